Background: an optimization exercise with open tools, aiming at small area, a short achievable clock period and few clock cycles per item. Do not read the settings as production practice. The RTL was checked by simulation tests, not by an equivalence proof against the original design. Runs are listed by start time; runs that overlapped did not see each other's results, and the first one shown may already differ from the original design. Not every run is shown, and edits may drop behaviour that the tests do not exercise.

## design.v

```verilog
module xarm_codec_b (
    input  wire        clk,
    input  wire        rst,
    input  wire        req_valid,
    output wire        req_ready,
    input  wire [7:0]  req_op,
    input  wire [7:0]  req_cmd,
    input  wire [7:0]  req_id,
    input  wire [8:0]  req_len,
    input  wire [15:0] req_a,
    input  wire [15:0] req_b,
    input  wire        in_valid,
    output wire        in_ready,
    input  wire [7:0]  in_data,
    output wire        out_valid,
    input  wire        out_ready,
    output wire [7:0]  out_data,
    output wire        out_last,
    output wire        resp_valid,
    input  wire        resp_ready,
    output wire [7:0]  resp_status,
    output wire [7:0]  resp_arg,
    output wire [15:0] resp_lo,
    output wire [15:0] resp_hi,
    output wire [7:0]  resp_reason,
    output wire [7:0]  resp_byte,
    output wire [7:0]  resp_plen,
    output wire [8:0]  resp_len
);
    localparam [7:0] OP_ENC     = 8'h10;
    localparam [7:0] OP_MOVE    = 8'h11;
    localparam [7:0] OP_MOVEW   = 8'h12;
    localparam [7:0] OP_ANGLIM  = 8'h13;
    localparam [7:0] OP_VINLIM  = 8'h14;
    localparam [7:0] OP_TEMPLIM = 8'h15;
    localparam [7:0] OP_DEC     = 8'h18;
    localparam [7:0] OP_CHK     = 8'h19;
    localparam [7:0] CMD_MOVE    = 8'd1;
    localparam [7:0] CMD_MOVEW   = 8'd7;
    localparam [7:0] CMD_ID_READ = 8'd14;
    localparam [7:0] CMD_ANGLIM  = 8'd20;
    localparam [7:0] CMD_VINLIM  = 8'd22;
    localparam [7:0] CMD_TEMPLIM = 8'd24;
    localparam [7:0] SIG = 8'h55;
    localparam [7:0] ST_OK      = 8'h00;
    localparam [7:0] ST_POR     = 8'h01;
    localparam [7:0] ST_NORESP  = 8'h03;
    localparam [7:0] ST_BADSIG  = 8'h05;
    localparam [7:0] ST_BADID   = 8'h06;
    localparam [7:0] ST_BADLEN  = 8'h07;
    localparam [7:0] ST_BADCMD  = 8'h08;
    localparam [7:0] ST_BADSUM  = 8'h09;
    localparam [7:0] ST_BADREQ  = 8'h10;
    localparam [7:0] ST_REFUSED = 8'hFF;
    localparam [7:0] RS_TOOLONG  = 8'd1;
    localparam [7:0] RS_LENMISM  = 8'd3;
    localparam [7:0] RS_RXTOOLNG = 8'd11;
    localparam [3:0] S_IDLE   = 4'd0;
    localparam [3:0] S_GATHER = 4'd1;    
    localparam [3:0] S_DRAIN  = 4'd2;    
    localparam [3:0] S_CHECK  = 4'd3;    
    localparam [3:0] S_HDR    = 4'd4;    
    localparam [3:0] S_PAY    = 4'd5;    
    localparam [3:0] S_CSUM   = 4'd6;    
    localparam [3:0] S_RX     = 4'd7;    
    localparam [3:0] S_RESP   = 4'd8;    
    reg [3:0]  state;
    reg [7:0]  op;
    reg [7:0]  cmd;
    reg [7:0]  id;
    reg [8:0]  len;
    reg [15:0] a;
    reg [15:0] b;
    reg        pass;         
    reg [8:0]  cnt;
    reg [7:0]  sum;
    reg        sig_ok;
    reg [7:0]  rx_id;
    reg [7:0]  rx_len;
    reg [7:0]  rx_cmd;
    reg [7:0]  r_status;
    reg [7:0]  r_arg;
    reg [15:0] r_lo;
    reg [15:0] r_hi;
    reg [7:0]  r_reason;
    reg [7:0]  r_byte;
    reg [7:0]  r_plen;
    reg [8:0]  r_len;
    function is_bounded(input [7:0] c);
        is_bounded = (c == CMD_MOVE) || (c == CMD_MOVEW) || (c == CMD_ANGLIM) ||
                     (c == CMD_VINLIM) || (c == CMD_TEMPLIM);
    endfunction
    function [8:0] preq(input [7:0] c);
        preq = (c == CMD_TEMPLIM) ? 9'd1 : 9'd4;
    endfunction
    reg        v_fail;
    reg [7:0]  v_arg;
    reg [15:0] v_lo;
    reg [15:0] v_hi;
    always @(*) begin
        v_fail = 1'b0;
        v_arg  = 8'd0;
        v_lo   = 16'd0;
        v_hi   = 16'd0;
        case (cmd)
            CMD_MOVE, CMD_MOVEW: begin
                if (a > 16'd1000) begin
                    v_fail = 1'b1; v_arg = 8'd1; v_lo = 16'd0; v_hi = 16'd1000;
                end else if (b > 16'd30000) begin
                    v_fail = 1'b1; v_arg = 8'd2; v_lo = 16'd0; v_hi = 16'd30000;
                end
            end
            CMD_ANGLIM: begin
                if (a > 16'd1000) begin
                    v_fail = 1'b1; v_arg = 8'd3; v_lo = 16'd0; v_hi = 16'd1000;
                end else if (b > 16'd1000) begin
                    v_fail = 1'b1; v_arg = 8'd4; v_lo = 16'd0; v_hi = 16'd1000;
                end else if (a > b) begin
                    v_fail = 1'b1; v_arg = 8'd3; v_lo = 16'd0; v_hi = b;
                end
            end
            CMD_VINLIM: begin
                if (a < 16'd4500 || a > 16'd12000) begin
                    v_fail = 1'b1; v_arg = 8'd5; v_lo = 16'd4500; v_hi = 16'd12000;
                end else if (b < 16'd4500 || b > 16'd12000) begin
                    v_fail = 1'b1; v_arg = 8'd6; v_lo = 16'd4500; v_hi = 16'd12000;
                end
            end
            CMD_TEMPLIM: begin
                if (a < 16'd50 || a > 16'd100) begin
                    v_fail = 1'b1; v_arg = 8'd7; v_lo = 16'd50; v_hi = 16'd100;
                end
            end
            default: ;
        endcase
    end
    reg [7:0] d_status;
    reg [7:0] d_reason;
    always @(*) begin
        d_reason = 8'd0;
        if (len > 9'd258) begin
            d_status = ST_BADREQ;
            d_reason = RS_RXTOOLNG;
        end else if (len == 9'd0)
            d_status = ST_NORESP;
        else if (len < 9'd2 || !sig_ok)
            d_status = ST_BADSIG;
        else if (len < 9'd6)
            d_status = ST_BADLEN;
        else if (sum != 8'hFF)
            d_status = ST_BADSUM;
        else if (cmd != CMD_ID_READ && rx_id != id)
            d_status = ST_BADID;
        else if ({1'b0, rx_len} + 9'd3 != len)
            d_status = ST_BADLEN;
        else if (rx_cmd != cmd)
            d_status = ST_BADCMD;
        else
            d_status = ST_OK;
    end
    wire dec_pay = (op == OP_DEC) && (len >= 9'd6) && (len <= 9'd258) &&
                   (cnt >= 9'd5) && (cnt <= len - 9'd2);
    reg [7:0] hdr_byte;
    always @(*) begin
        case (cnt[2:0])
            3'd0:    hdr_byte = SIG;
            3'd1:    hdr_byte = SIG;
            3'd2:    hdr_byte = id;
            3'd3:    hdr_byte = len[7:0] + 8'd3;
            default: hdr_byte = cmd;
        endcase
    end
    reg [7:0] reg_pay_byte;
    always @(*) begin
        case (cnt[1:0])
            2'd0:    reg_pay_byte = a[7:0];
            2'd1:    reg_pay_byte = a[15:8];
            2'd2:    reg_pay_byte = b[7:0];
            default: reg_pay_byte = b[15:8];
        endcase
    end
    assign req_ready = (state == S_IDLE);
    assign in_ready = (state == S_GATHER) ? (cnt != len) :
                      (state == S_DRAIN)  ? (cnt != len) :
                      (state == S_PAY)    ? (pass && out_ready) :
                      (state == S_RX)     ? ((cnt != len) && (!dec_pay || out_ready)) :
                      1'b0;
    assign out_valid = (state == S_HDR)  ? 1'b1 :
                       (state == S_PAY)  ? (pass ? in_valid : 1'b1) :
                       (state == S_CSUM) ? 1'b1 :
                       (state == S_RX)   ? ((cnt != len) && dec_pay && in_valid) :
                       1'b0;
    assign out_data = (state == S_HDR)  ? hdr_byte :
                      (state == S_PAY)  ? (pass ? in_data : reg_pay_byte) :
                      (state == S_CSUM) ? ~sum :
                      in_data;
    assign out_last = (state == S_CSUM) ||
                      ((state == S_RX) && (cnt == len - 9'd2));
    wire in_fire  = in_valid && in_ready;
    wire out_fire = out_valid && out_ready;
    assign resp_valid  = (state == S_RESP);
    assign resp_status = r_status;
    assign resp_arg    = r_arg;
    assign resp_lo     = r_lo;
    assign resp_hi     = r_hi;
    assign resp_reason = r_reason;
    assign resp_byte   = r_byte;
    assign resp_plen   = r_plen;
    assign resp_len    = r_len;
    task set_resp(input [7:0] st, input [7:0] rs);
        begin
            r_status <= st;
            r_reason <= rs;
            r_arg    <= 8'd0;
            r_lo     <= 16'd0;
            r_hi     <= 16'd0;
        end
    endtask
    always @(posedge clk) begin
        if (rst) begin
            state <= S_IDLE;
        end else begin
            case (state)
                S_IDLE: begin
                    if (req_valid) begin
                        op   <= req_op;
                        id   <= req_id;
                        cnt  <= 9'd0;
                        sum  <= 8'd0;
                        pass <= 1'b0;
                        a    <= req_a;
                        b    <= req_b;
                        set_resp(ST_OK, 8'd0);
                        case (req_op)
                            OP_ENC: begin
                                cmd <= req_cmd;
                                len <= req_len;
                                if (req_len > 9'd252) begin
                                    set_resp(ST_BADREQ, RS_TOOLONG);
                                    state <= S_DRAIN;
                                end else if (is_bounded(req_cmd)) begin
                                    if (req_len != preq(req_cmd)) begin
                                        set_resp(ST_BADREQ, RS_LENMISM);
                                        state <= (req_len == 9'd0) ? S_RESP : S_DRAIN;
                                    end else begin
                                        a     <= 16'd0;
                                        b     <= 16'd0;
                                        state <= S_GATHER;
                                    end
                                end else begin
                                    pass  <= 1'b1;
                                    state <= S_HDR;
                                end
                            end
                            OP_MOVE: begin
                                cmd <= CMD_MOVE;   len <= 9'd4; state <= S_CHECK;
                            end
                            OP_MOVEW: begin
                                cmd <= CMD_MOVEW;  len <= 9'd4; state <= S_CHECK;
                            end
                            OP_ANGLIM: begin
                                cmd <= CMD_ANGLIM; len <= 9'd4; state <= S_CHECK;
                            end
                            OP_VINLIM: begin
                                cmd <= CMD_VINLIM; len <= 9'd4; state <= S_CHECK;
                            end
                            OP_TEMPLIM: begin
                                cmd <= CMD_TEMPLIM; len <= 9'd1; state <= S_CHECK;
                            end
                            OP_DEC, OP_CHK: begin
                                cmd    <= req_cmd;
                                len    <= req_len;
                                sig_ok <= 1'b1;
                                state  <= S_RX;
                            end
                            default: begin
                                set_resp(ST_REFUSED, 8'd0);
                                state <= S_RESP;
                            end
                        endcase
                    end
                end
                S_GATHER: begin
                    if (cnt == len) begin
                        state <= S_CHECK;
                    end else if (in_fire) begin
                        case (cnt[1:0])
                            2'd0: a[7:0]  <= in_data;
                            2'd1: a[15:8] <= in_data;
                            2'd2: b[7:0]  <= in_data;
                            default: b[15:8] <= in_data;
                        endcase
                        cnt <= cnt + 9'd1;
                    end
                end
                S_DRAIN: begin
                    if (cnt == len)
                        state <= S_RESP;
                    else if (in_fire)
                        cnt <= cnt + 9'd1;
                end
                S_CHECK: begin
                    cnt <= 9'd0;
                    if (v_fail) begin
                        r_status <= ST_POR;
                        r_arg    <= v_arg;
                        r_lo     <= v_lo;
                        r_hi     <= v_hi;
                        state    <= S_RESP;
                    end else begin
                        state <= S_HDR;
                    end
                end
                S_HDR: begin
                    if (out_fire) begin
                        if (cnt >= 9'd2)
                            sum <= sum + out_data;
                        if (cnt == 9'd4) begin
                            cnt   <= 9'd0;
                            state <= (len == 9'd0) ? S_CSUM : S_PAY;
                        end else begin
                            cnt <= cnt + 9'd1;
                        end
                    end
                end
                S_PAY: begin
                    if (out_fire) begin
                        sum <= sum + out_data;
                        cnt <= cnt + 9'd1;
                        if (cnt == len - 9'd1)
                            state <= S_CSUM;
                    end
                end
                S_CSUM: begin
                    if (out_fire) begin
                        r_len <= len + 9'd6;
                        state <= S_RESP;
                    end
                end
                S_RX: begin
                    if (cnt == len) begin
                        if (op == OP_CHK) begin
                            r_byte <= ~sum;
                        end else begin
                            r_status <= d_status;
                            r_reason <= d_reason;
                            r_byte   <= rx_id;
                            r_plen   <= len[7:0] - 8'd6;
                        end
                        state <= S_RESP;
                    end else if (in_fire) begin
                        cnt <= cnt + 9'd1;
                        if (op == OP_CHK || cnt >= 9'd2)
                            sum <= sum + in_data;
                        if ((cnt == 9'd0 || cnt == 9'd1) && in_data != SIG)
                            sig_ok <= 1'b0;
                        if (cnt == 9'd2) rx_id  <= in_data;
                        if (cnt == 9'd3) rx_len <= in_data;
                        if (cnt == 9'd4) rx_cmd <= in_data;
                    end
                end
                S_RESP: begin
                    if (resp_ready)
                        state <= S_IDLE;
                end
                default: state <= S_IDLE;
            endcase
        end
    end
endmodule
```

## run.sh

```bash
#!/bin/bash
# synth_recipe.tcl (not shown) runs the flow's synth.tcl, then flattens the netlist and writes it again
# the make line also repeats each setting of config.mk as NAME=value (left out here)
make -C /OpenROAD-flow-scripts/flow DESIGN_CONFIG=/design/flow/config.mk WORK_HOME=/design/flow/orfs CLKGATE_MAP_FILE= SYNTH_SCRIPT=/design/flow/synth_recipe.tcl finish
```

## config.mk

```make
export PLATFORM = sky130hd
export DESIGN_NAME = xarm_codec_b
export DESIGN_NICKNAME = xarm_codec_b
export VERILOG_FILES = /design/flow/design.v
export SDC_FILE = /design/flow/constraint.sdc
export NUM_CORES = 4
export LEC_CHECK = 0
export CAP_MARGIN = 20
export CORE_MARGIN = 2
export CORE_UTILIZATION = 40
export SLEW_MARGIN = 20
```

## constraint.sdc

```tcl
create_clock -name core_clock -period 5.0 [get_ports {clk}]
set_input_delay 1.0000 -clock core_clock [delete_from_list [all_inputs] [get_ports {clk}]]
set_output_delay 1.0000 -clock core_clock [all_outputs]
set_load 0.01 [all_outputs]
```

==> qor.tcl, run 1 <==
set qor(clkSlewWorstSetupHoldPaths_ns) 0.07
set qor(initial_utilization) 0.405
set qor(hold_class) {register to register}
set qor(die-area_um2) 28600
set qor(final.period_utilization) 0.955
set qor(first_global_vias) 8770
set qor(grt_setup_unrepaired) {false}
set qor(critical_path_class) {register to output pin}
set qor(post_synth.cell_area_avg_um2) 10.1
set qor(insertion_delay_ns) 0.45
set qor(end_kind) {output pin}
set qor(total_of_flip_flops_plus_latches_after_synthesis) 168
set qor(slowest_stage) {sky130_fd_sc_hd__clkdlybuf4s50_1}
set qor(clk_root_buffer_cell) {sky130_fd_sc_hd__clkbuf_16}
set qor(globalplace.congestion) 0.976
set qor(first_pass_grt_wire_length_um) 53800
set qor(numClockSinks) 168
set qor(largest_registers) {a x16, b x16, r_hi x16}
set qor(layout-drive-gt1-share) 0.0861
set qor(timing.critical_path.required_ns) 4.00
set qor(inserted_clock_buffers) 17
set qor(die_width_um) 169
set qor(netlist_area_um2) 10900
set qor(multi_input_comb_area_um2) 5410
set qor(total_congestion_overflow_after_global_routing) 0
set qor(synth-edff-count) 164
set qor(grt_max_degree) 33
set qor(core_region_area_um2) 26900
set qor(fin_nets) 1356
set qor(initial_antenna_violation_count) 2
set qor(timing.critical_path.slowest_cell_delay_ns) 0.60
set qor(routed_via_density) 5.85
set qor(post_synth_num_cell_types) 92
set qor(slew_headroom) 0.262
set qor(route.vias.total) 9270
set qor(synthArstFlopShare) 0
set qor(synth_largest_type_area_fraction) 0.452
set qor(tightest_slew_ns) 1.08
set qor(clock_tree_from_tritoncts) {done}
set qor(placement.io_buffers) 153
set qor(crit_fanout) 19
set qor(slew_viol_final) 0
set qor(cp_data_arrival_time_ns) 3.78
set qor(wl_per_cell_um) 22.9
set qor(place.detailed.hpwl_um) 27900
set qor(status) {timing/DRC/antenna clean}
set qor(final_core_utilization) 0.500
set qor(drt_first_pass_iters) 7
set qor(die_outline_height_um) 169
set qor(non_filler_cells_in_the_finished_layout) 1584
set qor(setup_viol_count_final) 0
set qor(floorplan.io_pins) 173
set qor(detail_route.wirelength_um) 36200
set qor(max_freq_ghz) 0.209
set qor(fin_skew_ns) 0.0155
set qor(drcViolationCount) 0
set qor(synth-main-ff-cell) {sky130_fd_sc_hd__edfxtp_1}
set qor(ant_nets) 0
set qor(sequential_cell_area_um2) 5000
set qor(drtIter0Drc) 1085
set qor(cts-htree-levels) 4
set qor(yosysMostFrequentCell) {sky130_fd_sc_hd__edfxtp_1}
set qor(cts_hold_buffers) 0
set qor(syn-instance-count) 1076
set qor(final-hold-violation-count) 0
set qor(flow.area_growth_from_synthesis_pct) 23.3
set qor(grt_usage) 0.252
set qor(max-clock-path-buffers) 2
set qor(largest_area_contributor_in_the_synthesized_netlist) {sky130_fd_sc_hd__edfxtp_1}
set qor(synth_top_cells_by_area) {sky130_fd_sc_hd__edfxtp_1 (45%), sky130_fd_sc_hd__ha_1 (5.3%), sky130_fd_sc_hd__nor2_1 (2.9%)}
set qor(number_of_placed_instances_with_taps_included) 1552
set qor(most_frequent_cells_after_synthesis) {sky130_fd_sc_hd__edfxtp_1 (164), sky130_fd_sc_hd__nor2_1 (84), sky130_fd_sc_hd__nand2_1 (74)}
set qor(rows) 60
set qor(finalSetupTns_ns) 0
set qor(fin_crit_ns) 4.78
set qor(startpoint_type) {register}
set qor(maxCapViolations) 0
set qor(timing.critical_path.cells) {buf_4 > nor4_2 > nand2_1 > xor2_1 > ha_1 > a211oi_1 > nor2_1 > a2111oi_2 > o2111ai_1 > a31oi_1 > clkdlybuf4s50_1}
set qor(synth.yosys.warnings) 1
set qor(fillers) 2465
set qor(antenna_diode_count) 0
set qor(yosysSeqAreaShare) 0.459
-- area by class of cell --
cell class              instances  area share
clock buffers                  17      0.0317
repair buffers                188       0.134
well taps                     341      0.0318
multi-input cells             800       0.403
inverters                      55      0.0154
clock inverters                15      0.0117
flip-flops and latches        168       0.373
-- critical path: cells and delay by family (launching register included) --
family / cells / cell delay (ns)
flops: 1 / 0.37
xor+xnor: 1 / 0.17
compound gates: 4 / 1.21
fa+ha+maj: 1 / 0.20
buf+inv: 2 / 0.82
simple gates: 3 / 0.57
-- metrics by stage --
| stage | cell area [um^2] | hold WS, ns | setup slack, ns |
|---|---|---|---|
| after floorplan | 11000 | 0.543 | 0.501 |
| after global placement | 12800 | 0.582 | 0.489 |
| after detailed placement | 12800 | 0.582 | 0.475 |
| after CTS | 13400 | 0.608 | 0.00466 |
| after global routing | 13400 | 0.642 | 0.0119 |
| final | 13400 | 0.600 | 0.224 |
-- placed cells by master, fill, tap and decap left out, types with 5 or more instances in the layout --
cell type / Yosys / layout
sky130_fd_sc_hd__buf_4: 25 / 35
sky130_fd_sc_hd__nor4_1: 12 / 11
sky130_fd_sc_hd__a222oi_1: 8 / 8
sky130_fd_sc_hd__clkdlybuf4s50_1: 0 / 153
sky130_fd_sc_hd__a31oi_1: 8 / 8
sky130_fd_sc_hd__clkbuf_16: 0 / 17
sky130_fd_sc_hd__o211ai_1: 8 / 8
sky130_fd_sc_hd__ha_1: 46 / 46
sky130_fd_sc_hd__o31a_1: 5 / 5
sky130_fd_sc_hd__inv_6: 0 / 6
sky130_fd_sc_hd__a22oi_1: 5 / 5
sky130_fd_sc_hd__a211o_1: 5 / 5
sky130_fd_sc_hd__xor2_1: 36 / 36
sky130_fd_sc_hd__mux2i_1: 5 / 5
sky130_fd_sc_hd__nor3_1: 36 / 33
sky130_fd_sc_hd__a22o_1: 29 / 29
sky130_fd_sc_hd__o21a_1: 5 / 5
sky130_fd_sc_hd__o21ai_0: 57 / 57
sky130_fd_sc_hd__xnor2_1: 36 / 36
sky130_fd_sc_hd__and3_1: 13 / 13
sky130_fd_sc_hd__a221oi_1: 12 / 12
sky130_fd_sc_hd__a21o_1: 7 / 7
sky130_fd_sc_hd__nor2b_1: 33 / 33
sky130_fd_sc_hd__or2_2: 6 / 6
sky130_fd_sc_hd__nand2b_1: 12 / 12
sky130_fd_sc_hd__or3_1: 7 / 7
sky130_fd_sc_hd__nand3_1: 23 / 23
sky130_fd_sc_hd__edfxtp_1: 164 / 164
sky130_fd_sc_hd__nand2_1: 74 / 74
sky130_fd_sc_hd__conb_1: 1 / 20
sky130_fd_sc_hd__nand4_1: 20 / 20
sky130_fd_sc_hd__o31ai_1: 11 / 10
sky130_fd_sc_hd__nor3_2: 2 / 5
sky130_fd_sc_hd__inv_1: 53 / 53
sky130_fd_sc_hd__a21oi_1: 61 / 61
sky130_fd_sc_hd__nor2_1: 84 / 82
sky130_fd_sc_hd__a211oi_1: 15 / 15
-- routing by layer --
| layer | track usage | wire length, um | vias up | share of wire |
|---|---|---|---|---|
| met2 | 0.388 | 16400 | 387 | 0.45 |
| met3 | 0.0482 | 2640 | 56 | 0.073 |
| met4 | 0.0762 | 788 | 0 | 0.022 |
| met1 | 0.361 | 16400 | 4480 | 0.45 |
| li1 | - | - | 4347 | - |
| met5 | 0 | 0 | - | 0 |
-- cells by family (layout without fill, tap and decap cells) --
family          count (synthesis)  in the layout  synth area share
mux                             6              6           0.00563
buf+inv                       127            275            0.0549
simple gates                  362            362             0.177
flops                         168            168             0.459
other cells                     1             20          0.000344
xor+xnor                       72             72            0.0579
compound gates                292            292             0.189
fa+ha+maj                      48             48            0.0556
-- worst paths after layout --
path	startpoint	endpoint	slack (ns)	cells after the start
worst max-delay path	len[3]$_DFFE_PP_	out_valid	0.22	11
worst min-delay path	rx_id[2]$_DFFE_PP_	r_byte[2]$_DFFE_PP_	0.60	2
worst max register to register	cnt[1]$_DFFE_PP_	sum[7]$_SDFFCE_PN0P_	0.86	14
worst min register to register	rx_id[2]$_DFFE_PP_	r_byte[2]$_DFFE_PP_	0.60	2
-- timing repair --
item,4_1_cts,5_1_grt
setup endpoints to repair,0,2
resized for setup,0,4
setup buffers,0,0
Testbench counts, summed over its fixed seeds: cycles 35,280, items 3,200.
Power of run 1 is not shown: the default activity estimate is doubtful for this run.
==> run 2: changes to the inputs <==
==> design.v (replaced) <==
module xarm_codec_b (
    input  wire        clk,
    input  wire        rst,
    input  wire        req_valid,
    output wire        req_ready,
    input  wire [7:0]  req_op,
    input  wire [7:0]  req_cmd,
    input  wire [7:0]  req_id,
    input  wire [8:0]  req_len,
    input  wire [15:0] req_a,
    input  wire [15:0] req_b,
    input  wire        in_valid,
    output wire        in_ready,
    input  wire [7:0]  in_data,
    output wire        out_valid,
    input  wire        out_ready,
    output wire [7:0]  out_data,
    output wire        out_last,
    output wire        resp_valid,
    input  wire        resp_ready,
    output wire [7:0]  resp_status,
    output wire [7:0]  resp_arg,
    output wire [15:0] resp_lo,
    output wire [15:0] resp_hi,
    output wire [7:0]  resp_reason,
    output wire [7:0]  resp_byte,
    output wire [7:0]  resp_plen,
    output wire [8:0]  resp_len
);
    localparam [7:0] OP_ENC     = 8'h10;
    localparam [7:0] OP_MOVE    = 8'h11;
    localparam [7:0] OP_MOVEW   = 8'h12;
    localparam [7:0] OP_ANGLIM  = 8'h13;
    localparam [7:0] OP_VINLIM  = 8'h14;
    localparam [7:0] OP_TEMPLIM = 8'h15;
    localparam [7:0] OP_DEC     = 8'h18;
    localparam [7:0] OP_CHK     = 8'h19;
    localparam [7:0] CMD_MOVE    = 8'd1;
    localparam [7:0] CMD_MOVEW   = 8'd7;
    localparam [7:0] CMD_ID_READ = 8'd14;
    localparam [7:0] CMD_ANGLIM  = 8'd20;
    localparam [7:0] CMD_VINLIM  = 8'd22;
    localparam [7:0] CMD_TEMPLIM = 8'd24;
    localparam [7:0] SIG = 8'h55;
    localparam [1:0] C_ENC = 2'd0;    
    localparam [1:0] C_DEC = 2'd1;
    localparam [1:0] C_CHK = 2'd2;
    localparam [1:0] C_REF = 2'd3;
    localparam [3:0] S_IDLE   = 4'd0;
    localparam [3:0] S_GATHER = 4'd1;    
    localparam [3:0] S_DRAIN  = 4'd2;    
    localparam [3:0] S_CHECK  = 4'd3;    
    localparam [3:0] S_H0     = 4'd4;    
    localparam [3:0] S_H1     = 4'd5;
    localparam [3:0] S_H2     = 4'd6;
    localparam [3:0] S_H3     = 4'd7;
    localparam [3:0] S_H4     = 4'd8;
    localparam [3:0] S_PAY    = 4'd9;    
    localparam [3:0] S_CSUM   = 4'd10;   
    localparam [3:0] S_RX     = 4'd11;   
    localparam [3:0] S_FIN    = 4'd12;   
    reg [3:0]  state;
    reg [1:0]  cls;
    reg [7:0]  cmd;
    reg [7:0]  id;
    reg [8:0]  len;
    reg [15:0] a;           
    reg [15:0] b;
    reg        pass;        
    reg        pay_ok;      
    reg [8:0]  cnt;
    reg [7:0]  sum;
    reg        sig_ok;
    function is_bounded(input [7:0] c);
        is_bounded = (c == CMD_MOVE) || (c == CMD_MOVEW) || (c == CMD_ANGLIM) ||
                     (c == CMD_VINLIM) || (c == CMD_TEMPLIM);
    endfunction
    function [8:0] preq(input [7:0] c);
        preq = (c == CMD_TEMPLIM) ? 9'd1 : 9'd4;
    endfunction
    function [4:0] validate(input [7:0] c, input [15:0] va, input [15:0] vb);
        begin
            validate = 5'd0;
            case (c)
                CMD_MOVE, CMD_MOVEW: begin
                    if (va > 16'd1000)       validate = {1'b1, 3'd1, 1'b0};
                    else if (vb > 16'd30000) validate = {1'b1, 3'd2, 1'b0};
                end
                CMD_ANGLIM: begin
                    if (va > 16'd1000)      validate = {1'b1, 3'd3, 1'b0};
                    else if (vb > 16'd1000) validate = {1'b1, 3'd4, 1'b0};
                    else if (va > vb)       validate = {1'b1, 3'd3, 1'b1};
                end
                CMD_VINLIM: begin
                    if (va < 16'd4500 || va > 16'd12000)      validate = {1'b1, 3'd5, 1'b0};
                    else if (vb < 16'd4500 || vb > 16'd12000) validate = {1'b1, 3'd6, 1'b0};
                end
                CMD_TEMPLIM: begin
                    if (va < 16'd50 || va > 16'd100) validate = {1'b1, 3'd7, 1'b0};
                end
                default: ;
            endcase
        end
    endfunction
    reg  [1:0] fcnt;
    reg  [7:0] fd0, fd1;
    reg        fl0, fl1;
    reg        rv;
    reg  [1:0] owed;         
    reg  [3:0] r_st;         
    reg        r_br;         
    reg        r_ff;         
    reg  [2:0] r_arg;
    reg        r_hib;        
    reg        r_rs3;        
    reg        r_rs11;       
    reg  [7:0] r_byte;
    reg  [8:0] r_len;
    wire push_ok = !fcnt[1];
    wire pop     = (fcnt != 2'd0) && out_ready;
    assign out_valid = (fcnt != 2'd0);
    assign out_data  = fd0;
    assign out_last  = fl0;
    assign resp_valid  = rv && (owed == 2'd0);
    assign resp_status = r_ff ? 8'hFF : {3'b000, r_br, r_st};
    assign resp_arg    = {5'd0, r_arg};
    assign resp_reason = r_br ? {4'd0, r_rs11, 1'b0, r_rs3, 1'b1} : 8'd0;
    assign resp_byte   = r_byte;
    assign resp_plen   = r_len[7:0];
    assign resp_len    = r_len;
    assign resp_lo     = (r_arg == 3'd5 || r_arg == 3'd6) ? 16'd4500 :
                         (r_arg == 3'd7) ? 16'd50 : 16'd0;
    assign resp_hi     = (r_arg == 3'd0) ? 16'd0 :
                         (r_arg == 3'd2) ? 16'd30000 :
                         (r_arg == 3'd5 || r_arg == 3'd6) ? 16'd12000 :
                         (r_arg == 3'd7) ? 16'd100 :
                         r_hib ? b : 16'd1000;
    wire [8:0] cnt1   = cnt + 9'd1;
    wire       at_end = (cnt1 == len);
    wire dec_pay = pay_ok && (cnt >= 9'd5) && !at_end;
    wire [4:0] v_reg = validate(cmd, a, b);
    wire free_csum = (state == S_CSUM) && push_ok && !rv;
    wire free_fin  = (state == S_FIN) && !rv && (cls != C_ENC);
    wire free_idle = (state == S_IDLE) && !(rv && r_hib);
    assign req_ready = free_idle || free_csum || free_fin;
    wire acc = req_valid && req_ready;
    assign in_ready = (state == S_GATHER) || (state == S_DRAIN) ||
                      ((state == S_PAY) && pass && push_ok) ||
                      ((state == S_RX) && (!dec_pay || push_ok));
    wire in_fire = in_valid && in_ready;
    reg       push;
    reg [7:0] pdata;
    reg       plast;
    always @(*) begin
        push  = 1'b0;
        pdata = in_data;
        plast = 1'b0;
        case (state)
            S_H0, S_H1: begin push = push_ok; pdata = SIG; end
            S_H2:       begin push = push_ok; pdata = id; end
            S_H3:       begin push = push_ok; pdata = len[7:0] + 8'd3; end
            S_H4:       begin push = push_ok; pdata = cmd; end
            S_PAY: begin
                if (pass) begin
                    push = push_ok && in_valid;
                end else begin
                    push = push_ok;
                    case (cnt[1:0])
                        2'd0:    pdata = a[7:0];
                        2'd1:    pdata = a[15:8];
                        2'd2:    pdata = b[7:0];
                        default: pdata = b[15:8];
                    endcase
                end
            end
            S_CSUM: begin push = push_ok && !rv; pdata = ~sum; plast = 1'b1; end
            S_RX: begin
                push  = in_valid && dec_pay && push_ok;
                plast = (cnt + 9'd2 == len);
            end
            default: ;
        endcase
    end
    wire done = (state == S_FIN && !rv) || (state == S_CSUM && push_ok && !rv);
    reg [3:0] n_st;
    reg       n_br, n_ff, n_hib, n_rs3, n_rs11;
    reg [2:0] n_arg;
    always @(*) begin
        n_st = 4'h0; n_br = 1'b0; n_ff = 1'b0; n_hib = 1'b0; n_rs3 = 1'b0; n_rs11 = 1'b0;
        n_arg = 3'd0;
        case (cls)
            C_ENC: begin
                if (len > 9'd252) begin
                    n_br = 1'b1;
                end else if (is_bounded(cmd) && len != preq(cmd)) begin
                    n_br = 1'b1; n_rs3 = 1'b1;
                end else if (v_reg[4]) begin
                    n_st = 4'h1; n_arg = v_reg[3:1]; n_hib = v_reg[0];
                end
            end
            C_DEC: begin
                if (len > 9'd258) begin
                    n_br = 1'b1; n_rs3 = 1'b1; n_rs11 = 1'b1;
                end else if (len == 9'd0)
                    n_st = 4'h3;
                else if (len < 9'd2 || !sig_ok)
                    n_st = 4'h5;
                else if (len < 9'd6)
                    n_st = 4'h7;
                else if (sum != 8'hFF)
                    n_st = 4'h9;
                else if (cmd != CMD_ID_READ && a[7:0] != id)
                    n_st = 4'h6;
                else if ({1'b0, a[15:8]} + 9'd3 != len)
                    n_st = 4'h7;
                else if (b[7:0] != cmd)
                    n_st = 4'h8;
            end
            C_CHK: ;
            default: n_ff = 1'b1;
        endcase
    end
    reg [7:0] q_cmd;
    always @(*) begin
        case (req_op[2:0])
            3'd1:    q_cmd = CMD_MOVE;
            3'd2:    q_cmd = CMD_MOVEW;
            3'd3:    q_cmd = CMD_ANGLIM;
            3'd4:    q_cmd = CMD_VINLIM;
            default: q_cmd = CMD_TEMPLIM;
        endcase
    end
    wire [4:0] v_req = validate(q_cmd, req_a, req_b);
    always @(posedge clk) begin
        if (rst) begin
            state <= S_IDLE;
            fcnt  <= 2'd0;
            rv    <= 1'b0;
            owed  <= 2'd0;
        end else begin
            fcnt <= fcnt + {1'b0, push} - {1'b0, pop};
            if (pop && fcnt == 2'd2) begin
                fd0 <= fd1; fl0 <= fl1;
            end
            if (push) begin
                if (fcnt == 2'd0 || (fcnt == 2'd1 && pop)) begin
                    fd0 <= pdata; fl0 <= plast;
                end else begin
                    fd1 <= pdata; fl1 <= plast;
                end
            end
            if (done) begin
                rv    <= 1'b1;
                owed  <= fcnt + {1'b0, push} - {1'b0, pop};
                r_st  <= n_st;
                r_br  <= n_br;
                r_ff  <= n_ff;
                r_arg <= n_arg;
                r_hib <= n_hib;
                r_rs3 <= n_rs3;
                r_rs11 <= n_rs11;
                r_byte <= (cls == C_DEC) ? a[7:0] : ~sum;
                r_len  <= (cls == C_DEC) ? (len - 9'd6) : (len + 9'd6);
            end else begin
                if (resp_valid && resp_ready)
                    rv <= 1'b0;
                if (pop && owed != 2'd0)
                    owed <= owed - 2'd1;
            end
            if (push && state != S_RX && state != S_CSUM && state != S_H0 && state != S_H1)
                sum <= sum + pdata;
            case (state)
                S_GATHER: begin
                    if (in_fire) begin
                        case (cnt[1:0])
                            2'd0:    a       <= {8'd0, in_data};
                            2'd1:    a[15:8] <= in_data;
                            2'd2:    b[7:0]  <= in_data;
                            default: b[15:8] <= in_data;
                        endcase
                        cnt <= cnt1;
                        if (at_end) state <= S_CHECK;
                    end
                end
                S_DRAIN: begin
                    if (in_fire) begin
                        cnt <= cnt1;
                        if (at_end) state <= S_FIN;
                    end
                end
                S_CHECK: begin
                    cnt   <= 9'd0;
                    state <= v_reg[4] ? S_FIN : S_H0;
                end
                S_H0: if (push) state <= S_H1;
                S_H1: if (push) state <= S_H2;
                S_H2: if (push) state <= S_H3;
                S_H3: if (push) state <= S_H4;
                S_H4: if (push) state <= (len == 9'd0) ? S_CSUM : S_PAY;
                S_PAY: begin
                    if (push) begin
                        cnt <= cnt1;
                        if (at_end) state <= S_CSUM;
                    end
                end
                S_RX: begin
                    if (in_fire) begin
                        cnt <= cnt1;
                        if (cls == C_CHK || cnt >= 9'd2)
                            sum <= sum + in_data;
                        if ((cnt == 9'd0 || cnt == 9'd1) && in_data != SIG)
                            sig_ok <= 1'b0;
                        if (cnt == 9'd2) a[7:0]  <= in_data;
                        if (cnt == 9'd3) a[15:8] <= in_data;
                        if (cnt == 9'd4) b[7:0]  <= in_data;
                        if (at_end) state <= S_FIN;
                    end
                end
                S_CSUM: if (done) state <= S_IDLE;
                S_FIN:  if (done) state <= S_IDLE;
                default: ;
            endcase
            if (acc) begin
                id     <= req_id;
                cnt    <= 9'd0;
                sum    <= 8'd0;
                pass   <= 1'b0;
                sig_ok <= 1'b1;
                pay_ok <= (req_op == OP_DEC) && (req_len >= 9'd6) && (req_len <= 9'd258);
                a      <= req_a;
                b      <= req_b;
                cls    <= C_ENC;
                cmd    <= req_cmd;
                len    <= req_len;
                case (req_op)
                    OP_ENC: begin
                        if (req_len > 9'd252)
                            state <= S_DRAIN;
                        else if (is_bounded(req_cmd)) begin
                            if (req_len != preq(req_cmd))
                                state <= (req_len == 9'd0) ? S_FIN : S_DRAIN;
                            else
                                state <= S_GATHER;
                        end else begin
                            pass  <= 1'b1;
                            state <= S_H0;
                        end
                    end
                    OP_MOVE, OP_MOVEW, OP_ANGLIM, OP_VINLIM, OP_TEMPLIM: begin
                        cmd   <= q_cmd;
                        len   <= (req_op == OP_TEMPLIM) ? 9'd1 : 9'd4;
                        state <= v_req[4] ? S_FIN : S_H0;
                    end
                    OP_DEC: begin
                        cls   <= C_DEC;
                        state <= (req_len == 9'd0) ? S_FIN : S_RX;
                    end
                    OP_CHK: begin
                        cls   <= C_CHK;
                        state <= (req_len == 9'd0) ? S_FIN : S_RX;
                    end
                    default: begin
                        cls   <= C_REF;
                        state <= S_FIN;
                    end
                endcase
            end
        end
    end
endmodule
==> qor.tcl, run 2 <==
set qor(clock_tree_from_tritoncts) {done} ;# unchanged
set qor(hold_class) {register to register} ;# unchanged
set qor(yosysSeqAreaShare) 0.342 ;# was 0.459
set qor(first_global_vias) 9999 ;# was 8770
set qor(cts_hold_buffers) 0 ;# unchanged
set qor(global_route.usage.met1) 0.372 ;# was 0.361
set qor(drt_first_pass_iters) 7 ;# unchanged
set qor(post_synth_num_cell_types) 94 ;# was 92
set qor(slowest_stage) {sky130_fd_sc_hd__ha_1} ;# was sky130_fd_sc_hd__clkdlybuf4s50_1
set qor(reg2reg_depth) 14 ;# unchanged
set qor(setup_viol_count_final) 0 ;# unchanged
set qor(most_frequent_cells_after_synthesis) {sky130_fd_sc_hd__edfxtp_1 (126), sky130_fd_sc_hd__nand2_1 (120), sky130_fd_sc_hd__nor2_1 (116)} ;# was sky130_fd_sc_hd__edfxtp_1 (164), sky130_fd_sc_hd__nor2_1 (84), sky130_fd_sc_hd__nand2_1 (74)
set qor(detail_route.wirelength_um) 38900 ;# was 36200 um
set qor(synth_largest_type_area_fraction) 0.326 ;# was 0.452
set qor(grt_max_degree) 46 ;# was 33
set qor(drcViolationCount) 0 ;# unchanged
set qor(total_congestion_overflow_after_global_routing) 0 ;# unchanged
set qor(fillers) 2713 ;# was 2465
set qor(maxCapViolations) 0 ;# unchanged
set qor(synth.yosys.warnings) 1 ;# unchanged
set qor(synth-edff-count) 126 ;# was 164
set qor(max_freq_ghz) 0.219 ;# was 0.209 GHz
set qor(timing.critical_path.slowest_cell_delay_ns) 0.72 ;# was 0.60 ns
set qor(critPathMostFrequentCell) {sky130_fd_sc_hd__nand2_1}
set qor(yosysMostFrequentCell) {sky130_fd_sc_hd__edfxtp_1} ;# unchanged
set qor(netlist_area_um2) 11600 ;# was 10900 um^2
set qor(initial_antenna_violation_count) 0 ;# was 2
set qor(die_outline_height_um) 174 ;# was 169 um
set qor(critical_path_class) {register to output pin} ;# unchanged
set qor(die_width_um) 174 ;# was 169 um
set qor(cp_top_family) {simple AND/OR/NAND/NOR gates} ;# was compound AO/OA/AOI/OAI gates
set qor(initial_utilization) 0.405 ;# about the same
set qor(reg2reg_setup_slack_ns) 0.81 ;# was 0.86 ns
set qor(fraction_of_met2_tracks_used_by_global_routing) 0.396 ;# was 0.388
set qor(floorplan.io_pins) 173 ;# unchanged
set qor(largest_registers) {a x16, b x16} ;# was a x16, b x16, r_hi x16
set qor(final_core_utilization) 0.486 ;# was 0.500
set qor(fin_skew_ns) 0.0115 ;# was 0.0155 ns
set qor(layout.cells.most_common) {sky130_fd_sc_hd__clkdlybuf4s50_1} ;# was sky130_fd_sc_hd__edfxtp_1
set qor(post_cts_resize_count) 0 ;# unchanged
set qor(final.period_utilization) 0.915 ;# was 0.955
set qor(final-hold-violation-count) 0 ;# unchanged
set qor(critical_path.n_buffers_inverters) 1 ;# was 2
set qor(placement.io_buffers) 153 ;# unchanged
set qor(grt_usage) 0.256 ;# was 0.252
set qor(crit_fanout) 22 ;# was 19
set qor(rows) 62 ;# was 60
set qor(syn-instance-count) 1338 ;# was 1076
set qor(timing.critical_path.required_ns) 4.00 ;# about the same
set qor(post_cts.repair.setup_buffers) 0 ;# unchanged
set qor(largest_area_contributor_in_the_synthesized_netlist) {sky130_fd_sc_hd__edfxtp_1} ;# unchanged
set qor(cp_data_arrival_time_ns) 3.58 ;# was 3.78 ns
set qor(core_region_area_um2) 28600 ;# was 26900 um^2
set qor(fin_nets) 1605 ;# was 1356
set qor(antenna_diode_count) 0 ;# unchanged
set qor(wl_per_cell_um) 21.0 ;# was 22.9 um
set qor(status) {timing/DRC/antenna clean} ;# unchanged
set qor(cts-htree-levels) 4 ;# unchanged
set qor(synth_top_cells_by_area) {sky130_fd_sc_hd__edfxtp_1 (33%), sky130_fd_sc_hd__ha_1 (7.9%), sky130_fd_sc_hd__a21oi_1 (4.4%)} ;# was sky130_fd_sc_hd__edfxtp_1 (45%), sky130_fd_sc_hd__ha_1 (5.3%), sky130_fd_sc_hd__nor2_1 (2.9%)
set qor(clk_root_buffer_cell) {sky130_fd_sc_hd__clkbuf_16} ;# unchanged
set qor(slew_headroom) 0.351 ;# was 0.262
set qor(insertion_delay_ns) 0.44 ;# was 0.45 ns
set qor(total_of_flip_flops_plus_latches_after_synthesis) 135 ;# was 168
set qor(finalSetupTns_ns) 0 ;# unchanged
set qor(clkSlewWorstSetupHoldPaths_ns) 0.07 ;# about the same
set qor(routed_via_density) 5.83 ;# was 5.85
set qor(numClockSinks) 135 ;# was 168
set qor(fin_crit_ns) 4.58 ;# was 4.78 ns
set qor(tightest_slew_ns) 0.966 ;# was 1.08 ns
set qor(place.detailed.hpwl_um) 30300 ;# was 27900 um
set qor(inserted_clock_buffers) 17 ;# unchanged
set qor(globalRoute.busiestLayer) {met2} ;# unchanged
set qor(startpoint_type) {register} ;# unchanged
set qor(post_synth.cell_area_avg_um2) 8.67 ;# was 10.1 um^2
set qor(layout-drive-gt1-share) 0.0656 ;# was 0.0861
set qor(end_kind) {output pin} ;# unchanged
set qor(ant_nets) 0 ;# unchanged
set qor(first_pass_grt_wire_length_um) 59800 ;# was 53800 um
set qor(cell_count_of_the_worst_hold_path) 2 ;# unchanged
set qor(slew_viol_final) 0 ;# unchanged
set qor(flow.area_growth_from_synthesis_pct) 19.8 ;# was 23.3%
set qor(worst_hold_path.endpoint) {state[2]$_SDFFE_PP0P_} ;# was r_byte[2]$_DFFE_PP_
set qor(r2r_end) {sum[7]$_SDFFCE_PP0N_} ;# was sum[7]$_SDFFCE_PN0P_
set qor(grt_setup_unrepaired) {false} ;# unchanged
set qor(most_used_cells_in_the_layout_excluding_fill_and_tap_cells) {sky130_fd_sc_hd__clkdlybuf4s50_1 (153), sky130_fd_sc_hd__edfxtp_1 (126), sky130_fd_sc_hd__nand2_1 (120)} ;# was sky130_fd_sc_hd__edfxtp_1 (164), sky130_fd_sc_hd__clkdlybuf4s50_1 (153), sky130_fd_sc_hd__nor2_1 (82)
set qor(min-delay-start) {state[2]$_SDFFE_PP0P_} ;# was rx_id[2]$_DFFE_PP_
set qor(synthArstFlopShare) 0 ;# unchanged
set qor(timing.critical_path.cells) {ha_1 > nand3_1 > o21a_1 > nor4_2 > nand4_2 > nand2_1 > nand2_1 > nand2_1 > clkdlybuf4s50_1} ;# was buf_4 > nor4_2 > nand2_1 > xor2_1 > ha_1 > a211oi_1 > nor2_1 > a2111oi_2 > o2111ai_1 > a31oi_1 > clkdlybuf4s50_1
set qor(max-clock-path-buffers) 2 ;# unchanged
set qor(globalplace.congestion) 0.958 ;# was 0.976
set qor(timing.rr.start) {cnt[1]$_SDFFCE_PP0P_} ;# was cnt[1]$_DFFE_PP_
set qor(route.vias.total) 10782 ;# was 9270
set qor(grt.met3_usage) 0.0300 ;# was 0.0482
set qor(synth-main-ff-cell) {sky130_fd_sc_hd__edfxtp_1} ;# unchanged
set qor(drtIter0Drc) 1211 ;# was 1085
set qor(die-area_um2) 30400 ;# was 28600 um^2
==> run 2: worst max-delay path by stage <==
stage	startpoint	endpoint	slack (ns)	cells past startpoint
after floorplan	cnt[0]$_SDFFCE_PP0P_	cnt[0]$_SDFFCE_PP0P_	0.96	10
after global placement	cnt[0]$_SDFFCE_PP0P_	in_ready	1.01	9
after detailed placement	cnt[1]$_SDFFCE_PP0P_	sum[7]$_SDFFCE_PP0N_	0.87	14
after CTS	cnt[0]$_SDFFCE_PP0P_	in_ready	0.44	9
after global routing	cnt[0]$_SDFFCE_PP0P_	in_ready	0.17	9
final	cnt[0]$_SDFFCE_PP0P_	in_ready	0.42	9
==> run 2: kinds of logic (layout without fill, tap and decap cells) <==
family                     after synthesis  count (layout)  synth area share
muxes                                   22              22            0.0190
xor gates and xnor gates                82              82            0.0637
and+or+nand+nor                        489             489             0.219
AOI/OAI and AO/OA                      350             350             0.199
buffers and inverters                  184             292            0.0748
other                                    1              19          0.000323
DFF                                    135             135             0.342
adders and majority gates               75              75            0.0822
==> run 2: per-stage QoR <==
step	hold WS (ns)	std cells	setup WS [ns]	area (um^2)
final	0.549	1848	0.424	13900
after global routing	0.569	1848	0.175	13900
after CTS	0.548	1848	0.443	13900
after detailed placement	0.537	1816	0.869	13300
after global placement	0.519	1816	1.01	13300
after floorplan	0.501	1356	0.962	11700
==> run 2: area by class of cell <==
cell class,instances,area [um^2],share of cell area
multi-input cells,1037,6850,0.493
flip-flops and latches,135,3960,0.285
repair buffers,181,1740,0.125
well taps,384,480,0.0346
clock buffers,18,429,0.0309
inverters,79,297,0.0213
clock inverters,14,141,0.0102
==> run 2: layer usage <==
layer / vias to the layer above / wire [um]
met1: 5130 / 17600
met4: 0 / 1090
met3: 66 / 2910
met2: 499 / 17300
li1: 5087 / -
met5: - / 0
==> run 2: worst register-to-register path: stages, from the launching register on <==
cell	delay [ns]
sky130_fd_sc_hd__edfxtp_1	0.52
sky130_fd_sc_hd__inv_1	0.18
sky130_fd_sc_hd__ha_1	0.46
sky130_fd_sc_hd__a222oi_1	0.19
sky130_fd_sc_hd__o21ai_0	0.26
sky130_fd_sc_hd__a21oi_1	0.12
sky130_fd_sc_hd__o21ai_0	0.56
sky130_fd_sc_hd__ha_1	0.36
sky130_fd_sc_hd__a21o_1	0.17
sky130_fd_sc_hd__a21oi_1	0.22
sky130_fd_sc_hd__o21ai_0	0.16
sky130_fd_sc_hd__o41ai_1	0.32
sky130_fd_sc_hd__xor2_1	0.11
sky130_fd_sc_hd__a2bb2oi_1	0.21
sky130_fd_sc_hd__mux2i_1	0.20
Testbench counts for the RTL of run 2, summed over its fixed seeds: cycles 27,536, items 3,200.
Power of run 2 is not shown: the default activity estimate is doubtful for this run.
==> run 3: changes to the inputs <==
--- a/config.mk
+++ b/config.mk
@@ -7,2 +7,3 @@
 export LEC_CHECK = 0
+export ABC_CLOCK_PERIOD_IN_PS = 2200
 export CAP_MARGIN = 20
@@ -10,2 +11,3 @@
 export CORE_UTILIZATION = 40
+export SETUP_SLACK_MARGIN = 2.6
 export SLEW_MARGIN = 20
==> qor.tcl, run 3 <==
set qor(final-hold-violation-count) 0 ;# unchanged
set qor(place.detailed.hpwl_um) 29500 ;# was 30300 um
set qor(slowest_stage) {sky130_fd_sc_hd__edfxtp_1} ;# was sky130_fd_sc_hd__ha_1
set qor(yosysMostFrequentCell) {sky130_fd_sc_hd__edfxtp_1} ;# unchanged
set qor(antenna_diode_count) 0 ;# unchanged
set qor(wl_per_cell_um) 21.1 ;# was 21.0 um
set qor(fin_crit_ns) 3.42 ;# was 4.58 ns
set qor(clkSlewWorstSetupHoldPaths_ns) 0.07 ;# about the same
set qor(layout-drive-gt1-share) 0.313 ;# was 0.0656
set qor(tightest_slew_ns) 0.986 ;# was 0.966 ns
set qor(total_congestion_overflow_after_global_routing) 0 ;# unchanged
set qor(critPathMostFrequentCell) {sky130_fd_sc_hd__nand2_1} ;# unchanged
set qor(synth-main-ff-cell) {sky130_fd_sc_hd__edfxtp_1} ;# unchanged
set qor(synth.yosys.warnings) 1 ;# unchanged
set qor(ant_nets) 0 ;# unchanged
set qor(synth_top_cells_by_area) {sky130_fd_sc_hd__edfxtp_1 (33%), sky130_fd_sc_hd__ha_1 (7.9%), sky130_fd_sc_hd__a21oi_1 (4.4%)} ;# unchanged
set qor(global_route.usage.met1) 0.392 ;# was 0.372
set qor(critical_path_class) {register to output pin} ;# unchanged
set qor(synth-edff-count) 126 ;# unchanged
set qor(core_region_area_um2) 28600 ;# unchanged
set qor(post_synth_num_cell_types) 94 ;# unchanged
set qor(fraction_of_met2_tracks_used_by_global_routing) 0.440 ;# was 0.396
set qor(grt_max_degree) 42 ;# was 46
set qor(most_used_cells_in_the_layout_excluding_fill_and_tap_cells) {sky130_fd_sc_hd__buf_4 (196), sky130_fd_sc_hd__edfxtp_1 (126), sky130_fd_sc_hd__nand2_1 (112)} ;# was sky130_fd_sc_hd__clkdlybuf4s50_1 (153), sky130_fd_sc_hd__edfxtp_1 (126), sky130_fd_sc_hd__nand2_1 (120)
set qor(drt_first_pass_iters) 6 ;# was 7
set qor(clk_root_buffer_cell) {sky130_fd_sc_hd__clkbuf_16} ;# unchanged
set qor(layout.cells.most_common) {sky130_fd_sc_hd__buf_4} ;# was sky130_fd_sc_hd__clkdlybuf4s50_1
set qor(timing.critical_path.cells) {buf_4 > ha_4 > nand2_1 > o31a_1 > nor4_2 > nand4_2 > nand2_1 > nand2_1 > nand2_1 > buf_2} ;# was ha_1 > nand3_1 > o21a_1 > nor4_2 > nand4_2 > nand2_1 > nand2_1 > nand2_1 > clkdlybuf4s50_1
set qor(grt_setup_unrepaired) {true} ;# was false
set qor(startpoint_type) {register} ;# unchanged
set qor(routed_via_density) 5.90 ;# was 5.83
set qor(synthArstFlopShare) 0 ;# unchanged
set qor(synth_largest_type_area_fraction) 0.326 ;# unchanged
set qor(max_freq_ghz) 0.292 ;# was 0.219 GHz
set qor(timing.rr.start) {cnt[1]$_SDFFCE_PP0P_} ;# unchanged
set qor(clock_tree_from_tritoncts) {done} ;# unchanged
set qor(inserted_clock_buffers) 17 ;# unchanged
set qor(r2r_end) {sum[7]$_SDFFCE_PP0N_} ;# unchanged
set qor(cts-htree-levels) 4 ;# unchanged
set qor(initial_utilization) 0.405 ;# unchanged
set qor(end_kind) {output pin} ;# unchanged
set qor(die-area_um2) 30400 ;# unchanged
set qor(detail_route.wirelength_um) 44100 ;# was 38900 um
set qor(reg2reg_depth) 14 ;# unchanged
set qor(cp_data_arrival_time_ns) 2.42 ;# was 3.58 ns
set qor(worst_hold_path.endpoint) {state[2]$_SDFFE_PP0P_} ;# unchanged
set qor(status) {timing/DRC/antenna clean} ;# unchanged
set qor(final.period_utilization) 0.684 ;# was 0.915
set qor(slew_viol_final) 0 ;# unchanged
set qor(cell_count_of_the_worst_hold_path) 2 ;# unchanged
set qor(hold_ws_ns) 0.548 ;# was 0.549 ns
set qor(globalplace.congestion) 0.975 ;# was 0.958
set qor(crit_fanout) 6 ;# was 22
set qor(die_outline_height_um) 174 ;# unchanged
set qor(globalRoute.busiestLayer) {met2} ;# unchanged
set qor(timing.critical_path.required_ns) 4.00 ;# about the same
set qor(grt.met3_usage) 0.0308 ;# was 0.0300
set qor(flow.area_growth_from_synthesis_pct) 47.0 ;# was 19.8%
set qor(floorplan.io_pins) 173 ;# unchanged
set qor(rows) 62 ;# unchanged
set qor(hold_class) {register to register} ;# unchanged
set qor(fin_skew_ns) 0.0185 ;# was 0.0115 ns
set qor(max-clock-path-buffers) 2 ;# unchanged
set qor(fin_nets) 1847 ;# was 1605
set qor(drtIter0Drc) 1440 ;# was 1211
set qor(numClockSinks) 135 ;# unchanged
set qor(min-delay-start) {state[2]$_SDFFE_PP0P_} ;# unchanged
set qor(timing.critical_path.slowest_cell_delay_ns) 0.49 ;# was 0.72 ns
set qor(netlist_area_um2) 11600 ;# unchanged
set qor(yosysSeqAreaShare) 0.342 ;# unchanged
set qor(post_synth.cell_area_avg_um2) 8.67 ;# unchanged
set qor(most_frequent_cells_after_synthesis) {sky130_fd_sc_hd__edfxtp_1 (126), sky130_fd_sc_hd__nand2_1 (120), sky130_fd_sc_hd__nor2_1 (116)} ;# unchanged
set qor(largest_area_contributor_in_the_synthesized_netlist) {sky130_fd_sc_hd__edfxtp_1} ;# unchanged
set qor(finalSetupTns_ns) 0 ;# unchanged
set qor(final_core_utilization) 0.596 ;# was 0.486
set qor(insertion_delay_ns) 0.45 ;# was 0.44 ns
set qor(placement.io_buffers) 153 ;# unchanged
set qor(reg2reg_setup_slack_ns) 1.61 ;# was 0.81 ns
set qor(setup_viol_count_final) 0 ;# unchanged
set qor(route.vias.total) 12325 ;# was 10782
set qor(first_global_vias) 11403 ;# was 9999
set qor(critical_path.n_buffers_inverters) 2 ;# was 1
set qor(die_width_um) 174 ;# unchanged
set qor(first_pass_grt_wire_length_um) 65600 ;# was 59800 um
set qor(cp_top_family) {simple AND/OR/NAND/NOR gates} ;# unchanged
set qor(total_of_flip_flops_plus_latches_after_synthesis) 135 ;# unchanged
set qor(initial_antenna_violation_count) 0 ;# unchanged
set qor(largest_registers) {a x16, b x16} ;# unchanged
set qor(cts_hold_buffers) 0 ;# unchanged
set qor(grt_usage) 0.278 ;# was 0.256
set qor(maxCapViolations) 0 ;# unchanged
set qor(drcViolationCount) 0 ;# unchanged
set qor(slew_headroom) 0.342 ;# was 0.351
set qor(syn-instance-count) 1338 ;# unchanged
[run 3: cell counts after synthesis]
No cell type changed its count.
[run 3: cell type report]
cell class,count,area [um^2]
clock buffers,18,429
inverters,79,309
fillers,2372,11600
multi-input cells,1042,7950
repair buffers,418,3760
clock inverters,14,149
well taps,384,480
flip-flops and latches,135,3970
[run 3: kinds of logic after synthesis]
group                      count (synthesis)  synth area share
AOI/OAI and AO/OA                        350             0.199
buffers and inverters                    184            0.0748
muxes                                     22            0.0190
DFF                                      135             0.342
xor gates and xnor gates                  82            0.0637
and+or+nand+nor                          489             0.219
other                                      1          0.000323
adders and majority gates                 75            0.0822
[run 3: how the worst max path moves through the flow]
stage                              start                    to  slack (ns)  cells past startpoint
detailed placement  cnt[0]$_SDFFCE_PP0P_              in_ready        0.90                      9
finish              cnt[1]$_SDFFCE_PP0P_              in_ready        1.58                     10
floorplan           cnt[0]$_SDFFCE_PP0P_  sum[7]$_SDFFCE_PP0N_        1.90                     14
global route        cnt[1]$_SDFFCE_PP0P_  sum[6]$_SDFFCE_PP0N_        1.40                     15
CTS                 cnt[1]$_SDFFCE_PP0P_              in_ready        1.64                      9
global placement    cnt[0]$_SDFFCE_PP0P_              in_ready        0.94                      9
[run 3: what timing repair did]
action                                  4_1_cts  5_1_grt
setup buffers                               188       66
pin swaps                                    80       60
gates cloned                                  4        1
endpoints found under the setup margin      238      231
hold endpoints to repair                      0        0
resized for setup                           320      137
[run 3: routing by layer]
layer / vias up / wire, um
li1: 5594 / -
met3: 125 / 3390
met2: 679 / 20000
met4: 0 / 1650
met1: 5927 / 19000
met5: - / 0
[run 3: worst min-delay path: cells and delay by family, from the launching register on]
kind,cells,cell delay (ns)
flip-flops,1,0.36
AND/OR/NAND/NOR,1,0.08
AO/OA/AOI/OAI,1,0.07
[run 3: per-stage QoR]
stage / std cells / setup WS, ns / area, um^2
detailed placement: 1799 / 0.896 / 13400
global placement: 1799 / 0.938 / 13400
finish: 2090 / 1.58 / 17100
floorplan: 1356 / 1.90 / 12000
global route: 2090 / 1.40 / 17100
CTS: 2023 / 1.64 / 16100
Power of run 3 is not shown: the default activity estimate is doubtful for this run.
==> run 4: changes to the inputs <==
==> design.v (replaced) <==
module xarm_codec_b (
    input  wire        clk,
    input  wire        rst,
    input  wire        req_valid,
    output wire        req_ready,
    input  wire [7:0]  req_op,
    input  wire [7:0]  req_cmd,
    input  wire [7:0]  req_id,
    input  wire [8:0]  req_len,
    input  wire [15:0] req_a,
    input  wire [15:0] req_b,
    input  wire        in_valid,
    output wire        in_ready,
    input  wire [7:0]  in_data,
    output wire        out_valid,
    input  wire        out_ready,
    output wire [7:0]  out_data,
    output wire        out_last,
    output wire        resp_valid,
    input  wire        resp_ready,
    output wire [7:0]  resp_status,
    output wire [7:0]  resp_arg,
    output wire [15:0] resp_lo,
    output wire [15:0] resp_hi,
    output wire [7:0]  resp_reason,
    output wire [7:0]  resp_byte,
    output wire [7:0]  resp_plen,
    output wire [8:0]  resp_len
);
    localparam [7:0] OP_ENC     = 8'h10;
    localparam [7:0] OP_TEMPLIM = 8'h15;
    localparam [7:0] OP_DEC     = 8'h18;
    localparam [7:0] OP_CHK     = 8'h19;
    localparam [7:0] CMD_MOVE    = 8'd1;
    localparam [7:0] CMD_MOVEW   = 8'd7;
    localparam [7:0] CMD_ID_READ = 8'd14;
    localparam [7:0] CMD_ANGLIM  = 8'd20;
    localparam [7:0] CMD_VINLIM  = 8'd22;
    localparam [7:0] CMD_TEMPLIM = 8'd24;
    localparam [7:0] SIG = 8'h55;
    localparam [1:0] C_ENC = 2'd0;    
    localparam [1:0] C_DEC = 2'd1;
    localparam [1:0] C_CHK = 2'd2;
    localparam [1:0] C_REF = 2'd3;
    localparam [3:0] S_IDLE   = 4'd0;
    localparam [3:0] S_GATHER = 4'd1;    
    localparam [3:0] S_DRAIN  = 4'd2;    
    localparam [3:0] S_CHECK  = 4'd3;    
    localparam [3:0] S_CHECK2 = 4'd4;    
    localparam [3:0] S_H0     = 4'd5;    
    localparam [3:0] S_H1     = 4'd6;
    localparam [3:0] S_H2     = 4'd7;
    localparam [3:0] S_H3     = 4'd8;
    localparam [3:0] S_H4     = 4'd9;
    localparam [3:0] S_PAY    = 4'd10;   
    localparam [3:0] S_CSUM   = 4'd11;   
    localparam [3:0] S_RX     = 4'd12;   
    localparam [3:0] S_FIN    = 4'd13;   
    function [4:0] validate(input [3:0] k, input [15:0] va, input [15:0] vb);
        begin
            validate = 5'd0;
            if (k[3]) begin
                if (va > 16'd1000)       validate = {1'b1, 3'd1, 1'b0};
                else if (vb > 16'd30000) validate = {1'b1, 3'd2, 1'b0};
            end
            if (k[2]) begin
                if (va > 16'd1000)      validate = {1'b1, 3'd3, 1'b0};
                else if (vb > 16'd1000) validate = {1'b1, 3'd4, 1'b0};
                else if (va > vb)       validate = {1'b1, 3'd3, 1'b1};
            end
            if (k[1]) begin
                if (va < 16'd4500 || va > 16'd12000)      validate = {1'b1, 3'd5, 1'b0};
                else if (vb < 16'd4500 || vb > 16'd12000) validate = {1'b1, 3'd6, 1'b0};
            end
            if (k[0]) begin
                if (va < 16'd50 || va > 16'd100) validate = {1'b1, 3'd7, 1'b0};
            end
        end
    endfunction
    function [3:0] cmd_kind(input [7:0] c);
        cmd_kind = {(c == CMD_MOVE) || (c == CMD_MOVEW), c == CMD_ANGLIM,
                    c == CMD_VINLIM, c == CMD_TEMPLIM};
    endfunction
    reg [3:0]  state;
    reg [1:0]  cls;
    reg [7:0]  cmd;
    reg [7:0]  id;
    reg [8:0]  len;
    reg [15:0] a;           
    reg [15:0] b;
    reg        pass;        
    reg        pay_ok;      
    reg        sig_ok;
    reg [8:0]  cnt;
    reg        lastq;       
    reg        dpay;        
    reg [7:0]  sum;
    reg        e_br, e_rs3;  
    reg [4:0]  v_reg;       
    reg [1:0]  fcnt;
    reg [7:0]  fd0, fd1;
    reg        fl0, fl1;
    reg        ov;
    reg        rv, rvo;
    reg [1:0]  owed;        
    reg [3:0]  r_st;
    reg        r_s4, r_ff;
    reg [2:0]  r_arg;
    reg        r_f56, r_f7, r_h1000, r_h30000, r_hib;
    reg        r_rb, r_rs3, r_rs11;
    reg [7:0]  r_byte;
    reg [8:0]  r_len;
    reg        req_ready_q, in_ready_q;
    reg        pc_valid;
    reg [3:0]  pq_state;
    reg [1:0]  pq_cls;
    reg        pq_typed, pq_pass, pq_payok, pq_ebr, pq_ers3, pq_len1;
    reg [4:0]  vq;
    assign req_ready   = req_ready_q;
    assign in_ready    = in_ready_q;
    assign out_valid   = ov;
    assign out_data    = fd0;
    assign out_last    = fl0;
    assign resp_valid  = rvo;
    assign resp_status = {r_ff, r_ff, r_ff, r_s4, r_st};
    assign resp_arg    = {5'd0, r_arg};
    assign resp_reason = {4'd0, r_rs11, 1'b0, r_rs3, r_rb};
    assign resp_byte   = r_byte;
    assign resp_plen   = r_len[7:0];
    assign resp_len    = r_len;
    assign resp_lo     = ({16{r_f56}} & 16'd4500) | ({16{r_f7}} & 16'd50);
    assign resp_hi     = ({16{r_h1000}} & 16'd1000) | ({16{r_h30000}} & 16'd30000) |
                         ({16{r_f56}} & 16'd12000) | ({16{r_f7}} & 16'd100) |
                         ({16{r_hib}} & b);
    wire       v_sel  = (state == S_CHECK);
    wire       typed  = (req_op >= 8'h11) && (req_op <= OP_TEMPLIM);
    wire [3:0] op_kind = !typed ? 4'd0 :
                         (req_op[2:0] == 3'd1 || req_op[2:0] == 3'd2) ? 4'b1000 :
                         (req_op[2:0] == 3'd3) ? 4'b0100 :
                         (req_op[2:0] == 3'd4) ? 4'b0010 : 4'b0001;
    wire [3:0] rc_kind = cmd_kind(req_cmd);
    wire       rc_bnd  = |rc_kind;
    wire [4:0] v_now   = validate(v_sel ? cmd_kind(cmd) : op_kind,
                                  v_sel ? a : req_a, v_sel ? b : req_b);
    reg [3:0] d_state;
    reg [1:0] d_cls;
    reg       d_pass, d_ebr, d_ers3;
    always @(*) begin
        d_state = S_FIN; d_cls = C_REF; d_pass = 1'b0; d_ebr = 1'b0; d_ers3 = 1'b0;
        if (req_op == OP_ENC) begin
            d_cls = C_ENC;
            if (req_len > 9'd252) begin
                d_state = S_DRAIN; d_ebr = 1'b1;
            end else if (rc_bnd) begin
                if (req_len != (rc_kind[0] ? 9'd1 : 9'd4)) begin
                    d_ebr = 1'b1; d_ers3 = 1'b1;
                    d_state = (req_len == 9'd0) ? S_FIN : S_DRAIN;
                end else
                    d_state = S_GATHER;
            end else begin
                d_state = S_H0; d_pass = 1'b1;
            end
        end else if (typed) begin
            d_cls = C_ENC;
            d_state = v_now[4] ? S_FIN : S_H0;
        end else if (req_op == OP_DEC || req_op == OP_CHK) begin
            d_cls = req_op[0] ? C_CHK : C_DEC;
            d_state = (req_len == 9'd0) ? S_FIN : S_RX;
        end
    end
    wire push_ok = !fcnt[1];
    wire pop     = ov && out_ready;
    wire acc     = req_valid && req_ready_q;
    wire in_fire = in_valid && in_ready_q;
    wire nlast   = (cnt + 9'd2 == len);    
    wire [8:0] cnt1 = cnt + 9'd1;
    reg       push;
    reg [7:0] pdata;
    always @(*) begin
        push  = 1'b0;
        pdata = in_data;
        case (state)
            S_H0, S_H1: begin push = push_ok; pdata = SIG; end
            S_H2:       begin push = push_ok; pdata = id; end
            S_H3:       begin push = push_ok; pdata = len[7:0] + 8'd3; end
            S_H4:       begin push = push_ok; pdata = cmd; end
            S_PAY: begin
                if (pass) begin
                    push = in_fire;
                end else begin
                    push = push_ok;
                    case (cnt[1:0])
                        2'd0:    pdata = a[7:0];
                        2'd1:    pdata = a[15:8];
                        2'd2:    pdata = b[7:0];
                        default: pdata = b[15:8];
                    endcase
                end
            end
            S_CSUM: begin push = push_ok && !rv; pdata = ~sum; end
            S_RX:   push = in_fire && dpay;
            default: ;
        endcase
    end
    wire plast = (state == S_CSUM) || (state == S_RX && nlast);
    wire sum_en = (push && (state == S_H2 || state == S_H3 || state == S_H4 || state == S_PAY)) ||
                  (state == S_RX && in_fire && (cls == C_CHK || cnt >= 9'd2));
    wire done = !rv && ((state == S_FIN) || (state == S_CSUM && push_ok));
    reg [7:0] nst;
    reg [2:0] narg;
    reg       nhib, nrb, nrs3, nrs11;
    always @(*) begin
        nst = 8'h00; narg = 3'd0; nhib = 1'b0; nrb = 1'b0; nrs3 = 1'b0; nrs11 = 1'b0;
        if (state == S_FIN) begin
            case (cls)
                C_ENC: begin
                    if (e_br) begin
                        nst = 8'h10; nrb = 1'b1; nrs3 = e_rs3;
                    end else if (v_reg[4]) begin
                        nst = 8'h01; narg = v_reg[3:1]; nhib = v_reg[0];
                    end
                end
                C_DEC: begin
                    if (len > 9'd258) begin
                        nst = 8'h10; nrb = 1'b1; nrs3 = 1'b1; nrs11 = 1'b1;
                    end else if (len == 9'd0)
                        nst = 8'h03;
                    else if (len < 9'd2 || !sig_ok)
                        nst = 8'h05;
                    else if (len < 9'd6)
                        nst = 8'h07;
                    else if (sum != 8'hFF)
                        nst = 8'h09;
                    else if (cmd != CMD_ID_READ && a[7:0] != id)
                        nst = 8'h06;
                    else if ({1'b0, a[15:8]} + 9'd3 != len)
                        nst = 8'h07;
                    else if (b[7:0] != cmd)
                        nst = 8'h08;
                end
                C_CHK: ;
                default: nst = 8'hFF;
            endcase
        end
    end
    reg [3:0] state_n;
    reg [8:0] cnt_n;
    reg       lastq_n, dpay_n;
    always @(*) begin
        state_n = state;
        cnt_n   = cnt;
        lastq_n = lastq;
        dpay_n  = dpay;
        case (state)
            S_GATHER, S_DRAIN: begin
                if (in_fire) begin
                    cnt_n = cnt1; lastq_n = nlast;
                    if (lastq) state_n = (state == S_GATHER) ? S_CHECK : S_FIN;
                end
            end
            S_CHECK: state_n = S_CHECK2;
            S_CHECK2: begin
                cnt_n = 9'd0; lastq_n = (len == 9'd1);
                state_n = vq[4] ? S_FIN : S_H0;
            end
            S_H0, S_H1, S_H2, S_H3: if (push) state_n = state + 4'd1;
            S_H4: if (push) state_n = (len == 9'd0) ? S_CSUM : S_PAY;
            S_PAY: begin
                if (push) begin
                    cnt_n = cnt1; lastq_n = nlast;
                    if (lastq) state_n = S_CSUM;
                end
            end
            S_RX: begin
                if (in_fire) begin
                    cnt_n = cnt1; lastq_n = nlast;
                    dpay_n = pay_ok && (cnt >= 9'd4) && !nlast;
                    if (lastq) state_n = S_FIN;
                end
            end
            S_CSUM, S_FIN: if (done) state_n = S_IDLE;
            default: ;
        endcase
        if (acc) begin
            state_n = pq_state;
            cnt_n   = 9'd0;
            lastq_n = pq_len1;
            dpay_n  = 1'b0;
        end
    end
    wire [1:0] cls_n  = acc ? pq_cls : cls;
    wire       pass_n = acc ? pq_pass : pass;
    wire [1:0] fcnt_n = fcnt + {1'b0, push} - {1'b0, pop};
    wire       rv_n   = done ? 1'b1 : (rvo && resp_ready) ? 1'b0 : rv;
    wire [1:0] owed_n = done ? fcnt_n : (pop && owed != 2'd0) ? owed - 2'd1 : owed;
    wire       hib_n  = done ? nhib : r_hib;
    wire pc_valid_n = req_valid && !acc && !v_sel;
    wire req_ready_n = pc_valid_n && (
        (state_n == S_IDLE && !(rv_n && hib_n)) ||
        (state_n == S_CSUM && !fcnt_n[1] && !rv_n) ||
        (state_n == S_FIN && !rv_n && cls_n != C_ENC));
    wire in_ready_n = (state_n == S_GATHER) || (state_n == S_DRAIN) ||
                      (state_n == S_PAY && pass_n && !fcnt_n[1]) ||
                      (state_n == S_RX && (!dpay_n || !fcnt_n[1]));
    always @(posedge clk) begin
        if (rst) begin
            state       <= S_IDLE;
            fcnt        <= 2'd0;
            ov          <= 1'b0;
            rv          <= 1'b0;
            rvo         <= 1'b0;
            owed        <= 2'd0;
            req_ready_q <= 1'b0;
            in_ready_q  <= 1'b0;
            pc_valid    <= 1'b0;
        end else begin
            state       <= state_n;
            fcnt        <= fcnt_n;
            ov          <= (fcnt_n != 2'd0);
            rv          <= rv_n;
            rvo         <= rv_n && (owed_n == 2'd0);
            owed        <= owed_n;
            req_ready_q <= req_ready_n;
            in_ready_q  <= in_ready_n;
            pc_valid    <= pc_valid_n;
        end
        if (pop && fcnt == 2'd2) begin
            fd0 <= fd1; fl0 <= fl1;
        end
        if (push) begin
            if (fcnt == 2'd0 || (fcnt == 2'd1 && pop)) begin
                fd0 <= pdata; fl0 <= plast;
            end else begin
                fd1 <= pdata; fl1 <= plast;
            end
        end
        if (done) begin
            r_st     <= nst[3:0];
            r_s4     <= nst[4];
            r_ff     <= nst[7];
            r_arg    <= narg;
            r_f56    <= (narg == 3'd5) || (narg == 3'd6);
            r_f7     <= (narg == 3'd7);
            r_h1000  <= (narg == 3'd1 || narg == 3'd3 || narg == 3'd4) && !nhib;
            r_h30000 <= (narg == 3'd2);
            r_hib    <= nhib;
            r_rb     <= nrb;
            r_rs3    <= nrs3;
            r_rs11   <= nrs11;
            r_byte   <= (cls == C_DEC) ? a[7:0] : ~sum;
            r_len    <= (cls == C_DEC) ? (len - 9'd6) : (len + 9'd6);
        end
        vq <= v_now;
        pq_state <= d_state;
        pq_cls   <= d_cls;
        pq_typed <= typed;
        pq_pass  <= d_pass;
        pq_ebr   <= d_ebr;
        pq_ers3  <= d_ers3;
        pq_payok <= (req_op == OP_DEC) && (req_len >= 9'd6) && (req_len <= 9'd258);
        pq_len1  <= typed ? (req_op[2:0] == 3'd5) : (req_len == 9'd1);
        cnt   <= cnt_n;
        lastq <= lastq_n;
        dpay  <= dpay_n;
        if (sum_en)
            sum <= sum + pdata;
        if (state == S_CHECK2)
            v_reg <= vq;
        if (in_fire) begin
            if (state == S_GATHER) begin
                case (cnt[1:0])
                    2'd0:    a       <= {8'd0, in_data};
                    2'd1:    a[15:8] <= in_data;
                    2'd2:    b[7:0]  <= in_data;
                    default: b[15:8] <= in_data;
                endcase
            end
            if (state == S_RX) begin
                if ((cnt == 9'd0 || cnt == 9'd1) && in_data != SIG)
                    sig_ok <= 1'b0;
                if (cnt == 9'd2) a[7:0]  <= in_data;
                if (cnt == 9'd3) a[15:8] <= in_data;
                if (cnt == 9'd4) b[7:0]  <= in_data;
            end
        end
        if (acc) begin
            id     <= req_id;
            sum    <= 8'd0;
            sig_ok <= 1'b1;
            a      <= req_a;
            b      <= req_b;
            cls    <= pq_cls;
            pass   <= pq_pass;
            pay_ok <= pq_payok;
            e_br   <= pq_ebr;
            e_rs3  <= pq_ers3;
            v_reg  <= vq;
            cmd    <= pq_typed ? ((req_op[2:0] == 3'd1) ? CMD_MOVE :
                                  (req_op[2:0] == 3'd2) ? CMD_MOVEW :
                                  (req_op[2:0] == 3'd3) ? CMD_ANGLIM :
                                  (req_op[2:0] == 3'd4) ? CMD_VINLIM : CMD_TEMPLIM) : req_cmd;
            len    <= pq_typed ? ((req_op[2:0] == 3'd5) ? 9'd1 : 9'd4) : req_len;
        end
    end
endmodule
--- a/config.mk
+++ b/config.mk
@@ -7,3 +7,2 @@
 export LEC_CHECK = 0
-export ABC_CLOCK_PERIOD_IN_PS = 2200
 export CAP_MARGIN = 20
@@ -11,3 +10,2 @@
 export CORE_UTILIZATION = 40
-export SETUP_SLACK_MARGIN = 2.6
 export SLEW_MARGIN = 20
==> qor.tcl, run 4 <==
set qor(status) {timing/DRC/antenna clean} ;# unchanged
set qor(fin_crit_ns) 4.41 ;# was 3.42 ns
set qor(max-clock-path-buffers) 2 ;# unchanged
set qor(post_cts.repair.setup_buffers) 0 ;# was 188
set qor(fin_nets) 1579 ;# was 1847
set qor(floorplan.io_pins) 173 ;# unchanged
set qor(placement.io_buffers) 153 ;# unchanged
set qor(die_width_um) 178 ;# was 174 um
set qor(die_outline_height_um) 178 ;# was 174 um
set qor(layout.cells.most_common) {sky130_fd_sc_hd__nand2_1} ;# was sky130_fd_sc_hd__buf_4
set qor(post_synth.cell_area_avg_um2) 8.72 ;# was 8.67 um^2
set qor(drcViolationCount) 0 ;# unchanged
set qor(finalWorstSetupSlack_ns) 0.590 ;# was 1.58 ns
set qor(place.detailed.hpwl_um) 30900 ;# was 29500 um
set qor(cts_hold_buffers) 0 ;# unchanged
set qor(cts-htree-levels) 4 ;# unchanged
set qor(most_frequent_cells_after_synthesis) {sky130_fd_sc_hd__nand2_1 (155), sky130_fd_sc_hd__nor2_1 (114), sky130_fd_sc_hd__edfxtp_1 (108)} ;# was sky130_fd_sc_hd__edfxtp_1 (126), sky130_fd_sc_hd__nand2_1 (120), sky130_fd_sc_hd__nor2_1 (116)
set qor(finalSetupTns_ns) 0 ;# unchanged
set qor(slew_viol_final) 0 ;# unchanged
set qor(initial_antenna_violation_count) 0 ;# unchanged
set qor(first_global_vias) 10339 ;# was 11403
set qor(detail_route.wirelength_um) 41600 ;# was 44100 um
set qor(post_synth_num_cell_types) 90 ;# was 94
set qor(drt_first_pass_iters) 7 ;# was 6
set qor(grt_setup_unrepaired) {false} ;# was true
set qor(most_used_cells_in_the_layout_excluding_fill_and_tap_cells) {sky130_fd_sc_hd__nand2_1 (154), sky130_fd_sc_hd__clkdlybuf4s50_1 (153), sky130_fd_sc_hd__nor2_1 (113)} ;# was sky130_fd_sc_hd__buf_4 (196), sky130_fd_sc_hd__edfxtp_1 (126), sky130_fd_sc_hd__nand2_1 (112)
set qor(syn-instance-count) 1382 ;# was 1338
set qor(routed_via_density) 5.91 ;# was 5.90
set qor(initial_utilization) 0.407 ;# was 0.405
set qor(max_freq_ghz) 0.227 ;# was 0.292 GHz
set qor(total_congestion_overflow_after_global_routing) 0 ;# unchanged
set qor(final-hold-violation-count) 0 ;# unchanged
set qor(maxCapViolations) 0 ;# unchanged
set qor(numClockSinks) 170 ;# was 135
set qor(clkSlewWorstSetupHoldPaths_ns) 0.07 ;# about the same
set qor(crit_fanout) 11 ;# was 6
set qor(inserted_clock_buffers) 17 ;# unchanged
set qor(first_pass_grt_wire_length_um) 62800 ;# was 65600 um
set qor(post_cts_resize_count) 0 ;# was 320
set qor(fin_skew_ns) 0.0142 ;# was 0.0185 ns
set qor(timing.critical_path.required_ns) 5.35 ;# was 4.00 ns
set qor(wl_per_cell_um) 22.4 ;# was 21.1 um
set qor(critical_path_class) {register to register} ;# was register to output pin
set qor(synth_top_cells_by_area) {sky130_fd_sc_hd__edfxtp_1 (27%), sky130_fd_sc_hd__dfxtp_1 (10%), sky130_fd_sc_hd__nand2_1 (4.8%)} ;# was sky130_fd_sc_hd__edfxtp_1 (33%), sky130_fd_sc_hd__ha_1 (7.9%), sky130_fd_sc_hd__a21oi_1 (4.4%)
set qor(largest_registers) {a x16, b x16} ;# unchanged
set qor(grt_usage) 0.265 ;# was 0.278
set qor(netlist_area_um2) 12100 ;# was 11600 um^2
set qor(die-area_um2) 31500 ;# was 30400 um^2
set qor(synth-edff-count) 108 ;# was 126
set qor(clk_root_buffer_cell) {sky130_fd_sc_hd__clkbuf_16} ;# unchanged
set qor(insertion_delay_ns) 0.46 ;# was 0.45 ns
set qor(drtIter0Drc) 1261 ;# was 1440
set qor(min-delay-start) {pq_ebr$_SDFF_PN0_} ;# was state[2]$_SDFFE_PP0P_
set qor(tightest_slew_ns) 1.01 ;# was 0.986 ns
set qor(synth.yosys.warnings) 1 ;# unchanged
set qor(rows) 63 ;# was 62
set qor(setup_viol_count_final) 0 ;# unchanged
set qor(yosysSeqAreaShare) 0.372 ;# was 0.342
set qor(cp_data_arrival_time_ns) 4.76 ;# was 2.42 ns
set qor(antenna_diode_count) 0 ;# unchanged
set qor(hold_class) {register to register} ;# unchanged
set qor(layout-drive-gt1-share) 0.0688 ;# was 0.313
set qor(non_filler_cells_in_the_finished_layout) 1859 ;# was 2090
set qor(globalplace.congestion) 0.922 ;# was 0.975
set qor(largest_area_contributor_in_the_synthesized_netlist) {sky130_fd_sc_hd__edfxtp_1} ;# unchanged
set qor(number_of_placed_instances_with_taps_included) 1826 ;# was 1799
set qor(cell_count_of_the_worst_hold_path) 0 ;# was 2
set qor(slew_headroom) 0.323 ;# was 0.342
set qor(ant_nets) 0 ;# unchanged
set qor(fillers) 2865 ;# was 2372
set qor(r2r_end) {sum[7]$_SDFFE_PP0P_} ;# was sum[7]$_SDFFCE_PP0N_
set qor(end_kind) {register} ;# was output pin
set qor(route.vias.total) 10978 ;# was 12325
set qor(synth_largest_type_area_fraction) 0.269 ;# was 0.326
set qor(timing.rr.start) {state[1]$_SDFF_PP0_} ;# was cnt[1]$_SDFFCE_PP0P_
set qor(grt_max_degree) 53 ;# was 42
set qor(synthArstFlopShare) 0 ;# unchanged
set qor(synth-main-ff-cell) {sky130_fd_sc_hd__edfxtp_1} ;# unchanged
set qor(total_placed_instance_area_um2) 13600 ;# was 13400 um^2
set qor(flow.area_growth_from_synthesis_pct) 18.0 ;# was 47.0%
set qor(final.period_utilization) 0.882 ;# was 0.684
set qor(reg2reg_depth) 16 ;# was 14
set qor(finish.instance_area_um2) 14200 ;# was 17100 um^2
set qor(reg2reg_setup_slack_ns) 0.59 ;# was 1.61 ns
set qor(core_region_area_um2) 29600 ;# was 28600 um^2
set qor(worst_hold_path.endpoint) {e_br$_DFFE_PP_} ;# was state[2]$_SDFFE_PP0P_
set qor(pre_cts_slack_ns) 0.695 ;# was 0.896 ns
set qor(total_of_flip_flops_plus_latches_after_synthesis) 170 ;# was 135
set qor(clock_tree_from_tritoncts) {done} ;# unchanged
set qor(startpoint_type) {register} ;# unchanged
set qor(yosysMostFrequentCell) {sky130_fd_sc_hd__nand2_1} ;# was sky130_fd_sc_hd__edfxtp_1
==> run 4: layer usage <==
| metal | up-vias | part of all wire | global-route usage |
|---|---|---|---|
| met3 | 82 | 0.085 | 0.0578 |
| li1 | 5144 | - | - |
| met4 | 0 | 0.032 | 0.105 |
| met1 | 5246 | 0.45 | 0.373 |
| met5 | - | 0 | 0 |
| met2 | 506 | 0.43 | 0.395 |
==> run 4: through the flow <==
stage,utilization,hold WS (ns)
floorplan,-,0.386
global placement,0.459,0.387
detailed placement,0.459,0.389
CTS,0.479,0.405
global route,0.480,0.416
finish,0.480,0.404
==> run 4: critical path: stages, from the launching register on <==
cell and delay, ns:
sky130_fd_sc_hd__dfxtp_1 0.43, sky130_fd_sc_hd__ha_1 0.45, sky130_fd_sc_hd__nor3_2 0.15, sky130_fd_sc_hd__o22a_1 0.34, sky130_fd_sc_hd__o21bai_1 0.25, sky130_fd_sc_hd__a2111oi_0 0.57
sky130_fd_sc_hd__a21oi_1 0.15, sky130_fd_sc_hd__a2bb2oi_1 0.19, sky130_fd_sc_hd__ha_1 0.28, sky130_fd_sc_hd__a21o_1 0.18, sky130_fd_sc_hd__a21oi_1 0.22, sky130_fd_sc_hd__nor2b_1 0.08
sky130_fd_sc_hd__o21a_1 0.18, sky130_fd_sc_hd__o41ai_1 0.33, sky130_fd_sc_hd__xnor2_1 0.19, sky130_fd_sc_hd__a21oi_1 0.09, sky130_fd_sc_hd__a31o_1 0.21
==> run 4: kinds of logic after synthesis <==
logic type,synth area share
adders and majority gates,0.0463
xor gates and xnor gates,0.0516
muxes,0.0512
other,0.000311
and+or+nand+nor,0.220
DFF,0.372
buffers and inverters,0.0741
AOI/OAI and AO/OA,0.185
==> run 4: worst max path at each step <==
stage / endpoint / depth (start not counted) / startpoint / slack (ns)
2_1_floorplan: sum[6]$_SDFFE_PP0P_ / 18 / state[1]$_SDFF_PP0_ / 1.12
3_3_place_gp: sum[7]$_SDFFE_PP0P_ / 16 / state[1]$_SDFF_PP0_ / 0.87
3_5_place_dp: sum[7]$_SDFFE_PP0P_ / 16 / state[1]$_SDFF_PP0_ / 0.70
4_1_cts: sum[7]$_SDFFE_PP0P_ / 16 / state[1]$_SDFF_PP0_ / 0.67
5_1_grt: sum[7]$_SDFFE_PP0P_ / 17 / state[0]$_SDFF_PP0_ / 0.25
6_report: sum[7]$_SDFFE_PP0P_ / 16 / state[1]$_SDFF_PP0_ / 0.59
==> run 4: layout make-up <==
type	instances	area, um^2	area share
Sequential cell	170	4480	0.315
Multi-Input combinational cell	1046	6760	0.475
Tap cell	390	488	0.0343
Inverter	45	169	0.0119
Timing Repair Buffer	176	1720	0.121
Clock buffer	19	453	0.0318
Clock inverter	13	151	0.0106
Testbench counts for the RTL of run 4, summed over its fixed seeds: cycles 27,544, items 3,200.
Power of run 4 is not shown: the default activity estimate is doubtful for this run.
==> run 5: changes to the inputs <==
--- a/config.mk
+++ b/config.mk
@@ -7,2 +7,3 @@
 export LEC_CHECK = 0
+export ABC_CLOCK_PERIOD_IN_PS = 2000
 export CAP_MARGIN = 20
@@ -10,2 +11,3 @@
 export CORE_UTILIZATION = 40
+export SETUP_SLACK_MARGIN = 2.8
 export SLEW_MARGIN = 20
==> qor.tcl, run 5 <==
set qor(fillers) 2537 ;# was 2865
set qor(first_pass_grt_wire_length_um) 70300 ;# was 62800 um
set qor(layout-drive-gt1-share) 0.317 ;# was 0.0688
set qor(placement.io_buffers) 153 ;# unchanged
set qor(layout.cells.most_common) {sky130_fd_sc_hd__nand2_1} ;# unchanged
set qor(total_placed_instance_area_um2) 13700 ;# was 13600 um^2
set qor(max_freq_ghz) 0.283 ;# was 0.227 GHz
set qor(fin_crit_ns) 3.53 ;# was 4.41 ns
set qor(detail_route.wirelength_um) 50500 ;# was 41600 um
set qor(end_kind) {register} ;# unchanged
set qor(finalWorstSetupSlack_ns) 1.47 ;# was 0.590 ns
set qor(reg2reg_depth) 18 ;# was 16
set qor(first_global_vias) 11432 ;# was 10339
set qor(synth_top_cells_by_area) {sky130_fd_sc_hd__edfxtp_1 (27%), sky130_fd_sc_hd__dfxtp_1 (10%), sky130_fd_sc_hd__nand2_1 (4.8%)} ;# unchanged
set qor(finalSetupTns_ns) 0 ;# unchanged
set qor(timing.critical_path.required_ns) 5.34 ;# was 5.35 ns
set qor(floorplan.io_pins) 173 ;# unchanged
set qor(critPathMostFrequentCell) {sky130_fd_sc_hd__a21o_1} ;# was sky130_fd_sc_hd__a21oi_1
set qor(largest_registers) {a x16, b x16} ;# unchanged
set qor(timing.critical_path.slowest_cell_delay_ns) 0.36 ;# was 0.57 ns
set qor(critical_path_class) {register to register} ;# unchanged
set qor(pre_cts_slack_ns) 1.03 ;# was 0.695 ns
set qor(grt_usage) 0.298 ;# was 0.265
set qor(post_synth_num_cell_types) 90 ;# unchanged
set qor(synth.yosys.warnings) 1 ;# unchanged
set qor(total_of_flip_flops_plus_latches_after_synthesis) 170 ;# unchanged
set qor(yosysSeqAreaShare) 0.372 ;# unchanged
set qor(post_synth.cell_area_avg_um2) 8.72 ;# unchanged
set qor(largest_area_contributor_in_the_synthesized_netlist) {sky130_fd_sc_hd__edfxtp_1} ;# unchanged
set qor(synthArstFlopShare) 0 ;# unchanged
set qor(maxCapViolations) 0 ;# unchanged
set qor(route.vias.total) 12743 ;# was 10978
set qor(inserted_clock_buffers) 17 ;# unchanged
set qor(synth-edff-count) 108 ;# unchanged
set qor(clock_tree_from_tritoncts) {done} ;# unchanged
set qor(finish.instance_area_um2) 17700 ;# was 14200 um^2
set qor(grt_max_degree) 49 ;# was 53
set qor(tightest_slew_ns) 0.833 ;# was 1.01 ns
set qor(crit_fanout) 5 ;# was 11
set qor(final-hold-violation-count) 0 ;# unchanged
set qor(numClockSinks) 170 ;# unchanged
set qor(clkSlewWorstSetupHoldPaths_ns) 0.07 ;# about the same
set qor(die-area_um2) 31500 ;# unchanged
set qor(startpoint_type) {register} ;# unchanged
set qor(synth_comb_area_leader) {simple AND/OR/NAND/NOR gates} ;# unchanged
set qor(drtIter0Drc) 2020 ;# was 1261
set qor(rows) 63 ;# unchanged
set qor(yosysMostFrequentCell) {sky130_fd_sc_hd__nand2_1} ;# unchanged
set qor(r2r_end) {sum[6]$_SDFFE_PP0P_} ;# was sum[7]$_SDFFE_PP0P_
set qor(yosys.area_share.simple) 0.220 ;# unchanged
set qor(max-clock-path-buffers) 2 ;# unchanged
set qor(slew_viol_final) 0 ;# unchanged
set qor(drt_first_pass_iters) 10 ;# was 7
set qor(grt_setup_unrepaired) {true} ;# was false
set qor(most_used_cells_in_the_layout_excluding_fill_and_tap_cells) {sky130_fd_sc_hd__nand2_1 (142), sky130_fd_sc_hd__buf_4 (139), sky130_fd_sc_hd__edfxtp_1 (108)} ;# was sky130_fd_sc_hd__nand2_1 (154), sky130_fd_sc_hd__clkdlybuf4s50_1 (153), sky130_fd_sc_hd__nor2_1 (113)
set qor(synth-xor-area-share) 0.0516 ;# unchanged
set qor(timing.rr.start) {state[1]$_SDFF_PP0_} ;# unchanged
set qor(routed_via_density) 6.16 ;# was 5.91
set qor(final.period_utilization) 0.706 ;# was 0.882
set qor(syn-instance-count) 1382 ;# unchanged
set qor(reg2reg_setup_slack_ns) 1.47 ;# was 0.59 ns
set qor(timing.critical_path.cells) {buf_6 > inv_6 > ha_4 > nor3_4 > o22a_2 > o21bai_4 > a2111oi_4 > a21oi_2 > a2bb2oi_4 > ha_4 > fa_2 > a21o_1 > a21o_1 > a21o_1 > a21oi_2 > xnor2_1 > mux2i_1 > nor2_1} ;# was ha_1 > nor3_2 > o22a_1 > o21bai_1 > a2111oi_0 > a21oi_1 > a2bb2oi_1 > ha_1 > a21o_1 > a21oi_1 > nor2b_1 > o21a_1 > o41ai_1 > xnor2_1 > a21oi_1 > a31o_1
set qor(flow.area_growth_from_synthesis_pct) 47.0 ;# was 18.0%
set qor(core_region_area_um2) 29600 ;# unchanged
set qor(synthesized_area_fraction_occupied_by_ao_oa_aoi_and_oai_cells) 0.185 ;# unchanged
set qor(multi_input_comb_area_um2) 8170 ;# was 6760 um^2
set qor(netlist_area_um2) 12100 ;# unchanged
set qor(hold_ws_ns) 0.410 ;# was 0.404 ns
set qor(slew_headroom) 0.445 ;# was 0.323
set qor(clk_root_buffer_cell) {sky130_fd_sc_hd__clkbuf_16} ;# unchanged
set qor(place.detailed.hpwl_um) 30900 ;# about the same
set qor(globalplace.congestion) 0.964 ;# was 0.922
set qor(hold_class) {register to register} ;# unchanged
set qor(initial_antenna_violation_count) 1 ;# was 0
set qor(most_frequent_cells_after_synthesis) {sky130_fd_sc_hd__nand2_1 (155), sky130_fd_sc_hd__nor2_1 (114), sky130_fd_sc_hd__edfxtp_1 (108)} ;# unchanged
set qor(initial_utilization) 0.407 ;# unchanged
set qor(synth-main-ff-cell) {sky130_fd_sc_hd__edfxtp_1} ;# unchanged
set qor(fin_skew_ns) 0.0179 ;# was 0.0142 ns
set qor(slowest_stage) {sky130_fd_sc_hd__dfxtp_4} ;# was sky130_fd_sc_hd__a2111oi_0
set qor(total_congestion_overflow_after_global_routing) 0 ;# unchanged
set qor(status) {timing/DRC/antenna clean} ;# unchanged
set qor(cp_data_arrival_time_ns) 3.87 ;# was 4.76 ns
set qor(insertion_delay_ns) 0.46 ;# about the same
set qor(synth_largest_type_area_fraction) 0.269 ;# unchanged
set qor(sequential_cell_area_um2) 4520 ;# was 4480 um^2
set qor(wl_per_cell_um) 24.4 ;# was 22.4 um
set qor(ant_nets) 0 ;# unchanged
set qor(die_outline_height_um) 178 ;# unchanged
set qor(cts-htree-levels) 4 ;# unchanged
set qor(setup_viol_count_final) 0 ;# unchanged
set qor(synthMuxAreaShare) 0.0512 ;# unchanged
set qor(die_width_um) 178 ;# unchanged
set qor(fin_nets) 1788 ;# was 1579
set qor(critPathCapture) {sum[6]$_SDFFE_PP0P_} ;# was sum[7]$_SDFFE_PP0P_
set qor(post_synthesis_share_of_cell_area_spent_on_full_adders_half_adders_and_majority_gates) 0.0463 ;# unchanged
set qor(setup.worst_path.start) {state[1]$_SDFF_PP0_} ;# unchanged
set qor(drcViolationCount) 0 ;# unchanged
-- run 5: cell count changes in the layout (fill, tap and decap cells not counted), moves of 22 or more --
| cell | delta |
|---|---|
| sky130_fd_sc_hd__buf_6 | +64 |
| sky130_fd_sc_hd__nor2_1 | -26 |
| sky130_fd_sc_hd__a21oi_1 | -22 |
| sky130_fd_sc_hd__clkdlybuf4s50_1 | -97 |
| sky130_fd_sc_hd__dlygate4sd2_1 | +63 |
| sky130_fd_sc_hd__buf_4 | +117 |
-- run 5: metal layers --
layer  vias to the layer above  routed length (um)  global-route usage
met5                         -                   0                   0
li1                       5573                   -                   -
met2                       954               22500               0.461
met1                      6001               20200               0.418
met3                       215                5300              0.0523
met4                         0                2560               0.105
-- run 5: how the worst min path moves through the flow --
stage	startpoint	endpoint	slack, ns	cells past startpoint
5_1_grt	pq_ers3$_SDFF_PP0_	e_rs3$_DFFE_PP_	0.41	0
3_3_place_gp	pq_ers3$_SDFF_PP0_	e_rs3$_DFFE_PP_	0.39	0
3_5_place_dp	pq_ers3$_SDFF_PP0_	e_rs3$_DFFE_PP_	0.39	0
6_report	pq_ers3$_SDFF_PP0_	e_rs3$_DFFE_PP_	0.41	0
4_1_cts	pq_ers3$_SDFF_PP0_	e_rs3$_DFFE_PP_	0.41	0
2_1_floorplan	pq_ebr$_SDFF_PN0_	e_br$_DFFE_PP_	0.39	0
-- run 5: layout make-up --
cell class,count,share of cell area
diodes,1,0.000141
clock buffers,17,0.0240
clock inverters,15,0.0112
inverters,45,0.0115
multi-input cells,1054,0.461
flip-flops and latches,170,0.255
well taps,390,0.0275
repair buffers,377,0.210
-- run 5: cells by family (layout without fill, tap and decap cells) --
| family | after synthesis | after routing |
|---|---|---|
| other | 1 | 20 |
| muxes | 61 | 61 |
| AOI/OAI and AO/OA | 325 | 325 |
| and+or+nand+nor | 526 | 534 |
| buffers and inverters | 184 | 454 |
| adders and majority gates | 44 | 44 |
| DFF | 170 | 170 |
| xor gates and xnor gates | 71 | 71 |
-- run 5: through the flow --
step,cells,utilization
4_1_cts,2000,0.550
5_1_grt,2069,0.598
6_report,2069,0.598
2_1_floorplan,1400,-
3_3_place_gp,1816,0.463
3_5_place_dp,1816,0.463
-- run 5: worst max-delay path: cells and delay by family, from the launching register on --
kind | cells | cell delay (ns)
AO/OA/AOI/OAI | 9 | 1.78
XOR/XNOR | 1 | 0.09
adder cells (fa/ha/maj) | 3 | 0.73
buffers and inverters | 2 | 0.17
flip-flops | 1 | 0.36
multiplexers | 1 | 0.15
AND/OR/NAND/NOR | 2 | 0.12
-- run 5: timing repair --
item                       in CTS  in global routing
pin swaps                      66                 80
hold buffers                    0                  0
resized for setup             352                180
cloned                          6                 10
setup buffers                 146                 58
setup endpoints to repair     294                151
Power of run 5 is not shown: the default activity estimate is doubtful for this run.
==> run 6: changes to the inputs <==
--- a/design.v
+++ b/design.v
@@ -44,16 +44,27 @@
     localparam [1:0] C_REF = 2'd3;
-    localparam [3:0] S_IDLE   = 4'd0;
-    localparam [3:0] S_GATHER = 4'd1;    
-    localparam [3:0] S_DRAIN  = 4'd2;    
-    localparam [3:0] S_CHECK  = 4'd3;    
-    localparam [3:0] S_CHECK2 = 4'd4;    
-    localparam [3:0] S_H0     = 4'd5;    
-    localparam [3:0] S_H1     = 4'd6;
-    localparam [3:0] S_H2     = 4'd7;
-    localparam [3:0] S_H3     = 4'd8;
-    localparam [3:0] S_H4     = 4'd9;
-    localparam [3:0] S_PAY    = 4'd10;   
-    localparam [3:0] S_CSUM   = 4'd11;   
-    localparam [3:0] S_RX     = 4'd12;   
-    localparam [3:0] S_FIN    = 4'd13;   
+    localparam I_IDLE   = 0;
+    localparam I_GATHER = 1;     
+    localparam I_DRAIN  = 2;     
+    localparam I_CHECK  = 3;     
+    localparam I_CHECK2 = 4;     
+    localparam I_H0     = 5;     
+    localparam I_H1     = 6;
+    localparam I_H2     = 7;
+    localparam I_H3     = 8;
+    localparam I_H4     = 9;
+    localparam I_PAY    = 10;    
+    localparam I_CSUM   = 11;    
+    localparam I_RX     = 12;    
+    localparam I_FIN    = 13;    
+    localparam NS       = 14;
+    localparam [NS-1:0] S_IDLE   = 1 << I_IDLE;
+    localparam [NS-1:0] S_GATHER = 1 << I_GATHER;
+    localparam [NS-1:0] S_DRAIN  = 1 << I_DRAIN;
+    localparam [NS-1:0] S_CHECK2 = 1 << I_CHECK2;
+    localparam [NS-1:0] S_CHECK  = 1 << I_CHECK;
+    localparam [NS-1:0] S_H0     = 1 << I_H0;
+    localparam [NS-1:0] S_PAY    = 1 << I_PAY;
+    localparam [NS-1:0] S_CSUM   = 1 << I_CSUM;
+    localparam [NS-1:0] S_RX     = 1 << I_RX;
+    localparam [NS-1:0] S_FIN    = 1 << I_FIN;
     function [4:0] validate(input [3:0] k, input [15:0] va, input [15:0] vb);
@@ -83,3 +94,3 @@
     endfunction
-    reg [3:0]  state;
+    reg [NS-1:0] st;
     reg [1:0]  cls;
@@ -96,3 +107,5 @@
     reg        dpay;        
-    reg [7:0]  sum;
+    reg [7:0]  sum;         
+    reg [7:0]  addq;        
+    reg        len0;        
     reg        e_br, e_rs3;  
@@ -114,3 +127,3 @@
     reg        pc_valid;
-    reg [3:0]  pq_state;
+    reg [NS-1:0] pq_st;
     reg [1:0]  pq_cls;
@@ -134,3 +147,3 @@
                          ({16{r_hib}} & b);
-    wire       v_sel  = (state == S_CHECK);
+    wire       v_sel  = st[I_CHECK];
     wire       typed  = (req_op >= 8'h11) && (req_op <= OP_TEMPLIM);
@@ -144,3 +157,3 @@
                                   v_sel ? a : req_a, v_sel ? b : req_b);
-    reg [3:0] d_state;
+    reg [NS-1:0] d_state;
     reg [1:0] d_cls;
@@ -176,2 +189,3 @@
     wire [8:0] cnt1 = cnt + 9'd1;
+    wire [7:0] sum_t = sum + addq;         
     reg       push;
@@ -181,8 +195,8 @@
         pdata = in_data;
-        case (state)
-            S_H0, S_H1: begin push = push_ok; pdata = SIG; end
-            S_H2:       begin push = push_ok; pdata = id; end
-            S_H3:       begin push = push_ok; pdata = len[7:0] + 8'd3; end
-            S_H4:       begin push = push_ok; pdata = cmd; end
-            S_PAY: begin
+        case (1'b1)
+            st[I_H0], st[I_H1]: begin push = push_ok; pdata = SIG; end
+            st[I_H2]:   begin push = push_ok; pdata = id; end
+            st[I_H3]:   begin push = push_ok; pdata = len[7:0] + 8'd3; end
+            st[I_H4]:   begin push = push_ok; pdata = cmd; end
+            st[I_PAY]: begin
                 if (pass) begin
@@ -199,4 +213,4 @@
             end
-            S_CSUM: begin push = push_ok && !rv; pdata = ~sum; end
-            S_RX:   push = in_fire && dpay;
+            st[I_CSUM]: begin push = push_ok && !rv; pdata = ~sum_t; end
+            st[I_RX]:   push = in_fire && dpay;
             default: ;
@@ -204,6 +218,6 @@
     end
-    wire plast = (state == S_CSUM) || (state == S_RX && nlast);
-    wire sum_en = (push && (state == S_H2 || state == S_H3 || state == S_H4 || state == S_PAY)) ||
-                  (state == S_RX && in_fire && (cls == C_CHK || cnt >= 9'd2));
-    wire done = !rv && ((state == S_FIN) || (state == S_CSUM && push_ok));
+    wire plast = st[I_CSUM] || (st[I_RX] && nlast);
+    wire sum_en = (push && (st[I_H2] || st[I_H3] || st[I_H4] || st[I_PAY])) ||
+                  (st[I_RX] && in_fire && (cls == C_CHK || cnt >= 9'd2));
+    wire done = !rv && (st[I_FIN] || (st[I_CSUM] && push_ok));
     reg [7:0] nst;
@@ -213,3 +227,3 @@
         nst = 8'h00; narg = 3'd0; nhib = 1'b0; nrb = 1'b0; nrs3 = 1'b0; nrs11 = 1'b0;
-        if (state == S_FIN) begin
+        if (st[I_FIN]) begin
             case (cls)
@@ -231,3 +245,3 @@
                         nst = 8'h07;
-                    else if (sum != 8'hFF)
+                    else if (sum_t != 8'hFF)
                         nst = 8'h09;
@@ -245,7 +259,7 @@
     end
-    reg [3:0] state_n;
-    reg [8:0] cnt_n;
-    reg       lastq_n, dpay_n;
+    reg [NS-1:0] st_n;
+    reg [8:0]    cnt_n;
+    reg          lastq_n, dpay_n;
     always @(*) begin
-        state_n = state;
+        st_n    = st;
         cnt_n   = cnt;
@@ -253,34 +267,35 @@
         dpay_n  = dpay;
-        case (state)
-            S_GATHER, S_DRAIN: begin
-                if (in_fire) begin
-                    cnt_n = cnt1; lastq_n = nlast;
-                    if (lastq) state_n = (state == S_GATHER) ? S_CHECK : S_FIN;
-                end
-            end
-            S_CHECK: state_n = S_CHECK2;
-            S_CHECK2: begin
-                cnt_n = 9'd0; lastq_n = (len == 9'd1);
-                state_n = vq[4] ? S_FIN : S_H0;
-            end
-            S_H0, S_H1, S_H2, S_H3: if (push) state_n = state + 4'd1;
-            S_H4: if (push) state_n = (len == 9'd0) ? S_CSUM : S_PAY;
-            S_PAY: begin
-                if (push) begin
-                    cnt_n = cnt1; lastq_n = nlast;
-                    if (lastq) state_n = S_CSUM;
-                end
-            end
-            S_RX: begin
-                if (in_fire) begin
-                    cnt_n = cnt1; lastq_n = nlast;
-                    dpay_n = pay_ok && (cnt >= 9'd4) && !nlast;
-                    if (lastq) state_n = S_FIN;
-                end
+        if ((st[I_GATHER] || st[I_DRAIN] || st[I_RX]) && in_fire) begin
+            cnt_n = cnt1; lastq_n = nlast;
+        end
+        if (st[I_RX] && in_fire)
+            dpay_n = pay_ok && (cnt >= 9'd4) && !nlast;
+        if (st[I_PAY] && push) begin
+            cnt_n = cnt1; lastq_n = nlast;
+        end
+        if (st[I_CHECK2]) begin
+            cnt_n = 9'd0; lastq_n = (len == 9'd1);
+        end
+        if (st[I_GATHER] && in_fire && lastq) begin st_n[I_GATHER] = 1'b0; st_n[I_CHECK] = 1'b1; end
+        if (st[I_DRAIN] && in_fire && lastq)  begin st_n[I_DRAIN] = 1'b0; st_n[I_FIN] = 1'b1; end
+        if (st[I_RX] && in_fire && lastq)     begin st_n[I_RX] = 1'b0; st_n[I_FIN] = 1'b1; end
+        if (st[I_CHECK]) begin st_n[I_CHECK] = 1'b0; st_n[I_CHECK2] = 1'b1; end
+        if (st[I_CHECK2]) begin
+            st_n[I_CHECK2] = 1'b0;
+            if (vq[4]) st_n[I_FIN] = 1'b1; else st_n[I_H0] = 1'b1;
+        end
+        if (push_ok) begin
+            if (st[I_H0]) begin st_n[I_H0] = 1'b0; st_n[I_H1] = 1'b1; end
+            if (st[I_H1]) begin st_n[I_H1] = 1'b0; st_n[I_H2] = 1'b1; end
+            if (st[I_H2]) begin st_n[I_H2] = 1'b0; st_n[I_H3] = 1'b1; end
+            if (st[I_H3]) begin st_n[I_H3] = 1'b0; st_n[I_H4] = 1'b1; end
+            if (st[I_H4]) begin
+                st_n[I_H4] = 1'b0;
+                if (len0) st_n[I_CSUM] = 1'b1; else st_n[I_PAY] = 1'b1;
             end
-            S_CSUM, S_FIN: if (done) state_n = S_IDLE;
-            default: ;
-        endcase
+        end
+        if (st[I_PAY] && push && lastq) begin st_n[I_PAY] = 1'b0; st_n[I_CSUM] = 1'b1; end
+        if (done) begin st_n[I_CSUM] = 1'b0; st_n[I_FIN] = 1'b0; st_n[I_IDLE] = 1'b1; end
         if (acc) begin
-            state_n = pq_state;
+            st_n    = pq_st;
             cnt_n   = 9'd0;
@@ -290,2 +305,3 @@
     end
+    wire [8:0] len_n  = !acc ? len : pq_typed ? ((req_op[2:0] == 3'd5) ? 9'd1 : 9'd4) : req_len;
     wire [1:0] cls_n  = acc ? pq_cls : cls;
@@ -298,11 +314,11 @@
     wire req_ready_n = pc_valid_n && (
-        (state_n == S_IDLE && !(rv_n && hib_n)) ||
-        (state_n == S_CSUM && !fcnt_n[1] && !rv_n) ||
-        (state_n == S_FIN && !rv_n && cls_n != C_ENC));
-    wire in_ready_n = (state_n == S_GATHER) || (state_n == S_DRAIN) ||
-                      (state_n == S_PAY && pass_n && !fcnt_n[1]) ||
-                      (state_n == S_RX && (!dpay_n || !fcnt_n[1]));
+        (st_n[I_IDLE] && !(rv_n && hib_n)) ||
+        (st_n[I_CSUM] && !fcnt_n[1] && !rv_n) ||
+        (st_n[I_FIN] && !rv_n && cls_n != C_ENC));
+    wire in_ready_n = st_n[I_GATHER] || st_n[I_DRAIN] ||
+                      (st_n[I_PAY] && pass_n && !fcnt_n[1]) ||
+                      (st_n[I_RX] && (!dpay_n || !fcnt_n[1]));
     always @(posedge clk) begin
         if (rst) begin
-            state       <= S_IDLE;
+            st          <= S_IDLE;
             fcnt        <= 2'd0;
@@ -316,3 +332,3 @@
         end else begin
-            state       <= state_n;
+            st          <= st_n;
             fcnt        <= fcnt_n;
@@ -349,3 +365,3 @@
             r_rs11   <= nrs11;
-            r_byte   <= (cls == C_DEC) ? a[7:0] : ~sum;
+            r_byte   <= (cls == C_DEC) ? a[7:0] : ~sum_t;
             r_len    <= (cls == C_DEC) ? (len - 9'd6) : (len + 9'd6);
@@ -353,3 +369,3 @@
         vq <= v_now;
-        pq_state <= d_state;
+        pq_st    <= d_state;
         pq_cls   <= d_cls;
@@ -364,8 +380,9 @@
         dpay  <= dpay_n;
-        if (sum_en)
-            sum <= sum + pdata;
-        if (state == S_CHECK2)
+        addq <= sum_en ? pdata : 8'd0;
+        sum  <= sum_t;
+        len0 <= (len_n == 9'd0);
+        if (st[I_CHECK2])
             v_reg <= vq;
         if (in_fire) begin
-            if (state == S_GATHER) begin
+            if (st[I_GATHER]) begin
                 case (cnt[1:0])
@@ -377,3 +394,3 @@
             end
-            if (state == S_RX) begin
+            if (st[I_RX]) begin
                 if ((cnt == 9'd0 || cnt == 9'd1) && in_data != SIG)
@@ -388,2 +405,3 @@
             sum    <= 8'd0;
+            addq   <= 8'd0;
             sig_ok <= 1'b1;
@@ -401,3 +419,3 @@
                                   (req_op[2:0] == 3'd4) ? CMD_VINLIM : CMD_TEMPLIM) : req_cmd;
-            len    <= pq_typed ? ((req_op[2:0] == 3'd5) ? 9'd1 : 9'd4) : req_len;
+            len    <= len_n;
         end
--- a/config.mk
+++ b/config.mk
@@ -7,3 +7,2 @@
 export LEC_CHECK = 0
-export ABC_CLOCK_PERIOD_IN_PS = 2000
 export CAP_MARGIN = 20
@@ -11,3 +10,2 @@
 export CORE_UTILIZATION = 40
-export SETUP_SLACK_MARGIN = 2.8
 export SLEW_MARGIN = 20
==> qor.tcl, run 6 <==
set qor(routed_via_density) 5.77 ;# was 6.16
set qor(min-delay-start) {pq_payok$_DFF_P_} ;# was pq_ers3$_SDFF_PP0_
set qor(die_width_um) 180 ;# was 178 um
set qor(most_frequent_cells_after_synthesis) {sky130_fd_sc_hd__nand2_1 (135), sky130_fd_sc_hd__nor2_1 (117), sky130_fd_sc_hd__edfxtp_1 (108)} ;# was sky130_fd_sc_hd__nand2_1 (155), sky130_fd_sc_hd__nor2_1 (114), sky130_fd_sc_hd__edfxtp_1 (108)
set qor(slowest_stage) {sky130_fd_sc_hd__clkdlybuf4s50_1} ;# was sky130_fd_sc_hd__dfxtp_4
set qor(first_global_vias) 9970 ;# was 11432
set qor(synth-edff-count) 108 ;# unchanged
set qor(maxCapViolations) 0 ;# unchanged
set qor(finalWorstSetupSlack_ns) 1.46 ;# was 1.47 ns
set qor(r2r_end) {pq_st[13]$_DFF_P_} ;# was sum[6]$_SDFFE_PP0P_
set qor(yosysMostFrequentCell) {sky130_fd_sc_hd__nand2_1} ;# unchanged
set qor(timing.critical_path.slowest_cell_delay_ns) 0.46 ;# was 0.36 ns
set qor(drtIter0Drc) 1082 ;# was 2020
set qor(placement.io_buffers) 153 ;# unchanged
set qor(grt_max_degree) 68 ;# was 49
set qor(detail_route.wirelength_um) 39800 ;# was 50500 um
set qor(hold_class) {register to register} ;# unchanged
set qor(synth_largest_type_area_fraction) 0.263 ;# was 0.269
set qor(reg2reg_setup_slack_ns) 1.49 ;# was 1.47 ns
set qor(insertion_delay_ns) 0.46 ;# about the same
set qor(slew_viol_final) 0 ;# unchanged
set qor(fin_crit_ns) 3.54 ;# was 3.53 ns
set qor(layout-drive-gt1-share) 0.0620 ;# was 0.317
set qor(final.period_utilization) 0.709 ;# was 0.706
set qor(drt_first_pass_iters) 8 ;# was 10
set qor(fin_skew_ns) 0.0156 ;# was 0.0179 ns
set qor(synthArstFlopShare) 0 ;# unchanged
set qor(slew_headroom) 0.316 ;# was 0.445
set qor(netlist_area_um2) 12300 ;# was 12100 um^2
set qor(timing.critical_path.required_ns) 5.34 ;# about the same
set qor(clkSlewWorstSetupHoldPaths_ns) 0.07 ;# about the same
set qor(tightest_slew_ns) 1.02 ;# was 0.833 ns
set qor(antenna_diode_count) 0 ;# was 1
set qor(status) {timing/DRC/antenna clean} ;# unchanged
set qor(setup_viol_count_final) 0 ;# unchanged
set qor(reg2reg_depth) 9 ;# was 18
set qor(inserted_clock_buffers) 17 ;# unchanged
set qor(pre_cts_slack_ns) 1.06 ;# was 1.03 ns
set qor(final-hold-violation-count) 0 ;# unchanged
set qor(floorplan.io_pins) 173 ;# unchanged
set qor(timing.rr.start) {st[3]$_SDFF_PP0_} ;# was state[1]$_SDFF_PP0_
set qor(synth-main-ff-cell) {sky130_fd_sc_hd__edfxtp_1} ;# unchanged
set qor(initial_utilization) 0.405 ;# was 0.407
set qor(syn-instance-count) 1371 ;# was 1382
set qor(die-area_um2) 32200 ;# was 31500 um^2
set qor(cell_count_of_the_worst_hold_path) 0 ;# unchanged
set qor(core_region_area_um2) 30400 ;# was 29600 um^2
set qor(yosysSeqAreaShare) 0.396 ;# was 0.372
set qor(synth_top_cells_by_area) {sky130_fd_sc_hd__edfxtp_1 (26%), sky130_fd_sc_hd__dfxtp_1 (13%), sky130_fd_sc_hd__ha_1 (4.2%)} ;# was sky130_fd_sc_hd__edfxtp_1 (27%), sky130_fd_sc_hd__dfxtp_1 (10%), sky130_fd_sc_hd__nand2_1 (4.8%)
set qor(numClockSinks) 190 ;# was 170
set qor(total_of_flip_flops_plus_latches_after_synthesis) 190 ;# was 170
set qor(die_outline_height_um) 180 ;# was 178 um
set qor(route.vias.total) 10670 ;# was 12743
set qor(most_used_cells_in_the_layout_excluding_fill_and_tap_cells) {sky130_fd_sc_hd__clkdlybuf4s50_1 (153), sky130_fd_sc_hd__nand2_1 (135), sky130_fd_sc_hd__nor2_1 (117)} ;# was sky130_fd_sc_hd__nand2_1 (142), sky130_fd_sc_hd__buf_4 (139), sky130_fd_sc_hd__edfxtp_1 (108)
set qor(largest_area_contributor_in_the_synthesized_netlist) {sky130_fd_sc_hd__edfxtp_1} ;# unchanged
set qor(grt_setup_unrepaired) {false} ;# was true
set qor(post_synth.cell_area_avg_um2) 8.99 ;# was 8.72 um^2
set qor(post_cts_resize_count) 0 ;# was 352
set qor(total_congestion_overflow_after_global_routing) 0 ;# unchanged
set qor(fin_nets) 1560 ;# was 1788
set qor(startpoint_type) {input port} ;# was register
set qor(wl_per_cell_um) 21.5 ;# was 24.4 um
set qor(synth.yosys.warnings) 1 ;# unchanged
set qor(grt_usage) 0.242 ;# was 0.298
set qor(post_cts.repair.setup_buffers) 0 ;# was 146
set qor(drcViolationCount) 0 ;# unchanged
set qor(cp_data_arrival_time_ns) 3.88 ;# was 3.87 ns
set qor(critical_path_class) {input port to register} ;# was register to register
set qor(layout.cells.most_common) {sky130_fd_sc_hd__clkdlybuf4s50_1} ;# was sky130_fd_sc_hd__nand2_1
set qor(rows) 64 ;# was 63
set qor(worst_hold_path.endpoint) {pay_ok$_DFFE_PP_} ;# was e_rs3$_DFFE_PP_
set qor(flow.area_growth_from_synthesis_pct) 17.0 ;# was 47.0%
set qor(largest_registers) {a x16, b x16, st x14} ;# was a x16, b x16
set qor(initial_antenna_violation_count) 0 ;# was 1
set qor(max_freq_ghz) 0.282 ;# was 0.283 GHz
set qor(crit_fanout) 5 ;# unchanged
set qor(finalSetupTns_ns) 0 ;# unchanged
set qor(clk_root_buffer_cell) {sky130_fd_sc_hd__clkbuf_16} ;# unchanged
set qor(globalplace.congestion) 0.970 ;# was 0.964
set qor(cts-htree-levels) 4 ;# unchanged
set qor(first_pass_grt_wire_length_um) 60200 ;# was 70300 um
set qor(post_synth_num_cell_types) 93 ;# was 90
set qor(end_kind) {register} ;# unchanged
set qor(cts_hold_buffers) 0 ;# unchanged
set qor(timing.critical_path.cells) {clkdlybuf4s50_1 > nand3_1 > o32ai_1 > and2_1 > a211oi_1 > ha_1 > inv_1 > ha_1 > xnor2_1 > xnor2_1 > nor2_1 > or2_2} ;# was buf_6 > inv_6 > ha_4 > nor3_4 > o22a_2 > o21bai_4 > a2111oi_4 > a21oi_2 > a2bb2oi_4 > ha_4 > fa_2 > a21o_1 > a21o_1 > a21o_1 > a21oi_2 > xnor2_1 > mux2i_1 > nor2_1
set qor(place.detailed.hpwl_um) 29800 ;# was 30900 um
set qor(max-clock-path-buffers) 2 ;# unchanged
set qor(ant_nets) 0 ;# unchanged
set qor(clock_tree_from_tritoncts) {done} ;# unchanged
[run 6: cell types whose count changed after synthesis, moves of 9 or more]
cell / change
sky130_fd_sc_hd__mux2_2: +16
sky130_fd_sc_hd__a211oi_1: +10
sky130_fd_sc_hd__a31oi_1: +9
sky130_fd_sc_hd__dfxtp_1: +20
sky130_fd_sc_hd__o21ai_0: -14
sky130_fd_sc_hd__nand2_1: -20
sky130_fd_sc_hd__inv_1: +13
sky130_fd_sc_hd__clkbuf_1: -14
sky130_fd_sc_hd__mux2i_1: -21
sky130_fd_sc_hd__a21oi_1: +16
[run 6: worst max path at each step]
stage                                   to               from  cells after the start  slack [ns]
floorplan           req_ready_q$_SDFF_PP0_  st[11]$_SDFF_PP0_                      7        1.58
global placement             ov$_SDFF_PP0_           in_valid                     12        1.21
detailed placement           ov$_SDFF_PP0_           in_valid                     12        1.06
CTS                      pq_st[13]$_DFF_P_   st[3]$_SDFF_PP0_                      9        1.52
global route                 ov$_SDFF_PP0_           in_valid                     12        1.27
finish                       ov$_SDFF_PP0_           in_valid                     12        1.46
[run 6: kinds of logic (layout without fill, tap and decap cells)]
family	Yosys count	after routing	share of synthesized area
other	1	19	0.000304
AO/OA/AOI/OAI	321	321	0.174
multiplexers	60	60	0.0526
XOR/XNOR	71	71	0.0505
buffers and inverters	189	252	0.0741
adder cells (fa/ha/maj)	42	42	0.0433
flip-flops	190	190	0.396
AND/OR/NAND/NOR	497	497	0.209
[run 6: cell type report]
cell class | instances | area, um^2
clock inverter | 12 | 134
multi-input combinational | 1010 | 6610
tap | 396 | 495
fill | 2952 | 16000
timing repair buffer | 161 | 1610
clock buffer | 20 | 458
inverter | 59 | 221
sequential | 190 | 4890
[run 6: metrics by stage]
stage	std cells	hold WS (ns)	cell area (um^2)	utilization
5_1_grt	1848	0.424	14400	0.474
3_5_place_dp	1816	0.392	13800	0.454
3_3_place_gp	1815	0.389	13800	0.454
2_1_floorplan	1389	0.386	12400	-
6_report	1848	0.416	14400	0.474
4_1_cts	1848	0.415	14400	0.474
[run 6: worst max-delay path, delay by kind of cell]
| kind | cells | cell delay (ns) |
|---|---|---|
| simple gates | 4 | 0.83 |
| compound gates | 2 | 0.55 |
| xor+xnor | 2 | 0.53 |
| buf+inv | 2 | 0.52 |
| fa+ha+maj | 2 | 0.46 |
[run 6: layer usage]
| layer | global-route usage | part of all wire |
|---|---|---|
| met3 | 0.0444 | 0.074 |
| met5 | 0 | 0 |
| met1 | 0.325 | 0.43 |
| met2 | 0.385 | 0.46 |
| met4 | 0.0966 | 0.033 |
Testbench counts for the RTL of run 6, summed over its fixed seeds: cycles 27,544, items 3,200.
Power of run 6 is not shown: the default activity estimate is doubtful for this run.
==> run 7: changes to the inputs <==
--- a/config.mk
+++ b/config.mk
@@ -10,2 +10,3 @@
 export CORE_UTILIZATION = 40
+export SETUP_SLACK_MARGIN = 2.6
 export SLEW_MARGIN = 20
==> qor.tcl, run 7 <==
set qor(clk_root_buffer_cell) {sky130_fd_sc_hd__clkbuf_16} ;# unchanged
set qor(route.vias.total) 11616 ;# was 10670
set qor(fin_skew_ns) 0.0167 ;# was 0.0156 ns
set qor(place.detailed.hpwl_um) 29600 ;# was 29800 um
set qor(layout.cells.most_common) {sky130_fd_sc_hd__nand2_1} ;# was sky130_fd_sc_hd__clkdlybuf4s50_1
set qor(fin_nets) 1709 ;# was 1560
set qor(first_global_vias) 11112 ;# was 9970
set qor(layout-drive-gt1-share) 0.276 ;# was 0.0620
set qor(final.period_utilization) 0.545 ;# was 0.709
set qor(numClockSinks) 190 ;# unchanged
set qor(timing.rr.start) {st[3]$_SDFF_PP0_} ;# unchanged
set qor(cp_top_family) {compound AO/OA/AOI/OAI gates} ;# was simple AND/OR/NAND/NOR gates
set qor(detail_route.wirelength_um) 43900 ;# was 39800 um
set qor(placement.io_buffers) 153 ;# unchanged
set qor(synth_top_cells_by_area) {sky130_fd_sc_hd__edfxtp_1 (26%), sky130_fd_sc_hd__dfxtp_1 (13%), sky130_fd_sc_hd__ha_1 (4.2%)} ;# unchanged
set qor(slew_headroom) 0.273 ;# was 0.316
set qor(min-delay-start) {pq_ebr$_SDFF_PN0_} ;# was pq_payok$_DFF_P_
set qor(final-hold-violation-count) 0 ;# unchanged
set qor(worst_hold_path.endpoint) {e_br$_DFFE_PP_} ;# was pay_ok$_DFFE_PP_
set qor(most_frequent_cells_after_synthesis) {sky130_fd_sc_hd__nand2_1 (135), sky130_fd_sc_hd__nor2_1 (117), sky130_fd_sc_hd__edfxtp_1 (108)} ;# unchanged
set qor(clock_tree_from_tritoncts) {done} ;# unchanged
set qor(synth-edff-count) 108 ;# unchanged
set qor(cts-htree-levels) 4 ;# unchanged
set qor(first_pass_grt_wire_length_um) 65100 ;# was 60200 um
set qor(pre_cts_slack_ns) 1.34 ;# was 1.06 ns
set qor(reg2reg_depth) 12 ;# was 9
set qor(floorplan.io_pins) 173 ;# unchanged
set qor(globalplace.congestion) 0.945 ;# was 0.970
set qor(synthArstFlopShare) 0 ;# unchanged
set qor(critical_path_class) {input port to register} ;# unchanged
set qor(die_outline_height_um) 180 ;# unchanged
set qor(grt_setup_unrepaired) {true} ;# was false
set qor(finalWorstSetupSlack_ns) 2.27 ;# was 1.46 ns
set qor(end_kind) {register} ;# unchanged
set qor(cp_data_arrival_time_ns) 3.07 ;# was 3.88 ns
set qor(grt_max_degree) 64 ;# was 68
set qor(r2r_end) {vq[1]$_DFF_P_} ;# was pq_st[13]$_DFF_P_
set qor(drt_first_pass_iters) 8 ;# unchanged
set qor(rows) 64 ;# unchanged
set qor(sequential_cell_area_um2) 4930 ;# was 4890 um^2
set qor(flow.area_growth_from_synthesis_pct) 36.5 ;# was 17.0%
set qor(die-area_um2) 32200 ;# unchanged
set qor(slew_viol_final) 0 ;# unchanged
set qor(routed_via_density) 5.82 ;# was 5.77
set qor(synth.yosys.warnings) 1 ;# unchanged
set qor(die_width_um) 180 ;# unchanged
set qor(antenna_diode_count) 0 ;# unchanged
set qor(tightest_slew_ns) 1.08 ;# was 1.02 ns
set qor(total_of_flip_flops_plus_latches_after_synthesis) 190 ;# unchanged
set qor(slowest_stage) {sky130_fd_sc_hd__clkdlybuf4s15_1} ;# was sky130_fd_sc_hd__clkdlybuf4s50_1
set qor(yosysMostFrequentCell) {sky130_fd_sc_hd__nand2_1} ;# unchanged
set qor(initial_utilization) 0.405 ;# unchanged
set qor(fin_crit_ns) 2.73 ;# was 3.54 ns
set qor(grt_usage) 0.260 ;# was 0.242
set qor(fillers) 2728 ;# was 2952
set qor(most_used_cells_in_the_layout_excluding_fill_and_tap_cells) {sky130_fd_sc_hd__nand2_1 (134), sky130_fd_sc_hd__buf_4 (124), sky130_fd_sc_hd__edfxtp_1 (108)} ;# was sky130_fd_sc_hd__clkdlybuf4s50_1 (153), sky130_fd_sc_hd__nand2_1 (135), sky130_fd_sc_hd__nor2_1 (117)
set qor(initial_antenna_violation_count) 1 ;# was 0
set qor(post_synth.cell_area_avg_um2) 8.99 ;# unchanged
set qor(drtIter0Drc) 1139 ;# was 1082
set qor(startpoint_type) {input port} ;# unchanged
set qor(synth-main-ff-cell) {sky130_fd_sc_hd__edfxtp_1} ;# unchanged
set qor(core_region_area_um2) 30400 ;# unchanged
set qor(finalSetupTns_ns) 0 ;# unchanged
set qor(multi_input_comb_area_um2) 7720 ;# was 6610 um^2
set qor(yosysSeqAreaShare) 0.396 ;# unchanged
set qor(largest_registers) {a x16, b x16, st x14} ;# unchanged
set qor(max-clock-path-buffers) 2 ;# unchanged
set qor(hold_ws_ns) 0.402 ;# was 0.416 ns
set qor(status) {timing/DRC/antenna clean} ;# unchanged
set qor(clkSlewWorstSetupHoldPaths_ns) 0.08 ;# was 0.07 ns
set qor(insertion_delay_ns) 0.45 ;# was 0.46 ns
set qor(syn-instance-count) 1371 ;# unchanged
set qor(ant_nets) 0 ;# unchanged
set qor(netlist_area_um2) 12300 ;# unchanged
set qor(drcViolationCount) 0 ;# unchanged
set qor(synth_largest_type_area_fraction) 0.263 ;# unchanged
set qor(timing.critical_path.cells) {clkdlybuf4s15_1 > mux2i_2 > ha_4 > a21oi_1 > o21ai_1 > a221oi_2 > or3_4 > a41o_1 > nand4_4 > a21o_1} ;# was clkdlybuf4s50_1 > nand3_1 > o32ai_1 > and2_1 > a211oi_1 > ha_1 > inv_1 > ha_1 > xnor2_1 > xnor2_1 > nor2_1 > or2_2
set qor(post_synth_num_cell_types) 93 ;# unchanged
set qor(wl_per_cell_um) 22.0 ;# was 21.5 um
set qor(maxCapViolations) 0 ;# unchanged
set qor(hold_class) {register to register} ;# unchanged
set qor(setup_viol_count_final) 0 ;# unchanged
set qor(reg2reg_setup_slack_ns) 2.33 ;# was 1.49 ns
set qor(timing.critical_path.slowest_cell_delay_ns) 0.28 ;# was 0.46 ns
set qor(inserted_clock_buffers) 17 ;# unchanged
set qor(largest_area_contributor_in_the_synthesized_netlist) {sky130_fd_sc_hd__edfxtp_1} ;# unchanged
set qor(critical_path.n_buffers_inverters) 1 ;# was 2
set qor(timing.critical_path.required_ns) 5.34 ;# about the same
set qor(cts_hold_buffers) 0 ;# unchanged
set qor(cell_count_of_the_worst_hold_path) 0 ;# unchanged
set qor(crit_fanout) 5 ;# unchanged
set qor(total_congestion_overflow_after_global_routing) 0 ;# unchanged
set qor(max_freq_ghz) 0.367 ;# was 0.282 GHz
[run 7: cell counts after synthesis]
Identical to the previous run, type by type.
[run 7: cell families (layout without fill, tap and decap cells)]
family	Yosys count	after routing	synth area share
AOI/OAI and AO/OA	321	321	0.174
DFF	190	190	0.396
adders and majority gates	42	42	0.0433
muxes	60	60	0.0526
xor gates and xnor gates	71	71	0.0505
buffers and inverters	189	401	0.0741
and+or+nand+nor	497	497	0.209
other	1	19	0.000304
[run 7: cell type report]
class,count,area share
Clock inverter,14,0.00640
Timing Repair Buffer,310,0.172
Tap cell,396,0.0295
Multi-Input combinational cell,1010,0.459
Clock buffer,18,0.0255
Inverter,59,0.0145
Sequential cell,190,0.293
[run 7: worst max path at each step]
stage	start	to	slack, ns	cells after the start
final	req_b[7]	pq_st[13]$_DFF_P_	2.27	10
after global routing	st[3]$_SDFF_PP0_	vq[1]$_DFF_P_	2.25	10
after CTS	st[3]$_SDFF_PP0_	pq_st[13]$_DFF_P_	2.37	10
after detailed placement	in_valid	rvo$_SDFF_PP0_	1.34	12
after global placement	in_valid	rvo$_SDFF_PP0_	1.41	12
after floorplan	in_valid	rvo$_SDFF_PP0_	2.12	11
[run 7: worst register-to-register path, cell delays in order (launching register included)]
cell and delay (ns):
sky130_fd_sc_hd__dfxtp_4 0.41, sky130_fd_sc_hd__buf_6 0.15, sky130_fd_sc_hd__buf_12 0.14, sky130_fd_sc_hd__buf_12 0.14, sky130_fd_sc_hd__a21o_1 0.19, sky130_fd_sc_hd__ha_1 0.30
sky130_fd_sc_hd__nand4_1 0.14, sky130_fd_sc_hd__buf_4 0.15, sky130_fd_sc_hd__nor4_4 0.04, sky130_fd_sc_hd__or3_4 0.40, sky130_fd_sc_hd__a21bo_2 0.25, sky130_fd_sc_hd__o21a_1 0.17
sky130_fd_sc_hd__o21ai_1 0.12
[run 7: what timing repair did]
| action | 4_1_cts | 5_1_grt |
|---|---|---|
| endpoints found under the setup margin | 145 | 97 |
| pin swaps | 68 | 55 |
| gates cloned | 3 | 0 |
| gates resized for setup | 356 | 122 |
| setup buffers | 97 | 48 |
[run 7: metrics by stage]
stage	utilization	instance area [um^2]	std cells
2_1_floorplan	-	12600	1389
3_5_place_dp	0.460	14000	1817
3_3_place_gp	0.460	14000	1817
5_1_grt	0.553	16800	1997
6_report	0.553	16800	1997
4_1_cts	0.524	15900	1949
[run 7: per-layer routing]
metal,up-vias,GRT usage,share of wire
li1,5372,-,-
met5,-,0,0.00030
met3,114,0.0535,0.088
met4,2,0.106,0.038
met1,5547,0.340,0.41
met2,581,0.422,0.47
Power of run 7 is not shown: the default activity estimate is doubtful for this run.
==> run 8: changes to the inputs <==
--- a/design.v
+++ b/design.v
@@ -47,14 +47,12 @@
     localparam I_DRAIN  = 2;     
-    localparam I_CHECK  = 3;     
-    localparam I_CHECK2 = 4;     
-    localparam I_H0     = 5;     
-    localparam I_H1     = 6;
-    localparam I_H2     = 7;
-    localparam I_H3     = 8;
-    localparam I_H4     = 9;
-    localparam I_PAY    = 10;    
-    localparam I_CSUM   = 11;    
-    localparam I_RX     = 12;    
-    localparam I_FIN    = 13;    
-    localparam NS       = 14;
+    localparam I_H0     = 3;     
+    localparam I_H1     = 4;
+    localparam I_H2     = 5;
+    localparam I_H3     = 6;
+    localparam I_H4     = 7;
+    localparam I_PAY    = 8;     
+    localparam I_CSUM   = 9;     
+    localparam I_RX     = 10;    
+    localparam I_FIN    = 11;    
+    localparam NS       = 12;
     localparam [NS-1:0] S_IDLE   = 1 << I_IDLE;
@@ -62,4 +60,2 @@
     localparam [NS-1:0] S_DRAIN  = 1 << I_DRAIN;
-    localparam [NS-1:0] S_CHECK2 = 1 << I_CHECK2;
-    localparam [NS-1:0] S_CHECK  = 1 << I_CHECK;
     localparam [NS-1:0] S_H0     = 1 << I_H0;
@@ -111,3 +107,3 @@
     reg        e_br, e_rs3;  
-    reg [4:0]  v_reg;       
+    reg [3:0]  kind;        
     reg [1:0]  fcnt;
@@ -130,3 +126,3 @@
     reg        pq_typed, pq_pass, pq_payok, pq_ebr, pq_ers3, pq_len1;
-    reg [4:0]  vq;
+    reg [3:0]  pq_kind;
     assign req_ready   = req_ready_q;
@@ -147,3 +143,2 @@
                          ({16{r_hib}} & b);
-    wire       v_sel  = st[I_CHECK];
     wire       typed  = (req_op >= 8'h11) && (req_op <= OP_TEMPLIM);
@@ -155,4 +150,3 @@
     wire       rc_bnd  = |rc_kind;
-    wire [4:0] v_now   = validate(v_sel ? cmd_kind(cmd) : op_kind,
-                                  v_sel ? a : req_a, v_sel ? b : req_b);
+    wire [4:0] v_now   = validate(kind, a, b);    
     reg [NS-1:0] d_state;
@@ -177,3 +171,3 @@
             d_cls = C_ENC;
-            d_state = v_now[4] ? S_FIN : S_H0;
+            d_state = S_H0;
         end else if (req_op == OP_DEC || req_op == OP_CHK) begin
@@ -196,3 +190,4 @@
         case (1'b1)
-            st[I_H0], st[I_H1]: begin push = push_ok; pdata = SIG; end
+            st[I_H0]:   begin push = push_ok && !v_now[4]; pdata = SIG; end
+            st[I_H1]:   begin push = push_ok; pdata = SIG; end
             st[I_H2]:   begin push = push_ok; pdata = id; end
@@ -232,4 +227,4 @@
                         nst = 8'h10; nrb = 1'b1; nrs3 = e_rs3;
-                    end else if (v_reg[4]) begin
-                        nst = 8'h01; narg = v_reg[3:1]; nhib = v_reg[0];
+                    end else if (v_now[4]) begin
+                        nst = 8'h01; narg = v_now[3:1]; nhib = v_now[0];
                     end
@@ -275,15 +270,11 @@
         end
-        if (st[I_CHECK2]) begin
+        if (st[I_GATHER] && in_fire && lastq) begin
+            st_n[I_GATHER] = 1'b0; st_n[I_H0] = 1'b1;
             cnt_n = 9'd0; lastq_n = (len == 9'd1);
         end
-        if (st[I_GATHER] && in_fire && lastq) begin st_n[I_GATHER] = 1'b0; st_n[I_CHECK] = 1'b1; end
         if (st[I_DRAIN] && in_fire && lastq)  begin st_n[I_DRAIN] = 1'b0; st_n[I_FIN] = 1'b1; end
         if (st[I_RX] && in_fire && lastq)     begin st_n[I_RX] = 1'b0; st_n[I_FIN] = 1'b1; end
-        if (st[I_CHECK]) begin st_n[I_CHECK] = 1'b0; st_n[I_CHECK2] = 1'b1; end
-        if (st[I_CHECK2]) begin
-            st_n[I_CHECK2] = 1'b0;
-            if (vq[4]) st_n[I_FIN] = 1'b1; else st_n[I_H0] = 1'b1;
-        end
+        if (st[I_H0] && v_now[4]) begin st_n[I_H0] = 1'b0; st_n[I_FIN] = 1'b1; end
         if (push_ok) begin
-            if (st[I_H0]) begin st_n[I_H0] = 1'b0; st_n[I_H1] = 1'b1; end
+            if (st[I_H0] && !v_now[4]) begin st_n[I_H0] = 1'b0; st_n[I_H1] = 1'b1; end
             if (st[I_H1]) begin st_n[I_H1] = 1'b0; st_n[I_H2] = 1'b1; end
@@ -308,3 +299,6 @@
     wire       pass_n = acc ? pq_pass : pass;
-    wire [1:0] fcnt_n = fcnt + {1'b0, push} - {1'b0, pop};
+    wire [1:0] fcnt_n = {(fcnt[1] | (fcnt[0] & push)) & !out_ready,
+                         (!fcnt[1] & !fcnt[0] & push) | (fcnt[0] & (push ~^ out_ready)) |
+                         (fcnt[1] & out_ready)};
+    wire       ov_n   = push | fcnt[1] | (fcnt[0] & !out_ready);
     wire       rv_n   = done ? 1'b1 : (rvo && resp_ready) ? 1'b0 : rv;
@@ -312,3 +306,3 @@
     wire       hib_n  = done ? nhib : r_hib;
-    wire pc_valid_n = req_valid && !acc && !v_sel;
+    wire pc_valid_n = req_valid && !acc;
     wire req_ready_n = pc_valid_n && (
@@ -334,3 +328,3 @@
             fcnt        <= fcnt_n;
-            ov          <= (fcnt_n != 2'd0);
+            ov          <= ov_n;
             rv          <= rv_n;
@@ -368,3 +362,3 @@
         end
-        vq <= v_now;
+        pq_kind  <= typed ? op_kind : (req_op == OP_ENC) ? rc_kind : 4'd0;
         pq_st    <= d_state;
@@ -383,4 +377,2 @@
         len0 <= (len_n == 9'd0);
-        if (st[I_CHECK2])
-            v_reg <= vq;
         if (in_fire) begin
@@ -414,3 +406,3 @@
             e_rs3  <= pq_ers3;
-            v_reg  <= vq;
+            kind   <= pq_kind;
             cmd    <= pq_typed ? ((req_op[2:0] == 3'd1) ? CMD_MOVE :
--- a/config.mk
+++ b/config.mk
@@ -10,3 +10,2 @@
 export CORE_UTILIZATION = 40
-export SETUP_SLACK_MARGIN = 2.6
 export SLEW_MARGIN = 20
==> qor.tcl, run 8 <==
set qor(status) {timing/DRC/antenna clean} ;# unchanged
set qor(startpoint_type) {register} ;# was input port
set qor(initial_antenna_violation_count) 0 ;# was 1
set qor(floorplan.io_pins) 173 ;# unchanged
set qor(post_cts.repair.setup_buffers) 0 ;# was 97
set qor(fin_crit_ns) 3.69 ;# was 2.73 ns
set qor(synth.yosys.warnings) 1 ;# unchanged
set qor(die-area_um2) 29900 ;# was 32200 um^2
set qor(insertion_delay_ns) 0.45 ;# about the same
set qor(post_synth_num_cell_types) 76 ;# was 93
set qor(rows) 61 ;# was 64
set qor(syn-instance-count) 1267 ;# was 1371
set qor(cp_data_arrival_time_ns) 4.02 ;# was 3.07 ns
set qor(fin_skew_ns) 0.0123 ;# was 0.0167 ns
set qor(synth_largest_type_area_fraction) 0.282 ;# was 0.263
set qor(yosysMostFrequentCell) {sky130_fd_sc_hd__nand2_1} ;# unchanged
set qor(drt_first_pass_iters) 7 ;# was 8
set qor(layout-drive-gt1-share) 0.0493 ;# was 0.276
set qor(tightest_slew_ns) 1.09 ;# was 1.08 ns
set qor(clkSlewWorstSetupHoldPaths_ns) 0.08 ;# about the same
set qor(layout.cells.most_common) {sky130_fd_sc_hd__clkdlybuf4s50_1} ;# was sky130_fd_sc_hd__nand2_1
set qor(final.period_utilization) 0.737 ;# was 0.545
set qor(slew_viol_final) 0 ;# unchanged
set qor(critical_path.n_buffers_inverters) 1 ;# unchanged
set qor(post_synth.cell_area_avg_um2) 9.00 ;# was 8.99 um^2
set qor(flow.area_growth_from_synthesis_pct) 19.3 ;# was 36.5%
set qor(timing.critical_path.cells) {inv_1 > ha_1 > nor2b_1 > o211ai_1 > a2111o_1 > a31oi_1 > nor2_1 > a31oi_1 > nand2b_1 > nand2b_1 > mux2_2} ;# was clkdlybuf4s15_1 > mux2i_2 > ha_4 > a21oi_1 > o21ai_1 > a221oi_2 > or3_4 > a41o_1 > nand4_4 > a21o_1
set qor(grt_setup_unrepaired) {false} ;# was true
set qor(netlist_area_um2) 11400 ;# was 12300 um^2
set qor(total_congestion_overflow_after_global_routing) 0 ;# unchanged
set qor(largest_area_contributor_in_the_synthesized_netlist) {sky130_fd_sc_hd__edfxtp_1} ;# unchanged
set qor(first_global_vias) 9400 ;# was 11112
set qor(most_used_cells_in_the_layout_excluding_fill_and_tap_cells) {sky130_fd_sc_hd__clkdlybuf4s50_1 (153), sky130_fd_sc_hd__nand2_1 (132), sky130_fd_sc_hd__edfxtp_1 (107)} ;# was sky130_fd_sc_hd__nand2_1 (134), sky130_fd_sc_hd__buf_4 (124), sky130_fd_sc_hd__edfxtp_1 (108)
set qor(reg2reg_depth) 11 ;# was 12
set qor(initial_utilization) 0.408 ;# was 0.405
set qor(cts_hold_buffers) 0 ;# unchanged
set qor(synth-edff-count) 107 ;# was 108
set qor(timing.critical_path.required_ns) 5.34 ;# about the same
set qor(synth-main-ff-cell) {sky130_fd_sc_hd__edfxtp_1} ;# unchanged
set qor(post_cts_resize_count) 0 ;# was 356
set qor(ant_nets) 0 ;# unchanged
set qor(end_kind) {register} ;# unchanged
set qor(numClockSinks) 186 ;# was 190
set qor(final-hold-violation-count) 0 ;# unchanged
set qor(maxCapViolations) 0 ;# unchanged
set qor(most_frequent_cells_after_synthesis) {sky130_fd_sc_hd__nand2_1 (132), sky130_fd_sc_hd__edfxtp_1 (107), sky130_fd_sc_hd__nor2_1 (95)} ;# was sky130_fd_sc_hd__nand2_1 (135), sky130_fd_sc_hd__nor2_1 (117), sky130_fd_sc_hd__edfxtp_1 (108)
set qor(route.vias.total) 10043 ;# was 11616
set qor(first_pass_grt_wire_length_um) 57100 ;# was 65100 um
set qor(max_freq_ghz) 0.271 ;# was 0.367 GHz
set qor(place.detailed.hpwl_um) 28000 ;# was 29600 um
set qor(wl_per_cell_um) 21.6 ;# was 22.0 um
set qor(crit_fanout) 9 ;# was 5
set qor(drtIter0Drc) 1175 ;# was 1139
set qor(inserted_clock_buffers) 17 ;# unchanged
set qor(detail_route.wirelength_um) 37500 ;# was 43900 um
set qor(slowest_stage) {sky130_fd_sc_hd__edfxtp_1} ;# was sky130_fd_sc_hd__clkdlybuf4s15_1
set qor(total_of_flip_flops_plus_latches_after_synthesis) 186 ;# was 190
set qor(worst_hold_path.endpoint) {e_br$_DFFE_PP_} ;# unchanged
set qor(clock_tree_from_tritoncts) {done} ;# unchanged
set qor(min-delay-start) {pq_ebr$_SDFF_PN0_} ;# unchanged
set qor(setup_viol_count_final) 0 ;# unchanged
set qor(finish.instance_area_um2) 13600 ;# was 16800 um^2
set qor(synth_top_cells_by_area) {sky130_fd_sc_hd__edfxtp_1 (28%), sky130_fd_sc_hd__dfxtp_1 (14%), sky130_fd_sc_hd__ha_1 (4.7%)} ;# was sky130_fd_sc_hd__edfxtp_1 (26%), sky130_fd_sc_hd__dfxtp_1 (13%), sky130_fd_sc_hd__ha_1 (4.2%)
set qor(antenna_diode_count) 0 ;# unchanged
set qor(cts-htree-levels) 4 ;# unchanged
set qor(cp_top_family) {compound AO/OA/AOI/OAI gates} ;# unchanged
set qor(finalSetupTns_ns) 0 ;# unchanged
set qor(synthArstFlopShare) 0 ;# unchanged
set qor(slew_headroom) 0.274 ;# was 0.273
set qor(timing.rr.start) {b[1]$_DFFE_PP_} ;# was st[3]$_SDFF_PP0_
set qor(reg2reg_setup_slack_ns) 1.31 ;# was 2.33 ns
set qor(die_width_um) 173 ;# was 180 um
set qor(core_region_area_um2) 27900 ;# was 30400 um^2
set qor(yosysSeqAreaShare) 0.420 ;# was 0.396
set qor(largest_registers) {a x16, b x16, st x12} ;# was a x16, b x16, st x14
set qor(placement.io_buffers) 153 ;# unchanged
set qor(drcViolationCount) 0 ;# unchanged
set qor(total_placed_instance_area_um2) 12900 ;# was 14000 um^2
set qor(r2r_end) {fd0[1]$_DFF_P_} ;# was vq[1]$_DFF_P_
set qor(fin_nets) 1470 ;# was 1709
set qor(critical_path_class) {register to register} ;# was input port to register
set qor(cell_count_of_the_worst_hold_path) 0 ;# unchanged
set qor(grt_usage) 0.247 ;# was 0.260
set qor(timing.critical_path.slowest_cell_delay_ns) 0.59 ;# was 0.28 ns
set qor(grt_max_degree) 116 ;# was 64
set qor(clk_root_buffer_cell) {sky130_fd_sc_hd__clkbuf_16} ;# unchanged
set qor(max-clock-path-buffers) 2 ;# unchanged
set qor(hold_class) {register to register} ;# unchanged
set qor(globalplace.congestion) 0.980 ;# was 0.945
set qor(die_outline_height_um) 173 ;# was 180 um
set qor(routed_via_density) 5.78 ;# was 5.82
==> run 8: changes by cell type after synthesis, moves of 9 or more <==
cell | before | now
sky130_fd_sc_hd__nor2_1 | 117 | 95
sky130_fd_sc_hd__o21ai_1 | 11 | 1
sky130_fd_sc_hd__a21oi_1 | 87 | 77
sky130_fd_sc_hd__inv_1 | 58 | 67
sky130_fd_sc_hd__mux2_2 | 21 | 12
sky130_fd_sc_hd__a211oi_1 | 18 | 28
sky130_fd_sc_hd__o21ai_0 | 60 | 80
sky130_fd_sc_hd__nand2b_1 | 24 | 12
==> run 8: through the flow <==
stage                     std cells   util  setup WS (ns)  hold WS (ns)
after floorplan                1285      -           1.79         0.386
after global placement         1706  0.463           1.45         0.388
after detailed placement       1706  0.463           1.43         0.389
after CTS                      1738  0.487           1.43         0.407
after global routing           1738  0.487           1.16         0.412
final                          1738  0.487           1.31         0.407
==> run 8: worst max path at each step <==
| stage | end | cells after the start | start | slack, ns |
|---|---|---|---|---|
| floorplan | cmd[0]$_DFFE_PP_ | 5 | req_valid | 1.79 |
| global placement | fd0[5]$_DFF_P_ | 10 | b[9]$_DFFE_PP_ | 1.45 |
| detailed placement | cnt[8]$_SDFFE_PP0P_ | 10 | in_valid | 1.43 |
| CTS | fd0[6]$_DFF_P_ | 11 | b[1]$_DFFE_PP_ | 1.43 |
| global route | fd0[1]$_DFF_P_ | 11 | b[1]$_DFFE_PP_ | 1.16 |
| finish | fd0[1]$_DFF_P_ | 11 | b[1]$_DFFE_PP_ | 1.31 |
==> run 8: layout make-up <==
type	instances	area, um^2
Sequential cell	186	4790
Fill cell	2634	14300
Inverter	69	260
Clock inverter	15	231
Tap cell	378	473
Multi-Input combinational cell	913	5820
Timing Repair Buffer	160	1600
Clock buffer	17	425
==> run 8: kinds of logic after synthesis <==
family	Yosys count	share of synthesized area
flops	186	0.420
other cells	1	0.000329
fa+ha+maj	44	0.0489
simple gates	440	0.193
compound gates	309	0.178
mux	40	0.0364
xor+xnor	61	0.0468
buf+inv	186	0.0753
==> run 8: per-layer routing <==
layer / share of wire / track usage / vias up
met2: 0.44 / 0.385 / 558
met4: 0.032 / 0.0812 / 0
met3: 0.090 / 0.0504 / 73
li1: - / - / 4723
met1: 0.44 / 0.344 / 4689
met5: 0 / 0 / -
Testbench counts for the RTL of run 8, summed over its fixed seeds: cycles 27,544, items 3,200.
Power of run 8 is not shown: the default activity estimate is doubtful for this run.
==> run 9: changes to the inputs <==
--- a/config.mk
+++ b/config.mk
@@ -10,2 +10,3 @@
 export CORE_UTILIZATION = 40
+export SETUP_SLACK_MARGIN = 2.8
 export SLEW_MARGIN = 20
==> qor.tcl, run 9 <==
set qor(floorplan.io_pins) 173 ;# unchanged
set qor(r2r_end) {cnt[6]$_SDFFE_PP0P_} ;# was fd0[1]$_DFF_P_
set qor(setup_viol_count_final) 0 ;# unchanged
set qor(fin_nets) 1643 ;# was 1470
set qor(yosysMostFrequentCell) {sky130_fd_sc_hd__nand2_1} ;# unchanged
set qor(hold_class) {register to register} ;# unchanged
set qor(initial_antenna_violation_count) 1 ;# was 0
set qor(largest_registers) {a x16, b x16, st x12} ;# unchanged
set qor(reg2reg_depth) 10 ;# was 11
set qor(core_region_area_um2) 27900 ;# unchanged
set qor(post_synth.cell_area_avg_um2) 9.00 ;# unchanged
set qor(most_frequent_cells_after_synthesis) {sky130_fd_sc_hd__nand2_1 (132), sky130_fd_sc_hd__edfxtp_1 (107), sky130_fd_sc_hd__nor2_1 (95)} ;# unchanged
set qor(route.vias.total) 11228 ;# was 10043
set qor(post_synth_num_cell_types) 76 ;# unchanged
set qor(die_outline_height_um) 173 ;# unchanged
set qor(crit_fanout) 5 ;# was 9
set qor(syn-instance-count) 1267 ;# unchanged
set qor(finalSetupTns_ns) 0 ;# unchanged
set qor(first_pass_grt_wire_length_um) 61700 ;# was 57100 um
set qor(worst_hold_path.endpoint) {e_rs3$_DFFE_PP_} ;# was e_br$_DFFE_PP_
set qor(synth-edff-count) 107 ;# unchanged
set qor(most_used_cells_in_the_layout_excluding_fill_and_tap_cells) {sky130_fd_sc_hd__buf_4 (134), sky130_fd_sc_hd__nand2_1 (124), sky130_fd_sc_hd__edfxtp_1 (107)} ;# was sky130_fd_sc_hd__clkdlybuf4s50_1 (153), sky130_fd_sc_hd__nand2_1 (132), sky130_fd_sc_hd__edfxtp_1 (107)
set qor(status) {timing/DRC/antenna clean} ;# unchanged
set qor(layout-drive-gt1-share) 0.284 ;# was 0.0493
set qor(initial_utilization) 0.408 ;# unchanged
set qor(min-delay-start) {pq_ers3$_SDFF_PP0_} ;# was pq_ebr$_SDFF_PN0_
set qor(globalplace.congestion) 0.952 ;# was 0.980
set qor(yosysSeqAreaShare) 0.420 ;# unchanged
set qor(fillers) 2496 ;# was 2634
set qor(clk_root_buffer_cell) {sky130_fd_sc_hd__clkbuf_16} ;# unchanged
set qor(drtIter0Drc) 1087 ;# was 1175
set qor(placement.io_buffers) 153 ;# unchanged
set qor(synthesized_area_fraction_occupied_by_ao_oa_aoi_and_oai_cells) 0.178 ;# unchanged
set qor(netlist_area_um2) 11400 ;# unchanged
set qor(layout.cells.most_common) {sky130_fd_sc_hd__buf_4} ;# was sky130_fd_sc_hd__clkdlybuf4s50_1
set qor(cts-htree-levels) 4 ;# unchanged
set qor(die-area_um2) 29900 ;# unchanged
set qor(final.period_utilization) 0.623 ;# was 0.737
set qor(cp_data_arrival_time_ns) 3.49 ;# was 4.02 ns
set qor(inserted_clock_buffers) 17 ;# unchanged
set qor(wl_per_cell_um) 22.0 ;# was 21.6 um
set qor(first_global_vias) 10510 ;# was 9400
set qor(synth.yosys.warnings) 1 ;# unchanged
set qor(fin_skew_ns) 0.0145 ;# was 0.0123 ns
set qor(final-hold-violation-count) 0 ;# unchanged
set qor(rows) 61 ;# unchanged
set qor(grt_max_degree) 54 ;# was 116
set qor(synth_largest_type_area_fraction) 0.282 ;# unchanged
set qor(synth_top_cells_by_area) {sky130_fd_sc_hd__edfxtp_1 (28%), sky130_fd_sc_hd__dfxtp_1 (14%), sky130_fd_sc_hd__ha_1 (4.7%)} ;# unchanged
set qor(total_congestion_overflow_after_global_routing) 0 ;# unchanged
set qor(antenna_diode_count) 0 ;# unchanged
set qor(detail_route.wirelength_um) 42000 ;# was 37500 um
set qor(reg2reg_setup_slack_ns) 1.88 ;# was 1.31 ns
set qor(yosys.area_share.simple) 0.193 ;# unchanged
set qor(grt_setup_unrepaired) {true} ;# was false
set qor(total_of_flip_flops_plus_latches_after_synthesis) 186 ;# unchanged
set qor(slew_headroom) 0.136 ;# was 0.274
set qor(clock_tree_from_tritoncts) {done} ;# unchanged
set qor(drcViolationCount) 0 ;# unchanged
set qor(largest_area_contributor_in_the_synthesized_netlist) {sky130_fd_sc_hd__edfxtp_1} ;# unchanged
set qor(max-clock-path-buffers) 2 ;# unchanged
set qor(grt_usage) 0.267 ;# was 0.247
set qor(critical_path_class) {register to register} ;# unchanged
set qor(routed_via_density) 5.88 ;# was 5.78
set qor(end_kind) {register} ;# unchanged
set qor(die_width_um) 173 ;# unchanged
set qor(insertion_delay_ns) 0.45 ;# about the same
set qor(post_synthesis_share_of_cell_area_spent_on_full_adders_half_adders_and_majority_gates) 0.0489 ;# unchanged
set qor(synthMuxAreaShare) 0.0364 ;# unchanged
set qor(synth-xor-area-share) 0.0468 ;# unchanged
set qor(cts_hold_buffers) 0 ;# unchanged
set qor(synth-main-ff-cell) {sky130_fd_sc_hd__edfxtp_1} ;# unchanged
set qor(flow.area_growth_from_synthesis_pct) 40.2 ;# was 19.3%
set qor(tightest_slew_ns) 1.29 ;# was 1.09 ns
set qor(synth_comb_area_leader) {simple AND/OR/NAND/NOR gates} ;# unchanged
set qor(drt_first_pass_iters) 9 ;# was 7
set qor(place.detailed.hpwl_um) 27600 ;# was 28000 um
set qor(fin_crit_ns) 3.12 ;# was 3.69 ns
set qor(cell_count_of_the_worst_hold_path) 0 ;# unchanged
set qor(timing.rr.start) {b[3]$_DFFE_PP_} ;# was b[1]$_DFFE_PP_
set qor(max_freq_ghz) 0.321 ;# was 0.271 GHz
set qor(startpoint_type) {register} ;# unchanged
set qor(synthArstFlopShare) 0 ;# unchanged
set qor(ant_nets) 0 ;# unchanged
set qor(clkSlewWorstSetupHoldPaths_ns) 0.08 ;# about the same
set qor(maxCapViolations) 0 ;# unchanged
set qor(timing.critical_path.required_ns) 5.37 ;# was 5.34 ns
set qor(slew_viol_final) 0 ;# unchanged
set qor(numClockSinks) 186 ;# unchanged
-- run 9: area by class of cell --
cell class | instances | area [um^2] | area share
Timing Repair inverter | 2 | 16.3 | 0.00102
Clock buffer | 18 | 450 | 0.0282
Multi-Input combinational cell | 913 | 6800 | 0.425
Sequential cell | 186 | 4820 | 0.301
Tap cell | 378 | 473 | 0.0296
Inverter | 69 | 285 | 0.0178
Timing Repair Buffer | 331 | 2970 | 0.186
Clock inverter | 14 | 175 | 0.0110
-- run 9: worst max-delay path by stage --
stage	from	depth (start not counted)	slack [ns]	end
after floorplan	b[3]$_DFFE_PP_	10	1.98	cnt[6]$_SDFFE_PP0P_
after global placement	in_valid	10	1.44	cnt[6]$_SDFFE_PP0P_
after detailed placement	in_valid	8	1.38	fd0[5]$_DFF_P_
after CTS	b[3]$_DFFE_PP_	10	1.94	cnt[6]$_SDFFE_PP0P_
after global routing	b[1]$_DFFE_PP_	11	1.81	cnt[3]$_SDFFE_PP0P_
final	b[3]$_DFFE_PP_	10	1.88	cnt[6]$_SDFFE_PP0P_
-- run 9: critical path, stage by stage (launching register included) --
cell,delay (ns)
sky130_fd_sc_hd__edfxtp_1,0.48
sky130_fd_sc_hd__or4_4,0.59
sky130_fd_sc_hd__o2111ai_2,0.17
sky130_fd_sc_hd__nor2_1,0.06
sky130_fd_sc_hd__or3_4,0.34
sky130_fd_sc_hd__nor3b_4,0.18
sky130_fd_sc_hd__buf_6,0.15
sky130_fd_sc_hd__a41oi_4,0.13
sky130_fd_sc_hd__o22a_4,0.29
sky130_fd_sc_hd__or4_4,0.52
sky130_fd_sc_hd__a21oi_2,0.13
-- run 9: through the flow --
step	instances	area [um^2]	setup slack (ns)	utilization	hold slack, ns
finish	1911	16000	1.88	0.573	0.407
global route	1911	16000	1.81	0.573	0.411
CTS	1861	15100	1.94	0.541	0.407
detailed placement	1705	13100	1.38	0.467	0.389
global placement	1705	13100	1.44	0.467	0.388
floorplan	1285	11600	1.98	-	0.386
-- run 9: cell families (layout without fill, tap and decap cells) --
group,Yosys count,count (layout)
AO/OA/AOI/OAI,309,309
other,1,19
multiplexers,40,40
buffers and inverters,186,434
flip-flops,186,186
adder cells (fa/ha/maj),44,44
XOR/XNOR,61,61
AND/OR/NAND/NOR,440,440
-- run 9: timing repair --
item	4_1_cts	5_1_grt
resized for setup	303	134
setup buffers	121	50
pin swaps	55	42
endpoints found under the setup margin	263	145
gates cloned	3	0
-- run 9: layer usage --
| layer | global-route usage | vias up | routed length (um) |
|---|---|---|---|
| met5 | 0 | - | 13 |
| met4 | 0.138 | 2 | 2270 |
| met3 | 0.0462 | 151 | 3680 |
| met2 | 0.421 | 657 | 18900 |
| met1 | 0.353 | 5344 | 17100 |
| li1 | - | 5074 | - |
Power of run 9 is not shown: the default activity estimate is doubtful for this run.
==> run 10: changes to the inputs <==
--- a/design.v
+++ b/design.v
@@ -75,3 +75,3 @@
                 else if (vb > 16'd1000) validate = {1'b1, 3'd4, 1'b0};
-                else if (va > vb)       validate = {1'b1, 3'd3, 1'b1};
+                else if (va[9:0] > vb[9:0]) validate = {1'b1, 3'd3, 1'b1};    
             end
@@ -151,2 +151,8 @@
     wire [4:0] v_now   = validate(kind, a, b);    
+    wire a_gt1000 = (a > 16'd1000);
+    wire b_gt1000 = (b > 16'd1000);
+    wire vfail = (kind[3] && (a_gt1000 || b > 16'd30000)) ||
+                 (kind[2] && (a_gt1000 || b_gt1000 || a[9:0] > b[9:0])) ||
+                 (kind[1] && (a < 16'd4500 || a > 16'd12000 || b < 16'd4500 || b > 16'd12000)) ||
+                 (kind[0] && (a < 16'd50 || a > 16'd100));
     reg [NS-1:0] d_state;
@@ -190,3 +196,3 @@
         case (1'b1)
-            st[I_H0]:   begin push = push_ok && !v_now[4]; pdata = SIG; end
+            st[I_H0]:   pdata = SIG;
             st[I_H1]:   begin push = push_ok; pdata = SIG; end
@@ -213,4 +219,6 @@
     end
+    wire push_h0 = st[I_H0] && push_ok && !vfail;
+    wire push_a  = push || push_h0;
     wire plast = st[I_CSUM] || (st[I_RX] && nlast);
-    wire sum_en = (push && (st[I_H2] || st[I_H3] || st[I_H4] || st[I_PAY])) ||
+    wire sum_en = (push_a && (st[I_H2] || st[I_H3] || st[I_H4] || st[I_PAY])) ||
                   (st[I_RX] && in_fire && (cls == C_CHK || cnt >= 9'd2));
@@ -276,5 +284,5 @@
         if (st[I_RX] && in_fire && lastq)     begin st_n[I_RX] = 1'b0; st_n[I_FIN] = 1'b1; end
-        if (st[I_H0] && v_now[4]) begin st_n[I_H0] = 1'b0; st_n[I_FIN] = 1'b1; end
+        if (st[I_H0] && vfail) begin st_n[I_H0] = 1'b0; st_n[I_FIN] = 1'b1; end
         if (push_ok) begin
-            if (st[I_H0] && !v_now[4]) begin st_n[I_H0] = 1'b0; st_n[I_H1] = 1'b1; end
+            if (st[I_H0] && !vfail) begin st_n[I_H0] = 1'b0; st_n[I_H1] = 1'b1; end
             if (st[I_H1]) begin st_n[I_H1] = 1'b0; st_n[I_H2] = 1'b1; end
@@ -299,17 +307,18 @@
     wire       pass_n = acc ? pq_pass : pass;
-    wire [1:0] fcnt_n = {(fcnt[1] | (fcnt[0] & push)) & !out_ready,
+    wire [1:0] fcnt_n = {(fcnt[1] | (fcnt[0] & push_a)) & !out_ready,
+                         (!fcnt[1] & !fcnt[0] & push_a) | (fcnt[0] & (push_a ~^ out_ready)) |
+                         (fcnt[1] & out_ready)};
+    wire [1:0] fcnt_x = {(fcnt[1] | (fcnt[0] & push)) & !out_ready,
                          (!fcnt[1] & !fcnt[0] & push) | (fcnt[0] & (push ~^ out_ready)) |
                          (fcnt[1] & out_ready)};
-    wire       ov_n   = push | fcnt[1] | (fcnt[0] & !out_ready);
+    wire       ov_n   = push_a | fcnt[1] | (fcnt[0] & !out_ready);
     wire       rv_n   = done ? 1'b1 : (rvo && resp_ready) ? 1'b0 : rv;
-    wire [1:0] owed_n = done ? fcnt_n : (pop && owed != 2'd0) ? owed - 2'd1 : owed;
-    wire       hib_n  = done ? nhib : r_hib;
+    wire [1:0] owed_n = done ? fcnt_x : (pop && owed != 2'd0) ? owed - 2'd1 : owed;
     wire pc_valid_n = req_valid && !acc;
-    wire req_ready_n = pc_valid_n && (
-        (st_n[I_IDLE] && !(rv_n && hib_n)) ||
-        (st_n[I_CSUM] && !fcnt_n[1] && !rv_n) ||
-        (st_n[I_FIN] && !rv_n && cls_n != C_ENC));
+    wire fin_take_n = acc ? (pq_st[I_FIN] && pq_cls != C_ENC) :
+                      ((st[I_FIN] && !done) || (st[I_RX] && in_fire && lastq)) && cls != C_ENC;
+    wire req_ready_n = pc_valid_n && !rv_n && (st_n[I_IDLE] || (st_n[I_CSUM] && !fcnt_x[1]) || fin_take_n);
     wire in_ready_n = st_n[I_GATHER] || st_n[I_DRAIN] ||
-                      (st_n[I_PAY] && pass_n && !fcnt_n[1]) ||
-                      (st_n[I_RX] && (!dpay_n || !fcnt_n[1]));
+                      (st_n[I_PAY] && pass_n && !fcnt_x[1]) ||
+                      (st_n[I_RX] && (!dpay_n || !fcnt_x[1]));
     always @(posedge clk) begin
@@ -336,11 +345,9 @@
         end
-        if (pop && fcnt == 2'd2) begin
+        if (fcnt == 2'd0 || (fcnt[0] && out_ready)) begin
+            fd0 <= pdata; fl0 <= plast;
+        end else if (fcnt[1] && out_ready) begin
             fd0 <= fd1; fl0 <= fl1;
         end
-        if (push) begin
-            if (fcnt == 2'd0 || (fcnt == 2'd1 && pop)) begin
-                fd0 <= pdata; fl0 <= plast;
-            end else begin
-                fd1 <= pdata; fl1 <= plast;
-            end
+        if (fcnt[0] && !out_ready) begin
+            fd1 <= pdata; fl1 <= plast;
         end
--- a/config.mk
+++ b/config.mk
@@ -10,3 +10,3 @@
 export CORE_UTILIZATION = 40
-export SETUP_SLACK_MARGIN = 2.8
+export SETUP_SLACK_MARGIN = 2.9
 export SLEW_MARGIN = 20
==> qor.tcl, run 10 <==
set qor(die_width_um) 173 ;# about the same
set qor(reg2reg_depth) 10 ;# unchanged
set qor(max-clock-path-buffers) 2 ;# unchanged
set qor(route.vias.total) 11102 ;# was 11228
set qor(setup.worst_path.start) {b[2]$_DFFE_PP_} ;# was b[3]$_DFFE_PP_
set qor(largest_registers) {a x16, b x16, st x12} ;# unchanged
set qor(post_synth.cell_area_avg_um2) 9.15 ;# was 9.00 um^2
set qor(layout-drive-gt1-share) 0.332 ;# was 0.284
set qor(crit_fanout) 7 ;# was 5
set qor(end_kind) {register} ;# unchanged
set qor(grt_usage) 0.261 ;# was 0.267
set qor(hold_class) {register to register} ;# unchanged
set qor(final.period_utilization) 0.560 ;# was 0.623
set qor(fin_crit_ns) 2.80 ;# was 3.12 ns
set qor(flow.area_growth_from_synthesis_pct) 43.1 ;# was 40.2%
set qor(inserted_clock_buffers) 17 ;# unchanged
set qor(place.detailed.hpwl_um) 26000 ;# was 27600 um
set qor(finalWorstSetupSlack_ns) 2.20 ;# was 1.88 ns
set qor(setup_viol_count_final) 0 ;# unchanged
set qor(cts-htree-levels) 4 ;# unchanged
set qor(detail_route.wirelength_um) 41200 ;# was 42000 um
set qor(globalplace.congestion) 0.952 ;# about the same
set qor(synthArstFlopShare) 0 ;# unchanged
set qor(most_frequent_cells_after_synthesis) {sky130_fd_sc_hd__nand2_1 (131), sky130_fd_sc_hd__edfxtp_1 (119), sky130_fd_sc_hd__nor2_1 (109)} ;# was sky130_fd_sc_hd__nand2_1 (132), sky130_fd_sc_hd__edfxtp_1 (107), sky130_fd_sc_hd__nor2_1 (95)
set qor(slew_viol_final) 0 ;# unchanged
set qor(maxCapViolations) 0 ;# unchanged
set qor(grt_max_degree) 38 ;# was 54
set qor(pre_cts_slack_ns) 1.40 ;# was 1.38 ns
set qor(die_outline_height_um) 173 ;# about the same
set qor(synth_top_cells_by_area) {sky130_fd_sc_hd__edfxtp_1 (31%), sky130_fd_sc_hd__dfxtp_1 (12%), sky130_fd_sc_hd__nand2_1 (4.3%)} ;# was sky130_fd_sc_hd__edfxtp_1 (28%), sky130_fd_sc_hd__dfxtp_1 (14%), sky130_fd_sc_hd__ha_1 (4.7%)
set qor(routed_via_density) 5.78 ;# was 5.88
set qor(fin_skew_ns) 0.0100 ;# was 0.0145 ns
set qor(fillers) 2416 ;# was 2496
set qor(core_region_area_um2) 27900 ;# unchanged
set qor(first_pass_grt_wire_length_um) 60700 ;# was 61700 um
set qor(reg2reg_setup_slack_ns) 2.20 ;# was 1.88 ns
set qor(cp_data_arrival_time_ns) 3.00 ;# was 3.49 ns
set qor(fin_nets) 1648 ;# was 1643
set qor(most_used_cells_in_the_layout_excluding_fill_and_tap_cells) {sky130_fd_sc_hd__buf_4 (160), sky130_fd_sc_hd__nand2_1 (119), sky130_fd_sc_hd__edfxtp_1 (119)} ;# was sky130_fd_sc_hd__buf_4 (134), sky130_fd_sc_hd__nand2_1 (124), sky130_fd_sc_hd__edfxtp_1 (107)
set qor(clk_root_buffer_cell) {sky130_fd_sc_hd__clkbuf_16} ;# unchanged
set qor(slew_headroom) 0.579 ;# was 0.136
set qor(worst_hold_path.endpoint) {pay_ok$_DFFE_PP_} ;# was e_rs3$_DFFE_PP_
set qor(first_global_vias) 10368 ;# was 10510
set qor(largest_area_contributor_in_the_synthesized_netlist) {sky130_fd_sc_hd__edfxtp_1} ;# unchanged
set qor(total_congestion_overflow_after_global_routing) 0 ;# unchanged
set qor(final-hold-violation-count) 0 ;# unchanged
set qor(synth.yosys.warnings) 1 ;# unchanged
set qor(wl_per_cell_um) 21.4 ;# was 22.0 um
set qor(total_of_flip_flops_plus_latches_after_synthesis) 186 ;# unchanged
set qor(insertion_delay_ns) 0.44 ;# was 0.45 ns
set qor(synth-edff-count) 119 ;# was 107
set qor(timing.critical_path.required_ns) 5.20 ;# was 5.37 ns
set qor(synth-main-ff-cell) {sky130_fd_sc_hd__edfxtp_1} ;# unchanged
set qor(drt_first_pass_iters) 8 ;# was 9
set qor(layout.cells.most_common) {sky130_fd_sc_hd__buf_4} ;# unchanged
set qor(sequential_cell_area_um2) 4960 ;# was 4820 um^2
set qor(synth_largest_type_area_fraction) 0.313 ;# was 0.282
set qor(cell_count_of_the_worst_hold_path) 0 ;# unchanged
set qor(hold_ws_ns) 0.408 ;# was 0.407 ns
set qor(post_synth_num_cell_types) 86 ;# was 76
set qor(netlist_area_um2) 11400 ;# about the same
set qor(placement.io_buffers) 153 ;# unchanged
set qor(clkSlewWorstSetupHoldPaths_ns) 0.08 ;# about the same
set qor(syn-instance-count) 1247 ;# was 1267
set qor(r2r_end) {r_h30000$_DFFE_PP_} ;# was cnt[6]$_SDFFE_PP0P_
set qor(antenna_diode_count) 0 ;# unchanged
set qor(initial_antenna_violation_count) 2 ;# was 1
set qor(drtIter0Drc) 1245 ;# was 1087
set qor(yosysMostFrequentCell) {sky130_fd_sc_hd__nand2_1} ;# unchanged
set qor(die-area_um2) 29900 ;# about the same
set qor(numClockSinks) 186 ;# unchanged
set qor(min-delay-start) {pq_payok$_DFF_P_} ;# was pq_ers3$_SDFF_PP0_
set qor(startpoint_type) {register} ;# unchanged
set qor(drcViolationCount) 0 ;# unchanged
set qor(multi_input_comb_area_um2) 6860 ;# was 6800 um^2
set qor(status) {timing/DRC/antenna clean} ;# unchanged
set qor(clock_tree_from_tritoncts) {done} ;# unchanged
set qor(initial_utilization) 0.408 ;# about the same
set qor(grt_setup_unrepaired) {true} ;# unchanged
set qor(floorplan.io_pins) 173 ;# unchanged
set qor(rows) 61 ;# unchanged
set qor(yosysSeqAreaShare) 0.431 ;# was 0.420
set qor(critical_path_class) {register to register} ;# unchanged
set qor(max_freq_ghz) 0.357 ;# was 0.321 GHz
set qor(timing.rr.start) {b[2]$_DFFE_PP_} ;# was b[3]$_DFFE_PP_
set qor(ant_nets) 0 ;# unchanged
set qor(tightest_slew_ns) 0.632 ;# was 1.29 ns
set qor(finalSetupTns_ns) 0 ;# unchanged
==> run 10: how the worst max path moves through the flow <==
stage                                  endpoint  slack, ns  cells after the start
after CTS                 r_st[0]$_SDFFCE_PN0P_       2.24                      9
after global routing      r_st[0]$_SDFFCE_PN0P_       2.12                     10
final                        r_h30000$_DFFE_PP_       2.20                     10
after detailed placement        a[14]$_DFFE_PP_       1.40                      6
after floorplan           r_st[0]$_SDFFCE_PN0P_       2.38                      9
after global placement          a[11]$_DFFE_PP_       1.43                      6
==> run 10: cell type report <==
| class | instances | share of cell area |
|---|---|---|
| Multi-Input combinational cell | 902 | 0.420 |
| Timing Repair inverter | 1 | 0.000996 |
| Clock inverter | 14 | 0.0127 |
| Inverter | 62 | 0.0166 |
| Timing Repair Buffer | 361 | 0.190 |
| Clock buffer | 18 | 0.0263 |
| Tap cell | 378 | 0.0290 |
| Sequential cell | 186 | 0.304 |
==> run 10: metal layers <==
metal / up-vias / global-route usage / share of wire
li1: 5049 / - / -
met2: 626 / 0.418 / 0.46
met3: 127 / 0.0530 / 0.089
met4: 2 / 0.113 / 0.045
met5: - / 0 / 0.00032
met1: 5298 / 0.344 / 0.41
==> run 10: repair_timing <==
action / 4_1_cts / 5_1_grt
gates cloned: 2 / 0
pin swaps: 74 / 81
setup buffers: 149 / 53
hold buffers: 0 / 0
resized for setup: 381 / 191
endpoints found under the setup margin: 291 / 132
==> run 10: logic make-up after synthesis <==
family / count (synthesis) / synth area share
mux: 23 / 0.0209
compound gates: 310 / 0.184
fa+ha+maj: 38 / 0.0423
buf+inv: 178 / 0.0753
simple gates: 445 / 0.195
xor+xnor: 66 / 0.0507
other cells: 1 / 0.000329
flops: 186 / 0.431
==> run 10: worst max-delay path, stage by stage (launching register included) <==
cell	delay [ns]
sky130_fd_sc_hd__edfxtp_1	0.42
sky130_fd_sc_hd__buf_6	0.15
sky130_fd_sc_hd__buf_6	0.11
sky130_fd_sc_hd__o21ai_0	0.13
sky130_fd_sc_hd__a311oi_1	0.51
sky130_fd_sc_hd__o41ai_1	0.12
sky130_fd_sc_hd__a31o_2	0.36
sky130_fd_sc_hd__nor4_4	0.32
sky130_fd_sc_hd__buf_4	0.18
sky130_fd_sc_hd__nor4_2	0.04
sky130_fd_sc_hd__and3_1	0.22
==> run 10: stage by stage <==
| step | instances | area (um^2) | utilization |
|---|---|---|---|
| 2_1_floorplan | 1265 | 11800 | - |
| 3_3_place_gp | 1686 | 13200 | 0.471 |
| 3_5_place_dp | 1686 | 13200 | 0.471 |
| 4_1_cts | 1869 | 15500 | 0.554 |
| 5_1_grt | 1922 | 16300 | 0.585 |
| 6_report | 1922 | 16300 | 0.585 |
Testbench counts for the RTL of run 10, summed over its fixed seeds: cycles 27,544, items 3,200.
Power of run 10 is not shown: the default activity estimate is doubtful for this run.
==> run 11: changes to the inputs <==
==> flow/run.sh (new file) <==
#!/bin/bash
# The standard layout, with plain buf_1 cells as the port buffers (every input
# and output port still gets its own buffer; repair may resize them).
set -euo pipefail
bash standard.sh "BUFFER_PORTS_ARGS=-buffer_cell sky130_fd_sc_hd__buf_1" finish > standard_flow.log 2>&1
==> standard.sh (new file) <==
#!/bin/bash
# synth_recipe.tcl (not shown) runs the flow's synth.tcl, then flattens the netlist and writes it again
# the make line also repeats each setting of config.mk as NAME=value (left out here)
make -C /OpenROAD-flow-scripts/flow DESIGN_CONFIG=/design/flow/config.mk WORK_HOME=/design/flow/orfs CLKGATE_MAP_FILE= SYNTH_SCRIPT=/design/flow/synth_recipe.tcl "${@:-finish}"
removed: run.sh
==> qor.tcl, run 11 <==
set qor(finalWorstSetupSlack_ns) 2.19 ;# was 2.20 ns
set qor(reg2reg_depth) 11 ;# was 10
set qor(grt_max_degree) 38 ;# unchanged
set qor(critical_path.n_buffers_inverters) 2 ;# was 3
set qor(place.detailed.hpwl_um) 25900 ;# was 26000 um
set qor(first_pass_grt_wire_length_um) 59600 ;# was 60700 um
set qor(first_global_vias) 10107 ;# was 10368
set qor(worst-path-stages) 11 ;# was 10
set qor(netlist_area_um2) 11400 ;# unchanged
set qor(timing.critical_path.slowest_cell_delay_ns) 0.39 ;# was 0.51 ns
set qor(drtIter0Drc) 1211 ;# was 1245
set qor(setup_viol_count_final) 0 ;# unchanged
set qor(end_kind) {register} ;# unchanged
set qor(startpoint_type) {register} ;# unchanged
set qor(crit_fanout) 3 ;# was 7
set qor(synth_top_cells_by_area) {sky130_fd_sc_hd__edfxtp_1 (31%), sky130_fd_sc_hd__dfxtp_1 (12%), sky130_fd_sc_hd__nand2_1 (4.3%)} ;# unchanged
set qor(largest_area_contributor_in_the_synthesized_netlist) {sky130_fd_sc_hd__edfxtp_1} ;# unchanged
set qor(multi_input_comb_area_um2) 6970 ;# was 6860 um^2
set qor(layout-drive-gt1-share) 0.301 ;# was 0.332
set qor(grt_usage) 0.257 ;# was 0.261
set qor(drcViolationCount) 0 ;# unchanged
set qor(route.vias.total) 10906 ;# was 11102
set qor(hold_class) {register to register} ;# unchanged
set qor(detail_route.wirelength_um) 41500 ;# was 41200 um
set qor(timing.rr.start) {sum[0]$_SDFF_PP0_} ;# was b[2]$_DFFE_PP_
set qor(total_of_flip_flops_plus_latches_after_synthesis) 186 ;# unchanged
set qor(numClockSinks) 186 ;# unchanged
set qor(total_placed_instance_area_um2) 12200 ;# was 13200 um^2
set qor(routed_via_density) 5.74 ;# was 5.78
set qor(most_frequent_cells_after_synthesis) {sky130_fd_sc_hd__nand2_1 (131), sky130_fd_sc_hd__edfxtp_1 (119), sky130_fd_sc_hd__nor2_1 (109)} ;# unchanged
set qor(floorplan.io_pins) 173 ;# unchanged
set qor(slew_headroom) 0.446 ;# was 0.579
set qor(initial_utilization) 0.408 ;# unchanged
set qor(post_synth.cell_area_avg_um2) 9.15 ;# unchanged
set qor(fin_skew_ns) 0.0103 ;# was 0.0100 ns
set qor(timing.critical_path.cells) {ha_4 > fa_2 > a211oi_4 > nor2_2 > nor2_2 > nand3_2 > nor4_4 > buf_4 > buf_6 > o21ai_4 > a31o_4} ;# was buf_6 > buf_6 > o21ai_0 > a311oi_1 > o41ai_1 > a31o_2 > nor4_4 > buf_4 > nor4_2 > and3_1
set qor(synth-edff-count) 119 ;# unchanged
set qor(slew_viol_final) 0 ;# unchanged
set qor(most_used_cells_in_the_layout_excluding_fill_and_tap_cells) {sky130_fd_sc_hd__buf_4 (134), sky130_fd_sc_hd__buf_1 (127), sky130_fd_sc_hd__nand2_1 (119), sky130_fd_sc_hd__edfxtp_1 (119), sky130_fd_sc_hd__nor2_1 (98)} ;# was sky130_fd_sc_hd__buf_4 (160), sky130_fd_sc_hd__nand2_1 (119), sky130_fd_sc_hd__edfxtp_1 (119)
set qor(reg2reg_setup_slack_ns) 2.19 ;# was 2.20 ns
set qor(syn-instance-count) 1247 ;# unchanged
set qor(layout.cells.most_common) {sky130_fd_sc_hd__buf_4} ;# unchanged
set qor(initial_antenna_violation_count) 1 ;# was 2
set qor(total_congestion_overflow_after_global_routing) 0 ;# unchanged
set qor(placement.io_buffers) 153 ;# unchanged
set qor(fin_nets) 1625 ;# was 1648
set qor(die_outline_height_um) 173 ;# unchanged
set qor(post_synth_num_cell_types) 86 ;# unchanged
set qor(synthArstFlopShare) 0 ;# unchanged
set qor(yosysMostFrequentCell) {sky130_fd_sc_hd__nand2_1} ;# unchanged
set qor(cts-htree-levels) 4 ;# unchanged
set qor(final-hold-violation-count) 0 ;# unchanged
set qor(drt_first_pass_iters) 6 ;# was 8
set qor(critPathMostFrequentCell) {sky130_fd_sc_hd__nor2_2} ;# was sky130_fd_sc_hd__buf_6
set qor(antenna_diode_count) 0 ;# unchanged
set qor(max-clock-path-buffers) 2 ;# unchanged
set qor(status) {timing/DRC/antenna clean} ;# unchanged
set qor(tightest_slew_ns) 0.831 ;# was 0.632 ns
set qor(synth.yosys.warnings) 1 ;# unchanged
set qor(die-area_um2) 29900 ;# unchanged
set qor(fillers) 2432 ;# was 2416
set qor(yosysSeqAreaShare) 0.431 ;# unchanged
set qor(clock_tree_from_tritoncts) {done} ;# unchanged
set qor(r2r_end) {r_st[3]$_SDFFCE_PN0P_} ;# was r_h30000$_DFFE_PP_
set qor(synth_largest_type_area_fraction) 0.313 ;# unchanged
set qor(cp_top_family) {compound AO/OA/AOI/OAI gates} ;# unchanged
set qor(final.period_utilization) 0.562 ;# was 0.560
set qor(inserted_clock_buffers) 17 ;# unchanged
set qor(fin_crit_ns) 2.81 ;# was 2.80 ns
set qor(insertion_delay_ns) 0.45 ;# was 0.44 ns
set qor(synth-main-ff-cell) {sky130_fd_sc_hd__edfxtp_1} ;# unchanged
set qor(max_freq_ghz) 0.356 ;# was 0.357 GHz
set qor(sequential_cell_area_um2) 4970 ;# was 4960 um^2
set qor(ant_nets) 0 ;# unchanged
set qor(wl_per_cell_um) 21.9 ;# was 21.4 um
set qor(finish.instance_area_um2) 15600 ;# was 16300 um^2
set qor(die_width_um) 173 ;# unchanged
set qor(core_region_area_um2) 27900 ;# unchanged
set qor(critical_path_class) {register to register} ;# unchanged
set qor(slowest_stage) {sky130_fd_sc_hd__fa_2} ;# was sky130_fd_sc_hd__a311oi_1
set qor(pre_cts_slack_ns) 1.73 ;# was 1.40 ns
set qor(cp_data_arrival_time_ns) 3.01 ;# was 3.00 ns
set qor(grt_setup_unrepaired) {true} ;# unchanged
set qor(globalplace.congestion) 0.954 ;# was 0.952
set qor(setup.worst_path.start) {sum[0]$_SDFF_PP0_} ;# was b[2]$_DFFE_PP_
set qor(largest_registers) {a x16, b x16, st x12} ;# unchanged
set qor(flow.area_growth_from_synthesis_pct) 36.5 ;# was 43.1%
set qor(clk_root_buffer_cell) {sky130_fd_sc_hd__clkbuf_16} ;# unchanged
set qor(rows) 61 ;# unchanged
set qor(critPathCapture) {r_st[3]$_SDFFCE_PN0P_} ;# was r_h30000$_DFFE_PP_
set qor(timing.critical_path.required_ns) 5.20 ;# about the same
set qor(finalSetupTns_ns) 0 ;# unchanged
set qor(clkSlewWorstSetupHoldPaths_ns) 0.08 ;# about the same
set qor(maxCapViolations) 0 ;# unchanged
## run 11: layer usage
metal	wire length (um)	share of wire	global-route usage
met4	1640	0.039	0.0943
met1	17300	0.42	0.351
met2	19200	0.46	0.414
met5	0	0	0
met3	3410	0.082	0.0391
## run 11: layout make-up
class                      count  share of cell area
multi-input combinational    902               0.448
clock buffer                  17              0.0273
inverter                      62              0.0174
timing repair inverter         1             0.00104
sequential                   186               0.319
clock inverter                15             0.00996
tap                          378              0.0304
timing repair buffer         338               0.147
## run 11: repair_timing
action,in CTS,in global routing
pin swaps,74,95
cloned,2,2
hold buffers,0,0
setup endpoints to repair,204,131
gates resized for setup,158,173
setup buffers,115,61
## run 11: logic make-up (layout without fill, tap and decap cells)
family / count (synthesis) / after routing / synth area share
and+or+nand+nor: 445 / 446 / 0.195
AOI/OAI and AO/OA: 310 / 310 / 0.184
DFF: 186 / 186 / 0.431
buffers and inverters: 178 / 433 / 0.0753
xor gates and xnor gates: 66 / 66 / 0.0507
adders and majority gates: 38 / 38 / 0.0423
muxes: 23 / 23 / 0.0209
other: 1 / 19 / 0.000329
## run 11: how the worst min path moves through the flow
stage,start,to,slack [ns],depth (start not counted)
2_1_floorplan,pq_ebr$_SDFF_PN0_,e_br$_DFFE_PP_,0.39,0
3_3_place_gp,pq_ebr$_SDFF_PN0_,e_br$_DFFE_PP_,0.39,0
3_5_place_dp,pq_ebr$_SDFF_PN0_,e_br$_DFFE_PP_,0.39,0
4_1_cts,pq_kind[1]$_DFF_P_,kind[1]$_DFFE_PP_,0.41,0
5_1_grt,pq_ebr$_SDFF_PN0_,e_br$_DFFE_PP_,0.41,0
6_report,pq_kind[1]$_DFF_P_,kind[1]$_DFFE_PP_,0.40,0
## run 11: metrics by stage
| stage | util | hold WS, ns | std cells |
|---|---|---|---|
| after floorplan | - | 0.386 | 1265 |
| after global placement | 0.437 | 0.390 | 1687 |
| after detailed placement | 0.437 | 0.389 | 1687 |
| after CTS | 0.514 | 0.407 | 1836 |
| after global routing | 0.558 | 0.415 | 1899 |
| final | 0.558 | 0.404 | 1899 |
## run 11: worst reg2reg max path, stage by stage (launching register included)
cell                       delay, ns
sky130_fd_sc_hd__dfxtp_2        0.34
sky130_fd_sc_hd__ha_4           0.17
sky130_fd_sc_hd__fa_2           0.39
sky130_fd_sc_hd__a211oi_4       0.35
sky130_fd_sc_hd__nor2_2         0.09
sky130_fd_sc_hd__nor2_2         0.17
sky130_fd_sc_hd__nand3_2        0.12
sky130_fd_sc_hd__nor4_4         0.29
sky130_fd_sc_hd__buf_4          0.19
sky130_fd_sc_hd__buf_6          0.11
sky130_fd_sc_hd__o21ai_4        0.07
sky130_fd_sc_hd__a31o_4         0.28
Power of run 11 is not shown: the default activity estimate is doubtful for this run.
==> run 12: changes to the inputs <==
--- a/design.v
+++ b/design.v
@@ -107,3 +107,4 @@
     reg        e_br, e_rs3;  
-    reg [3:0]  kind;        
+    reg [3:0]  kind;
+    reg [4:0]  v_reg;       
     reg [1:0]  fcnt;
@@ -235,4 +236,4 @@
                         nst = 8'h10; nrb = 1'b1; nrs3 = e_rs3;
-                    end else if (v_now[4]) begin
-                        nst = 8'h01; narg = v_now[3:1]; nhib = v_now[0];
+                    end else if (v_reg[4]) begin
+                        nst = 8'h01; narg = v_reg[3:1]; nhib = v_reg[0];
                     end
@@ -248,3 +249,3 @@
                         nst = 8'h07;
-                    else if (sum_t != 8'hFF)
+                    else if (addq != ~sum)         
                         nst = 8'h09;
@@ -384,2 +385,4 @@
         len0 <= (len_n == 9'd0);
+        if (st[I_H0])
+            v_reg <= v_now;
         if (in_fire) begin
--- a/config.mk
+++ b/config.mk
@@ -10,3 +10,3 @@
 export CORE_UTILIZATION = 40
-export SETUP_SLACK_MARGIN = 2.9
+export SETUP_SLACK_MARGIN = 2.6
 export SLEW_MARGIN = 20
==> qor.tcl, run 12 <==
set qor(timing.critical_path.slowest_cell_delay_ns) 0.63 ;# was 0.39 ns
set qor(setup_viol_count_final) 0 ;# unchanged
set qor(end_kind) {register} ;# unchanged
set qor(grt_setup_unrepaired) {true} ;# unchanged
set qor(die-area_um2) 29900 ;# about the same
set qor(post_synth.cell_area_avg_um2) 9.33 ;# was 9.15 um^2
set qor(status) {timing/DRC/antenna clean} ;# unchanged
set qor(final.period_utilization) 0.541 ;# was 0.562
set qor(synthArstFlopShare) 0 ;# unchanged
set qor(die_outline_height_um) 173 ;# about the same
set qor(netlist_area_um2) 11400 ;# about the same
set qor(total_of_flip_flops_plus_latches_after_synthesis) 191 ;# was 186
set qor(core_region_area_um2) 27900 ;# unchanged
set qor(timing.rr.start) {a[1]$_DFFE_PP_} ;# was sum[0]$_SDFF_PP0_
set qor(slowest_stage) {sky130_fd_sc_hd__edfxtp_1} ;# was sky130_fd_sc_hd__fa_2
set qor(cp_data_arrival_time_ns) 3.08 ;# was 3.01 ns
set qor(initial_antenna_violation_count) 0 ;# was 1
set qor(globalplace.congestion) 0.923 ;# was 0.954
set qor(fin_nets) 1541 ;# was 1625
set qor(drcViolationCount) 0 ;# unchanged
set qor(initial_utilization) 0.409 ;# was 0.408
set qor(most_used_cells_in_the_layout_excluding_fill_and_tap_cells) {sky130_fd_sc_hd__buf_1 (139), sky130_fd_sc_hd__nand2_1 (125), sky130_fd_sc_hd__edfxtp_1 (124)} ;# was sky130_fd_sc_hd__buf_4 (134), sky130_fd_sc_hd__buf_1 (127), sky130_fd_sc_hd__nand2_1 (119), sky130_fd_sc_hd__edfxtp_1 (119), sky130_fd_sc_hd__nor2_1 (98)
set qor(timing.critical_path.required_ns) 5.38 ;# was 5.20 ns
set qor(insertion_delay_ns) 0.46 ;# was 0.45 ns
set qor(crit_fanout) 9 ;# was 3
set qor(maxCapViolations) 0 ;# unchanged
set qor(slew_headroom) 0.389 ;# was 0.446
set qor(wl_per_cell_um) 20.8 ;# was 21.9 um
set qor(clkSlewWorstSetupHoldPaths_ns) 0.07 ;# was 0.08 ns
set qor(drtIter0Drc) 1032 ;# was 1211
set qor(route.met3.wl_um) 2950 ;# was 3410 um
set qor(fin_skew_ns) 0.0283 ;# was 0.0103 ns
set qor(hold_class) {register to register} ;# unchanged
set qor(ant_nets) 0 ;# unchanged
set qor(inserted_clock_buffers) 17 ;# unchanged
set qor(synth_largest_type_area_fraction) 0.326 ;# was 0.313
set qor(clock_tree_from_tritoncts) {done} ;# unchanged
set qor(critical_path_class) {register to register} ;# unchanged
set qor(fin_crit_ns) 2.70 ;# was 2.81 ns
set qor(number_of_placed_instances_with_taps_included) 1660 ;# was 1687
set qor(syn-instance-count) 1224 ;# was 1247
set qor(largest_registers) {a x16, b x16, st x12} ;# unchanged
set qor(synth-edff-count) 124 ;# was 119
set qor(antenna_diode_count) 0 ;# unchanged
set qor(non_filler_cells_in_the_finished_layout) 1815 ;# was 1899
set qor(startpoint_type) {register} ;# unchanged
set qor(final-hold-violation-count) 0 ;# unchanged
set qor(max-clock-path-buffers) 2 ;# unchanged
set qor(first_pass_grt_wire_length_um) 56700 ;# was 59600 um
set qor(rows) 61 ;# unchanged
set qor(wl_met2_um) 17500 ;# was 19200 um
set qor(timing.critical_path.cells) {or4_4 > or4_1 > nand4_1 > o211a_4 > nand4_4 > or3_1 > a21boi_1} ;# was ha_4 > fa_2 > a211oi_4 > nor2_2 > nor2_2 > nand3_2 > nor4_4 > buf_4 > buf_6 > o21ai_4 > a31o_4
set qor(min-delay-start) {pq_ers3$_SDFF_PP0_} ;# was pq_kind[1]$_DFF_P_
set qor(clk_root_buffer_cell) {sky130_fd_sc_hd__clkbuf_16} ;# unchanged
set qor(tightest_slew_ns) 0.911 ;# was 0.831 ns
set qor(grt_max_degree) 60 ;# was 38
set qor(final_core_utilization) 0.515 ;# was 0.558
set qor(place.detailed.hpwl_um) 25600 ;# was 25900 um
set qor(numClockSinks) 191 ;# was 186
set qor(first_global_vias) 9771 ;# was 10107
set qor(m1WireLength_um) 16000 ;# was 17300 um
set qor(largest_area_contributor_in_the_synthesized_netlist) {sky130_fd_sc_hd__edfxtp_1} ;# unchanged
set qor(synth_top_cells_by_area) {sky130_fd_sc_hd__edfxtp_1 (33%), sky130_fd_sc_hd__dfxtp_1 (12%), sky130_fd_sc_hd__nand2_1 (4.3%)} ;# was sky130_fd_sc_hd__edfxtp_1 (31%), sky130_fd_sc_hd__dfxtp_1 (12%), sky130_fd_sc_hd__nand2_1 (4.3%)
set qor(cts-htree-levels) 4 ;# unchanged
set qor(slew_viol_final) 0 ;# unchanged
set qor(cp_top_family) {simple AND/OR/NAND/NOR gates} ;# was compound AO/OA/AOI/OAI gates
set qor(layout-drive-gt1-share) 0.213 ;# was 0.301
set qor(drt_first_pass_iters) 6 ;# unchanged
set qor(route.vias.total) 10345 ;# was 10906
set qor(synth.yosys.warnings) 1 ;# unchanged
set qor(dr.max_layer_used) {met4} ;# unchanged
set qor(critical_path.n_buffers_inverters) 0 ;# was 2
set qor(setup.worst_path.start) {a[1]$_DFFE_PP_} ;# was sum[0]$_SDFF_PP0_
set qor(finalSetupTns_ns) 0 ;# unchanged
set qor(post_synth_num_cell_types) 74 ;# was 86
set qor(grt_usage) 0.244 ;# was 0.257
set qor(layout.cells.most_common) {sky130_fd_sc_hd__buf_1} ;# was sky130_fd_sc_hd__buf_4
set qor(floorplan.io_pins) 173 ;# unchanged
set qor(max_freq_ghz) 0.370 ;# was 0.356 GHz
set qor(placement.io_buffers) 153 ;# unchanged
set qor(yosysSeqAreaShare) 0.443 ;# was 0.431
set qor(detail_route.wirelength_um) 37800 ;# was 41500 um
set qor(synth-main-ff-cell) {sky130_fd_sc_hd__edfxtp_1} ;# unchanged
set qor(die_width_um) 173 ;# about the same
set qor(routed_via_density) 5.70 ;# was 5.74
set qor(total_congestion_overflow_after_global_routing) 0 ;# unchanged
set qor(yosysMostFrequentCell) {sky130_fd_sc_hd__nand2_1} ;# unchanged
set qor(most_frequent_cells_after_synthesis) {sky130_fd_sc_hd__nand2_1 (130), sky130_fd_sc_hd__edfxtp_1 (124), sky130_fd_sc_hd__nor2_1 (87)} ;# was sky130_fd_sc_hd__nand2_1 (131), sky130_fd_sc_hd__edfxtp_1 (119), sky130_fd_sc_hd__nor2_1 (109)
set qor(flow.area_growth_from_synthesis_pct) 25.9 ;# was 36.5%
[run 12: cell types whose count changed after synthesis, sizes merged, moves of 4 or more]
cell	change
mux2i	+4
nand3	-7
and2	+10
nor3b	+8
buf	-4
nor2	-22
o211a	+4
o21a	-4
clkbuf	+9
o31ai	-4
a21oi	-4
o21ai	-10
o22ai	-6
edfxtp	+5
[run 12: logic make-up (layout without fill, tap and decap cells)]
family,after synthesis,after routing,synth area share
buf+inv,179,374,0.0738
simple gates,430,430,0.190
other cells,1,19,0.000328
mux,26,26,0.0234
compound gates,290,290,0.173
xor+xnor,69,69,0.0529
flops,191,191,0.443
fa+ha+maj,38,38,0.0423
[run 12: path summary, 6_finish.rpt]
| path | end | slack [ns] | cells after the start |
|---|---|---|---|
| max | st[4]$_SDFFE_PP0P_ | 2.30 | 7 |
| min | e_rs3$_DFFE_PP_ | 0.41 | 0 |
| max reg2reg | st[4]$_SDFFE_PP0P_ | 2.30 | 7 |
| min reg2reg | e_rs3$_DFFE_PP_ | 0.41 | 0 |
[run 12: per-layer routing]
| layer | vias to the layer above | global-route usage |
|---|---|---|
| li1 | 4803 | - |
| met1 | 4931 | 0.327 |
| met2 | 513 | 0.394 |
| met3 | 98 | 0.0427 |
| met4 | 0 | 0.0936 |
| met5 | - | 0 |
[run 12: layout make-up]
cell class,count,area (um^2)
fill,2626,13600
tap,378,473
multi-input combinational,872,6290
timing repair buffer,284,1720
sequential,191,5090
inverter,58,229
clock inverter,14,151
clock buffer,18,429
[run 12: through the flow]
stage          instance area (um^2)  hold WS, ns  worst slack, ns
2_1_floorplan                 11600        0.386             2.46
3_3_place_gp                  12100        0.388             1.87
3_5_place_dp                  12100        0.389             1.77
4_1_cts                       13900        0.407             2.34
5_1_grt                       14400        0.413             2.25
6_report                      14400        0.406             2.30
[run 12: repair_timing]
| item | 4_1_cts | 5_1_grt |
|---|---|---|
| hold buffers | 0 | 0 |
| resized for setup | 119 | 66 |
| endpoints found under the setup margin | 99 | 90 |
| gates cloned | 0 | 0 |
| setup buffers | 94 | 29 |
| pin swaps | 46 | 38 |
Testbench counts for the RTL of run 12, summed over its fixed seeds: cycles 27,544, items 3,200.
Power of run 12 is not shown: the default activity estimate is doubtful for this run.
==> run 13: changes to the inputs <==
--- a/design.v
+++ b/design.v
@@ -118,3 +118,7 @@
     reg [2:0]  r_arg;
-    reg        r_f56, r_f7, r_h1000, r_h30000, r_hib;
+    reg        r_hib;
+    wire r_f56 = (r_arg == 3'd5) || (r_arg == 3'd6);
+    wire r_f7 = (r_arg == 3'd7);
+    wire r_h1000 = (r_arg == 3'd1 || r_arg == 3'd3 || r_arg == 3'd4) && !r_hib;
+    wire r_h30000 = (r_arg == 3'd2);
     reg        r_rb, r_rs3, r_rs11;
@@ -123,7 +127,6 @@
     reg        req_ready_q, in_ready_q;
-    reg        pc_valid;
-    reg [NS-1:0] pq_st;
-    reg [1:0]  pq_cls;
-    reg        pq_typed, pq_pass, pq_payok, pq_ebr, pq_ers3, pq_len1;
-    reg [3:0]  pq_kind;
+    wire [NS-1:0] pq_st;
+    wire [1:0]    pq_cls;
+    wire          pq_typed, pq_pass, pq_payok, pq_ebr, pq_ers3, pq_len1;
+    wire [3:0]    pq_kind;
     assign req_ready   = req_ready_q;
@@ -317,6 +320,14 @@
     wire [1:0] owed_n = done ? fcnt_x : (pop && owed != 2'd0) ? owed - 2'd1 : owed;
-    wire pc_valid_n = req_valid && !acc;
+    assign pq_kind  = typed ? op_kind : (req_op == OP_ENC) ? rc_kind : 4'd0;
+    assign pq_st    = d_state;
+    assign pq_cls   = d_cls;
+    assign pq_typed = typed;
+    assign pq_pass  = d_pass;
+    assign pq_ebr   = d_ebr;
+    assign pq_ers3  = d_ers3;
+    assign pq_payok = (req_op == OP_DEC) && (req_len >= 9'd6) && (req_len <= 9'd258);
+    assign pq_len1  = typed ? (req_op[2:0] == 3'd5) : (req_len == 9'd1);
     wire fin_take_n = acc ? (pq_st[I_FIN] && pq_cls != C_ENC) :
                       ((st[I_FIN] && !done) || (st[I_RX] && in_fire && lastq)) && cls != C_ENC;
-    wire req_ready_n = pc_valid_n && !rv_n && (st_n[I_IDLE] || (st_n[I_CSUM] && !fcnt_x[1]) || fin_take_n);
+    wire req_ready_n = !rv_n && (st_n[I_IDLE] || (st_n[I_CSUM] && !fcnt_x[1]) || fin_take_n);
     wire in_ready_n = st_n[I_GATHER] || st_n[I_DRAIN] ||
@@ -334,3 +345,2 @@
             in_ready_q  <= 1'b0;
-            pc_valid    <= 1'b0;
         end else begin
@@ -344,3 +354,2 @@
             in_ready_q  <= in_ready_n;
-            pc_valid    <= pc_valid_n;
         end
@@ -359,6 +368,2 @@
             r_arg    <= narg;
-            r_f56    <= (narg == 3'd5) || (narg == 3'd6);
-            r_f7     <= (narg == 3'd7);
-            r_h1000  <= (narg == 3'd1 || narg == 3'd3 || narg == 3'd4) && !nhib;
-            r_h30000 <= (narg == 3'd2);
             r_hib    <= nhib;
@@ -370,11 +375,2 @@
         end
-        pq_kind  <= typed ? op_kind : (req_op == OP_ENC) ? rc_kind : 4'd0;
-        pq_st    <= d_state;
-        pq_cls   <= d_cls;
-        pq_typed <= typed;
-        pq_pass  <= d_pass;
-        pq_ebr   <= d_ebr;
-        pq_ers3  <= d_ers3;
-        pq_payok <= (req_op == OP_DEC) && (req_len >= 9'd6) && (req_len <= 9'd258);
-        pq_len1  <= typed ? (req_op[2:0] == 3'd5) : (req_len == 9'd1);
         cnt   <= cnt_n;
==> qor.tcl, run 13 <==
set qor(synth_largest_type_area_fraction) 0.329 ;# was 0.326
set qor(floorplan.io_pins) 173 ;# unchanged
set qor(first_pass_grt_wire_length_um) 54600 ;# was 56700 um
set qor(most_frequent_cells_after_synthesis) {sky130_fd_sc_hd__nand2_1 (147), sky130_fd_sc_hd__edfxtp_1 (120), sky130_fd_sc_hd__nor2_1 (83)} ;# was sky130_fd_sc_hd__nand2_1 (130), sky130_fd_sc_hd__edfxtp_1 (124), sky130_fd_sc_hd__nor2_1 (87)
set qor(slew_headroom) 0.396 ;# was 0.389
set qor(finalWorstSetupSlack_ns) 2.29 ;# was 2.30 ns
set qor(yosysMostFrequentCell) {sky130_fd_sc_hd__nand2_1} ;# unchanged
set qor(fin_crit_ns) 2.71 ;# was 2.70 ns
set qor(netlist_area_um2) 10900 ;# was 11400 um^2
set qor(synth.yosys.warnings) 1 ;# unchanged
set qor(hold_class) {register to register} ;# unchanged
set qor(finish.instance_area_um2) 14100 ;# was 14400 um^2
set qor(most_used_cells_in_the_layout_excluding_fill_and_tap_cells) {sky130_fd_sc_hd__nand2_1 (140), sky130_fd_sc_hd__buf_1 (127), sky130_fd_sc_hd__buf_4 (121)} ;# was sky130_fd_sc_hd__buf_1 (139), sky130_fd_sc_hd__nand2_1 (125), sky130_fd_sc_hd__edfxtp_1 (124)
set qor(die-area_um2) 28700 ;# was 29900 um^2
set qor(timing.critical_path.required_ns) 5.18 ;# was 5.38 ns
set qor(clkSlewWorstSetupHoldPaths_ns) 0.07 ;# about the same
set qor(total_placed_instance_area_um2) 11600 ;# was 12100 um^2
set qor(globalplace.congestion) 0.946 ;# was 0.923
set qor(initial_utilization) 0.406 ;# was 0.409
set qor(fin_skew_ns) 0.0121 ;# was 0.0283 ns
set qor(post_synth.cell_area_avg_um2) 9.03 ;# was 9.33 um^2
set qor(layout.cells.most_common) {sky130_fd_sc_hd__nand2_1} ;# was sky130_fd_sc_hd__buf_1
set qor(placement.io_buffers) 153 ;# unchanged
set qor(wl_per_cell_um) 21.0 ;# was 20.8 um
set qor(die_outline_height_um) 169 ;# was 173 um
set qor(pre_cts_slack_ns) 1.79 ;# was 1.77 ns
set qor(routed_via_density) 5.85 ;# was 5.70
set qor(largest_registers) {a x16, b x16, st x12} ;# unchanged
set qor(global_route.usage.met1) 0.335 ;# was 0.327
set qor(slew_viol_final) 0 ;# unchanged
set qor(drtIter0Drc) 1241 ;# was 1032
set qor(largest_area_contributor_in_the_synthesized_netlist) {sky130_fd_sc_hd__edfxtp_1} ;# unchanged
set qor(end_kind) {register} ;# unchanged
set qor(cts-htree-levels) 4 ;# unchanged
set qor(insertion_delay_ns) 0.45 ;# was 0.46 ns
set qor(post_synth_num_cell_types) 80 ;# was 74
set qor(layout-drive-gt1-share) 0.258 ;# was 0.213
set qor(route.vias.total) 10474 ;# was 10345
set qor(clk_root_buffer_cell) {sky130_fd_sc_hd__clkbuf_16} ;# unchanged
set qor(grt_max_degree) 50 ;# was 60
set qor(tightest_slew_ns) 0.904 ;# was 0.911 ns
set qor(max_freq_ghz) 0.369 ;# was 0.370 GHz
set qor(antenna_diode_count) 0 ;# unchanged
set qor(grt.met3_usage) 0.0331 ;# was 0.0427
set qor(critical_path_class) {register to register} ;# unchanged
set qor(status) {timing/DRC/antenna clean} ;# unchanged
set qor(synth-edff-count) 120 ;# was 124
set qor(cp_data_arrival_time_ns) 2.89 ;# was 3.08 ns
set qor(min-delay-start) {dpay$_DFF_P_} ;# was pq_ers3$_SDFF_PP0_
set qor(synth-main-ff-cell) {sky130_fd_sc_hd__edfxtp_1} ;# unchanged
set qor(synthArstFlopShare) 0 ;# unchanged
set qor(syn-instance-count) 1212 ;# was 1224
set qor(inserted_clock_buffers) 17 ;# unchanged
set qor(core_region_area_um2) 27000 ;# was 27900 um^2
set qor(finalSetupTns_ns) 0 ;# unchanged
set qor(ant_nets) 0 ;# unchanged
set qor(clock_tree_from_tritoncts) {done} ;# unchanged
set qor(cell_count_of_the_worst_hold_path) 2 ;# was 0
set qor(place.detailed.hpwl_um) 25200 ;# was 25600 um
set qor(numClockSinks) 170 ;# was 191
set qor(drcViolationCount) 0 ;# unchanged
set qor(synth_top_cells_by_area) {sky130_fd_sc_hd__edfxtp_1 (33%), sky130_fd_sc_hd__dfxtp_1 (9.1%), sky130_fd_sc_hd__nand2_1 (5.0%)} ;# was sky130_fd_sc_hd__edfxtp_1 (33%), sky130_fd_sc_hd__dfxtp_1 (12%), sky130_fd_sc_hd__nand2_1 (4.3%)
set qor(detail_route.wirelength_um) 37500 ;# was 37800 um
set qor(first_global_vias) 9478 ;# was 9771
set qor(rows) 60 ;# was 61
set qor(crit_fanout) 5 ;# was 9
set qor(flow.area_growth_from_synthesis_pct) 29.2 ;# was 25.9%
set qor(total_of_flip_flops_plus_latches_after_synthesis) 170 ;# was 191
set qor(timing.rr.start) {a[9]$_DFFE_PP_} ;# was a[1]$_DFFE_PP_
set qor(final-hold-violation-count) 0 ;# unchanged
set qor(fraction_of_met2_tracks_used_by_global_routing) 0.405 ;# was 0.394
set qor(drt_first_pass_iters) 9 ;# was 6
set qor(fin_nets) 1552 ;# was 1541
set qor(yosysSeqAreaShare) 0.421 ;# was 0.443
set qor(grt_setup_unrepaired) {true} ;# unchanged
set qor(grt_usage) 0.250 ;# was 0.244
set qor(final.period_utilization) 0.543 ;# was 0.541
set qor(reg2reg_depth) 10 ;# was 7
set qor(fillers) 2420 ;# was 2626
set qor(setup_viol_count_final) 0 ;# unchanged
set qor(maxCapViolations) 0 ;# unchanged
set qor(total_congestion_overflow_after_global_routing) 0 ;# unchanged
set qor(initial_antenna_violation_count) 1 ;# was 0
set qor(setup.worst_path.start) {a[9]$_DFFE_PP_} ;# was a[1]$_DFFE_PP_
set qor(max-clock-path-buffers) 2 ;# unchanged
set qor(startpoint_type) {register} ;# unchanged
set qor(die_width_um) 169 ;# was 173 um
set qor(globalRoute.busiestLayer) {met2} ;# unchanged
==> run 13: cell count changes in the layout (fill, tap and decap cells not counted), moves of 7 or more <==
cell                       delta
sky130_fd_sc_hd__buf_1       -12
sky130_fd_sc_hd__nor3b_1      -8
sky130_fd_sc_hd__a211o_1     -10
sky130_fd_sc_hd__nand2_1     +15
sky130_fd_sc_hd__o21ai_0      +9
sky130_fd_sc_hd__nand3b_1     -8
sky130_fd_sc_hd__a211oi_1     -7
sky130_fd_sc_hd__buf_6        +9
sky130_fd_sc_hd__buf_4       +21
sky130_fd_sc_hd__dfxtp_1     -16
==> run 13: logic make-up (layout without fill, tap and decap cells) <==
kind of cell    after synthesis  after routing  synth area share
simple gates                447            447             0.204
compound gates              295            295             0.182
flops                       170            170             0.421
buf+inv                     169            388            0.0718
xor+xnor                     65             65            0.0520
fa+ha+maj                    37             37            0.0430
mux                          28             28            0.0267
other cells                   1             19          0.000342
==> run 13: worst paths after layout <==
kind / end / slack [ns]
worst min register to register: dpay$_DFF_P_ / 0.49
worst max register to register: r_st[1]$_SDFFCE_PN0P_ / 2.29
worst min-delay path: dpay$_DFF_P_ / 0.49
worst max-delay path: r_st[1]$_SDFFCE_PN0P_ / 2.29
==> run 13: metal layers <==
| metal | wire, um | up-vias |
|---|---|---|
| met5 | 0 | - |
| met3 | 2890 | 102 |
| met2 | 17500 | 561 |
| li1 | - | 4815 |
| met1 | 15600 | 4996 |
| met4 | 1510 | 0 |
==> run 13: repair_timing <==
| item | in CTS | in global routing |
|---|---|---|
| gates resized for setup | 125 | 133 |
| pin swaps | 51 | 56 |
| hold endpoints to repair | 0 | 0 |
| setup endpoints to repair | 91 | 90 |
| hold buffers | 0 | 0 |
| setup buffers | 86 | 50 |
| gates cloned | 0 | 1 |
==> run 13: per-stage QoR <==
| step | std cells | hold WS [ns] | utilization |
|---|---|---|---|
| after floorplan | 1230 | 0.454 | - |
| after global placement | 1621 | 0.473 | 0.431 |
| after detailed placement | 1621 | 0.479 | 0.431 |
| after CTS | 1739 | 0.488 | 0.493 |
| after global routing | 1790 | 0.511 | 0.525 |
| final | 1790 | 0.488 | 0.525 |
==> run 13: critical path, stage by stage (launching register included) <==
cell and delay [ns]:
sky130_fd_sc_hd__edfxtp_1 0.51, sky130_fd_sc_hd__buf_6 0.16, sky130_fd_sc_hd__inv_4 0.03, sky130_fd_sc_hd__ha_4 0.16, sky130_fd_sc_hd__nand2b_4 0.14, sky130_fd_sc_hd__or4_4 0.49
sky130_fd_sc_hd__a211oi_4 0.24, sky130_fd_sc_hd__o2111ai_2 0.14, sky130_fd_sc_hd__o21ai_2 0.26, sky130_fd_sc_hd__a21oi_2 0.08, sky130_fd_sc_hd__o22a_1 0.23
==> run 13: layout make-up <==
cell class | instances | area, um^2 | share of cell area
multi-input cells | 891 | 6410 | 0.453
flip-flops and latches | 170 | 4640 | 0.328
repair buffers | 298 | 1880 | 0.133
well taps | 341 | 427 | 0.0302
clock buffers | 17 | 425 | 0.0301
inverters | 58 | 229 | 0.0162
clock inverters | 15 | 133 | 0.00938
Testbench counts for the RTL of run 13, summed over its fixed seeds: cycles 27,536, items 3,200.
Power of run 13 is not shown: the default activity estimate is doubtful for this run.
==> run 14: changes to the inputs <==
--- a/design.v
+++ b/design.v
@@ -56,3 +56,4 @@
     localparam I_FIN    = 11;    
-    localparam NS       = 12;
+    localparam I_CHECK  = 12;    
+    localparam NS       = 13;
     localparam [NS-1:0] S_IDLE   = 1 << I_IDLE;
@@ -109,2 +110,4 @@
     reg [4:0]  v_reg;       
+    reg        vfail_q;     
+    reg        idok, lenok, cmdok;    
     reg [1:0]  fcnt;
@@ -155,8 +158,9 @@
     wire [4:0] v_now   = validate(kind, a, b);    
-    wire a_gt1000 = (a > 16'd1000);
-    wire b_gt1000 = (b > 16'd1000);
-    wire vfail = (kind[3] && (a_gt1000 || b > 16'd30000)) ||
-                 (kind[2] && (a_gt1000 || b_gt1000 || a[9:0] > b[9:0])) ||
-                 (kind[1] && (a < 16'd4500 || a > 16'd12000 || b < 16'd4500 || b > 16'd12000)) ||
-                 (kind[0] && (a < 16'd50 || a > 16'd100));
+    wire vfail = vfail_q;
+    wire qa_gt1000 = (req_a > 16'd1000);
+    wire vfail_in = (op_kind[3] && (qa_gt1000 || req_b > 16'd30000)) ||
+                    (op_kind[2] && (qa_gt1000 || req_b > 16'd1000 || req_a[9:0] > req_b[9:0])) ||
+                    (op_kind[1] && (req_a < 16'd4500 || req_a > 16'd12000 ||
+                                    req_b < 16'd4500 || req_b > 16'd12000)) ||
+                    (op_kind[0] && (req_a < 16'd50 || req_a > 16'd100));
     reg [NS-1:0] d_state;
@@ -226,3 +230,3 @@
     wire plast = st[I_CSUM] || (st[I_RX] && nlast);
-    wire sum_en = (push_a && (st[I_H2] || st[I_H3] || st[I_H4] || st[I_PAY])) ||
+    wire sum_en = (push && (st[I_H2] || st[I_H3] || st[I_H4] || st[I_PAY])) ||
                   (st[I_RX] && in_fire && (cls == C_CHK || cnt >= 9'd2));
@@ -254,7 +258,7 @@
                         nst = 8'h09;
-                    else if (cmd != CMD_ID_READ && a[7:0] != id)
+                    else if (cmd != CMD_ID_READ && !idok)
                         nst = 8'h06;
-                    else if ({1'b0, a[15:8]} + 9'd3 != len)
+                    else if (!lenok)
                         nst = 8'h07;
-                    else if (b[7:0] != cmd)
+                    else if (!cmdok)
                         nst = 8'h08;
@@ -283,3 +287,3 @@
         if (st[I_GATHER] && in_fire && lastq) begin
-            st_n[I_GATHER] = 1'b0; st_n[I_H0] = 1'b1;
+            st_n[I_GATHER] = 1'b0; st_n[I_CHECK] = 1'b1;
             cnt_n = 9'd0; lastq_n = (len == 9'd1);
@@ -288,2 +292,3 @@
         if (st[I_RX] && in_fire && lastq)     begin st_n[I_RX] = 1'b0; st_n[I_FIN] = 1'b1; end
+        if (st[I_CHECK]) begin st_n[I_CHECK] = 1'b0; st_n[I_H0] = 1'b1; end
         if (st[I_H0] && vfail) begin st_n[I_H0] = 1'b0; st_n[I_FIN] = 1'b1; end
@@ -383,2 +388,4 @@
             v_reg <= v_now;
+        if (st[I_CHECK])
+            vfail_q <= v_now[4];
         if (in_fire) begin
@@ -395,5 +402,8 @@
                     sig_ok <= 1'b0;
-                if (cnt == 9'd2) a[7:0]  <= in_data;
-                if (cnt == 9'd3) a[15:8] <= in_data;
-                if (cnt == 9'd4) b[7:0]  <= in_data;
+                if (cnt == 9'd2) begin
+                    a[7:0] <= in_data;
+                    idok   <= (in_data == id);
+                end
+                if (cnt == 9'd3) lenok <= ({1'b0, in_data} + 9'd3 == len);
+                if (cnt == 9'd4) cmdok <= (in_data == cmd);
             end
@@ -413,2 +423,3 @@
             kind   <= pq_kind;
+            vfail_q <= vfail_in;
             cmd    <= pq_typed ? ((req_op[2:0] == 3'd1) ? CMD_MOVE :
==> qor.tcl, run 14 <==
set qor(antenna_diode_count) 0 ;# unchanged
set qor(synth_comb_area_leader) {simple AND/OR/NAND/NOR gates} ;# unchanged
set qor(crit_fanout) 5 ;# unchanged
set qor(die-area_um2) 29900 ;# was 28700 um^2
set qor(reg2reg_depth) 11 ;# was 10
set qor(cell_count_of_the_worst_hold_path) 1 ;# was 2
set qor(fin_nets) 1609 ;# was 1552
set qor(finalSetupTns_ns) 0 ;# unchanged
set qor(synth_largest_type_area_fraction) 0.326 ;# was 0.329
set qor(flow.area_growth_from_synthesis_pct) 28.0 ;# was 29.2%
set qor(setup_viol_count_final) 0 ;# unchanged
set qor(layout-drive-gt1-share) 0.230 ;# was 0.258
set qor(fin_crit_ns) 2.74 ;# was 2.71 ns
set qor(grt.met3_usage) 0.0369 ;# was 0.0331
set qor(slew_headroom) 0.333 ;# was 0.396
set qor(slowest_stage) {sky130_fd_sc_hd__edfxtp_1} ;# unchanged
set qor(slew_viol_final) 0 ;# unchanged
set qor(synthArstFlopShare) 0 ;# unchanged
set qor(largest_registers) {a x16, b x16, st x13} ;# was a x16, b x16, st x12
set qor(place.detailed.hpwl_um) 26900 ;# was 25200 um
set qor(die_width_um) 173 ;# was 169 um
set qor(netlist_area_um2) 11400 ;# was 10900 um^2
set qor(total_of_flip_flops_plus_latches_after_synthesis) 175 ;# was 170
set qor(most_frequent_cells_after_synthesis) {sky130_fd_sc_hd__nand2_1 (150), sky130_fd_sc_hd__edfxtp_1 (124), sky130_fd_sc_hd__nor2_1 (118)} ;# was sky130_fd_sc_hd__nand2_1 (147), sky130_fd_sc_hd__edfxtp_1 (120), sky130_fd_sc_hd__nor2_1 (83)
set qor(drt_first_pass_iters) 6 ;# was 9
set qor(yosys.area_share.simple) 0.207 ;# was 0.204
set qor(startpoint_type) {register} ;# unchanged
set qor(max_freq_ghz) 0.365 ;# was 0.369 GHz
set qor(largest_area_contributor_in_the_synthesized_netlist) {sky130_fd_sc_hd__edfxtp_1} ;# unchanged
set qor(critical_path.n_buffers_inverters) 1 ;# was 2
set qor(insertion_delay_ns) 0.45 ;# about the same
set qor(initial_utilization) 0.408 ;# was 0.406
set qor(max-clock-path-buffers) 2 ;# unchanged
set qor(synth_top_cells_by_area) {sky130_fd_sc_hd__edfxtp_1 (33%), sky130_fd_sc_hd__dfxtp_1 (9.0%), sky130_fd_sc_hd__nand2_1 (4.9%)} ;# was sky130_fd_sc_hd__edfxtp_1 (33%), sky130_fd_sc_hd__dfxtp_1 (9.1%), sky130_fd_sc_hd__nand2_1 (5.0%)
set qor(timing.critical_path.required_ns) 4.00 ;# was 5.18 ns
set qor(maxCapViolations) 0 ;# unchanged
set qor(first_global_vias) 9673 ;# was 9478
set qor(global_route.usage.met1) 0.355 ;# was 0.335
set qor(yosysMostFrequentCell) {sky130_fd_sc_hd__nand2_1} ;# unchanged
set qor(fraction_of_met2_tracks_used_by_global_routing) 0.375 ;# was 0.405
set qor(drcViolationCount) 0 ;# unchanged
set qor(layout.cells.most_common) {sky130_fd_sc_hd__nand2_1} ;# unchanged
set qor(clock_tree_from_tritoncts) {done} ;# unchanged
set qor(rows) 61 ;# was 60
set qor(ant_nets) 0 ;# unchanged
set qor(placement.io_buffers) 153 ;# unchanged
set qor(final-hold-violation-count) 0 ;# unchanged
set qor(reg2reg_setup_slack_ns) 2.49 ;# was 2.29 ns
set qor(numClockSinks) 175 ;# was 170
set qor(timing.critical_path.cells) {nand2b_1 > o21ai_1 > nor2_1 > a21oi_1 > or2_4 > buf_6} ;# was buf_6 > inv_4 > ha_4 > nand2b_4 > or4_4 > a211oi_4 > o2111ai_2 > o21ai_2 > a21oi_2 > o22a_1
set qor(post_synth.cell_area_avg_um2) 8.95 ;# was 9.03 um^2
set qor(grt_usage) 0.244 ;# was 0.250
set qor(min-delay-start) {st[12]$_SDFF_PP0_} ;# was dpay$_DFF_P_
set qor(synthesized_area_fraction_occupied_by_ao_oa_aoi_and_oai_cells) 0.192 ;# was 0.182
set qor(initial_antenna_violation_count) 0 ;# was 1
set qor(synth-edff-count) 124 ;# was 120
set qor(fin_skew_ns) 0.0128 ;# was 0.0121 ns
set qor(route.vias.total) 10750 ;# was 10474
set qor(routed_via_density) 5.73 ;# was 5.85
set qor(grt_max_degree) 58 ;# was 50
set qor(status) {timing/DRC/antenna clean} ;# unchanged
set qor(inserted_clock_buffers) 17 ;# unchanged
set qor(syn-instance-count) 1274 ;# was 1212
set qor(cp_data_arrival_time_ns) 1.74 ;# was 2.89 ns
set qor(synth-xor-area-share) 0.0491 ;# was 0.0520
set qor(drtIter0Drc) 1194 ;# was 1241
set qor(r2r_end) {fd0[6]$_DFFE_PP_} ;# was r_st[1]$_SDFFCE_PN0P_
set qor(synth.yosys.warnings) 1 ;# unchanged
set qor(yosysSeqAreaShare) 0.416 ;# was 0.421
set qor(cts-htree-levels) 4 ;# unchanged
set qor(core_region_area_um2) 27900 ;# was 27000 um^2
set qor(cp_top_family) {simple AND/OR/NAND/NOR gates} ;# was compound AO/OA/AOI/OAI gates
set qor(final.period_utilization) 0.548 ;# was 0.543
set qor(synthMuxAreaShare) 0.0166 ;# was 0.0267
set qor(first_pass_grt_wire_length_um) 56300 ;# was 54600 um
set qor(most_used_cells_in_the_layout_excluding_fill_and_tap_cells) {sky130_fd_sc_hd__nand2_1 (147), sky130_fd_sc_hd__edfxtp_1 (124), sky130_fd_sc_hd__buf_1 (115)} ;# was sky130_fd_sc_hd__nand2_1 (140), sky130_fd_sc_hd__buf_1 (127), sky130_fd_sc_hd__buf_4 (121)
set qor(worst_hold_path.endpoint) {st[12]$_SDFF_PP0_} ;# was dpay$_DFF_P_
set qor(grt_setup_unrepaired) {true} ;# unchanged
set qor(tightest_slew_ns) 0.999 ;# was 0.904 ns
set qor(floorplan.io_pins) 173 ;# unchanged
set qor(synth-main-ff-cell) {sky130_fd_sc_hd__edfxtp_1} ;# unchanged
set qor(globalplace.congestion) 0.943 ;# was 0.946
set qor(globalRoute.busiestLayer) {met2} ;# unchanged
set qor(post_synthesis_share_of_cell_area_spent_on_full_adders_half_adders_and_majority_gates) 0.0500 ;# was 0.0430
set qor(hold_class) {register to register} ;# unchanged
set qor(total_congestion_overflow_after_global_routing) 0 ;# unchanged
set qor(clk_root_buffer_cell) {sky130_fd_sc_hd__clkbuf_16} ;# unchanged
set qor(post_synth_num_cell_types) 81 ;# was 80
set qor(die_outline_height_um) 173 ;# was 169 um
set qor(detail_route.wirelength_um) 38200 ;# was 37500 um
set qor(timing.critical_path.slowest_cell_delay_ns) 0.51 ;# about the same
set qor(end_kind) {output pin} ;# was register
set qor(clkSlewWorstSetupHoldPaths_ns) 0.07 ;# about the same
set qor(critical_path_class) {register to output pin} ;# was register to register
set qor(wl_per_cell_um) 20.4 ;# was 21.0 um
set qor(timing.rr.start) {sum[0]$_SDFF_PP0_} ;# was a[9]$_DFFE_PP_
## run 14: cell types whose count changed in the layout (fill, tap and decap cells not counted), sizes merged, moves of 7 or more
cell,delta
mux2i,-7
nor2,+36
nor2b,-13
and2,-7
o21a,+7
clkbuf,+10
nand3,+17
buf,-31
ha,+8
## run 14: worst reg2reg max path, stage by stage, from the launching register on
cell                        delay, ns
sky130_fd_sc_hd__dfxtp_2         0.33
sky130_fd_sc_hd__ha_4            0.16
sky130_fd_sc_hd__fa_2            0.35
sky130_fd_sc_hd__a21o_1          0.23
sky130_fd_sc_hd__a21oi_4         0.19
sky130_fd_sc_hd__buf_6           0.12
sky130_fd_sc_hd__o211a_1         0.17
sky130_fd_sc_hd__a2111oi_4       0.06
sky130_fd_sc_hd__buf_4           0.18
sky130_fd_sc_hd__a211oi_2        0.17
sky130_fd_sc_hd__o21a_2          0.22
sky130_fd_sc_hd__a21oi_1         0.08
## run 14: timing repair
action                     CTS  global route
cloned                       1             0
setup buffers               68            47
setup endpoints to repair   94            77
resized for setup          152           106
hold buffers                 0             0
pin swaps                   32            43
## run 14: worst max path at each step
stage | startpoint | end | slack (ns) | depth (start not counted)
4_1_cts | r_arg[0]$_SDFFCE_PP0P_ | resp_hi[13] | 2.29 | 5
6_report | r_arg[0]$_SDFFCE_PP0P_ | resp_hi[8] | 2.26 | 6
2_1_floorplan | req_op[5] | vfail_q$_DFFE_PP_ | 2.08 | 7
5_1_grt | r_arg[2]$_SDFFCE_PP0P_ | resp_hi[8] | 2.21 | 6
3_3_place_gp | req_op[1] | vfail_q$_DFFE_PP_ | 1.45 | 8
3_5_place_dp | req_op[1] | vfail_q$_DFFE_PP_ | 1.35 | 8
## run 14: final cells by class
type | instances | area [um^2]
Multi-Input combinational cell | 951 | 6760
Tap cell | 378 | 473
Sequential cell | 175 | 4770
Timing Repair Buffer | 275 | 1740
Clock buffer | 19 | 443
Inverter | 65 | 254
Clock inverter | 13 | 160
Fill cell | 2650 | 13300
## run 14: stage by stage
stage / util / hold slack (ns) / cell area, um^2 / instances / worst slack [ns]
after floorplan: - / 0.400 / 11700 / 1292 / 2.08
after global placement: 0.438 / 0.418 / 12200 / 1728 / 1.45
after CTS: 0.497 / 0.433 / 13900 / 1829 / 2.29
final: 0.523 / 0.435 / 14600 / 1876 / 2.26
after detailed placement: 0.438 / 0.424 / 12200 / 1728 / 1.35
after global routing: 0.523 / 0.459 / 14600 / 1876 / 2.21
## run 14: cells by family (layout without fill, tap and decap cells)
logic type                 count (synthesis)  count (layout)
AOI/OAI and AO/OA                        318             318
xor gates and xnor gates                  64              64
adders and majority gates                 45              45
buffers and inverters                    167             372
DFF                                      175             175
muxes                                     18              18
other                                      1              19
and+or+nand+nor                          486             487
## run 14: layer usage
layer	share of wire	wire [um]
met5	0	0
met4	0.019	728
met3	0.085	3260
met2	0.46	17400
met1	0.44	16800
Testbench counts for the RTL of run 14, summed over its fixed seeds: cycles 27,536, items 3,200.
Power of run 14 is not shown: the default activity estimate is doubtful for this run.
==> run 15: changes to the inputs <==
--- a/config.mk
+++ b/config.mk
@@ -10,3 +10,3 @@
 export CORE_UTILIZATION = 40
-export SETUP_SLACK_MARGIN = 2.6
+export SETUP_SLACK_MARGIN = 3.0
 export SLEW_MARGIN = 20
==> qor.tcl, run 15 <==
set qor(critPathMostFrequentCell) {sky130_fd_sc_hd__buf_6}
set qor(timing.critical_path.required_ns) 5.34 ;# was 4.00 ns
set qor(fin_crit_ns) 2.68 ;# was 2.74 ns
set qor(setup_viol_count_final) 0 ;# unchanged
set qor(total_placed_instance_area_um2) 12500 ;# was 12200 um^2
set qor(total_of_flip_flops_plus_latches_after_synthesis) 175 ;# unchanged
set qor(slew_viol_final) 0 ;# unchanged
set qor(yosysMostFrequentCell) {sky130_fd_sc_hd__nand2_1} ;# unchanged
set qor(startpoint_type) {input port} ;# was register
set qor(fin_nets) 1688 ;# was 1609
set qor(netlist_area_um2) 11400 ;# unchanged
set qor(grt_setup_unrepaired) {true} ;# unchanged
set qor(cell_count_of_the_worst_hold_path) 1 ;# unchanged
set qor(synth.yosys.warnings) 1 ;# unchanged
set qor(crit_fanout) 6 ;# was 5
set qor(numClockSinks) 175 ;# unchanged
set qor(drt_first_pass_iters) 7 ;# was 6
set qor(drtIter0Drc) 1199 ;# was 1194
set qor(worst_hold_path.endpoint) {st[12]$_SDFF_PP0_} ;# unchanged
set qor(globalplace.congestion) 0.934 ;# was 0.943
set qor(synth_top_cells_by_area) {sky130_fd_sc_hd__edfxtp_1 (33%), sky130_fd_sc_hd__dfxtp_1 (9.0%), sky130_fd_sc_hd__nand2_1 (4.9%)} ;# unchanged
set qor(final_core_utilization) 0.583 ;# was 0.523
set qor(fillers) 2422 ;# was 2650
set qor(antenna_diode_count) 0 ;# unchanged
set qor(hold_class) {register to register} ;# unchanged
set qor(clock_tree_from_tritoncts) {done} ;# unchanged
set qor(placement.io_buffers) 153 ;# unchanged
set qor(most_frequent_cells_after_synthesis) {sky130_fd_sc_hd__nand2_1 (150), sky130_fd_sc_hd__edfxtp_1 (124), sky130_fd_sc_hd__nor2_1 (118)} ;# unchanged
set qor(die_outline_height_um) 173 ;# unchanged
set qor(initial_antenna_violation_count) 0 ;# unchanged
set qor(route.vias.total) 11336 ;# was 10750
set qor(die_width_um) 173 ;# unchanged
set qor(synth-main-ff-cell) {sky130_fd_sc_hd__edfxtp_1} ;# unchanged
set qor(drcViolationCount) 0 ;# unchanged
set qor(detail_route.wirelength_um) 43000 ;# was 38200 um
set qor(cts-htree-levels) 4 ;# unchanged
set qor(die-area_um2) 29900 ;# unchanged
set qor(finalWorstSetupSlack_ns) 2.32 ;# was 2.26 ns
set qor(status) {timing/DRC/antenna clean} ;# unchanged
set qor(rows) 61 ;# unchanged
set qor(clk_root_buffer_cell) {sky130_fd_sc_hd__clkbuf_16} ;# unchanged
set qor(max_freq_ghz) 0.373 ;# was 0.365 GHz
set qor(syn-instance-count) 1274 ;# unchanged
set qor(routed_via_density) 5.80 ;# was 5.73
set qor(finalSetupTns_ns) 0 ;# unchanged
set qor(core_region_area_um2) 27900 ;# unchanged
set qor(most_used_cells_in_the_layout_excluding_fill_and_tap_cells) {sky130_fd_sc_hd__buf_4 (133), sky130_fd_sc_hd__nand2_1 (127), sky130_fd_sc_hd__edfxtp_1 (124)} ;# was sky130_fd_sc_hd__nand2_1 (147), sky130_fd_sc_hd__edfxtp_1 (124), sky130_fd_sc_hd__buf_1 (115)
set qor(fin_skew_ns) 0.0162 ;# was 0.0128 ns
set qor(max-clock-path-buffers) 2 ;# unchanged
set qor(slowest_stage) {sky130_fd_sc_hd__or4b_4} ;# was sky130_fd_sc_hd__edfxtp_1
set qor(clkSlewWorstSetupHoldPaths_ns) 0.07 ;# about the same
set qor(layout-drive-gt1-share) 0.355 ;# was 0.230
set qor(wl_per_cell_um) 22.0 ;# was 20.4 um
set qor(insertion_delay_ns) 0.44 ;# was 0.45 ns
set qor(timing.rr.start) {sum[0]$_SDFF_PP0_} ;# unchanged
set qor(grt_usage) 0.273 ;# was 0.244
set qor(first_global_vias) 10627 ;# was 9673
set qor(post_synth.cell_area_avg_um2) 8.95 ;# unchanged
set qor(flow.area_growth_from_synthesis_pct) 42.8 ;# was 28.0%
set qor(pre_cts_slack_ns) 1.26 ;# was 1.35 ns
set qor(synth_largest_type_area_fraction) 0.326 ;# unchanged
set qor(synthArstFlopShare) 0 ;# unchanged
set qor(layout.cells.most_common) {sky130_fd_sc_hd__buf_4} ;# was sky130_fd_sc_hd__nand2_1
set qor(finish.instance_area_um2) 16300 ;# was 14600 um^2
set qor(multi_input_comb_area_um2) 7540 ;# was 6760 um^2
set qor(reg2reg_setup_slack_ns) 2.52 ;# was 2.49 ns
set qor(post_synth_num_cell_types) 81 ;# unchanged
set qor(end_kind) {register} ;# was output pin
set qor(first_pass_grt_wire_length_um) 63100 ;# was 56300 um
set qor(ant_nets) 0 ;# unchanged
set qor(slew_headroom) 0.266 ;# was 0.333
set qor(synth-edff-count) 124 ;# unchanged
set qor(min-delay-start) {st[12]$_SDFF_PP0_} ;# unchanged
set qor(cp_data_arrival_time_ns) 3.03 ;# was 1.74 ns
set qor(timing.critical_path.cells) {buf_8 > or4b_4 > a2111oi_4 > buf_6 > buf_6 > buf_6 > o21ai_2 > or3_4 > nor4_4} ;# was nand2b_1 > o21ai_1 > nor2_1 > a21oi_1 > or2_4 > buf_6
set qor(tightest_slew_ns) 1.10 ;# was 0.999 ns
set qor(timing.critical_path.slowest_cell_delay_ns) 0.57 ;# was 0.51 ns
set qor(largest_registers) {a x16, b x16, st x13} ;# unchanged
set qor(initial_utilization) 0.408 ;# unchanged
set qor(maxCapViolations) 0 ;# unchanged
set qor(yosysSeqAreaShare) 0.416 ;# unchanged
set qor(critical_path_class) {input port to register} ;# was register to output pin
set qor(grt_max_degree) 51 ;# was 58
set qor(reg2reg_depth) 10 ;# was 11
set qor(floorplan.io_pins) 173 ;# unchanged
set qor(place.detailed.hpwl_um) 27500 ;# was 26900 um
set qor(final-hold-violation-count) 0 ;# unchanged
set qor(sequential_cell_area_um2) 4780 ;# was 4770 um^2
set qor(total_congestion_overflow_after_global_routing) 0 ;# unchanged
set qor(largest_area_contributor_in_the_synthesized_netlist) {sky130_fd_sc_hd__edfxtp_1} ;# unchanged
set qor(r2r_end) {fd0[6]$_DFFE_PP_} ;# unchanged
set qor(inserted_clock_buffers) 17 ;# unchanged
set qor(final.period_utilization) 0.537 ;# was 0.548
==> run 15: changes by cell type in the layout (fill, tap and decap cells not counted), sizes merged <==
cell | previous run | this run
clkinv | 5 | 4
clkinvlp | 5 | 4
inv | 65 | 68
bufinv | 3 | 4
nand2 | 150 | 151
clkbuf | 30 | 41
buf | 264 | 329
==> run 15: worst max-delay path, delay by kind of cell <==
| kind | cells | cell delay (ns) |
|---|---|---|
| AO/OA/AOI/OAI | 2 | 0.33 |
| buffers and inverters | 4 | 0.51 |
| AND/OR/NAND/NOR | 3 | 1.19 |
==> run 15: repair_timing <==
action                     4_1_cts  5_1_grt
pin swaps                       87       77
setup buffers                  137       54
setup endpoints to repair      230      153
cloned                           5        0
hold endpoints to repair         0        0
hold buffers                     0        0
gates resized for setup        273      148
==> run 15: worst max path at each step <==
stage,from,to,slack [ns],cells after the start
floorplan,req_op[5],vfail_q$_DFFE_PP_,2.08,7
CTS,req_a[5],vfail_q$_DFFE_PP_,2.33,8
global placement,req_op[1],vfail_q$_DFFE_PP_,1.35,8
global route,req_op[6],len0$_DFF_P_,2.27,9
detailed placement,req_op[1],vfail_q$_DFFE_PP_,1.26,8
finish,req_op[6],len0$_DFF_P_,2.32,9
==> run 15: cell families (layout without fill, tap and decap cells) <==
kind of cell | after synthesis | in the layout | synth area share
fa+ha+maj | 45 | 45 | 0.0500
simple gates | 486 | 488 | 0.207
buf+inv | 167 | 450 | 0.0690
xor+xnor | 64 | 64 | 0.0491
flops | 175 | 175 | 0.416
mux | 18 | 18 | 0.0166
other cells | 1 | 19 | 0.000329
compound gates | 318 | 318 | 0.192
==> run 15: cell type report <==
class,instances,area share
clock buffers,18,0.0264
repair inverters,1,0.000461
inverters,65,0.0170
multi-input cells,952,0.463
well taps,378,0.0290
flip-flops and latches,175,0.294
clock inverters,14,0.0125
repair buffers,352,0.158
==> run 15: metrics by stage <==
stage / cells / hold WS, ns
after global placement: 1727 / 0.418
after floorplan: 1292 / 0.400
final: 1955 / 0.439
after CTS: 1901 / 0.430
after global routing: 1955 / 0.448
after detailed placement: 1727 / 0.416
==> run 15: layer usage <==
layer	GRT usage	share of wire	up-vias
li1	-	-	5200
met1	0.376	0.43	5451
met2	0.415	0.45	580
met3	0.0512	0.081	105
met4	0.127	0.042	0
met5	0	0	-
Power of run 15 is not shown: the default activity estimate is doubtful for this run.
==> run 16: changes to the inputs <==
--- a/design.v
+++ b/design.v
@@ -121,7 +121,3 @@
     reg [2:0]  r_arg;
-    reg        r_hib;
-    wire r_f56 = (r_arg == 3'd5) || (r_arg == 3'd6);
-    wire r_f7 = (r_arg == 3'd7);
-    wire r_h1000 = (r_arg == 3'd1 || r_arg == 3'd3 || r_arg == 3'd4) && !r_hib;
-    wire r_h30000 = (r_arg == 3'd2);
+    reg        r_f56, r_f7, r_h1000, r_h30000, r_hib;    
     reg        r_rb, r_rs3, r_rs11;
@@ -374,2 +370,6 @@
             r_hib    <= nhib;
+            r_f56    <= (narg == 3'd5) || (narg == 3'd6);
+            r_f7     <= (narg == 3'd7);
+            r_h1000  <= (narg == 3'd1 || narg == 3'd3 || narg == 3'd4) && !nhib;
+            r_h30000 <= (narg == 3'd2);
             r_rb     <= nrb;
--- a/config.mk
+++ b/config.mk
@@ -10,3 +10,3 @@
 export CORE_UTILIZATION = 40
-export SETUP_SLACK_MARGIN = 3.0
+export SETUP_SLACK_MARGIN = 2.5
 export SLEW_MARGIN = 20
==> qor.tcl, run 16 <==
set qor(synth-main-ff-cell) {sky130_fd_sc_hd__edfxtp_1} ;# unchanged
set qor(final-hold-violation-count) 0 ;# unchanged
set qor(max_freq_ghz) 0.369 ;# was 0.373 GHz
set qor(max-clock-path-buffers) 2 ;# unchanged
set qor(wl_per_cell_um) 21.2 ;# was 22.0 um
set qor(total_of_flip_flops_plus_latches_after_synthesis) 179 ;# was 175
set qor(drt_first_pass_iters) 9 ;# was 7
set qor(post_synthesis_share_of_cell_area_spent_on_full_adders_half_adders_and_majority_gates) 0.0497 ;# was 0.0500
set qor(final.period_utilization) 0.542 ;# was 0.537
set qor(grt_max_degree) 57 ;# was 51
set qor(most_frequent_cells_after_synthesis) {sky130_fd_sc_hd__nand2_1 (147), sky130_fd_sc_hd__edfxtp_1 (128), sky130_fd_sc_hd__nor2_1 (110)} ;# was sky130_fd_sc_hd__nand2_1 (150), sky130_fd_sc_hd__edfxtp_1 (124), sky130_fd_sc_hd__nor2_1 (118)
set qor(tightest_slew_ns) 0.978 ;# was 1.10 ns
set qor(post_synth_num_cell_types) 76 ;# was 81
set qor(end_kind) {register} ;# unchanged
set qor(flow.area_growth_from_synthesis_pct) 20.0 ;# was 42.8%
set qor(initial_utilization) 0.403 ;# was 0.408
set qor(most_used_cells_in_the_layout_excluding_fill_and_tap_cells) {sky130_fd_sc_hd__nand2_1 (146), sky130_fd_sc_hd__buf_1 (145), sky130_fd_sc_hd__edfxtp_1 (128)} ;# was sky130_fd_sc_hd__buf_4 (133), sky130_fd_sc_hd__nand2_1 (127), sky130_fd_sc_hd__edfxtp_1 (124)
set qor(critical_path_class) {register to register} ;# was input port to register
set qor(netlist_area_um2) 11500 ;# was 11400 um^2
set qor(fin_nets) 1560 ;# was 1688
set qor(dr.max_layer_used) {met4} ;# unchanged
set qor(cts-htree-levels) 4 ;# unchanged
set qor(detail_route.wirelength_um) 38800 ;# was 43000 um
set qor(clock_tree_from_tritoncts) {done} ;# unchanged
set qor(clkSlewWorstSetupHoldPaths_ns) 0.07 ;# about the same
set qor(grt_usage) 0.250 ;# was 0.273
set qor(synth-edff-count) 128 ;# was 124
set qor(placement.io_buffers) 153 ;# unchanged
set qor(yosysMostFrequentCell) {sky130_fd_sc_hd__nand2_1} ;# unchanged
set qor(finish.instance_area_um2) 13800 ;# was 16300 um^2
set qor(synthesized_area_fraction_occupied_by_ao_oa_aoi_and_oai_cells) 0.177 ;# was 0.192
set qor(floorplan.io_pins) 173 ;# unchanged
set qor(total_placed_instance_area_um2) 12200 ;# was 12500 um^2
set qor(ant_nets) 0 ;# unchanged
set qor(inserted_clock_buffers) 17 ;# unchanged
set qor(fin_crit_ns) 2.71 ;# was 2.68 ns
set qor(slew_viol_final) 0 ;# unchanged
set qor(m1WireLength_um) 16600 ;# was 18300 um
set qor(largest_registers) {a x16, b x16, st x13} ;# unchanged
set qor(timing.critical_path.required_ns) 5.16 ;# was 5.34 ns
set qor(cp_data_arrival_time_ns) 2.87 ;# was 3.03 ns
set qor(setup_viol_count_final) 0 ;# unchanged
set qor(synth_top_cells_by_area) {sky130_fd_sc_hd__edfxtp_1 (33%), sky130_fd_sc_hd__dfxtp_1 (8.9%), sky130_fd_sc_hd__nand2_1 (4.8%)} ;# was sky130_fd_sc_hd__edfxtp_1 (33%), sky130_fd_sc_hd__dfxtp_1 (9.0%), sky130_fd_sc_hd__nand2_1 (4.9%)
set qor(crit_fanout) 2 ;# was 6
set qor(die_outline_height_um) 173 ;# about the same
set qor(initial_antenna_violation_count) 2 ;# was 0
set qor(die_width_um) 173 ;# about the same
set qor(maxCapViolations) 0 ;# unchanged
set qor(synth.yosys.warnings) 1 ;# unchanged
set qor(first_pass_grt_wire_length_um) 57500 ;# was 63100 um
set qor(finalSetupTns_ns) 0 ;# unchanged
set qor(place.detailed.hpwl_um) 28100 ;# was 27500 um
set qor(yosysSeqAreaShare) 0.424 ;# was 0.416
set qor(slew_headroom) 0.346 ;# was 0.266
set qor(hold_class) {register to register} ;# unchanged
set qor(core_region_area_um2) 28500 ;# was 27900 um^2
set qor(sequential_cell_area_um2) 4880 ;# was 4780 um^2
set qor(first_global_vias) 9735 ;# was 10627
set qor(synth_largest_type_area_fraction) 0.335 ;# was 0.326
set qor(synthMuxAreaShare) 0.0199 ;# was 0.0166
set qor(drcViolationCount) 0 ;# unchanged
set qor(grt_setup_unrepaired) {true} ;# unchanged
set qor(startpoint_type) {register} ;# was input port
set qor(numClockSinks) 179 ;# was 175
set qor(rows) 62 ;# was 61
set qor(routed_via_density) 5.83 ;# was 5.80
set qor(largest_area_contributor_in_the_synthesized_netlist) {sky130_fd_sc_hd__edfxtp_1} ;# unchanged
set qor(fillers) 2733 ;# was 2422
set qor(clk_root_buffer_cell) {sky130_fd_sc_hd__clkbuf_16} ;# unchanged
set qor(post_synth.cell_area_avg_um2) 8.97 ;# was 8.95 um^2
set qor(status) {timing/DRC/antenna clean} ;# unchanged
set qor(wl_met2_um) 17400 ;# was 19300 um
set qor(drtIter0Drc) 1231 ;# was 1199
set qor(fin_skew_ns) 0.0160 ;# was 0.0162 ns
set qor(synth-xor-area-share) 0.0519 ;# was 0.0491
set qor(synth_comb_area_leader) {simple AND/OR/NAND/NOR gates} ;# unchanged
set qor(layout.cells.most_common) {sky130_fd_sc_hd__nand2_1} ;# was sky130_fd_sc_hd__buf_4
set qor(route.met3.wl_um) 3730 ;# was 3490 um
set qor(route.vias.total) 10686 ;# was 11336
set qor(multi_input_comb_area_um2) 6370 ;# was 7540 um^2
set qor(globalplace.congestion) 0.964 ;# was 0.934
set qor(syn-instance-count) 1280 ;# was 1274
set qor(layout-drive-gt1-share) 0.150 ;# was 0.355
set qor(die-area_um2) 30100 ;# was 29900 um^2
set qor(total_congestion_overflow_after_global_routing) 0 ;# unchanged
set qor(synthArstFlopShare) 0 ;# unchanged
set qor(insertion_delay_ns) 0.45 ;# was 0.44 ns
set qor(yosys.area_share.simple) 0.208 ;# was 0.207
==> run 16: changes by cell type in the layout (fill, tap and decap cells not counted), sizes merged, moves of 6 or more <==
cell / change
nor2: -9
inv: -8
buf: -107
nand2b: +6
nor3: -8
a21oi: +17
nor3b: +6
clkbuf: -16
nand4: +7
==> run 16: final timing paths <==
path,from,endpoint,slack [ns],depth (start not counted)
worst max register to register,a[14]$_DFFE_PP_,vfail_q$_DFFE_PP_,2.29,7
worst max-delay path,a[14]$_DFFE_PP_,vfail_q$_DFFE_PP_,2.29,7
worst min register to register,st[12]$_SDFF_PP0_,st[12]$_SDFF_PP0_,0.45,1
worst min-delay path,st[12]$_SDFF_PP0_,st[12]$_SDFF_PP0_,0.45,1
==> run 16: worst max-delay path, cell delays in order, from the launching register on <==
cell                       delay (ns)
sky130_fd_sc_hd__edfxtp_1        0.40
sky130_fd_sc_hd__or4_4           0.56
sky130_fd_sc_hd__or3_4           0.34
sky130_fd_sc_hd__or4_4           0.43
sky130_fd_sc_hd__o21ai_4         0.14
sky130_fd_sc_hd__nor3b_4         0.22
sky130_fd_sc_hd__and4_4          0.30
sky130_fd_sc_hd__a41oi_2         0.04
==> run 16: logic make-up (layout without fill, tap and decap cells) <==
kind of cell / after synthesis / after routing
buffers and inverters: 169 / 320
AO/OA/AOI/OAI: 312 / 312
flip-flops: 179 / 179
adder cells (fa/ha/maj): 45 / 45
XOR/XNOR: 68 / 68
other: 1 / 20
multiplexers: 22 / 22
AND/OR/NAND/NOR: 484 / 484
==> run 16: per-layer routing <==
metal,vias up,global-route usage
met2,564,0.385
met5,-,0
met3,71,0.0675
li1,4916,-
met4,0,0.0851
met1,5135,0.341
==> run 16: repair_timing <==
item,in CTS,in global routing
hold buffers,0,0
endpoints found under the setup margin,53,50
gates resized for setup,39,79
pin swaps,10,38
setup buffers,22,44
==> run 16: final cells by class <==
cell class | instances | share of cell area
antenna | 1 | 0.000182
clock buffer | 20 | 0.0324
clock inverter | 12 | 0.0128
inverter | 61 | 0.0175
multi-input combinational | 950 | 0.463
sequential | 179 | 0.355
tap | 384 | 0.0349
timing repair buffer | 227 | 0.0850
==> run 16: per-stage QoR <==
step	util	hold WS, ns	std cells	setup WS [ns]
6_report	0.484	0.445	1834	2.29
5_1_grt	0.484	0.455	1833	2.24
4_1_cts	0.461	0.447	1789	2.28
3_5_place_dp	0.428	0.439	1735	1.97
3_3_place_gp	0.428	0.412	1735	2.00
2_1_floorplan	-	0.401	1298	2.34
Testbench counts for the RTL of run 16, summed over its fixed seeds: cycles 27,536, items 3,200.
Power of run 16 is not shown: the default activity estimate is doubtful for this run.
==> run 17: changes to the inputs <==
--- a/config.mk
+++ b/config.mk
@@ -10,3 +10,3 @@
 export CORE_UTILIZATION = 40
-export SETUP_SLACK_MARGIN = 2.5
+export SETUP_SLACK_MARGIN = 2.2
 export SLEW_MARGIN = 20
==> qor.tcl, run 17 <==
set qor(flow.area_growth_from_synthesis_pct) 13.2 ;# was 20.0%
set qor(floorplan.io_pins) 173 ;# unchanged
set qor(insertion_delay_ns) 0.45 ;# about the same
set qor(core_region_area_um2) 28500 ;# unchanged
set qor(die-area_um2) 30100 ;# unchanged
set qor(reg2reg_setup_slack_ns) 2.27 ;# was 2.29 ns
set qor(most_frequent_cells_after_synthesis) {sky130_fd_sc_hd__nand2_1 (147), sky130_fd_sc_hd__edfxtp_1 (128), sky130_fd_sc_hd__nor2_1 (110)} ;# unchanged
set qor(initial_utilization) 0.403 ;# unchanged
set qor(grt_setup_unrepaired) {true} ;# unchanged
set qor(largest_registers) {a x16, b x16, st x13} ;# unchanged
set qor(cell_count_of_the_worst_hold_path) 1 ;# unchanged
set qor(synth_largest_type_area_fraction) 0.335 ;# unchanged
set qor(drtIter0Drc) 1293 ;# was 1231
set qor(final.period_utilization) 0.551 ;# was 0.542
set qor(finalSetupTns_ns) 0 ;# unchanged
set qor(final-hold-violation-count) 0 ;# unchanged
set qor(drt_first_pass_iters) 9 ;# unchanged
set qor(largest_area_contributor_in_the_synthesized_netlist) {sky130_fd_sc_hd__edfxtp_1} ;# unchanged
set qor(slew_viol_final) 0 ;# unchanged
set qor(numClockSinks) 179 ;# unchanged
set qor(critical_path_class) {input port to register} ;# was register to register
set qor(slew_headroom) 0.279 ;# was 0.346
set qor(synth-edff-count) 128 ;# unchanged
set qor(total_of_flip_flops_plus_latches_after_synthesis) 179 ;# unchanged
set qor(detail_route.wirelength_um) 36200 ;# was 38800 um
set qor(fin_nets) 1517 ;# was 1560
set qor(synth-main-ff-cell) {sky130_fd_sc_hd__edfxtp_1} ;# unchanged
set qor(place.detailed.hpwl_um) 27400 ;# was 28100 um
set qor(yosysMostFrequentCell) {sky130_fd_sc_hd__nand2_1} ;# unchanged
set qor(setup_viol_count_final) 0 ;# unchanged
set qor(routed_via_density) 5.71 ;# was 5.83
set qor(clk_root_buffer_cell) {sky130_fd_sc_hd__clkbuf_16} ;# unchanged
set qor(inserted_clock_buffers) 17 ;# unchanged
set qor(yosysSeqAreaShare) 0.424 ;# unchanged
set qor(first_global_vias) 9361 ;# was 9735
set qor(fillers) 2831 ;# was 2733
set qor(grt_max_degree) 57 ;# unchanged
set qor(post_synth.cell_area_avg_um2) 8.97 ;# unchanged
set qor(rows) 62 ;# unchanged
set qor(layout-drive-gt1-share) 0.0789 ;# was 0.150
set qor(initial_antenna_violation_count) 1 ;# was 2
set qor(synth.yosys.warnings) 1 ;# unchanged
set qor(globalplace.congestion) 1.03 ;# was 0.964
set qor(fin_skew_ns) 0.0181 ;# was 0.0160 ns
set qor(die_width_um) 173 ;# unchanged
set qor(die_outline_height_um) 173 ;# unchanged
set qor(clkSlewWorstSetupHoldPaths_ns) 0.07 ;# about the same
set qor(most_used_cells_in_the_layout_excluding_fill_and_tap_cells) {sky130_fd_sc_hd__buf_1 (150), sky130_fd_sc_hd__nand2_1 (146), sky130_fd_sc_hd__edfxtp_1 (128)} ;# was sky130_fd_sc_hd__nand2_1 (146), sky130_fd_sc_hd__buf_1 (145), sky130_fd_sc_hd__edfxtp_1 (128)
set qor(clock_tree_from_tritoncts) {done} ;# unchanged
set qor(netlist_area_um2) 11500 ;# unchanged
set qor(startpoint_type) {input port} ;# was register
set qor(tightest_slew_ns) 1.07 ;# was 0.978 ns
set qor(layout.cells.most_common) {sky130_fd_sc_hd__buf_1} ;# was sky130_fd_sc_hd__nand2_1
set qor(first_pass_grt_wire_length_um) 54500 ;# was 57500 um
set qor(reg2reg_depth) 9 ;# was 7
set qor(status) {timing/DRC/antenna clean} ;# unchanged
set qor(syn-instance-count) 1280 ;# unchanged
set qor(timing.critical_path.required_ns) 5.36 ;# was 5.16 ns
set qor(cp_data_arrival_time_ns) 3.11 ;# was 2.87 ns
set qor(route.vias.total) 10224 ;# was 10686
set qor(crit_fanout) 10 ;# was 2
set qor(max_freq_ghz) 0.363 ;# was 0.369 GHz
set qor(wl_per_cell_um) 20.2 ;# was 21.2 um
set qor(finish.instance_area_um2) 13000 ;# was 13800 um^2
set qor(grt_usage) 0.236 ;# was 0.250
set qor(synthArstFlopShare) 0 ;# unchanged
set qor(fin_crit_ns) 2.75 ;# was 2.71 ns
set qor(synth_top_cells_by_area) {sky130_fd_sc_hd__edfxtp_1 (33%), sky130_fd_sc_hd__dfxtp_1 (8.9%), sky130_fd_sc_hd__nand2_1 (4.8%)} ;# unchanged
set qor(ant_nets) 0 ;# unchanged
set qor(placement.io_buffers) 153 ;# unchanged
set qor(drcViolationCount) 0 ;# unchanged
set qor(maxCapViolations) 0 ;# unchanged
set qor(total_placed_instance_area_um2) 12100 ;# was 12200 um^2
set qor(post_synth_num_cell_types) 76 ;# unchanged
set qor(total_congestion_overflow_after_global_routing) 0 ;# unchanged
set qor(end_kind) {register} ;# unchanged
set qor(cts-htree-levels) 4 ;# unchanged
set qor(hold_class) {register to register} ;# unchanged
set qor(max-clock-path-buffers) 2 ;# unchanged
run 17: metal layers:
metal / GRT usage / share of wire / vias to the layer above / wire [um]
li1: - / - / 4829 / -
met1: 0.337 / 0.45 / 4842 / 16200
met2: 0.361 / 0.44 / 478 / 15800
met3: 0.0336 / 0.085 / 75 / 3070
met4: 0.0907 / 0.032 / 0 / 1150
met5: 0 / 0 / - / 0
run 17: metrics by stage:
stage	utilization	instances	hold WS, ns	worst slack (ns)
floorplan	-	1298	0.401	2.28
global placement	0.426	1737	0.408	1.79
detailed placement	0.426	1737	0.416	1.67
CTS	0.449	1772	0.426	2.12
global route	0.456	1790	0.468	2.15
finish	0.457	1791	0.427	2.25
run 17: timing repair:
item,4_1_cts,5_1_grt
hold buffers,0,0
setup buffers,3,18
resized for setup,13,20
pin swaps,0,2
endpoints found under the hold margin,0,0
setup endpoints to repair,13,34
run 17: final timing paths:
kind	from	to
setup / recovery	in_valid	cnt[8]$_SDFFE_PP0P_
hold / removal	st[12]$_SDFF_PP0_	st[12]$_SDFF_PP0_
setup reg to reg	sum[0]$_SDFF_PP0_	fd0[4]$_DFFE_PP_
hold reg to reg	st[12]$_SDFF_PP0_	st[12]$_SDFF_PP0_
run 17: area by class of cell:
| type | count | area, um^2 | area share |
|---|---|---|---|
| clock buffers | 18 | 450 | 0.0347 |
| clock inverters | 14 | 131 | 0.0101 |
| inverters | 61 | 233 | 0.0179 |
| diodes | 1 | 2.50 | 0.000193 |
| well taps | 384 | 480 | 0.0370 |
| flip-flops and latches | 179 | 4870 | 0.375 |
| repair buffers | 184 | 811 | 0.0624 |
| multi-input cells | 950 | 6020 | 0.463 |
run 17: worst max-delay path: stages:
cell and delay (ns):
sky130_fd_sc_hd__buf_1 0.20, sky130_fd_sc_hd__and3_1 0.31, sky130_fd_sc_hd__a311o_1 0.23, sky130_fd_sc_hd__a31oi_2 0.13
sky130_fd_sc_hd__o32ai_4 0.47, sky130_fd_sc_hd__nand4_1 0.24, sky130_fd_sc_hd__or3_1 0.35, sky130_fd_sc_hd__a21oi_1 0.17
run 17: logic make-up after synthesis:
kind of cell | Yosys count | share of synthesized area
AND/OR/NAND/NOR | 484 | 0.208
XOR/XNOR | 68 | 0.0519
AO/OA/AOI/OAI | 312 | 0.177
flip-flops | 179 | 0.424
other | 1 | 0.000327
multiplexers | 22 | 0.0199
adder cells (fa/ha/maj) | 45 | 0.0497
buffers and inverters | 169 | 0.0687
Power of run 17 is not shown: the default activity estimate is doubtful for this run.
==> run 18: changes to the inputs <==
--- a/design.v
+++ b/design.v
@@ -57,3 +57,4 @@
     localparam I_CHECK  = 12;    
-    localparam NS       = 13;
+    localparam I_CHECK2 = 13;
+    localparam NS       = 14;
     localparam [NS-1:0] S_IDLE   = 1 << I_IDLE;
@@ -66,3 +67,8 @@
     localparam [NS-1:0] S_FIN    = 1 << I_FIN;
-    function [4:0] validate(input [3:0] k, input [15:0] va, input [15:0] vb);
+    function [6:0] compares(input [15:0] va, input [15:0] vb);
+        compares = {va > 16'd1000, vb > 16'd30000, vb > 16'd1000, va[9:0] > vb[9:0],
+                    va < 16'd4500 || va > 16'd12000, vb < 16'd4500 || vb > 16'd12000,
+                    va < 16'd50 || va > 16'd100};
+    endfunction
+    function [4:0] validate(input [3:0] k, input [6:0] c);
         begin
@@ -70,16 +76,16 @@
             if (k[3]) begin
-                if (va > 16'd1000)       validate = {1'b1, 3'd1, 1'b0};
-                else if (vb > 16'd30000) validate = {1'b1, 3'd2, 1'b0};
+                if (c[6])      validate = {1'b1, 3'd1, 1'b0};
+                else if (c[5]) validate = {1'b1, 3'd2, 1'b0};
             end
             if (k[2]) begin
-                if (va > 16'd1000)      validate = {1'b1, 3'd3, 1'b0};
-                else if (vb > 16'd1000) validate = {1'b1, 3'd4, 1'b0};
-                else if (va[9:0] > vb[9:0]) validate = {1'b1, 3'd3, 1'b1};    
+                if (c[6])      validate = {1'b1, 3'd3, 1'b0};
+                else if (c[4]) validate = {1'b1, 3'd4, 1'b0};
+                else if (c[3]) validate = {1'b1, 3'd3, 1'b1};    
             end
             if (k[1]) begin
-                if (va < 16'd4500 || va > 16'd12000)      validate = {1'b1, 3'd5, 1'b0};
-                else if (vb < 16'd4500 || vb > 16'd12000) validate = {1'b1, 3'd6, 1'b0};
+                if (c[2])      validate = {1'b1, 3'd5, 1'b0};
+                else if (c[1]) validate = {1'b1, 3'd6, 1'b0};
             end
             if (k[0]) begin
-                if (va < 16'd50 || va > 16'd100) validate = {1'b1, 3'd7, 1'b0};
+                if (c[0]) validate = {1'b1, 3'd7, 1'b0};
             end
@@ -109,3 +115,3 @@
     reg [3:0]  kind;
-    reg [4:0]  v_reg;       
+    reg [6:0]  cmpq;        
     reg        vfail_q;     
@@ -147,3 +153,4 @@
     wire       typed  = (req_op >= 8'h11) && (req_op <= OP_TEMPLIM);
-    wire [3:0] op_kind = !typed ? 4'd0 :
+    wire       tlo    = !req_op[3] && (req_op[2:0] != 3'd0) && (req_op[2:0] <= 3'd5);
+    wire [3:0] op_kind = !tlo ? 4'd0 :
                          (req_op[2:0] == 3'd1 || req_op[2:0] == 3'd2) ? 4'b1000 :
@@ -153,3 +160,3 @@
     wire       rc_bnd  = |rc_kind;
-    wire [4:0] v_now   = validate(kind, a, b);    
+    wire [4:0] v_now   = validate(kind, cmpq);    
     wire vfail = vfail_q;
@@ -194,31 +201,23 @@
     wire [7:0] sum_t = sum + addq;         
-    reg       push;
-    reg [7:0] pdata;
+    reg [7:0] pay_byte;
     always @(*) begin
-        push  = 1'b0;
-        pdata = in_data;
-        case (1'b1)
-            st[I_H0]:   pdata = SIG;
-            st[I_H1]:   begin push = push_ok; pdata = SIG; end
-            st[I_H2]:   begin push = push_ok; pdata = id; end
-            st[I_H3]:   begin push = push_ok; pdata = len[7:0] + 8'd3; end
-            st[I_H4]:   begin push = push_ok; pdata = cmd; end
-            st[I_PAY]: begin
-                if (pass) begin
-                    push = in_fire;
-                end else begin
-                    push = push_ok;
-                    case (cnt[1:0])
-                        2'd0:    pdata = a[7:0];
-                        2'd1:    pdata = a[15:8];
-                        2'd2:    pdata = b[7:0];
-                        default: pdata = b[15:8];
-                    endcase
-                end
-            end
-            st[I_CSUM]: begin push = push_ok && !rv; pdata = ~sum_t; end
-            st[I_RX]:   push = in_fire && dpay;
-            default: ;
+        case (cnt[1:0])
+            2'd0:    pay_byte = a[7:0];
+            2'd1:    pay_byte = a[15:8];
+            2'd2:    pay_byte = b[7:0];
+            default: pay_byte = b[15:8];
         endcase
     end
+    wire from_in = st[I_RX] || (st[I_PAY] && pass);
+    wire [7:0] pdata = ({8{st[I_H0] || st[I_H1]}} & SIG) |
+                       ({8{st[I_H2]}} & id) |
+                       ({8{st[I_H3]}} & (len[7:0] + 8'd3)) |
+                       ({8{st[I_H4]}} & cmd) |
+                       ({8{st[I_PAY] && !pass}} & pay_byte) |
+                       ({8{st[I_CSUM]}} & ~sum_t) |
+                       ({8{from_in}} & in_data);
+    wire push = ((st[I_H1] || st[I_H2] || st[I_H3] || st[I_H4] || (st[I_PAY] && !pass)) && push_ok) ||
+                (st[I_PAY] && pass && in_fire) ||
+                (st[I_CSUM] && push_ok && !rv) ||
+                (st[I_RX] && in_fire && dpay);
     wire push_h0 = st[I_H0] && push_ok && !vfail;
@@ -239,4 +238,4 @@
                         nst = 8'h10; nrb = 1'b1; nrs3 = e_rs3;
-                    end else if (v_reg[4]) begin
-                        nst = 8'h01; narg = v_reg[3:1]; nhib = v_reg[0];
+                    end else if (v_now[4]) begin
+                        nst = 8'h01; narg = v_now[3:1]; nhib = v_now[0];
                     end
@@ -288,3 +287,4 @@
         if (st[I_RX] && in_fire && lastq)     begin st_n[I_RX] = 1'b0; st_n[I_FIN] = 1'b1; end
-        if (st[I_CHECK]) begin st_n[I_CHECK] = 1'b0; st_n[I_H0] = 1'b1; end
+        if (st[I_CHECK])  begin st_n[I_CHECK] = 1'b0; st_n[I_CHECK2] = 1'b1; end
+        if (st[I_CHECK2]) begin st_n[I_CHECK2] = 1'b0; st_n[I_H0] = 1'b1; end
         if (st[I_H0] && vfail) begin st_n[I_H0] = 1'b0; st_n[I_FIN] = 1'b1; end
@@ -321,6 +321,6 @@
     wire [1:0] owed_n = done ? fcnt_x : (pop && owed != 2'd0) ? owed - 2'd1 : owed;
-    assign pq_kind  = typed ? op_kind : (req_op == OP_ENC) ? rc_kind : 4'd0;
+    assign pq_kind  = tlo ? op_kind : (!req_op[3] && req_op[2:0] == 3'd0) ? rc_kind : 4'd0;
     assign pq_st    = d_state;
     assign pq_cls   = d_cls;
-    assign pq_typed = typed;
+    assign pq_typed = tlo;
     assign pq_pass  = d_pass;
@@ -328,6 +328,6 @@
     assign pq_ers3  = d_ers3;
-    assign pq_payok = (req_op == OP_DEC) && (req_len >= 9'd6) && (req_len <= 9'd258);
-    assign pq_len1  = typed ? (req_op[2:0] == 3'd5) : (req_len == 9'd1);
-    wire fin_take_n = acc ? (pq_st[I_FIN] && pq_cls != C_ENC) :
-                      ((st[I_FIN] && !done) || (st[I_RX] && in_fire && lastq)) && cls != C_ENC;
+    assign pq_payok = req_op[3] && !req_op[0] && (req_len >= 9'd6) && (req_len <= 9'd258);
+    assign pq_len1  = tlo ? (req_op[2:0] == 3'd5) : (req_len == 9'd1);
+    wire fin_take_n = !acc && ((st[I_FIN] && !done) || (st[I_RX] && in_fire && lastq)) &&
+                      cls != C_ENC;
     wire req_ready_n = !rv_n && (st_n[I_IDLE] || (st_n[I_CSUM] && !fcnt_x[1]) || fin_take_n);
@@ -385,6 +385,6 @@
         sum  <= sum_t;
-        len0 <= (len_n == 9'd0);
-        if (st[I_H0])
-            v_reg <= v_now;
-        if (st[I_CHECK])
+        if (acc)
+            len0 <= !tlo && (req_len == 9'd0);
+        cmpq <= compares(a, b);
+        if (st[I_CHECK2])
             vfail_q <= v_now[4];
==> qor.tcl, run 18 <==
set qor(grt_usage) 0.228 ;# was 0.236
set qor(reg2reg_depth) 8 ;# was 9
set qor(insertion_delay_ns) 0.45 ;# about the same
set qor(yosysMostFrequentCell) {sky130_fd_sc_hd__nand2_1} ;# unchanged
set qor(synth-main-ff-cell) {sky130_fd_sc_hd__edfxtp_1} ;# unchanged
set qor(max_freq_ghz) 0.369 ;# was 0.363 GHz
set qor(detail_route.wirelength_um) 34400 ;# was 36200 um
set qor(final.period_utilization) 0.542 ;# was 0.551
set qor(floorplan.io_pins) 173 ;# unchanged
set qor(route.vias.total) 9757 ;# was 10224
set qor(cell_count_of_the_worst_hold_path) 1 ;# unchanged
set qor(synth.yosys.warnings) 1 ;# unchanged
set qor(routed_via_density) 5.68 ;# was 5.71
set qor(post_synth_num_cell_types) 86 ;# was 76
set qor(synthArstFlopShare) 0 ;# unchanged
set qor(die-area_um2) 29800 ;# was 30100 um^2
set qor(pre_cts_slack_ns) 1.63 ;# was 1.67 ns
set qor(fin_crit_ns) 2.71 ;# was 2.75 ns
set qor(worst_hold_path.endpoint) {st[12]$_SDFF_PP0_} ;# unchanged
set qor(status) {timing/DRC/antenna clean} ;# unchanged
set qor(timing.critical_path.required_ns) 5.24 ;# was 5.36 ns
set qor(final-hold-violation-count) 0 ;# unchanged
set qor(place.detailed.hpwl_um) 26200 ;# was 27400 um
set qor(most_used_cells_in_the_layout_excluding_fill_and_tap_cells) {sky130_fd_sc_hd__buf_1 (150), sky130_fd_sc_hd__nand2_1 (132), sky130_fd_sc_hd__edfxtp_1 (124)} ;# was sky130_fd_sc_hd__buf_1 (150), sky130_fd_sc_hd__nand2_1 (146), sky130_fd_sc_hd__edfxtp_1 (128)
set qor(maxCapViolations) 0 ;# unchanged
set qor(critical_path_class) {input port to register} ;# unchanged
set qor(min-delay-start) {st[12]$_SDFF_PP0_} ;# unchanged
set qor(cts_hold_buffers) 0 ;# unchanged
set qor(flow.area_growth_from_synthesis_pct) 11.2 ;# was 13.2%
set qor(end_kind) {register} ;# unchanged
set qor(clk_root_buffer_cell) {sky130_fd_sc_hd__clkbuf_16} ;# unchanged
set qor(initial_antenna_violation_count) 0 ;# was 1
set qor(drt_first_pass_iters) 7 ;# was 9
set qor(r2r_end) {fd0[7]$_DFFE_PP_} ;# was fd0[4]$_DFFE_PP_
set qor(inserted_clock_buffers) 17 ;# unchanged
set qor(drcViolationCount) 0 ;# unchanged
set qor(finalWorstSetupSlack_ns) 2.29 ;# was 2.25 ns
set qor(synth-edff-count) 124 ;# was 128
set qor(post_synth.cell_area_avg_um2) 9.25 ;# was 8.97 um^2
set qor(largest_area_contributor_in_the_synthesized_netlist) {sky130_fd_sc_hd__edfxtp_1} ;# unchanged
set qor(wl_per_cell_um) 20.0 ;# was 20.2 um
set qor(most_frequent_cells_after_synthesis) {sky130_fd_sc_hd__nand2_1 (132), sky130_fd_sc_hd__edfxtp_1 (124), sky130_fd_sc_hd__nor2_1 (104)} ;# was sky130_fd_sc_hd__nand2_1 (147), sky130_fd_sc_hd__edfxtp_1 (128), sky130_fd_sc_hd__nor2_1 (110)
set qor(initial_utilization) 0.408 ;# was 0.403
set qor(die_width_um) 173 ;# about the same
set qor(clkSlewWorstSetupHoldPaths_ns) 0.08 ;# was 0.07 ns
set qor(max-clock-path-buffers) 2 ;# unchanged
set qor(fillers) 2687 ;# was 2831
set qor(grt_max_degree) 66 ;# was 57
set qor(syn-instance-count) 1230 ;# was 1280
set qor(placement.io_buffers) 153 ;# unchanged
set qor(layout-drive-gt1-share) 0.0583 ;# was 0.0789
set qor(fin_nets) 1450 ;# was 1517
set qor(reg2reg_setup_slack_ns) 2.30 ;# was 2.27 ns
set qor(synth_top_cells_by_area) {sky130_fd_sc_hd__edfxtp_1 (33%), sky130_fd_sc_hd__dfxtp_1 (10%), sky130_fd_sc_hd__ha_1 (4.8%)} ;# was sky130_fd_sc_hd__edfxtp_1 (33%), sky130_fd_sc_hd__dfxtp_1 (8.9%), sky130_fd_sc_hd__nand2_1 (4.8%)
set qor(finalSetupTns_ns) 0 ;# unchanged
set qor(core_region_area_um2) 27900 ;# was 28500 um^2
set qor(first_pass_grt_wire_length_um) 52800 ;# was 54500 um
set qor(hold_class) {register to register} ;# unchanged
set qor(first_global_vias) 9170 ;# was 9361
set qor(fin_skew_ns) 0.0170 ;# was 0.0181 ns
set qor(tightest_slew_ns) 1.06 ;# was 1.07 ns
set qor(yosysSeqAreaShare) 0.429 ;# was 0.424
set qor(synth_largest_type_area_fraction) 0.327 ;# was 0.335
set qor(setup_viol_count_final) 0 ;# unchanged
set qor(globalplace.congestion) 0.932 ;# was 1.03
set qor(drtIter0Drc) 798 ;# was 1293
set qor(cp_data_arrival_time_ns) 2.95 ;# was 3.11 ns
set qor(startpoint_type) {input port} ;# unchanged
set qor(largest_registers) {a x16, b x16, st x14} ;# was a x16, b x16, st x13
set qor(clock_tree_from_tritoncts) {done} ;# unchanged
set qor(ant_nets) 0 ;# unchanged
set qor(die_outline_height_um) 173 ;# about the same
set qor(grt_setup_unrepaired) {true} ;# unchanged
set qor(netlist_area_um2) 11400 ;# was 11500 um^2
set qor(layout.cells.most_common) {sky130_fd_sc_hd__buf_1} ;# unchanged
set qor(total_of_flip_flops_plus_latches_after_synthesis) 182 ;# was 179
set qor(setup.worst_path.start) {in_data[1]} ;# was in_valid
set qor(slew_viol_final) 0 ;# unchanged
set qor(numClockSinks) 182 ;# was 179
set qor(timing.rr.start) {cnt[1]$_SDFFE_PP0P_} ;# was sum[0]$_SDFF_PP0_
set qor(total_congestion_overflow_after_global_routing) 0 ;# unchanged
set qor(slew_headroom) 0.284 ;# was 0.279
set qor(antenna_diode_count) 0 ;# was 1
set qor(rows) 61 ;# was 62
set qor(cts-htree-levels) 4 ;# unchanged
set qor(crit_fanout) 8 ;# was 10
[run 18: critical path, stage by stage]
cell and delay [ns]:
sky130_fd_sc_hd__buf_2 0.23, sky130_fd_sc_hd__inv_1 0.10, sky130_fd_sc_hd__ha_2 0.20, sky130_fd_sc_hd__nor2b_1 0.20, sky130_fd_sc_hd__and4_2 0.30, sky130_fd_sc_hd__mux2i_1 0.20
sky130_fd_sc_hd__nor2_1 0.06, sky130_fd_sc_hd__a211o_1 0.28, sky130_fd_sc_hd__a2111oi_0 0.37
[run 18: what timing repair did]
| action | 4_1_cts | 5_1_grt |
|---|---|---|
| gates resized for setup | 1 | 8 |
| setup buffers | 2 | 0 |
| setup endpoints to repair | 2 | 6 |
[run 18: final cells by class]
type	instances	area, um^2	share of cell area
Inverter	56	210	0.0166
Clock inverter	14	154	0.0122
Tap cell	378	473	0.0374
Timing Repair Buffer	162	646	0.0511
Sequential cell	182	4880	0.386
Multi-Input combinational cell	907	5830	0.461
Clock buffer	18	450	0.0356
[run 18: how the worst max path moves through the flow]
stage | slack, ns | end | cells past startpoint
global placement | 1.64 | lenok$_DFFE_PP_ | 9
finish | 2.29 | lenok$_DFFE_PP_ | 9
global route | 2.16 | fd0[7]$_DFFE_PP_ | 8
detailed placement | 1.63 | lenok$_DFFE_PP_ | 9
floorplan | 2.20 | lenok$_DFFE_PP_ | 9
CTS | 2.16 | lenok$_DFFE_PP_ | 9
[run 18: stage by stage]
step | util | cells | cell area, um^2 | hold slack [ns]
2_1_floorplan | - | 1248 | 11500 | 0.392
5_1_grt | 0.454 | 1717 | 12600 | 0.444
6_report | 0.454 | 1717 | 12600 | 0.422
3_5_place_dp | 0.431 | 1683 | 12000 | 0.411
4_1_cts | 0.453 | 1717 | 12600 | 0.423
3_3_place_gp | 0.431 | 1683 | 12000 | 0.408
[run 18: cells by family after synthesis]
family	after synthesis	share of synthesized area
AO/OA/AOI/OAI	302	0.184
XOR/XNOR	63	0.0485
adder cells (fa/ha/maj)	45	0.0502
buffers and inverters	159	0.0670
flip-flops	182	0.429
multiplexers	23	0.0212
other	1	0.000330
AND/OR/NAND/NOR	455	0.199
[run 18: routing by layer]
layer | vias to the layer above | share of wire | wire length, um | global-route usage
li1 | 4651 | - | - | -
met1 | 4648 | 0.45 | 15400 | 0.316
met2 | 398 | 0.45 | 15400 | 0.350
met3 | 60 | 0.073 | 2510 | 0.0506
met4 | 0 | 0.030 | 1030 | 0.0816
met5 | - | 0 | 0 | 0
Testbench counts for the RTL of run 18, summed over its fixed seeds: cycles 27,536, items 3,200.
Power of run 18 is not shown: the default activity estimate is doubtful for this run.
==> run 19: changes to the inputs <==
--- a/config.mk
+++ b/config.mk
@@ -10,3 +10,3 @@
 export CORE_UTILIZATION = 40
-export SETUP_SLACK_MARGIN = 2.2
+export SETUP_SLACK_MARGIN = 1.9
 export SLEW_MARGIN = 20
==> qor.tcl, run 19 <==
set qor(final-hold-violation-count) 0 ;# unchanged
set qor(final.period_utilization) 0.591 ;# was 0.542
set qor(post_cts.repair.setup_buffers) 0 ;# was 2
set qor(rows) 61 ;# unchanged
set qor(grt_max_degree) 66 ;# unchanged
set qor(synth-main-ff-cell) {sky130_fd_sc_hd__edfxtp_1} ;# unchanged
set qor(slew_headroom) 0.451 ;# was 0.284
set qor(flow.area_growth_from_synthesis_pct) 11.4 ;# was 11.2%
set qor(yosysSeqAreaShare) 0.429 ;# unchanged
set qor(inserted_clock_buffers) 17 ;# unchanged
set qor(slowest_stage) {sky130_fd_sc_hd__edfxtp_1} ;# was sky130_fd_sc_hd__a2111oi_0
set qor(drt_first_pass_iters) 5 ;# was 7
set qor(initial_utilization) 0.408 ;# unchanged
set qor(yosysMostFrequentCell) {sky130_fd_sc_hd__nand2_1} ;# unchanged
set qor(netlist_area_um2) 11400 ;# unchanged
set qor(route.vias.total) 9619 ;# was 9757
set qor(timing.critical_path.required_ns) 5.19 ;# was 5.24 ns
set qor(globalplace.congestion) 0.929 ;# was 0.932
set qor(die-area_um2) 29800 ;# unchanged
set qor(most_used_cells_in_the_layout_excluding_fill_and_tap_cells) {sky130_fd_sc_hd__buf_1 (151), sky130_fd_sc_hd__nand2_1 (132), sky130_fd_sc_hd__edfxtp_1 (124)} ;# was sky130_fd_sc_hd__buf_1 (150), sky130_fd_sc_hd__nand2_1 (132), sky130_fd_sc_hd__edfxtp_1 (124)
set qor(final_core_utilization) 0.455 ;# was 0.454
set qor(maxCapViolations) 0 ;# unchanged
set qor(critical_path.n_buffers_inverters) 1 ;# was 2
set qor(core_region_area_um2) 27900 ;# unchanged
set qor(drtIter0Drc) 862 ;# was 798
set qor(timing.critical_path.cells) {inv_1 > ha_1 > nand2b_1 > or2_2 > xnor2_1 > a221oi_1 > o211ai_1 > mux2_2} ;# was buf_2 > inv_1 > ha_2 > nor2b_1 > and4_2 > mux2i_1 > nor2_1 > a211o_1 > a2111oi_0
set qor(max_freq_ghz) 0.339 ;# was 0.369 GHz
set qor(wl_per_cell_um) 20.0 ;# about the same
set qor(layout.cells.most_common) {sky130_fd_sc_hd__buf_1} ;# unchanged
set qor(clk_root_buffer_cell) {sky130_fd_sc_hd__clkbuf_16} ;# unchanged
set qor(cp_data_arrival_time_ns) 3.15 ;# was 2.95 ns
set qor(placement.io_buffers) 153 ;# unchanged
set qor(max-clock-path-buffers) 2 ;# unchanged
set qor(hold_ws_ns) 0.422 ;# about the same
set qor(routed_via_density) 5.60 ;# was 5.68
set qor(synth.yosys.warnings) 1 ;# unchanged
set qor(syn-instance-count) 1230 ;# unchanged
set qor(crit_fanout) 6 ;# was 8
set qor(finalSetupTns_ns) 0 ;# unchanged
set qor(startpoint_type) {register} ;# was input port
set qor(critical_path_class) {register to register} ;# was input port to register
set qor(clkSlewWorstSetupHoldPaths_ns) 0.07 ;# was 0.08 ns
set qor(fin_crit_ns) 2.95 ;# was 2.71 ns
set qor(post_cts_resize_count) 0 ;# was 1
set qor(fin_nets) 1450 ;# unchanged
set qor(initial_antenna_violation_count) 1 ;# was 0
set qor(setup_viol_count_final) 0 ;# unchanged
set qor(synthArstFlopShare) 0 ;# unchanged
set qor(tightest_slew_ns) 0.813 ;# was 1.06 ns
set qor(total_of_flip_flops_plus_latches_after_synthesis) 182 ;# unchanged
set qor(fin_skew_ns) 0.0132 ;# was 0.0170 ns
set qor(timing.critical_path.slowest_cell_delay_ns) 0.68 ;# was 0.37 ns
set qor(total_congestion_overflow_after_global_routing) 0 ;# unchanged
set qor(cp_top_family) {flip-flops} ;# was compound AO/OA/AOI/OAI gates
set qor(layout-drive-gt1-share) 0.0515 ;# was 0.0583
set qor(number_of_placed_instances_with_taps_included) 1685 ;# was 1683
set qor(first_global_vias) 9107 ;# was 9170
set qor(slew_viol_final) 0 ;# unchanged
set qor(grt_usage) 0.226 ;# was 0.228
set qor(most_frequent_cells_after_synthesis) {sky130_fd_sc_hd__nand2_1 (132), sky130_fd_sc_hd__edfxtp_1 (124), sky130_fd_sc_hd__nor2_1 (104)} ;# unchanged
set qor(numClockSinks) 182 ;# unchanged
set qor(largest_registers) {a x16, b x16, st x14} ;# unchanged
set qor(end_kind) {register} ;# unchanged
set qor(die_outline_height_um) 173 ;# unchanged
set qor(fillers) 2732 ;# was 2687
set qor(place.detailed.hpwl_um) 26400 ;# was 26200 um
set qor(status) {timing/DRC/antenna clean} ;# unchanged
set qor(cts_hold_buffers) 0 ;# unchanged
set qor(post_synth_num_cell_types) 86 ;# unchanged
set qor(die_width_um) 173 ;# unchanged
set qor(detail_route.wirelength_um) 34300 ;# was 34400 um
set qor(synth_largest_type_area_fraction) 0.327 ;# unchanged
set qor(first_pass_grt_wire_length_um) 52600 ;# was 52800 um
set qor(synth_top_cells_by_area) {sky130_fd_sc_hd__edfxtp_1 (33%), sky130_fd_sc_hd__dfxtp_1 (10%), sky130_fd_sc_hd__ha_1 (4.8%)} ;# unchanged
set qor(largest_area_contributor_in_the_synthesized_netlist) {sky130_fd_sc_hd__edfxtp_1} ;# unchanged
set qor(cts-htree-levels) 4 ;# unchanged
set qor(insertion_delay_ns) 0.44 ;# was 0.45 ns
set qor(synth-edff-count) 124 ;# unchanged
set qor(hold_class) {register to register} ;# unchanged
set qor(grt_setup_unrepaired) {false} ;# was true
set qor(post_synth.cell_area_avg_um2) 9.25 ;# unchanged
set qor(ant_nets) 0 ;# unchanged
set qor(floorplan.io_pins) 173 ;# unchanged
set qor(drcViolationCount) 0 ;# unchanged
set qor(non_filler_cells_in_the_finished_layout) 1718 ;# was 1717
set qor(clock_tree_from_tritoncts) {done} ;# unchanged
## run 19: path summary, 6_finish.rpt
| path | slack [ns] | end | cells past startpoint | startpoint |
|---|---|---|---|---|
| hold reg to reg | 0.42 | st[12]$_SDFF_PP0_ | 1 | st[12]$_SDFF_PP0_ |
| hold / removal | 0.42 | st[12]$_SDFF_PP0_ | 1 | st[12]$_SDFF_PP0_ |
| setup / recovery | 2.05 | fd0[4]$_DFFE_PP_ | 8 | len[0]$_DFFE_PP_ |
| setup reg to reg | 2.05 | fd0[4]$_DFFE_PP_ | 8 | len[0]$_DFFE_PP_ |
## run 19: final cells by class
type                            count  area [um^2]  share of cell area
Tap cell                          378          473              0.0373
Sequential cell                   182         4880               0.386
Timing Repair Buffer              162          644              0.0509
Clock buffer                       22          495              0.0391
Multi-Input combinational cell    907         5800               0.458
Antenna cell                        1         2.50            0.000198
Inverter                           56          210              0.0166
Clock inverter                     10          154              0.0121
## run 19: cell families after synthesis
group / synth area share
AND/OR/NAND/NOR: 0.199
AO/OA/AOI/OAI: 0.184
flip-flops: 0.429
buffers and inverters: 0.0670
XOR/XNOR: 0.0485
adder cells (fa/ha/maj): 0.0502
multiplexers: 0.0212
other: 0.000330
## run 19: metal layers
| layer | share of wire | GRT usage | vias up |
|---|---|---|---|
| met5 | 0 | 0 | - |
| met4 | 0.022 | 0.0769 | 0 |
| met3 | 0.076 | 0.0462 | 54 |
| met2 | 0.45 | 0.352 | 368 |
| met1 | 0.45 | 0.313 | 4553 |
| li1 | - | - | 4644 |
## run 19: metrics by stage
stage / cell area (um^2) / setup WS (ns)
floorplan: 11400 / 1.93
global placement: 12000 / 1.65
detailed placement: 12000 / 1.55
CTS: 12700 / 2.00
global route: 12700 / 1.96
finish: 12700 / 2.05
Power of run 19 is not shown: the default activity estimate is doubtful for this run.
==> run 20: changes to the inputs <==
--- a/design.v
+++ b/design.v
@@ -200,12 +200,4 @@
     wire [8:0] cnt1 = cnt + 9'd1;
+    wire [8:0] len_m3 = len - 9'd3;
     wire [7:0] sum_t = sum + addq;         
-    reg [7:0] pay_byte;
-    always @(*) begin
-        case (cnt[1:0])
-            2'd0:    pay_byte = a[7:0];
-            2'd1:    pay_byte = a[15:8];
-            2'd2:    pay_byte = b[7:0];
-            default: pay_byte = b[15:8];
-        endcase
-    end
     wire from_in = st[I_RX] || (st[I_PAY] && pass);
@@ -215,3 +207,3 @@
                        ({8{st[I_H4]}} & cmd) |
-                       ({8{st[I_PAY] && !pass}} & pay_byte) |
+                       ({8{st[I_PAY] && !pass}} & a[7:0]) |
                        ({8{st[I_CSUM]}} & ~sum_t) |
@@ -333,5 +325,8 @@
     wire req_ready_n = !rv_n && (st_n[I_IDLE] || (st_n[I_CSUM] && !fcnt_x[1]) || fin_take_n);
-    wire in_ready_n = st_n[I_GATHER] || st_n[I_DRAIN] ||
-                      (st_n[I_PAY] && pass_n && !fcnt_x[1]) ||
-                      (st_n[I_RX] && (!dpay_n || !fcnt_x[1]));
+    wire f_hold     = fcnt[1] || (fcnt[0] && push);    
+    wire in_ready_1 = st_n[I_GATHER] || st_n[I_DRAIN] || (st_n[I_PAY] && pass_n) || st_n[I_RX];
+    wire in_ready_0 = st_n[I_GATHER] || st_n[I_DRAIN] ||
+                      (st_n[I_PAY] && pass_n && !f_hold) ||
+                      (st_n[I_RX] && (!dpay_n || !f_hold));
+    wire in_ready_n = out_ready ? in_ready_1 : in_ready_0;
     always @(posedge clk) begin
@@ -390,2 +385,6 @@
             vfail_q <= v_now[4];
+        if (st[I_PAY] && !pass && push) begin
+            a <= {b[7:0], a[15:8]};
+            b[7:0] <= b[15:8];
+        end
         if (in_fire) begin
@@ -406,3 +405,3 @@
                 end
-                if (cnt == 9'd3) lenok <= ({1'b0, in_data} + 9'd3 == len);
+                if (cnt == 9'd3) lenok <= !len_m3[8] && (in_data == len_m3[7:0]);    
                 if (cnt == 9'd4) cmdok <= (in_data == cmd);
--- a/config.mk
+++ b/config.mk
@@ -10,3 +10,3 @@
 export CORE_UTILIZATION = 40
-export SETUP_SLACK_MARGIN = 1.9
+export SETUP_SLACK_MARGIN = 2.2
 export SLEW_MARGIN = 20
==> qor.tcl, run 20 <==
set qor(max_freq_ghz) 0.368 ;# was 0.339 GHz
set qor(final.period_utilization) 0.544 ;# was 0.591
set qor(drcViolationCount) 0 ;# unchanged
set qor(route.vias.total) 9947 ;# was 9619
set qor(cp_data_arrival_time_ns) 3.03 ;# was 3.15 ns
set qor(reg2reg_depth) 6 ;# was 8
set qor(hold_class) {register to register} ;# unchanged
set qor(numClockSinks) 182 ;# unchanged
set qor(post_synth_num_cell_types) 81 ;# was 86
set qor(total_of_flip_flops_plus_latches_after_synthesis) 182 ;# unchanged
set qor(timing.critical_path.slowest_cell_delay_ns) 0.62 ;# was 0.68 ns
set qor(initial_antenna_violation_count) 0 ;# was 1
set qor(ant_nets) 0 ;# unchanged
set qor(reg2reg_setup_slack_ns) 2.28 ;# was 2.05 ns
set qor(die-area_um2) 29700 ;# was 29800 um^2
set qor(globalplace.congestion) 0.916 ;# was 0.929
set qor(routed_via_density) 5.65 ;# was 5.60
set qor(die_outline_height_um) 172 ;# was 173 um
set qor(timing.critical_path.cells) {nand4_1 > or4_1 > o22a_1 > a211oi_2 > a21o_1 > mux2_2} ;# was inv_1 > ha_1 > nand2b_1 > or2_2 > xnor2_1 > a221oi_1 > o211ai_1 > mux2_2
set qor(status) {timing/DRC/antenna clean} ;# unchanged
set qor(critical_path.n_buffers_inverters) 0 ;# was 1
set qor(non_filler_cells_in_the_finished_layout) 1760 ;# was 1718
set qor(layout.cells.most_common) {sky130_fd_sc_hd__buf_1} ;# unchanged
set qor(slew_viol_final) 0 ;# unchanged
set qor(slowest_stage) {sky130_fd_sc_hd__dfxtp_1} ;# was sky130_fd_sc_hd__edfxtp_1
set qor(layout-drive-gt1-share) 0.0572 ;# was 0.0515
set qor(core_region_area_um2) 27900 ;# unchanged
set qor(insertion_delay_ns) 0.44 ;# about the same
set qor(floorplan.io_pins) 173 ;# unchanged
set qor(startpoint_type) {register} ;# unchanged
set qor(place.detailed.hpwl_um) 25600 ;# was 26400 um
set qor(largest_area_contributor_in_the_synthesized_netlist) {sky130_fd_sc_hd__edfxtp_1} ;# unchanged
set qor(inserted_clock_buffers) 17 ;# unchanged
set qor(drtIter0Drc) 1111 ;# was 862
set qor(crit_fanout) 11 ;# was 6
set qor(maxCapViolations) 0 ;# unchanged
set qor(critical_path_class) {register to register} ;# unchanged
set qor(yosysMostFrequentCell) {sky130_fd_sc_hd__nand2_1} ;# unchanged
set qor(final-hold-violation-count) 0 ;# unchanged
set qor(rows) 61 ;# unchanged
set qor(timing.critical_path.required_ns) 5.31 ;# was 5.19 ns
set qor(syn-instance-count) 1269 ;# was 1230
set qor(worst-path-stages) 6 ;# was 8
set qor(total_congestion_overflow_after_global_routing) 0 ;# unchanged
set qor(fin_skew_ns) 0.0110 ;# was 0.0132 ns
set qor(setup_viol_count_final) 0 ;# unchanged
set qor(initial_utilization) 0.407 ;# was 0.408
set qor(largest_registers) {a x16, b x16, st x14} ;# unchanged
set qor(clock_tree_from_tritoncts) {done} ;# unchanged
set qor(flow.area_growth_from_synthesis_pct) 11.4 ;# about the same
set qor(number_of_placed_instances_with_taps_included) 1717 ;# was 1685
set qor(synth-main-ff-cell) {sky130_fd_sc_hd__edfxtp_1} ;# unchanged
set qor(synth_top_cells_by_area) {sky130_fd_sc_hd__edfxtp_1 (26%), sky130_fd_sc_hd__dfxtp_1 (14%), sky130_fd_sc_hd__ha_1 (5.0%)} ;# was sky130_fd_sc_hd__edfxtp_1 (33%), sky130_fd_sc_hd__dfxtp_1 (10%), sky130_fd_sc_hd__ha_1 (4.8%)
set qor(synth_largest_type_area_fraction) 0.265 ;# was 0.327
set qor(timing.rr.start) {cnt[2]$_SDFFE_PP0P_} ;# was len[0]$_DFFE_PP_
set qor(end_kind) {register} ;# unchanged
set qor(netlist_area_um2) 11300 ;# was 11400 um^2
set qor(synth-edff-count) 100 ;# was 124
set qor(grt_setup_unrepaired) {true} ;# was false
set qor(first_pass_grt_wire_length_um) 52100 ;# was 52600 um
set qor(first_global_vias) 9194 ;# was 9107
set qor(wl_per_cell_um) 19.4 ;# was 20.0 um
set qor(antenna_diode_count) 0 ;# was 1
set qor(fin_crit_ns) 2.72 ;# was 2.95 ns
set qor(drt_first_pass_iters) 9 ;# was 5
set qor(grt_usage) 0.231 ;# was 0.226
set qor(tightest_slew_ns) 1.01 ;# was 0.813 ns
set qor(cts_hold_buffers) 0 ;# unchanged
set qor(synth.yosys.warnings) 1 ;# unchanged
set qor(most_frequent_cells_after_synthesis) {sky130_fd_sc_hd__nand2_1 (132), sky130_fd_sc_hd__nor2_1 (103), sky130_fd_sc_hd__edfxtp_1 (100)} ;# was sky130_fd_sc_hd__nand2_1 (132), sky130_fd_sc_hd__edfxtp_1 (124), sky130_fd_sc_hd__nor2_1 (104)
set qor(finalSetupTns_ns) 0 ;# unchanged
set qor(cp_top_family) {compound AO/OA/AOI/OAI gates} ;# was flip-flops
set qor(cts-htree-levels) 4 ;# unchanged
set qor(detail_route.wirelength_um) 34100 ;# was 34300 um
set qor(grt_max_degree) 56 ;# was 66
set qor(most_used_cells_in_the_layout_excluding_fill_and_tap_cells) {sky130_fd_sc_hd__buf_1 (153), sky130_fd_sc_hd__nand2_1 (132), sky130_fd_sc_hd__nor2_1 (102)} ;# was sky130_fd_sc_hd__buf_1 (151), sky130_fd_sc_hd__nand2_1 (132), sky130_fd_sc_hd__edfxtp_1 (124)
set qor(synthArstFlopShare) 0 ;# unchanged
set qor(critPathCapture) {fl0$_DFFE_PP_} ;# was fd0[4]$_DFFE_PP_
set qor(post_synth.cell_area_avg_um2) 8.93 ;# was 9.25 um^2
set qor(yosysSeqAreaShare) 0.410 ;# was 0.429
set qor(fin_nets) 1494 ;# was 1450
set qor(clkSlewWorstSetupHoldPaths_ns) 0.07 ;# about the same
set qor(r2r_end) {fl0$_DFFE_PP_} ;# was fd0[4]$_DFFE_PP_
set qor(setup.worst_path.start) {cnt[2]$_SDFFE_PP0P_} ;# was len[0]$_DFFE_PP_
set qor(placement.io_buffers) 153 ;# unchanged
set qor(slew_headroom) 0.325 ;# was 0.451
set qor(clk_root_buffer_cell) {sky130_fd_sc_hd__clkbuf_16} ;# unchanged
set qor(max-clock-path-buffers) 2 ;# unchanged
set qor(die_width_um) 172 ;# was 173 um
[run 20: worst min path at each step]
stage	start	endpoint	slack, ns	cells past startpoint
5_1_grt	st[12]$_SDFF_PP0_	st[12]$_SDFF_PP0_	0.47	1
3_3_place_gp	st[12]$_SDFF_PP0_	st[12]$_SDFF_PP0_	0.40	1
4_1_cts	st[12]$_SDFF_PP0_	st[12]$_SDFF_PP0_	0.43	1
2_1_floorplan	st[12]$_SDFF_PP0_	st[12]$_SDFF_PP0_	0.39	1
3_5_place_dp	st[12]$_SDFF_PP0_	st[12]$_SDFF_PP0_	0.42	1
6_report	st[12]$_SDFF_PP0_	st[12]$_SDFF_PP0_	0.43	1
[run 20: final cells by class]
cell class / count / area (um^2)
inverter: 59 / 221
clock inverter: 13 / 125
fill: 2752 / 15200
tap: 378 / 473
sequential: 182 / 4640
multi-input combinational: 938 / 6020
clock buffer: 19 / 433
timing repair buffer: 171 / 709
[run 20: cells by family after synthesis]
| logic type | Yosys count | synth area share |
|---|---|---|
| compound gates | 318 | 0.187 |
| xor+xnor | 66 | 0.0510 |
| fa+ha+maj | 46 | 0.0514 |
| buf+inv | 167 | 0.0689 |
| flops | 182 | 0.410 |
| mux | 36 | 0.0329 |
| other cells | 1 | 0.000331 |
| simple gates | 453 | 0.199 |
[run 20: through the flow]
| step | worst slack [ns] | area, um^2 | util | hold WS, ns |
|---|---|---|---|---|
| 6_report | 2.28 | 12600 | 0.453 | 0.428 |
| 5_1_grt | 2.18 | 12600 | 0.453 | 0.466 |
| 2_1_floorplan | 2.17 | 11400 | - | 0.392 |
| 4_1_cts | 2.28 | 12500 | 0.450 | 0.433 |
| 3_3_place_gp | 1.85 | 12000 | 0.429 | 0.402 |
| 3_5_place_dp | 1.81 | 12000 | 0.429 | 0.423 |
[run 20: layer usage]
| metal | wire length, um | vias up | part of all wire | track usage |
|---|---|---|---|---|
| met5 | 0 | - | 0 | 0 |
| met4 | 733 | 0 | 0.022 | 0.0745 |
| met3 | 2560 | 52 | 0.075 | 0.0398 |
| met2 | 15200 | 404 | 0.44 | 0.349 |
| met1 | 15600 | 4729 | 0.46 | 0.335 |
| li1 | - | 4762 | - | - |
[run 20: repair_timing]
| action | in CTS | in global routing |
|---|---|---|
| pin swaps | 0 | 0 |
| setup endpoints to repair | 2 | 5 |
| setup buffers | 0 | 10 |
| resized for setup | 2 | 4 |
Testbench counts for the RTL of run 20, summed over its fixed seeds: cycles 27,536, items 3,200.
Power of run 20 is not shown: the default activity estimate is doubtful for this run.
==> run 21: changes to the inputs <==
--- a/config.mk
+++ b/config.mk
@@ -10,3 +10,3 @@
 export CORE_UTILIZATION = 40
-export SETUP_SLACK_MARGIN = 2.2
+export SETUP_SLACK_MARGIN = 2.4
 export SLEW_MARGIN = 20
==> qor.tcl, run 21 <==
set qor(status) {timing/DRC/antenna clean} ;# unchanged
set qor(clk_root_buffer_cell) {sky130_fd_sc_hd__clkbuf_16} ;# unchanged
set qor(startpoint_type) {register} ;# unchanged
set qor(slew_viol_final) 0 ;# unchanged
set qor(layout.cells.most_common) {sky130_fd_sc_hd__buf_1} ;# unchanged
set qor(core_region_area_um2) 27900 ;# unchanged
set qor(die_outline_height_um) 172 ;# unchanged
set qor(post_synth_num_cell_types) 81 ;# unchanged
set qor(synth_largest_type_area_fraction) 0.265 ;# unchanged
set qor(yosysSeqAreaShare) 0.410 ;# unchanged
set qor(post_synth.cell_area_avg_um2) 8.93 ;# unchanged
set qor(die-area_um2) 29700 ;# unchanged
set qor(cts_hold_buffers) 0 ;# unchanged
set qor(numClockSinks) 182 ;# unchanged
set qor(wl_per_cell_um) 19.6 ;# was 19.4 um
set qor(critical_path_class) {register to register} ;# unchanged
set qor(maxCapViolations) 0 ;# unchanged
set qor(synth.yosys.warnings) 1 ;# unchanged
set qor(synthArstFlopShare) 0 ;# unchanged
set qor(min-delay-start) {st[12]$_SDFF_PP0_} ;# unchanged
set qor(fin_skew_ns) 0.00955 ;# was 0.0110 ns
set qor(synth_top_cells_by_area) {sky130_fd_sc_hd__edfxtp_1 (26%), sky130_fd_sc_hd__dfxtp_1 (14%), sky130_fd_sc_hd__ha_1 (5.0%)} ;# unchanged
set qor(synth-main-ff-cell) {sky130_fd_sc_hd__edfxtp_1} ;# unchanged
set qor(final.period_utilization) 0.512 ;# was 0.544
set qor(global_route.usage.met1) 0.337 ;# was 0.335
set qor(tightest_slew_ns) 1.05 ;# was 1.01 ns
set qor(insertion_delay_ns) 0.44 ;# about the same
set qor(r2r_end) {fl0$_DFFE_PP_} ;# unchanged
set qor(route.vias.total) 10020 ;# was 9947
set qor(reg2reg_setup_slack_ns) 2.44 ;# was 2.28 ns
set qor(setup_viol_count_final) 0 ;# unchanged
set qor(end_kind) {register} ;# unchanged
set qor(crit_fanout) 8 ;# was 11
set qor(max_freq_ghz) 0.390 ;# was 0.368 GHz
set qor(hold_ws_ns) 0.448 ;# was 0.428 ns
set qor(finalSetupTns_ns) 0 ;# unchanged
set qor(largest_registers) {a x16, b x16, st x14} ;# unchanged
set qor(first_pass_grt_wire_length_um) 52800 ;# was 52100 um
set qor(detail_route.wirelength_um) 34800 ;# was 34100 um
set qor(final_core_utilization) 0.460 ;# was 0.453
set qor(grt_usage) 0.233 ;# was 0.231
set qor(total_congestion_overflow_after_global_routing) 0 ;# unchanged
set qor(layout-drive-gt1-share) 0.0781 ;# was 0.0572
set qor(fin_nets) 1508 ;# was 1494
set qor(number_of_placed_instances_with_taps_included) 1719 ;# was 1717
set qor(cell_count_of_the_worst_hold_path) 1 ;# unchanged
set qor(flow.area_growth_from_synthesis_pct) 13.0 ;# was 11.4%
set qor(ant_nets) 0 ;# unchanged
set qor(syn-instance-count) 1269 ;# unchanged
set qor(die_width_um) 172 ;# unchanged
set qor(netlist_area_um2) 11300 ;# unchanged
set qor(place.detailed.hpwl_um) 25600 ;# about the same
set qor(grt_max_degree) 49 ;# was 56
set qor(total_of_flip_flops_plus_latches_after_synthesis) 182 ;# unchanged
set qor(yosysMostFrequentCell) {sky130_fd_sc_hd__nand2_1} ;# unchanged
set qor(routed_via_density) 5.65 ;# about the same
set qor(globalplace.congestion) 0.918 ;# was 0.916
set qor(inserted_clock_buffers) 17 ;# unchanged
set qor(fin_crit_ns) 2.56 ;# was 2.72 ns
set qor(synth-edff-count) 100 ;# unchanged
set qor(clock_tree_from_tritoncts) {done} ;# unchanged
set qor(largest_area_contributor_in_the_synthesized_netlist) {sky130_fd_sc_hd__edfxtp_1} ;# unchanged
set qor(globalRoute.busiestLayer) {met2} ;# unchanged
set qor(cts-htree-levels) 4 ;# unchanged
set qor(drt_first_pass_iters) 6 ;# was 9
set qor(worst_hold_path.endpoint) {st[12]$_SDFF_PP0_} ;# unchanged
set qor(rows) 61 ;# unchanged
set qor(initial_utilization) 0.407 ;# unchanged
set qor(most_used_cells_in_the_layout_excluding_fill_and_tap_cells) {sky130_fd_sc_hd__buf_1 (147), sky130_fd_sc_hd__nand2_1 (132), sky130_fd_sc_hd__nor2_1 (102)} ;# was sky130_fd_sc_hd__buf_1 (153), sky130_fd_sc_hd__nand2_1 (132), sky130_fd_sc_hd__nor2_1 (102)
set qor(drtIter0Drc) 1164 ;# was 1111
set qor(clkSlewWorstSetupHoldPaths_ns) 0.07 ;# about the same
set qor(drcViolationCount) 0 ;# unchanged
set qor(placement.io_buffers) 153 ;# unchanged
set qor(timing.critical_path.required_ns) 5.31 ;# about the same
set qor(initial_antenna_violation_count) 0 ;# unchanged
set qor(floorplan.io_pins) 173 ;# unchanged
set qor(timing.rr.start) {cnt[1]$_SDFFE_PP0P_} ;# was cnt[2]$_SDFFE_PP0P_
set qor(grt_setup_unrepaired) {true} ;# unchanged
set qor(non_filler_cells_in_the_finished_layout) 1775 ;# was 1760
set qor(reg2reg_depth) 8 ;# was 6
set qor(slew_headroom) 0.298 ;# was 0.325
set qor(first_global_vias) 9156 ;# was 9194
set qor(hold_class) {register to register} ;# unchanged
set qor(cp_data_arrival_time_ns) 2.87 ;# was 3.03 ns
set qor(grt.met3_usage) 0.0320 ;# was 0.0398
set qor(most_frequent_cells_after_synthesis) {sky130_fd_sc_hd__nand2_1 (132), sky130_fd_sc_hd__nor2_1 (103), sky130_fd_sc_hd__edfxtp_1 (100)} ;# unchanged
set qor(fraction_of_met2_tracks_used_by_global_routing) 0.361 ;# was 0.349
set qor(final-hold-violation-count) 0 ;# unchanged
set qor(max-clock-path-buffers) 2 ;# unchanged
## run 21: cell counts after synthesis
No cell type changed its count.
## run 21: timing repair
action                     4_1_cts  5_1_grt
setup buffers                    5       18
pin swaps                        0        8
gates cloned                     0        0
gates resized for setup          6       36
setup endpoints to repair       13       27
## run 21: worst max path at each step
stage                             start                    end  slack, ns  depth (start not counted)
floorplan                    req_cmd[3]  in_ready_q$_SDFF_PP0_       2.17                          7
global placement             req_len[2]  in_ready_q$_SDFF_PP0_       1.85                          7
detailed placement           req_len[2]  in_ready_q$_SDFF_PP0_       1.82                          7
CTS                 cnt[2]$_SDFFE_PP0P_          fl0$_DFFE_PP_       2.41                          6
global route        cnt[1]$_SDFFE_PP0P_          fl0$_DFFE_PP_       2.26                          8
finish              cnt[1]$_SDFFE_PP0P_          fl0$_DFFE_PP_       2.44                          8
## run 21: cell type report
cell class                      instances  area, um^2
Sequential cell                       182        4650
Timing Repair Buffer                  185         847
Clock buffer                           19         433
Multi-Input combinational cell        938        6060
Antenna cell                            1        2.50
Fill cell                            2761       15000
Tap cell                              378         473
Clock inverter                         13         123
Inverter                               59         221
## run 21: critical path, stage by stage (launching register included)
cell and delay, ns:
sky130_fd_sc_hd__dfxtp_1 0.51, sky130_fd_sc_hd__inv_1 0.22, sky130_fd_sc_hd__ha_1 0.35, sky130_fd_sc_hd__xor2_1 0.14, sky130_fd_sc_hd__nor3_1 0.22, sky130_fd_sc_hd__nand4b_1 0.16, sky130_fd_sc_hd__a211oi_2 0.38, sky130_fd_sc_hd__a21o_1 0.28
sky130_fd_sc_hd__mux2_2 0.17
## run 21: layer usage
layer,up-vias,routed length (um)
met5,-,0
met4,0,784
met3,51,2090
met2,375,15700
met1,4782,16300
li1,4812,-
## run 21: logic make-up (layout without fill, tap and decap cells)
kind of cell / count (synthesis) / count (layout) / synth area share
buffers and inverters: 167 / 276 / 0.0689
XOR/XNOR: 66 / 66 / 0.0510
flip-flops: 182 / 182 / 0.410
multiplexers: 36 / 36 / 0.0329
AND/OR/NAND/NOR: 453 / 453 / 0.199
AO/OA/AOI/OAI: 318 / 318 / 0.187
adder cells (fa/ha/maj): 46 / 46 / 0.0514
other: 1 / 20 / 0.000331
## run 21: per-stage QoR
step | worst slack [ns] | instance area [um^2]
floorplan | 2.17 | 11400
global placement | 1.85 | 12000
detailed placement | 1.82 | 12000
CTS | 2.41 | 12600
global route | 2.26 | 12800
finish | 2.44 | 12800
Power of run 21 is not shown: the default activity estimate is doubtful for this run.
==> run 22: changes to the inputs <==
--- a/design.v
+++ b/design.v
@@ -109,2 +109,3 @@
     reg        lastq;       
+    reg        l2q;         
     reg        dpay;        
@@ -198,3 +199,4 @@
     wire in_fire = in_valid && in_ready_q;
-    wire nlast   = (cnt + 9'd2 == len);    
+    wire nlast   = l2q;                    
+    wire nlast2  = (cnt + 9'd3 == len);
     wire [8:0] cnt1 = cnt + 9'd1;
@@ -259,3 +261,4 @@
     reg [8:0]    cnt_n;
-    reg          lastq_n, dpay_n;
+    reg          lastq_n, l2q_n, dpay_n;
+    reg [NS-1:0] st_na;     
     always @(*) begin
@@ -264,5 +267,6 @@
         lastq_n = lastq;
+        l2q_n   = l2q;
         dpay_n  = dpay;
         if ((st[I_GATHER] || st[I_DRAIN] || st[I_RX]) && in_fire) begin
-            cnt_n = cnt1; lastq_n = nlast;
+            cnt_n = cnt1; lastq_n = nlast; l2q_n = nlast2;
         end
@@ -271,3 +275,3 @@
         if (st[I_PAY] && push) begin
-            cnt_n = cnt1; lastq_n = nlast;
+            cnt_n = cnt1; lastq_n = nlast; l2q_n = nlast2;
         end
@@ -275,3 +279,3 @@
             st_n[I_GATHER] = 1'b0; st_n[I_CHECK] = 1'b1;
-            cnt_n = 9'd0; lastq_n = (len == 9'd1);
+            cnt_n = 9'd0; lastq_n = (len == 9'd1); l2q_n = (len == 9'd2);
         end
@@ -294,2 +298,3 @@
         if (done) begin st_n[I_CSUM] = 1'b0; st_n[I_FIN] = 1'b0; st_n[I_IDLE] = 1'b1; end
+        st_na = st_n;
         if (acc) begin
@@ -298,2 +303,3 @@
             lastq_n = pq_len1;
+            l2q_n   = !tlo && (req_len == 9'd2);
             dpay_n  = 1'b0;
@@ -324,9 +330,10 @@
                       cls != C_ENC;
-    wire req_ready_n = !rv_n && (st_n[I_IDLE] || (st_n[I_CSUM] && !fcnt_x[1]) || fin_take_n);
+    wire req_ready_n = !acc && !rv_n && (st_na[I_IDLE] || (st_na[I_CSUM] && !fcnt_x[1]) || fin_take_n);
     wire f_hold     = fcnt[1] || (fcnt[0] && push);    
-    wire in_ready_1 = st_n[I_GATHER] || st_n[I_DRAIN] || (st_n[I_PAY] && pass_n) || st_n[I_RX];
-    wire in_ready_0 = st_n[I_GATHER] || st_n[I_DRAIN] ||
-                      (st_n[I_PAY] && pass_n && !f_hold) ||
-                      (st_n[I_RX] && (!dpay_n || !f_hold));
-    wire in_ready_n = out_ready ? in_ready_1 : in_ready_0;
+    wire in_ready_1 = st_na[I_GATHER] || st_na[I_DRAIN] || (st_na[I_PAY] && pass) || st_na[I_RX];
+    wire in_ready_0 = st_na[I_GATHER] || st_na[I_DRAIN] ||
+                      (st_na[I_PAY] && pass && !f_hold) ||
+                      (st_na[I_RX] && (!dpay_n || !f_hold));
+    wire acc_inr    = (req_op[7:1] == 7'b0001100) && (req_len != 9'd0);
+    wire in_ready_n = acc ? acc_inr : out_ready ? in_ready_1 : in_ready_0;
     always @(posedge clk) begin
@@ -377,2 +384,3 @@
         lastq <= lastq_n;
+        l2q   <= l2q_n;
         dpay  <= dpay_n;
==> qor.tcl, run 22 <==
set qor(total_congestion_overflow_after_global_routing) 0 ;# unchanged
set qor(timing.critical_path.required_ns) 5.20 ;# was 5.31 ns
set qor(final.period_utilization) 0.507 ;# was 0.512
set qor(cts_hold_buffers) 0 ;# unchanged
set qor(multi_input_comb_area_um2) 5890 ;# was 6060 um^2
set qor(drt_first_pass_iters) 6 ;# unchanged
set qor(route.vias.total) 9827 ;# was 10020
set qor(cp_data_arrival_time_ns) 2.73 ;# was 2.87 ns
set qor(grt_setup_unrepaired) {true} ;# unchanged
set qor(routed_via_density) 5.66 ;# was 5.65
set qor(place.detailed.hpwl_um) 25600 ;# about the same
set qor(flow.area_growth_from_synthesis_pct) 11.6 ;# was 13.0%
set qor(initial_utilization) 0.406 ;# was 0.407
set qor(wl_per_cell_um) 19.6 ;# about the same
set qor(layout-drive-gt1-share) 0.0604 ;# was 0.0781
set qor(end_kind) {register} ;# unchanged
set qor(tightest_slew_ns) 0.972 ;# was 1.05 ns
set qor(synthArstFlopShare) 0 ;# unchanged
set qor(inserted_clock_buffers) 17 ;# unchanged
set qor(crit_fanout) 10 ;# was 8
set qor(yosysSeqAreaShare) 0.416 ;# was 0.410
set qor(cts-htree-levels) 4 ;# unchanged
set qor(post_synth.cell_area_avg_um2) 9.07 ;# was 8.93 um^2
set qor(fin_nets) 1466 ;# was 1508
set qor(ant_nets) 0 ;# unchanged
set qor(hold_ws_ns) 0.461 ;# was 0.448 ns
set qor(synth_top_cells_by_area) {sky130_fd_sc_hd__edfxtp_1 (27%), sky130_fd_sc_hd__dfxtp_1 (14%), sky130_fd_sc_hd__ha_1 (4.7%)} ;# was sky130_fd_sc_hd__edfxtp_1 (26%), sky130_fd_sc_hd__dfxtp_1 (14%), sky130_fd_sc_hd__ha_1 (5.0%)
set qor(max_freq_ghz) 0.394 ;# was 0.390 GHz
set qor(layout.cells.most_common) {sky130_fd_sc_hd__buf_1} ;# unchanged
set qor(startpoint_type) {register} ;# unchanged
set qor(slew_viol_final) 0 ;# unchanged
set qor(insertion_delay_ns) 0.45 ;# was 0.44 ns
set qor(setup.worst_path.start) {len[0]$_DFFE_PP_} ;# was cnt[1]$_SDFFE_PP0P_
set qor(status) {timing/DRC/antenna clean} ;# unchanged
set qor(netlist_area_um2) 11300 ;# about the same
set qor(largest_area_contributor_in_the_synthesized_netlist) {sky130_fd_sc_hd__edfxtp_1} ;# unchanged
set qor(largest_registers) {a x16, b x16, st x14} ;# unchanged
set qor(clock_tree_from_tritoncts) {done} ;# unchanged
set qor(fin_skew_ns) 0.0134 ;# was 0.00955 ns
set qor(numClockSinks) 183 ;# was 182
set qor(fillers) 2748 ;# was 2761
set qor(grt_usage) 0.228 ;# was 0.233
set qor(finalSetupTns_ns) 0 ;# unchanged
set qor(synth-main-ff-cell) {sky130_fd_sc_hd__edfxtp_1} ;# unchanged
set qor(die_width_um) 172 ;# about the same
set qor(critical_path_class) {register to register} ;# unchanged
set qor(clkSlewWorstSetupHoldPaths_ns) 0.07 ;# about the same
set qor(maxCapViolations) 0 ;# unchanged
set qor(die_outline_height_um) 172 ;# about the same
set qor(reg2reg_depth) 6 ;# was 8
set qor(initial_antenna_violation_count) 1 ;# was 0
set qor(r2r_end) {fd0[4]$_DFFE_PP_} ;# was fl0$_DFFE_PP_
set qor(core_region_area_um2) 27800 ;# was 27900 um^2
set qor(synth_largest_type_area_fraction) 0.272 ;# was 0.265
set qor(fin_crit_ns) 2.54 ;# was 2.56 ns
set qor(drtIter0Drc) 1077 ;# was 1164
set qor(yosysMostFrequentCell) {sky130_fd_sc_hd__nand2_1} ;# unchanged
set qor(final-hold-violation-count) 0 ;# unchanged
set qor(timing.rr.start) {len[0]$_DFFE_PP_} ;# was cnt[1]$_SDFFE_PP0P_
set qor(total_of_flip_flops_plus_latches_after_synthesis) 183 ;# was 182
set qor(die-area_um2) 29500 ;# was 29700 um^2
set qor(rows) 61 ;# unchanged
set qor(first_global_vias) 8789 ;# was 9156
set qor(slew_headroom) 0.352 ;# was 0.298
set qor(syn-instance-count) 1243 ;# was 1269
set qor(sequential_cell_area_um2) 4680 ;# was 4650 um^2
set qor(critPathCapture) {fd0[4]$_DFFE_PP_} ;# was fl0$_DFFE_PP_
set qor(synth.yosys.warnings) 1 ;# unchanged
set qor(detail_route.wirelength_um) 34100 ;# was 34800 um
set qor(max-clock-path-buffers) 2 ;# unchanged
set qor(most_used_cells_in_the_layout_excluding_fill_and_tap_cells) {sky130_fd_sc_hd__buf_1 (153), sky130_fd_sc_hd__nand2_1 (133), sky130_fd_sc_hd__edfxtp_1 (102)} ;# was sky130_fd_sc_hd__buf_1 (147), sky130_fd_sc_hd__nand2_1 (132), sky130_fd_sc_hd__nor2_1 (102)
set qor(placement.io_buffers) 153 ;# unchanged
set qor(setup_viol_count_final) 0 ;# unchanged
set qor(grt_max_degree) 38 ;# was 49
set qor(first_pass_grt_wire_length_um) 51300 ;# was 52800 um
set qor(reg2reg_setup_slack_ns) 2.46 ;# was 2.44 ns
set qor(most_frequent_cells_after_synthesis) {sky130_fd_sc_hd__nand2_1 (133), sky130_fd_sc_hd__edfxtp_1 (102), sky130_fd_sc_hd__nor2_1 (92)} ;# was sky130_fd_sc_hd__nand2_1 (132), sky130_fd_sc_hd__nor2_1 (103), sky130_fd_sc_hd__edfxtp_1 (100)
set qor(globalplace.congestion) 0.907 ;# was 0.918
set qor(floorplan.io_pins) 173 ;# unchanged
set qor(hold_class) {register to register} ;# unchanged
set qor(clk_root_buffer_cell) {sky130_fd_sc_hd__clkbuf_16} ;# unchanged
set qor(synth-edff-count) 102 ;# was 100
set qor(drcViolationCount) 0 ;# unchanged
set qor(post_synth_num_cell_types) 84 ;# was 81
[run 22: cell types whose count changed in the layout (fill, tap and decap cells not counted), sizes merged, moves of 4 or more]
cell / previous run / this run
a21oi: 78 / 71
nor2b: 19 / 32
nor2: 103 / 92
or3: 5 / 9
nor4: 20 / 12
and2: 22 / 8
buf: 183 / 171
o2111ai: 6 / 13
o31ai: 4 / 8
nor3: 22 / 26
a221oi: 6 / 1
nand2b: 18 / 11
o21ai: 77 / 87
[run 22: worst min-delay path by stage]
stage | end | slack (ns) | start | cells after the start
after floorplan | st[12]$_SDFF_PP0_ | 0.39 | st[12]$_SDFF_PP0_ | 1
after global placement | st[12]$_SDFF_PP0_ | 0.44 | st[12]$_SDFF_PP0_ | 1
after detailed placement | st[12]$_SDFF_PP0_ | 0.45 | st[12]$_SDFF_PP0_ | 1
after CTS | st[12]$_SDFF_PP0_ | 0.46 | st[12]$_SDFF_PP0_ | 1
after global routing | sig_ok$_SDFFE_PP1P_ | 0.49 | sig_ok$_SDFFE_PP1P_ | 2
final | st[13]$_SDFF_PP0_ | 0.46 | st[13]$_SDFF_PP0_ | 1
[run 22: metal layers]
layer | track usage | vias up | wire length, um
met2 | 0.348 | 428 | 15000
li1 | - | 4681 | -
met5 | 0 | - | 0
met4 | 0.0585 | 0 | 488
met3 | 0.0393 | 36 | 2680
met1 | 0.335 | 4682 | 15900
[run 22: final cells by class]
class	count	area share
Antenna cell	1	0.000199
Timing Repair Buffer	172	0.0568
Clock inverter	15	0.0146
Inverter	55	0.0164
Multi-Input combinational cell	915	0.468
Clock buffer	17	0.0338
Sequential cell	183	0.372
Tap cell	378	0.0376
[run 22: per-stage QoR]
step	setup WS, ns	std cells	area (um^2)	util
finish	2.46	1736	12600	0.453
global route	2.40	1735	12600	0.453
CTS	2.43	1730	12500	0.451
detailed placement	1.91	1696	11900	0.428
global placement	1.95	1696	11900	0.428
floorplan	2.40	1261	11300	-
[run 22: cells by family after synthesis]
group | Yosys count | share of synthesized area
and+or+nand+nor | 427 | 0.189
AOI/OAI and AO/OA | 325 | 0.193
DFF | 183 | 0.416
buffers and inverters | 163 | 0.0701
xor gates and xnor gates | 67 | 0.0521
adders and majority gates | 43 | 0.0484
muxes | 34 | 0.0313
other | 1 | 0.000333
[run 22: what timing repair did]
| action | 4_1_cts | 5_1_grt |
|---|---|---|
| gates resized for setup | 1 | 5 |
| setup buffers | 2 | 5 |
| pin swaps | 0 | 1 |
| endpoints found under the hold margin | 0 | 0 |
| endpoints found under the setup margin | 3 | 10 |
[run 22: critical path, stage by stage (launching register included)]
cell and delay (ns):
sky130_fd_sc_hd__edfxtp_1 0.69, sky130_fd_sc_hd__inv_1 0.22, sky130_fd_sc_hd__ha_1 0.29, sky130_fd_sc_hd__nand3b_1 0.18
sky130_fd_sc_hd__xnor2_1 0.19, sky130_fd_sc_hd__a221o_1 0.44, sky130_fd_sc_hd__mux2_2 0.28
Testbench counts for the RTL of run 22, summed over its fixed seeds: cycles 27,536, items 3,200.
Power of run 22 is not shown: the default activity estimate is doubtful for this run.
==> run 23: changes to the inputs <==
--- a/config.mk
+++ b/config.mk
@@ -10,3 +10,3 @@
 export CORE_UTILIZATION = 40
-export SETUP_SLACK_MARGIN = 2.4
+export SETUP_SLACK_MARGIN = 2.6
 export SLEW_MARGIN = 20
==> qor.tcl, run 23 <==
set qor(status) {timing/DRC/antenna clean} ;# unchanged
set qor(route.vias.total) 10031 ;# was 9827
set qor(slowest_stage) {sky130_fd_sc_hd__or4_1} ;# was sky130_fd_sc_hd__edfxtp_1
set qor(crit_fanout) 4 ;# was 10
set qor(placement.io_buffers) 153 ;# unchanged
set qor(min-delay-start) {st[12]$_SDFF_PP0_} ;# was st[13]$_SDFF_PP0_
set qor(worst-path-stages) 7 ;# was 6
set qor(largest_area_contributor_in_the_synthesized_netlist) {sky130_fd_sc_hd__edfxtp_1} ;# unchanged
set qor(synth.yosys.warnings) 1 ;# unchanged
set qor(grt_usage) 0.235 ;# was 0.228
set qor(finalSetupTns_ns) 0 ;# unchanged
set qor(total_congestion_overflow_after_global_routing) 0 ;# unchanged
set qor(setup.worst_path.start) {req_a[13]} ;# was len[0]$_DFFE_PP_
set qor(drt_first_pass_iters) 6 ;# unchanged
set qor(total_of_flip_flops_plus_latches_after_synthesis) 183 ;# unchanged
set qor(inserted_clock_buffers) 17 ;# unchanged
set qor(yosysMostFrequentCell) {sky130_fd_sc_hd__nand2_1} ;# unchanged
set qor(hold_class) {register to register} ;# unchanged
set qor(most_frequent_cells_after_synthesis) {sky130_fd_sc_hd__nand2_1 (133), sky130_fd_sc_hd__edfxtp_1 (102), sky130_fd_sc_hd__nor2_1 (92)} ;# unchanged
set qor(critical_path_class) {input port to register} ;# was register to register
set qor(max-clock-path-buffers) 2 ;# unchanged
set qor(die_width_um) 172 ;# unchanged
set qor(largest_registers) {a x16, b x16, st x14} ;# unchanged
set qor(insertion_delay_ns) 0.44 ;# was 0.45 ns
set qor(rows) 61 ;# unchanged
set qor(sequential_cell_area_um2) 4690 ;# was 4680 um^2
set qor(clkSlewWorstSetupHoldPaths_ns) 0.07 ;# about the same
set qor(synth_top_cells_by_area) {sky130_fd_sc_hd__edfxtp_1 (27%), sky130_fd_sc_hd__dfxtp_1 (14%), sky130_fd_sc_hd__ha_1 (4.7%)} ;# unchanged
set qor(flow.area_growth_from_synthesis_pct) 15.8 ;# was 11.6%
set qor(post_synth.cell_area_avg_um2) 9.07 ;# unchanged
set qor(initial_utilization) 0.406 ;# unchanged
set qor(cts_hold_buffers) 0 ;# unchanged
set qor(first_pass_grt_wire_length_um) 52700 ;# was 51300 um
set qor(multi_input_comb_area_um2) 6040 ;# was 5890 um^2
set qor(detail_route.wirelength_um) 34900 ;# was 34100 um
set qor(critPathMostFrequentCell) {sky130_fd_sc_hd__o31ai_1}
set qor(yosysSeqAreaShare) 0.416 ;# unchanged
set qor(globalplace.congestion) 0.927 ;# was 0.907
set qor(timing.critical_path.required_ns) 5.19 ;# was 5.20 ns
set qor(finish.instance_area_um2) 13100 ;# was 12600 um^2
set qor(synth-main-ff-cell) {sky130_fd_sc_hd__edfxtp_1} ;# unchanged
set qor(cp_top_family) {simple AND/OR/NAND/NOR gates} ;# was flip-flops
set qor(fillers) 2717 ;# was 2748
set qor(initial_antenna_violation_count) 2 ;# was 1
set qor(layout.cells.most_common) {sky130_fd_sc_hd__buf_1} ;# unchanged
set qor(die-area_um2) 29500 ;# unchanged
set qor(synth_largest_type_area_fraction) 0.272 ;# unchanged
set qor(place.detailed.hpwl_um) 25900 ;# was 25600 um
set qor(grt_max_degree) 51 ;# was 38
set qor(wl_per_cell_um) 19.7 ;# was 19.6 um
set qor(tightest_slew_ns) 0.922 ;# was 0.972 ns
set qor(total_placed_instance_area_um2) 11900 ;# about the same
set qor(startpoint_type) {input port} ;# was register
set qor(critical_path.n_buffers_inverters) 1 ;# unchanged
set qor(clock_tree_from_tritoncts) {done} ;# unchanged
set qor(grt_setup_unrepaired) {true} ;# unchanged
set qor(numClockSinks) 183 ;# unchanged
set qor(final.period_utilization) 0.489 ;# was 0.507
set qor(cell_count_of_the_worst_hold_path) 1 ;# unchanged
set qor(ant_nets) 0 ;# unchanged
set qor(netlist_area_um2) 11300 ;# unchanged
set qor(timing.critical_path.slowest_cell_delay_ns) 0.53 ;# was 0.69 ns
set qor(floorplan.io_pins) 173 ;# unchanged
set qor(routed_via_density) 5.64 ;# was 5.66
set qor(final-hold-violation-count) 0 ;# unchanged
set qor(slew_headroom) 0.386 ;# was 0.352
set qor(post_synth_num_cell_types) 84 ;# unchanged
set qor(synth-edff-count) 102 ;# unchanged
set qor(most_used_cells_in_the_layout_excluding_fill_and_tap_cells) {sky130_fd_sc_hd__buf_1 (149), sky130_fd_sc_hd__nand2_1 (133), sky130_fd_sc_hd__edfxtp_1 (102)} ;# was sky130_fd_sc_hd__buf_1 (153), sky130_fd_sc_hd__nand2_1 (133), sky130_fd_sc_hd__edfxtp_1 (102)
set qor(timing.critical_path.cells) {buf_1 > or4_1 > nor3_2 > o31ai_1 > o31ai_1 > nand3_1 > o32a_1} ;# was inv_1 > ha_1 > nand3b_1 > xnor2_1 > a221o_1 > mux2_2
set qor(die_outline_height_um) 172 ;# unchanged
set qor(maxCapViolations) 0 ;# unchanged
set qor(max_freq_ghz) 0.409 ;# was 0.394 GHz
set qor(clk_root_buffer_cell) {sky130_fd_sc_hd__clkbuf_16} ;# unchanged
set qor(timing.rr.start) {len[1]$_SDFFCE_PP0P_} ;# was len[0]$_DFFE_PP_
set qor(slew_viol_final) 0 ;# unchanged
set qor(layout-drive-gt1-share) 0.112 ;# was 0.0604
set qor(end_kind) {register} ;# unchanged
set qor(reg2reg_depth) 6 ;# unchanged
set qor(fin_nets) 1508 ;# was 1466
set qor(syn-instance-count) 1243 ;# unchanged
set qor(cts-htree-levels) 4 ;# unchanged
set qor(fin_crit_ns) 2.44 ;# was 2.54 ns
set qor(synthArstFlopShare) 0 ;# unchanged
set qor(drtIter0Drc) 910 ;# was 1077
set qor(core_region_area_um2) 27800 ;# unchanged
set qor(drcViolationCount) 0 ;# unchanged
set qor(fin_skew_ns) 0.0122 ;# was 0.0134 ns
set qor(setup_viol_count_final) 0 ;# unchanged
set qor(first_global_vias) 8948 ;# was 8789
set qor(cp_data_arrival_time_ns) 2.63 ;# was 2.73 ns
run 23: final cells by class:
class                      count  share of cell area
clock inverter                15              0.0119
inverter                      55              0.0161
timing repair buffer         214              0.0803
tap                          378              0.0362
clock buffer                  17              0.0326
sequential                   183               0.360
multi-input combinational    915               0.463
antenna                        1            0.000192
run 23: per-stage QoR:
step,std cells,utilization,setup WS (ns),hold WS (ns)
floorplan,1261,-,2.40,0.392
global placement,1695,0.429,2.06,0.403
detailed placement,1695,0.429,2.05,0.410
CTS,1745,0.457,2.53,0.420
global route,1777,0.470,2.44,0.441
finish,1778,0.470,2.56,0.422
run 23: cell families (layout without fill, tap and decap cells):
group | after synthesis | after routing | share of synthesized area
other cells | 1 | 20 | 0.000333
simple gates | 427 | 427 | 0.189
compound gates | 325 | 325 | 0.193
flops | 183 | 183 | 0.416
buf+inv | 163 | 301 | 0.0701
mux | 34 | 34 | 0.0313
fa+ha+maj | 43 | 43 | 0.0484
xor+xnor | 67 | 67 | 0.0521
run 23: timing repair:
item | CTS | global route
pin swaps | 5 | 13
endpoints found under the setup margin | 48 | 61
setup buffers | 18 | 32
resized for setup | 13 | 33
run 23: routing by layer:
metal | wire, um | vias to the layer above | GRT usage | part of all wire
li1 | - | 4780 | - | -
met5 | 12 | - | 0 | 0.00034
met2 | 15100 | 408 | 0.344 | 0.43
met4 | 945 | 2 | 0.0881 | 0.027
met1 | 16400 | 4784 | 0.347 | 0.47
met3 | 2520 | 57 | 0.0380 | 0.072
run 23: worst paths after layout:
check,to,slack (ns)
hold reg to reg,st[12]$_SDFF_PP0_,0.42
hold / removal,st[12]$_SDFF_PP0_,0.42
setup / recovery,vfail_q$_DFFE_PP_,2.56
setup reg to reg,lenok$_DFFE_PP_,2.62
Power of run 23 is not shown: the default activity estimate is doubtful for this run.
==> run 24: changes to the inputs <==
--- a/config.mk
+++ b/config.mk
@@ -9,4 +9,5 @@
 export CORE_MARGIN = 2
-export CORE_UTILIZATION = 40
-export SETUP_SLACK_MARGIN = 2.6
+export CORE_UTILIZATION = 60
+export PLACE_DENSITY = 0.7
+export SETUP_SLACK_MARGIN = 2.4
 export SLEW_MARGIN = 20
==> qor.tcl, run 24 <==
set qor(status) {timing/DRC/antenna clean} ;# unchanged
set qor(startpoint_type) {register} ;# was input port
set qor(drt_first_pass_iters) 10 ;# was 6
set qor(clock_tree_from_tritoncts) {done} ;# unchanged
set qor(maxCapViolations) 0 ;# unchanged
set qor(cts-htree-levels) 4 ;# unchanged
set qor(grt_usage) 0.327 ;# was 0.235
set qor(critical_path_class) {register to register} ;# was input port to register
set qor(drcViolationCount) 0 ;# unchanged
set qor(min-delay-start) {st[12]$_SDFF_PP0_} ;# unchanged
set qor(non_filler_cells_in_the_finished_layout) 1588 ;# was 1778
set qor(setup_viol_count_final) 0 ;# unchanged
set qor(fin_skew_ns) 0.0116 ;# was 0.0122 ns
set qor(post_synth_num_cell_types) 84 ;# unchanged
set qor(hold_class) {register to register} ;# unchanged
set qor(synth_largest_type_area_fraction) 0.272 ;# unchanged
set qor(clkSlewWorstSetupHoldPaths_ns) 0.08 ;# was 0.07 ns
set qor(die_width_um) 141 ;# was 172 um
set qor(max_freq_ghz) 0.398 ;# was 0.409 GHz
set qor(clk_root_buffer_cell) {sky130_fd_sc_hd__clkbuf_16} ;# unchanged
set qor(flow.area_growth_from_synthesis_pct) 10.1 ;# was 15.8%
set qor(grt_setup_unrepaired) {true} ;# unchanged
set qor(fin_nets) 1463 ;# was 1508
set qor(most_frequent_cells_after_synthesis) {sky130_fd_sc_hd__nand2_1 (133), sky130_fd_sc_hd__edfxtp_1 (102), sky130_fd_sc_hd__nor2_1 (92)} ;# unchanged
set qor(numClockSinks) 183 ;# unchanged
set qor(die-area_um2) 19900 ;# was 29500 um^2
set qor(cp_data_arrival_time_ns) 2.87 ;# was 2.63 ns
set qor(grt_max_degree) 52 ;# was 51
set qor(timing.critical_path.required_ns) 5.36 ;# was 5.19 ns
set qor(largest_area_contributor_in_the_synthesized_netlist) {sky130_fd_sc_hd__edfxtp_1} ;# unchanged
set qor(initial_utilization) 0.606 ;# was 0.406
set qor(synth-edff-count) 102 ;# unchanged
set qor(drtIter0Drc) 1038 ;# was 910
set qor(core_region_area_um2) 18600 ;# was 27800 um^2
set qor(reg2reg_setup_slack_ns) 2.48 ;# was 2.62 ns
set qor(routed_via_density) 6.25 ;# was 5.64
set qor(setup.worst_path.start) {st[9]$_SDFF_PP0_} ;# was req_a[13]
set qor(synth_top_cells_by_area) {sky130_fd_sc_hd__edfxtp_1 (27%), sky130_fd_sc_hd__dfxtp_1 (14%), sky130_fd_sc_hd__ha_1 (4.7%)} ;# unchanged
set qor(route.vias.total) 9920 ;# was 10031
set qor(rows) 50 ;# was 61
set qor(tightest_slew_ns) 0.928 ;# was 0.922 ns
set qor(post_synth.cell_area_avg_um2) 9.07 ;# unchanged
set qor(fin_crit_ns) 2.52 ;# was 2.44 ns
set qor(first_pass_grt_wire_length_um) 50500 ;# was 52700 um
set qor(most_used_cells_in_the_layout_excluding_fill_and_tap_cells) {sky130_fd_sc_hd__buf_1 (151), sky130_fd_sc_hd__nand2_1 (133), sky130_fd_sc_hd__edfxtp_1 (102)} ;# was sky130_fd_sc_hd__buf_1 (149), sky130_fd_sc_hd__nand2_1 (133), sky130_fd_sc_hd__edfxtp_1 (102)
set qor(inserted_clock_buffers) 17 ;# unchanged
set qor(multi_input_comb_area_um2) 5910 ;# was 6040 um^2
set qor(layout.cells.most_common) {sky130_fd_sc_hd__buf_1} ;# unchanged
set qor(place.detailed.hpwl_um) 24000 ;# was 25900 um
set qor(yosysMostFrequentCell) {sky130_fd_sc_hd__nand2_1} ;# unchanged
set qor(layout-drive-gt1-share) 0.0613 ;# was 0.112
set qor(slew_headroom) 0.381 ;# was 0.386
set qor(wl_per_cell_um) 20.5 ;# was 19.7 um
set qor(fillers) 1568 ;# was 2717
set qor(total_congestion_overflow_after_global_routing) 0 ;# unchanged
set qor(finalSetupTns_ns) 0 ;# unchanged
set qor(insertion_delay_ns) 0.44 ;# about the same
set qor(largest_registers) {a x16, b x16, st x14} ;# unchanged
set qor(syn-instance-count) 1243 ;# unchanged
set qor(synth.yosys.warnings) 1 ;# unchanged
set qor(die_outline_height_um) 141 ;# was 172 um
set qor(end_kind) {register} ;# unchanged
set qor(initial_antenna_violation_count) 0 ;# was 2
set qor(final.period_utilization) 0.503 ;# was 0.489
set qor(sequential_cell_area_um2) 4690 ;# about the same
set qor(synthArstFlopShare) 0 ;# unchanged
set qor(detail_route.wirelength_um) 32500 ;# was 34900 um
set qor(max-clock-path-buffers) 2 ;# unchanged
set qor(crit_fanout) 20 ;# was 4
set qor(placement.io_buffers) 153 ;# unchanged
set qor(netlist_area_um2) 11300 ;# unchanged
set qor(antenna_diode_count) 0 ;# was 1
set qor(slew_viol_final) 0 ;# unchanged
set qor(total_of_flip_flops_plus_latches_after_synthesis) 183 ;# unchanged
set qor(timing.rr.start) {st[9]$_SDFF_PP0_} ;# was len[1]$_SDFFCE_PP0P_
set qor(yosysSeqAreaShare) 0.416 ;# unchanged
set qor(ant_nets) 0 ;# unchanged
set qor(number_of_placed_instances_with_taps_included) 1548 ;# was 1695
set qor(synth-main-ff-cell) {sky130_fd_sc_hd__edfxtp_1} ;# unchanged
set qor(cts_hold_buffers) 0 ;# unchanged
set qor(globalplace.congestion) 0.935 ;# was 0.927
set qor(critPathCapture) {req_ready_q$_SDFF_PP0_} ;# was vfail_q$_DFFE_PP_
set qor(floorplan.io_pins) 173 ;# unchanged
set qor(reg2reg_depth) 7 ;# was 6
set qor(first_global_vias) 9022 ;# was 8948
set qor(r2r_end) {req_ready_q$_SDFF_PP0_} ;# was lenok$_DFFE_PP_
set qor(final-hold-violation-count) 0 ;# unchanged
[run 24: cell counts after synthesis]
Identical to the previous run, type by type.
[run 24: per-layer routing]
layer	GRT usage	wire length (um)	vias to the layer above
met3	0.101	3240	61
met1	0.464	14300	4674
met2	0.483	14200	492
met5	0	0	-
met4	0.0984	769	0
li1	-	-	4693
[run 24: stage by stage]
stage,cell area (um^2),utilization,hold WS [ns],setup slack [ns]
finish,12400,0.668,0.444,2.48
global route,12400,0.668,0.461,2.35
CTS,12300,0.663,0.445,2.40
detailed placement,11700,0.629,0.434,1.93
global placement,11700,0.629,0.431,1.98
floorplan,11300,-,0.392,2.40
[run 24: worst max-delay path: stages, from the launching register on]
cell                       delay (ns)
sky130_fd_sc_hd__dfxtp_1         0.59
sky130_fd_sc_hd__a21oi_1         0.11
sky130_fd_sc_hd__or2_2           0.35
sky130_fd_sc_hd__inv_1           0.50
sky130_fd_sc_hd__buf_4           0.40
sky130_fd_sc_hd__nor2_1          0.10
sky130_fd_sc_hd__o221ai_1        0.07
sky130_fd_sc_hd__and3b_1         0.30
[run 24: kinds of logic after synthesis]
kind of cell             share of synthesized area
multiplexers                                0.0313
AO/OA/AOI/OAI                                0.193
buffers and inverters                       0.0701
other                                     0.000333
AND/OR/NAND/NOR                              0.189
flip-flops                                   0.416
XOR/XNOR                                    0.0521
adder cells (fa/ha/maj)                     0.0484
[run 24: cell type report]
cell class              count  area share
clock buffers              17      0.0343
clock inverters            15      0.0153
inverters                  55      0.0168
multi-input cells         915       0.476
flip-flops and latches    183       0.378
well taps                 234      0.0236
repair buffers            169      0.0562
[run 24: how the worst min path moves through the flow]
stage,to,slack (ns),cells after the start
after floorplan,st[12]$_SDFF_PP0_,0.39,1
final,st[12]$_SDFF_PP0_,0.44,1
after CTS,st[12]$_SDFF_PP0_,0.44,1
after global placement,st[12]$_SDFF_PP0_,0.43,1
after detailed placement,st[12]$_SDFF_PP0_,0.43,1
after global routing,st[12]$_SDFF_PP0_,0.46,1
[run 24: timing repair]
action / 4_1_cts / 5_1_grt
pin swaps: 0 / 2
gates resized for setup: 1 / 13
gates cloned: 0 / 0
setup buffers: 1 / 7
setup endpoints to repair: 2 / 51
Power of run 24 is not shown: the default activity estimate is doubtful for this run.
==> run 25: changes to the inputs <==
--- a/config.mk
+++ b/config.mk
@@ -9,5 +9,5 @@
 export CORE_MARGIN = 2
-export CORE_UTILIZATION = 60
-export PLACE_DENSITY = 0.7
-export SETUP_SLACK_MARGIN = 2.4
+export CORE_UTILIZATION = 40
+export SETUP_SLACK_MARGIN = 2.6
 export SLEW_MARGIN = 20
+export TNS_END_PERCENT = 10
==> qor.tcl, run 25 <==
set qor(status) {timing/DRC/antenna clean} ;# unchanged
set qor(synthArstFlopShare) 0 ;# unchanged
set qor(clkSlewWorstSetupHoldPaths_ns) 0.07 ;# was 0.08 ns
set qor(finalSetupTns_ns) 0 ;# unchanged
set qor(grt_setup_unrepaired) {true} ;# unchanged
set qor(die_outline_height_um) 172 ;# was 141 um
set qor(post_synth_num_cell_types) 84 ;# unchanged
set qor(netlist_area_um2) 11300 ;# unchanged
set qor(grt_max_degree) 51 ;# was 52
set qor(flow.area_growth_from_synthesis_pct) 14.9 ;# was 10.1%
set qor(total_congestion_overflow_after_global_routing) 0 ;# unchanged
set qor(synth-main-ff-cell) {sky130_fd_sc_hd__edfxtp_1} ;# unchanged
set qor(critical_path.n_buffers_inverters) 1 ;# was 2
set qor(crit_fanout) 3 ;# was 20
set qor(fin_skew_ns) 0.00867 ;# was 0.0116 ns
set qor(post_synthesis_share_of_cell_area_spent_on_full_adders_half_adders_and_majority_gates) 0.0484 ;# unchanged
set qor(detail_route.wirelength_um) 35500 ;# was 32500 um
set qor(largest_registers) {a x16, b x16, st x14} ;# unchanged
set qor(timing.critical_path.slowest_cell_delay_ns) 0.55 ;# was 0.59 ns
set qor(min-delay-start) {st[13]$_SDFF_PP0_} ;# was st[12]$_SDFF_PP0_
set qor(slew_viol_final) 0 ;# unchanged
set qor(setup_viol_count_final) 0 ;# unchanged
set qor(numClockSinks) 183 ;# unchanged
set qor(number_of_placed_instances_with_taps_included) 1693 ;# was 1548
set qor(max-clock-path-buffers) 2 ;# unchanged
set qor(cts_hold_buffers) 0 ;# unchanged
set qor(place.detailed.hpwl_um) 26200 ;# was 24000 um
set qor(yosysSeqAreaShare) 0.416 ;# unchanged
set qor(synthesized_area_fraction_occupied_by_ao_oa_aoi_and_oai_cells) 0.193 ;# unchanged
set qor(clk_root_buffer_cell) {sky130_fd_sc_hd__clkbuf_16} ;# unchanged
set qor(reg2reg_setup_slack_ns) 2.58 ;# was 2.48 ns
set qor(die-area_um2) 29500 ;# was 19900 um^2
set qor(slew_headroom) 0.402 ;# was 0.381
set qor(placement.io_buffers) 153 ;# unchanged
set qor(core_region_area_um2) 27800 ;# was 18600 um^2
set qor(maxCapViolations) 0 ;# unchanged
set qor(max_freq_ghz) 0.404 ;# was 0.398 GHz
set qor(routed_via_density) 5.70 ;# was 6.25
set qor(synth_top_cells_by_area) {sky130_fd_sc_hd__edfxtp_1 (27%), sky130_fd_sc_hd__dfxtp_1 (14%), sky130_fd_sc_hd__ha_1 (4.7%)} ;# unchanged
set qor(largest_area_contributor_in_the_synthesized_netlist) {sky130_fd_sc_hd__edfxtp_1} ;# unchanged
set qor(inserted_clock_buffers) 17 ;# unchanged
set qor(finalWorstSetupSlack_ns) 2.53 ;# was 2.48 ns
set qor(fin_crit_ns) 2.47 ;# was 2.52 ns
set qor(drtIter0Drc) 1138 ;# was 1038
set qor(synthMuxAreaShare) 0.0313 ;# unchanged
set qor(fillers) 2726 ;# was 1568
set qor(first_pass_grt_wire_length_um) 52700 ;# was 50500 um
set qor(cp_top_family) {simple AND/OR/NAND/NOR gates} ;# was buffers and inverters
set qor(insertion_delay_ns) 0.43 ;# was 0.44 ns
set qor(grt_usage) 0.236 ;# was 0.327
set qor(synth-edff-count) 102 ;# unchanged
set qor(setup.worst_path.start) {req_a[14]} ;# was st[9]$_SDFF_PP0_
set qor(timing.critical_path.required_ns) 5.18 ;# was 5.36 ns
set qor(synth-xor-area-share) 0.0521 ;# unchanged
set qor(pre_cts_slack_ns) 1.92 ;# was 1.93 ns
set qor(rows) 61 ;# was 50
set qor(critical_path_class) {input port to register} ;# was register to register
set qor(drcViolationCount) 0 ;# unchanged
set qor(yosysMostFrequentCell) {sky130_fd_sc_hd__nand2_1} ;# unchanged
set qor(initial_utilization) 0.406 ;# was 0.606
set qor(synth.yosys.warnings) 1 ;# unchanged
set qor(final-hold-violation-count) 0 ;# unchanged
set qor(fin_nets) 1501 ;# was 1463
set qor(globalplace.congestion) 0.892 ;# was 0.935
set qor(wl_per_cell_um) 20.0 ;# was 20.5 um
set qor(cts-htree-levels) 4 ;# unchanged
set qor(layout.cells.most_common) {sky130_fd_sc_hd__buf_1} ;# unchanged
set qor(post_synth.cell_area_avg_um2) 9.07 ;# unchanged
set qor(timing.rr.start) {len[8]$_SDFFCE_PP0P_} ;# was st[9]$_SDFF_PP0_
set qor(initial_antenna_violation_count) 3 ;# was 0
set qor(total_of_flip_flops_plus_latches_after_synthesis) 183 ;# unchanged
set qor(synth_largest_type_area_fraction) 0.272 ;# unchanged
set qor(timing.critical_path.cells) {buf_1 > or4_4 > nor3_4 > o31ai_2 > o31ai_1 > nand3_1 > o32a_1} ;# was a21oi_1 > or2_2 > inv_1 > buf_4 > nor2_1 > o221ai_1 > and3b_1
set qor(layout-drive-gt1-share) 0.0963 ;# was 0.0613
set qor(yosys.area_share.simple) 0.189 ;# unchanged
set qor(hold_class) {register to register} ;# unchanged
set qor(tightest_slew_ns) 0.897 ;# was 0.928 ns
set qor(slowest_stage) {sky130_fd_sc_hd__or4_4} ;# was sky130_fd_sc_hd__dfxtp_1
set qor(syn-instance-count) 1243 ;# unchanged
set qor(end_kind) {register} ;# unchanged
set qor(non_filler_cells_in_the_finished_layout) 1772 ;# was 1588
set qor(first_global_vias) 9056 ;# was 9022
set qor(floorplan.io_pins) 173 ;# unchanged
set qor(most_frequent_cells_after_synthesis) {sky130_fd_sc_hd__nand2_1 (133), sky130_fd_sc_hd__edfxtp_1 (102), sky130_fd_sc_hd__nor2_1 (92)} ;# unchanged
set qor(synth_comb_area_leader) {compound AO/OA/AOI/OAI gates} ;# unchanged
set qor(drt_first_pass_iters) 5 ;# was 10
set qor(most_used_cells_in_the_layout_excluding_fill_and_tap_cells) {sky130_fd_sc_hd__buf_1 (149), sky130_fd_sc_hd__nand2_1 (133), sky130_fd_sc_hd__edfxtp_1 (102)} ;# was sky130_fd_sc_hd__buf_1 (151), sky130_fd_sc_hd__nand2_1 (133), sky130_fd_sc_hd__edfxtp_1 (102)
set qor(route.vias.total) 10104 ;# was 9920
set qor(clock_tree_from_tritoncts) {done} ;# unchanged
set qor(cp_data_arrival_time_ns) 2.66 ;# was 2.87 ns
set qor(ant_nets) 0 ;# unchanged
set qor(startpoint_type) {input port} ;# was register
set qor(final.period_utilization) 0.495 ;# was 0.503
set qor(die_width_um) 172 ;# was 141 um
==> run 25: cell counts after synthesis <==
Identical to the previous run, type by type.
==> run 25: kinds of logic (layout without fill, tap and decap cells) <==
group	after synthesis	after routing
flip-flops	183	183
multiplexers	34	34
adder cells (fa/ha/maj)	43	43
AO/OA/AOI/OAI	325	325
other	1	21
buffers and inverters	163	294
AND/OR/NAND/NOR	427	427
XOR/XNOR	67	67
==> run 25: area by class of cell <==
cell class              instances  area (um^2)  share of cell area
diodes                          2         5.00            0.000387
clock buffers                  19          433              0.0334
clock inverters                13          123             0.00947
inverters                      55          214              0.0165
multi-input cells             915         5980               0.462
flip-flops and latches        183         4690               0.362
well taps                     378          473              0.0365
repair buffers                207         1040              0.0801
==> run 25: path summary, 6_finish.rpt <==
| check | cells past startpoint | to |
|---|---|---|
| min reg2reg | 1 | st[13]$_SDFF_PP0_ |
| max reg2reg | 4 | l2q$_DFFE_PP_ |
| min | 1 | st[13]$_SDFF_PP0_ |
| max | 7 | vfail_q$_DFFE_PP_ |
==> run 25: layer usage <==
layer | global-route usage | share of wire
met1 | 0.346 | 0.45
met2 | 0.354 | 0.44
met3 | 0.0373 | 0.079
met4 | 0.0753 | 0.023
met5 | 0 | 0.00037
==> run 25: repair_timing <==
item	CTS	global route
gates resized for setup	13	23
cloned	0	1
pin swaps	3	15
setup buffers	13	31
endpoints found under the setup margin	64	40
==> run 25: stage by stage <==
stage | instance area (um^2) | hold slack [ns] | utilization
finish | 12900 | 0.449 | 0.466
global placement | 11900 | 0.441 | 0.428
global route | 12900 | 0.473 | 0.466
floorplan | 11300 | 0.392 | -
detailed placement | 11900 | 0.443 | 0.428
CTS | 12600 | 0.452 | 0.453
Power of run 25 is not shown: the default activity estimate is doubtful for this run.
==> run 26: changes to the inputs <==
--- a/design.v
+++ b/design.v
@@ -119,8 +119,7 @@
     reg        idok, lenok, cmdok;    
-    reg [1:0]  fcnt;
-    reg [7:0]  fd0, fd1;
-    reg        fl0, fl1;
+    reg [7:0]  fd0;
+    reg        fl0;
     reg        ov;
     reg        rv, rvo;
-    reg [1:0]  owed;        
+    reg        owed;        
     reg [3:0]  r_st;
@@ -132,3 +131,3 @@
     reg [8:0]  r_len;
-    reg        req_ready_q, in_ready_q;
+    reg        rq_a, rq_c, irq_a, irq_b;
     wire [NS-1:0] pq_st;
@@ -137,4 +136,5 @@
     wire [3:0]    pq_kind;
-    assign req_ready   = req_ready_q;
-    assign in_ready    = in_ready_q;
+    wire   room        = !ov || out_ready;
+    assign req_ready   = rq_a || (rq_c && room);
+    assign in_ready    = irq_a || (irq_b && room);
     assign out_valid   = ov;
@@ -195,6 +195,6 @@
     end
-    wire push_ok = !fcnt[1];
+    wire push_ok = room;
     wire pop     = ov && out_ready;
-    wire acc     = req_valid && req_ready_q;
-    wire in_fire = in_valid && in_ready_q;
+    wire acc     = req_valid && req_ready;
+    wire in_fire = in_valid && in_ready;
     wire nlast   = l2q;                    
@@ -310,11 +310,6 @@
     wire       pass_n = acc ? pq_pass : pass;
-    wire [1:0] fcnt_n = {(fcnt[1] | (fcnt[0] & push_a)) & !out_ready,
-                         (!fcnt[1] & !fcnt[0] & push_a) | (fcnt[0] & (push_a ~^ out_ready)) |
-                         (fcnt[1] & out_ready)};
-    wire [1:0] fcnt_x = {(fcnt[1] | (fcnt[0] & push)) & !out_ready,
-                         (!fcnt[1] & !fcnt[0] & push) | (fcnt[0] & (push ~^ out_ready)) |
-                         (fcnt[1] & out_ready)};
-    wire       ov_n   = push_a | fcnt[1] | (fcnt[0] & !out_ready);
+    wire       ov_n   = push_a || (ov && !out_ready);
+    wire       ov_x   = push || (ov && !out_ready);       
     wire       rv_n   = done ? 1'b1 : (rvo && resp_ready) ? 1'b0 : rv;
-    wire [1:0] owed_n = done ? fcnt_x : (pop && owed != 2'd0) ? owed - 2'd1 : owed;
+    wire       owed_n = done ? ov_x : pop ? 1'b0 : owed;
     assign pq_kind  = tlo ? op_kind : (!req_op[3] && req_op[2:0] == 3'd0) ? rc_kind : 4'd0;
@@ -330,10 +325,7 @@
                       cls != C_ENC;
-    wire req_ready_n = !acc && !rv_n && (st_na[I_IDLE] || (st_na[I_CSUM] && !fcnt_x[1]) || fin_take_n);
-    wire f_hold     = fcnt[1] || (fcnt[0] && push);    
-    wire in_ready_1 = st_na[I_GATHER] || st_na[I_DRAIN] || (st_na[I_PAY] && pass) || st_na[I_RX];
-    wire in_ready_0 = st_na[I_GATHER] || st_na[I_DRAIN] ||
-                      (st_na[I_PAY] && pass && !f_hold) ||
-                      (st_na[I_RX] && (!dpay_n || !f_hold));
-    wire acc_inr    = (req_op[7:1] == 7'b0001100) && (req_len != 9'd0);
-    wire in_ready_n = acc ? acc_inr : out_ready ? in_ready_1 : in_ready_0;
+    wire rq_a_n  = !acc && !rv_n && (st_na[I_IDLE] || fin_take_n);
+    wire rq_c_n  = !acc && !rv_n && st_na[I_CSUM];
+    wire acc_inr = (req_op[7:1] == 7'b0001100) && (req_len != 9'd0);
+    wire irq_a_n = acc ? acc_inr : (st_na[I_GATHER] || st_na[I_DRAIN] || (st_na[I_RX] && !dpay_n));
+    wire irq_b_n = !acc && ((st_na[I_PAY] && pass) || (st_na[I_RX] && dpay_n));
     always @(posedge clk) begin
@@ -341,3 +333,2 @@
             st          <= S_IDLE;
-            fcnt        <= 2'd0;
             ov          <= 1'b0;
@@ -345,22 +336,20 @@
             rvo         <= 1'b0;
-            owed        <= 2'd0;
-            req_ready_q <= 1'b0;
-            in_ready_q  <= 1'b0;
+            owed        <= 1'b0;
+            rq_a        <= 1'b0;
+            rq_c        <= 1'b0;
+            irq_a       <= 1'b0;
+            irq_b       <= 1'b0;
         end else begin
             st          <= st_n;
-            fcnt        <= fcnt_n;
             ov          <= ov_n;
             rv          <= rv_n;
-            rvo         <= rv_n && (owed_n == 2'd0);
+            rvo         <= rv_n && !owed_n;
             owed        <= owed_n;
-            req_ready_q <= req_ready_n;
-            in_ready_q  <= in_ready_n;
+            rq_a        <= rq_a_n;
+            rq_c        <= rq_c_n;
+            irq_a       <= irq_a_n;
+            irq_b       <= irq_b_n;
         end
-        if (fcnt == 2'd0 || (fcnt[0] && out_ready)) begin
+        if (room) begin
             fd0 <= pdata; fl0 <= plast;
-        end else if (fcnt[1] && out_ready) begin
-            fd0 <= fd1; fl0 <= fl1;
-        end
-        if (fcnt[0] && !out_ready) begin
-            fd1 <= pdata; fl1 <= plast;
         end
--- a/config.mk
+++ b/config.mk
@@ -10,4 +10,3 @@
 export CORE_UTILIZATION = 40
-export SETUP_SLACK_MARGIN = 2.6
+export SETUP_SLACK_MARGIN = 2.4
 export SLEW_MARGIN = 20
-export TNS_END_PERCENT = 10
==> qor.tcl, run 26 <==
set qor(synthArstFlopShare) 0 ;# unchanged
set qor(insertion_delay_ns) 0.44 ;# was 0.43 ns
set qor(final-hold-violation-count) 0 ;# unchanged
set qor(layout-drive-gt1-share) 0.0749 ;# was 0.0963
set qor(die-area_um2) 28500 ;# was 29500 um^2
set qor(cp_data_arrival_time_ns) 1.74 ;# was 2.66 ns
set qor(synthesized_area_fraction_occupied_by_ao_oa_aoi_and_oai_cells) 0.194 ;# was 0.193
set qor(post_synth.cell_area_avg_um2) 8.99 ;# was 9.07 um^2
set qor(cell_count_of_the_worst_hold_path) 1 ;# unchanged
set qor(maxCapViolations) 0 ;# unchanged
set qor(startpoint_type) {input port} ;# unchanged
set qor(sequential_cell_area_um2) 4390 ;# was 4690 um^2
set qor(floorplan.io_pins) 173 ;# unchanged
set qor(tightest_slew_ns) 1.04 ;# was 0.897 ns
set qor(initial_utilization) 0.405 ;# was 0.406
set qor(synth_largest_type_area_fraction) 0.257 ;# was 0.272
set qor(route.vias.total) 9778 ;# was 10104
set qor(timing.critical_path.cells) {buf_1 > and2b_4 > inv_8 > a21o_4 > buf_6} ;# was buf_1 > or4_4 > nor3_4 > o31ai_2 > o31ai_1 > nand3_1 > o32a_1
set qor(numClockSinks) 173 ;# was 183
set qor(most_used_cells_in_the_layout_excluding_fill_and_tap_cells) {sky130_fd_sc_hd__buf_1 (147), sky130_fd_sc_hd__nand2_1 (115), sky130_fd_sc_hd__edfxtp_1 (93)} ;# was sky130_fd_sc_hd__buf_1 (149), sky130_fd_sc_hd__nand2_1 (133), sky130_fd_sc_hd__edfxtp_1 (102)
set qor(synth_top_cells_by_area) {sky130_fd_sc_hd__edfxtp_1 (26%), sky130_fd_sc_hd__dfxtp_1 (15%), sky130_fd_sc_hd__ha_1 (4.5%)} ;# was sky130_fd_sc_hd__edfxtp_1 (27%), sky130_fd_sc_hd__dfxtp_1 (14%), sky130_fd_sc_hd__ha_1 (4.7%)
set qor(crit_fanout) 5 ;# was 3
set qor(largest_registers) {a x16, b x16, st x14} ;# unchanged
set qor(grt_setup_unrepaired) {true} ;# unchanged
set qor(grt_max_degree) 60 ;# was 51
set qor(post_synthesis_share_of_cell_area_spent_on_full_adders_half_adders_and_majority_gates) 0.0468 ;# was 0.0484
set qor(layout.cells.most_common) {sky130_fd_sc_hd__buf_1} ;# unchanged
set qor(slowest_stage) {sky130_fd_sc_hd__and2b_4} ;# was sky130_fd_sc_hd__or4_4
set qor(final.period_utilization) 0.548 ;# was 0.495
set qor(total_congestion_overflow_after_global_routing) 0 ;# unchanged
set qor(total_of_flip_flops_plus_latches_after_synthesis) 173 ;# was 183
set qor(timing.critical_path.required_ns) 4.00 ;# was 5.18 ns
set qor(hold_class) {register to register} ;# unchanged
set qor(die_outline_height_um) 169 ;# was 172 um
set qor(synth.yosys.warnings) 1 ;# unchanged
set qor(synthMuxAreaShare) 0.0185 ;# was 0.0313
set qor(place.detailed.hpwl_um) 25100 ;# was 26200 um
set qor(inserted_clock_buffers) 17 ;# unchanged
set qor(fin_crit_ns) 2.74 ;# was 2.47 ns
set qor(synth_comb_area_leader) {simple AND/OR/NAND/NOR gates} ;# was compound AO/OA/AOI/OAI gates
set qor(routed_via_density) 5.83 ;# was 5.70
set qor(critical_path_class) {input port to output pin} ;# was input port to register
set qor(multi_input_comb_area_um2) 5760 ;# was 5980 um^2
set qor(drtIter0Drc) 1115 ;# was 1138
set qor(die_width_um) 169 ;# was 172 um
set qor(syn-instance-count) 1208 ;# was 1243
set qor(post_synth_num_cell_types) 91 ;# was 84
set qor(max_freq_ghz) 0.365 ;# was 0.404 GHz
set qor(synth-xor-area-share) 0.0491 ;# was 0.0521
set qor(clk_root_buffer_cell) {sky130_fd_sc_hd__clkbuf_16} ;# unchanged
set qor(synth-edff-count) 93 ;# was 102
set qor(yosysMostFrequentCell) {sky130_fd_sc_hd__nand2_1} ;# unchanged
set qor(yosysSeqAreaShare) 0.404 ;# was 0.416
set qor(fillers) 2629 ;# was 2726
set qor(initial_antenna_violation_count) 1 ;# was 3
set qor(placement.io_buffers) 153 ;# unchanged
set qor(synth-main-ff-cell) {sky130_fd_sc_hd__edfxtp_1} ;# unchanged
set qor(setup_viol_count_final) 0 ;# unchanged
set qor(slew_viol_final) 0 ;# unchanged
set qor(yosys.area_share.simple) 0.207 ;# was 0.189
set qor(rows) 60 ;# was 61
set qor(flow.area_growth_from_synthesis_pct) 12.6 ;# was 14.9%
set qor(globalplace.congestion) 0.899 ;# was 0.892
set qor(first_pass_grt_wire_length_um) 50900 ;# was 52700 um
set qor(status) {timing/DRC/antenna clean} ;# unchanged
set qor(reg2reg_depth) 7 ;# was 4
set qor(finalSetupTns_ns) 0 ;# unchanged
set qor(grt_usage) 0.231 ;# was 0.236
set qor(largest_area_contributor_in_the_synthesized_netlist) {sky130_fd_sc_hd__edfxtp_1} ;# unchanged
set qor(clock_tree_from_tritoncts) {done} ;# unchanged
set qor(most_frequent_cells_after_synthesis) {sky130_fd_sc_hd__nand2_1 (116), sky130_fd_sc_hd__edfxtp_1 (93), sky130_fd_sc_hd__nor2_1 (84)} ;# was sky130_fd_sc_hd__nand2_1 (133), sky130_fd_sc_hd__edfxtp_1 (102), sky130_fd_sc_hd__nor2_1 (92)
set qor(fin_skew_ns) 0.0124 ;# was 0.00867 ns
set qor(first_global_vias) 8871 ;# was 9056
set qor(timing.critical_path.slowest_cell_delay_ns) 0.29 ;# was 0.55 ns
set qor(drt_first_pass_iters) 8 ;# was 5
set qor(fin_nets) 1442 ;# was 1501
set qor(slew_headroom) 0.301 ;# was 0.402
set qor(cts_hold_buffers) 0 ;# unchanged
set qor(max-clock-path-buffers) 2 ;# unchanged
set qor(end_kind) {output pin} ;# was register
set qor(cts-htree-levels) 4 ;# unchanged
set qor(clkSlewWorstSetupHoldPaths_ns) 0.07 ;# about the same
set qor(wl_per_cell_um) 19.8 ;# was 20.0 um
set qor(core_region_area_um2) 26800 ;# was 27800 um^2
set qor(detail_route.wirelength_um) 33200 ;# was 35500 um
set qor(netlist_area_um2) 10900 ;# was 11300 um^2
set qor(drcViolationCount) 0 ;# unchanged
set qor(ant_nets) 0 ;# unchanged
==> run 26: per-layer routing <==
metal  vias to the layer above  track usage  part of all wire  wire (um)
li1                       4629            -                 -          -
met1                      4717        0.329              0.46      15400
met2                       394        0.357              0.45      14900
met3                        38       0.0435             0.069       2310
met4                         0       0.0660             0.018        601
met5                         -            0                 0          0
==> run 26: cell families after synthesis <==
logic type,after synthesis
compound gates,315
fa+ha+maj,40
other cells,1
flops,173
xor+xnor,60
mux,20
simple gates,438
buf+inv,161
==> run 26: layout make-up <==
type	instances	area share
diodes	1	0.000205
inverters	58	0.0188
flip-flops and latches	173	0.359
multi-input cells	892	0.471
clock buffers	18	0.0351
well taps	341	0.0349
clock inverters	14	0.0138
repair buffers	181	0.0667
==> run 26: final timing paths <==
check,to,startpoint,slack [ns]
max,in_ready,out_ready,2.26
min,st[13]$_SDFF_PP0_,st[13]$_SDFF_PP0_,0.43
max reg2reg,addq[6]$_SDFF_PP0_,len[0]$_DFFE_PP_,2.51
min reg2reg,st[13]$_SDFF_PP0_,st[13]$_SDFF_PP0_,0.43
==> run 26: critical path: cells and delay by family <==
family                 cells  cell delay, ns
AOI/OAI and AO/OA          1            0.20
and+or+nand+nor            1            0.29
buffers and inverters      3            0.24
==> run 26: timing repair <==
item                       in CTS  in global routing
resized for setup              17                 12
setup endpoints to repair     100                 29
pin swaps                       2                  2
setup buffers                   5                 15
==> run 26: per-stage QoR <==
stage / instances / worst slack [ns] / hold slack (ns) / cell area (um^2) / util
finish: 1678 / 2.26 / 0.433 / 12200 / 0.456
global route: 1677 / 2.25 / 0.443 / 12200 / 0.456
CTS: 1662 / 2.27 / 0.427 / 12100 / 0.451
detailed placement: 1625 / 1.44 / 0.415 / 11400 / 0.425
global placement: 1625 / 1.54 / 0.410 / 11400 / 0.425
floorplan: 1226 / 2.32 / 0.392 / 11000 / -
Testbench counts for the RTL of run 26, summed over its fixed seeds: cycles 27,536, items 3,200.
Power of run 26 is not shown: the default activity estimate is doubtful for this run.
==> run 27: changes to the inputs <==
--- a/config.mk
+++ b/config.mk
@@ -10,3 +10,3 @@
 export CORE_UTILIZATION = 40
-export SETUP_SLACK_MARGIN = 2.4
+export SETUP_SLACK_MARGIN = 2.6
 export SLEW_MARGIN = 20
==> qor.tcl, run 27 <==
set qor(total_congestion_overflow_after_global_routing) 0 ;# unchanged
set qor(timing.critical_path.required_ns) 4.00 ;# about the same
set qor(total_placed_instance_area_um2) 11500 ;# was 11400 um^2
set qor(synth.yosys.warnings) 1 ;# unchanged
set qor(total_of_flip_flops_plus_latches_after_synthesis) 173 ;# unchanged
set qor(cts-htree-levels) 4 ;# unchanged
set qor(die-area_um2) 28500 ;# unchanged
set qor(routed_via_density) 5.80 ;# was 5.83
set qor(most_used_cells_in_the_layout_excluding_fill_and_tap_cells) {sky130_fd_sc_hd__buf_1 (124), sky130_fd_sc_hd__nand2_1 (108), sky130_fd_sc_hd__edfxtp_1 (93)} ;# was sky130_fd_sc_hd__buf_1 (147), sky130_fd_sc_hd__nand2_1 (115), sky130_fd_sc_hd__edfxtp_1 (93)
set qor(synth-edff-count) 93 ;# unchanged
set qor(clkSlewWorstSetupHoldPaths_ns) 0.07 ;# about the same
set qor(fin_crit_ns) 2.76 ;# was 2.74 ns
set qor(wl_per_cell_um) 20.1 ;# was 19.8 um
set qor(synth_largest_type_area_fraction) 0.257 ;# unchanged
set qor(synth_top_cells_by_area) {sky130_fd_sc_hd__edfxtp_1 (26%), sky130_fd_sc_hd__dfxtp_1 (15%), sky130_fd_sc_hd__ha_1 (4.5%)} ;# unchanged
set qor(post_synth.cell_area_avg_um2) 8.99 ;# unchanged
set qor(number_of_placed_instances_with_taps_included) 1621 ;# was 1625
set qor(yosysMostFrequentCell) {sky130_fd_sc_hd__nand2_1} ;# unchanged
set qor(first_global_vias) 9042 ;# was 8871
set qor(critical_path_class) {input port to output pin} ;# unchanged
set qor(netlist_area_um2) 10900 ;# unchanged
set qor(end_kind) {output pin} ;# unchanged
set qor(cell_count_of_the_worst_hold_path) 1 ;# unchanged
set qor(cts_hold_buffers) 0 ;# unchanged
set qor(tightest_slew_ns) 0.911 ;# was 1.04 ns
set qor(clk_root_buffer_cell) {sky130_fd_sc_hd__clkbuf_16} ;# unchanged
set qor(largest_registers) {a x16, b x16, st x14} ;# unchanged
set qor(grt_setup_unrepaired) {true} ;# unchanged
set qor(route.vias.total) 9885 ;# was 9778
set qor(layout-drive-gt1-share) 0.142 ;# was 0.0749
set qor(final-hold-violation-count) 0 ;# unchanged
set qor(fin_nets) 1467 ;# was 1442
set qor(detail_route.wirelength_um) 34200 ;# was 33200 um
set qor(flow.area_growth_from_synthesis_pct) 18.1 ;# was 12.6%
set qor(fin_skew_ns) 0.0120 ;# was 0.0124 ns
set qor(timing.rr.start) {addq[0]$_SDFF_PP0_} ;# was len[0]$_DFFE_PP_
set qor(most_frequent_cells_after_synthesis) {sky130_fd_sc_hd__nand2_1 (116), sky130_fd_sc_hd__edfxtp_1 (93), sky130_fd_sc_hd__nor2_1 (84)} ;# unchanged
set qor(r2r_end) {r_st[0]$_SDFFCE_PN0P_} ;# was addq[6]$_SDFF_PP0_
set qor(clock_tree_from_tritoncts) {done} ;# unchanged
set qor(globalplace.congestion) 0.915 ;# was 0.899
set qor(max-clock-path-buffers) 2 ;# unchanged
set qor(die_width_um) 169 ;# unchanged
set qor(reg2reg_depth) 6 ;# was 7
set qor(yosysSeqAreaShare) 0.404 ;# unchanged
set qor(largest_area_contributor_in_the_synthesized_netlist) {sky130_fd_sc_hd__edfxtp_1} ;# unchanged
set qor(crit_fanout) 3 ;# was 5
set qor(place.detailed.hpwl_um) 25000 ;# was 25100 um
set qor(min-delay-start) {st[12]$_SDFF_PP0_} ;# was st[13]$_SDFF_PP0_
set qor(layout.cells.most_common) {sky130_fd_sc_hd__buf_1} ;# unchanged
set qor(first_pass_grt_wire_length_um) 51800 ;# was 50900 um
set qor(ant_nets) 0 ;# unchanged
set qor(slew_headroom) 0.393 ;# was 0.301
set qor(finalSetupTns_ns) 0 ;# unchanged
set qor(final.period_utilization) 0.552 ;# was 0.548
set qor(slew_viol_final) 0 ;# unchanged
set qor(reg2reg_setup_slack_ns) 2.74 ;# was 2.51 ns
set qor(worst_hold_path.endpoint) {st[12]$_SDFF_PP0_} ;# was st[13]$_SDFF_PP0_
set qor(initial_utilization) 0.405 ;# unchanged
set qor(grt_usage) 0.236 ;# was 0.231
set qor(hold_class) {register to register} ;# unchanged
set qor(non_filler_cells_in_the_finished_layout) 1704 ;# was 1678
set qor(syn-instance-count) 1208 ;# unchanged
set qor(maxCapViolations) 0 ;# unchanged
set qor(floorplan.io_pins) 173 ;# unchanged
set qor(max_freq_ghz) 0.362 ;# was 0.365 GHz
set qor(drcViolationCount) 0 ;# unchanged
set qor(cp_data_arrival_time_ns) 1.76 ;# was 1.74 ns
set qor(setup_viol_count_final) 0 ;# unchanged
set qor(inserted_clock_buffers) 17 ;# unchanged
set qor(numClockSinks) 173 ;# unchanged
set qor(insertion_delay_ns) 0.44 ;# about the same
set qor(grt_max_degree) 70 ;# was 60
set qor(synth-main-ff-cell) {sky130_fd_sc_hd__edfxtp_1} ;# unchanged
set qor(drtIter0Drc) 988 ;# was 1115
set qor(initial_antenna_violation_count) 4 ;# was 1
set qor(startpoint_type) {input port} ;# unchanged
set qor(status) {timing/DRC/antenna clean} ;# unchanged
set qor(synthArstFlopShare) 0 ;# unchanged
set qor(fillers) 2599 ;# was 2629
set qor(die_outline_height_um) 169 ;# unchanged
set qor(drt_first_pass_iters) 6 ;# was 8
set qor(finish.instance_area_um2) 12800 ;# was 12200 um^2
set qor(placement.io_buffers) 153 ;# unchanged
set qor(post_synth_num_cell_types) 91 ;# unchanged
set qor(rows) 60 ;# unchanged
set qor(core_region_area_um2) 26800 ;# unchanged
==> run 27: cells by family after synthesis <==
logic type	share of synthesized area
other	0.000345
multiplexers	0.0185
AND/OR/NAND/NOR	0.207
flip-flops	0.404
XOR/XNOR	0.0491
adder cells (fa/ha/maj)	0.0468
AO/OA/AOI/OAI	0.194
buffers and inverters	0.0798
==> run 27: timing repair <==
action	in CTS	in global routing
setup endpoints to repair	171	88
gates resized for setup	43	60
pin swaps	16	10
setup buffers	29	19
gates cloned	1	0
==> run 27: cell type report <==
cell class                 count  area (um^2)  area share
antenna                        2         5.00    0.000390
clock buffer                  17          425      0.0332
clock inverter                15          179      0.0139
inverter                      58          238      0.0185
multi-input combinational    893         6050       0.472
sequential                   173         4400       0.343
tap                          341          427      0.0333
timing repair buffer         205         1100      0.0861
==> run 27: metrics by stage <==
| step | setup slack [ns] | utilization | hold WS [ns] |
|---|---|---|---|
| floorplan | 2.32 | - | 0.392 |
| global placement | 1.35 | 0.428 | 0.406 |
| detailed placement | 1.24 | 0.428 | 0.412 |
| CTS | 2.26 | 0.466 | 0.430 |
| global route | 2.22 | 0.478 | 0.445 |
| finish | 2.24 | 0.479 | 0.432 |
==> run 27: worst max path at each step <==
stage	from	end	slack [ns]	depth (start not counted)
6_report	out_ready	req_ready	2.24	5
5_1_grt	out_ready	req_ready	2.22	5
4_1_cts	out_ready	req_ready	2.26	5
3_5_place_dp	out_ready	l2q$_DFFE_PP_	1.24	8
3_3_place_gp	out_ready	rq_c$_SDFF_PP0_	1.35	9
2_1_floorplan	out_ready	rvo$_SDFF_PP0_	2.32	7
==> run 27: worst max-delay path, stage by stage <==
cell,delay [ns]
sky130_fd_sc_hd__buf_1,0.07
sky130_fd_sc_hd__and2b_4,0.29
sky130_fd_sc_hd__inv_8,0.05
sky130_fd_sc_hd__a21o_4,0.22
sky130_fd_sc_hd__buf_6,0.13
==> run 27: per-layer routing <==
metal,global-route usage,routed length [um],up-vias
li1,-,-,4683
met1,0.331,15400,4711
met2,0.360,15300,419
met3,0.0404,2460,70
met4,0.0975,1040,2
met5,0,11,-
Power of run 27 is not shown: the default activity estimate is doubtful for this run.
==> run 28: changes to the inputs <==
--- a/design.v
+++ b/design.v
@@ -110,2 +110,3 @@
     reg        l2q;         
+    reg        d_big, d_zero, d_lt2;    
     reg        dpay;        
@@ -132,2 +133,3 @@
     reg        rq_a, rq_c, irq_a, irq_b;
+    reg        rq_x, irq_x;    
     wire [NS-1:0] pq_st;
@@ -137,4 +139,4 @@
     wire   room        = !ov || out_ready;
-    assign req_ready   = rq_a || (rq_c && room);
-    assign in_ready    = irq_a || (irq_b && room);
+    assign req_ready   = rq_x || (rq_c && out_ready);
+    assign in_ready    = irq_x || (irq_b && out_ready);
     assign out_valid   = ov;
@@ -237,9 +239,9 @@
                 C_DEC: begin
-                    if (len > 9'd258) begin
+                    if (!pay_ok && d_big) begin
                         nst = 8'h10; nrb = 1'b1; nrs3 = 1'b1; nrs11 = 1'b1;
-                    end else if (len == 9'd0)
+                    end else if (!pay_ok && d_zero)
                         nst = 8'h03;
-                    else if (len < 9'd2 || !sig_ok)
+                    else if ((!pay_ok && d_lt2) || !sig_ok)
                         nst = 8'h05;
-                    else if (len < 9'd6)
+                    else if (!pay_ok)
                         nst = 8'h07;
@@ -341,2 +343,4 @@
             irq_b       <= 1'b0;
+            rq_x        <= 1'b0;
+            irq_x       <= 1'b0;
         end else begin
@@ -351,2 +355,4 @@
             irq_b       <= irq_b_n;
+            rq_x        <= rq_a_n || (rq_c_n && !ov_n);
+            irq_x       <= irq_a_n || (irq_b_n && !ov_n);
         end
@@ -419,2 +425,5 @@
             kind   <= pq_kind;
+            d_big  <= (req_len > 9'd258);
+            d_zero <= (req_len == 9'd0);
+            d_lt2  <= (req_len < 9'd2);
             vfail_q <= vfail_in;
--- a/config.mk
+++ b/config.mk
@@ -10,3 +10,3 @@
 export CORE_UTILIZATION = 40
-export SETUP_SLACK_MARGIN = 2.6
+export SETUP_SLACK_MARGIN = 2.4
 export SLEW_MARGIN = 20
==> qor.tcl, run 28 <==
set qor(finish.instance_area_um2) 12100 ;# was 12800 um^2
set qor(wl_per_cell_um) 20.5 ;# was 20.1 um
set qor(timing.rr.start) {cls[1]$_SDFFCE_PP0P_} ;# was addq[0]$_SDFF_PP0_
set qor(reg2reg_depth) 9 ;# was 6
set qor(hold_class) {register to register} ;# unchanged
set qor(final-hold-violation-count) 0 ;# unchanged
set qor(synth.yosys.warnings) 1 ;# unchanged
set qor(startpoint_type) {register} ;# was input port
set qor(drcViolationCount) 0 ;# unchanged
set qor(first_pass_grt_wire_length_um) 50500 ;# was 51800 um
set qor(grt_max_degree) 57 ;# was 70
set qor(largest_registers) {a x16, b x16, st x14} ;# unchanged
set qor(cts-htree-levels) 4 ;# unchanged
set qor(antenna_diode_count) 0 ;# was 2
set qor(cts_hold_buffers) 0 ;# unchanged
set qor(insertion_delay_ns) 0.45 ;# was 0.44 ns
set qor(most_used_cells_in_the_layout_excluding_fill_and_tap_cells) {sky130_fd_sc_hd__buf_1 (153), sky130_fd_sc_hd__nor2_1 (96), sky130_fd_sc_hd__edfxtp_1 (96)} ;# was sky130_fd_sc_hd__buf_1 (124), sky130_fd_sc_hd__nand2_1 (108), sky130_fd_sc_hd__edfxtp_1 (93)
set qor(critPathCapture) {r_len[8]$_DFFE_PP_} ;# was req_ready
set qor(layout-drive-gt1-share) 0.0672 ;# was 0.142
set qor(die_width_um) 168 ;# was 169 um
set qor(setup.worst_path.start) {cls[1]$_SDFFCE_PP0P_} ;# was out_ready
set qor(fin_crit_ns) 2.55 ;# was 2.76 ns
set qor(max-clock-path-buffers) 2 ;# unchanged
set qor(synthArstFlopShare) 0 ;# unchanged
set qor(route.vias.total) 9455 ;# was 9885
set qor(grt_setup_unrepaired) {true} ;# unchanged
set qor(min-delay-start) {st[12]$_SDFF_PP0_} ;# unchanged
set qor(routed_via_density) 5.80 ;# about the same
set qor(slew_headroom) 0.408 ;# was 0.393
set qor(clkSlewWorstSetupHoldPaths_ns) 0.07 ;# about the same
set qor(drt_first_pass_iters) 6 ;# unchanged
set qor(largest_area_contributor_in_the_synthesized_netlist) {sky130_fd_sc_hd__edfxtp_1} ;# unchanged
set qor(die_outline_height_um) 168 ;# was 169 um
set qor(syn-instance-count) 1162 ;# was 1208
set qor(total_congestion_overflow_after_global_routing) 0 ;# unchanged
set qor(max_freq_ghz) 0.392 ;# was 0.362 GHz
set qor(globalplace.congestion) 0.916 ;# was 0.915
set qor(grt_usage) 0.234 ;# was 0.236
set qor(fin_skew_ns) 0.0146 ;# was 0.0120 ns
set qor(floorplan.io_pins) 173 ;# unchanged
set qor(r2r_end) {r_len[8]$_DFFE_PP_} ;# was r_st[0]$_SDFFCE_PN0P_
set qor(placement.io_buffers) 153 ;# unchanged
set qor(first_global_vias) 8612 ;# was 9042
set qor(reg2reg_setup_slack_ns) 2.45 ;# was 2.74 ns
set qor(numClockSinks) 176 ;# was 173
set qor(number_of_placed_instances_with_taps_included) 1583 ;# was 1621
set qor(timing.critical_path.required_ns) 5.19 ;# was 4.00 ns
set qor(slew_viol_final) 0 ;# unchanged
set qor(drtIter0Drc) 955 ;# was 988
set qor(critical_path_class) {register to register} ;# was input port to output pin
set qor(layout.cells.most_common) {sky130_fd_sc_hd__buf_1} ;# unchanged
set qor(rows) 59 ;# was 60
set qor(synth_top_cells_by_area) {sky130_fd_sc_hd__edfxtp_1 (27%), sky130_fd_sc_hd__dfxtp_1 (15%), sky130_fd_sc_hd__ha_1 (4.7%)} ;# was sky130_fd_sc_hd__edfxtp_1 (26%), sky130_fd_sc_hd__dfxtp_1 (15%), sky130_fd_sc_hd__ha_1 (4.5%)
set qor(die-area_um2) 28100 ;# was 28500 um^2
set qor(flow.area_growth_from_synthesis_pct) 13.4 ;# was 18.1%
set qor(clk_root_buffer_cell) {sky130_fd_sc_hd__clkbuf_16} ;# unchanged
set qor(synth-main-ff-cell) {sky130_fd_sc_hd__edfxtp_1} ;# unchanged
set qor(setup_viol_count_final) 0 ;# unchanged
set qor(ant_nets) 0 ;# unchanged
set qor(inserted_clock_buffers) 17 ;# unchanged
set qor(post_synth.cell_area_avg_um2) 9.21 ;# was 8.99 um^2
set qor(non_filler_cells_in_the_finished_layout) 1630 ;# was 1704
set qor(pre_cts_slack_ns) 1.58 ;# was 1.24 ns
set qor(yosysMostFrequentCell) {sky130_fd_sc_hd__nor2_1} ;# was sky130_fd_sc_hd__nand2_1
set qor(final.period_utilization) 0.510 ;# was 0.552
set qor(initial_utilization) 0.410 ;# was 0.405
set qor(total_placed_instance_area_um2) 11400 ;# was 11500 um^2
set qor(cp_data_arrival_time_ns) 2.74 ;# was 1.76 ns
set qor(post_synth_num_cell_types) 78 ;# was 91
set qor(fin_nets) 1403 ;# was 1467
set qor(netlist_area_um2) 10700 ;# was 10900 um^2
set qor(total_of_flip_flops_plus_latches_after_synthesis) 176 ;# was 173
set qor(maxCapViolations) 0 ;# unchanged
set qor(core_region_area_um2) 26100 ;# was 26800 um^2
set qor(end_kind) {register} ;# was output pin
set qor(clock_tree_from_tritoncts) {done} ;# unchanged
set qor(synth_largest_type_area_fraction) 0.269 ;# was 0.257
set qor(status) {timing/DRC/antenna clean} ;# unchanged
set qor(finalWorstSetupSlack_ns) 2.45 ;# was 2.24 ns
set qor(fillers) 2578 ;# was 2599
set qor(initial_antenna_violation_count) 0 ;# was 4
set qor(detail_route.wirelength_um) 33300 ;# was 34200 um
set qor(place.detailed.hpwl_um) 25300 ;# was 25000 um
set qor(tightest_slew_ns) 0.884 ;# was 0.911 ns
set qor(most_frequent_cells_after_synthesis) {sky130_fd_sc_hd__nor2_1 (97), sky130_fd_sc_hd__edfxtp_1 (96), sky130_fd_sc_hd__nand2_1 (87)} ;# was sky130_fd_sc_hd__nand2_1 (116), sky130_fd_sc_hd__edfxtp_1 (93), sky130_fd_sc_hd__nor2_1 (84)
set qor(yosysSeqAreaShare) 0.419 ;# was 0.404
set qor(crit_fanout) 8 ;# was 3
set qor(finalSetupTns_ns) 0 ;# unchanged
set qor(synth-edff-count) 96 ;# was 93
## run 28: cell count changes in the layout (fill, tap and decap cells not counted), moves of 14 or more
cell / previous run / this run
sky130_fd_sc_hd__buf_1: 124 / 153
sky130_fd_sc_hd__nand2_1: 108 / 86
sky130_fd_sc_hd__buf_4: 44 / 25
sky130_fd_sc_hd__nor2_1: 80 / 96
sky130_fd_sc_hd__and2_1: 7 / 21
sky130_fd_sc_hd__o21ai_1: 15 / 1
## run 28: cell families (layout without fill, tap and decap cells)
group | Yosys count | after routing | share of synthesized area
buf+inv | 155 | 270 | 0.0706
fa+ha+maj | 42 | 42 | 0.0505
xor+xnor | 65 | 65 | 0.0532
compound gates | 297 | 297 | 0.193
other cells | 1 | 19 | 0.000350
mux | 20 | 20 | 0.0187
flops | 176 | 176 | 0.419
simple gates | 406 | 406 | 0.194
## run 28: how the worst min path moves through the flow
stage | end | slack (ns) | depth (start not counted)
6_report | st[12]$_SDFF_PP0_ | 0.44 | 1
5_1_grt | st[12]$_SDFF_PP0_ | 0.45 | 1
4_1_cts | st[12]$_SDFF_PP0_ | 0.43 | 1
3_5_place_dp | st[12]$_SDFF_PP0_ | 0.42 | 1
3_3_place_gp | st[12]$_SDFF_PP0_ | 0.43 | 1
2_1_floorplan | st[12]$_SDFF_PP0_ | 0.39 | 1
## run 28: metal layers
| layer | GRT usage | wire, um | vias up |
|---|---|---|---|
| li1 | - | - | 4500 |
| met1 | 0.336 | 15200 | 4464 |
| met2 | 0.349 | 14500 | 444 |
| met3 | 0.0574 | 2880 | 47 |
| met4 | 0.0692 | 739 | 0 |
| met5 | 0 | 0 | - |
## run 28: area by class of cell
type	instances	area, um^2	area share
clock inverters	8	72.6	0.00598
repair buffers	179	777	0.0640
flip-flops and latches	176	4490	0.370
well taps	335	419	0.0345
clock buffers	24	547	0.0451
inverters	59	238	0.0196
multi-input cells	849	5600	0.461
## run 28: metrics by stage
step,hold slack (ns),util
finish,0.442,0.464
global route,0.451,0.464
CTS,0.434,0.459
detailed placement,0.417,0.435
global placement,0.428,0.434
floorplan,0.393,-
## run 28: repair_timing
item                                    in CTS  in global routing
pin swaps                                    0                  1
resized for setup                            6                 10
setup buffers                                1                 14
endpoints found under the setup margin      24                 35
cloned                                       0                  0
## run 28: worst max-delay path, stage by stage (launching register included)
cell                       delay [ns]
sky130_fd_sc_hd__edfxtp_1        0.50
sky130_fd_sc_hd__nand2b_4        0.21
sky130_fd_sc_hd__buf_4           0.19
sky130_fd_sc_hd__ha_1            0.28
sky130_fd_sc_hd__a21o_1          0.17
sky130_fd_sc_hd__a21oi_1         0.21
sky130_fd_sc_hd__nor2b_1         0.08
sky130_fd_sc_hd__o21a_1          0.18
sky130_fd_sc_hd__o41ai_1         0.34
sky130_fd_sc_hd__xnor2_1         0.12
Testbench counts for the RTL of run 28, summed over its fixed seeds: cycles 27,536, items 3,200.
Power of run 28 is not shown: the default activity estimate is doubtful for this run.
==> run 29: changes to the inputs <==
--- a/config.mk
+++ b/config.mk
@@ -10,3 +10,3 @@
 export CORE_UTILIZATION = 40
-export SETUP_SLACK_MARGIN = 2.4
+export SETUP_SLACK_MARGIN = 2.2
 export SLEW_MARGIN = 20
==> qor.tcl, run 29 <==
set qor(clkSlewWorstSetupHoldPaths_ns) 0.07 ;# about the same
set qor(hold_ws_ns) 0.467 ;# was 0.442 ns
set qor(maxCapViolations) 0 ;# unchanged
set qor(inserted_clock_buffers) 17 ;# unchanged
set qor(place.detailed.hpwl_um) 25700 ;# was 25300 um
set qor(antenna_diode_count) 0 ;# unchanged
set qor(fin_skew_ns) 0.0125 ;# was 0.0146 ns
set qor(r2r_end) {l2q$_DFFE_PP_} ;# was r_len[8]$_DFFE_PP_
set qor(slowest_stage) {sky130_fd_sc_hd__or4_1} ;# was sky130_fd_sc_hd__edfxtp_1
set qor(post_synth.cell_area_avg_um2) 9.21 ;# unchanged
set qor(fin_nets) 1392 ;# was 1403
set qor(critical_path.n_buffers_inverters) 1 ;# unchanged
set qor(critical_path_class) {input port to register} ;# was register to register
set qor(slew_viol_final) 0 ;# unchanged
set qor(die_width_um) 168 ;# unchanged
set qor(worst_hold_path.endpoint) {sig_ok$_SDFFE_PP1P_} ;# was st[12]$_SDFF_PP0_
set qor(drtIter0Drc) 1029 ;# was 955
set qor(cell_count_of_the_worst_hold_path) 2 ;# was 1
set qor(min-delay-start) {sig_ok$_SDFFE_PP1P_} ;# was st[12]$_SDFF_PP0_
set qor(fin_crit_ns) 2.67 ;# was 2.55 ns
set qor(synth.yosys.warnings) 1 ;# unchanged
set qor(max_freq_ghz) 0.374 ;# was 0.392 GHz
set qor(setup_viol_count_final) 0 ;# unchanged
set qor(total_congestion_overflow_after_global_routing) 0 ;# unchanged
set qor(reg2reg_setup_slack_ns) 2.43 ;# was 2.45 ns
set qor(status) {timing/DRC/antenna clean} ;# unchanged
set qor(die-area_um2) 28100 ;# unchanged
set qor(ant_nets) 0 ;# unchanged
set qor(initial_utilization) 0.410 ;# unchanged
set qor(synth-main-ff-cell) {sky130_fd_sc_hd__edfxtp_1} ;# unchanged
set qor(timing.critical_path.slowest_cell_delay_ns) 0.64 ;# was 0.50 ns
set qor(insertion_delay_ns) 0.43 ;# was 0.45 ns
set qor(synthArstFlopShare) 0 ;# unchanged
set qor(cp_top_family) {simple AND/OR/NAND/NOR gates} ;# was compound AO/OA/AOI/OAI gates
set qor(number_of_placed_instances_with_taps_included) 1584 ;# was 1583
set qor(clk_root_buffer_cell) {sky130_fd_sc_hd__clkbuf_16} ;# unchanged
set qor(finalWorstSetupSlack_ns) 2.33 ;# was 2.45 ns
set qor(clock_tree_from_tritoncts) {done} ;# unchanged
set qor(end_kind) {register} ;# unchanged
set qor(core_region_area_um2) 26100 ;# unchanged
set qor(netlist_area_um2) 10700 ;# unchanged
set qor(tightest_slew_ns) 1.02 ;# was 0.884 ns
set qor(timing.critical_path.cells) {buf_1 > or4_1 > or4_1 > a21oi_1 > nand3b_1 > a21oi_1 > a22o_1} ;# was nand2b_4 > buf_4 > ha_1 > a21o_1 > a21oi_1 > nor2b_1 > o21a_1 > o41ai_1 > xnor2_1
set qor(flow.area_growth_from_synthesis_pct) 11.9 ;# was 13.4%
set qor(wl_per_cell_um) 20.9 ;# was 20.5 um
set qor(layout.cells.most_common) {sky130_fd_sc_hd__buf_1} ;# unchanged
set qor(crit_fanout) 5 ;# was 8
set qor(slew_headroom) 0.316 ;# was 0.408
set qor(synth-edff-count) 96 ;# unchanged
set qor(rows) 59 ;# unchanged
set qor(final-hold-violation-count) 0 ;# unchanged
set qor(cp_data_arrival_time_ns) 3.00 ;# was 2.74 ns
set qor(reg2reg_depth) 8 ;# was 9
set qor(timing.rr.start) {cnt[1]$_SDFFE_PP0P_} ;# was cls[1]$_SDFFCE_PP0P_
set qor(pre_cts_slack_ns) 1.68 ;# was 1.58 ns
set qor(non_filler_cells_in_the_finished_layout) 1619 ;# was 1630
set qor(startpoint_type) {input port} ;# was register
set qor(drt_first_pass_iters) 5 ;# was 6
set qor(placement.io_buffers) 153 ;# unchanged
set qor(yosysMostFrequentCell) {sky130_fd_sc_hd__nor2_1} ;# unchanged
set qor(grt_usage) 0.239 ;# was 0.234
set qor(cts-htree-levels) 4 ;# unchanged
set qor(globalplace.congestion) 0.971 ;# was 0.916
set qor(numClockSinks) 176 ;# unchanged
set qor(largest_registers) {a x16, b x16, st x14} ;# unchanged
set qor(layout-drive-gt1-share) 0.0530 ;# was 0.0672
set qor(synth_largest_type_area_fraction) 0.269 ;# unchanged
set qor(initial_antenna_violation_count) 0 ;# unchanged
set qor(synth_top_cells_by_area) {sky130_fd_sc_hd__edfxtp_1 (27%), sky130_fd_sc_hd__dfxtp_1 (15%), sky130_fd_sc_hd__ha_1 (4.7%)} ;# unchanged
set qor(routed_via_density) 5.89 ;# was 5.80
set qor(first_global_vias) 8833 ;# was 8612
set qor(yosysSeqAreaShare) 0.419 ;# unchanged
set qor(grt_setup_unrepaired) {false} ;# was true
set qor(most_used_cells_in_the_layout_excluding_fill_and_tap_cells) {sky130_fd_sc_hd__buf_1 (153), sky130_fd_sc_hd__nor2_1 (96), sky130_fd_sc_hd__edfxtp_1 (96)} ;# unchanged
set qor(first_pass_grt_wire_length_um) 51700 ;# was 50500 um
set qor(most_frequent_cells_after_synthesis) {sky130_fd_sc_hd__nor2_1 (97), sky130_fd_sc_hd__edfxtp_1 (96), sky130_fd_sc_hd__nand2_1 (87)} ;# unchanged
set qor(finalSetupTns_ns) 0 ;# unchanged
set qor(grt_max_degree) 59 ;# was 57
set qor(timing.critical_path.required_ns) 5.33 ;# was 5.19 ns
set qor(hold_class) {register to register} ;# unchanged
set qor(route.vias.total) 9542 ;# was 9455
set qor(post_synth_num_cell_types) 78 ;# unchanged
set qor(syn-instance-count) 1162 ;# unchanged
set qor(total_of_flip_flops_plus_latches_after_synthesis) 176 ;# unchanged
set qor(max-clock-path-buffers) 2 ;# unchanged
set qor(cts_hold_buffers) 0 ;# unchanged
set qor(die_outline_height_um) 168 ;# unchanged
set qor(detail_route.wirelength_um) 33900 ;# was 33300 um
set qor(final.period_utilization) 0.535 ;# was 0.510
set qor(drcViolationCount) 0 ;# unchanged
set qor(largest_area_contributor_in_the_synthesized_netlist) {sky130_fd_sc_hd__edfxtp_1} ;# unchanged
set qor(floorplan.io_pins) 173 ;# unchanged
==> run 29: cell types whose count changed in the layout (fill, tap and decap cells not counted), moves of 2 or more <==
cell	before	now
sky130_fd_sc_hd__clkbuf_1	2	0
sky130_fd_sc_hd__buf_4	25	14
sky130_fd_sc_hd__dfxtp_1	78	80
sky130_fd_sc_hd__clkinv_2	1	5
sky130_fd_sc_hd__dfxtp_2	2	0
sky130_fd_sc_hd__clkbuf_16	21	18
==> run 29: cell families after synthesis <==
logic type	count (synthesis)	synth area share
other	1	0.000350
AND/OR/NAND/NOR	406	0.194
AO/OA/AOI/OAI	297	0.193
flip-flops	176	0.419
XOR/XNOR	65	0.0532
adder cells (fa/ha/maj)	42	0.0505
multiplexers	20	0.0187
buffers and inverters	155	0.0706
==> run 29: repair_timing <==
| action | 4_1_cts | 5_1_grt |
|---|---|---|
| setup buffers | 0 | 2 |
| setup endpoints to repair | 5 | 3 |
| hold endpoints to repair | 0 | 0 |
| gates resized for setup | 3 | 3 |
| pin swaps | 0 | 1 |
==> run 29: worst max path at each step <==
| stage | start | to | cells after the start |
|---|---|---|---|
| floorplan | out_ready | owed$_SDFF_PP0_ | 8 |
| global placement | cls[1]$_SDFFCE_PP0P_ | r_len[8]$_DFFE_PP_ | 8 |
| detailed placement | cls[1]$_SDFFCE_PP0P_ | r_len[8]$_DFFE_PP_ | 8 |
| CTS | cls[1]$_SDFFCE_PP0P_ | r_len[8]$_DFFE_PP_ | 8 |
| global route | out_ready | cnt[7]$_SDFFE_PP0P_ | 9 |
| finish | req_len[5] | st[2]$_SDFF_PP0_ | 7 |
==> run 29: area by class of cell <==
cell class,instances,area [um^2]
multi-input cells,849,5570
fillers,2563,14200
repair buffers,168,707
flip-flops and latches,176,4480
clock inverters,12,92.6
inverters,59,225
well taps,335,419
clock buffers,20,478
==> run 29: tightest hold or removal path: stages, from the launching register on <==
cell                      delay (ns)
sky130_fd_sc_hd__dfxtp_1        0.33
sky130_fd_sc_hd__nand2_1        0.06
sky130_fd_sc_hd__nand2_1        0.04
==> run 29: per-stage QoR <==
stage,util,instance area (um^2)
after floorplan,-,10800
after global placement,0.434,11300
after detailed placement,0.434,11300
after CTS,0.456,11900
after global routing,0.458,12000
final,0.458,12000
==> run 29: metal layers <==
| metal | wire length, um | GRT usage | vias up |
|---|---|---|---|
| met4 | 750 | 0.0733 | 0 |
| met5 | 0 | 0 | - |
| met3 | 2640 | 0.0473 | 58 |
| met2 | 15000 | 0.367 | 435 |
| li1 | - | - | 4476 |
| met1 | 15500 | 0.339 | 4573 |
Power of run 29 is not shown: the default activity estimate is doubtful for this run.
==> run 30: changes to the inputs <==
--- a/config.mk
+++ b/config.mk
@@ -9,4 +9,5 @@
 export CORE_MARGIN = 2
-export CORE_UTILIZATION = 40
-export SETUP_SLACK_MARGIN = 2.2
+export CORE_UTILIZATION = 60
+export PLACE_DENSITY = 0.7
+export SETUP_SLACK_MARGIN = 2.5
 export SLEW_MARGIN = 20
==> qor.tcl, run 30 <==
set qor(status) {timing/DRC/antenna clean} ;# unchanged
set qor(hold_class) {register to register} ;# unchanged
set qor(non_filler_cells_in_the_finished_layout) 1518 ;# was 1619
set qor(grt_max_degree) 60 ;# was 59
set qor(final-hold-violation-count) 0 ;# unchanged
set qor(inserted_clock_buffers) 17 ;# unchanged
set qor(largest_area_contributor_in_the_synthesized_netlist) {sky130_fd_sc_hd__edfxtp_1} ;# unchanged
set qor(maxCapViolations) 0 ;# unchanged
set qor(numClockSinks) 176 ;# unchanged
set qor(clock_tree_from_tritoncts) {done} ;# unchanged
set qor(total_congestion_overflow_after_global_routing) 0 ;# unchanged
set qor(grt_usage) 0.333 ;# was 0.239
set qor(layout.cells.most_common) {sky130_fd_sc_hd__buf_1} ;# unchanged
set qor(cp_data_arrival_time_ns) 1.48 ;# was 3.00 ns
set qor(most_frequent_cells_after_synthesis) {sky130_fd_sc_hd__nor2_1 (97), sky130_fd_sc_hd__edfxtp_1 (96), sky130_fd_sc_hd__nand2_1 (87)} ;# unchanged
set qor(ant_nets) 0 ;# unchanged
set qor(first_pass_grt_wire_length_um) 47300 ;# was 51700 um
set qor(total_placed_instance_area_um2) 11200 ;# was 11300 um^2
set qor(route.vias.total) 9581 ;# was 9542
set qor(slew_headroom) 0.400 ;# was 0.316
set qor(reg2reg_setup_slack_ns) 2.53 ;# was 2.43 ns
set qor(fin_crit_ns) 2.48 ;# was 2.67 ns
set qor(rows) 48 ;# was 59
set qor(final_core_utilization) 0.694 ;# was 0.458
set qor(final.period_utilization) 0.497 ;# was 0.535
set qor(antenna_diode_count) 0 ;# unchanged
set qor(finalSetupTns_ns) 0 ;# unchanged
set qor(synth-edff-count) 96 ;# unchanged
set qor(yosysMostFrequentCell) {sky130_fd_sc_hd__nor2_1} ;# unchanged
set qor(insertion_delay_ns) 0.44 ;# was 0.43 ns
set qor(die_width_um) 138 ;# was 168 um
set qor(number_of_placed_instances_with_taps_included) 1469 ;# was 1584
set qor(die-area_um2) 18900 ;# was 28100 um^2
set qor(globalplace.congestion) 0.972 ;# was 0.971
set qor(flow.area_growth_from_synthesis_pct) 12.5 ;# was 11.9%
set qor(post_synth.cell_area_avg_um2) 9.21 ;# unchanged
set qor(cts_hold_buffers) 0 ;# unchanged
set qor(syn-instance-count) 1162 ;# unchanged
set qor(first_global_vias) 8477 ;# was 8833
set qor(wl_per_cell_um) 20.5 ;# was 20.9 um
set qor(synth_largest_type_area_fraction) 0.269 ;# unchanged
set qor(slowest_stage) {sky130_fd_sc_hd__a21o_1} ;# was sky130_fd_sc_hd__or4_1
set qor(setup.worst_path.start) {out_ready} ;# was req_len[5]
set qor(reg2reg_depth) 8 ;# unchanged
set qor(crit_fanout) 4 ;# was 5
set qor(startpoint_type) {input port} ;# unchanged
set qor(end_kind) {output pin} ;# was register
set qor(drtIter0Drc) 1148 ;# was 1029
set qor(max-clock-path-buffers) 2 ;# unchanged
set qor(fin_nets) 1401 ;# was 1392
set qor(largest_registers) {a x16, b x16, st x14} ;# unchanged
set qor(synthArstFlopShare) 0 ;# unchanged
set qor(netlist_area_um2) 10700 ;# unchanged
set qor(total_of_flip_flops_plus_latches_after_synthesis) 176 ;# unchanged
set qor(fin_skew_ns) 0.00831 ;# was 0.0125 ns
set qor(most_used_cells_in_the_layout_excluding_fill_and_tap_cells) {sky130_fd_sc_hd__buf_1 (150), sky130_fd_sc_hd__nor2_1 (96), sky130_fd_sc_hd__edfxtp_1 (96)} ;# was sky130_fd_sc_hd__buf_1 (153), sky130_fd_sc_hd__nor2_1 (96), sky130_fd_sc_hd__edfxtp_1 (96)
set qor(critical_path_class) {input port to output pin} ;# was input port to register
set qor(timing.rr.start) {cls[1]$_SDFFCE_PP0P_} ;# was cnt[1]$_SDFFE_PP0P_
set qor(r2r_end) {r_len[8]$_DFFE_PP_} ;# was l2q$_DFFE_PP_
set qor(timing.critical_path.cells) {buf_4 > a21o_1 > buf_6} ;# was buf_1 > or4_1 > or4_1 > a21oi_1 > nand3b_1 > a21oi_1 > a22o_1
set qor(yosysSeqAreaShare) 0.419 ;# unchanged
set qor(drcViolationCount) 0 ;# unchanged
set qor(cts-htree-levels) 4 ;# unchanged
set qor(drt_first_pass_iters) 5 ;# unchanged
set qor(critPathCapture) {in_ready} ;# was st[2]$_SDFF_PP0_
set qor(synth-main-ff-cell) {sky130_fd_sc_hd__edfxtp_1} ;# unchanged
set qor(floorplan.io_pins) 173 ;# unchanged
set qor(max_freq_ghz) 0.402 ;# was 0.374 GHz
set qor(timing.critical_path.slowest_cell_delay_ns) 0.20 ;# was 0.64 ns
set qor(synth.yosys.warnings) 1 ;# unchanged
set qor(timing.critical_path.required_ns) 4.00 ;# was 5.33 ns
set qor(core_region_area_um2) 17400 ;# was 26100 um^2
set qor(layout-drive-gt1-share) 0.0742 ;# was 0.0530
set qor(placement.io_buffers) 153 ;# unchanged
set qor(initial_antenna_violation_count) 0 ;# unchanged
set qor(finish.instance_area_um2) 12000 ;# about the same
set qor(routed_via_density) 6.31 ;# was 5.89
set qor(clk_root_buffer_cell) {sky130_fd_sc_hd__clkbuf_16} ;# unchanged
set qor(grt_setup_unrepaired) {true} ;# was false
set qor(place.detailed.hpwl_um) 23400 ;# was 25700 um
set qor(die_outline_height_um) 138 ;# was 168 um
set qor(slew_viol_final) 0 ;# unchanged
set qor(synth_top_cells_by_area) {sky130_fd_sc_hd__edfxtp_1 (27%), sky130_fd_sc_hd__dfxtp_1 (15%), sky130_fd_sc_hd__ha_1 (4.7%)} ;# unchanged
set qor(initial_utilization) 0.617 ;# was 0.410
set qor(tightest_slew_ns) 0.896 ;# was 1.02 ns
set qor(clkSlewWorstSetupHoldPaths_ns) 0.07 ;# about the same
set qor(detail_route.wirelength_um) 31100 ;# was 33900 um
set qor(post_synth_num_cell_types) 78 ;# unchanged
set qor(setup_viol_count_final) 0 ;# unchanged
run 30: cell counts after synthesis:
Identical to the previous run, type by type.
run 30: final cells by class:
class / count / area [um^2]
fill: 1452 / 5320
inverter: 59 / 236
clock inverter: 15 / 188
tap: 225 / 282
multi-input combinational: 849 / 5640
timing repair buffer: 177 / 777
sequential: 176 / 4490
clock buffer: 17 / 425
run 30: logic make-up (layout without fill, tap and decap cells):
family                     after synthesis  in the layout  synth area share
xor gates and xnor gates                65             65            0.0532
other                                    1             19          0.000350
DFF                                    176            176             0.419
muxes                                   20             20            0.0187
AOI/OAI and AO/OA                      297            297             0.193
and+or+nand+nor                        406            406             0.194
adders and majority gates               42             42            0.0505
buffers and inverters                  155            268            0.0706
run 30: critical path: cells and delay by family:
| kind | cells | cell delay (ns) |
|---|---|---|
| buf+inv | 2 | 0.28 |
| compound gates | 1 | 0.20 |
run 30: per-layer routing:
layer / vias to the layer above / track usage / share of wire
li1: 4505 / - / -
met1: 4478 / 0.490 / 0.44
met2: 546 / 0.476 / 0.43
met3: 52 / 0.0809 / 0.11
met4: 0 / 0.115 / 0.026
met5: - / 0 / 0
run 30: worst min-delay path by stage:
| stage | endpoint | slack, ns | depth (start not counted) | start |
|---|---|---|---|---|
| floorplan | st[12]$_SDFF_PP0_ | 0.39 | 1 | st[12]$_SDFF_PP0_ |
| global placement | st[12]$_SDFF_PP0_ | 0.44 | 1 | st[12]$_SDFF_PP0_ |
| detailed placement | st[12]$_SDFF_PP0_ | 0.44 | 1 | st[12]$_SDFF_PP0_ |
| CTS | st[12]$_SDFF_PP0_ | 0.46 | 1 | st[12]$_SDFF_PP0_ |
| global route | st[12]$_SDFF_PP0_ | 0.46 | 1 | st[12]$_SDFF_PP0_ |
| finish | st[12]$_SDFF_PP0_ | 0.46 | 1 | st[12]$_SDFF_PP0_ |
run 30: through the flow:
stage               hold WS, ns  worst slack [ns]
finish                    0.461              2.52
global route              0.463              2.42
CTS                       0.461              2.45
detailed placement        0.439              1.74
global placement          0.438              1.76
floorplan                 0.393              2.40
run 30: repair_timing:
action | in CTS | in global routing
setup buffers | 5 | 12
setup endpoints to repair | 76 | 26
pin swaps | 1 | 1
resized for setup | 13 | 18
Power of run 30 is not shown: the default activity estimate is doubtful for this run.
==> run 31: changes to the inputs <==
--- a/config.mk
+++ b/config.mk
@@ -11,3 +11,3 @@
 export PLACE_DENSITY = 0.7
-export SETUP_SLACK_MARGIN = 2.5
+export SETUP_SLACK_MARGIN = 2.4
 export SLEW_MARGIN = 20
==> qor.tcl, run 31 <==
set qor(initial_utilization) 0.617 ;# unchanged
set qor(fin_skew_ns) 0.00841 ;# was 0.00831 ns
set qor(timing.rr.start) {len[3]$_SDFFCE_PP0P_} ;# was cls[1]$_SDFFCE_PP0P_
set qor(route.vias.total) 9632 ;# was 9581
set qor(detail_route.wirelength_um) 31500 ;# was 31100 um
set qor(drt_first_pass_iters) 8 ;# was 5
set qor(largest_registers) {a x16, b x16, st x14} ;# unchanged
set qor(wl_met2_um) 13300 ;# about the same
set qor(critical_path_class) {input port to output pin} ;# unchanged
set qor(clk_root_buffer_cell) {sky130_fd_sc_hd__clkbuf_16} ;# unchanged
set qor(layout-drive-gt1-share) 0.0703 ;# was 0.0742
set qor(slew_headroom) 0.449 ;# was 0.400
set qor(yosysMostFrequentCell) {sky130_fd_sc_hd__nor2_1} ;# unchanged
set qor(total_placed_instance_area_um2) 11200 ;# about the same
set qor(synthesized_area_fraction_occupied_by_ao_oa_aoi_and_oai_cells) 0.193 ;# unchanged
set qor(largest_area_contributor_in_the_synthesized_netlist) {sky130_fd_sc_hd__edfxtp_1} ;# unchanged
set qor(synth-main-ff-cell) {sky130_fd_sc_hd__edfxtp_1} ;# unchanged
set qor(floorplan.io_pins) 173 ;# unchanged
set qor(status) {timing/DRC/antenna clean} ;# unchanged
set qor(route.met3.wl_um) 3480 ;# was 3450 um
set qor(fin_crit_ns) 2.56 ;# was 2.48 ns
set qor(yosys.area_share.simple) 0.194 ;# unchanged
set qor(insertion_delay_ns) 0.44 ;# about the same
set qor(reg2reg_depth) 5 ;# was 8
set qor(startpoint_type) {input port} ;# unchanged
set qor(max-clock-path-buffers) 2 ;# unchanged
set qor(multi_input_comb_area_um2) 5610 ;# was 5640 um^2
set qor(slew_viol_final) 0 ;# unchanged
set qor(finish.instance_area_um2) 12000 ;# about the same
set qor(drtIter0Drc) 1100 ;# was 1148
set qor(finalWorstSetupSlack_ns) 2.44 ;# was 2.52 ns
set qor(dr.max_layer_used) {met4} ;# unchanged
set qor(rows) 48 ;# unchanged
set qor(r2r_end) {lenok$_DFFE_PP_} ;# was r_len[8]$_DFFE_PP_
set qor(flow.area_growth_from_synthesis_pct) 11.7 ;# was 12.5%
set qor(max_freq_ghz) 0.391 ;# was 0.402 GHz
set qor(wl_per_cell_um) 20.7 ;# was 20.5 um
set qor(netlist_area_um2) 10700 ;# unchanged
set qor(end_kind) {output pin} ;# unchanged
set qor(first_pass_grt_wire_length_um) 47000 ;# was 47300 um
set qor(first_global_vias) 8301 ;# was 8477
set qor(initial_antenna_violation_count) 0 ;# unchanged
set qor(synth_largest_type_area_fraction) 0.269 ;# unchanged
set qor(cts-htree-levels) 4 ;# unchanged
set qor(m1WireLength_um) 13800 ;# was 13500 um
set qor(min-delay-start) {st[12]$_SDFF_PP0_} ;# unchanged
set qor(post_synth.cell_area_avg_um2) 9.21 ;# unchanged
set qor(core_region_area_um2) 17400 ;# unchanged
set qor(timing.critical_path.required_ns) 4.00 ;# about the same
set qor(finalSetupTns_ns) 0 ;# unchanged
set qor(grt_usage) 0.332 ;# was 0.333
set qor(grt_setup_unrepaired) {false} ;# was true
set qor(synth.yosys.warnings) 1 ;# unchanged
set qor(synth-xor-area-share) 0.0532 ;# unchanged
set qor(hold_ws_ns) 0.455 ;# was 0.461 ns
set qor(maxCapViolations) 0 ;# unchanged
set qor(tightest_slew_ns) 0.826 ;# was 0.896 ns
set qor(synthArstFlopShare) 0 ;# unchanged
set qor(clkSlewWorstSetupHoldPaths_ns) 0.07 ;# about the same
set qor(final-hold-violation-count) 0 ;# unchanged
set qor(synthMuxAreaShare) 0.0187 ;# unchanged
set qor(synth_comb_area_leader) {simple AND/OR/NAND/NOR gates} ;# unchanged
set qor(synth-edff-count) 96 ;# unchanged
set qor(routed_via_density) 6.34 ;# was 6.31
set qor(antenna_diode_count) 0 ;# unchanged
set qor(yosysSeqAreaShare) 0.419 ;# unchanged
set qor(fillers) 1407 ;# was 1452
set qor(most_used_cells_in_the_layout_excluding_fill_and_tap_cells) {sky130_fd_sc_hd__buf_1 (150), sky130_fd_sc_hd__nor2_1 (96), sky130_fd_sc_hd__edfxtp_1 (96)} ;# unchanged
set qor(post_synthesis_share_of_cell_area_spent_on_full_adders_half_adders_and_majority_gates) 0.0505 ;# unchanged
set qor(inserted_clock_buffers) 17 ;# unchanged
set qor(layout.cells.most_common) {sky130_fd_sc_hd__buf_1} ;# unchanged
set qor(cp_data_arrival_time_ns) 1.56 ;# was 1.48 ns
set qor(place.detailed.hpwl_um) 23600 ;# was 23400 um
set qor(total_congestion_overflow_after_global_routing) 0 ;# unchanged
set qor(globalplace.congestion) 0.984 ;# was 0.972
set qor(hold_class) {register to register} ;# unchanged
set qor(crit_fanout) 6 ;# was 4
set qor(pre_cts_slack_ns) 1.70 ;# was 1.74 ns
set qor(post_synth_num_cell_types) 78 ;# unchanged
set qor(setup_viol_count_final) 0 ;# unchanged
set qor(fin_nets) 1402 ;# was 1401
set qor(ant_nets) 0 ;# unchanged
set qor(placement.io_buffers) 153 ;# unchanged
set qor(syn-instance-count) 1162 ;# unchanged
set qor(synth_top_cells_by_area) {sky130_fd_sc_hd__edfxtp_1 (27%), sky130_fd_sc_hd__dfxtp_1 (15%), sky130_fd_sc_hd__ha_1 (4.7%)} ;# unchanged
set qor(numClockSinks) 176 ;# unchanged
set qor(most_frequent_cells_after_synthesis) {sky130_fd_sc_hd__nor2_1 (97), sky130_fd_sc_hd__edfxtp_1 (96), sky130_fd_sc_hd__nand2_1 (87)} ;# unchanged
set qor(die-area_um2) 18900 ;# unchanged
set qor(clock_tree_from_tritoncts) {done} ;# unchanged
set qor(drcViolationCount) 0 ;# unchanged
set qor(die_outline_height_um) 138 ;# unchanged
set qor(final.period_utilization) 0.512 ;# was 0.497
set qor(reg2reg_setup_slack_ns) 2.52 ;# was 2.53 ns
set qor(worst_hold_path.endpoint) {st[12]$_SDFF_PP0_} ;# unchanged
set qor(cell_count_of_the_worst_hold_path) 1 ;# unchanged
set qor(sequential_cell_area_um2) 4490 ;# about the same
set qor(total_of_flip_flops_plus_latches_after_synthesis) 176 ;# unchanged
set qor(die_width_um) 138 ;# unchanged
set qor(grt_max_degree) 49 ;# was 60
run 31: cells by family after synthesis:
group	Yosys count
adder cells (fa/ha/maj)	42
AND/OR/NAND/NOR	406
multiplexers	20
other	1
XOR/XNOR	65
flip-flops	176
AO/OA/AOI/OAI	297
buffers and inverters	155
run 31: metal layers:
| layer | track usage | vias to the layer above |
|---|---|---|
| li1 | - | 4498 |
| met3 | 0.0607 | 62 |
| met1 | 0.498 | 4497 |
| met2 | 0.478 | 575 |
| met4 | 0.115 | 0 |
| met5 | 0 | - |
run 31: final cells by class:
| class | count | share of cell area |
|---|---|---|
| clock inverter | 13 | 0.0107 |
| timing repair buffer | 178 | 0.0641 |
| tap | 225 | 0.0236 |
| multi-input combinational | 849 | 0.469 |
| sequential | 176 | 0.375 |
| inverter | 59 | 0.0200 |
| clock buffer | 19 | 0.0371 |
run 31: worst max path at each step:
stage | startpoint | endpoint | slack [ns] | cells after the start
after floorplan | out_ready | owed$_SDFF_PP0_ | 2.37 | 8
after global placement | cls[1]$_SDFFCE_PP0P_ | r_len[8]$_DFFE_PP_ | 1.76 | 8
after detailed placement | cls[1]$_SDFFCE_PP0P_ | r_len[8]$_DFFE_PP_ | 1.70 | 8
after CTS | cls[1]$_SDFFCE_PP0P_ | r_len[8]$_DFFE_PP_ | 2.32 | 8
after global routing | len[3]$_SDFFCE_PP0P_ | lenok$_DFFE_PP_ | 2.42 | 5
final | out_ready | in_ready | 2.44 | 3
run 31: stage by stage:
stage	util	std cells
after floorplan	-	1180
after global placement	0.645	1470
after detailed placement	0.645	1470
after CTS	0.680	1503
after global routing	0.689	1519
final	0.689	1519
run 31: timing repair:
| action | in CTS | in global routing |
|---|---|---|
| resized for setup | 9 | 11 |
| endpoints found under the hold margin | 0 | 0 |
| setup buffers | 1 | 16 |
| pin swaps | 1 | 0 |
| hold buffers | 0 | 0 |
| setup endpoints to repair | 82 | 24 |
run 31: worst max-delay path: stages:
cell and delay, ns:
sky130_fd_sc_hd__buf_2 0.16, sky130_fd_sc_hd__a21o_1 0.22, sky130_fd_sc_hd__buf_2 0.18
Power of run 31 is not shown: the default activity estimate is doubtful for this run.
==> run 32: changes to the inputs <==
--- a/config.mk
+++ b/config.mk
@@ -11,3 +11,3 @@
 export PLACE_DENSITY = 0.7
-export SETUP_SLACK_MARGIN = 2.4
+export SETUP_SLACK_MARGIN = 2.6
 export SLEW_MARGIN = 20
==> qor.tcl, run 32 <==
set qor(inserted_clock_buffers) 17 ;# unchanged
set qor(number_of_placed_instances_with_taps_included) 1467 ;# was 1470
set qor(die-area_um2) 18900 ;# unchanged
set qor(wl_per_cell_um) 20.7 ;# about the same
set qor(antenna_diode_count) 0 ;# unchanged
set qor(slew_viol_final) 0 ;# unchanged
set qor(yosysSeqAreaShare) 0.419 ;# unchanged
set qor(initial_antenna_violation_count) 0 ;# unchanged
set qor(netlist_area_um2) 10700 ;# unchanged
set qor(synth.yosys.warnings) 1 ;# unchanged
set qor(placement.io_buffers) 153 ;# unchanged
set qor(route.vias.total) 9839 ;# was 9632
set qor(slew_headroom) 0.407 ;# was 0.449
set qor(cp_data_arrival_time_ns) 1.44 ;# was 1.56 ns
set qor(fin_skew_ns) 0.0119 ;# was 0.00841 ns
set qor(largest_registers) {a x16, b x16, st x14} ;# unchanged
set qor(grt_max_degree) 58 ;# was 49
set qor(hold_class) {register to register} ;# unchanged
set qor(setup_viol_count_final) 0 ;# unchanged
set qor(final-hold-violation-count) 0 ;# unchanged
set qor(max_freq_ghz) 0.410 ;# was 0.391 GHz
set qor(core_region_area_um2) 17400 ;# unchanged
set qor(initial_utilization) 0.617 ;# unchanged
set qor(crit_fanout) 4 ;# was 6
set qor(post_synth_num_cell_types) 78 ;# unchanged
set qor(largest_area_contributor_in_the_synthesized_netlist) {sky130_fd_sc_hd__edfxtp_1} ;# unchanged
set qor(timing.critical_path.required_ns) 4.00 ;# about the same
set qor(rows) 48 ;# unchanged
set qor(drcViolationCount) 0 ;# unchanged
set qor(ant_nets) 0 ;# unchanged
set qor(yosysMostFrequentCell) {sky130_fd_sc_hd__nor2_1} ;# unchanged
set qor(flow.area_growth_from_synthesis_pct) 15.6 ;# was 11.7%
set qor(total_congestion_overflow_after_global_routing) 0 ;# unchanged
set qor(detail_route.wirelength_um) 31900 ;# was 31500 um
set qor(cts_hold_buffers) 0 ;# unchanged
set qor(final.period_utilization) 0.488 ;# was 0.512
set qor(critical_path.n_buffers_inverters) 2 ;# unchanged
set qor(fillers) 1382 ;# was 1407
set qor(globalplace.congestion) 0.971 ;# was 0.984
set qor(slowest_stage) {sky130_fd_sc_hd__a21o_1} ;# unchanged
set qor(first_pass_grt_wire_length_um) 48300 ;# was 47000 um
set qor(clock_tree_from_tritoncts) {done} ;# unchanged
set qor(layout-drive-gt1-share) 0.112 ;# was 0.0703
set qor(synth_largest_type_area_fraction) 0.269 ;# unchanged
set qor(clk_root_buffer_cell) {sky130_fd_sc_hd__clkbuf_16} ;# unchanged
set qor(floorplan.io_pins) 173 ;# unchanged
set qor(post_synth.cell_area_avg_um2) 9.21 ;# unchanged
set qor(maxCapViolations) 0 ;# unchanged
set qor(synth-edff-count) 96 ;# unchanged
set qor(end_kind) {output pin} ;# unchanged
set qor(synthArstFlopShare) 0 ;# unchanged
set qor(insertion_delay_ns) 0.45 ;# was 0.44 ns
set qor(clkSlewWorstSetupHoldPaths_ns) 0.06 ;# was 0.07 ns
set qor(syn-instance-count) 1162 ;# unchanged
set qor(synth-main-ff-cell) {sky130_fd_sc_hd__edfxtp_1} ;# unchanged
set qor(synth_top_cells_by_area) {sky130_fd_sc_hd__edfxtp_1 (27%), sky130_fd_sc_hd__dfxtp_1 (15%), sky130_fd_sc_hd__ha_1 (4.7%)} ;# unchanged
set qor(layout.cells.most_common) {sky130_fd_sc_hd__buf_1} ;# unchanged
set qor(max-clock-path-buffers) 2 ;# unchanged
set qor(timing.critical_path.slowest_cell_delay_ns) 0.19 ;# was 0.22 ns
set qor(die_outline_height_um) 138 ;# unchanged
set qor(drtIter0Drc) 1062 ;# was 1100
set qor(grt_setup_unrepaired) {true} ;# was false
set qor(hold_ws_ns) 0.466 ;# was 0.455 ns
set qor(routed_via_density) 6.40 ;# was 6.34
set qor(first_global_vias) 8542 ;# was 8301
set qor(tightest_slew_ns) 0.889 ;# was 0.826 ns
set qor(startpoint_type) {input port} ;# unchanged
set qor(die_width_um) 138 ;# unchanged
set qor(numClockSinks) 176 ;# unchanged
set qor(non_filler_cells_in_the_finished_layout) 1538 ;# was 1519
set qor(fin_nets) 1421 ;# was 1402
set qor(timing.critical_path.cells) {buf_8 > a21o_1 > buf_6} ;# was buf_2 > a21o_1 > buf_2
set qor(most_frequent_cells_after_synthesis) {sky130_fd_sc_hd__nor2_1 (97), sky130_fd_sc_hd__edfxtp_1 (96), sky130_fd_sc_hd__nand2_1 (87)} ;# unchanged
set qor(critical_path_class) {input port to output pin} ;# unchanged
set qor(grt_usage) 0.339 ;# was 0.332
set qor(total_of_flip_flops_plus_latches_after_synthesis) 176 ;# unchanged
set qor(finalSetupTns_ns) 0 ;# unchanged
set qor(fin_crit_ns) 2.44 ;# was 2.56 ns
set qor(cp_top_family) {buffers and inverters} ;# unchanged
set qor(cts-htree-levels) 4 ;# unchanged
set qor(most_used_cells_in_the_layout_excluding_fill_and_tap_cells) {sky130_fd_sc_hd__buf_1 (134), sky130_fd_sc_hd__edfxtp_1 (96), sky130_fd_sc_hd__nor2_1 (95)} ;# was sky130_fd_sc_hd__buf_1 (150), sky130_fd_sc_hd__nor2_1 (96), sky130_fd_sc_hd__edfxtp_1 (96)
set qor(status) {timing/DRC/antenna clean} ;# unchanged
set qor(drt_first_pass_iters) 6 ;# was 8
set qor(place.detailed.hpwl_um) 23700 ;# was 23600 um
[run 32: cell type report]
type                       count  area, um^2  share of cell area
clock inverter                14         179              0.0145
sequential                   176        4490               0.363
timing repair buffer         197        1010              0.0819
clock buffer                  18         429              0.0347
inverter                      59         239              0.0193
tap                          225         282              0.0227
multi-input combinational    849        5740               0.464
[run 32: tightest hold or removal path, stage by stage (launching register included)]
cell	delay (ns)
sky130_fd_sc_hd__dfxtp_1	0.33
sky130_fd_sc_hd__nand2_1	0.06
sky130_fd_sc_hd__nand2_1	0.04
[run 32: kinds of logic after synthesis]
kind of cell    count (synthesis)  share of synthesized area
flops                         176                      0.419
buf+inv                       155                     0.0706
compound gates                297                      0.193
fa+ha+maj                      42                     0.0505
simple gates                  406                      0.194
other cells                     1                   0.000350
mux                            20                     0.0187
xor+xnor                       65                     0.0532
[run 32: final timing paths]
check             cells after the start                   to  slack (ns)                 from
setup / recovery                      3             in_ready        2.56            out_ready
hold reg to reg                       2  sig_ok$_SDFFE_PP1P_        0.47  sig_ok$_SDFFE_PP1P_
setup reg to reg                      8        l2q$_DFFE_PP_        2.70  cnt[0]$_SDFFE_PP0P_
hold / removal                        2  sig_ok$_SDFFE_PP1P_        0.47  sig_ok$_SDFFE_PP1P_
[run 32: repair_timing]
item / in CTS / in global routing
setup endpoints to repair: 98 / 53
endpoints found under the hold margin: 0 / 0
pin swaps: 11 / 11
setup buffers: 15 / 24
resized for setup: 41 / 38
[run 32: per-stage QoR]
step / setup WS, ns / utilization / area, um^2
after CTS: 2.55 / 0.695 / 12100
after global placement: 1.77 / 0.647 / 11200
after detailed placement: 1.66 / 0.647 / 11200
after global routing: 2.53 / 0.713 / 12400
final: 2.56 / 0.713 / 12400
after floorplan: 2.40 / - / 10900
[run 32: per-layer routing]
| layer | GRT usage | up-vias | wire length [um] |
|---|---|---|---|
| li1 | - | 4539 | - |
| met1 | 0.489 | 4614 | 13500 |
| met2 | 0.501 | 606 | 13700 |
| met3 | 0.0740 | 80 | 3610 |
| met4 | 0.122 | 0 | 1000 |
| met5 | 0 | - | 0 |
Power of run 32 is not shown: the default activity estimate is doubtful for this run.

==> separate check: timing with driven ports <==
Ports are ideal in the flow. The routed layouts listed here were re-timed in OpenROAD. Step 1, drivers: a clkbuf_16 drives clk and a buf_2 each remaining input, both assumed. Step 2 adds t to the input delays and takes it off the output delays; t is the mean of the earliest and latest rising clock arrival at the registers after step 1. Input paths then give back, and output paths get back, about the clock's delay inside the block. a / b / c = ideal ports / drivers / drivers and shift; a / b = the first two.
run | t (ns) | slack for setup (ns) | worst setup path at the end | worst data-port slew with drivers (ns) | pins driven straight from the clock port
run 1 | 0.492 | 0.224 / 0.172 / 0.664 | register to output | 0.05 | 1
run 2 | 0.477 | 0.424 / 0.380 / 0.810 | register to register | 0.04 | 1
run 3 | 0.488 | 1.579 / 1.529 / 1.251 | input to register | 0.05 | 1
run 4 | 0.507 | 0.590 / 0.590 / 0.590 | register to register | 0.04 | 1
run 5 | 0.503 | 1.469 / 1.469 / 1.037 | input to register | 0.06 | 1
run 6 | 0.506 | 1.456 / 1.436 / 0.930 | input to register | 0.07 | 1
run 7 | 0.497 | 2.273 / 2.300 / 1.803 | input to register | 0.07 | 1
run 8 | 0.487 | 1.313 / 1.313 / 1.313 | register to register | 0.06 | 1
run 9 | 0.487 | 1.883 / 1.883 / 1.762 | input to register | 0.06 | 1
run 10 | 0.491 | 2.199 / 2.199 / 2.138 | input to register | 0.06 | 1
run 11 | 0.492 | 2.190 / 2.190 / 2.189 | input to register | 0.07 | 1
run 12 | 0.491 | 2.295 / 2.295 / 2.125 | input to register | 0.05 | 1
run 13 | 0.489 | 2.286 / 2.241 / 2.027 | input to register | 0.07 | 1
run 14 | 0.489 | 2.262 / 2.214 / 1.943 | input to register | 0.07 | 1
run 15 | 0.483 | 2.316 / 2.296 / 1.844 | input to register | 0.09 | 1
run 16 | 0.489 | 2.289 / 2.289 / 2.058 | input to register | 0.07 | 1
run 17 | 0.495 | 2.247 / 2.263 / 1.768 | input to register | 0.07 | 1
run 18 | 0.494 | 2.289 / 2.302 / 1.815 | input to register | 0.06 | 1
run 19 | 0.484 | 2.046 / 2.046 / 1.751 | input to register | 0.07 | 1
run 20 | 0.481 | 2.280 / 2.280 / 1.899 | input to register | 0.08 | 1
run 21 | 0.480 | 2.439 / 2.439 / 1.982 | input to register | 0.09 | 1
run 22 | 0.485 | 2.463 / 2.427 / 2.081 | input to register | 0.09 | 1
run 23 | 0.487 | 2.556 / 2.545 / 2.095 | input to register | 0.07 | 1
run 24 | 0.486 | 2.485 / 2.453 / 2.056 | input to register | 0.06 | 1
run 25 | 0.479 | 2.526 / 2.530 / 2.067 | input to register | 0.08 | 1
run 26 | 0.482 | 2.262 / 2.243 / 2.033 | input to register | 0.06 | 1
run 27 | 0.485 | 2.238 / 2.218 / 2.079 | input to register | 0.06 | 1
run 28 | 0.485 | 2.449 / 2.430 / 2.075 | input to register | 0.06 | 1
run 29 | 0.476 | 2.326 / 2.317 / 1.876 | input to register | 0.07 | 1
run 30 | 0.484 | 2.515 / 2.490 / 2.130 | input to register | 0.06 | 1
run 31 | 0.483 | 2.440 / 2.407 / 2.079 | input to register | 0.06 | 1
run 32 | 0.487 | 2.560 / 2.516 / 2.121 | input to register | 0.06 | 1
After both steps every run listed still meets setup and hold. The setup slack of run 6, which loses most, moves by -0.020 ns with the drivers and by -0.526 ns with both steps.
